Source: an optimization exercise on an open RTL-to-GDS flow (aim: small area, a short achievable clock period and few clock cycles per item). Production flows keep margins and buffers that such runs may drop. At most, simulation tests tie the RTL to the original design; equivalence was not proved. Runs are listed by start time; runs that overlapped did not see each other's results, and the first one shown may already differ from the original design. Some runs may be left out. An edit can pass the tests and still lose a function that they never use. For runs 5 to 7 and 9, only the layout was checked, not whether the RTL still works. Power is estimated from default activity; no workload was simulated.

<file path="design/flow/constraint.sdc">
create_clock -name core_clock -period 8.0 [get_ports {clk}]
set_input_delay 1.6000 -clock core_clock [delete_from_list [all_inputs] [get_ports {clk}]]
set_output_delay 1.6000 -clock core_clock [all_outputs]
set_load 0.01 [all_outputs]
</file>
<file path="design/flow/config.mk">
export PLATFORM = sky130hd
export DESIGN_NAME = hamming_codec
export DESIGN_NICKNAME = hamming_codec
export VERILOG_FILES = /design/flow/design.v
export SDC_FILE = /design/flow/constraint.sdc
export NUM_CORES = 4
export LEC_CHECK = 0
export CAP_MARGIN = 20
export CORE_MARGIN = 2
export CORE_UTILIZATION = 20
export PLACE_DENSITY = 0.45
export SLEW_MARGIN = 20
</file>
<file path="design/flow/design.v">
module ham_fixed #(
    parameter R = 3
) (
    input  wire         dec,         
    input  wire [254:0] w,           
    output reg  [254:0] c            
);
    localparam N = (1 << R) - 1;
    localparam K = N - R;
    function [2039:0] make_cols;
        input integer r;
        integer wt, v, b, cnt, j;
        begin
            make_cols = 2040'd0;
            j = 0;
            for (wt = r; wt >= 1; wt = wt - 1)
                for (v = (1 << r) - 1; v >= 1; v = v - 1) begin
                    cnt = 0;
                    for (b = 0; b < r; b = b + 1)
                        cnt = cnt + ((v >> b) & 1);
                    if (cnt == wt) begin
                        make_cols[8*j +: 8] = v[7:0];
                        j = j + 1;
                    end
                end
        end
    endfunction
    localparam [2039:0] COLS = make_cols(R);
    reg [R-1:0] s;        
    integer i, j;
    always @(*) begin
        s = {R{1'b0}};
        for (j = 0; j < N; j = j + 1)
            if (j < K || dec)
                if (w[j])
                    s = s ^ COLS[8*j +: R];
        c = 255'd0;
        if (!dec) begin
            c[K-1:0] = w[K-1:0];
            for (i = 0; i < R; i = i + 1)
                c[K + i] = s[R-1-i];
        end else begin
            c[N-1:0] = w[N-1:0];
            for (j = 0; j < N; j = j + 1)
                if (s == COLS[8*j +: R])
                    c[j] = ~w[j];
        end
    end
endmodule
module hamming_codec (
    input  wire         clk,
    input  wire         rst,         
    input  wire         in_valid,
    output wire         in_ready,
    input  wire         in_op,       
    input  wire [3:0]   in_r,        
    input  wire [254:0] in_word,
    output reg          out_valid,
    input  wire         out_ready,
    output reg  [254:0] out_word,
    output reg          out_err      
);
    wire [254:0] res [2:8];
    genvar g;
    generate
        for (g = 2; g <= 8; g = g + 1) begin : g_code
            ham_fixed #(.R(g)) u_code (.dec(in_op), .w(in_word), .c(res[g]));
        end
    endgenerate
    reg [254:0] result;
    reg         bad_r;
    always @(*) begin
        bad_r  = 1'b0;
        case (in_r)
            4'd2: result = res[2];
            4'd3: result = res[3];
            4'd4: result = res[4];
            4'd5: result = res[5];
            4'd6: result = res[6];
            4'd7: result = res[7];
            4'd8: result = res[8];
            default: begin
                result = 255'd0;
                bad_r  = 1'b1;
            end
        endcase
    end
    assign in_ready = !out_valid || out_ready;
    always @(posedge clk) begin
        if (rst)
            out_valid <= 1'b0;
        else if (in_ready)
            out_valid <= in_valid;
    end
    always @(posedge clk) begin
        if (in_valid && in_ready) begin
            out_word <= result;
            out_err  <= bad_r;
        end
    end
endmodule
</file>
<file path="design/flow/run.sh">
#!/bin/bash
# synth_recipe.tcl (not shown) runs the flow's synth.tcl, then flattens the netlist and writes it again
# the make line also repeats each setting of config.mk as NAME=value (left out here)
make -C /OpenROAD-flow-scripts/flow DESIGN_CONFIG=/design/flow/config.mk WORK_HOME=/design/flow/orfs CLKGATE_MAP_FILE= SYNTH_SCRIPT=/design/flow/synth_recipe.tcl finish
</file>
==> results of run 1 <==
final timing paths:
path | from | end | slack, ns | depth (start not counted)
worst max-delay path | in_word[50] | out_word[164] | 0.75 | 11
worst min-delay path | out_valid | out_valid | 0.55 | 2
worst max register to register | out_valid | out_word[16] | 5.38 | 3
worst min register to register | out_valid | out_valid | 0.55 | 2
area by class of cell:
cell class,count,area (um2),area share
Multi-Input combinational cell,2428,20280,0.5095
Sequential cell,257,7707,0.1936
Inverter,13,48.80,0.001226
Tap cell,1903,2381,0.05982
Clock buffer,45,1040,0.02612
Clock inverter,27,276.5,0.006947
Antenna cell,5,12.51,0.0003144
Timing Repair Buffer,878,8055,0.2024
critical path, cell delays in order:
cell and delay (ns):
sky130_fd_sc_hd__clkdlybuf4s50_1 0.81, sky130_fd_sc_hd__xnor2_1 0.81, sky130_fd_sc_hd__xnor3_1 0.51, sky130_fd_sc_hd__xnor2_1 0.20, sky130_fd_sc_hd__xnor2_1 0.45, sky130_fd_sc_hd__xnor3_1 0.53
sky130_fd_sc_hd__xor3_1 0.94, sky130_fd_sc_hd__nand4_2 0.63, sky130_fd_sc_hd__nor4_1 0.80, sky130_fd_sc_hd__xnor2_1 0.20, sky130_fd_sc_hd__nor2_1 0.07
Yosys cell counts, drive strengths merged, types with 8 or more instances:
master     n  area share
a211oi    22      0.0057
a21o      10      0.0026
a21oi    142       0.024
a221o     20      0.0069
a221oi    61       0.018
a2bb2oi    9      0.0027
a31oi     13      0.0028
a32oi      9      0.0027
and2      11      0.0024
and3      21      0.0045
and4       8      0.0024
buf       95       0.017
clkbuf   181       0.023
edfxtp   256        0.26
inv       12      0.0015
mux2i     23      0.0079
nand2    168       0.022
nand2b    21      0.0045
nand3     44      0.0077
nand4     28      0.0075
nor2     264       0.034
nor3     140       0.031
nor3b     31      0.0080
nor4      65       0.021
nor4b     14      0.0053
o21ai     91       0.016
o221ai    22      0.0066
o22ai     24      0.0052
o31ai     16      0.0041
o32ai     11      0.0033
or2       18      0.0039
or3       23      0.0049
xnor2    654        0.20
xnor3    155        0.12
xor2     161       0.049
xor3      28       0.023
logic make-up (layout without fill, tap and decap cells):
group,Yosys count,count (layout),share of synthesized area
AND/OR/NAND/NOR,886,886,0.1681
AO/OA/AOI/OAI,514,514,0.1204
buffers and inverters,289,963,0.04214
flip-flops,257,257,0.2649
multiplexers,30,30,0.01062
XOR/XNOR,998,998,0.3939
other,0,5,0
metal layers:
metal | vias to the layer above | global-route usage
met5 | - | 0
met4 | 20 | 0.1465
met3 | 452 | 0.05479
met2 | 2059 | 0.4533
met1 | 14600 | 0.3382
li1 | 11990 | -
per-stage QoR:
| step | hold slack [ns] | area (um2) |
|---|---|---|
| detailed placement | 0.5604 | 38470 |
| global route | 0.6003 | 39790 |
| CTS | 0.5704 | 39790 |
| floorplan | 0.5929 | 29100 |
| finish | 0.5522 | 39800 |
| global placement | 0.5531 | 38470 |
state kept, by name, summed over array words and instances, names as in the netlist:
signal	flops
out_err	1
out_valid	1
out_word	255
==> results.ini, run 1 <==
[yosys]
syn_nets=3238
synth_warnings=8
dominantRegCellSynth=sky130_fd_sc_hd__edfxtp_1
synthCells=2974
number_of_flip_flops_and_latches_in_the_synthesized_netlist=257
yosysSeqAreaShare=0.2649
synth_enable_flop_cells=256
yosys.cell_types.count=92
netlist_area_um2=29100
avgSynthCellArea_um2=9.783
asyncSetResetFlopFracSynth=0

[timing]
setup_ws_ns=0.7485
finalHoldViolations=0
achievable_freq_mhz=137.9
setup_viol=0
finClkSkew_ns=0.03224
period_minus_slack_ns=7.251
max_slew.worst_pin.slew_ns=1.218
timing.slew.headroom=0.1878
finalSetupTns_ns=0
final_period_utilization=0.9064
rsz0062_at_grt=false
report.final.slew_viol_count=0

[clock_network]
cts-root-to-sink-buffers=3
cts_tree=done
tritoncts_num_sinks=257
clock-root-buffer=sky130_fd_sc_hd__clkbuf_16
post_cts.resized_instances=0
clkTransAtPathRegs_ns=0.06
clock_insertion_delay_worst_skew_ns=0.62
cts-htree-levels=2
cts_inserted_buffers=40
cts_hold_buf=0
cts_setup_buffers=0

[route]
drt_iter0_markers=4142
met2_wirelength_um=98310
routed_via_density=5.242
via_count=29130
antenna_violating_nets_post_route=0
drt_first_pass_iters=6
drc=0
met3_layer_wire_length_in_the_routed_design_um=18520
post_drt_wl_per_cell_um=38.23
drt-met1-wl_um=81830
routed.top_layer=met5
postRouteWirelength_um=212400

[finish]
mostFrequentLayoutCell=sky130_fd_sc_hd__xnor2_1
fillCellCount=15490
syn2layout_area_growth_pct=36.80
finalNonFillerCells=5556
most_frequent_cells_in_the_layout=645 x sky130_fd_sc_hd__xnor2_1, 520 x sky130_fd_sc_hd__clkdlybuf4s50_1, 345 x sky130_fd_sc_hd__buf_4, 259 x sky130_fd_sc_hd__nor2_1, 256 x sky130_fd_sc_hd__edfxtp_1
postLayoutCoreUtil=0.2764
drive_above_1_share=0.1587
finalNetCount=3882

[status]
result_of_the_run=timing/DRC/antenna clean

[global_routing]
vias_in_the_first_global_route=27700
total_routing_usage_reported_by_global_routing=0.2754
global_route_wire_length_before_repair_um=272600
largest_net_degree_at_the_start_of_global_routing=145
remaining_global_route_overflow=0
grt_antenna_before_repair=23

[floorplanning]
floorplan.initialDensity=0.2020
dieWidth_um=385.4
ioPinCount=522
design.core.area_um2=144000
fp.dieArea_um2=148500
chipHeight_um=385.4
row_count=139

[critical_path]
crit_path_max_fanout=11
cp-end-kind=flop
timing.critical_path.from_type=primary input
critical_path_arrival_ns=7.59
setup.worst_path.class=primary input to flop
crit_required_ns=8.34

[hold_path]
hp-class=flop to flop

[placed_design]
dpl.cell_count=5479
port_buffers=521
dpl.hpwl_um=169800
gp_routability_congestion=1.007
minimum_setup_slack_after_placement_ns=0.2780

[job]
drv.max_cap_violation_count=0

Testbench counts, summed over its fixed seeds: cycles 12,008, items 12,000.
Power of run 1 is left out: the tool's default activity adds up to more than one toggle a clock period on the data nets, which glitch-free logic cannot reach.
==> run 2: changes to the inputs <==
==> design/flow/design.v (replaced) <==
module hamming_codec (
    input  wire         clk,
    input  wire         rst,         
    input  wire         in_valid,
    output wire         in_ready,
    input  wire         in_op,       
    input  wire [3:0]   in_r,        
    input  wire [254:0] in_word,
    output reg          out_valid,
    input  wire         out_ready,
    output wire [254:0] out_word,
    output reg          out_err      
);
    wire dec = in_op;
    reg  [8:2] sel;                  
    always @(*) begin
        sel = 7'd0;
        case (in_r)
            4'd2: sel[2] = 1'b1;
            4'd3: sel[3] = 1'b1;
            4'd4: sel[4] = 1'b1;
            4'd5: sel[5] = 1'b1;
            4'd6: sel[6] = 1'b1;
            4'd7: sel[7] = 1'b1;
            4'd8: sel[8] = 1'b1;
            default: ;
        endcase
    end
    wire bad_r = ~|sel;
    wire [1:0] p2;
    wire [2:0] p3;
    wire [3:0] p4;
    wire [4:0] p5;
    wire [5:0] p6;
    wire [6:0] p7;
    wire [7:0] p8;
    assign p2[1] = ^(in_word & 255'h1);
    assign p2[0] = ^(in_word & 255'h1);
    assign p3[2] = ^(in_word & 255'h7);
    assign p3[1] = ^(in_word & 255'hb);
    assign p3[0] = ^(in_word & 255'hd);
    assign p4[3] = ^(in_word & 255'hef);
    assign p4[2] = ^(in_word & 255'h337);
    assign p4[1] = ^(in_word & 255'h55b);
    assign p4[0] = ^(in_word & 255'h69d);
    assign p5[4] = ^(in_word & 255'hf0fdf);
    assign p5[3] = ^(in_word & 255'h7171ef);
    assign p5[2] = ^(in_word & 255'h192b677);
    assign p5[1] = ^(in_word & 255'h2a4dabb);
    assign p5[0] = ^(in_word & 255'h348ed3d);
    assign p6[5] = ^(in_word & 255'h7c00ffc1ffbf);
    assign p6[4] = ^(in_word & 255'h7843f03de1fdf);
    assign p6[3] = ^(in_word & 255'h3889c71c6ee3ef);
    assign p6[2] = ^(in_word & 255'hc912d964b76cf7);
    assign p6[1] = ^(in_word & 255'h152236aa93bb57b);
    assign p6[0] = ^(in_word & 255'h1a443b4d23dda7d);
    assign p7[6] = ^(in_word & 255'h1f800007fff0001ffffe07fff7f);
    assign p7[5] = ^(in_word & 255'h3e0801ff801f07fe007fef83ffbf);
    assign p7[4] = ^(in_word & 255'h3c2107e0781e1787e1f81f7bc3fdf);
    assign p7[3] = ^(in_word & 255'h1c44238e388e22bb8ee38e3bddc7ef);
    assign p7[2] = ^(in_word & 255'h648845b2c93244ddb36cb25deed9f7);
    assign p7[1] = ^(in_word & 255'ha91086d5525488eed5b5549ef76afb);
    assign p7[0] = ^(in_word & 255'hd2210769a46910f769da691f7bb4fd);
    assign p8[7] = ^(in_word & 255'h3f800000000fffff800000000ffffffffe00000ffffffffe03ffffeff);
    assign p8[6] = ^(in_word & 255'hfc0800007fff0001f8000fffff00000fffe07fff0001ffffefc0ffff7f);
    assign p8[5] = ^(in_word & 255'h1f041001ff801f003e083ff003ff003ff003ef83ff07fe007ff7df07ffbf);
    assign p8[4] = ^(in_word & 255'h1e108207e0781e103c213c3f0fc0f0fc0f03c37bc3f787e1f81fbef787fdf);
    assign p8[3] = ^(in_word & 255'he2210438e388e221c4425dc771c7171c711c45bddc7bb8ee38e3df7bb8fef);
    assign p8[2] = ^(in_word & 255'h32442085b2c93244648846ed9b6592b65926489deed9ddb36cb25efbddb3f7);
    assign p8[1] = ^(in_word & 255'h54884106d5525488a9108776adaaa4daaa4a911ef76aeed5b5549f7deed5fb);
    assign p8[0] = ^(in_word & 255'h6910820769a46910d22107bb4ed348ed348d221f7bb4f769da691fbef769fd);
    wire [7:0] s_in =
        ({8{sel[2]}} & {6'd0, p2 ^ ({2{dec}} & {in_word[1], in_word[2]})}) |
        ({8{sel[3]}} & {5'd0, p3 ^ ({3{dec}} & {in_word[4], in_word[5], in_word[6]})}) |
        ({8{sel[4]}} & {4'd0, p4 ^ ({4{dec}} & {in_word[11], in_word[12], in_word[13], in_word[14]})}) |
        ({8{sel[5]}} & {3'd0, p5 ^ ({5{dec}} & {in_word[26], in_word[27], in_word[28], in_word[29], in_word[30]})}) |
        ({8{sel[6]}} & {2'd0, p6 ^ ({6{dec}} & {in_word[57], in_word[58], in_word[59], in_word[60], in_word[61], in_word[62]})}) |
        ({8{sel[7]}} & {1'd0, p7 ^ ({7{dec}} & {in_word[120], in_word[121], in_word[122], in_word[123], in_word[124], in_word[125], in_word[126]})}) |
        ({8{sel[8]}} & (p8 ^ ({8{dec}} & {in_word[247], in_word[248], in_word[249], in_word[250], in_word[251], in_word[252], in_word[253], in_word[254]})));
    wire [254:0] w_in;
    wire m0 = dec ? |(sel & 7'b1111111) : |(sel & 7'b1111111);
    assign w_in[0:0] = in_word[0:0] & {1{m0}};
    wire m1 = dec ? |(sel & 7'b1111111) : |(sel & 7'b1111110);
    assign w_in[2:1] = in_word[2:1] & {2{m1}};
    wire m2 = dec ? |(sel & 7'b1111110) : |(sel & 7'b1111110);
    assign w_in[3:3] = in_word[3:3] & {1{m2}};
    wire m3 = dec ? |(sel & 7'b1111110) : |(sel & 7'b1111100);
    assign w_in[6:4] = in_word[6:4] & {3{m3}};
    wire m4 = dec ? |(sel & 7'b1111100) : |(sel & 7'b1111100);
    assign w_in[10:7] = in_word[10:7] & {4{m4}};
    wire m5 = dec ? |(sel & 7'b1111100) : |(sel & 7'b1111000);
    assign w_in[14:11] = in_word[14:11] & {4{m5}};
    wire m6 = dec ? |(sel & 7'b1111000) : |(sel & 7'b1111000);
    assign w_in[25:15] = in_word[25:15] & {11{m6}};
    wire m7 = dec ? |(sel & 7'b1111000) : |(sel & 7'b1110000);
    assign w_in[30:26] = in_word[30:26] & {5{m7}};
    wire m8 = dec ? |(sel & 7'b1110000) : |(sel & 7'b1110000);
    assign w_in[56:31] = in_word[56:31] & {26{m8}};
    wire m9 = dec ? |(sel & 7'b1110000) : |(sel & 7'b1100000);
    assign w_in[62:57] = in_word[62:57] & {6{m9}};
    wire m10 = dec ? |(sel & 7'b1100000) : |(sel & 7'b1100000);
    assign w_in[119:63] = in_word[119:63] & {57{m10}};
    wire m11 = dec ? |(sel & 7'b1100000) : |(sel & 7'b1000000);
    assign w_in[126:120] = in_word[126:120] & {7{m11}};
    wire m12 = dec ? |(sel & 7'b1000000) : |(sel & 7'b1000000);
    assign w_in[246:127] = in_word[246:127] & {120{m12}};
    wire m13 = dec ? |(sel & 7'b1000000) : |(sel & 7'b0000000);
    assign w_in[254:247] = in_word[254:247] & {8{m13}};
    reg [254:0] w_q;
    reg [7:0]   s_q;
    reg [8:2]   sel_q;
    reg         dec_q;
    assign in_ready = !out_valid || out_ready;
    always @(posedge clk) begin
        if (rst)
            out_valid <= 1'b0;
        else if (in_ready)
            out_valid <= in_valid;
    end
    always @(posedge clk) begin
        if (in_ready) begin
            w_q     <= w_in;
            s_q     <= s_in;
            sel_q   <= sel;
            dec_q   <= dec;
            out_err <= bad_r;
        end
    end
    wire [255:0] hit;
    assign hit[0] = dec_q & (s_q == 8'd0);
    assign hit[1] = dec_q ? (s_q == 8'd1) : s_q[0];
    assign hit[2] = dec_q ? (s_q == 8'd2) : s_q[1];
    assign hit[3] = dec_q & (s_q == 8'd3);
    assign hit[4] = dec_q ? (s_q == 8'd4) : s_q[2];
    assign hit[5] = dec_q & (s_q == 8'd5);
    assign hit[6] = dec_q & (s_q == 8'd6);
    assign hit[7] = dec_q & (s_q == 8'd7);
    assign hit[8] = dec_q ? (s_q == 8'd8) : s_q[3];
    assign hit[9] = dec_q & (s_q == 8'd9);
    assign hit[10] = dec_q & (s_q == 8'd10);
    assign hit[11] = dec_q & (s_q == 8'd11);
    assign hit[12] = dec_q & (s_q == 8'd12);
    assign hit[13] = dec_q & (s_q == 8'd13);
    assign hit[14] = dec_q & (s_q == 8'd14);
    assign hit[15] = dec_q & (s_q == 8'd15);
    assign hit[16] = dec_q ? (s_q == 8'd16) : s_q[4];
    assign hit[17] = dec_q & (s_q == 8'd17);
    assign hit[18] = dec_q & (s_q == 8'd18);
    assign hit[19] = dec_q & (s_q == 8'd19);
    assign hit[20] = dec_q & (s_q == 8'd20);
    assign hit[21] = dec_q & (s_q == 8'd21);
    assign hit[22] = dec_q & (s_q == 8'd22);
    assign hit[23] = dec_q & (s_q == 8'd23);
    assign hit[24] = dec_q & (s_q == 8'd24);
    assign hit[25] = dec_q & (s_q == 8'd25);
    assign hit[26] = dec_q & (s_q == 8'd26);
    assign hit[27] = dec_q & (s_q == 8'd27);
    assign hit[28] = dec_q & (s_q == 8'd28);
    assign hit[29] = dec_q & (s_q == 8'd29);
    assign hit[30] = dec_q & (s_q == 8'd30);
    assign hit[31] = dec_q & (s_q == 8'd31);
    assign hit[32] = dec_q ? (s_q == 8'd32) : s_q[5];
    assign hit[33] = dec_q & (s_q == 8'd33);
    assign hit[34] = dec_q & (s_q == 8'd34);
    assign hit[35] = dec_q & (s_q == 8'd35);
    assign hit[36] = dec_q & (s_q == 8'd36);
    assign hit[37] = dec_q & (s_q == 8'd37);
    assign hit[38] = dec_q & (s_q == 8'd38);
    assign hit[39] = dec_q & (s_q == 8'd39);
    assign hit[40] = dec_q & (s_q == 8'd40);
    assign hit[41] = dec_q & (s_q == 8'd41);
    assign hit[42] = dec_q & (s_q == 8'd42);
    assign hit[43] = dec_q & (s_q == 8'd43);
    assign hit[44] = dec_q & (s_q == 8'd44);
    assign hit[45] = dec_q & (s_q == 8'd45);
    assign hit[46] = dec_q & (s_q == 8'd46);
    assign hit[47] = dec_q & (s_q == 8'd47);
    assign hit[48] = dec_q & (s_q == 8'd48);
    assign hit[49] = dec_q & (s_q == 8'd49);
    assign hit[50] = dec_q & (s_q == 8'd50);
    assign hit[51] = dec_q & (s_q == 8'd51);
    assign hit[52] = dec_q & (s_q == 8'd52);
    assign hit[53] = dec_q & (s_q == 8'd53);
    assign hit[54] = dec_q & (s_q == 8'd54);
    assign hit[55] = dec_q & (s_q == 8'd55);
    assign hit[56] = dec_q & (s_q == 8'd56);
    assign hit[57] = dec_q & (s_q == 8'd57);
    assign hit[58] = dec_q & (s_q == 8'd58);
    assign hit[59] = dec_q & (s_q == 8'd59);
    assign hit[60] = dec_q & (s_q == 8'd60);
    assign hit[61] = dec_q & (s_q == 8'd61);
    assign hit[62] = dec_q & (s_q == 8'd62);
    assign hit[63] = dec_q & (s_q == 8'd63);
    assign hit[64] = dec_q ? (s_q == 8'd64) : s_q[6];
    assign hit[65] = dec_q & (s_q == 8'd65);
    assign hit[66] = dec_q & (s_q == 8'd66);
    assign hit[67] = dec_q & (s_q == 8'd67);
    assign hit[68] = dec_q & (s_q == 8'd68);
    assign hit[69] = dec_q & (s_q == 8'd69);
    assign hit[70] = dec_q & (s_q == 8'd70);
    assign hit[71] = dec_q & (s_q == 8'd71);
    assign hit[72] = dec_q & (s_q == 8'd72);
    assign hit[73] = dec_q & (s_q == 8'd73);
    assign hit[74] = dec_q & (s_q == 8'd74);
    assign hit[75] = dec_q & (s_q == 8'd75);
    assign hit[76] = dec_q & (s_q == 8'd76);
    assign hit[77] = dec_q & (s_q == 8'd77);
    assign hit[78] = dec_q & (s_q == 8'd78);
    assign hit[79] = dec_q & (s_q == 8'd79);
    assign hit[80] = dec_q & (s_q == 8'd80);
    assign hit[81] = dec_q & (s_q == 8'd81);
    assign hit[82] = dec_q & (s_q == 8'd82);
    assign hit[83] = dec_q & (s_q == 8'd83);
    assign hit[84] = dec_q & (s_q == 8'd84);
    assign hit[85] = dec_q & (s_q == 8'd85);
    assign hit[86] = dec_q & (s_q == 8'd86);
    assign hit[87] = dec_q & (s_q == 8'd87);
    assign hit[88] = dec_q & (s_q == 8'd88);
    assign hit[89] = dec_q & (s_q == 8'd89);
    assign hit[90] = dec_q & (s_q == 8'd90);
    assign hit[91] = dec_q & (s_q == 8'd91);
    assign hit[92] = dec_q & (s_q == 8'd92);
    assign hit[93] = dec_q & (s_q == 8'd93);
    assign hit[94] = dec_q & (s_q == 8'd94);
    assign hit[95] = dec_q & (s_q == 8'd95);
    assign hit[96] = dec_q & (s_q == 8'd96);
    assign hit[97] = dec_q & (s_q == 8'd97);
    assign hit[98] = dec_q & (s_q == 8'd98);
    assign hit[99] = dec_q & (s_q == 8'd99);
    assign hit[100] = dec_q & (s_q == 8'd100);
    assign hit[101] = dec_q & (s_q == 8'd101);
    assign hit[102] = dec_q & (s_q == 8'd102);
    assign hit[103] = dec_q & (s_q == 8'd103);
    assign hit[104] = dec_q & (s_q == 8'd104);
    assign hit[105] = dec_q & (s_q == 8'd105);
    assign hit[106] = dec_q & (s_q == 8'd106);
    assign hit[107] = dec_q & (s_q == 8'd107);
    assign hit[108] = dec_q & (s_q == 8'd108);
    assign hit[109] = dec_q & (s_q == 8'd109);
    assign hit[110] = dec_q & (s_q == 8'd110);
    assign hit[111] = dec_q & (s_q == 8'd111);
    assign hit[112] = dec_q & (s_q == 8'd112);
    assign hit[113] = dec_q & (s_q == 8'd113);
    assign hit[114] = dec_q & (s_q == 8'd114);
    assign hit[115] = dec_q & (s_q == 8'd115);
    assign hit[116] = dec_q & (s_q == 8'd116);
    assign hit[117] = dec_q & (s_q == 8'd117);
    assign hit[118] = dec_q & (s_q == 8'd118);
    assign hit[119] = dec_q & (s_q == 8'd119);
    assign hit[120] = dec_q & (s_q == 8'd120);
    assign hit[121] = dec_q & (s_q == 8'd121);
    assign hit[122] = dec_q & (s_q == 8'd122);
    assign hit[123] = dec_q & (s_q == 8'd123);
    assign hit[124] = dec_q & (s_q == 8'd124);
    assign hit[125] = dec_q & (s_q == 8'd125);
    assign hit[126] = dec_q & (s_q == 8'd126);
    assign hit[127] = dec_q & (s_q == 8'd127);
    assign hit[128] = dec_q ? (s_q == 8'd128) : s_q[7];
    assign hit[129] = dec_q & (s_q == 8'd129);
    assign hit[130] = dec_q & (s_q == 8'd130);
    assign hit[131] = dec_q & (s_q == 8'd131);
    assign hit[132] = dec_q & (s_q == 8'd132);
    assign hit[133] = dec_q & (s_q == 8'd133);
    assign hit[134] = dec_q & (s_q == 8'd134);
    assign hit[135] = dec_q & (s_q == 8'd135);
    assign hit[136] = dec_q & (s_q == 8'd136);
    assign hit[137] = dec_q & (s_q == 8'd137);
    assign hit[138] = dec_q & (s_q == 8'd138);
    assign hit[139] = dec_q & (s_q == 8'd139);
    assign hit[140] = dec_q & (s_q == 8'd140);
    assign hit[141] = dec_q & (s_q == 8'd141);
    assign hit[142] = dec_q & (s_q == 8'd142);
    assign hit[143] = dec_q & (s_q == 8'd143);
    assign hit[144] = dec_q & (s_q == 8'd144);
    assign hit[145] = dec_q & (s_q == 8'd145);
    assign hit[146] = dec_q & (s_q == 8'd146);
    assign hit[147] = dec_q & (s_q == 8'd147);
    assign hit[148] = dec_q & (s_q == 8'd148);
    assign hit[149] = dec_q & (s_q == 8'd149);
    assign hit[150] = dec_q & (s_q == 8'd150);
    assign hit[151] = dec_q & (s_q == 8'd151);
    assign hit[152] = dec_q & (s_q == 8'd152);
    assign hit[153] = dec_q & (s_q == 8'd153);
    assign hit[154] = dec_q & (s_q == 8'd154);
    assign hit[155] = dec_q & (s_q == 8'd155);
    assign hit[156] = dec_q & (s_q == 8'd156);
    assign hit[157] = dec_q & (s_q == 8'd157);
    assign hit[158] = dec_q & (s_q == 8'd158);
    assign hit[159] = dec_q & (s_q == 8'd159);
    assign hit[160] = dec_q & (s_q == 8'd160);
    assign hit[161] = dec_q & (s_q == 8'd161);
    assign hit[162] = dec_q & (s_q == 8'd162);
    assign hit[163] = dec_q & (s_q == 8'd163);
    assign hit[164] = dec_q & (s_q == 8'd164);
    assign hit[165] = dec_q & (s_q == 8'd165);
    assign hit[166] = dec_q & (s_q == 8'd166);
    assign hit[167] = dec_q & (s_q == 8'd167);
    assign hit[168] = dec_q & (s_q == 8'd168);
    assign hit[169] = dec_q & (s_q == 8'd169);
    assign hit[170] = dec_q & (s_q == 8'd170);
    assign hit[171] = dec_q & (s_q == 8'd171);
    assign hit[172] = dec_q & (s_q == 8'd172);
    assign hit[173] = dec_q & (s_q == 8'd173);
    assign hit[174] = dec_q & (s_q == 8'd174);
    assign hit[175] = dec_q & (s_q == 8'd175);
    assign hit[176] = dec_q & (s_q == 8'd176);
    assign hit[177] = dec_q & (s_q == 8'd177);
    assign hit[178] = dec_q & (s_q == 8'd178);
    assign hit[179] = dec_q & (s_q == 8'd179);
    assign hit[180] = dec_q & (s_q == 8'd180);
    assign hit[181] = dec_q & (s_q == 8'd181);
    assign hit[182] = dec_q & (s_q == 8'd182);
    assign hit[183] = dec_q & (s_q == 8'd183);
    assign hit[184] = dec_q & (s_q == 8'd184);
    assign hit[185] = dec_q & (s_q == 8'd185);
    assign hit[186] = dec_q & (s_q == 8'd186);
    assign hit[187] = dec_q & (s_q == 8'd187);
    assign hit[188] = dec_q & (s_q == 8'd188);
    assign hit[189] = dec_q & (s_q == 8'd189);
    assign hit[190] = dec_q & (s_q == 8'd190);
    assign hit[191] = dec_q & (s_q == 8'd191);
    assign hit[192] = dec_q & (s_q == 8'd192);
    assign hit[193] = dec_q & (s_q == 8'd193);
    assign hit[194] = dec_q & (s_q == 8'd194);
    assign hit[195] = dec_q & (s_q == 8'd195);
    assign hit[196] = dec_q & (s_q == 8'd196);
    assign hit[197] = dec_q & (s_q == 8'd197);
    assign hit[198] = dec_q & (s_q == 8'd198);
    assign hit[199] = dec_q & (s_q == 8'd199);
    assign hit[200] = dec_q & (s_q == 8'd200);
    assign hit[201] = dec_q & (s_q == 8'd201);
    assign hit[202] = dec_q & (s_q == 8'd202);
    assign hit[203] = dec_q & (s_q == 8'd203);
    assign hit[204] = dec_q & (s_q == 8'd204);
    assign hit[205] = dec_q & (s_q == 8'd205);
    assign hit[206] = dec_q & (s_q == 8'd206);
    assign hit[207] = dec_q & (s_q == 8'd207);
    assign hit[208] = dec_q & (s_q == 8'd208);
    assign hit[209] = dec_q & (s_q == 8'd209);
    assign hit[210] = dec_q & (s_q == 8'd210);
    assign hit[211] = dec_q & (s_q == 8'd211);
    assign hit[212] = dec_q & (s_q == 8'd212);
    assign hit[213] = dec_q & (s_q == 8'd213);
    assign hit[214] = dec_q & (s_q == 8'd214);
    assign hit[215] = dec_q & (s_q == 8'd215);
    assign hit[216] = dec_q & (s_q == 8'd216);
    assign hit[217] = dec_q & (s_q == 8'd217);
    assign hit[218] = dec_q & (s_q == 8'd218);
    assign hit[219] = dec_q & (s_q == 8'd219);
    assign hit[220] = dec_q & (s_q == 8'd220);
    assign hit[221] = dec_q & (s_q == 8'd221);
    assign hit[222] = dec_q & (s_q == 8'd222);
    assign hit[223] = dec_q & (s_q == 8'd223);
    assign hit[224] = dec_q & (s_q == 8'd224);
    assign hit[225] = dec_q & (s_q == 8'd225);
    assign hit[226] = dec_q & (s_q == 8'd226);
    assign hit[227] = dec_q & (s_q == 8'd227);
    assign hit[228] = dec_q & (s_q == 8'd228);
    assign hit[229] = dec_q & (s_q == 8'd229);
    assign hit[230] = dec_q & (s_q == 8'd230);
    assign hit[231] = dec_q & (s_q == 8'd231);
    assign hit[232] = dec_q & (s_q == 8'd232);
    assign hit[233] = dec_q & (s_q == 8'd233);
    assign hit[234] = dec_q & (s_q == 8'd234);
    assign hit[235] = dec_q & (s_q == 8'd235);
    assign hit[236] = dec_q & (s_q == 8'd236);
    assign hit[237] = dec_q & (s_q == 8'd237);
    assign hit[238] = dec_q & (s_q == 8'd238);
    assign hit[239] = dec_q & (s_q == 8'd239);
    assign hit[240] = dec_q & (s_q == 8'd240);
    assign hit[241] = dec_q & (s_q == 8'd241);
    assign hit[242] = dec_q & (s_q == 8'd242);
    assign hit[243] = dec_q & (s_q == 8'd243);
    assign hit[244] = dec_q & (s_q == 8'd244);
    assign hit[245] = dec_q & (s_q == 8'd245);
    assign hit[246] = dec_q & (s_q == 8'd246);
    assign hit[247] = dec_q & (s_q == 8'd247);
    assign hit[248] = dec_q & (s_q == 8'd248);
    assign hit[249] = dec_q & (s_q == 8'd249);
    assign hit[250] = dec_q & (s_q == 8'd250);
    assign hit[251] = dec_q & (s_q == 8'd251);
    assign hit[252] = dec_q & (s_q == 8'd252);
    assign hit[253] = dec_q & (s_q == 8'd253);
    assign hit[254] = dec_q & (s_q == 8'd254);
    assign hit[255] = dec_q & (s_q == 8'd255);
    assign out_word[0] = w_q[0] ^ ((sel_q[2] & hit[3]) | (sel_q[3] & hit[7]) | (sel_q[4] & hit[15]) | (sel_q[5] & hit[31]) | (sel_q[6] & hit[63]) | (sel_q[7] & hit[127]) | (sel_q[8] & hit[255]));
    assign out_word[1] = w_q[1] ^ ((sel_q[2] & hit[2]) | (sel_q[3] & hit[6]) | (sel_q[4] & hit[14]) | (sel_q[5] & hit[30]) | (sel_q[6] & hit[62]) | (sel_q[7] & hit[126]) | (sel_q[8] & hit[254]));
    assign out_word[2] = w_q[2] ^ ((sel_q[2] & hit[1]) | (sel_q[3] & hit[5]) | (sel_q[4] & hit[13]) | (sel_q[5] & hit[29]) | (sel_q[6] & hit[61]) | (sel_q[7] & hit[125]) | (sel_q[8] & hit[253]));
    assign out_word[3] = w_q[3] ^ ((sel_q[3] & hit[3]) | (sel_q[4] & hit[11]) | (sel_q[5] & hit[27]) | (sel_q[6] & hit[59]) | (sel_q[7] & hit[123]) | (sel_q[8] & hit[251]));
    assign out_word[4] = w_q[4] ^ ((sel_q[3] & hit[4]) | (sel_q[4] & hit[7]) | (sel_q[5] & hit[23]) | (sel_q[6] & hit[55]) | (sel_q[7] & hit[119]) | (sel_q[8] & hit[247]));
    assign out_word[5] = w_q[5] ^ ((sel_q[3] & hit[2]) | (sel_q[4] & hit[12]) | (sel_q[5] & hit[15]) | (sel_q[6] & hit[47]) | (sel_q[7] & hit[111]) | (sel_q[8] & hit[239]));
    assign out_word[6] = w_q[6] ^ ((sel_q[3] & hit[1]) | (sel_q[4] & hit[10]) | (sel_q[5] & hit[28]) | (sel_q[6] & hit[31]) | (sel_q[7] & hit[95]) | (sel_q[8] & hit[223]));
    assign out_word[7] = w_q[7] ^ ((sel_q[4] & hit[9]) | (sel_q[5] & hit[26]) | (sel_q[6] & hit[60]) | (sel_q[7] & hit[63]) | (sel_q[8] & hit[191]));
    assign out_word[8] = w_q[8] ^ ((sel_q[4] & hit[6]) | (sel_q[5] & hit[25]) | (sel_q[6] & hit[58]) | (sel_q[7] & hit[124]) | (sel_q[8] & hit[127]));
    assign out_word[9] = w_q[9] ^ ((sel_q[4] & hit[5]) | (sel_q[5] & hit[22]) | (sel_q[6] & hit[57]) | (sel_q[7] & hit[122]) | (sel_q[8] & hit[252]));
    assign out_word[10] = w_q[10] ^ ((sel_q[4] & hit[3]) | (sel_q[5] & hit[21]) | (sel_q[6] & hit[54]) | (sel_q[7] & hit[121]) | (sel_q[8] & hit[250]));
    assign out_word[11] = w_q[11] ^ ((sel_q[4] & hit[8]) | (sel_q[5] & hit[19]) | (sel_q[6] & hit[53]) | (sel_q[7] & hit[118]) | (sel_q[8] & hit[249]));
    assign out_word[12] = w_q[12] ^ ((sel_q[4] & hit[4]) | (sel_q[5] & hit[14]) | (sel_q[6] & hit[51]) | (sel_q[7] & hit[117]) | (sel_q[8] & hit[246]));
    assign out_word[13] = w_q[13] ^ ((sel_q[4] & hit[2]) | (sel_q[5] & hit[13]) | (sel_q[6] & hit[46]) | (sel_q[7] & hit[115]) | (sel_q[8] & hit[245]));
    assign out_word[14] = w_q[14] ^ ((sel_q[4] & hit[1]) | (sel_q[5] & hit[11]) | (sel_q[6] & hit[45]) | (sel_q[7] & hit[110]) | (sel_q[8] & hit[243]));
    assign out_word[15] = w_q[15] ^ ((sel_q[5] & hit[7]) | (sel_q[6] & hit[43]) | (sel_q[7] & hit[109]) | (sel_q[8] & hit[238]));
    assign out_word[16] = w_q[16] ^ ((sel_q[5] & hit[24]) | (sel_q[6] & hit[39]) | (sel_q[7] & hit[107]) | (sel_q[8] & hit[237]));
    assign out_word[17] = w_q[17] ^ ((sel_q[5] & hit[20]) | (sel_q[6] & hit[30]) | (sel_q[7] & hit[103]) | (sel_q[8] & hit[235]));
    assign out_word[18] = w_q[18] ^ ((sel_q[5] & hit[18]) | (sel_q[6] & hit[29]) | (sel_q[7] & hit[94]) | (sel_q[8] & hit[231]));
    assign out_word[19] = w_q[19] ^ ((sel_q[5] & hit[17]) | (sel_q[6] & hit[27]) | (sel_q[7] & hit[93]) | (sel_q[8] & hit[222]));
    assign out_word[20] = w_q[20] ^ ((sel_q[5] & hit[12]) | (sel_q[6] & hit[23]) | (sel_q[7] & hit[91]) | (sel_q[8] & hit[221]));
    assign out_word[21] = w_q[21] ^ ((sel_q[5] & hit[10]) | (sel_q[6] & hit[15]) | (sel_q[7] & hit[87]) | (sel_q[8] & hit[219]));
    assign out_word[22] = w_q[22] ^ ((sel_q[5] & hit[9]) | (sel_q[6] & hit[56]) | (sel_q[7] & hit[79]) | (sel_q[8] & hit[215]));
    assign out_word[23] = w_q[23] ^ ((sel_q[5] & hit[6]) | (sel_q[6] & hit[52]) | (sel_q[7] & hit[62]) | (sel_q[8] & hit[207]));
    assign out_word[24] = w_q[24] ^ ((sel_q[5] & hit[5]) | (sel_q[6] & hit[50]) | (sel_q[7] & hit[61]) | (sel_q[8] & hit[190]));
    assign out_word[25] = w_q[25] ^ ((sel_q[5] & hit[3]) | (sel_q[6] & hit[49]) | (sel_q[7] & hit[59]) | (sel_q[8] & hit[189]));
    assign out_word[26] = w_q[26] ^ ((sel_q[5] & hit[16]) | (sel_q[6] & hit[44]) | (sel_q[7] & hit[55]) | (sel_q[8] & hit[187]));
    assign out_word[27] = w_q[27] ^ ((sel_q[5] & hit[8]) | (sel_q[6] & hit[42]) | (sel_q[7] & hit[47]) | (sel_q[8] & hit[183]));
    assign out_word[28] = w_q[28] ^ ((sel_q[5] & hit[4]) | (sel_q[6] & hit[41]) | (sel_q[7] & hit[31]) | (sel_q[8] & hit[175]));
    assign out_word[29] = w_q[29] ^ ((sel_q[5] & hit[2]) | (sel_q[6] & hit[38]) | (sel_q[7] & hit[120]) | (sel_q[8] & hit[159]));
    assign out_word[30] = w_q[30] ^ ((sel_q[5] & hit[1]) | (sel_q[6] & hit[37]) | (sel_q[7] & hit[116]) | (sel_q[8] & hit[126]));
    assign out_word[31] = w_q[31] ^ ((sel_q[6] & hit[35]) | (sel_q[7] & hit[114]) | (sel_q[8] & hit[125]));
    assign out_word[32] = w_q[32] ^ ((sel_q[6] & hit[28]) | (sel_q[7] & hit[113]) | (sel_q[8] & hit[123]));
    assign out_word[33] = w_q[33] ^ ((sel_q[6] & hit[26]) | (sel_q[7] & hit[108]) | (sel_q[8] & hit[119]));
    assign out_word[34] = w_q[34] ^ ((sel_q[6] & hit[25]) | (sel_q[7] & hit[106]) | (sel_q[8] & hit[111]));
    assign out_word[35] = w_q[35] ^ ((sel_q[6] & hit[22]) | (sel_q[7] & hit[105]) | (sel_q[8] & hit[95]));
    assign out_word[36] = w_q[36] ^ ((sel_q[6] & hit[21]) | (sel_q[7] & hit[102]) | (sel_q[8] & hit[63]));
    assign out_word[37] = w_q[37] ^ ((sel_q[6] & hit[19]) | (sel_q[7] & hit[101]) | (sel_q[8] & hit[248]));
    assign out_word[38] = w_q[38] ^ ((sel_q[6] & hit[14]) | (sel_q[7] & hit[99]) | (sel_q[8] & hit[244]));
    assign out_word[39] = w_q[39] ^ ((sel_q[6] & hit[13]) | (sel_q[7] & hit[92]) | (sel_q[8] & hit[242]));
    assign out_word[40] = w_q[40] ^ ((sel_q[6] & hit[11]) | (sel_q[7] & hit[90]) | (sel_q[8] & hit[241]));
    assign out_word[41] = w_q[41] ^ ((sel_q[6] & hit[7]) | (sel_q[7] & hit[89]) | (sel_q[8] & hit[236]));
    assign out_word[42] = w_q[42] ^ ((sel_q[6] & hit[48]) | (sel_q[7] & hit[86]) | (sel_q[8] & hit[234]));
    assign out_word[43] = w_q[43] ^ ((sel_q[6] & hit[40]) | (sel_q[7] & hit[85]) | (sel_q[8] & hit[233]));
    assign out_word[44] = w_q[44] ^ ((sel_q[6] & hit[36]) | (sel_q[7] & hit[83]) | (sel_q[8] & hit[230]));
    assign out_word[45] = w_q[45] ^ ((sel_q[6] & hit[34]) | (sel_q[7] & hit[78]) | (sel_q[8] & hit[229]));
    assign out_word[46] = w_q[46] ^ ((sel_q[6] & hit[33]) | (sel_q[7] & hit[77]) | (sel_q[8] & hit[227]));
    assign out_word[47] = w_q[47] ^ ((sel_q[6] & hit[24]) | (sel_q[7] & hit[75]) | (sel_q[8] & hit[220]));
    assign out_word[48] = w_q[48] ^ ((sel_q[6] & hit[20]) | (sel_q[7] & hit[71]) | (sel_q[8] & hit[218]));
    assign out_word[49] = w_q[49] ^ ((sel_q[6] & hit[18]) | (sel_q[7] & hit[60]) | (sel_q[8] & hit[217]));
    assign out_word[50] = w_q[50] ^ ((sel_q[6] & hit[17]) | (sel_q[7] & hit[58]) | (sel_q[8] & hit[214]));
    assign out_word[51] = w_q[51] ^ ((sel_q[6] & hit[12]) | (sel_q[7] & hit[57]) | (sel_q[8] & hit[213]));
    assign out_word[52] = w_q[52] ^ ((sel_q[6] & hit[10]) | (sel_q[7] & hit[54]) | (sel_q[8] & hit[211]));
    assign out_word[53] = w_q[53] ^ ((sel_q[6] & hit[9]) | (sel_q[7] & hit[53]) | (sel_q[8] & hit[206]));
    assign out_word[54] = w_q[54] ^ ((sel_q[6] & hit[6]) | (sel_q[7] & hit[51]) | (sel_q[8] & hit[205]));
    assign out_word[55] = w_q[55] ^ ((sel_q[6] & hit[5]) | (sel_q[7] & hit[46]) | (sel_q[8] & hit[203]));
    assign out_word[56] = w_q[56] ^ ((sel_q[6] & hit[3]) | (sel_q[7] & hit[45]) | (sel_q[8] & hit[199]));
    assign out_word[57] = w_q[57] ^ ((sel_q[6] & hit[32]) | (sel_q[7] & hit[43]) | (sel_q[8] & hit[188]));
    assign out_word[58] = w_q[58] ^ ((sel_q[6] & hit[16]) | (sel_q[7] & hit[39]) | (sel_q[8] & hit[186]));
    assign out_word[59] = w_q[59] ^ ((sel_q[6] & hit[8]) | (sel_q[7] & hit[30]) | (sel_q[8] & hit[185]));
    assign out_word[60] = w_q[60] ^ ((sel_q[6] & hit[4]) | (sel_q[7] & hit[29]) | (sel_q[8] & hit[182]));
    assign out_word[61] = w_q[61] ^ ((sel_q[6] & hit[2]) | (sel_q[7] & hit[27]) | (sel_q[8] & hit[181]));
    assign out_word[62] = w_q[62] ^ ((sel_q[6] & hit[1]) | (sel_q[7] & hit[23]) | (sel_q[8] & hit[179]));
    assign out_word[63] = w_q[63] ^ ((sel_q[7] & hit[15]) | (sel_q[8] & hit[174]));
    assign out_word[64] = w_q[64] ^ ((sel_q[7] & hit[112]) | (sel_q[8] & hit[173]));
    assign out_word[65] = w_q[65] ^ ((sel_q[7] & hit[104]) | (sel_q[8] & hit[171]));
    assign out_word[66] = w_q[66] ^ ((sel_q[7] & hit[100]) | (sel_q[8] & hit[167]));
    assign out_word[67] = w_q[67] ^ ((sel_q[7] & hit[98]) | (sel_q[8] & hit[158]));
    assign out_word[68] = w_q[68] ^ ((sel_q[7] & hit[97]) | (sel_q[8] & hit[157]));
    assign out_word[69] = w_q[69] ^ ((sel_q[7] & hit[88]) | (sel_q[8] & hit[155]));
    assign out_word[70] = w_q[70] ^ ((sel_q[7] & hit[84]) | (sel_q[8] & hit[151]));
    assign out_word[71] = w_q[71] ^ ((sel_q[7] & hit[82]) | (sel_q[8] & hit[143]));
    assign out_word[72] = w_q[72] ^ ((sel_q[7] & hit[81]) | (sel_q[8] & hit[124]));
    assign out_word[73] = w_q[73] ^ ((sel_q[7] & hit[76]) | (sel_q[8] & hit[122]));
    assign out_word[74] = w_q[74] ^ ((sel_q[7] & hit[74]) | (sel_q[8] & hit[121]));
    assign out_word[75] = w_q[75] ^ ((sel_q[7] & hit[73]) | (sel_q[8] & hit[118]));
    assign out_word[76] = w_q[76] ^ ((sel_q[7] & hit[70]) | (sel_q[8] & hit[117]));
    assign out_word[77] = w_q[77] ^ ((sel_q[7] & hit[69]) | (sel_q[8] & hit[115]));
    assign out_word[78] = w_q[78] ^ ((sel_q[7] & hit[67]) | (sel_q[8] & hit[110]));
    assign out_word[79] = w_q[79] ^ ((sel_q[7] & hit[56]) | (sel_q[8] & hit[109]));
    assign out_word[80] = w_q[80] ^ ((sel_q[7] & hit[52]) | (sel_q[8] & hit[107]));
    assign out_word[81] = w_q[81] ^ ((sel_q[7] & hit[50]) | (sel_q[8] & hit[103]));
    assign out_word[82] = w_q[82] ^ ((sel_q[7] & hit[49]) | (sel_q[8] & hit[94]));
    assign out_word[83] = w_q[83] ^ ((sel_q[7] & hit[44]) | (sel_q[8] & hit[93]));
    assign out_word[84] = w_q[84] ^ ((sel_q[7] & hit[42]) | (sel_q[8] & hit[91]));
    assign out_word[85] = w_q[85] ^ ((sel_q[7] & hit[41]) | (sel_q[8] & hit[87]));
    assign out_word[86] = w_q[86] ^ ((sel_q[7] & hit[38]) | (sel_q[8] & hit[79]));
    assign out_word[87] = w_q[87] ^ ((sel_q[7] & hit[37]) | (sel_q[8] & hit[62]));
    assign out_word[88] = w_q[88] ^ ((sel_q[7] & hit[35]) | (sel_q[8] & hit[61]));
    assign out_word[89] = w_q[89] ^ ((sel_q[7] & hit[28]) | (sel_q[8] & hit[59]));
    assign out_word[90] = w_q[90] ^ ((sel_q[7] & hit[26]) | (sel_q[8] & hit[55]));
    assign out_word[91] = w_q[91] ^ ((sel_q[7] & hit[25]) | (sel_q[8] & hit[47]));
    assign out_word[92] = w_q[92] ^ ((sel_q[7] & hit[22]) | (sel_q[8] & hit[31]));
    assign out_word[93] = w_q[93] ^ ((sel_q[7] & hit[21]) | (sel_q[8] & hit[240]));
    assign out_word[94] = w_q[94] ^ ((sel_q[7] & hit[19]) | (sel_q[8] & hit[232]));
    assign out_word[95] = w_q[95] ^ ((sel_q[7] & hit[14]) | (sel_q[8] & hit[228]));
    assign out_word[96] = w_q[96] ^ ((sel_q[7] & hit[13]) | (sel_q[8] & hit[226]));
    assign out_word[97] = w_q[97] ^ ((sel_q[7] & hit[11]) | (sel_q[8] & hit[225]));
    assign out_word[98] = w_q[98] ^ ((sel_q[7] & hit[7]) | (sel_q[8] & hit[216]));
    assign out_word[99] = w_q[99] ^ ((sel_q[7] & hit[96]) | (sel_q[8] & hit[212]));
    assign out_word[100] = w_q[100] ^ ((sel_q[7] & hit[80]) | (sel_q[8] & hit[210]));
    assign out_word[101] = w_q[101] ^ ((sel_q[7] & hit[72]) | (sel_q[8] & hit[209]));
    assign out_word[102] = w_q[102] ^ ((sel_q[7] & hit[68]) | (sel_q[8] & hit[204]));
    assign out_word[103] = w_q[103] ^ ((sel_q[7] & hit[66]) | (sel_q[8] & hit[202]));
    assign out_word[104] = w_q[104] ^ ((sel_q[7] & hit[65]) | (sel_q[8] & hit[201]));
    assign out_word[105] = w_q[105] ^ ((sel_q[7] & hit[48]) | (sel_q[8] & hit[198]));
    assign out_word[106] = w_q[106] ^ ((sel_q[7] & hit[40]) | (sel_q[8] & hit[197]));
    assign out_word[107] = w_q[107] ^ ((sel_q[7] & hit[36]) | (sel_q[8] & hit[195]));
    assign out_word[108] = w_q[108] ^ ((sel_q[7] & hit[34]) | (sel_q[8] & hit[184]));
    assign out_word[109] = w_q[109] ^ ((sel_q[7] & hit[33]) | (sel_q[8] & hit[180]));
    assign out_word[110] = w_q[110] ^ ((sel_q[7] & hit[24]) | (sel_q[8] & hit[178]));
    assign out_word[111] = w_q[111] ^ ((sel_q[7] & hit[20]) | (sel_q[8] & hit[177]));
    assign out_word[112] = w_q[112] ^ ((sel_q[7] & hit[18]) | (sel_q[8] & hit[172]));
    assign out_word[113] = w_q[113] ^ ((sel_q[7] & hit[17]) | (sel_q[8] & hit[170]));
    assign out_word[114] = w_q[114] ^ ((sel_q[7] & hit[12]) | (sel_q[8] & hit[169]));
    assign out_word[115] = w_q[115] ^ ((sel_q[7] & hit[10]) | (sel_q[8] & hit[166]));
    assign out_word[116] = w_q[116] ^ ((sel_q[7] & hit[9]) | (sel_q[8] & hit[165]));
    assign out_word[117] = w_q[117] ^ ((sel_q[7] & hit[6]) | (sel_q[8] & hit[163]));
    assign out_word[118] = w_q[118] ^ ((sel_q[7] & hit[5]) | (sel_q[8] & hit[156]));
    assign out_word[119] = w_q[119] ^ ((sel_q[7] & hit[3]) | (sel_q[8] & hit[154]));
    assign out_word[120] = w_q[120] ^ ((sel_q[7] & hit[64]) | (sel_q[8] & hit[153]));
    assign out_word[121] = w_q[121] ^ ((sel_q[7] & hit[32]) | (sel_q[8] & hit[150]));
    assign out_word[122] = w_q[122] ^ ((sel_q[7] & hit[16]) | (sel_q[8] & hit[149]));
    assign out_word[123] = w_q[123] ^ ((sel_q[7] & hit[8]) | (sel_q[8] & hit[147]));
    assign out_word[124] = w_q[124] ^ ((sel_q[7] & hit[4]) | (sel_q[8] & hit[142]));
    assign out_word[125] = w_q[125] ^ ((sel_q[7] & hit[2]) | (sel_q[8] & hit[141]));
    assign out_word[126] = w_q[126] ^ ((sel_q[7] & hit[1]) | (sel_q[8] & hit[139]));
    assign out_word[127] = w_q[127] ^ ((sel_q[8] & hit[135]));
    assign out_word[128] = w_q[128] ^ ((sel_q[8] & hit[120]));
    assign out_word[129] = w_q[129] ^ ((sel_q[8] & hit[116]));
    assign out_word[130] = w_q[130] ^ ((sel_q[8] & hit[114]));
    assign out_word[131] = w_q[131] ^ ((sel_q[8] & hit[113]));
    assign out_word[132] = w_q[132] ^ ((sel_q[8] & hit[108]));
    assign out_word[133] = w_q[133] ^ ((sel_q[8] & hit[106]));
    assign out_word[134] = w_q[134] ^ ((sel_q[8] & hit[105]));
    assign out_word[135] = w_q[135] ^ ((sel_q[8] & hit[102]));
    assign out_word[136] = w_q[136] ^ ((sel_q[8] & hit[101]));
    assign out_word[137] = w_q[137] ^ ((sel_q[8] & hit[99]));
    assign out_word[138] = w_q[138] ^ ((sel_q[8] & hit[92]));
    assign out_word[139] = w_q[139] ^ ((sel_q[8] & hit[90]));
    assign out_word[140] = w_q[140] ^ ((sel_q[8] & hit[89]));
    assign out_word[141] = w_q[141] ^ ((sel_q[8] & hit[86]));
    assign out_word[142] = w_q[142] ^ ((sel_q[8] & hit[85]));
    assign out_word[143] = w_q[143] ^ ((sel_q[8] & hit[83]));
    assign out_word[144] = w_q[144] ^ ((sel_q[8] & hit[78]));
    assign out_word[145] = w_q[145] ^ ((sel_q[8] & hit[77]));
    assign out_word[146] = w_q[146] ^ ((sel_q[8] & hit[75]));
    assign out_word[147] = w_q[147] ^ ((sel_q[8] & hit[71]));
    assign out_word[148] = w_q[148] ^ ((sel_q[8] & hit[60]));
    assign out_word[149] = w_q[149] ^ ((sel_q[8] & hit[58]));
    assign out_word[150] = w_q[150] ^ ((sel_q[8] & hit[57]));
    assign out_word[151] = w_q[151] ^ ((sel_q[8] & hit[54]));
    assign out_word[152] = w_q[152] ^ ((sel_q[8] & hit[53]));
    assign out_word[153] = w_q[153] ^ ((sel_q[8] & hit[51]));
    assign out_word[154] = w_q[154] ^ ((sel_q[8] & hit[46]));
    assign out_word[155] = w_q[155] ^ ((sel_q[8] & hit[45]));
    assign out_word[156] = w_q[156] ^ ((sel_q[8] & hit[43]));
    assign out_word[157] = w_q[157] ^ ((sel_q[8] & hit[39]));
    assign out_word[158] = w_q[158] ^ ((sel_q[8] & hit[30]));
    assign out_word[159] = w_q[159] ^ ((sel_q[8] & hit[29]));
    assign out_word[160] = w_q[160] ^ ((sel_q[8] & hit[27]));
    assign out_word[161] = w_q[161] ^ ((sel_q[8] & hit[23]));
    assign out_word[162] = w_q[162] ^ ((sel_q[8] & hit[15]));
    assign out_word[163] = w_q[163] ^ ((sel_q[8] & hit[224]));
    assign out_word[164] = w_q[164] ^ ((sel_q[8] & hit[208]));
    assign out_word[165] = w_q[165] ^ ((sel_q[8] & hit[200]));
    assign out_word[166] = w_q[166] ^ ((sel_q[8] & hit[196]));
    assign out_word[167] = w_q[167] ^ ((sel_q[8] & hit[194]));
    assign out_word[168] = w_q[168] ^ ((sel_q[8] & hit[193]));
    assign out_word[169] = w_q[169] ^ ((sel_q[8] & hit[176]));
    assign out_word[170] = w_q[170] ^ ((sel_q[8] & hit[168]));
    assign out_word[171] = w_q[171] ^ ((sel_q[8] & hit[164]));
    assign out_word[172] = w_q[172] ^ ((sel_q[8] & hit[162]));
    assign out_word[173] = w_q[173] ^ ((sel_q[8] & hit[161]));
    assign out_word[174] = w_q[174] ^ ((sel_q[8] & hit[152]));
    assign out_word[175] = w_q[175] ^ ((sel_q[8] & hit[148]));
    assign out_word[176] = w_q[176] ^ ((sel_q[8] & hit[146]));
    assign out_word[177] = w_q[177] ^ ((sel_q[8] & hit[145]));
    assign out_word[178] = w_q[178] ^ ((sel_q[8] & hit[140]));
    assign out_word[179] = w_q[179] ^ ((sel_q[8] & hit[138]));
    assign out_word[180] = w_q[180] ^ ((sel_q[8] & hit[137]));
    assign out_word[181] = w_q[181] ^ ((sel_q[8] & hit[134]));
    assign out_word[182] = w_q[182] ^ ((sel_q[8] & hit[133]));
    assign out_word[183] = w_q[183] ^ ((sel_q[8] & hit[131]));
    assign out_word[184] = w_q[184] ^ ((sel_q[8] & hit[112]));
    assign out_word[185] = w_q[185] ^ ((sel_q[8] & hit[104]));
    assign out_word[186] = w_q[186] ^ ((sel_q[8] & hit[100]));
    assign out_word[187] = w_q[187] ^ ((sel_q[8] & hit[98]));
    assign out_word[188] = w_q[188] ^ ((sel_q[8] & hit[97]));
    assign out_word[189] = w_q[189] ^ ((sel_q[8] & hit[88]));
    assign out_word[190] = w_q[190] ^ ((sel_q[8] & hit[84]));
    assign out_word[191] = w_q[191] ^ ((sel_q[8] & hit[82]));
    assign out_word[192] = w_q[192] ^ ((sel_q[8] & hit[81]));
    assign out_word[193] = w_q[193] ^ ((sel_q[8] & hit[76]));
    assign out_word[194] = w_q[194] ^ ((sel_q[8] & hit[74]));
    assign out_word[195] = w_q[195] ^ ((sel_q[8] & hit[73]));
    assign out_word[196] = w_q[196] ^ ((sel_q[8] & hit[70]));
    assign out_word[197] = w_q[197] ^ ((sel_q[8] & hit[69]));
    assign out_word[198] = w_q[198] ^ ((sel_q[8] & hit[67]));
    assign out_word[199] = w_q[199] ^ ((sel_q[8] & hit[56]));
    assign out_word[200] = w_q[200] ^ ((sel_q[8] & hit[52]));
    assign out_word[201] = w_q[201] ^ ((sel_q[8] & hit[50]));
    assign out_word[202] = w_q[202] ^ ((sel_q[8] & hit[49]));
    assign out_word[203] = w_q[203] ^ ((sel_q[8] & hit[44]));
    assign out_word[204] = w_q[204] ^ ((sel_q[8] & hit[42]));
    assign out_word[205] = w_q[205] ^ ((sel_q[8] & hit[41]));
    assign out_word[206] = w_q[206] ^ ((sel_q[8] & hit[38]));
    assign out_word[207] = w_q[207] ^ ((sel_q[8] & hit[37]));
    assign out_word[208] = w_q[208] ^ ((sel_q[8] & hit[35]));
    assign out_word[209] = w_q[209] ^ ((sel_q[8] & hit[28]));
    assign out_word[210] = w_q[210] ^ ((sel_q[8] & hit[26]));
    assign out_word[211] = w_q[211] ^ ((sel_q[8] & hit[25]));
    assign out_word[212] = w_q[212] ^ ((sel_q[8] & hit[22]));
    assign out_word[213] = w_q[213] ^ ((sel_q[8] & hit[21]));
    assign out_word[214] = w_q[214] ^ ((sel_q[8] & hit[19]));
    assign out_word[215] = w_q[215] ^ ((sel_q[8] & hit[14]));
    assign out_word[216] = w_q[216] ^ ((sel_q[8] & hit[13]));
    assign out_word[217] = w_q[217] ^ ((sel_q[8] & hit[11]));
    assign out_word[218] = w_q[218] ^ ((sel_q[8] & hit[7]));
    assign out_word[219] = w_q[219] ^ ((sel_q[8] & hit[192]));
    assign out_word[220] = w_q[220] ^ ((sel_q[8] & hit[160]));
    assign out_word[221] = w_q[221] ^ ((sel_q[8] & hit[144]));
    assign out_word[222] = w_q[222] ^ ((sel_q[8] & hit[136]));
    assign out_word[223] = w_q[223] ^ ((sel_q[8] & hit[132]));
    assign out_word[224] = w_q[224] ^ ((sel_q[8] & hit[130]));
    assign out_word[225] = w_q[225] ^ ((sel_q[8] & hit[129]));
    assign out_word[226] = w_q[226] ^ ((sel_q[8] & hit[96]));
    assign out_word[227] = w_q[227] ^ ((sel_q[8] & hit[80]));
    assign out_word[228] = w_q[228] ^ ((sel_q[8] & hit[72]));
    assign out_word[229] = w_q[229] ^ ((sel_q[8] & hit[68]));
    assign out_word[230] = w_q[230] ^ ((sel_q[8] & hit[66]));
    assign out_word[231] = w_q[231] ^ ((sel_q[8] & hit[65]));
    assign out_word[232] = w_q[232] ^ ((sel_q[8] & hit[48]));
    assign out_word[233] = w_q[233] ^ ((sel_q[8] & hit[40]));
    assign out_word[234] = w_q[234] ^ ((sel_q[8] & hit[36]));
    assign out_word[235] = w_q[235] ^ ((sel_q[8] & hit[34]));
    assign out_word[236] = w_q[236] ^ ((sel_q[8] & hit[33]));
    assign out_word[237] = w_q[237] ^ ((sel_q[8] & hit[24]));
    assign out_word[238] = w_q[238] ^ ((sel_q[8] & hit[20]));
    assign out_word[239] = w_q[239] ^ ((sel_q[8] & hit[18]));
    assign out_word[240] = w_q[240] ^ ((sel_q[8] & hit[17]));
    assign out_word[241] = w_q[241] ^ ((sel_q[8] & hit[12]));
    assign out_word[242] = w_q[242] ^ ((sel_q[8] & hit[10]));
    assign out_word[243] = w_q[243] ^ ((sel_q[8] & hit[9]));
    assign out_word[244] = w_q[244] ^ ((sel_q[8] & hit[6]));
    assign out_word[245] = w_q[245] ^ ((sel_q[8] & hit[5]));
    assign out_word[246] = w_q[246] ^ ((sel_q[8] & hit[3]));
    assign out_word[247] = w_q[247] ^ ((sel_q[8] & hit[128]));
    assign out_word[248] = w_q[248] ^ ((sel_q[8] & hit[64]));
    assign out_word[249] = w_q[249] ^ ((sel_q[8] & hit[32]));
    assign out_word[250] = w_q[250] ^ ((sel_q[8] & hit[16]));
    assign out_word[251] = w_q[251] ^ ((sel_q[8] & hit[8]));
    assign out_word[252] = w_q[252] ^ ((sel_q[8] & hit[4]));
    assign out_word[253] = w_q[253] ^ ((sel_q[8] & hit[2]));
    assign out_word[254] = w_q[254] ^ ((sel_q[8] & hit[1]));
endmodule
==> results.ini, run 2 <==
[clock_network]
clkTransAtPathRegs_ns=0.07
clock_insertion_delay_worst_skew_ns=0.59
cts_inserted_buffers=36
clock-root-buffer=sky130_fd_sc_hd__clkbuf_16
cts-root-to-sink-buffers=3
post_cts.resized_instances=0
cts_hold_buf=0
cts_setup_buffers=0
tritoncts_num_sinks=273
cts_tree=done
cts-htree-levels=2

[timing]
report.final.slew_viol_count=0
final_period_utilization=0.8471
max_slew.worst_pin.slew_ns=1.164
period_minus_slack_ns=6.776
rsz0062_at_grt=false
achievable_freq_mhz=147.6
finalSetupTns_ns=0
finalHoldViolations=0
setup_viol=0
finClkSkew_ns=0.02308
timing.slew.headroom=0.2182

[critical_path]
cp-end-kind=primary output
setup.worst_path.class=flop to primary output
regToRegSetupSlack_ns=4.91
critical_path_arrival_ns=5.18
critical-path-top-delay-family=simple AND/OR/NAND/NOR gates
crit_required_ns=6.40
most_common_cell_type_on_the_critical_path=sky130_fd_sc_hd__nand2_1
timing.critical_path.from_type=flop
critical-path-max-stage-delay_ns=0.95
crit_path_max_fanout=17
critical-path-slowest-cell=sky130_fd_sc_hd__nor3_1
cp.buffers_inverters=2
cp_cell_sequence=nand2b_1 > nor3_1 > nand2_1 > nor2_1 > buf_4 > nand2_1 > xnor2_1 > clkdlybuf4s50_1

[yosys]
dominantRegCellSynth=sky130_fd_sc_hd__edfxtp_1
synth.most_common_cell=sky130_fd_sc_hd__xnor2_1
synth_warnings=1
synthCells=2246
netlist_area_um2=23670
synthTopCellsByArea=sky130_fd_sc_hd__edfxtp_1 35%, sky130_fd_sc_hd__xnor2_1 24%, sky130_fd_sc_hd__xnor3_1 10%, sky130_fd_sc_hd__xor2_1 7.9%, sky130_fd_sc_hd__and2_1 6.0%
synth.top_cell.area_share=0.3450
yosysSeqAreaShare=0.3459
asyncSetResetFlopFracSynth=0
syn_nets=2510
yosys.cell_types.count=54
avgSynthCellArea_um2=10.54
ranking_of_synthesized_cells_by_instance_count=638 x sky130_fd_sc_hd__xnor2_1, 272 x sky130_fd_sc_hd__edfxtp_1, 227 x sky130_fd_sc_hd__and2_1
number_of_flip_flops_and_latches_in_the_synthesized_netlist=273
synth_enable_flop_cells=272
yosys.area.top_type=sky130_fd_sc_hd__edfxtp_1

[placed_design]
dpl_cell_area_um2=30830
port_buffers=521
dpl.hpwl_um=124100
gp_routability_congestion=0.9754

[global_routing]
remaining_global_route_overflow=0
global_route_wire_length_before_repair_um=192700
largest_net_degree_at_the_start_of_global_routing=110
vias_in_the_first_global_route=19690
grt_antenna_before_repair=20
total_routing_usage_reported_by_global_routing=0.2395

[route]
routed_via_density=4.640
drt_first_pass_iters=8
post_drt_wl_per_cell_um=34.74
antenna_violating_nets_post_route=0
drt_iter0_markers=2483
via_count=20030
drc=0
postRouteWirelength_um=150000

[finish]
postLayoutCoreUtil=0.2720
largest_registers=w_q (255), s_q (8), sel_q (7)
fillCellCount=12500
finalNetCount=3011
largest_register_ff_count=255
drive_above_1_share=0.04908
mostFrequentLayoutCell=sky130_fd_sc_hd__xnor2_1
most_frequent_cells_in_the_layout=637 x sky130_fd_sc_hd__xnor2_1, 520 x sky130_fd_sc_hd__clkdlybuf4s50_1, 272 x sky130_fd_sc_hd__edfxtp_1, 227 x sky130_fd_sc_hd__and2_1, 213 x sky130_fd_sc_hd__xor2_1
stdcell_area_um2=32030
registers.top_by_ff_count=w_q
seqCellArea_um2=8188
syn2layout_area_growth_pct=35.32
multiInputGateArea_um2=15060

[pwr]
worst_ir_drop_vdd_mv=0.1881
leakagePower_nw=11.90
power.density_cell_area_nw_per_um2=245.2
design_power_total_mw=7.854

[floorplanning]
dieWidth_um=348.0
design.core.area_um2=117800
floorplan.initialDensity=0.2010
fp.dieArea_um2=121100
ioPinCount=522
chipHeight_um=348.0
row_count=126

[hold_path]
hp-class=flop to flop

[status]
result_of_the_run=timing/DRC/antenna clean

[job]
drv.max_cap_violation_count=0

-- run 2: cell count changes after synthesis, sizes merged, moves of 32 or more --
cell    change
and2      +217
nor2      -131
nor3      -125
a21oi     -102
clkbuf     -99
o21ai      -70
buf        -66
nor4       -60
xor2       +55
xnor3      -47
o22ai      +46
a221oi     -41
nand2      +32
-- run 2: path summary, 6_finish.rpt --
kind	cells past startpoint	start	endpoint
setup / recovery	8	s_q[0]	out_word[173]
hold / removal	1	out_valid	w_q[174]
setup reg to reg	3	out_valid	w_q[35]
hold reg to reg	1	out_valid	w_q[174]
-- run 2: power breakdown --
part,internal [mW],switching [mW],total [mW]
sequential,1.69,0.137,1.83
combinational,2.12,2.20,4.32
clock,0.980,0.727,1.71
total,4.79,3.06,7.85
-- run 2: cell type report --
cell class              instances  area share
multi-input cells            1847      0.4700
clock buffers                  50     0.03137
repair buffers                574      0.1751
well taps                    1536     0.06000
flip-flops and latches        273      0.2556
inverters                      15    0.001797
clock inverters                12    0.005351
diodes                         10   0.0007812
-- run 2: cells by family after synthesis --
family	synth area share
XOR/XNOR	0.4345
buffers and inverters	0.02135
flip-flops	0.3459
AND/OR/NAND/NOR	0.1347
AO/OA/AOI/OAI	0.06353
-- run 2: per-stage QoR --
step                      instances  hold WS, ns  worst slack [ns]
after floorplan                2246        1.669             1.336
after global placement         4243        1.212             1.872
after detailed placement       4245        1.205             1.998
after CTS                      4307        1.222             1.334
after global routing           4315        1.260             1.163
final                          4317        1.187             1.224
-- run 2: metal layers --
| layer | vias up | track usage | share of wire |
|---|---|---|---|
| met1 | 10130 | 0.3108 | 0.42 |
| met3 | 196 | 0.03741 | 0.069 |
| met5 | - | 0 | 0.00044 |
| li1 | 8607 | - | - |
| met2 | 1087 | 0.3999 | 0.47 |
| met4 | 10 | 0.08950 | 0.038 |
-- run 2: worst register-to-register path: stages (launching register included) --
cell	delay, ns
sky130_fd_sc_hd__dfxtp_1	0.33
sky130_fd_sc_hd__nand2b_4	0.61
sky130_fd_sc_hd__buf_4	0.90
sky130_fd_sc_hd__buf_4	0.78
Testbench counts for the RTL of run 2, summed over its fixed seeds: cycles 12,008, items 12,000.
==> run 3: changes to the inputs <==
==> design/flow/design.v (replaced) <==
module hamming_codec (
    input  wire         clk,
    input  wire         rst,         
    input  wire         in_valid,
    output wire         in_ready,
    input  wire         in_op,       
    input  wire [3:0]   in_r,        
    input  wire [254:0] in_word,
    output reg          out_valid,
    input  wire         out_ready,
    output wire [254:0] out_word,
    output reg          out_err      
);
    wire dec = in_op;
    reg  [8:2] sel;                  
    always @(*) begin
        sel = 7'd0;
        case (in_r)
            4'd2: sel[2] = 1'b1;
            4'd3: sel[3] = 1'b1;
            4'd4: sel[4] = 1'b1;
            4'd5: sel[5] = 1'b1;
            4'd6: sel[6] = 1'b1;
            4'd7: sel[7] = 1'b1;
            4'd8: sel[8] = 1'b1;
            default: ;
        endcase
    end
    wire bad_r = ~|sel;
    wire [1:0] p2;
    wire [2:0] p3;
    wire [3:0] p4;
    wire [4:0] p5;
    wire [5:0] p6;
    wire [6:0] p7;
    wire [7:0] p8;
    assign p2[1] = ^(in_word & 255'h1);
    assign p2[0] = ^(in_word & 255'h1);
    assign p3[2] = ^(in_word & 255'h7);
    assign p3[1] = ^(in_word & 255'hb);
    assign p3[0] = ^(in_word & 255'hd);
    assign p4[3] = ^(in_word & 255'hef);
    assign p4[2] = ^(in_word & 255'h337);
    assign p4[1] = ^(in_word & 255'h55b);
    assign p4[0] = ^(in_word & 255'h69d);
    assign p5[4] = ^(in_word & 255'hf0fdf);
    assign p5[3] = ^(in_word & 255'h7171ef);
    assign p5[2] = ^(in_word & 255'h192b677);
    assign p5[1] = ^(in_word & 255'h2a4dabb);
    assign p5[0] = ^(in_word & 255'h348ed3d);
    assign p6[5] = ^(in_word & 255'h7c00ffc1ffbf);
    assign p6[4] = ^(in_word & 255'h7843f03de1fdf);
    assign p6[3] = ^(in_word & 255'h3889c71c6ee3ef);
    assign p6[2] = ^(in_word & 255'hc912d964b76cf7);
    assign p6[1] = ^(in_word & 255'h152236aa93bb57b);
    assign p6[0] = ^(in_word & 255'h1a443b4d23dda7d);
    assign p7[6] = ^(in_word & 255'h1f800007fff0001ffffe07fff7f);
    assign p7[5] = ^(in_word & 255'h3e0801ff801f07fe007fef83ffbf);
    assign p7[4] = ^(in_word & 255'h3c2107e0781e1787e1f81f7bc3fdf);
    assign p7[3] = ^(in_word & 255'h1c44238e388e22bb8ee38e3bddc7ef);
    assign p7[2] = ^(in_word & 255'h648845b2c93244ddb36cb25deed9f7);
    assign p7[1] = ^(in_word & 255'ha91086d5525488eed5b5549ef76afb);
    assign p7[0] = ^(in_word & 255'hd2210769a46910f769da691f7bb4fd);
    assign p8[7] = ^(in_word & 255'h3f800000000fffff800000000ffffffffe00000ffffffffe03ffffeff);
    assign p8[6] = ^(in_word & 255'hfc0800007fff0001f8000fffff00000fffe07fff0001ffffefc0ffff7f);
    assign p8[5] = ^(in_word & 255'h1f041001ff801f003e083ff003ff003ff003ef83ff07fe007ff7df07ffbf);
    assign p8[4] = ^(in_word & 255'h1e108207e0781e103c213c3f0fc0f0fc0f03c37bc3f787e1f81fbef787fdf);
    assign p8[3] = ^(in_word & 255'he2210438e388e221c4425dc771c7171c711c45bddc7bb8ee38e3df7bb8fef);
    assign p8[2] = ^(in_word & 255'h32442085b2c93244648846ed9b6592b65926489deed9ddb36cb25efbddb3f7);
    assign p8[1] = ^(in_word & 255'h54884106d5525488a9108776adaaa4daaa4a911ef76aeed5b5549f7deed5fb);
    assign p8[0] = ^(in_word & 255'h6910820769a46910d22107bb4ed348ed348d221f7bb4f769da691fbef769fd);
    wire [7:0] s_in =
        ({8{sel[2]}} & {6'd0, p2 ^ {in_word[1], in_word[2]}}) |
        ({8{sel[3]}} & {5'd0, p3 ^ {in_word[4], in_word[5], in_word[6]}}) |
        ({8{sel[4]}} & {4'd0, p4 ^ {in_word[11], in_word[12], in_word[13], in_word[14]}}) |
        ({8{sel[5]}} & {3'd0, p5 ^ {in_word[26], in_word[27], in_word[28], in_word[29], in_word[30]}}) |
        ({8{sel[6]}} & {2'd0, p6 ^ {in_word[57], in_word[58], in_word[59], in_word[60], in_word[61], in_word[62]}}) |
        ({8{sel[7]}} & {1'd0, p7 ^ {in_word[120], in_word[121], in_word[122], in_word[123], in_word[124], in_word[125], in_word[126]}}) |
        ({8{sel[8]}} & (p8 ^ {in_word[247], in_word[248], in_word[249], in_word[250], in_word[251], in_word[252], in_word[253], in_word[254]}));
    wire [254:0] w_in;
    wire m0 = dec ? |(sel & 7'b1111111) : |(sel & 7'b1111111);
    wire [0:0] wm0 = in_word[0:0] & {1{m0}};
    assign w_in[0] = wm0[0];
    wire m1 = dec ? |(sel & 7'b1111111) : |(sel & 7'b1111110);
    wire [1:0] wm1 = in_word[2:1] & {2{m1}};
    assign w_in[1] = wm1[0] | (~dec & sel[2] & p2[1]);
    assign w_in[2] = wm1[1] | (~dec & sel[2] & p2[0]);
    wire m2 = dec ? |(sel & 7'b1111110) : |(sel & 7'b1111110);
    wire [0:0] wm2 = in_word[3:3] & {1{m2}};
    assign w_in[3] = wm2[0];
    wire m3 = dec ? |(sel & 7'b1111110) : |(sel & 7'b1111100);
    wire [2:0] wm3 = in_word[6:4] & {3{m3}};
    assign w_in[4] = wm3[0] | (~dec & sel[3] & p3[2]);
    assign w_in[5] = wm3[1] | (~dec & sel[3] & p3[1]);
    assign w_in[6] = wm3[2] | (~dec & sel[3] & p3[0]);
    wire m4 = dec ? |(sel & 7'b1111100) : |(sel & 7'b1111100);
    wire [3:0] wm4 = in_word[10:7] & {4{m4}};
    assign w_in[7] = wm4[0];
    assign w_in[8] = wm4[1];
    assign w_in[9] = wm4[2];
    assign w_in[10] = wm4[3];
    wire m5 = dec ? |(sel & 7'b1111100) : |(sel & 7'b1111000);
    wire [3:0] wm5 = in_word[14:11] & {4{m5}};
    assign w_in[11] = wm5[0] | (~dec & sel[4] & p4[3]);
    assign w_in[12] = wm5[1] | (~dec & sel[4] & p4[2]);
    assign w_in[13] = wm5[2] | (~dec & sel[4] & p4[1]);
    assign w_in[14] = wm5[3] | (~dec & sel[4] & p4[0]);
    wire m6 = dec ? |(sel & 7'b1111000) : |(sel & 7'b1111000);
    wire [10:0] wm6 = in_word[25:15] & {11{m6}};
    assign w_in[15] = wm6[0];
    assign w_in[16] = wm6[1];
    assign w_in[17] = wm6[2];
    assign w_in[18] = wm6[3];
    assign w_in[19] = wm6[4];
    assign w_in[20] = wm6[5];
    assign w_in[21] = wm6[6];
    assign w_in[22] = wm6[7];
    assign w_in[23] = wm6[8];
    assign w_in[24] = wm6[9];
    assign w_in[25] = wm6[10];
    wire m7 = dec ? |(sel & 7'b1111000) : |(sel & 7'b1110000);
    wire [4:0] wm7 = in_word[30:26] & {5{m7}};
    assign w_in[26] = wm7[0] | (~dec & sel[5] & p5[4]);
    assign w_in[27] = wm7[1] | (~dec & sel[5] & p5[3]);
    assign w_in[28] = wm7[2] | (~dec & sel[5] & p5[2]);
    assign w_in[29] = wm7[3] | (~dec & sel[5] & p5[1]);
    assign w_in[30] = wm7[4] | (~dec & sel[5] & p5[0]);
    wire m8 = dec ? |(sel & 7'b1110000) : |(sel & 7'b1110000);
    wire [25:0] wm8 = in_word[56:31] & {26{m8}};
    assign w_in[31] = wm8[0];
    assign w_in[32] = wm8[1];
    assign w_in[33] = wm8[2];
    assign w_in[34] = wm8[3];
    assign w_in[35] = wm8[4];
    assign w_in[36] = wm8[5];
    assign w_in[37] = wm8[6];
    assign w_in[38] = wm8[7];
    assign w_in[39] = wm8[8];
    assign w_in[40] = wm8[9];
    assign w_in[41] = wm8[10];
    assign w_in[42] = wm8[11];
    assign w_in[43] = wm8[12];
    assign w_in[44] = wm8[13];
    assign w_in[45] = wm8[14];
    assign w_in[46] = wm8[15];
    assign w_in[47] = wm8[16];
    assign w_in[48] = wm8[17];
    assign w_in[49] = wm8[18];
    assign w_in[50] = wm8[19];
    assign w_in[51] = wm8[20];
    assign w_in[52] = wm8[21];
    assign w_in[53] = wm8[22];
    assign w_in[54] = wm8[23];
    assign w_in[55] = wm8[24];
    assign w_in[56] = wm8[25];
    wire m9 = dec ? |(sel & 7'b1110000) : |(sel & 7'b1100000);
    wire [5:0] wm9 = in_word[62:57] & {6{m9}};
    assign w_in[57] = wm9[0] | (~dec & sel[6] & p6[5]);
    assign w_in[58] = wm9[1] | (~dec & sel[6] & p6[4]);
    assign w_in[59] = wm9[2] | (~dec & sel[6] & p6[3]);
    assign w_in[60] = wm9[3] | (~dec & sel[6] & p6[2]);
    assign w_in[61] = wm9[4] | (~dec & sel[6] & p6[1]);
    assign w_in[62] = wm9[5] | (~dec & sel[6] & p6[0]);
    wire m10 = dec ? |(sel & 7'b1100000) : |(sel & 7'b1100000);
    wire [56:0] wm10 = in_word[119:63] & {57{m10}};
    assign w_in[63] = wm10[0];
    assign w_in[64] = wm10[1];
    assign w_in[65] = wm10[2];
    assign w_in[66] = wm10[3];
    assign w_in[67] = wm10[4];
    assign w_in[68] = wm10[5];
    assign w_in[69] = wm10[6];
    assign w_in[70] = wm10[7];
    assign w_in[71] = wm10[8];
    assign w_in[72] = wm10[9];
    assign w_in[73] = wm10[10];
    assign w_in[74] = wm10[11];
    assign w_in[75] = wm10[12];
    assign w_in[76] = wm10[13];
    assign w_in[77] = wm10[14];
    assign w_in[78] = wm10[15];
    assign w_in[79] = wm10[16];
    assign w_in[80] = wm10[17];
    assign w_in[81] = wm10[18];
    assign w_in[82] = wm10[19];
    assign w_in[83] = wm10[20];
    assign w_in[84] = wm10[21];
    assign w_in[85] = wm10[22];
    assign w_in[86] = wm10[23];
    assign w_in[87] = wm10[24];
    assign w_in[88] = wm10[25];
    assign w_in[89] = wm10[26];
    assign w_in[90] = wm10[27];
    assign w_in[91] = wm10[28];
    assign w_in[92] = wm10[29];
    assign w_in[93] = wm10[30];
    assign w_in[94] = wm10[31];
    assign w_in[95] = wm10[32];
    assign w_in[96] = wm10[33];
    assign w_in[97] = wm10[34];
    assign w_in[98] = wm10[35];
    assign w_in[99] = wm10[36];
    assign w_in[100] = wm10[37];
    assign w_in[101] = wm10[38];
    assign w_in[102] = wm10[39];
    assign w_in[103] = wm10[40];
    assign w_in[104] = wm10[41];
    assign w_in[105] = wm10[42];
    assign w_in[106] = wm10[43];
    assign w_in[107] = wm10[44];
    assign w_in[108] = wm10[45];
    assign w_in[109] = wm10[46];
    assign w_in[110] = wm10[47];
    assign w_in[111] = wm10[48];
    assign w_in[112] = wm10[49];
    assign w_in[113] = wm10[50];
    assign w_in[114] = wm10[51];
    assign w_in[115] = wm10[52];
    assign w_in[116] = wm10[53];
    assign w_in[117] = wm10[54];
    assign w_in[118] = wm10[55];
    assign w_in[119] = wm10[56];
    wire m11 = dec ? |(sel & 7'b1100000) : |(sel & 7'b1000000);
    wire [6:0] wm11 = in_word[126:120] & {7{m11}};
    assign w_in[120] = wm11[0] | (~dec & sel[7] & p7[6]);
    assign w_in[121] = wm11[1] | (~dec & sel[7] & p7[5]);
    assign w_in[122] = wm11[2] | (~dec & sel[7] & p7[4]);
    assign w_in[123] = wm11[3] | (~dec & sel[7] & p7[3]);
    assign w_in[124] = wm11[4] | (~dec & sel[7] & p7[2]);
    assign w_in[125] = wm11[5] | (~dec & sel[7] & p7[1]);
    assign w_in[126] = wm11[6] | (~dec & sel[7] & p7[0]);
    wire m12 = dec ? |(sel & 7'b1000000) : |(sel & 7'b1000000);
    wire [119:0] wm12 = in_word[246:127] & {120{m12}};
    assign w_in[127] = wm12[0];
    assign w_in[128] = wm12[1];
    assign w_in[129] = wm12[2];
    assign w_in[130] = wm12[3];
    assign w_in[131] = wm12[4];
    assign w_in[132] = wm12[5];
    assign w_in[133] = wm12[6];
    assign w_in[134] = wm12[7];
    assign w_in[135] = wm12[8];
    assign w_in[136] = wm12[9];
    assign w_in[137] = wm12[10];
    assign w_in[138] = wm12[11];
    assign w_in[139] = wm12[12];
    assign w_in[140] = wm12[13];
    assign w_in[141] = wm12[14];
    assign w_in[142] = wm12[15];
    assign w_in[143] = wm12[16];
    assign w_in[144] = wm12[17];
    assign w_in[145] = wm12[18];
    assign w_in[146] = wm12[19];
    assign w_in[147] = wm12[20];
    assign w_in[148] = wm12[21];
    assign w_in[149] = wm12[22];
    assign w_in[150] = wm12[23];
    assign w_in[151] = wm12[24];
    assign w_in[152] = wm12[25];
    assign w_in[153] = wm12[26];
    assign w_in[154] = wm12[27];
    assign w_in[155] = wm12[28];
    assign w_in[156] = wm12[29];
    assign w_in[157] = wm12[30];
    assign w_in[158] = wm12[31];
    assign w_in[159] = wm12[32];
    assign w_in[160] = wm12[33];
    assign w_in[161] = wm12[34];
    assign w_in[162] = wm12[35];
    assign w_in[163] = wm12[36];
    assign w_in[164] = wm12[37];
    assign w_in[165] = wm12[38];
    assign w_in[166] = wm12[39];
    assign w_in[167] = wm12[40];
    assign w_in[168] = wm12[41];
    assign w_in[169] = wm12[42];
    assign w_in[170] = wm12[43];
    assign w_in[171] = wm12[44];
    assign w_in[172] = wm12[45];
    assign w_in[173] = wm12[46];
    assign w_in[174] = wm12[47];
    assign w_in[175] = wm12[48];
    assign w_in[176] = wm12[49];
    assign w_in[177] = wm12[50];
    assign w_in[178] = wm12[51];
    assign w_in[179] = wm12[52];
    assign w_in[180] = wm12[53];
    assign w_in[181] = wm12[54];
    assign w_in[182] = wm12[55];
    assign w_in[183] = wm12[56];
    assign w_in[184] = wm12[57];
    assign w_in[185] = wm12[58];
    assign w_in[186] = wm12[59];
    assign w_in[187] = wm12[60];
    assign w_in[188] = wm12[61];
    assign w_in[189] = wm12[62];
    assign w_in[190] = wm12[63];
    assign w_in[191] = wm12[64];
    assign w_in[192] = wm12[65];
    assign w_in[193] = wm12[66];
    assign w_in[194] = wm12[67];
    assign w_in[195] = wm12[68];
    assign w_in[196] = wm12[69];
    assign w_in[197] = wm12[70];
    assign w_in[198] = wm12[71];
    assign w_in[199] = wm12[72];
    assign w_in[200] = wm12[73];
    assign w_in[201] = wm12[74];
    assign w_in[202] = wm12[75];
    assign w_in[203] = wm12[76];
    assign w_in[204] = wm12[77];
    assign w_in[205] = wm12[78];
    assign w_in[206] = wm12[79];
    assign w_in[207] = wm12[80];
    assign w_in[208] = wm12[81];
    assign w_in[209] = wm12[82];
    assign w_in[210] = wm12[83];
    assign w_in[211] = wm12[84];
    assign w_in[212] = wm12[85];
    assign w_in[213] = wm12[86];
    assign w_in[214] = wm12[87];
    assign w_in[215] = wm12[88];
    assign w_in[216] = wm12[89];
    assign w_in[217] = wm12[90];
    assign w_in[218] = wm12[91];
    assign w_in[219] = wm12[92];
    assign w_in[220] = wm12[93];
    assign w_in[221] = wm12[94];
    assign w_in[222] = wm12[95];
    assign w_in[223] = wm12[96];
    assign w_in[224] = wm12[97];
    assign w_in[225] = wm12[98];
    assign w_in[226] = wm12[99];
    assign w_in[227] = wm12[100];
    assign w_in[228] = wm12[101];
    assign w_in[229] = wm12[102];
    assign w_in[230] = wm12[103];
    assign w_in[231] = wm12[104];
    assign w_in[232] = wm12[105];
    assign w_in[233] = wm12[106];
    assign w_in[234] = wm12[107];
    assign w_in[235] = wm12[108];
    assign w_in[236] = wm12[109];
    assign w_in[237] = wm12[110];
    assign w_in[238] = wm12[111];
    assign w_in[239] = wm12[112];
    assign w_in[240] = wm12[113];
    assign w_in[241] = wm12[114];
    assign w_in[242] = wm12[115];
    assign w_in[243] = wm12[116];
    assign w_in[244] = wm12[117];
    assign w_in[245] = wm12[118];
    assign w_in[246] = wm12[119];
    wire m13 = dec ? |(sel & 7'b1000000) : |(sel & 7'b0000000);
    wire [7:0] wm13 = in_word[254:247] & {8{m13}};
    assign w_in[247] = wm13[0] | (~dec & sel[8] & p8[7]);
    assign w_in[248] = wm13[1] | (~dec & sel[8] & p8[6]);
    assign w_in[249] = wm13[2] | (~dec & sel[8] & p8[5]);
    assign w_in[250] = wm13[3] | (~dec & sel[8] & p8[4]);
    assign w_in[251] = wm13[4] | (~dec & sel[8] & p8[3]);
    assign w_in[252] = wm13[5] | (~dec & sel[8] & p8[2]);
    assign w_in[253] = wm13[6] | (~dec & sel[8] & p8[1]);
    assign w_in[254] = wm13[7] | (~dec & sel[8] & p8[0]);
    reg [254:0] w_q;
    reg [7:0]   s_q;
    reg [8:2]   sel_q;
    reg         dec_q;
    assign in_ready = !out_valid || out_ready;
    always @(posedge clk) begin
        if (rst)
            out_valid <= 1'b0;
        else if (in_ready)
            out_valid <= in_valid;
    end
    always @(posedge clk) begin
        if (in_ready) begin
            w_q     <= w_in;
            s_q     <= s_in;
            sel_q   <= sel;
            dec_q   <= dec;
            out_err <= bad_r;
        end
    end
    wire [15:0] lo;
    assign lo[0] = (s_q[3:0] == 4'd0);
    assign lo[1] = (s_q[3:0] == 4'd1);
    assign lo[2] = (s_q[3:0] == 4'd2);
    assign lo[3] = (s_q[3:0] == 4'd3);
    assign lo[4] = (s_q[3:0] == 4'd4);
    assign lo[5] = (s_q[3:0] == 4'd5);
    assign lo[6] = (s_q[3:0] == 4'd6);
    assign lo[7] = (s_q[3:0] == 4'd7);
    assign lo[8] = (s_q[3:0] == 4'd8);
    assign lo[9] = (s_q[3:0] == 4'd9);
    assign lo[10] = (s_q[3:0] == 4'd10);
    assign lo[11] = (s_q[3:0] == 4'd11);
    assign lo[12] = (s_q[3:0] == 4'd12);
    assign lo[13] = (s_q[3:0] == 4'd13);
    assign lo[14] = (s_q[3:0] == 4'd14);
    assign lo[15] = (s_q[3:0] == 4'd15);
    wire [0:0] hi2;
    assign hi2[0] = dec_q & sel_q[2] & (s_q[7:4] == 4'd0);
    wire [0:0] hi3;
    assign hi3[0] = dec_q & sel_q[3] & (s_q[7:4] == 4'd0);
    wire [0:0] hi4;
    assign hi4[0] = dec_q & sel_q[4] & (s_q[7:4] == 4'd0);
    wire [1:0] hi5;
    assign hi5[0] = dec_q & sel_q[5] & (s_q[7:4] == 4'd0);
    assign hi5[1] = dec_q & sel_q[5] & (s_q[7:4] == 4'd1);
    wire [3:0] hi6;
    assign hi6[0] = dec_q & sel_q[6] & (s_q[7:4] == 4'd0);
    assign hi6[1] = dec_q & sel_q[6] & (s_q[7:4] == 4'd1);
    assign hi6[2] = dec_q & sel_q[6] & (s_q[7:4] == 4'd2);
    assign hi6[3] = dec_q & sel_q[6] & (s_q[7:4] == 4'd3);
    wire [7:0] hi7;
    assign hi7[0] = dec_q & sel_q[7] & (s_q[7:4] == 4'd0);
    assign hi7[1] = dec_q & sel_q[7] & (s_q[7:4] == 4'd1);
    assign hi7[2] = dec_q & sel_q[7] & (s_q[7:4] == 4'd2);
    assign hi7[3] = dec_q & sel_q[7] & (s_q[7:4] == 4'd3);
    assign hi7[4] = dec_q & sel_q[7] & (s_q[7:4] == 4'd4);
    assign hi7[5] = dec_q & sel_q[7] & (s_q[7:4] == 4'd5);
    assign hi7[6] = dec_q & sel_q[7] & (s_q[7:4] == 4'd6);
    assign hi7[7] = dec_q & sel_q[7] & (s_q[7:4] == 4'd7);
    wire [15:0] hi8;
    assign hi8[0] = dec_q & sel_q[8] & (s_q[7:4] == 4'd0);
    assign hi8[1] = dec_q & sel_q[8] & (s_q[7:4] == 4'd1);
    assign hi8[2] = dec_q & sel_q[8] & (s_q[7:4] == 4'd2);
    assign hi8[3] = dec_q & sel_q[8] & (s_q[7:4] == 4'd3);
    assign hi8[4] = dec_q & sel_q[8] & (s_q[7:4] == 4'd4);
    assign hi8[5] = dec_q & sel_q[8] & (s_q[7:4] == 4'd5);
    assign hi8[6] = dec_q & sel_q[8] & (s_q[7:4] == 4'd6);
    assign hi8[7] = dec_q & sel_q[8] & (s_q[7:4] == 4'd7);
    assign hi8[8] = dec_q & sel_q[8] & (s_q[7:4] == 4'd8);
    assign hi8[9] = dec_q & sel_q[8] & (s_q[7:4] == 4'd9);
    assign hi8[10] = dec_q & sel_q[8] & (s_q[7:4] == 4'd10);
    assign hi8[11] = dec_q & sel_q[8] & (s_q[7:4] == 4'd11);
    assign hi8[12] = dec_q & sel_q[8] & (s_q[7:4] == 4'd12);
    assign hi8[13] = dec_q & sel_q[8] & (s_q[7:4] == 4'd13);
    assign hi8[14] = dec_q & sel_q[8] & (s_q[7:4] == 4'd14);
    assign hi8[15] = dec_q & sel_q[8] & (s_q[7:4] == 4'd15);
    assign out_word[0] = w_q[0] ^ ((hi2[0] & lo[3]) | (hi3[0] & lo[7]) | (hi4[0] & lo[15]) | (hi5[1] & lo[15]) | (hi6[3] & lo[15]) | (hi7[7] & lo[15]) | (hi8[15] & lo[15]));
    assign out_word[1] = w_q[1] ^ ((hi2[0] & lo[2]) | (hi3[0] & lo[6]) | (hi4[0] & lo[14]) | (hi5[1] & lo[14]) | (hi6[3] & lo[14]) | (hi7[7] & lo[14]) | (hi8[15] & lo[14]));
    assign out_word[2] = w_q[2] ^ ((hi2[0] & lo[1]) | (hi3[0] & lo[5]) | (hi4[0] & lo[13]) | (hi5[1] & lo[13]) | (hi6[3] & lo[13]) | (hi7[7] & lo[13]) | (hi8[15] & lo[13]));
    assign out_word[3] = w_q[3] ^ ((hi3[0] & lo[3]) | (hi4[0] & lo[11]) | (hi5[1] & lo[11]) | (hi6[3] & lo[11]) | (hi7[7] & lo[11]) | (hi8[15] & lo[11]));
    assign out_word[4] = w_q[4] ^ ((hi3[0] & lo[4]) | (hi4[0] & lo[7]) | (hi5[1] & lo[7]) | (hi6[3] & lo[7]) | (hi7[7] & lo[7]) | (hi8[15] & lo[7]));
    assign out_word[5] = w_q[5] ^ ((hi3[0] & lo[2]) | (hi4[0] & lo[12]) | (hi5[0] & lo[15]) | (hi6[2] & lo[15]) | (hi7[6] & lo[15]) | (hi8[14] & lo[15]));
    assign out_word[6] = w_q[6] ^ ((hi3[0] & lo[1]) | (hi4[0] & lo[10]) | (hi5[1] & lo[12]) | (hi6[1] & lo[15]) | (hi7[5] & lo[15]) | (hi8[13] & lo[15]));
    assign out_word[7] = w_q[7] ^ ((hi4[0] & lo[9]) | (hi5[1] & lo[10]) | (hi6[3] & lo[12]) | (hi7[3] & lo[15]) | (hi8[11] & lo[15]));
    assign out_word[8] = w_q[8] ^ ((hi4[0] & lo[6]) | (hi5[1] & lo[9]) | (hi6[3] & lo[10]) | (hi7[7] & lo[12]) | (hi8[7] & lo[15]));
    assign out_word[9] = w_q[9] ^ ((hi4[0] & lo[5]) | (hi5[1] & lo[6]) | (hi6[3] & lo[9]) | (hi7[7] & lo[10]) | (hi8[15] & lo[12]));
    assign out_word[10] = w_q[10] ^ ((hi4[0] & lo[3]) | (hi5[1] & lo[5]) | (hi6[3] & lo[6]) | (hi7[7] & lo[9]) | (hi8[15] & lo[10]));
    assign out_word[11] = w_q[11] ^ ((hi4[0] & lo[8]) | (hi5[1] & lo[3]) | (hi6[3] & lo[5]) | (hi7[7] & lo[6]) | (hi8[15] & lo[9]));
    assign out_word[12] = w_q[12] ^ ((hi4[0] & lo[4]) | (hi5[0] & lo[14]) | (hi6[3] & lo[3]) | (hi7[7] & lo[5]) | (hi8[15] & lo[6]));
    assign out_word[13] = w_q[13] ^ ((hi4[0] & lo[2]) | (hi5[0] & lo[13]) | (hi6[2] & lo[14]) | (hi7[7] & lo[3]) | (hi8[15] & lo[5]));
    assign out_word[14] = w_q[14] ^ ((hi4[0] & lo[1]) | (hi5[0] & lo[11]) | (hi6[2] & lo[13]) | (hi7[6] & lo[14]) | (hi8[15] & lo[3]));
    assign out_word[15] = w_q[15] ^ ((hi5[0] & lo[7]) | (hi6[2] & lo[11]) | (hi7[6] & lo[13]) | (hi8[14] & lo[14]));
    assign out_word[16] = w_q[16] ^ ((hi5[1] & lo[8]) | (hi6[2] & lo[7]) | (hi7[6] & lo[11]) | (hi8[14] & lo[13]));
    assign out_word[17] = w_q[17] ^ ((hi5[1] & lo[4]) | (hi6[1] & lo[14]) | (hi7[6] & lo[7]) | (hi8[14] & lo[11]));
    assign out_word[18] = w_q[18] ^ ((hi5[1] & lo[2]) | (hi6[1] & lo[13]) | (hi7[5] & lo[14]) | (hi8[14] & lo[7]));
    assign out_word[19] = w_q[19] ^ ((hi5[1] & lo[1]) | (hi6[1] & lo[11]) | (hi7[5] & lo[13]) | (hi8[13] & lo[14]));
    assign out_word[20] = w_q[20] ^ ((hi5[0] & lo[12]) | (hi6[1] & lo[7]) | (hi7[5] & lo[11]) | (hi8[13] & lo[13]));
    assign out_word[21] = w_q[21] ^ ((hi5[0] & lo[10]) | (hi6[0] & lo[15]) | (hi7[5] & lo[7]) | (hi8[13] & lo[11]));
    assign out_word[22] = w_q[22] ^ ((hi5[0] & lo[9]) | (hi6[3] & lo[8]) | (hi7[4] & lo[15]) | (hi8[13] & lo[7]));
    assign out_word[23] = w_q[23] ^ ((hi5[0] & lo[6]) | (hi6[3] & lo[4]) | (hi7[3] & lo[14]) | (hi8[12] & lo[15]));
    assign out_word[24] = w_q[24] ^ ((hi5[0] & lo[5]) | (hi6[3] & lo[2]) | (hi7[3] & lo[13]) | (hi8[11] & lo[14]));
    assign out_word[25] = w_q[25] ^ ((hi5[0] & lo[3]) | (hi6[3] & lo[1]) | (hi7[3] & lo[11]) | (hi8[11] & lo[13]));
    assign out_word[26] = w_q[26] ^ ((hi5[1] & lo[0]) | (hi6[2] & lo[12]) | (hi7[3] & lo[7]) | (hi8[11] & lo[11]));
    assign out_word[27] = w_q[27] ^ ((hi5[0] & lo[8]) | (hi6[2] & lo[10]) | (hi7[2] & lo[15]) | (hi8[11] & lo[7]));
    assign out_word[28] = w_q[28] ^ ((hi5[0] & lo[4]) | (hi6[2] & lo[9]) | (hi7[1] & lo[15]) | (hi8[10] & lo[15]));
    assign out_word[29] = w_q[29] ^ ((hi5[0] & lo[2]) | (hi6[2] & lo[6]) | (hi7[7] & lo[8]) | (hi8[9] & lo[15]));
    assign out_word[30] = w_q[30] ^ ((hi5[0] & lo[1]) | (hi6[2] & lo[5]) | (hi7[7] & lo[4]) | (hi8[7] & lo[14]));
    assign out_word[31] = w_q[31] ^ ((hi6[2] & lo[3]) | (hi7[7] & lo[2]) | (hi8[7] & lo[13]));
    assign out_word[32] = w_q[32] ^ ((hi6[1] & lo[12]) | (hi7[7] & lo[1]) | (hi8[7] & lo[11]));
    assign out_word[33] = w_q[33] ^ ((hi6[1] & lo[10]) | (hi7[6] & lo[12]) | (hi8[7] & lo[7]));
    assign out_word[34] = w_q[34] ^ ((hi6[1] & lo[9]) | (hi7[6] & lo[10]) | (hi8[6] & lo[15]));
    assign out_word[35] = w_q[35] ^ ((hi6[1] & lo[6]) | (hi7[6] & lo[9]) | (hi8[5] & lo[15]));
    assign out_word[36] = w_q[36] ^ ((hi6[1] & lo[5]) | (hi7[6] & lo[6]) | (hi8[3] & lo[15]));
    assign out_word[37] = w_q[37] ^ ((hi6[1] & lo[3]) | (hi7[6] & lo[5]) | (hi8[15] & lo[8]));
    assign out_word[38] = w_q[38] ^ ((hi6[0] & lo[14]) | (hi7[6] & lo[3]) | (hi8[15] & lo[4]));
    assign out_word[39] = w_q[39] ^ ((hi6[0] & lo[13]) | (hi7[5] & lo[12]) | (hi8[15] & lo[2]));
    assign out_word[40] = w_q[40] ^ ((hi6[0] & lo[11]) | (hi7[5] & lo[10]) | (hi8[15] & lo[1]));
    assign out_word[41] = w_q[41] ^ ((hi6[0] & lo[7]) | (hi7[5] & lo[9]) | (hi8[14] & lo[12]));
    assign out_word[42] = w_q[42] ^ ((hi6[3] & lo[0]) | (hi7[5] & lo[6]) | (hi8[14] & lo[10]));
    assign out_word[43] = w_q[43] ^ ((hi6[2] & lo[8]) | (hi7[5] & lo[5]) | (hi8[14] & lo[9]));
    assign out_word[44] = w_q[44] ^ ((hi6[2] & lo[4]) | (hi7[5] & lo[3]) | (hi8[14] & lo[6]));
    assign out_word[45] = w_q[45] ^ ((hi6[2] & lo[2]) | (hi7[4] & lo[14]) | (hi8[14] & lo[5]));
    assign out_word[46] = w_q[46] ^ ((hi6[2] & lo[1]) | (hi7[4] & lo[13]) | (hi8[14] & lo[3]));
    assign out_word[47] = w_q[47] ^ ((hi6[1] & lo[8]) | (hi7[4] & lo[11]) | (hi8[13] & lo[12]));
    assign out_word[48] = w_q[48] ^ ((hi6[1] & lo[4]) | (hi7[4] & lo[7]) | (hi8[13] & lo[10]));
    assign out_word[49] = w_q[49] ^ ((hi6[1] & lo[2]) | (hi7[3] & lo[12]) | (hi8[13] & lo[9]));
    assign out_word[50] = w_q[50] ^ ((hi6[1] & lo[1]) | (hi7[3] & lo[10]) | (hi8[13] & lo[6]));
    assign out_word[51] = w_q[51] ^ ((hi6[0] & lo[12]) | (hi7[3] & lo[9]) | (hi8[13] & lo[5]));
    assign out_word[52] = w_q[52] ^ ((hi6[0] & lo[10]) | (hi7[3] & lo[6]) | (hi8[13] & lo[3]));
    assign out_word[53] = w_q[53] ^ ((hi6[0] & lo[9]) | (hi7[3] & lo[5]) | (hi8[12] & lo[14]));
    assign out_word[54] = w_q[54] ^ ((hi6[0] & lo[6]) | (hi7[3] & lo[3]) | (hi8[12] & lo[13]));
    assign out_word[55] = w_q[55] ^ ((hi6[0] & lo[5]) | (hi7[2] & lo[14]) | (hi8[12] & lo[11]));
    assign out_word[56] = w_q[56] ^ ((hi6[0] & lo[3]) | (hi7[2] & lo[13]) | (hi8[12] & lo[7]));
    assign out_word[57] = w_q[57] ^ ((hi6[2] & lo[0]) | (hi7[2] & lo[11]) | (hi8[11] & lo[12]));
    assign out_word[58] = w_q[58] ^ ((hi6[1] & lo[0]) | (hi7[2] & lo[7]) | (hi8[11] & lo[10]));
    assign out_word[59] = w_q[59] ^ ((hi6[0] & lo[8]) | (hi7[1] & lo[14]) | (hi8[11] & lo[9]));
    assign out_word[60] = w_q[60] ^ ((hi6[0] & lo[4]) | (hi7[1] & lo[13]) | (hi8[11] & lo[6]));
    assign out_word[61] = w_q[61] ^ ((hi6[0] & lo[2]) | (hi7[1] & lo[11]) | (hi8[11] & lo[5]));
    assign out_word[62] = w_q[62] ^ ((hi6[0] & lo[1]) | (hi7[1] & lo[7]) | (hi8[11] & lo[3]));
    assign out_word[63] = w_q[63] ^ ((hi7[0] & lo[15]) | (hi8[10] & lo[14]));
    assign out_word[64] = w_q[64] ^ ((hi7[7] & lo[0]) | (hi8[10] & lo[13]));
    assign out_word[65] = w_q[65] ^ ((hi7[6] & lo[8]) | (hi8[10] & lo[11]));
    assign out_word[66] = w_q[66] ^ ((hi7[6] & lo[4]) | (hi8[10] & lo[7]));
    assign out_word[67] = w_q[67] ^ ((hi7[6] & lo[2]) | (hi8[9] & lo[14]));
    assign out_word[68] = w_q[68] ^ ((hi7[6] & lo[1]) | (hi8[9] & lo[13]));
    assign out_word[69] = w_q[69] ^ ((hi7[5] & lo[8]) | (hi8[9] & lo[11]));
    assign out_word[70] = w_q[70] ^ ((hi7[5] & lo[4]) | (hi8[9] & lo[7]));
    assign out_word[71] = w_q[71] ^ ((hi7[5] & lo[2]) | (hi8[8] & lo[15]));
    assign out_word[72] = w_q[72] ^ ((hi7[5] & lo[1]) | (hi8[7] & lo[12]));
    assign out_word[73] = w_q[73] ^ ((hi7[4] & lo[12]) | (hi8[7] & lo[10]));
    assign out_word[74] = w_q[74] ^ ((hi7[4] & lo[10]) | (hi8[7] & lo[9]));
    assign out_word[75] = w_q[75] ^ ((hi7[4] & lo[9]) | (hi8[7] & lo[6]));
    assign out_word[76] = w_q[76] ^ ((hi7[4] & lo[6]) | (hi8[7] & lo[5]));
    assign out_word[77] = w_q[77] ^ ((hi7[4] & lo[5]) | (hi8[7] & lo[3]));
    assign out_word[78] = w_q[78] ^ ((hi7[4] & lo[3]) | (hi8[6] & lo[14]));
    assign out_word[79] = w_q[79] ^ ((hi7[3] & lo[8]) | (hi8[6] & lo[13]));
    assign out_word[80] = w_q[80] ^ ((hi7[3] & lo[4]) | (hi8[6] & lo[11]));
    assign out_word[81] = w_q[81] ^ ((hi7[3] & lo[2]) | (hi8[6] & lo[7]));
    assign out_word[82] = w_q[82] ^ ((hi7[3] & lo[1]) | (hi8[5] & lo[14]));
    assign out_word[83] = w_q[83] ^ ((hi7[2] & lo[12]) | (hi8[5] & lo[13]));
    assign out_word[84] = w_q[84] ^ ((hi7[2] & lo[10]) | (hi8[5] & lo[11]));
    assign out_word[85] = w_q[85] ^ ((hi7[2] & lo[9]) | (hi8[5] & lo[7]));
    assign out_word[86] = w_q[86] ^ ((hi7[2] & lo[6]) | (hi8[4] & lo[15]));
    assign out_word[87] = w_q[87] ^ ((hi7[2] & lo[5]) | (hi8[3] & lo[14]));
    assign out_word[88] = w_q[88] ^ ((hi7[2] & lo[3]) | (hi8[3] & lo[13]));
    assign out_word[89] = w_q[89] ^ ((hi7[1] & lo[12]) | (hi8[3] & lo[11]));
    assign out_word[90] = w_q[90] ^ ((hi7[1] & lo[10]) | (hi8[3] & lo[7]));
    assign out_word[91] = w_q[91] ^ ((hi7[1] & lo[9]) | (hi8[2] & lo[15]));
    assign out_word[92] = w_q[92] ^ ((hi7[1] & lo[6]) | (hi8[1] & lo[15]));
    assign out_word[93] = w_q[93] ^ ((hi7[1] & lo[5]) | (hi8[15] & lo[0]));
    assign out_word[94] = w_q[94] ^ ((hi7[1] & lo[3]) | (hi8[14] & lo[8]));
    assign out_word[95] = w_q[95] ^ ((hi7[0] & lo[14]) | (hi8[14] & lo[4]));
    assign out_word[96] = w_q[96] ^ ((hi7[0] & lo[13]) | (hi8[14] & lo[2]));
    assign out_word[97] = w_q[97] ^ ((hi7[0] & lo[11]) | (hi8[14] & lo[1]));
    assign out_word[98] = w_q[98] ^ ((hi7[0] & lo[7]) | (hi8[13] & lo[8]));
    assign out_word[99] = w_q[99] ^ ((hi7[6] & lo[0]) | (hi8[13] & lo[4]));
    assign out_word[100] = w_q[100] ^ ((hi7[5] & lo[0]) | (hi8[13] & lo[2]));
    assign out_word[101] = w_q[101] ^ ((hi7[4] & lo[8]) | (hi8[13] & lo[1]));
    assign out_word[102] = w_q[102] ^ ((hi7[4] & lo[4]) | (hi8[12] & lo[12]));
    assign out_word[103] = w_q[103] ^ ((hi7[4] & lo[2]) | (hi8[12] & lo[10]));
    assign out_word[104] = w_q[104] ^ ((hi7[4] & lo[1]) | (hi8[12] & lo[9]));
    assign out_word[105] = w_q[105] ^ ((hi7[3] & lo[0]) | (hi8[12] & lo[6]));
    assign out_word[106] = w_q[106] ^ ((hi7[2] & lo[8]) | (hi8[12] & lo[5]));
    assign out_word[107] = w_q[107] ^ ((hi7[2] & lo[4]) | (hi8[12] & lo[3]));
    assign out_word[108] = w_q[108] ^ ((hi7[2] & lo[2]) | (hi8[11] & lo[8]));
    assign out_word[109] = w_q[109] ^ ((hi7[2] & lo[1]) | (hi8[11] & lo[4]));
    assign out_word[110] = w_q[110] ^ ((hi7[1] & lo[8]) | (hi8[11] & lo[2]));
    assign out_word[111] = w_q[111] ^ ((hi7[1] & lo[4]) | (hi8[11] & lo[1]));
    assign out_word[112] = w_q[112] ^ ((hi7[1] & lo[2]) | (hi8[10] & lo[12]));
    assign out_word[113] = w_q[113] ^ ((hi7[1] & lo[1]) | (hi8[10] & lo[10]));
    assign out_word[114] = w_q[114] ^ ((hi7[0] & lo[12]) | (hi8[10] & lo[9]));
    assign out_word[115] = w_q[115] ^ ((hi7[0] & lo[10]) | (hi8[10] & lo[6]));
    assign out_word[116] = w_q[116] ^ ((hi7[0] & lo[9]) | (hi8[10] & lo[5]));
    assign out_word[117] = w_q[117] ^ ((hi7[0] & lo[6]) | (hi8[10] & lo[3]));
    assign out_word[118] = w_q[118] ^ ((hi7[0] & lo[5]) | (hi8[9] & lo[12]));
    assign out_word[119] = w_q[119] ^ ((hi7[0] & lo[3]) | (hi8[9] & lo[10]));
    assign out_word[120] = w_q[120] ^ ((hi7[4] & lo[0]) | (hi8[9] & lo[9]));
    assign out_word[121] = w_q[121] ^ ((hi7[2] & lo[0]) | (hi8[9] & lo[6]));
    assign out_word[122] = w_q[122] ^ ((hi7[1] & lo[0]) | (hi8[9] & lo[5]));
    assign out_word[123] = w_q[123] ^ ((hi7[0] & lo[8]) | (hi8[9] & lo[3]));
    assign out_word[124] = w_q[124] ^ ((hi7[0] & lo[4]) | (hi8[8] & lo[14]));
    assign out_word[125] = w_q[125] ^ ((hi7[0] & lo[2]) | (hi8[8] & lo[13]));
    assign out_word[126] = w_q[126] ^ ((hi7[0] & lo[1]) | (hi8[8] & lo[11]));
    assign out_word[127] = w_q[127] ^ ((hi8[8] & lo[7]));
    assign out_word[128] = w_q[128] ^ ((hi8[7] & lo[8]));
    assign out_word[129] = w_q[129] ^ ((hi8[7] & lo[4]));
    assign out_word[130] = w_q[130] ^ ((hi8[7] & lo[2]));
    assign out_word[131] = w_q[131] ^ ((hi8[7] & lo[1]));
    assign out_word[132] = w_q[132] ^ ((hi8[6] & lo[12]));
    assign out_word[133] = w_q[133] ^ ((hi8[6] & lo[10]));
    assign out_word[134] = w_q[134] ^ ((hi8[6] & lo[9]));
    assign out_word[135] = w_q[135] ^ ((hi8[6] & lo[6]));
    assign out_word[136] = w_q[136] ^ ((hi8[6] & lo[5]));
    assign out_word[137] = w_q[137] ^ ((hi8[6] & lo[3]));
    assign out_word[138] = w_q[138] ^ ((hi8[5] & lo[12]));
    assign out_word[139] = w_q[139] ^ ((hi8[5] & lo[10]));
    assign out_word[140] = w_q[140] ^ ((hi8[5] & lo[9]));
    assign out_word[141] = w_q[141] ^ ((hi8[5] & lo[6]));
    assign out_word[142] = w_q[142] ^ ((hi8[5] & lo[5]));
    assign out_word[143] = w_q[143] ^ ((hi8[5] & lo[3]));
    assign out_word[144] = w_q[144] ^ ((hi8[4] & lo[14]));
    assign out_word[145] = w_q[145] ^ ((hi8[4] & lo[13]));
    assign out_word[146] = w_q[146] ^ ((hi8[4] & lo[11]));
    assign out_word[147] = w_q[147] ^ ((hi8[4] & lo[7]));
    assign out_word[148] = w_q[148] ^ ((hi8[3] & lo[12]));
    assign out_word[149] = w_q[149] ^ ((hi8[3] & lo[10]));
    assign out_word[150] = w_q[150] ^ ((hi8[3] & lo[9]));
    assign out_word[151] = w_q[151] ^ ((hi8[3] & lo[6]));
    assign out_word[152] = w_q[152] ^ ((hi8[3] & lo[5]));
    assign out_word[153] = w_q[153] ^ ((hi8[3] & lo[3]));
    assign out_word[154] = w_q[154] ^ ((hi8[2] & lo[14]));
    assign out_word[155] = w_q[155] ^ ((hi8[2] & lo[13]));
    assign out_word[156] = w_q[156] ^ ((hi8[2] & lo[11]));
    assign out_word[157] = w_q[157] ^ ((hi8[2] & lo[7]));
    assign out_word[158] = w_q[158] ^ ((hi8[1] & lo[14]));
    assign out_word[159] = w_q[159] ^ ((hi8[1] & lo[13]));
    assign out_word[160] = w_q[160] ^ ((hi8[1] & lo[11]));
    assign out_word[161] = w_q[161] ^ ((hi8[1] & lo[7]));
    assign out_word[162] = w_q[162] ^ ((hi8[0] & lo[15]));
    assign out_word[163] = w_q[163] ^ ((hi8[14] & lo[0]));
    assign out_word[164] = w_q[164] ^ ((hi8[13] & lo[0]));
    assign out_word[165] = w_q[165] ^ ((hi8[12] & lo[8]));
    assign out_word[166] = w_q[166] ^ ((hi8[12] & lo[4]));
    assign out_word[167] = w_q[167] ^ ((hi8[12] & lo[2]));
    assign out_word[168] = w_q[168] ^ ((hi8[12] & lo[1]));
    assign out_word[169] = w_q[169] ^ ((hi8[11] & lo[0]));
    assign out_word[170] = w_q[170] ^ ((hi8[10] & lo[8]));
    assign out_word[171] = w_q[171] ^ ((hi8[10] & lo[4]));
    assign out_word[172] = w_q[172] ^ ((hi8[10] & lo[2]));
    assign out_word[173] = w_q[173] ^ ((hi8[10] & lo[1]));
    assign out_word[174] = w_q[174] ^ ((hi8[9] & lo[8]));
    assign out_word[175] = w_q[175] ^ ((hi8[9] & lo[4]));
    assign out_word[176] = w_q[176] ^ ((hi8[9] & lo[2]));
    assign out_word[177] = w_q[177] ^ ((hi8[9] & lo[1]));
    assign out_word[178] = w_q[178] ^ ((hi8[8] & lo[12]));
    assign out_word[179] = w_q[179] ^ ((hi8[8] & lo[10]));
    assign out_word[180] = w_q[180] ^ ((hi8[8] & lo[9]));
    assign out_word[181] = w_q[181] ^ ((hi8[8] & lo[6]));
    assign out_word[182] = w_q[182] ^ ((hi8[8] & lo[5]));
    assign out_word[183] = w_q[183] ^ ((hi8[8] & lo[3]));
    assign out_word[184] = w_q[184] ^ ((hi8[7] & lo[0]));
    assign out_word[185] = w_q[185] ^ ((hi8[6] & lo[8]));
    assign out_word[186] = w_q[186] ^ ((hi8[6] & lo[4]));
    assign out_word[187] = w_q[187] ^ ((hi8[6] & lo[2]));
    assign out_word[188] = w_q[188] ^ ((hi8[6] & lo[1]));
    assign out_word[189] = w_q[189] ^ ((hi8[5] & lo[8]));
    assign out_word[190] = w_q[190] ^ ((hi8[5] & lo[4]));
    assign out_word[191] = w_q[191] ^ ((hi8[5] & lo[2]));
    assign out_word[192] = w_q[192] ^ ((hi8[5] & lo[1]));
    assign out_word[193] = w_q[193] ^ ((hi8[4] & lo[12]));
    assign out_word[194] = w_q[194] ^ ((hi8[4] & lo[10]));
    assign out_word[195] = w_q[195] ^ ((hi8[4] & lo[9]));
    assign out_word[196] = w_q[196] ^ ((hi8[4] & lo[6]));
    assign out_word[197] = w_q[197] ^ ((hi8[4] & lo[5]));
    assign out_word[198] = w_q[198] ^ ((hi8[4] & lo[3]));
    assign out_word[199] = w_q[199] ^ ((hi8[3] & lo[8]));
    assign out_word[200] = w_q[200] ^ ((hi8[3] & lo[4]));
    assign out_word[201] = w_q[201] ^ ((hi8[3] & lo[2]));
    assign out_word[202] = w_q[202] ^ ((hi8[3] & lo[1]));
    assign out_word[203] = w_q[203] ^ ((hi8[2] & lo[12]));
    assign out_word[204] = w_q[204] ^ ((hi8[2] & lo[10]));
    assign out_word[205] = w_q[205] ^ ((hi8[2] & lo[9]));
    assign out_word[206] = w_q[206] ^ ((hi8[2] & lo[6]));
    assign out_word[207] = w_q[207] ^ ((hi8[2] & lo[5]));
    assign out_word[208] = w_q[208] ^ ((hi8[2] & lo[3]));
    assign out_word[209] = w_q[209] ^ ((hi8[1] & lo[12]));
    assign out_word[210] = w_q[210] ^ ((hi8[1] & lo[10]));
    assign out_word[211] = w_q[211] ^ ((hi8[1] & lo[9]));
    assign out_word[212] = w_q[212] ^ ((hi8[1] & lo[6]));
    assign out_word[213] = w_q[213] ^ ((hi8[1] & lo[5]));
    assign out_word[214] = w_q[214] ^ ((hi8[1] & lo[3]));
    assign out_word[215] = w_q[215] ^ ((hi8[0] & lo[14]));
    assign out_word[216] = w_q[216] ^ ((hi8[0] & lo[13]));
    assign out_word[217] = w_q[217] ^ ((hi8[0] & lo[11]));
    assign out_word[218] = w_q[218] ^ ((hi8[0] & lo[7]));
    assign out_word[219] = w_q[219] ^ ((hi8[12] & lo[0]));
    assign out_word[220] = w_q[220] ^ ((hi8[10] & lo[0]));
    assign out_word[221] = w_q[221] ^ ((hi8[9] & lo[0]));
    assign out_word[222] = w_q[222] ^ ((hi8[8] & lo[8]));
    assign out_word[223] = w_q[223] ^ ((hi8[8] & lo[4]));
    assign out_word[224] = w_q[224] ^ ((hi8[8] & lo[2]));
    assign out_word[225] = w_q[225] ^ ((hi8[8] & lo[1]));
    assign out_word[226] = w_q[226] ^ ((hi8[6] & lo[0]));
    assign out_word[227] = w_q[227] ^ ((hi8[5] & lo[0]));
    assign out_word[228] = w_q[228] ^ ((hi8[4] & lo[8]));
    assign out_word[229] = w_q[229] ^ ((hi8[4] & lo[4]));
    assign out_word[230] = w_q[230] ^ ((hi8[4] & lo[2]));
    assign out_word[231] = w_q[231] ^ ((hi8[4] & lo[1]));
    assign out_word[232] = w_q[232] ^ ((hi8[3] & lo[0]));
    assign out_word[233] = w_q[233] ^ ((hi8[2] & lo[8]));
    assign out_word[234] = w_q[234] ^ ((hi8[2] & lo[4]));
    assign out_word[235] = w_q[235] ^ ((hi8[2] & lo[2]));
    assign out_word[236] = w_q[236] ^ ((hi8[2] & lo[1]));
    assign out_word[237] = w_q[237] ^ ((hi8[1] & lo[8]));
    assign out_word[238] = w_q[238] ^ ((hi8[1] & lo[4]));
    assign out_word[239] = w_q[239] ^ ((hi8[1] & lo[2]));
    assign out_word[240] = w_q[240] ^ ((hi8[1] & lo[1]));
    assign out_word[241] = w_q[241] ^ ((hi8[0] & lo[12]));
    assign out_word[242] = w_q[242] ^ ((hi8[0] & lo[10]));
    assign out_word[243] = w_q[243] ^ ((hi8[0] & lo[9]));
    assign out_word[244] = w_q[244] ^ ((hi8[0] & lo[6]));
    assign out_word[245] = w_q[245] ^ ((hi8[0] & lo[5]));
    assign out_word[246] = w_q[246] ^ ((hi8[0] & lo[3]));
    assign out_word[247] = w_q[247] ^ ((hi8[8] & lo[0]));
    assign out_word[248] = w_q[248] ^ ((hi8[4] & lo[0]));
    assign out_word[249] = w_q[249] ^ ((hi8[2] & lo[0]));
    assign out_word[250] = w_q[250] ^ ((hi8[1] & lo[0]));
    assign out_word[251] = w_q[251] ^ ((hi8[0] & lo[8]));
    assign out_word[252] = w_q[252] ^ ((hi8[0] & lo[4]));
    assign out_word[253] = w_q[253] ^ ((hi8[0] & lo[2]));
    assign out_word[254] = w_q[254] ^ ((hi8[0] & lo[1]));
endmodule
--- a/design/flow/config.mk
+++ b/design/flow/config.mk
@@ -6,7 +6,9 @@
 export NUM_CORES = 4
 export LEC_CHECK = 0
+export ABC_CLOCK_PERIOD_IN_PS = 3000
 export CAP_MARGIN = 20
 export CORE_MARGIN = 2
-export CORE_UTILIZATION = 20
-export PLACE_DENSITY = 0.45
+export CORE_UTILIZATION = 50
+export PLACE_DENSITY = 0.65
+export SETUP_SLACK_MARGIN = 4.0
 export SLEW_MARGIN = 20
==> results.ini, run 3 <==
[yosys]
number_of_flip_flops_and_latches_in_the_synthesized_netlist=273
yosys.area.top_type=sky130_fd_sc_hd__edfxtp_1
avgSynthCellArea_um2=10.58
synthTopCellsByArea=sky130_fd_sc_hd__edfxtp_1 35%, sky130_fd_sc_hd__xnor2_1 23%, sky130_fd_sc_hd__xnor3_1 11%, sky130_fd_sc_hd__xor2_1 8.2%, sky130_fd_sc_hd__o22ai_1 4.0%
synth.top_cell.area_share=0.3485
synthCells=2215
syn_nets=2479
yosysSeqAreaShare=0.3493
asyncSetResetFlopFracSynth=0
dominantRegCellSynth=sky130_fd_sc_hd__edfxtp_1
yosys.cell_types.count=50
ranking_of_synthesized_cells_by_instance_count=625 x sky130_fd_sc_hd__xnor2_1, 272 x sky130_fd_sc_hd__edfxtp_1, 219 x sky130_fd_sc_hd__xor2_1
netlist_area_um2=23440
synth.most_common_cell=sky130_fd_sc_hd__xnor2_1
synth_enable_flop_cells=272
synth_warnings=1

[global_routing]
total_routing_usage_reported_by_global_routing=0.8268
remaining_global_route_overflow=216
largest_net_degree_at_the_start_of_global_routing=168

[status]
firstError=[ERROR GRT-0232] Routing congestion too high. Check the congestion heatmap in the GUI.
result_of_the_run=stopped before the end
stage_at_which_the_flow_ended=global routing (5_1_grt)

[clock_network]
cts_inserted_buffers=31
clock-root-buffer=sky130_fd_sc_hd__clkbuf_16
tritoncts_num_sinks=273
cts-htree-levels=1
cts-root-to-sink-buffers=3

[floorplanning]
floorplan.initialDensity=0.5045
chipHeight_um=220.5
row_count=79
ioPinCount=522
dieWidth_um=220.5

[placed_design]
minimum_setup_slack_after_placement_ns=2.251
port_buffers=521
dpl.hpwl_um=88960
gp_routability_congestion=1.041

==> run 3: cells by family after synthesis <==
logic type | count (synthesis) | share of synthesized area
and+or+nand+nor | 557 | 0.1193
AOI/OAI and AO/OA | 253 | 0.06817
xor gates and xnor gates | 970 | 0.4363
buffers and inverters | 161 | 0.02653
DFF | 273 | 0.3493
muxes | 1 | 0.0004271
==> run 3: how the worst max path moves through the flow <==
stage                     start  slack, ns     endpoint
global placement    in_word[24]       2.23     w_q[123]
detailed placement  in_word[24]       2.25     w_q[123]
floorplan             out_ready       2.87     in_ready
CTS                      s_q[5]       3.56  out_word[1]
==> run 3: layer usage <==
layer	GRT overflow	global-route usage
met3	35	0.7458
met5	8	0.5737
met4	53	0.7338
met2	77	0.9411
met1	43	0.8417
==> run 3: timing repair <==
item / in CTS
hold endpoints to repair: 0
hold buffers: 0
setup buffers: 330
resized for setup: 2011
cloned: 23
setup endpoints to repair: 452
pin swaps: 306
==> run 3: through the flow <==
step | std cells | util | instance area (um2)
4_1_cts | 3640 | 0.7918 | 36780
3_5_place_dp | 3230 | 0.6312 | 29320
3_3_place_gp | 3229 | 0.6309 | 29310
2_1_floorplan | 2215 | - | 23600
Testbench counts for the RTL of run 3, summed over its fixed seeds: cycles 12,008, items 12,000.
==> run 4: changes to the inputs <==
--- a/design/flow/config.mk
+++ b/design/flow/config.mk
@@ -6,9 +6,9 @@
 export NUM_CORES = 4
 export LEC_CHECK = 0
-export ABC_CLOCK_PERIOD_IN_PS = 3000
+export ABC_CLOCK_PERIOD_IN_PS = 2500
 export CAP_MARGIN = 20
 export CORE_MARGIN = 2
 export CORE_UTILIZATION = 50
 export PLACE_DENSITY = 0.65
-export SETUP_SLACK_MARGIN = 4.0
+export SETUP_SLACK_MARGIN = 3.0
 export SLEW_MARGIN = 20
==> results.ini, run 4 <==
[finish]
syn2layout_area_growth_pct=32.01
drive_above_1_share=0.07653
finalNetCount=2958
most_frequent_cells_in_the_layout=616 x sky130_fd_sc_hd__xnor2_1, 517 x sky130_fd_sc_hd__clkdlybuf4s50_1, 272 x sky130_fd_sc_hd__edfxtp_1, 217 x sky130_fd_sc_hd__xor2_1, 151 x sky130_fd_sc_hd__o22ai_1
mostFrequentLayoutCell=sky130_fd_sc_hd__xnor2_1
largest_register_ff_count=255
registers.top_by_ff_count=w_q
largest_registers=w_q (255), s_q (8), sel_q (7)

[floorplanning]
fp.dieArea_um2=48620
dieWidth_um=220.5
floorplan.initialDensity=0.5045
ioPinCount=522
row_count=79
design.core.area_um2=46460
chipHeight_um=220.5

[pwr]
worst_ir_drop_vdd_mv=0.2757
power.density_cell_area_nw_per_um2=274.2
leakagePower_nw=12.50

[critical_path]
crit_required_ns=6.40
regToRegStartpoint=out_valid
crit_path_max_fanout=20
setup.worst_path.class=flop to primary output
timing.critical_path.from_type=flop
regToRegSetupSlack_ns=4.85
regToRegEndpoint=w_q[72]
worst_r2r_path_depth=3
cp-end-kind=primary output
critical_path_arrival_ns=3.59

[placed_design]
minimum_setup_slack_after_placement_ns=1.975
gp_routability_congestion=1.072
port_buffers=521
dpl.hpwl_um=89320

[timing]
finalHoldViolations=0
finClkSkew_ns=0.01318
rsz0062_at_grt=true
setup_ws_ns=2.811
period_minus_slack_ns=5.189
final_period_utilization=0.6487
timing.slew.headroom=0.1692
setup_viol=0
report.final.slew_viol_count=0
max_slew.worst_pin.slew_ns=1.246
achievable_freq_mhz=192.7
finalSetupTns_ns=0

[yosys]
synth_warnings=1
dominantRegCellSynth=sky130_fd_sc_hd__edfxtp_1
asyncSetResetFlopFracSynth=0
ranking_of_synthesized_cells_by_instance_count=625 x sky130_fd_sc_hd__xnor2_1, 272 x sky130_fd_sc_hd__edfxtp_1, 219 x sky130_fd_sc_hd__xor2_1
avgSynthCellArea_um2=10.58
synth.most_common_cell=sky130_fd_sc_hd__xnor2_1
synthCells=2215
yosys.area.top_type=sky130_fd_sc_hd__edfxtp_1
number_of_flip_flops_and_latches_in_the_synthesized_netlist=273
synth_compound_gate_area_share=0.06817
synth_xor_area_frac=0.4363
post_synth_fa_ha_maj_area_fraction=0
synth_enable_flop_cells=272
syn_nets=2479
yosys.cell_types.count=50
yosysSeqAreaShare=0.3493
dominant_combinational_cell_family_by_area_after_synthesis=XOR/XNOR gates
yosys.area_share.simple=0.1193
synth.top_cell.area_share=0.3485
synthTopCellsByArea=sky130_fd_sc_hd__edfxtp_1 35%, sky130_fd_sc_hd__xnor2_1 23%, sky130_fd_sc_hd__xnor3_1 11%, sky130_fd_sc_hd__xor2_1 8.2%, sky130_fd_sc_hd__o22ai_1 4.0%
netlist_area_um2=23440
synth_mux_area_frac=0.0004271

[clock_network]
cts-htree-levels=1
clkTransAtPathRegs_ns=0.06
cts_inserted_buffers=31
tritoncts_num_sinks=273
clock_insertion_delay_worst_skew_ns=0.59
clock-root-buffer=sky130_fd_sc_hd__clkbuf_16
cts-root-to-sink-buffers=3
cts_tree=done

[status]
result_of_the_run=timing/DRC/antenna clean

[route]
drt_first_pass_iters=12
via_count=21420
routed_via_density=6.432
postRouteWirelength_um=115700
drc=0
drt_iter0_markers=4781
post_drt_wl_per_cell_um=34.75
antenna_violating_nets_post_route=0

[global_routing]
vias_in_the_first_global_route=19830
largest_net_degree_at_the_start_of_global_routing=121
global_route_wire_length_before_repair_um=152900
total_routing_usage_reported_by_global_routing=0.4577
remaining_global_route_overflow=0
grt_antenna_before_repair=13

[hold_path]
min_to=w_q[234]
hp-class=flop to flop
timing.hold.worst_path_depth=1
hold_start=out_valid

[job]
drv.max_cap_violation_count=0

run 4: cell counts after synthesis:
No cell type changed its count.
run 4: through the flow:
step	utilization	power [mW]	std cells	hold WS (ns)	instance area, um2
final	0.6660	8.485	3330	1.002	30940
after global routing	0.6659	8.625	3328	1.037	30940
after CTS	0.6601	8.242	3317	1.122	30670
after detailed placement	0.6278	6.707	3227	1.101	29170
after global placement	0.6276	6.717	3226	1.074	29150
after floorplan	-	5.089	2215	1.669	23450
run 4: critical path: stages, from the launching register on:
cell and delay [ns]:
sky130_fd_sc_hd__edfxtp_1 0.55, sky130_fd_sc_hd__buf_4 0.24, sky130_fd_sc_hd__nor2b_2 0.34, sky130_fd_sc_hd__nand3_2 0.54
sky130_fd_sc_hd__o22ai_1 0.39, sky130_fd_sc_hd__xor2_1 0.32, sky130_fd_sc_hd__clkdlybuf4s50_1 0.61
run 4: repair_timing:
item / in CTS / in global routing
setup buffers: 33 / 7
setup endpoints to repair: 200 / 105
gates cloned: 0 / 1
gates resized for setup: 55 / 41
hold buffers: 0 / 0
pin swaps: 2 / 2
run 4: cell families after synthesis:
logic type                Yosys count
and+or+nand+nor                   557
xor gates and xnor gates          970
muxes                               1
buffers and inverters             161
DFF                               273
AOI/OAI and AO/OA                 253
run 4: layout make-up:
cell class | count | area, um2
Antenna cell | 5 | 12.51
Clock buffer | 34 | 787.0
Clock inverter | 23 | 200.2
Fill cell | 3581 | 15520
Inverter | 10 | 37.54
Multi-Input combinational cell | 1782 | 15140
Sequential cell | 273 | 8188
Tap cell | 607 | 759.5
Timing Repair Buffer | 596 | 5819
run 4: worst max-delay path by stage:
stage	slack (ns)	from	cells past startpoint	endpoint
after global routing	2.83	s_q[4]	8	out_word[91]
after floorplan	2.87	out_ready	1	in_ready
after detailed placement	1.97	in_word[10]	9	s_q[4]
after CTS	2.80	s_q[4]	8	out_word[91]
final	2.81	s_q[0]	6	out_word[87]
after global placement	1.91	in_word[10]	9	s_q[4]
run 4: report_power, final:
part | leakage [nW] | internal (mW) | switching, mW
sequential | 3.13 | 1.71 | 0.0914
clock | 0.472 | 0.803 | 0.630
combinational | 8.90 | 2.48 | 2.78
total | 12.5 | 4.99 | 3.50
run 4: layer usage:
layer  GRT usage  wire (um)  up-vias
li1            -          -     8560
met1      0.6192      41430    10240
met2      0.6759      49440     2187
met3      0.1424      18220      430
met4      0.2020       6596        4
met5           0         24        -
==> run 5: changes to the inputs <==
==> design/flow/design.v (replaced) <==
module hamming_codec (
    input  wire         clk,
    input  wire         rst,         
    input  wire         in_valid,
    output wire         in_ready,
    input  wire         in_op,       
    input  wire [3:0]   in_r,        
    input  wire [254:0] in_word,
    output reg          out_valid,
    input  wire         out_ready,
    output wire [254:0] out_word,
    output reg          out_err      
);
    wire dec = in_op;
    reg  [8:2] sel;                  
    always @(*) begin
        sel = 7'd0;
        case (in_r)
            4'd2: sel[2] = 1'b1;
            4'd3: sel[3] = 1'b1;
            4'd4: sel[4] = 1'b1;
            4'd5: sel[5] = 1'b1;
            4'd6: sel[6] = 1'b1;
            4'd7: sel[7] = 1'b1;
            4'd8: sel[8] = 1'b1;
            default: ;
        endcase
    end
    wire bad_r = ~|sel;
    wire [1:0] p2;
    wire [2:0] p3;
    wire [3:0] p4;
    wire [4:0] p5;
    wire [5:0] p6;
    wire [6:0] p7;
    wire [7:0] p8;
    assign p2[1] = ^(in_word & 255'h1);
    assign p2[0] = ^(in_word & 255'h1);
    assign p3[2] = ^(in_word & 255'h7);
    assign p3[1] = ^(in_word & 255'hb);
    assign p3[0] = ^(in_word & 255'hd);
    assign p4[3] = ^(in_word & 255'hef);
    assign p4[2] = ^(in_word & 255'h337);
    assign p4[1] = ^(in_word & 255'h55b);
    assign p4[0] = ^(in_word & 255'h69d);
    assign p5[4] = ^(in_word & 255'hf0fdf);
    assign p5[3] = ^(in_word & 255'h7171ef);
    assign p5[2] = ^(in_word & 255'h192b677);
    assign p5[1] = ^(in_word & 255'h2a4dabb);
    assign p5[0] = ^(in_word & 255'h348ed3d);
    assign p6[5] = ^(in_word & 255'h7c00ffc1ffbf);
    assign p6[4] = ^(in_word & 255'h7843f03de1fdf);
    assign p6[3] = ^(in_word & 255'h3889c71c6ee3ef);
    assign p6[2] = ^(in_word & 255'hc912d964b76cf7);
    assign p6[1] = ^(in_word & 255'h152236aa93bb57b);
    assign p6[0] = ^(in_word & 255'h1a443b4d23dda7d);
    assign p7[6] = ^(in_word & 255'h1f800007fff0001ffffe07fff7f);
    assign p7[5] = ^(in_word & 255'h3e0801ff801f07fe007fef83ffbf);
    assign p7[4] = ^(in_word & 255'h3c2107e0781e1787e1f81f7bc3fdf);
    assign p7[3] = ^(in_word & 255'h1c44238e388e22bb8ee38e3bddc7ef);
    assign p7[2] = ^(in_word & 255'h648845b2c93244ddb36cb25deed9f7);
    assign p7[1] = ^(in_word & 255'ha91086d5525488eed5b5549ef76afb);
    assign p7[0] = ^(in_word & 255'hd2210769a46910f769da691f7bb4fd);
    assign p8[7] = ^(in_word & 255'h3f800000000fffff800000000ffffffffe00000ffffffffe03ffffeff);
    assign p8[6] = ^(in_word & 255'hfc0800007fff0001f8000fffff00000fffe07fff0001ffffefc0ffff7f);
    assign p8[5] = ^(in_word & 255'h1f041001ff801f003e083ff003ff003ff003ef83ff07fe007ff7df07ffbf);
    assign p8[4] = ^(in_word & 255'h1e108207e0781e103c213c3f0fc0f0fc0f03c37bc3f787e1f81fbef787fdf);
    assign p8[3] = ^(in_word & 255'he2210438e388e221c4425dc771c7171c711c45bddc7bb8ee38e3df7bb8fef);
    assign p8[2] = ^(in_word & 255'h32442085b2c93244648846ed9b6592b65926489deed9ddb36cb25efbddb3f7);
    assign p8[1] = ^(in_word & 255'h54884106d5525488a9108776adaaa4daaa4a911ef76aeed5b5549f7deed5fb);
    assign p8[0] = ^(in_word & 255'h6910820769a46910d22107bb4ed348ed348d221f7bb4f769da691fbef769fd);
    wire [7:0] s_in =
        ({8{sel[2]}} & {6'd0, p2 ^ {in_word[1], in_word[2]}}) |
        ({8{sel[3]}} & {5'd0, p3 ^ {in_word[4], in_word[5], in_word[6]}}) |
        ({8{sel[4]}} & {4'd0, p4 ^ {in_word[11], in_word[12], in_word[13], in_word[14]}}) |
        ({8{sel[5]}} & {3'd0, p5 ^ {in_word[26], in_word[27], in_word[28], in_word[29], in_word[30]}}) |
        ({8{sel[6]}} & {2'd0, p6 ^ {in_word[57], in_word[58], in_word[59], in_word[60], in_word[61], in_word[62]}}) |
        ({8{sel[7]}} & {1'd0, p7 ^ {in_word[120], in_word[121], in_word[122], in_word[123], in_word[124], in_word[125], in_word[126]}}) |
        ({8{sel[8]}} & (p8 ^ {in_word[247], in_word[248], in_word[249], in_word[250], in_word[251], in_word[252], in_word[253], in_word[254]}));
    wire [254:0] w_in;
    wire m0 = dec ? |(sel & 7'b1111111) : |(sel & 7'b1111111);
    wire [0:0] wm0 = in_word[0:0] & {1{m0}};
    assign w_in[0] = wm0[0];
    wire m1 = dec ? |(sel & 7'b1111111) : |(sel & 7'b1111110);
    wire [1:0] wm1 = in_word[2:1] & {2{m1}};
    assign w_in[1] = wm1[0] | (~dec & sel[2] & p2[1]);
    assign w_in[2] = wm1[1] | (~dec & sel[2] & p2[0]);
    wire m2 = dec ? |(sel & 7'b1111110) : |(sel & 7'b1111110);
    wire [0:0] wm2 = in_word[3:3] & {1{m2}};
    assign w_in[3] = wm2[0];
    wire m3 = dec ? |(sel & 7'b1111110) : |(sel & 7'b1111100);
    wire [2:0] wm3 = in_word[6:4] & {3{m3}};
    assign w_in[4] = wm3[0] | (~dec & sel[3] & p3[2]);
    assign w_in[5] = wm3[1] | (~dec & sel[3] & p3[1]);
    assign w_in[6] = wm3[2] | (~dec & sel[3] & p3[0]);
    wire m4 = dec ? |(sel & 7'b1111100) : |(sel & 7'b1111100);
    wire [3:0] wm4 = in_word[10:7] & {4{m4}};
    assign w_in[7] = wm4[0];
    assign w_in[8] = wm4[1];
    assign w_in[9] = wm4[2];
    assign w_in[10] = wm4[3];
    wire m5 = dec ? |(sel & 7'b1111100) : |(sel & 7'b1111000);
    wire [3:0] wm5 = in_word[14:11] & {4{m5}};
    assign w_in[11] = wm5[0] | (~dec & sel[4] & p4[3]);
    assign w_in[12] = wm5[1] | (~dec & sel[4] & p4[2]);
    assign w_in[13] = wm5[2] | (~dec & sel[4] & p4[1]);
    assign w_in[14] = wm5[3] | (~dec & sel[4] & p4[0]);
    wire m6 = dec ? |(sel & 7'b1111000) : |(sel & 7'b1111000);
    wire [10:0] wm6 = in_word[25:15] & {11{m6}};
    assign w_in[15] = wm6[0];
    assign w_in[16] = wm6[1];
    assign w_in[17] = wm6[2];
    assign w_in[18] = wm6[3];
    assign w_in[19] = wm6[4];
    assign w_in[20] = wm6[5];
    assign w_in[21] = wm6[6];
    assign w_in[22] = wm6[7];
    assign w_in[23] = wm6[8];
    assign w_in[24] = wm6[9];
    assign w_in[25] = wm6[10];
    wire m7 = dec ? |(sel & 7'b1111000) : |(sel & 7'b1110000);
    wire [4:0] wm7 = in_word[30:26] & {5{m7}};
    assign w_in[26] = wm7[0] | (~dec & sel[5] & p5[4]);
    assign w_in[27] = wm7[1] | (~dec & sel[5] & p5[3]);
    assign w_in[28] = wm7[2] | (~dec & sel[5] & p5[2]);
    assign w_in[29] = wm7[3] | (~dec & sel[5] & p5[1]);
    assign w_in[30] = wm7[4] | (~dec & sel[5] & p5[0]);
    wire m8 = dec ? |(sel & 7'b1110000) : |(sel & 7'b1110000);
    wire [25:0] wm8 = in_word[56:31] & {26{m8}};
    assign w_in[31] = wm8[0];
    assign w_in[32] = wm8[1];
    assign w_in[33] = wm8[2];
    assign w_in[34] = wm8[3];
    assign w_in[35] = wm8[4];
    assign w_in[36] = wm8[5];
    assign w_in[37] = wm8[6];
    assign w_in[38] = wm8[7];
    assign w_in[39] = wm8[8];
    assign w_in[40] = wm8[9];
    assign w_in[41] = wm8[10];
    assign w_in[42] = wm8[11];
    assign w_in[43] = wm8[12];
    assign w_in[44] = wm8[13];
    assign w_in[45] = wm8[14];
    assign w_in[46] = wm8[15];
    assign w_in[47] = wm8[16];
    assign w_in[48] = wm8[17];
    assign w_in[49] = wm8[18];
    assign w_in[50] = wm8[19];
    assign w_in[51] = wm8[20];
    assign w_in[52] = wm8[21];
    assign w_in[53] = wm8[22];
    assign w_in[54] = wm8[23];
    assign w_in[55] = wm8[24];
    assign w_in[56] = wm8[25];
    wire m9 = dec ? |(sel & 7'b1110000) : |(sel & 7'b1100000);
    wire [5:0] wm9 = in_word[62:57] & {6{m9}};
    assign w_in[57] = wm9[0] | (~dec & sel[6] & p6[5]);
    assign w_in[58] = wm9[1] | (~dec & sel[6] & p6[4]);
    assign w_in[59] = wm9[2] | (~dec & sel[6] & p6[3]);
    assign w_in[60] = wm9[3] | (~dec & sel[6] & p6[2]);
    assign w_in[61] = wm9[4] | (~dec & sel[6] & p6[1]);
    assign w_in[62] = wm9[5] | (~dec & sel[6] & p6[0]);
    wire m10 = dec ? |(sel & 7'b1100000) : |(sel & 7'b1100000);
    wire [56:0] wm10 = in_word[119:63] & {57{m10}};
    assign w_in[63] = wm10[0];
    assign w_in[64] = wm10[1];
    assign w_in[65] = wm10[2];
    assign w_in[66] = wm10[3];
    assign w_in[67] = wm10[4];
    assign w_in[68] = wm10[5];
    assign w_in[69] = wm10[6];
    assign w_in[70] = wm10[7];
    assign w_in[71] = wm10[8];
    assign w_in[72] = wm10[9];
    assign w_in[73] = wm10[10];
    assign w_in[74] = wm10[11];
    assign w_in[75] = wm10[12];
    assign w_in[76] = wm10[13];
    assign w_in[77] = wm10[14];
    assign w_in[78] = wm10[15];
    assign w_in[79] = wm10[16];
    assign w_in[80] = wm10[17];
    assign w_in[81] = wm10[18];
    assign w_in[82] = wm10[19];
    assign w_in[83] = wm10[20];
    assign w_in[84] = wm10[21];
    assign w_in[85] = wm10[22];
    assign w_in[86] = wm10[23];
    assign w_in[87] = wm10[24];
    assign w_in[88] = wm10[25];
    assign w_in[89] = wm10[26];
    assign w_in[90] = wm10[27];
    assign w_in[91] = wm10[28];
    assign w_in[92] = wm10[29];
    assign w_in[93] = wm10[30];
    assign w_in[94] = wm10[31];
    assign w_in[95] = wm10[32];
    assign w_in[96] = wm10[33];
    assign w_in[97] = wm10[34];
    assign w_in[98] = wm10[35];
    assign w_in[99] = wm10[36];
    assign w_in[100] = wm10[37];
    assign w_in[101] = wm10[38];
    assign w_in[102] = wm10[39];
    assign w_in[103] = wm10[40];
    assign w_in[104] = wm10[41];
    assign w_in[105] = wm10[42];
    assign w_in[106] = wm10[43];
    assign w_in[107] = wm10[44];
    assign w_in[108] = wm10[45];
    assign w_in[109] = wm10[46];
    assign w_in[110] = wm10[47];
    assign w_in[111] = wm10[48];
    assign w_in[112] = wm10[49];
    assign w_in[113] = wm10[50];
    assign w_in[114] = wm10[51];
    assign w_in[115] = wm10[52];
    assign w_in[116] = wm10[53];
    assign w_in[117] = wm10[54];
    assign w_in[118] = wm10[55];
    assign w_in[119] = wm10[56];
    wire m11 = dec ? |(sel & 7'b1100000) : |(sel & 7'b1000000);
    wire [6:0] wm11 = in_word[126:120] & {7{m11}};
    assign w_in[120] = wm11[0] | (~dec & sel[7] & p7[6]);
    assign w_in[121] = wm11[1] | (~dec & sel[7] & p7[5]);
    assign w_in[122] = wm11[2] | (~dec & sel[7] & p7[4]);
    assign w_in[123] = wm11[3] | (~dec & sel[7] & p7[3]);
    assign w_in[124] = wm11[4] | (~dec & sel[7] & p7[2]);
    assign w_in[125] = wm11[5] | (~dec & sel[7] & p7[1]);
    assign w_in[126] = wm11[6] | (~dec & sel[7] & p7[0]);
    wire m12 = dec ? |(sel & 7'b1000000) : |(sel & 7'b1000000);
    wire [119:0] wm12 = in_word[246:127] & {120{m12}};
    assign w_in[127] = wm12[0];
    assign w_in[128] = wm12[1];
    assign w_in[129] = wm12[2];
    assign w_in[130] = wm12[3];
    assign w_in[131] = wm12[4];
    assign w_in[132] = wm12[5];
    assign w_in[133] = wm12[6];
    assign w_in[134] = wm12[7];
    assign w_in[135] = wm12[8];
    assign w_in[136] = wm12[9];
    assign w_in[137] = wm12[10];
    assign w_in[138] = wm12[11];
    assign w_in[139] = wm12[12];
    assign w_in[140] = wm12[13];
    assign w_in[141] = wm12[14];
    assign w_in[142] = wm12[15];
    assign w_in[143] = wm12[16];
    assign w_in[144] = wm12[17];
    assign w_in[145] = wm12[18];
    assign w_in[146] = wm12[19];
    assign w_in[147] = wm12[20];
    assign w_in[148] = wm12[21];
    assign w_in[149] = wm12[22];
    assign w_in[150] = wm12[23];
    assign w_in[151] = wm12[24];
    assign w_in[152] = wm12[25];
    assign w_in[153] = wm12[26];
    assign w_in[154] = wm12[27];
    assign w_in[155] = wm12[28];
    assign w_in[156] = wm12[29];
    assign w_in[157] = wm12[30];
    assign w_in[158] = wm12[31];
    assign w_in[159] = wm12[32];
    assign w_in[160] = wm12[33];
    assign w_in[161] = wm12[34];
    assign w_in[162] = wm12[35];
    assign w_in[163] = wm12[36];
    assign w_in[164] = wm12[37];
    assign w_in[165] = wm12[38];
    assign w_in[166] = wm12[39];
    assign w_in[167] = wm12[40];
    assign w_in[168] = wm12[41];
    assign w_in[169] = wm12[42];
    assign w_in[170] = wm12[43];
    assign w_in[171] = wm12[44];
    assign w_in[172] = wm12[45];
    assign w_in[173] = wm12[46];
    assign w_in[174] = wm12[47];
    assign w_in[175] = wm12[48];
    assign w_in[176] = wm12[49];
    assign w_in[177] = wm12[50];
    assign w_in[178] = wm12[51];
    assign w_in[179] = wm12[52];
    assign w_in[180] = wm12[53];
    assign w_in[181] = wm12[54];
    assign w_in[182] = wm12[55];
    assign w_in[183] = wm12[56];
    assign w_in[184] = wm12[57];
    assign w_in[185] = wm12[58];
    assign w_in[186] = wm12[59];
    assign w_in[187] = wm12[60];
    assign w_in[188] = wm12[61];
    assign w_in[189] = wm12[62];
    assign w_in[190] = wm12[63];
    assign w_in[191] = wm12[64];
    assign w_in[192] = wm12[65];
    assign w_in[193] = wm12[66];
    assign w_in[194] = wm12[67];
    assign w_in[195] = wm12[68];
    assign w_in[196] = wm12[69];
    assign w_in[197] = wm12[70];
    assign w_in[198] = wm12[71];
    assign w_in[199] = wm12[72];
    assign w_in[200] = wm12[73];
    assign w_in[201] = wm12[74];
    assign w_in[202] = wm12[75];
    assign w_in[203] = wm12[76];
    assign w_in[204] = wm12[77];
    assign w_in[205] = wm12[78];
    assign w_in[206] = wm12[79];
    assign w_in[207] = wm12[80];
    assign w_in[208] = wm12[81];
    assign w_in[209] = wm12[82];
    assign w_in[210] = wm12[83];
    assign w_in[211] = wm12[84];
    assign w_in[212] = wm12[85];
    assign w_in[213] = wm12[86];
    assign w_in[214] = wm12[87];
    assign w_in[215] = wm12[88];
    assign w_in[216] = wm12[89];
    assign w_in[217] = wm12[90];
    assign w_in[218] = wm12[91];
    assign w_in[219] = wm12[92];
    assign w_in[220] = wm12[93];
    assign w_in[221] = wm12[94];
    assign w_in[222] = wm12[95];
    assign w_in[223] = wm12[96];
    assign w_in[224] = wm12[97];
    assign w_in[225] = wm12[98];
    assign w_in[226] = wm12[99];
    assign w_in[227] = wm12[100];
    assign w_in[228] = wm12[101];
    assign w_in[229] = wm12[102];
    assign w_in[230] = wm12[103];
    assign w_in[231] = wm12[104];
    assign w_in[232] = wm12[105];
    assign w_in[233] = wm12[106];
    assign w_in[234] = wm12[107];
    assign w_in[235] = wm12[108];
    assign w_in[236] = wm12[109];
    assign w_in[237] = wm12[110];
    assign w_in[238] = wm12[111];
    assign w_in[239] = wm12[112];
    assign w_in[240] = wm12[113];
    assign w_in[241] = wm12[114];
    assign w_in[242] = wm12[115];
    assign w_in[243] = wm12[116];
    assign w_in[244] = wm12[117];
    assign w_in[245] = wm12[118];
    assign w_in[246] = wm12[119];
    wire m13 = dec ? |(sel & 7'b1000000) : |(sel & 7'b0000000);
    wire [7:0] wm13 = in_word[254:247] & {8{m13}};
    assign w_in[247] = wm13[0] | (~dec & sel[8] & p8[7]);
    assign w_in[248] = wm13[1] | (~dec & sel[8] & p8[6]);
    assign w_in[249] = wm13[2] | (~dec & sel[8] & p8[5]);
    assign w_in[250] = wm13[3] | (~dec & sel[8] & p8[4]);
    assign w_in[251] = wm13[4] | (~dec & sel[8] & p8[3]);
    assign w_in[252] = wm13[5] | (~dec & sel[8] & p8[2]);
    assign w_in[253] = wm13[6] | (~dec & sel[8] & p8[1]);
    assign w_in[254] = wm13[7] | (~dec & sel[8] & p8[0]);
    wire [15:0] lo_in;
    assign lo_in[0] = (s_in[3:0] == 4'd0);
    assign lo_in[1] = (s_in[3:0] == 4'd1);
    assign lo_in[2] = (s_in[3:0] == 4'd2);
    assign lo_in[3] = (s_in[3:0] == 4'd3);
    assign lo_in[4] = (s_in[3:0] == 4'd4);
    assign lo_in[5] = (s_in[3:0] == 4'd5);
    assign lo_in[6] = (s_in[3:0] == 4'd6);
    assign lo_in[7] = (s_in[3:0] == 4'd7);
    assign lo_in[8] = (s_in[3:0] == 4'd8);
    assign lo_in[9] = (s_in[3:0] == 4'd9);
    assign lo_in[10] = (s_in[3:0] == 4'd10);
    assign lo_in[11] = (s_in[3:0] == 4'd11);
    assign lo_in[12] = (s_in[3:0] == 4'd12);
    assign lo_in[13] = (s_in[3:0] == 4'd13);
    assign lo_in[14] = (s_in[3:0] == 4'd14);
    assign lo_in[15] = (s_in[3:0] == 4'd15);
    wire [0:0] hi2_in;
    assign hi2_in[0] = dec & sel[2];
    wire [0:0] hi3_in;
    assign hi3_in[0] = dec & sel[3];
    wire [0:0] hi4_in;
    assign hi4_in[0] = dec & sel[4];
    wire [1:0] hi5_in;
    assign hi5_in[0] = dec & sel[5] & ((p5[4:4] ^ {in_word[26]}) == 1'd0);
    assign hi5_in[1] = dec & sel[5] & ((p5[4:4] ^ {in_word[26]}) == 1'd1);
    wire [3:0] hi6_in;
    assign hi6_in[0] = dec & sel[6] & ((p6[5:4] ^ {in_word[57], in_word[58]}) == 2'd0);
    assign hi6_in[1] = dec & sel[6] & ((p6[5:4] ^ {in_word[57], in_word[58]}) == 2'd1);
    assign hi6_in[2] = dec & sel[6] & ((p6[5:4] ^ {in_word[57], in_word[58]}) == 2'd2);
    assign hi6_in[3] = dec & sel[6] & ((p6[5:4] ^ {in_word[57], in_word[58]}) == 2'd3);
    wire [7:0] hi7_in;
    assign hi7_in[0] = dec & sel[7] & ((p7[6:4] ^ {in_word[120], in_word[121], in_word[122]}) == 3'd0);
    assign hi7_in[1] = dec & sel[7] & ((p7[6:4] ^ {in_word[120], in_word[121], in_word[122]}) == 3'd1);
    assign hi7_in[2] = dec & sel[7] & ((p7[6:4] ^ {in_word[120], in_word[121], in_word[122]}) == 3'd2);
    assign hi7_in[3] = dec & sel[7] & ((p7[6:4] ^ {in_word[120], in_word[121], in_word[122]}) == 3'd3);
    assign hi7_in[4] = dec & sel[7] & ((p7[6:4] ^ {in_word[120], in_word[121], in_word[122]}) == 3'd4);
    assign hi7_in[5] = dec & sel[7] & ((p7[6:4] ^ {in_word[120], in_word[121], in_word[122]}) == 3'd5);
    assign hi7_in[6] = dec & sel[7] & ((p7[6:4] ^ {in_word[120], in_word[121], in_word[122]}) == 3'd6);
    assign hi7_in[7] = dec & sel[7] & ((p7[6:4] ^ {in_word[120], in_word[121], in_word[122]}) == 3'd7);
    wire [15:0] hi8_in;
    assign hi8_in[0] = dec & sel[8] & ((p8[7:4] ^ {in_word[247], in_word[248], in_word[249], in_word[250]}) == 4'd0);
    assign hi8_in[1] = dec & sel[8] & ((p8[7:4] ^ {in_word[247], in_word[248], in_word[249], in_word[250]}) == 4'd1);
    assign hi8_in[2] = dec & sel[8] & ((p8[7:4] ^ {in_word[247], in_word[248], in_word[249], in_word[250]}) == 4'd2);
    assign hi8_in[3] = dec & sel[8] & ((p8[7:4] ^ {in_word[247], in_word[248], in_word[249], in_word[250]}) == 4'd3);
    assign hi8_in[4] = dec & sel[8] & ((p8[7:4] ^ {in_word[247], in_word[248], in_word[249], in_word[250]}) == 4'd4);
    assign hi8_in[5] = dec & sel[8] & ((p8[7:4] ^ {in_word[247], in_word[248], in_word[249], in_word[250]}) == 4'd5);
    assign hi8_in[6] = dec & sel[8] & ((p8[7:4] ^ {in_word[247], in_word[248], in_word[249], in_word[250]}) == 4'd6);
    assign hi8_in[7] = dec & sel[8] & ((p8[7:4] ^ {in_word[247], in_word[248], in_word[249], in_word[250]}) == 4'd7);
    assign hi8_in[8] = dec & sel[8] & ((p8[7:4] ^ {in_word[247], in_word[248], in_word[249], in_word[250]}) == 4'd8);
    assign hi8_in[9] = dec & sel[8] & ((p8[7:4] ^ {in_word[247], in_word[248], in_word[249], in_word[250]}) == 4'd9);
    assign hi8_in[10] = dec & sel[8] & ((p8[7:4] ^ {in_word[247], in_word[248], in_word[249], in_word[250]}) == 4'd10);
    assign hi8_in[11] = dec & sel[8] & ((p8[7:4] ^ {in_word[247], in_word[248], in_word[249], in_word[250]}) == 4'd11);
    assign hi8_in[12] = dec & sel[8] & ((p8[7:4] ^ {in_word[247], in_word[248], in_word[249], in_word[250]}) == 4'd12);
    assign hi8_in[13] = dec & sel[8] & ((p8[7:4] ^ {in_word[247], in_word[248], in_word[249], in_word[250]}) == 4'd13);
    assign hi8_in[14] = dec & sel[8] & ((p8[7:4] ^ {in_word[247], in_word[248], in_word[249], in_word[250]}) == 4'd14);
    assign hi8_in[15] = dec & sel[8] & ((p8[7:4] ^ {in_word[247], in_word[248], in_word[249], in_word[250]}) == 4'd15);
    reg [254:0] w_q;
    reg [15:0]  lo_q;
    reg [0:0]   hi2_q, hi3_q, hi4_q;
    reg [1:0]   hi5_q;
    reg [3:0]   hi6_q;
    reg [7:0]   hi7_q;
    reg [15:0]  hi8_q;
    assign in_ready = !out_valid || out_ready;
    always @(posedge clk) begin
        if (rst)
            out_valid <= 1'b0;
        else if (in_ready)
            out_valid <= in_valid;
    end
    always @(posedge clk) begin
        if (in_ready) begin
            w_q     <= w_in;
            lo_q    <= lo_in;
            hi2_q   <= hi2_in;
            hi3_q   <= hi3_in;
            hi4_q   <= hi4_in;
            hi5_q   <= hi5_in;
            hi6_q   <= hi6_in;
            hi7_q   <= hi7_in;
            hi8_q   <= hi8_in;
            out_err <= bad_r;
        end
    end
    assign out_word[0] = w_q[0] ^ ((hi2_q[0] & lo_q[3]) | (hi3_q[0] & lo_q[7]) | (hi4_q[0] & lo_q[15]) | (hi5_q[1] & lo_q[15]) | (hi6_q[3] & lo_q[15]) | (hi7_q[7] & lo_q[15]) | (hi8_q[15] & lo_q[15]));
    assign out_word[1] = w_q[1] ^ ((hi2_q[0] & lo_q[2]) | (hi3_q[0] & lo_q[6]) | (hi4_q[0] & lo_q[14]) | (hi5_q[1] & lo_q[14]) | (hi6_q[3] & lo_q[14]) | (hi7_q[7] & lo_q[14]) | (hi8_q[15] & lo_q[14]));
    assign out_word[2] = w_q[2] ^ ((hi2_q[0] & lo_q[1]) | (hi3_q[0] & lo_q[5]) | (hi4_q[0] & lo_q[13]) | (hi5_q[1] & lo_q[13]) | (hi6_q[3] & lo_q[13]) | (hi7_q[7] & lo_q[13]) | (hi8_q[15] & lo_q[13]));
    assign out_word[3] = w_q[3] ^ ((hi3_q[0] & lo_q[3]) | (hi4_q[0] & lo_q[11]) | (hi5_q[1] & lo_q[11]) | (hi6_q[3] & lo_q[11]) | (hi7_q[7] & lo_q[11]) | (hi8_q[15] & lo_q[11]));
    assign out_word[4] = w_q[4] ^ ((hi3_q[0] & lo_q[4]) | (hi4_q[0] & lo_q[7]) | (hi5_q[1] & lo_q[7]) | (hi6_q[3] & lo_q[7]) | (hi7_q[7] & lo_q[7]) | (hi8_q[15] & lo_q[7]));
    assign out_word[5] = w_q[5] ^ ((hi3_q[0] & lo_q[2]) | (hi4_q[0] & lo_q[12]) | (hi5_q[0] & lo_q[15]) | (hi6_q[2] & lo_q[15]) | (hi7_q[6] & lo_q[15]) | (hi8_q[14] & lo_q[15]));
    assign out_word[6] = w_q[6] ^ ((hi3_q[0] & lo_q[1]) | (hi4_q[0] & lo_q[10]) | (hi5_q[1] & lo_q[12]) | (hi6_q[1] & lo_q[15]) | (hi7_q[5] & lo_q[15]) | (hi8_q[13] & lo_q[15]));
    assign out_word[7] = w_q[7] ^ ((hi4_q[0] & lo_q[9]) | (hi5_q[1] & lo_q[10]) | (hi6_q[3] & lo_q[12]) | (hi7_q[3] & lo_q[15]) | (hi8_q[11] & lo_q[15]));
    assign out_word[8] = w_q[8] ^ ((hi4_q[0] & lo_q[6]) | (hi5_q[1] & lo_q[9]) | (hi6_q[3] & lo_q[10]) | (hi7_q[7] & lo_q[12]) | (hi8_q[7] & lo_q[15]));
    assign out_word[9] = w_q[9] ^ ((hi4_q[0] & lo_q[5]) | (hi5_q[1] & lo_q[6]) | (hi6_q[3] & lo_q[9]) | (hi7_q[7] & lo_q[10]) | (hi8_q[15] & lo_q[12]));
    assign out_word[10] = w_q[10] ^ ((hi4_q[0] & lo_q[3]) | (hi5_q[1] & lo_q[5]) | (hi6_q[3] & lo_q[6]) | (hi7_q[7] & lo_q[9]) | (hi8_q[15] & lo_q[10]));
    assign out_word[11] = w_q[11] ^ ((hi4_q[0] & lo_q[8]) | (hi5_q[1] & lo_q[3]) | (hi6_q[3] & lo_q[5]) | (hi7_q[7] & lo_q[6]) | (hi8_q[15] & lo_q[9]));
    assign out_word[12] = w_q[12] ^ ((hi4_q[0] & lo_q[4]) | (hi5_q[0] & lo_q[14]) | (hi6_q[3] & lo_q[3]) | (hi7_q[7] & lo_q[5]) | (hi8_q[15] & lo_q[6]));
    assign out_word[13] = w_q[13] ^ ((hi4_q[0] & lo_q[2]) | (hi5_q[0] & lo_q[13]) | (hi6_q[2] & lo_q[14]) | (hi7_q[7] & lo_q[3]) | (hi8_q[15] & lo_q[5]));
    assign out_word[14] = w_q[14] ^ ((hi4_q[0] & lo_q[1]) | (hi5_q[0] & lo_q[11]) | (hi6_q[2] & lo_q[13]) | (hi7_q[6] & lo_q[14]) | (hi8_q[15] & lo_q[3]));
    assign out_word[15] = w_q[15] ^ ((hi5_q[0] & lo_q[7]) | (hi6_q[2] & lo_q[11]) | (hi7_q[6] & lo_q[13]) | (hi8_q[14] & lo_q[14]));
    assign out_word[16] = w_q[16] ^ ((hi5_q[1] & lo_q[8]) | (hi6_q[2] & lo_q[7]) | (hi7_q[6] & lo_q[11]) | (hi8_q[14] & lo_q[13]));
    assign out_word[17] = w_q[17] ^ ((hi5_q[1] & lo_q[4]) | (hi6_q[1] & lo_q[14]) | (hi7_q[6] & lo_q[7]) | (hi8_q[14] & lo_q[11]));
    assign out_word[18] = w_q[18] ^ ((hi5_q[1] & lo_q[2]) | (hi6_q[1] & lo_q[13]) | (hi7_q[5] & lo_q[14]) | (hi8_q[14] & lo_q[7]));
    assign out_word[19] = w_q[19] ^ ((hi5_q[1] & lo_q[1]) | (hi6_q[1] & lo_q[11]) | (hi7_q[5] & lo_q[13]) | (hi8_q[13] & lo_q[14]));
    assign out_word[20] = w_q[20] ^ ((hi5_q[0] & lo_q[12]) | (hi6_q[1] & lo_q[7]) | (hi7_q[5] & lo_q[11]) | (hi8_q[13] & lo_q[13]));
    assign out_word[21] = w_q[21] ^ ((hi5_q[0] & lo_q[10]) | (hi6_q[0] & lo_q[15]) | (hi7_q[5] & lo_q[7]) | (hi8_q[13] & lo_q[11]));
    assign out_word[22] = w_q[22] ^ ((hi5_q[0] & lo_q[9]) | (hi6_q[3] & lo_q[8]) | (hi7_q[4] & lo_q[15]) | (hi8_q[13] & lo_q[7]));
    assign out_word[23] = w_q[23] ^ ((hi5_q[0] & lo_q[6]) | (hi6_q[3] & lo_q[4]) | (hi7_q[3] & lo_q[14]) | (hi8_q[12] & lo_q[15]));
    assign out_word[24] = w_q[24] ^ ((hi5_q[0] & lo_q[5]) | (hi6_q[3] & lo_q[2]) | (hi7_q[3] & lo_q[13]) | (hi8_q[11] & lo_q[14]));
    assign out_word[25] = w_q[25] ^ ((hi5_q[0] & lo_q[3]) | (hi6_q[3] & lo_q[1]) | (hi7_q[3] & lo_q[11]) | (hi8_q[11] & lo_q[13]));
    assign out_word[26] = w_q[26] ^ ((hi5_q[1] & lo_q[0]) | (hi6_q[2] & lo_q[12]) | (hi7_q[3] & lo_q[7]) | (hi8_q[11] & lo_q[11]));
    assign out_word[27] = w_q[27] ^ ((hi5_q[0] & lo_q[8]) | (hi6_q[2] & lo_q[10]) | (hi7_q[2] & lo_q[15]) | (hi8_q[11] & lo_q[7]));
    assign out_word[28] = w_q[28] ^ ((hi5_q[0] & lo_q[4]) | (hi6_q[2] & lo_q[9]) | (hi7_q[1] & lo_q[15]) | (hi8_q[10] & lo_q[15]));
    assign out_word[29] = w_q[29] ^ ((hi5_q[0] & lo_q[2]) | (hi6_q[2] & lo_q[6]) | (hi7_q[7] & lo_q[8]) | (hi8_q[9] & lo_q[15]));
    assign out_word[30] = w_q[30] ^ ((hi5_q[0] & lo_q[1]) | (hi6_q[2] & lo_q[5]) | (hi7_q[7] & lo_q[4]) | (hi8_q[7] & lo_q[14]));
    assign out_word[31] = w_q[31] ^ ((hi6_q[2] & lo_q[3]) | (hi7_q[7] & lo_q[2]) | (hi8_q[7] & lo_q[13]));
    assign out_word[32] = w_q[32] ^ ((hi6_q[1] & lo_q[12]) | (hi7_q[7] & lo_q[1]) | (hi8_q[7] & lo_q[11]));
    assign out_word[33] = w_q[33] ^ ((hi6_q[1] & lo_q[10]) | (hi7_q[6] & lo_q[12]) | (hi8_q[7] & lo_q[7]));
    assign out_word[34] = w_q[34] ^ ((hi6_q[1] & lo_q[9]) | (hi7_q[6] & lo_q[10]) | (hi8_q[6] & lo_q[15]));
    assign out_word[35] = w_q[35] ^ ((hi6_q[1] & lo_q[6]) | (hi7_q[6] & lo_q[9]) | (hi8_q[5] & lo_q[15]));
    assign out_word[36] = w_q[36] ^ ((hi6_q[1] & lo_q[5]) | (hi7_q[6] & lo_q[6]) | (hi8_q[3] & lo_q[15]));
    assign out_word[37] = w_q[37] ^ ((hi6_q[1] & lo_q[3]) | (hi7_q[6] & lo_q[5]) | (hi8_q[15] & lo_q[8]));
    assign out_word[38] = w_q[38] ^ ((hi6_q[0] & lo_q[14]) | (hi7_q[6] & lo_q[3]) | (hi8_q[15] & lo_q[4]));
    assign out_word[39] = w_q[39] ^ ((hi6_q[0] & lo_q[13]) | (hi7_q[5] & lo_q[12]) | (hi8_q[15] & lo_q[2]));
    assign out_word[40] = w_q[40] ^ ((hi6_q[0] & lo_q[11]) | (hi7_q[5] & lo_q[10]) | (hi8_q[15] & lo_q[1]));
    assign out_word[41] = w_q[41] ^ ((hi6_q[0] & lo_q[7]) | (hi7_q[5] & lo_q[9]) | (hi8_q[14] & lo_q[12]));
    assign out_word[42] = w_q[42] ^ ((hi6_q[3] & lo_q[0]) | (hi7_q[5] & lo_q[6]) | (hi8_q[14] & lo_q[10]));
    assign out_word[43] = w_q[43] ^ ((hi6_q[2] & lo_q[8]) | (hi7_q[5] & lo_q[5]) | (hi8_q[14] & lo_q[9]));
    assign out_word[44] = w_q[44] ^ ((hi6_q[2] & lo_q[4]) | (hi7_q[5] & lo_q[3]) | (hi8_q[14] & lo_q[6]));
    assign out_word[45] = w_q[45] ^ ((hi6_q[2] & lo_q[2]) | (hi7_q[4] & lo_q[14]) | (hi8_q[14] & lo_q[5]));
    assign out_word[46] = w_q[46] ^ ((hi6_q[2] & lo_q[1]) | (hi7_q[4] & lo_q[13]) | (hi8_q[14] & lo_q[3]));
    assign out_word[47] = w_q[47] ^ ((hi6_q[1] & lo_q[8]) | (hi7_q[4] & lo_q[11]) | (hi8_q[13] & lo_q[12]));
    assign out_word[48] = w_q[48] ^ ((hi6_q[1] & lo_q[4]) | (hi7_q[4] & lo_q[7]) | (hi8_q[13] & lo_q[10]));
    assign out_word[49] = w_q[49] ^ ((hi6_q[1] & lo_q[2]) | (hi7_q[3] & lo_q[12]) | (hi8_q[13] & lo_q[9]));
    assign out_word[50] = w_q[50] ^ ((hi6_q[1] & lo_q[1]) | (hi7_q[3] & lo_q[10]) | (hi8_q[13] & lo_q[6]));
    assign out_word[51] = w_q[51] ^ ((hi6_q[0] & lo_q[12]) | (hi7_q[3] & lo_q[9]) | (hi8_q[13] & lo_q[5]));
    assign out_word[52] = w_q[52] ^ ((hi6_q[0] & lo_q[10]) | (hi7_q[3] & lo_q[6]) | (hi8_q[13] & lo_q[3]));
    assign out_word[53] = w_q[53] ^ ((hi6_q[0] & lo_q[9]) | (hi7_q[3] & lo_q[5]) | (hi8_q[12] & lo_q[14]));
    assign out_word[54] = w_q[54] ^ ((hi6_q[0] & lo_q[6]) | (hi7_q[3] & lo_q[3]) | (hi8_q[12] & lo_q[13]));
    assign out_word[55] = w_q[55] ^ ((hi6_q[0] & lo_q[5]) | (hi7_q[2] & lo_q[14]) | (hi8_q[12] & lo_q[11]));
    assign out_word[56] = w_q[56] ^ ((hi6_q[0] & lo_q[3]) | (hi7_q[2] & lo_q[13]) | (hi8_q[12] & lo_q[7]));
    assign out_word[57] = w_q[57] ^ ((hi6_q[2] & lo_q[0]) | (hi7_q[2] & lo_q[11]) | (hi8_q[11] & lo_q[12]));
    assign out_word[58] = w_q[58] ^ ((hi6_q[1] & lo_q[0]) | (hi7_q[2] & lo_q[7]) | (hi8_q[11] & lo_q[10]));
    assign out_word[59] = w_q[59] ^ ((hi6_q[0] & lo_q[8]) | (hi7_q[1] & lo_q[14]) | (hi8_q[11] & lo_q[9]));
    assign out_word[60] = w_q[60] ^ ((hi6_q[0] & lo_q[4]) | (hi7_q[1] & lo_q[13]) | (hi8_q[11] & lo_q[6]));
    assign out_word[61] = w_q[61] ^ ((hi6_q[0] & lo_q[2]) | (hi7_q[1] & lo_q[11]) | (hi8_q[11] & lo_q[5]));
    assign out_word[62] = w_q[62] ^ ((hi6_q[0] & lo_q[1]) | (hi7_q[1] & lo_q[7]) | (hi8_q[11] & lo_q[3]));
    assign out_word[63] = w_q[63] ^ ((hi7_q[0] & lo_q[15]) | (hi8_q[10] & lo_q[14]));
    assign out_word[64] = w_q[64] ^ ((hi7_q[7] & lo_q[0]) | (hi8_q[10] & lo_q[13]));
    assign out_word[65] = w_q[65] ^ ((hi7_q[6] & lo_q[8]) | (hi8_q[10] & lo_q[11]));
    assign out_word[66] = w_q[66] ^ ((hi7_q[6] & lo_q[4]) | (hi8_q[10] & lo_q[7]));
    assign out_word[67] = w_q[67] ^ ((hi7_q[6] & lo_q[2]) | (hi8_q[9] & lo_q[14]));
    assign out_word[68] = w_q[68] ^ ((hi7_q[6] & lo_q[1]) | (hi8_q[9] & lo_q[13]));
    assign out_word[69] = w_q[69] ^ ((hi7_q[5] & lo_q[8]) | (hi8_q[9] & lo_q[11]));
    assign out_word[70] = w_q[70] ^ ((hi7_q[5] & lo_q[4]) | (hi8_q[9] & lo_q[7]));
    assign out_word[71] = w_q[71] ^ ((hi7_q[5] & lo_q[2]) | (hi8_q[8] & lo_q[15]));
    assign out_word[72] = w_q[72] ^ ((hi7_q[5] & lo_q[1]) | (hi8_q[7] & lo_q[12]));
    assign out_word[73] = w_q[73] ^ ((hi7_q[4] & lo_q[12]) | (hi8_q[7] & lo_q[10]));
    assign out_word[74] = w_q[74] ^ ((hi7_q[4] & lo_q[10]) | (hi8_q[7] & lo_q[9]));
    assign out_word[75] = w_q[75] ^ ((hi7_q[4] & lo_q[9]) | (hi8_q[7] & lo_q[6]));
    assign out_word[76] = w_q[76] ^ ((hi7_q[4] & lo_q[6]) | (hi8_q[7] & lo_q[5]));
    assign out_word[77] = w_q[77] ^ ((hi7_q[4] & lo_q[5]) | (hi8_q[7] & lo_q[3]));
    assign out_word[78] = w_q[78] ^ ((hi7_q[4] & lo_q[3]) | (hi8_q[6] & lo_q[14]));
    assign out_word[79] = w_q[79] ^ ((hi7_q[3] & lo_q[8]) | (hi8_q[6] & lo_q[13]));
    assign out_word[80] = w_q[80] ^ ((hi7_q[3] & lo_q[4]) | (hi8_q[6] & lo_q[11]));
    assign out_word[81] = w_q[81] ^ ((hi7_q[3] & lo_q[2]) | (hi8_q[6] & lo_q[7]));
    assign out_word[82] = w_q[82] ^ ((hi7_q[3] & lo_q[1]) | (hi8_q[5] & lo_q[14]));
    assign out_word[83] = w_q[83] ^ ((hi7_q[2] & lo_q[12]) | (hi8_q[5] & lo_q[13]));
    assign out_word[84] = w_q[84] ^ ((hi7_q[2] & lo_q[10]) | (hi8_q[5] & lo_q[11]));
    assign out_word[85] = w_q[85] ^ ((hi7_q[2] & lo_q[9]) | (hi8_q[5] & lo_q[7]));
    assign out_word[86] = w_q[86] ^ ((hi7_q[2] & lo_q[6]) | (hi8_q[4] & lo_q[15]));
    assign out_word[87] = w_q[87] ^ ((hi7_q[2] & lo_q[5]) | (hi8_q[3] & lo_q[14]));
    assign out_word[88] = w_q[88] ^ ((hi7_q[2] & lo_q[3]) | (hi8_q[3] & lo_q[13]));
    assign out_word[89] = w_q[89] ^ ((hi7_q[1] & lo_q[12]) | (hi8_q[3] & lo_q[11]));
    assign out_word[90] = w_q[90] ^ ((hi7_q[1] & lo_q[10]) | (hi8_q[3] & lo_q[7]));
    assign out_word[91] = w_q[91] ^ ((hi7_q[1] & lo_q[9]) | (hi8_q[2] & lo_q[15]));
    assign out_word[92] = w_q[92] ^ ((hi7_q[1] & lo_q[6]) | (hi8_q[1] & lo_q[15]));
    assign out_word[93] = w_q[93] ^ ((hi7_q[1] & lo_q[5]) | (hi8_q[15] & lo_q[0]));
    assign out_word[94] = w_q[94] ^ ((hi7_q[1] & lo_q[3]) | (hi8_q[14] & lo_q[8]));
    assign out_word[95] = w_q[95] ^ ((hi7_q[0] & lo_q[14]) | (hi8_q[14] & lo_q[4]));
    assign out_word[96] = w_q[96] ^ ((hi7_q[0] & lo_q[13]) | (hi8_q[14] & lo_q[2]));
    assign out_word[97] = w_q[97] ^ ((hi7_q[0] & lo_q[11]) | (hi8_q[14] & lo_q[1]));
    assign out_word[98] = w_q[98] ^ ((hi7_q[0] & lo_q[7]) | (hi8_q[13] & lo_q[8]));
    assign out_word[99] = w_q[99] ^ ((hi7_q[6] & lo_q[0]) | (hi8_q[13] & lo_q[4]));
    assign out_word[100] = w_q[100] ^ ((hi7_q[5] & lo_q[0]) | (hi8_q[13] & lo_q[2]));
    assign out_word[101] = w_q[101] ^ ((hi7_q[4] & lo_q[8]) | (hi8_q[13] & lo_q[1]));
    assign out_word[102] = w_q[102] ^ ((hi7_q[4] & lo_q[4]) | (hi8_q[12] & lo_q[12]));
    assign out_word[103] = w_q[103] ^ ((hi7_q[4] & lo_q[2]) | (hi8_q[12] & lo_q[10]));
    assign out_word[104] = w_q[104] ^ ((hi7_q[4] & lo_q[1]) | (hi8_q[12] & lo_q[9]));
    assign out_word[105] = w_q[105] ^ ((hi7_q[3] & lo_q[0]) | (hi8_q[12] & lo_q[6]));
    assign out_word[106] = w_q[106] ^ ((hi7_q[2] & lo_q[8]) | (hi8_q[12] & lo_q[5]));
    assign out_word[107] = w_q[107] ^ ((hi7_q[2] & lo_q[4]) | (hi8_q[12] & lo_q[3]));
    assign out_word[108] = w_q[108] ^ ((hi7_q[2] & lo_q[2]) | (hi8_q[11] & lo_q[8]));
    assign out_word[109] = w_q[109] ^ ((hi7_q[2] & lo_q[1]) | (hi8_q[11] & lo_q[4]));
    assign out_word[110] = w_q[110] ^ ((hi7_q[1] & lo_q[8]) | (hi8_q[11] & lo_q[2]));
    assign out_word[111] = w_q[111] ^ ((hi7_q[1] & lo_q[4]) | (hi8_q[11] & lo_q[1]));
    assign out_word[112] = w_q[112] ^ ((hi7_q[1] & lo_q[2]) | (hi8_q[10] & lo_q[12]));
    assign out_word[113] = w_q[113] ^ ((hi7_q[1] & lo_q[1]) | (hi8_q[10] & lo_q[10]));
    assign out_word[114] = w_q[114] ^ ((hi7_q[0] & lo_q[12]) | (hi8_q[10] & lo_q[9]));
    assign out_word[115] = w_q[115] ^ ((hi7_q[0] & lo_q[10]) | (hi8_q[10] & lo_q[6]));
    assign out_word[116] = w_q[116] ^ ((hi7_q[0] & lo_q[9]) | (hi8_q[10] & lo_q[5]));
    assign out_word[117] = w_q[117] ^ ((hi7_q[0] & lo_q[6]) | (hi8_q[10] & lo_q[3]));
    assign out_word[118] = w_q[118] ^ ((hi7_q[0] & lo_q[5]) | (hi8_q[9] & lo_q[12]));
    assign out_word[119] = w_q[119] ^ ((hi7_q[0] & lo_q[3]) | (hi8_q[9] & lo_q[10]));
    assign out_word[120] = w_q[120] ^ ((hi7_q[4] & lo_q[0]) | (hi8_q[9] & lo_q[9]));
    assign out_word[121] = w_q[121] ^ ((hi7_q[2] & lo_q[0]) | (hi8_q[9] & lo_q[6]));
    assign out_word[122] = w_q[122] ^ ((hi7_q[1] & lo_q[0]) | (hi8_q[9] & lo_q[5]));
    assign out_word[123] = w_q[123] ^ ((hi7_q[0] & lo_q[8]) | (hi8_q[9] & lo_q[3]));
    assign out_word[124] = w_q[124] ^ ((hi7_q[0] & lo_q[4]) | (hi8_q[8] & lo_q[14]));
    assign out_word[125] = w_q[125] ^ ((hi7_q[0] & lo_q[2]) | (hi8_q[8] & lo_q[13]));
    assign out_word[126] = w_q[126] ^ ((hi7_q[0] & lo_q[1]) | (hi8_q[8] & lo_q[11]));
    assign out_word[127] = w_q[127] ^ ((hi8_q[8] & lo_q[7]));
    assign out_word[128] = w_q[128] ^ ((hi8_q[7] & lo_q[8]));
    assign out_word[129] = w_q[129] ^ ((hi8_q[7] & lo_q[4]));
    assign out_word[130] = w_q[130] ^ ((hi8_q[7] & lo_q[2]));
    assign out_word[131] = w_q[131] ^ ((hi8_q[7] & lo_q[1]));
    assign out_word[132] = w_q[132] ^ ((hi8_q[6] & lo_q[12]));
    assign out_word[133] = w_q[133] ^ ((hi8_q[6] & lo_q[10]));
    assign out_word[134] = w_q[134] ^ ((hi8_q[6] & lo_q[9]));
    assign out_word[135] = w_q[135] ^ ((hi8_q[6] & lo_q[6]));
    assign out_word[136] = w_q[136] ^ ((hi8_q[6] & lo_q[5]));
    assign out_word[137] = w_q[137] ^ ((hi8_q[6] & lo_q[3]));
    assign out_word[138] = w_q[138] ^ ((hi8_q[5] & lo_q[12]));
    assign out_word[139] = w_q[139] ^ ((hi8_q[5] & lo_q[10]));
    assign out_word[140] = w_q[140] ^ ((hi8_q[5] & lo_q[9]));
    assign out_word[141] = w_q[141] ^ ((hi8_q[5] & lo_q[6]));
    assign out_word[142] = w_q[142] ^ ((hi8_q[5] & lo_q[5]));
    assign out_word[143] = w_q[143] ^ ((hi8_q[5] & lo_q[3]));
    assign out_word[144] = w_q[144] ^ ((hi8_q[4] & lo_q[14]));
    assign out_word[145] = w_q[145] ^ ((hi8_q[4] & lo_q[13]));
    assign out_word[146] = w_q[146] ^ ((hi8_q[4] & lo_q[11]));
    assign out_word[147] = w_q[147] ^ ((hi8_q[4] & lo_q[7]));
    assign out_word[148] = w_q[148] ^ ((hi8_q[3] & lo_q[12]));
    assign out_word[149] = w_q[149] ^ ((hi8_q[3] & lo_q[10]));
    assign out_word[150] = w_q[150] ^ ((hi8_q[3] & lo_q[9]));
    assign out_word[151] = w_q[151] ^ ((hi8_q[3] & lo_q[6]));
    assign out_word[152] = w_q[152] ^ ((hi8_q[3] & lo_q[5]));
    assign out_word[153] = w_q[153] ^ ((hi8_q[3] & lo_q[3]));
    assign out_word[154] = w_q[154] ^ ((hi8_q[2] & lo_q[14]));
    assign out_word[155] = w_q[155] ^ ((hi8_q[2] & lo_q[13]));
    assign out_word[156] = w_q[156] ^ ((hi8_q[2] & lo_q[11]));
    assign out_word[157] = w_q[157] ^ ((hi8_q[2] & lo_q[7]));
    assign out_word[158] = w_q[158] ^ ((hi8_q[1] & lo_q[14]));
    assign out_word[159] = w_q[159] ^ ((hi8_q[1] & lo_q[13]));
    assign out_word[160] = w_q[160] ^ ((hi8_q[1] & lo_q[11]));
    assign out_word[161] = w_q[161] ^ ((hi8_q[1] & lo_q[7]));
    assign out_word[162] = w_q[162] ^ ((hi8_q[0] & lo_q[15]));
    assign out_word[163] = w_q[163] ^ ((hi8_q[14] & lo_q[0]));
    assign out_word[164] = w_q[164] ^ ((hi8_q[13] & lo_q[0]));
    assign out_word[165] = w_q[165] ^ ((hi8_q[12] & lo_q[8]));
    assign out_word[166] = w_q[166] ^ ((hi8_q[12] & lo_q[4]));
    assign out_word[167] = w_q[167] ^ ((hi8_q[12] & lo_q[2]));
    assign out_word[168] = w_q[168] ^ ((hi8_q[12] & lo_q[1]));
    assign out_word[169] = w_q[169] ^ ((hi8_q[11] & lo_q[0]));
    assign out_word[170] = w_q[170] ^ ((hi8_q[10] & lo_q[8]));
    assign out_word[171] = w_q[171] ^ ((hi8_q[10] & lo_q[4]));
    assign out_word[172] = w_q[172] ^ ((hi8_q[10] & lo_q[2]));
    assign out_word[173] = w_q[173] ^ ((hi8_q[10] & lo_q[1]));
    assign out_word[174] = w_q[174] ^ ((hi8_q[9] & lo_q[8]));
    assign out_word[175] = w_q[175] ^ ((hi8_q[9] & lo_q[4]));
    assign out_word[176] = w_q[176] ^ ((hi8_q[9] & lo_q[2]));
    assign out_word[177] = w_q[177] ^ ((hi8_q[9] & lo_q[1]));
    assign out_word[178] = w_q[178] ^ ((hi8_q[8] & lo_q[12]));
    assign out_word[179] = w_q[179] ^ ((hi8_q[8] & lo_q[10]));
    assign out_word[180] = w_q[180] ^ ((hi8_q[8] & lo_q[9]));
    assign out_word[181] = w_q[181] ^ ((hi8_q[8] & lo_q[6]));
    assign out_word[182] = w_q[182] ^ ((hi8_q[8] & lo_q[5]));
    assign out_word[183] = w_q[183] ^ ((hi8_q[8] & lo_q[3]));
    assign out_word[184] = w_q[184] ^ ((hi8_q[7] & lo_q[0]));
    assign out_word[185] = w_q[185] ^ ((hi8_q[6] & lo_q[8]));
    assign out_word[186] = w_q[186] ^ ((hi8_q[6] & lo_q[4]));
    assign out_word[187] = w_q[187] ^ ((hi8_q[6] & lo_q[2]));
    assign out_word[188] = w_q[188] ^ ((hi8_q[6] & lo_q[1]));
    assign out_word[189] = w_q[189] ^ ((hi8_q[5] & lo_q[8]));
    assign out_word[190] = w_q[190] ^ ((hi8_q[5] & lo_q[4]));
    assign out_word[191] = w_q[191] ^ ((hi8_q[5] & lo_q[2]));
    assign out_word[192] = w_q[192] ^ ((hi8_q[5] & lo_q[1]));
    assign out_word[193] = w_q[193] ^ ((hi8_q[4] & lo_q[12]));
    assign out_word[194] = w_q[194] ^ ((hi8_q[4] & lo_q[10]));
    assign out_word[195] = w_q[195] ^ ((hi8_q[4] & lo_q[9]));
    assign out_word[196] = w_q[196] ^ ((hi8_q[4] & lo_q[6]));
    assign out_word[197] = w_q[197] ^ ((hi8_q[4] & lo_q[5]));
    assign out_word[198] = w_q[198] ^ ((hi8_q[4] & lo_q[3]));
    assign out_word[199] = w_q[199] ^ ((hi8_q[3] & lo_q[8]));
    assign out_word[200] = w_q[200] ^ ((hi8_q[3] & lo_q[4]));
    assign out_word[201] = w_q[201] ^ ((hi8_q[3] & lo_q[2]));
    assign out_word[202] = w_q[202] ^ ((hi8_q[3] & lo_q[1]));
    assign out_word[203] = w_q[203] ^ ((hi8_q[2] & lo_q[12]));
    assign out_word[204] = w_q[204] ^ ((hi8_q[2] & lo_q[10]));
    assign out_word[205] = w_q[205] ^ ((hi8_q[2] & lo_q[9]));
    assign out_word[206] = w_q[206] ^ ((hi8_q[2] & lo_q[6]));
    assign out_word[207] = w_q[207] ^ ((hi8_q[2] & lo_q[5]));
    assign out_word[208] = w_q[208] ^ ((hi8_q[2] & lo_q[3]));
    assign out_word[209] = w_q[209] ^ ((hi8_q[1] & lo_q[12]));
    assign out_word[210] = w_q[210] ^ ((hi8_q[1] & lo_q[10]));
    assign out_word[211] = w_q[211] ^ ((hi8_q[1] & lo_q[9]));
    assign out_word[212] = w_q[212] ^ ((hi8_q[1] & lo_q[6]));
    assign out_word[213] = w_q[213] ^ ((hi8_q[1] & lo_q[5]));
    assign out_word[214] = w_q[214] ^ ((hi8_q[1] & lo_q[3]));
    assign out_word[215] = w_q[215] ^ ((hi8_q[0] & lo_q[14]));
    assign out_word[216] = w_q[216] ^ ((hi8_q[0] & lo_q[13]));
    assign out_word[217] = w_q[217] ^ ((hi8_q[0] & lo_q[11]));
    assign out_word[218] = w_q[218] ^ ((hi8_q[0] & lo_q[7]));
    assign out_word[219] = w_q[219] ^ ((hi8_q[12] & lo_q[0]));
    assign out_word[220] = w_q[220] ^ ((hi8_q[10] & lo_q[0]));
    assign out_word[221] = w_q[221] ^ ((hi8_q[9] & lo_q[0]));
    assign out_word[222] = w_q[222] ^ ((hi8_q[8] & lo_q[8]));
    assign out_word[223] = w_q[223] ^ ((hi8_q[8] & lo_q[4]));
    assign out_word[224] = w_q[224] ^ ((hi8_q[8] & lo_q[2]));
    assign out_word[225] = w_q[225] ^ ((hi8_q[8] & lo_q[1]));
    assign out_word[226] = w_q[226] ^ ((hi8_q[6] & lo_q[0]));
    assign out_word[227] = w_q[227] ^ ((hi8_q[5] & lo_q[0]));
    assign out_word[228] = w_q[228] ^ ((hi8_q[4] & lo_q[8]));
    assign out_word[229] = w_q[229] ^ ((hi8_q[4] & lo_q[4]));
    assign out_word[230] = w_q[230] ^ ((hi8_q[4] & lo_q[2]));
    assign out_word[231] = w_q[231] ^ ((hi8_q[4] & lo_q[1]));
    assign out_word[232] = w_q[232] ^ ((hi8_q[3] & lo_q[0]));
    assign out_word[233] = w_q[233] ^ ((hi8_q[2] & lo_q[8]));
    assign out_word[234] = w_q[234] ^ ((hi8_q[2] & lo_q[4]));
    assign out_word[235] = w_q[235] ^ ((hi8_q[2] & lo_q[2]));
    assign out_word[236] = w_q[236] ^ ((hi8_q[2] & lo_q[1]));
    assign out_word[237] = w_q[237] ^ ((hi8_q[1] & lo_q[8]));
    assign out_word[238] = w_q[238] ^ ((hi8_q[1] & lo_q[4]));
    assign out_word[239] = w_q[239] ^ ((hi8_q[1] & lo_q[2]));
    assign out_word[240] = w_q[240] ^ ((hi8_q[1] & lo_q[1]));
    assign out_word[241] = w_q[241] ^ ((hi8_q[0] & lo_q[12]));
    assign out_word[242] = w_q[242] ^ ((hi8_q[0] & lo_q[10]));
    assign out_word[243] = w_q[243] ^ ((hi8_q[0] & lo_q[9]));
    assign out_word[244] = w_q[244] ^ ((hi8_q[0] & lo_q[6]));
    assign out_word[245] = w_q[245] ^ ((hi8_q[0] & lo_q[5]));
    assign out_word[246] = w_q[246] ^ ((hi8_q[0] & lo_q[3]));
    assign out_word[247] = w_q[247] ^ ((hi8_q[8] & lo_q[0]));
    assign out_word[248] = w_q[248] ^ ((hi8_q[4] & lo_q[0]));
    assign out_word[249] = w_q[249] ^ ((hi8_q[2] & lo_q[0]));
    assign out_word[250] = w_q[250] ^ ((hi8_q[1] & lo_q[0]));
    assign out_word[251] = w_q[251] ^ ((hi8_q[0] & lo_q[8]));
    assign out_word[252] = w_q[252] ^ ((hi8_q[0] & lo_q[4]));
    assign out_word[253] = w_q[253] ^ ((hi8_q[0] & lo_q[2]));
    assign out_word[254] = w_q[254] ^ ((hi8_q[0] & lo_q[1]));
endmodule
==> design/flow/flow/run.sh (new file) <==
#!/bin/bash
# The standard layout, with every port buffered by a plain buffer
# (sky130_fd_sc_hd__buf_2) instead of the default delay-cell buffer.
set -e
export BUFFER_PORTS_ARGS="-buffer_cell sky130_fd_sc_hd__buf_2"
bash standard.sh > standard.log 2>&1
==> design/flow/standard.sh (new file) <==
#!/bin/bash
# synth_recipe.tcl (not shown) runs the flow's synth.tcl, then flattens the netlist and writes it again
# the make line also repeats each setting of config.mk as NAME=value (left out here)
make -C /OpenROAD-flow-scripts/flow DESIGN_CONFIG=/design/flow/config.mk WORK_HOME=/design/flow/orfs CLKGATE_MAP_FILE= SYNTH_SCRIPT=/design/flow/synth_recipe.tcl "${@:-finish}"
--- a/design/flow/config.mk
+++ b/design/flow/config.mk
@@ -6,9 +6,9 @@
 export NUM_CORES = 4
 export LEC_CHECK = 0
-export ABC_CLOCK_PERIOD_IN_PS = 2500
+export ABC_CLOCK_PERIOD_IN_PS = 3000
 export CAP_MARGIN = 20
 export CORE_MARGIN = 2
-export CORE_UTILIZATION = 50
-export PLACE_DENSITY = 0.65
+export CORE_UTILIZATION = 35
+export PLACE_DENSITY = 0.55
 export SETUP_SLACK_MARGIN = 3.0
 export SLEW_MARGIN = 20
removed: design/flow/run.sh
==> results.ini, run 5 <==
[route]
drt_iter0_markers=3176
drt_first_pass_iters=13
antenna_violating_nets_post_route=0
routed_via_density=5.573
postRouteWirelength_um=122700
drc=0
post_drt_wl_per_cell_um=34.53
via_count=19810

[yosys]
yosys.area.top_type=sky130_fd_sc_hd__edfxtp_1
asyncSetResetFlopFracSynth=0
yosys.area_share.simple=0.09983
synth_mux_area_frac=0.003269
syn_nets=2434
netlist_area_um2=24880
yosys.cell_types.count=49
yosysSeqAreaShare=0.3690
post_synth_fa_ha_maj_area_fraction=0
synthTopCellsByArea=sky130_fd_sc_hd__edfxtp_1 37%, sky130_fd_sc_hd__xnor2_1 24%, sky130_fd_sc_hd__xnor3_1 12%, sky130_fd_sc_hd__and2_1 4.7%, sky130_fd_sc_hd__xor2_1 4.3%
synth_warnings=1
synth_compound_gate_area_share=0.06926
synth_enable_flop_cells=305
synthCells=2170
synth_xor_area_frac=0.4305
number_of_flip_flops_and_latches_in_the_synthesized_netlist=306
dominant_combinational_cell_family_by_area_after_synthesis=XOR/XNOR gates
synth.top_cell.area_share=0.3682
ranking_of_synthesized_cells_by_instance_count=694 x sky130_fd_sc_hd__xnor2_1, 305 x sky130_fd_sc_hd__edfxtp_1, 188 x sky130_fd_sc_hd__and2_1
synth.most_common_cell=sky130_fd_sc_hd__xnor2_1
dominantRegCellSynth=sky130_fd_sc_hd__edfxtp_1
avgSynthCellArea_um2=11.46

[clock_network]
clock-root-buffer=sky130_fd_sc_hd__clkbuf_16
clock_insertion_delay_worst_skew_ns=0.57
cts-htree-levels=2
clkTransAtPathRegs_ns=0.06
cts-root-to-sink-buffers=3
cts_tree=done
tritoncts_num_sinks=306
cts_inserted_buffers=38
post_cts.resized_instances=0

[timing]
report.final.slew_viol_count=0
finalSetupTns_ns=0
setup_ws_ns=3.054
period_minus_slack_ns=4.946
rsz0062_at_grt=false
setup_viol=0
finalHoldViolations=0
achievable_freq_mhz=202.2
max_slew.worst_pin.slew_ns=1.262
timing.slew.headroom=0.1589
finClkSkew_ns=0.01544
final_period_utilization=0.6182

[finish]
finalNetCount=2841
fillCellCount=6845
syn2layout_area_growth_pct=18.31
finalNonFillerCells=3554
most_frequent_cells_in_the_layout=694 x sky130_fd_sc_hd__xnor2_1, 521 x sky130_fd_sc_hd__buf_2, 305 x sky130_fd_sc_hd__edfxtp_1, 188 x sky130_fd_sc_hd__and2_1, 172 x sky130_fd_sc_hd__nand2_1
multiInputGateArea_um2=15020
largest_register_ff_count=255
largest_registers=w_q (255), hi8_q (16), lo_q (16)
mostFrequentLayoutCell=sky130_fd_sc_hd__xnor2_1
drive_above_1_share=0.2383
seqCellArea_um2=9179
registers.top_by_ff_count=w_q
stdcell_area_um2=29430

[critical_path]
timing.critical_path.from_type=primary input
critical_path_arrival_ns=5.24
setup.worst_path.class=primary input to flop
cp-end-kind=flop
crit_path_max_fanout=5
critical-path-slowest-cell=sky130_fd_sc_hd__xnor3_1
most_common_cell_type_on_the_critical_path=sky130_fd_sc_hd__xnor3_1
crit_required_ns=8.30
critical-path-max-stage-delay_ns=0.63
cp_cell_sequence=buf_2 > xnor3_1 > xnor3_1 > xnor2_1 > xnor3_1 > xnor3_1 > xnor3_1 > o221ai_1 > nand2b_1 > nor2_1

[job]
drv.max_cap_violation_count=0

[floorplanning]
design.core.area_um2=70150
floorplan.initialDensity=0.3546
fp.dieArea_um2=73230
dieWidth_um=270.6
ioPinCount=522
row_count=97
chipHeight_um=270.6

[hold_path]
hp-class=flop to flop

[placed_design]
port_buffers=521
minimum_setup_slack_after_placement_ns=2.247
dpl_cell_area_um2=28200
dpl.cell_count=3476
dpl.hpwl_um=96510
gp_routability_congestion=1.005

[global_routing]
total_routing_usage_reported_by_global_routing=0.3246
grt_use_met2=0.5181
grt.busiest_layer=met2
grt_antenna_before_repair=20
grtUsageMet3=0.04935
global_route.usage.met1=0.4574
remaining_global_route_overflow=0
global_route_wire_length_before_repair_um=164200
largest_net_degree_at_the_start_of_global_routing=157
vias_in_the_first_global_route=19010

[pwr]
leakagePower_nw=12.40
worst_ir_drop_vdd_mv=0.2948
power.density_cell_area_nw_per_um2=337.5

[status]
result_of_the_run=timing/DRC/antenna clean

## run 5: kinds of logic (layout without fill, tap and decap cells)
group / count (synthesis) / in the layout
other cells: 0 / 8
buf+inv: 183 / 619
simple gates: 492 / 492
compound gates: 207 / 207
xor+xnor: 974 / 974
mux: 8 / 8
flops: 306 / 306
## run 5: critical path, delay by kind of cell
| family | cells | cell delay (ns) |
|---|---|---|
| AO/OA/AOI/OAI | 1 | 0.35 |
| XOR/XNOR | 6 | 2.67 |
| buffers and inverters | 1 | 0.28 |
| AND/OR/NAND/NOR | 2 | 0.32 |
## run 5: area by class of cell
| type | instances | share of cell area |
|---|---|---|
| diodes | 8 | 0.0006802 |
| clock inverters | 19 | 0.006164 |
| clock buffers | 50 | 0.03490 |
| inverters | 3 | 0.0003826 |
| well taps | 940 | 0.03996 |
| repair buffers | 547 | 0.09565 |
| flip-flops and latches | 306 | 0.3119 |
| multi-input cells | 1681 | 0.5104 |
## run 5: metal layers
layer | wire length (um) | part of all wire | vias up
li1 | - | - | 8221
met1 | 50600 | 0.41 | 10010
met2 | 56370 | 0.46 | 1381
met3 | 12130 | 0.099 | 194
met4 | 3594 | 0.029 | 4
met5 | 23 | 0.00019 | -
## run 5: final timing paths
kind,startpoint,cells after the start,slack [ns],to
setup / recovery,in_word[35],10,3.05,lo_q[9]
hold reg to reg,out_valid,2,0.85,out_valid
hold / removal,out_valid,2,0.85,out_valid
setup reg to reg,out_valid,3,5.12,w_q[53]
## run 5: per-stage QoR
step,power [mW],hold WS (ns),utilization
after CTS,9.823,0.8768,0.4193
final,9.935,0.8513,0.4196
after detailed placement,8.054,0.8740,0.4020
after floorplan,6.165,1.669,-
after global placement,8.083,0.8544,0.4020
after global routing,10.22,0.9261,0.4196
## run 5: timing repair
item,in CTS,in global routing
endpoints found under the setup margin,4,0
hold buffers,0,0
setup buffers,1,0
hold endpoints to repair,0,0
## run 5: power breakdown
group          switching [mW]  internal, mW
Sequential              0.227          1.92
Combinational            3.42          2.62
Clock                   0.741          1.01
Total                    4.38          5.55
==> run 6: changes to the inputs <==
--- a/design/flow/config.mk
+++ b/design/flow/config.mk
@@ -6,9 +6,8 @@
 export NUM_CORES = 4
 export LEC_CHECK = 0
-export ABC_CLOCK_PERIOD_IN_PS = 3000
 export CAP_MARGIN = 20
 export CORE_MARGIN = 2
 export CORE_UTILIZATION = 35
 export PLACE_DENSITY = 0.55
-export SETUP_SLACK_MARGIN = 3.0
+export SETUP_SLACK_MARGIN = 4.0
 export SLEW_MARGIN = 20
==> results.ini, run 6 <==
[status]
result_of_the_run=timing/DRC/antenna clean

[finish]
registers.top_by_ff_count=w_q
finalNetCount=3016
finalNonFillerCells=3727
postLayoutCoreUtil=0.4704
largest_register_ff_count=255
drive_above_1_share=0.3620
mostFrequentLayoutCell=sky130_fd_sc_hd__xnor2_1
most_frequent_cells_in_the_layout=593 x sky130_fd_sc_hd__xnor2_1, 457 x sky130_fd_sc_hd__buf_2, 305 x sky130_fd_sc_hd__edfxtp_1, 189 x sky130_fd_sc_hd__buf_4, 188 x sky130_fd_sc_hd__and2_1
syn2layout_area_growth_pct=32.65
fillCellCount=6576
largest_registers=w_q (255), hi8_q (16), lo_q (16)

[route]
routed_via_density=5.517
drt_first_pass_iters=10
postRouteWirelength_um=127400
post_drt_wl_per_cell_um=34.17
drc=0
drt_iter0_markers=3230
via_count=20560
antenna_violating_nets_post_route=0

[global_routing]
grt_antenna_before_repair=13
total_routing_usage_reported_by_global_routing=0.3339
vias_in_the_first_global_route=19630
global_route_wire_length_before_repair_um=168300
remaining_global_route_overflow=0
largest_net_degree_at_the_start_of_global_routing=142

[clock_network]
clock_insertion_delay_worst_skew_ns=0.57
cts_inserted_buffers=39
clkTransAtPathRegs_ns=0.07
tritoncts_num_sinks=306
cts_tree=done
cts-htree-levels=2
clock-root-buffer=sky130_fd_sc_hd__clkbuf_16
cts-root-to-sink-buffers=3

[timing]
setup_viol=0
report.final.slew_viol_count=0
hold-worst-slack_ns=0.9829
finClkSkew_ns=0.01369
finalSetupTns_ns=0
max_slew.worst_pin.slew_ns=1.089
timing.slew.headroom=0.2742
finalHoldViolations=0
final_period_utilization=0.5314
period_minus_slack_ns=4.251
rsz0062_at_grt=true
achievable_freq_mhz=235.2

[critical_path]
critical-path-max-stage-delay_ns=0.60
critical-path-slowest-cell=sky130_fd_sc_hd__xnor3_1
timing.critical_path.from_type=primary input
setup.worst_path.class=primary input to flop
crit_required_ns=8.33
cp-end-kind=flop
most_common_cell_type_on_the_critical_path=sky130_fd_sc_hd__xnor3_1
critical_path_arrival_ns=4.58
crit_path_max_fanout=5
cp_cell_sequence=buf_4 > xor2_4 > xnor3_1 > xnor3_1 > xnor2_2 > xor2_1 > a221oi_2 > o221ai_4 > buf_6 > nand2_2 > nor3_2

[placed_design]
port_buffers=521
gp_routability_congestion=0.9885
dpl.hpwl_um=97500
dpl.cell_count=3476

[yosys]
yosys.cell_types.count=49
syn_nets=2434
dominantRegCellSynth=sky130_fd_sc_hd__edfxtp_1
number_of_flip_flops_and_latches_in_the_synthesized_netlist=306
synthTopCellsByArea=sky130_fd_sc_hd__edfxtp_1 37%, sky130_fd_sc_hd__xnor2_1 24%, sky130_fd_sc_hd__xnor3_1 12%, sky130_fd_sc_hd__and2_1 4.7%, sky130_fd_sc_hd__xor2_1 4.3%
ranking_of_synthesized_cells_by_instance_count=694 x sky130_fd_sc_hd__xnor2_1, 305 x sky130_fd_sc_hd__edfxtp_1, 188 x sky130_fd_sc_hd__and2_1
avgSynthCellArea_um2=11.46
yosysSeqAreaShare=0.3690
synth.top_cell.area_share=0.3682
synth.most_common_cell=sky130_fd_sc_hd__xnor2_1
asyncSetResetFlopFracSynth=0
synthCells=2170
synth_warnings=1
yosys.area.top_type=sky130_fd_sc_hd__edfxtp_1
synth_enable_flop_cells=305
netlist_area_um2=24880

[pwr]
leakagePower_nw=14.17
worst_ir_drop_vdd_mv=0.3957
power.density_cell_area_nw_per_um2=360.5

[hold_path]
hp-class=flop to flop

[floorplanning]
floorplan.initialDensity=0.3546
dieWidth_um=270.6
ioPinCount=522
design.core.area_um2=70150
chipHeight_um=270.6
fp.dieArea_um2=73230
row_count=97

[job]
drv.max_cap_violation_count=0

[run 6: layer usage]
metal	vias up	global-route usage	wire length (um)
met2	1387	0.5262	58460
met5	-	0	39
li1	8577	-	-
met4	8	0.09916	4162
met1	10350	0.4651	52370
met3	239	0.06408	12330
[run 6: path summary, 6_finish.rpt]
path	depth (start not counted)	from	endpoint	slack, ns
setup / recovery	11	in_word[35]	lo_q[14]	3.75
hold / removal	1	out_valid	w_q[19]	0.98
setup reg to reg	3	out_valid	w_q[122]	5.12
hold reg to reg	1	out_valid	w_q[19]	0.98
[run 6: worst max-delay path: cells and delay by family]
family / cells / cell delay (ns)
buffers and inverters: 2 / 0.39
AO/OA/AOI/OAI: 2 / 0.68
XOR/XNOR: 5 / 1.70
AND/OR/NAND/NOR: 2 / 0.18
[run 6: cells by family (layout without fill, tap and decap cells)]
| family | count (synthesis) | count (layout) | share of synthesized area |
|---|---|---|---|
| XOR/XNOR | 974 | 974 | 0.4305 |
| AND/OR/NAND/NOR | 492 | 494 | 0.09983 |
| flip-flops | 306 | 306 | 0.3690 |
| AO/OA/AOI/OAI | 207 | 207 | 0.06925 |
| buffers and inverters | 183 | 790 | 0.02817 |
| multiplexers | 8 | 8 | 0.003269 |
| other | 0 | 8 | 0 |
[run 6: cell type report]
cell class / count / area (um2) / share of cell area
inverter: 3 / 11.26 / 0.0003412
multi-input combinational: 1683 / 16650 / 0.5047
timing repair buffer: 719 / 4706 / 0.1426
clock inverter: 22 / 250.2 / 0.007583
sequential: 306 / 9179 / 0.2782
tap: 940 / 1176 / 0.03564
clock buffer: 46 / 1002 / 0.03037
antenna: 8 / 20.02 / 0.0006067
[run 6: timing repair]
action	in CTS	in global routing
setup buffers	102	69
setup endpoints to repair	108	61
hold buffers	0	0
cloned	1	3
resized for setup	186	164
pin swaps	57	79
[run 6: through the flow]
step | area (um2) | power [mW] | worst slack [ns]
after global placement | 28440 | 8.305 | 2.420
after floorplan | 25280 | 6.244 | 2.653
after detailed placement | 28440 | 8.268 | 2.472
after CTS | 31570 | 10.87 | 3.728
after global routing | 33000 | 12.22 | 3.707
final | 33000 | 11.90 | 3.749
[run 6: report_power, final]
part	switching [mW]	total, mW	internal (mW)
logic	4.30	8.04	3.74
clock network	0.763	1.80	1.03
registers	0.133	2.06	1.92
==> run 7: too many edits to list; what changed since run 6 <==
design/flow/design.v: 704 -> 1546 lines; modules unchanged: 0
  ham_x2: new, 7 lines
  hamming_codec: edited, 704 -> 1539 lines, shown in part
==> module ham_x2 as of run 7 <==
module ham_x2 (
    input  wire a,
    input  wire b,
    output wire y
);
    assign y = a ^ b;
endmodule
==> module hamming_codec, changes in run 7, first 33 of 993 lines <==
@@ -35,47 +35,882 @@
     wire [6:0] p7;
     wire [7:0] p8;
-    assign p2[1] = ^(in_word & 255'h1);
-    assign p2[0] = ^(in_word & 255'h1);
-    assign p3[2] = ^(in_word & 255'h7);
-    assign p3[1] = ^(in_word & 255'hb);
-    assign p3[0] = ^(in_word & 255'hd);
-    assign p4[3] = ^(in_word & 255'hef);
-    assign p4[2] = ^(in_word & 255'h337);
-    assign p4[1] = ^(in_word & 255'h55b);
-    assign p4[0] = ^(in_word & 255'h69d);
-    assign p5[4] = ^(in_word & 255'hf0fdf);
-    assign p5[3] = ^(in_word & 255'h7171ef);
-    assign p5[2] = ^(in_word & 255'h192b677);
-    assign p5[1] = ^(in_word & 255'h2a4dabb);
-    assign p5[0] = ^(in_word & 255'h348ed3d);
-    assign p6[5] = ^(in_word & 255'h7c00ffc1ffbf);
-    assign p6[4] = ^(in_word & 255'h7843f03de1fdf);
-    assign p6[3] = ^(in_word & 255'h3889c71c6ee3ef);
-    assign p6[2] = ^(in_word & 255'hc912d964b76cf7);
-    assign p6[1] = ^(in_word & 255'h152236aa93bb57b);
-    assign p6[0] = ^(in_word & 255'h1a443b4d23dda7d);
-    assign p7[6] = ^(in_word & 255'h1f800007fff0001ffffe07fff7f);
-    assign p7[5] = ^(in_word & 255'h3e0801ff801f07fe007fef83ffbf);
-    assign p7[4] = ^(in_word & 255'h3c2107e0781e1787e1f81f7bc3fdf);
-    assign p7[3] = ^(in_word & 255'h1c44238e388e22bb8ee38e3bddc7ef);
-    assign p7[2] = ^(in_word & 255'h648845b2c93244ddb36cb25deed9f7);
-    assign p7[1] = ^(in_word & 255'ha91086d5525488eed5b5549ef76afb);
-    assign p7[0] = ^(in_word & 255'hd2210769a46910f769da691f7bb4fd);
-    assign p8[7] = ^(in_word & 255'h3f800000000fffff800000000ffffffffe00000ffffffffe03ffffeff);
-    assign p8[6] = ^(in_word & 255'hfc0800007fff0001f8000fffff00000fffe07fff0001ffffefc0ffff7f);
-    assign p8[5] = ^(in_word & 255'h1f041001ff801f003e083ff003ff003ff003ef83ff07fe007ff7df07ffbf);
--- a/design/flow/config.mk
+++ b/design/flow/config.mk
@@ -10,4 +10,6 @@
 export CORE_UTILIZATION = 35
 export PLACE_DENSITY = 0.55
-export SETUP_SLACK_MARGIN = 4.0
+export SETUP_SLACK_MARGIN = 3.5
 export SLEW_MARGIN = 20
+export SYNTH_HIERARCHICAL = 1
+export SYNTH_MINIMUM_KEEP_SIZE = 0
==> results.ini, run 7 <==
[global_routing]
grtUsageMet3=0.05100
vias_in_the_first_global_route=19420
total_routing_usage_reported_by_global_routing=0.3298
grt_antenna_before_repair=11
global_route.usage.met1=0.4747
grt.busiest_layer=met2
remaining_global_route_overflow=0
largest_net_degree_at_the_start_of_global_routing=147
global_route_wire_length_before_repair_um=160400
grt_use_met2=0.5165

[finish]
fillCellCount=6292
stdcell_area_um2=31840
largest_registers=w_q (255), hi8_q (16), lo_q (16)
finalNetCount=3069
syn2layout_area_growth_pct=33.92
postLayoutCoreUtil=0.4741
drive_above_1_share=0.3278
mostFrequentLayoutCell=sky130_fd_sc_hd__xor2_1
registers.top_by_ff_count=w_q
largest_register_ff_count=255
most_frequent_cells_in_the_layout=663 x sky130_fd_sc_hd__xor2_1, 474 x sky130_fd_sc_hd__buf_2, 305 x sky130_fd_sc_hd__edfxtp_1, 245 x sky130_fd_sc_hd__xnor2_1, 216 x sky130_fd_sc_hd__and2_1

[timing]
final_period_utilization=0.5782
timing.slew.headroom=0.1944
max_slew.worst_pin.slew_ns=1.208
rsz0062_at_grt=true
period_minus_slack_ns=4.625
finalHoldViolations=0
finClkSkew_ns=0.01353
finalSetupTns_ns=0
setup_viol=0
setup_ws_ns=3.375
report.final.slew_viol_count=0
achievable_freq_mhz=216.2

[floorplanning]
design.core.area_um2=67160
fp.dieArea_um2=70030
ioPinCount=522
row_count=95
dieWidth_um=264.6
chipHeight_um=264.6
floorplan.initialDensity=0.3540

[yosys]
dominantRegCellSynth=sky130_fd_sc_hd__edfxtp_1
number_of_flip_flops_and_latches_in_the_synthesized_netlist=306
asyncSetResetFlopFracSynth=0
synth_warnings=7
netlist_area_um2=23780
synth_enable_flop_cells=305
synth.most_common_cell=sky130_fd_sc_hd__xor2_1
ranking_of_synthesized_cells_by_instance_count=837 x sky130_fd_sc_hd__xor2_1, 305 x sky130_fd_sc_hd__edfxtp_1, 245 x sky130_fd_sc_hd__xnor2_1
yosys.cell_types.count=59
avgSynthCellArea_um2=10.69
synth.top_cell.area_share=0.3852
synthCells=2225
yosys.area.top_type=sky130_fd_sc_hd__edfxtp_1
synthTopCellsByArea=sky130_fd_sc_hd__edfxtp_1 39%, sky130_fd_sc_hd__xor2_1 31%, sky130_fd_sc_hd__xnor2_1 9.0%, sky130_fd_sc_hd__and2_1 5.7%, sky130_fd_sc_hd__a22oi_1 2.5%
syn_nets=2489
yosysSeqAreaShare=0.3860

[critical_path]
critical-path-top-delay-family=XOR/XNOR gates
timing.critical_path.from_type=primary input
cp_cell_sequence=buf_2 > xor2_1 > xor2_1 > xor2_1 > xor2_4 > xor2_1 > xor2_2 > and2_4 > o32ai_4 > buf_6 > a2111oi_4
crit_required_ns=8.36
crit_path_max_fanout=4
critical_path_arrival_ns=4.99
regToRegStartpoint=out_valid
cp-end-kind=flop
worst_r2r_path_depth=3
regToRegSetupSlack_ns=5.00
setup.worst_path.class=primary input to flop
critical-path-max-stage-delay_ns=0.55
regToRegEndpoint=w_q[17]
most_common_cell_type_on_the_critical_path=sky130_fd_sc_hd__xor2_1
cp.buffers_inverters=2
critical-path-slowest-cell=sky130_fd_sc_hd__xor2_1

[clock_network]
clock_insertion_delay_worst_skew_ns=0.58
cts_inserted_buffers=39
clock-root-buffer=sky130_fd_sc_hd__clkbuf_16
cts_tree=done
cts-root-to-sink-buffers=3
cts-htree-levels=2
clkTransAtPathRegs_ns=0.06
cts_hold_buf=0
tritoncts_num_sinks=306

[job]
drv.max_cap_violation_count=0

[hold_path]
min_to=out_valid
hp-class=flop to flop
timing.hold.worst_path_depth=2
hold_start=out_valid

[pwr]
worst_ir_drop_vdd_mv=0.3708
power.density_cell_area_nw_per_um2=334.0
design_power_total_mw=10.64
leakagePower_nw=13.25

[placed_design]
minimum_setup_slack_after_placement_ns=1.692
dpl.hpwl_um=93820
gp_routability_congestion=1.036
port_buffers=521
dpl_cell_area_um2=27380

[status]
result_of_the_run=timing/DRC/antenna clean

[route]
antenna_violating_nets_post_route=0
via_count=20110
routed_via_density=5.418
drc=0
drt_iter0_markers=2806
postRouteWirelength_um=119400
post_drt_wl_per_cell_um=32.18
drt_first_pass_iters=10

==> run 7: cell families (layout without fill, tap and decap cells) <==
logic type             count (synthesis)  in the layout  share of synthesized area
flip-flops                           306            306                     0.3860
XOR/XNOR                            1082           1082                     0.3986
buffers and inverters                134            743                    0.02379
AO/OA/AOI/OAI                        215            215                    0.07820
multiplexers                          13             13                   0.006368
other                                  0              4                          0
AND/OR/NAND/NOR                      475            475                     0.1070
==> run 7: stage by stage <==
stage          hold WS (ns)  std cells
2_1_floorplan         1.669       2225
3_3_place_gp          1.126       3518
3_5_place_dp          1.155       3518
4_1_cts               1.154       3657
5_1_grt               1.175       3711
6_report              1.157       3711
==> run 7: worst max path at each step <==
stage | cells after the start | endpoint | start | slack (ns)
global placement | 12 | lo_q[7] | in_word[13] | 1.69
detailed placement | 12 | lo_q[6] | in_word[13] | 1.69
floorplan | 1 | in_ready | out_ready | 2.65
global route | 15 | lo_q[15] | in_word[15] | 3.36
CTS | 15 | lo_q[6] | in_word[24] | 3.45
finish | 11 | lo_q[15] | in_word[37] | 3.37
==> run 7: modules after synthesis, one instance, submodules excluded <==
module | area (um2) | flip-flops and latches | cells inside | copies in the design
hamming_codec | 16530 | 306 | 1398 | 1
ham_x2 | 8.758 | 0 | 1 | 827
==> run 7: metal layers <==
layer | wire, um | part of all wire
met5 | 13 | 0.00011
met2 | 53980 | 0.45
met1 | 51410 | 0.43
met3 | 10580 | 0.089
met4 | 3444 | 0.029
==> run 7: where the power goes <==
part	switching [mW]	internal, mW	leakage, nW
clock	0.757	1.06	0.617
combinational	4.11	2.55	9.12
sequential	0.238	1.93	3.52
==> run 7: repair_timing <==
item | 4_1_cts | 5_1_grt
resized for setup | 169 | 142
endpoints found under the setup margin | 56 | 37
setup buffers | 69 | 50
pin swaps | 46 | 63
==> run 7: layout make-up <==
type	instances	area (um2)	share of cell area
Clock buffer	44	994.7	0.03124
Tap cell	873	1092	0.03430
Antenna cell	4	10.01	0.0003144
Multi-Input combinational cell	1785	16190	0.5085
Sequential cell	306	9179	0.2883
Inverter	2	7.507	0.0002358
Clock inverter	26	289.0	0.009077
Timing Repair Buffer	671	4076	0.1280
==> run 7: worst register-to-register path, delay by kind of cell, from the launching register on <==
family,cells,cell delay (ns)
buffers and inverters,2,1.41
AND/OR/NAND/NOR,1,0.62
flip-flops,1,0.33
==> run 8: changes to the inputs <==
==> design/flow/design.v: back to that of run 3 <==
--- a/design/flow/config.mk
+++ b/design/flow/config.mk
@@ -6,10 +6,9 @@
 export NUM_CORES = 4
 export LEC_CHECK = 0
+export ABC_CLOCK_PERIOD_IN_PS = 3000
 export CAP_MARGIN = 20
 export CORE_MARGIN = 2
 export CORE_UTILIZATION = 35
 export PLACE_DENSITY = 0.55
-export SETUP_SLACK_MARGIN = 3.5
+export SETUP_SLACK_MARGIN = 3.0
 export SLEW_MARGIN = 20
-export SYNTH_HIERARCHICAL = 1
-export SYNTH_MINIMUM_KEEP_SIZE = 0
==> results.ini, run 8 <==
[status]
result_of_the_run=timing/DRC/antenna clean

[global_routing]
grt.busiest_layer=met2
remaining_global_route_overflow=0
global_route_wire_length_before_repair_um=170700
grt_antenna_before_repair=19
global_route.usage.met1=0.4789
vias_in_the_first_global_route=19870
grtUsageMet3=0.07787
total_routing_usage_reported_by_global_routing=0.3593
largest_net_degree_at_the_start_of_global_routing=149
grt_use_met2=0.5773

[yosys]
synth_warnings=1
number_of_flip_flops_and_latches_in_the_synthesized_netlist=273
asyncSetResetFlopFracSynth=0
synth_enable_flop_cells=272
synth.most_common_cell=sky130_fd_sc_hd__xnor2_1
dominantRegCellSynth=sky130_fd_sc_hd__edfxtp_1
ranking_of_synthesized_cells_by_instance_count=625 x sky130_fd_sc_hd__xnor2_1, 272 x sky130_fd_sc_hd__edfxtp_1, 219 x sky130_fd_sc_hd__xor2_1
yosys.cell_types.count=50
synthCells=2215
synth.top_cell.area_share=0.3485
yosysSeqAreaShare=0.3493
netlist_area_um2=23440
yosys.area.top_type=sky130_fd_sc_hd__edfxtp_1
avgSynthCellArea_um2=10.58
synthTopCellsByArea=sky130_fd_sc_hd__edfxtp_1 35%, sky130_fd_sc_hd__xnor2_1 23%, sky130_fd_sc_hd__xnor3_1 11%, sky130_fd_sc_hd__xor2_1 8.2%, sky130_fd_sc_hd__o22ai_1 4.0%
syn_nets=2479

[placed_design]
dpl.cell_count=3492
dpl.hpwl_um=101100
port_buffers=521
gp_routability_congestion=1.009
dpl_cell_area_um2=26990

[critical_path]
setup.worst_path.class=flop to primary output
critical_path_arrival_ns=3.36
crit_required_ns=6.40
timing.critical_path.from_type=flop
crit_path_max_fanout=7
cp_cell_sequence=nor2b_1 > and3_1 > nor2b_1 > a21oi_1 > xnor2_1 > buf_2
critical-path-max-stage-delay_ns=0.71
cp-end-kind=primary output
critical-path-slowest-cell=sky130_fd_sc_hd__nor2b_1
regToRegSetupSlack_ns=5.44
most_common_cell_type_on_the_critical_path=sky130_fd_sc_hd__nor2b_1

[finish]
syn2layout_area_growth_pct=21.48
largest_registers=w_q (255), s_q (8), sel_q (7)
finalNonFillerCells=3594
most_frequent_cells_in_the_layout=625 x sky130_fd_sc_hd__xnor2_1, 521 x sky130_fd_sc_hd__buf_2, 272 x sky130_fd_sc_hd__edfxtp_1, 219 x sky130_fd_sc_hd__xor2_1, 151 x sky130_fd_sc_hd__o22ai_1
postLayoutCoreUtil=0.4315
seqCellArea_um2=8188
registers.top_by_ff_count=w_q
multiInputGateArea_um2=14810
finalNetCount=2960
stdcell_area_um2=28470
largest_register_ff_count=255
drive_above_1_share=0.2506
mostFrequentLayoutCell=sky130_fd_sc_hd__xnor2_1
fillCellCount=6462

[timing]
final_period_utilization=0.6198
setup_viol=0
finalHoldViolations=0
finClkSkew_ns=0.02845
max_slew.worst_pin.slew_ns=1.189
finalSetupTns_ns=0
period_minus_slack_ns=4.958
report.final.slew_viol_count=0
rsz0062_at_grt=false
timing.slew.headroom=0.2073
achievable_freq_mhz=201.7

[route]
drt_first_pass_iters=7
antenna_violating_nets_post_route=0
drt_iter0_markers=3692
drc=0
postRouteWirelength_um=128600
post_drt_wl_per_cell_um=35.78
routed_via_density=5.762
via_count=20710

[floorplanning]
floorplan.initialDensity=0.3552
dieWidth_um=262.8
fp.dieArea_um2=69050
row_count=94
design.core.area_um2=65980
ioPinCount=522
chipHeight_um=262.8

[job]
drv.max_cap_violation_count=0

[pwr]
power.density_cell_area_nw_per_um2=295.5
leakagePower_nw=12.78
worst_ir_drop_vdd_mv=0.2452

[clock_network]
cts-htree-levels=2
clkTransAtPathRegs_ns=0.05
cts_tree=done
tritoncts_num_sinks=273
cts_inserted_buffers=35
clock-root-buffer=sky130_fd_sc_hd__clkbuf_16
cts-root-to-sink-buffers=3
clock_insertion_delay_worst_skew_ns=0.58

[hold_path]
hp-class=flop to flop

-- run 8: cell type report --
| cell class | count | share of cell area |
|---|---|---|
| inverters | 10 | 0.001318 |
| well taps | 864 | 0.03797 |
| diodes | 8 | 0.0007031 |
| clock inverters | 23 | 0.007822 |
| repair buffers | 595 | 0.1131 |
| flip-flops and latches | 273 | 0.2876 |
| clock buffers | 40 | 0.03142 |
| multi-input cells | 1781 | 0.5201 |
-- run 8: cell families (layout without fill, tap and decap cells) --
kind of cell	after synthesis	count (layout)	synth area share
flops	273	273	0.3493
other cells	0	8	0
compound gates	253	253	0.06817
simple gates	557	557	0.1193
mux	1	1	0.0004271
xor+xnor	970	970	0.4363
buf+inv	161	668	0.02653
-- run 8: power by group --
part | leakage [nW] | total [mW] | internal (mW) | switching (mW)
registers | 3.13 | 1.78 | 1.71 | 0.0709
clock network | 0.538 | 1.62 | 0.909 | 0.711
logic | 9.11 | 5.02 | 2.31 | 2.71
-- run 8: repair_timing --
item | in CTS | in global routing
pin swaps | 2 | 1
endpoints found under the setup margin | 86 | 46
setup buffers | 24 | 7
gates resized for setup | 17 | 5
hold buffers | 0 | 0
-- run 8: per-layer routing --
metal | vias to the layer above | share of wire
li1 | 8560 | -
met1 | 10280 | 0.39
met2 | 1587 | 0.46
met3 | 279 | 0.11
met4 | 4 | 0.040
met5 | - | 0.00021
-- run 8: worst max-delay path: cells and delay by family (launching register included) --
family	cells	cell delay [ns]
and+or+nand+nor	3	1.40
xor gates and xnor gates	1	0.45
buffers and inverters	1	0.23
DFF	1	0.50
AOI/OAI and AO/OA	1	0.21
-- run 8: path summary, 6_finish.rpt --
check	cells past startpoint	to	startpoint
max	6	out_word[48]	s_q[5]
min	2	out_valid	out_valid
min reg2reg	2	out_valid	out_valid
max reg2reg	3	w_q[19]	out_valid
-- run 8: metrics by stage --
stage	worst slack (ns)	power (mW)	hold WS [ns]
global placement	2.764	6.626	0.7464
detailed placement	2.825	6.607	0.7508
finish	3.042	8.414	0.7598
CTS	2.992	8.318	0.7597
floorplan	2.873	5.089	1.669
global route	3.003	8.621	0.7934
Testbench counts for the RTL of run 8, summed over its fixed seeds: cycles 12,008, items 12,000.
==> run 9: too many edits to list; what changed since run 8 <==
design/flow/design.v: 696 -> 1546 lines; modules unchanged: 0
  ham_x2: new, 7 lines
  hamming_codec: edited, 696 -> 1539 lines, shown in part
==> module ham_x2 as of run 9 <==
module ham_x2 (
    input  wire a,
    input  wire b,
    output wire y
);
    assign y = a ^ b;
endmodule
==> module hamming_codec as of run 9, first 55 of 1539 lines <==
module hamming_codec (
    input  wire         clk,
    input  wire         rst,         
    input  wire         in_valid,
    output wire         in_ready,
    input  wire         in_op,       
    input  wire [3:0]   in_r,        
    input  wire [254:0] in_word,
    output reg          out_valid,
    input  wire         out_ready,
    output wire [254:0] out_word,
    output reg          out_err      
);
    wire dec = in_op;
    reg  [8:2] sel;                  
    always @(*) begin
        sel = 7'd0;
        case (in_r)
            4'd2: sel[2] = 1'b1;
            4'd3: sel[3] = 1'b1;
            4'd4: sel[4] = 1'b1;
            4'd5: sel[5] = 1'b1;
            4'd6: sel[6] = 1'b1;
            4'd7: sel[7] = 1'b1;
            4'd8: sel[8] = 1'b1;
            default: ;
        endcase
    end
    wire bad_r = ~|sel;
    wire [1:0] p2;
    wire [2:0] p3;
    wire [3:0] p4;
    wire [4:0] p5;
    wire [5:0] p6;
    wire [6:0] p7;
    wire [7:0] p8;
    wire [1:0] s2;
    wire [2:0] s3;
    wire [3:0] s4;
    wire [4:0] s5;
    wire [5:0] s6;
    wire [6:0] s7;
    wire [7:0] s8;
    wire [791:0] x;
    ham_x2 u_x0 (.a(in_word[0]), .b(in_word[1]), .y(x[0]));
    ham_x2 u_x1 (.a(in_word[2]), .b(in_word[4]), .y(x[1]));
    ham_x2 u_x2 (.a(x[0]), .b(in_word[3]), .y(x[2]));
    ham_x2 u_x3 (.a(in_word[5]), .b(in_word[6]), .y(x[3]));
    ham_x2 u_x4 (.a(x[2]), .b(in_word[7]), .y(x[4]));
    ham_x2 u_x5 (.a(in_word[8]), .b(in_word[10]), .y(x[5]));
    ham_x2 u_x6 (.a(x[1]), .b(in_word[9]), .y(x[6]));
    ham_x2 u_x7 (.a(in_word[12]), .b(in_word[15]), .y(x[7]));
    ham_x2 u_x8 (.a(in_word[11]), .b(in_word[14]), .y(x[8]));
    ham_x2 u_x9 (.a(x[3]), .b(in_word[20]), .y(x[9]));
    ham_x2 u_x10 (.a(in_word[13]), .b(in_word[16]), .y(x[10]));
==> design/flow/flow/run.sh (replaced) <==
#!/bin/bash
# The standard layout, with every port buffered by the smallest plain buffer
# (sky130_fd_sc_hd__buf_1) instead of the default delay-cell buffer; timing
# repair resizes the ones on critical paths.
set -e
export BUFFER_PORTS_ARGS="-buffer_cell sky130_fd_sc_hd__buf_1"
bash standard.sh > standard.log 2>&1
--- a/design/flow/config.mk
+++ b/design/flow/config.mk
@@ -6,9 +6,10 @@
 export NUM_CORES = 4
 export LEC_CHECK = 0
-export ABC_CLOCK_PERIOD_IN_PS = 3000
 export CAP_MARGIN = 20
 export CORE_MARGIN = 2
 export CORE_UTILIZATION = 35
 export PLACE_DENSITY = 0.55
-export SETUP_SLACK_MARGIN = 3.0
+export SETUP_SLACK_MARGIN = 3.5
 export SLEW_MARGIN = 20
+export SYNTH_HIERARCHICAL = 1
+export SYNTH_MINIMUM_KEEP_SIZE = 0
==> results.ini, run 9 <==
[status]
result_of_the_run=timing/DRC/antenna clean

[yosys]
synthTopCellsByArea=sky130_fd_sc_hd__xor2_1 41%, sky130_fd_sc_hd__edfxtp_1 40%, sky130_fd_sc_hd__nand2_1 6.1%, sky130_fd_sc_hd__a22oi_1 3.3%, sky130_fd_sc_hd__a222oi_1 2.0%
synth.most_common_cell=sky130_fd_sc_hd__xor2_1
synth.top_cell.area_share=0.4072
netlist_area_um2=23060
ranking_of_synthesized_cells_by_instance_count=1,072 x sky130_fd_sc_hd__xor2_1, 376 x sky130_fd_sc_hd__nand2_1, 305 x sky130_fd_sc_hd__edfxtp_1
asyncSetResetFlopFracSynth=0
synthCells=2224
yosys.area.top_type=sky130_fd_sc_hd__xor2_1
yosysSeqAreaShare=0.3980
dominantRegCellSynth=sky130_fd_sc_hd__edfxtp_1
synth_enable_flop_cells=305
number_of_flip_flops_and_latches_in_the_synthesized_netlist=306
avgSynthCellArea_um2=10.37
yosys.cell_types.count=47
synth_warnings=7
syn_nets=2488

[timing]
hold-worst-slack_ns=1.016
finClkSkew_ns=0.02523
rsz0062_at_grt=true
finalHoldViolations=0
timing.slew.headroom=0.2487
max_slew.worst_pin.slew_ns=1.127
finalSetupTns_ns=0
period_minus_slack_ns=4.559
achievable_freq_mhz=219.3
setup_viol=0
report.final.slew_viol_count=0
final_period_utilization=0.5699

[placed_design]
gp_routability_congestion=1.012
dpl_cell_area_um2=26080
port_buffers=521
dpl.hpwl_um=87380

[finish]
finalNetCount=3051
largest_registers=wn_q (255), hi8_q (16), lo_q (16)
drive_above_1_share=0.1819
seqCellArea_um2=9179
largest_register_ff_count=255
mostFrequentLayoutCell=sky130_fd_sc_hd__xor2_1
most_frequent_cells_in_the_layout=881 x sky130_fd_sc_hd__xor2_1, 418 x sky130_fd_sc_hd__buf_1, 375 x sky130_fd_sc_hd__nand2_1, 305 x sky130_fd_sc_hd__edfxtp_1, 127 x sky130_fd_sc_hd__xor2_2
stdcell_area_um2=30410
registers.top_by_ff_count=wn_q
syn2layout_area_growth_pct=31.86
fillCellCount=6221
multiInputGateArea_um2=15640
postLayoutCoreUtil=0.4641

[hold_path]
hp-class=flop to flop

[global_routing]
largest_net_degree_at_the_start_of_global_routing=176
total_routing_usage_reported_by_global_routing=0.3268
remaining_global_route_overflow=0
grt_antenna_before_repair=2
vias_in_the_first_global_route=19410
global_route_wire_length_before_repair_um=154500

[floorplanning]
dieWidth_um=260.7
floorplan.initialDensity=0.3520
design.core.area_um2=65510
row_count=94
ioPinCount=522
fp.dieArea_um2=67950
chipHeight_um=260.7

[clock_network]
cts-htree-levels=2
cts_inserted_buffers=39
cts_hold_buf=0
clock-root-buffer=sky130_fd_sc_hd__clkbuf_16
clkTransAtPathRegs_ns=0.06
clock_insertion_delay_worst_skew_ns=0.57
cts_tree=done
tritoncts_num_sinks=306
cts-root-to-sink-buffers=3

[critical_path]
cp-end-kind=flop
timing.critical_path.from_type=primary input
crit_required_ns=8.39
crit_path_max_fanout=8
setup.worst_path.class=primary input to flop
critical_path_arrival_ns=4.95

[route]
postRouteWirelength_um=114700
post_drt_wl_per_cell_um=31.21
routed_via_density=5.505
drt_iter0_markers=2728
drt_first_pass_iters=12
via_count=20230
drc=0
antenna_violating_nets_post_route=0

[pwr]
power.density_cell_area_nw_per_um2=316.3
leakagePower_nw=10.18
worst_ir_drop_vdd_mv=0.2870

[job]
drv.max_cap_violation_count=0

==> run 9: metrics by stage <==
| step | cells | power [mW] | setup slack (ns) |
|---|---|---|---|
| CTS | 3617 | 9.053 | 3.441 |
| global placement | 3517 | 6.990 | 1.319 |
| detailed placement | 3517 | 6.971 | 1.420 |
| floorplan | 2224 | 5.271 | 2.653 |
| finish | 3675 | 9.617 | 3.441 |
| global route | 3675 | 9.964 | 3.417 |
==> run 9: area by class of cell <==
type,count,area share
diodes,1,0.00008230
clock buffers,51,0.03358
clock inverters,13,0.003498
inverters,4,0.0004938
multi-input cells,1783,0.5143
flip-flops and latches,306,0.3019
well taps,864,0.03555
repair buffers,653,0.1107
==> run 9: path summary, 6_finish.rpt <==
check	start	endpoint	slack (ns)	cells past startpoint
worst max-delay path	in_word[68]	lo_q[11]	3.44	12
worst min-delay path	out_valid	out_valid	1.02	2
worst max register to register	out_valid	wn_q[53]	5.36	3
worst min register to register	out_valid	out_valid	1.02	2
==> run 9: repair_timing <==
action,CTS,global route
setup buffers,36,57
pin swaps,20,51
gates resized for setup,202,199
setup endpoints to repair,59,38
==> run 9: routing by layer <==
metal | global-route usage | vias to the layer above | share of wire
met5 | 0 | - | 0
met4 | 0.09968 | 0 | 0.036
met3 | 0.04934 | 246 | 0.093
met2 | 0.5182 | 1389 | 0.46
met1 | 0.4587 | 10130 | 0.42
li1 | - | 8471 | -
==> run 9: cells by family (layout without fill, tap and decap cells) <==
group / count (synthesis) / after routing / share of synthesized area
flops: 306 / 306 / 0.3980
compound gates: 212 / 212 / 0.07488
mux: 15 / 15 / 0.008139
buf+inv: 135 / 721 / 0.02355
simple gates: 474 / 474 / 0.08443
other cells: 0 / 1 / 0
xor+xnor: 1082 / 1082 / 0.4110
==> run 9: where the power goes <==
| part | switching (mW) | internal, mW |
|---|---|---|
| combinational | 3.76 | 2.12 |
| sequential | 0.201 | 1.88 |
| clock | 0.722 | 0.929 |
==> run 9: Yosys stat by module, one instance, submodules excluded <==
module / cells inside / area (um2)
hamming_codec: 1397 / 15820
ham_x2: 1 / 8.758
==> run 9: critical path: stages <==
cell	delay, ns
sky130_fd_sc_hd__buf_2	0.21
sky130_fd_sc_hd__xor2_4	0.34
sky130_fd_sc_hd__xor2_4	0.25
sky130_fd_sc_hd__xor2_2	0.27
sky130_fd_sc_hd__xor2_2	0.34
sky130_fd_sc_hd__xor2_1	0.23
sky130_fd_sc_hd__xor2_1	0.28
sky130_fd_sc_hd__xor2_1	0.30
sky130_fd_sc_hd__xor2_2	0.16
sky130_fd_sc_hd__a22o_1	0.29
sky130_fd_sc_hd__a211o_4	0.41
sky130_fd_sc_hd__nor4_1	0.26
==> run 10: changes to the inputs <==
==> design/flow/design.v (replaced) <==
module hamming_codec (
    input  wire         clk,
    input  wire         rst,         
    input  wire         in_valid,
    output wire         in_ready,
    input  wire         in_op,       
    input  wire [3:0]   in_r,        
    input  wire [254:0] in_word,
    output reg          out_valid,
    input  wire         out_ready,
    output wire [254:0] out_word,
    output reg          out_err      
);
    wire dec = in_op;
    reg  [8:2] sel;                  
    always @(*) begin
        sel = 7'd0;
        case (in_r)
            4'd2: sel[2] = 1'b1;
            4'd3: sel[3] = 1'b1;
            4'd4: sel[4] = 1'b1;
            4'd5: sel[5] = 1'b1;
            4'd6: sel[6] = 1'b1;
            4'd7: sel[7] = 1'b1;
            4'd8: sel[8] = 1'b1;
            default: ;
        endcase
    end
    wire bad_r = ~|sel;
    wire [1:0] p2;
    wire [2:0] p3;
    wire [3:0] p4;
    wire [4:0] p5;
    wire [5:0] p6;
    wire [6:0] p7;
    wire [7:0] p8;
    assign p2[1] = ^(in_word & 255'h1);
    assign p2[0] = ^(in_word & 255'h1);
    assign p3[2] = ^(in_word & 255'h7);
    assign p3[1] = ^(in_word & 255'hb);
    assign p3[0] = ^(in_word & 255'hd);
    assign p4[3] = ^(in_word & 255'hef);
    assign p4[2] = ^(in_word & 255'h337);
    assign p4[1] = ^(in_word & 255'h55b);
    assign p4[0] = ^(in_word & 255'h69d);
    assign p5[4] = ^(in_word & 255'hf0fdf);
    assign p5[3] = ^(in_word & 255'h7171ef);
    assign p5[2] = ^(in_word & 255'h192b677);
    assign p5[1] = ^(in_word & 255'h2a4dabb);
    assign p5[0] = ^(in_word & 255'h348ed3d);
    assign p6[5] = ^(in_word & 255'h7c00ffc1ffbf);
    assign p6[4] = ^(in_word & 255'h7843f03de1fdf);
    assign p6[3] = ^(in_word & 255'h3889c71c6ee3ef);
    assign p6[2] = ^(in_word & 255'hc912d964b76cf7);
    assign p6[1] = ^(in_word & 255'h152236aa93bb57b);
    assign p6[0] = ^(in_word & 255'h1a443b4d23dda7d);
    assign p7[6] = ^(in_word & 255'h1f800007fff0001ffffe07fff7f);
    assign p7[5] = ^(in_word & 255'h3e0801ff801f07fe007fef83ffbf);
    assign p7[4] = ^(in_word & 255'h3c2107e0781e1787e1f81f7bc3fdf);
    assign p7[3] = ^(in_word & 255'h1c44238e388e22bb8ee38e3bddc7ef);
    assign p7[2] = ^(in_word & 255'h648845b2c93244ddb36cb25deed9f7);
    assign p7[1] = ^(in_word & 255'ha91086d5525488eed5b5549ef76afb);
    assign p7[0] = ^(in_word & 255'hd2210769a46910f769da691f7bb4fd);
    assign p8[7] = ^(in_word & 255'h3f800000000fffff800000000ffffffffe00000ffffffffe03ffffeff);
    assign p8[6] = ^(in_word & 255'hfc0800007fff0001f8000fffff00000fffe07fff0001ffffefc0ffff7f);
    assign p8[5] = ^(in_word & 255'h1f041001ff801f003e083ff003ff003ff003ef83ff07fe007ff7df07ffbf);
    assign p8[4] = ^(in_word & 255'h1e108207e0781e103c213c3f0fc0f0fc0f03c37bc3f787e1f81fbef787fdf);
    assign p8[3] = ^(in_word & 255'he2210438e388e221c4425dc771c7171c711c45bddc7bb8ee38e3df7bb8fef);
    assign p8[2] = ^(in_word & 255'h32442085b2c93244648846ed9b6592b65926489deed9ddb36cb25efbddb3f7);
    assign p8[1] = ^(in_word & 255'h54884106d5525488a9108776adaaa4daaa4a911ef76aeed5b5549f7deed5fb);
    assign p8[0] = ^(in_word & 255'h6910820769a46910d22107bb4ed348ed348d221f7bb4f769da691fbef769fd);
    wire [7:0] s_in =
        ({8{sel[2]}} & {6'd0, p2 ^ {in_word[1], in_word[2]}}) |
        ({8{sel[3]}} & {5'd0, p3 ^ {in_word[4], in_word[5], in_word[6]}}) |
        ({8{sel[4]}} & {4'd0, p4 ^ {in_word[11], in_word[12], in_word[13], in_word[14]}}) |
        ({8{sel[5]}} & {3'd0, p5 ^ {in_word[26], in_word[27], in_word[28], in_word[29], in_word[30]}}) |
        ({8{sel[6]}} & {2'd0, p6 ^ {in_word[57], in_word[58], in_word[59], in_word[60], in_word[61], in_word[62]}}) |
        ({8{sel[7]}} & {1'd0, p7 ^ {in_word[120], in_word[121], in_word[122], in_word[123], in_word[124], in_word[125], in_word[126]}}) |
        ({8{sel[8]}} & (p8 ^ {in_word[247], in_word[248], in_word[249], in_word[250], in_word[251], in_word[252], in_word[253], in_word[254]}));
    wire [254:0] w_in;
    wire m0 = dec ? |(sel & 7'b1111111) : |(sel & 7'b1111111);
    wire [0:0] wm0 = in_word[0:0] & {1{m0}};
    assign w_in[0] = wm0[0];
    wire m1 = dec ? |(sel & 7'b1111111) : |(sel & 7'b1111110);
    wire [1:0] wm1 = in_word[2:1] & {2{m1}};
    assign w_in[1] = wm1[0] | (~dec & sel[2] & p2[1]);
    assign w_in[2] = wm1[1] | (~dec & sel[2] & p2[0]);
    wire m2 = dec ? |(sel & 7'b1111110) : |(sel & 7'b1111110);
    wire [0:0] wm2 = in_word[3:3] & {1{m2}};
    assign w_in[3] = wm2[0];
    wire m3 = dec ? |(sel & 7'b1111110) : |(sel & 7'b1111100);
    wire [2:0] wm3 = in_word[6:4] & {3{m3}};
    assign w_in[4] = wm3[0] | (~dec & sel[3] & p3[2]);
    assign w_in[5] = wm3[1] | (~dec & sel[3] & p3[1]);
    assign w_in[6] = wm3[2] | (~dec & sel[3] & p3[0]);
    wire m4 = dec ? |(sel & 7'b1111100) : |(sel & 7'b1111100);
    wire [3:0] wm4 = in_word[10:7] & {4{m4}};
    assign w_in[7] = wm4[0];
    assign w_in[8] = wm4[1];
    assign w_in[9] = wm4[2];
    assign w_in[10] = wm4[3];
    wire m5 = dec ? |(sel & 7'b1111100) : |(sel & 7'b1111000);
    wire [3:0] wm5 = in_word[14:11] & {4{m5}};
    assign w_in[11] = wm5[0] | (~dec & sel[4] & p4[3]);
    assign w_in[12] = wm5[1] | (~dec & sel[4] & p4[2]);
    assign w_in[13] = wm5[2] | (~dec & sel[4] & p4[1]);
    assign w_in[14] = wm5[3] | (~dec & sel[4] & p4[0]);
    wire m6 = dec ? |(sel & 7'b1111000) : |(sel & 7'b1111000);
    wire [10:0] wm6 = in_word[25:15] & {11{m6}};
    assign w_in[15] = wm6[0];
    assign w_in[16] = wm6[1];
    assign w_in[17] = wm6[2];
    assign w_in[18] = wm6[3];
    assign w_in[19] = wm6[4];
    assign w_in[20] = wm6[5];
    assign w_in[21] = wm6[6];
    assign w_in[22] = wm6[7];
    assign w_in[23] = wm6[8];
    assign w_in[24] = wm6[9];
    assign w_in[25] = wm6[10];
    wire m7 = dec ? |(sel & 7'b1111000) : |(sel & 7'b1110000);
    wire [4:0] wm7 = in_word[30:26] & {5{m7}};
    assign w_in[26] = wm7[0] | (~dec & sel[5] & p5[4]);
    assign w_in[27] = wm7[1] | (~dec & sel[5] & p5[3]);
    assign w_in[28] = wm7[2] | (~dec & sel[5] & p5[2]);
    assign w_in[29] = wm7[3] | (~dec & sel[5] & p5[1]);
    assign w_in[30] = wm7[4] | (~dec & sel[5] & p5[0]);
    wire m8 = dec ? |(sel & 7'b1110000) : |(sel & 7'b1110000);
    wire [25:0] wm8 = in_word[56:31] & {26{m8}};
    assign w_in[31] = wm8[0];
    assign w_in[32] = wm8[1];
    assign w_in[33] = wm8[2];
    assign w_in[34] = wm8[3];
    assign w_in[35] = wm8[4];
    assign w_in[36] = wm8[5];
    assign w_in[37] = wm8[6];
    assign w_in[38] = wm8[7];
    assign w_in[39] = wm8[8];
    assign w_in[40] = wm8[9];
    assign w_in[41] = wm8[10];
    assign w_in[42] = wm8[11];
    assign w_in[43] = wm8[12];
    assign w_in[44] = wm8[13];
    assign w_in[45] = wm8[14];
    assign w_in[46] = wm8[15];
    assign w_in[47] = wm8[16];
    assign w_in[48] = wm8[17];
    assign w_in[49] = wm8[18];
    assign w_in[50] = wm8[19];
    assign w_in[51] = wm8[20];
    assign w_in[52] = wm8[21];
    assign w_in[53] = wm8[22];
    assign w_in[54] = wm8[23];
    assign w_in[55] = wm8[24];
    assign w_in[56] = wm8[25];
    wire m9 = dec ? |(sel & 7'b1110000) : |(sel & 7'b1100000);
    wire [5:0] wm9 = in_word[62:57] & {6{m9}};
    assign w_in[57] = wm9[0] | (~dec & sel[6] & p6[5]);
    assign w_in[58] = wm9[1] | (~dec & sel[6] & p6[4]);
    assign w_in[59] = wm9[2] | (~dec & sel[6] & p6[3]);
    assign w_in[60] = wm9[3] | (~dec & sel[6] & p6[2]);
    assign w_in[61] = wm9[4] | (~dec & sel[6] & p6[1]);
    assign w_in[62] = wm9[5] | (~dec & sel[6] & p6[0]);
    wire m10 = dec ? |(sel & 7'b1100000) : |(sel & 7'b1100000);
    wire [56:0] wm10 = in_word[119:63] & {57{m10}};
    assign w_in[63] = wm10[0];
    assign w_in[64] = wm10[1];
    assign w_in[65] = wm10[2];
    assign w_in[66] = wm10[3];
    assign w_in[67] = wm10[4];
    assign w_in[68] = wm10[5];
    assign w_in[69] = wm10[6];
    assign w_in[70] = wm10[7];
    assign w_in[71] = wm10[8];
    assign w_in[72] = wm10[9];
    assign w_in[73] = wm10[10];
    assign w_in[74] = wm10[11];
    assign w_in[75] = wm10[12];
    assign w_in[76] = wm10[13];
    assign w_in[77] = wm10[14];
    assign w_in[78] = wm10[15];
    assign w_in[79] = wm10[16];
    assign w_in[80] = wm10[17];
    assign w_in[81] = wm10[18];
    assign w_in[82] = wm10[19];
    assign w_in[83] = wm10[20];
    assign w_in[84] = wm10[21];
    assign w_in[85] = wm10[22];
    assign w_in[86] = wm10[23];
    assign w_in[87] = wm10[24];
    assign w_in[88] = wm10[25];
    assign w_in[89] = wm10[26];
    assign w_in[90] = wm10[27];
    assign w_in[91] = wm10[28];
    assign w_in[92] = wm10[29];
    assign w_in[93] = wm10[30];
    assign w_in[94] = wm10[31];
    assign w_in[95] = wm10[32];
    assign w_in[96] = wm10[33];
    assign w_in[97] = wm10[34];
    assign w_in[98] = wm10[35];
    assign w_in[99] = wm10[36];
    assign w_in[100] = wm10[37];
    assign w_in[101] = wm10[38];
    assign w_in[102] = wm10[39];
    assign w_in[103] = wm10[40];
    assign w_in[104] = wm10[41];
    assign w_in[105] = wm10[42];
    assign w_in[106] = wm10[43];
    assign w_in[107] = wm10[44];
    assign w_in[108] = wm10[45];
    assign w_in[109] = wm10[46];
    assign w_in[110] = wm10[47];
    assign w_in[111] = wm10[48];
    assign w_in[112] = wm10[49];
    assign w_in[113] = wm10[50];
    assign w_in[114] = wm10[51];
    assign w_in[115] = wm10[52];
    assign w_in[116] = wm10[53];
    assign w_in[117] = wm10[54];
    assign w_in[118] = wm10[55];
    assign w_in[119] = wm10[56];
    wire m11 = dec ? |(sel & 7'b1100000) : |(sel & 7'b1000000);
    wire [6:0] wm11 = in_word[126:120] & {7{m11}};
    assign w_in[120] = wm11[0] | (~dec & sel[7] & p7[6]);
    assign w_in[121] = wm11[1] | (~dec & sel[7] & p7[5]);
    assign w_in[122] = wm11[2] | (~dec & sel[7] & p7[4]);
    assign w_in[123] = wm11[3] | (~dec & sel[7] & p7[3]);
    assign w_in[124] = wm11[4] | (~dec & sel[7] & p7[2]);
    assign w_in[125] = wm11[5] | (~dec & sel[7] & p7[1]);
    assign w_in[126] = wm11[6] | (~dec & sel[7] & p7[0]);
    wire m12 = dec ? |(sel & 7'b1000000) : |(sel & 7'b1000000);
    wire [119:0] wm12 = in_word[246:127] & {120{m12}};
    assign w_in[127] = wm12[0];
    assign w_in[128] = wm12[1];
    assign w_in[129] = wm12[2];
    assign w_in[130] = wm12[3];
    assign w_in[131] = wm12[4];
    assign w_in[132] = wm12[5];
    assign w_in[133] = wm12[6];
    assign w_in[134] = wm12[7];
    assign w_in[135] = wm12[8];
    assign w_in[136] = wm12[9];
    assign w_in[137] = wm12[10];
    assign w_in[138] = wm12[11];
    assign w_in[139] = wm12[12];
    assign w_in[140] = wm12[13];
    assign w_in[141] = wm12[14];
    assign w_in[142] = wm12[15];
    assign w_in[143] = wm12[16];
    assign w_in[144] = wm12[17];
    assign w_in[145] = wm12[18];
    assign w_in[146] = wm12[19];
    assign w_in[147] = wm12[20];
    assign w_in[148] = wm12[21];
    assign w_in[149] = wm12[22];
    assign w_in[150] = wm12[23];
    assign w_in[151] = wm12[24];
    assign w_in[152] = wm12[25];
    assign w_in[153] = wm12[26];
    assign w_in[154] = wm12[27];
    assign w_in[155] = wm12[28];
    assign w_in[156] = wm12[29];
    assign w_in[157] = wm12[30];
    assign w_in[158] = wm12[31];
    assign w_in[159] = wm12[32];
    assign w_in[160] = wm12[33];
    assign w_in[161] = wm12[34];
    assign w_in[162] = wm12[35];
    assign w_in[163] = wm12[36];
    assign w_in[164] = wm12[37];
    assign w_in[165] = wm12[38];
    assign w_in[166] = wm12[39];
    assign w_in[167] = wm12[40];
    assign w_in[168] = wm12[41];
    assign w_in[169] = wm12[42];
    assign w_in[170] = wm12[43];
    assign w_in[171] = wm12[44];
    assign w_in[172] = wm12[45];
    assign w_in[173] = wm12[46];
    assign w_in[174] = wm12[47];
    assign w_in[175] = wm12[48];
    assign w_in[176] = wm12[49];
    assign w_in[177] = wm12[50];
    assign w_in[178] = wm12[51];
    assign w_in[179] = wm12[52];
    assign w_in[180] = wm12[53];
    assign w_in[181] = wm12[54];
    assign w_in[182] = wm12[55];
    assign w_in[183] = wm12[56];
    assign w_in[184] = wm12[57];
    assign w_in[185] = wm12[58];
    assign w_in[186] = wm12[59];
    assign w_in[187] = wm12[60];
    assign w_in[188] = wm12[61];
    assign w_in[189] = wm12[62];
    assign w_in[190] = wm12[63];
    assign w_in[191] = wm12[64];
    assign w_in[192] = wm12[65];
    assign w_in[193] = wm12[66];
    assign w_in[194] = wm12[67];
    assign w_in[195] = wm12[68];
    assign w_in[196] = wm12[69];
    assign w_in[197] = wm12[70];
    assign w_in[198] = wm12[71];
    assign w_in[199] = wm12[72];
    assign w_in[200] = wm12[73];
    assign w_in[201] = wm12[74];
    assign w_in[202] = wm12[75];
    assign w_in[203] = wm12[76];
    assign w_in[204] = wm12[77];
    assign w_in[205] = wm12[78];
    assign w_in[206] = wm12[79];
    assign w_in[207] = wm12[80];
    assign w_in[208] = wm12[81];
    assign w_in[209] = wm12[82];
    assign w_in[210] = wm12[83];
    assign w_in[211] = wm12[84];
    assign w_in[212] = wm12[85];
    assign w_in[213] = wm12[86];
    assign w_in[214] = wm12[87];
    assign w_in[215] = wm12[88];
    assign w_in[216] = wm12[89];
    assign w_in[217] = wm12[90];
    assign w_in[218] = wm12[91];
    assign w_in[219] = wm12[92];
    assign w_in[220] = wm12[93];
    assign w_in[221] = wm12[94];
    assign w_in[222] = wm12[95];
    assign w_in[223] = wm12[96];
    assign w_in[224] = wm12[97];
    assign w_in[225] = wm12[98];
    assign w_in[226] = wm12[99];
    assign w_in[227] = wm12[100];
    assign w_in[228] = wm12[101];
    assign w_in[229] = wm12[102];
    assign w_in[230] = wm12[103];
    assign w_in[231] = wm12[104];
    assign w_in[232] = wm12[105];
    assign w_in[233] = wm12[106];
    assign w_in[234] = wm12[107];
    assign w_in[235] = wm12[108];
    assign w_in[236] = wm12[109];
    assign w_in[237] = wm12[110];
    assign w_in[238] = wm12[111];
    assign w_in[239] = wm12[112];
    assign w_in[240] = wm12[113];
    assign w_in[241] = wm12[114];
    assign w_in[242] = wm12[115];
    assign w_in[243] = wm12[116];
    assign w_in[244] = wm12[117];
    assign w_in[245] = wm12[118];
    assign w_in[246] = wm12[119];
    wire m13 = dec ? |(sel & 7'b1000000) : |(sel & 7'b0000000);
    wire [7:0] wm13 = in_word[254:247] & {8{m13}};
    assign w_in[247] = wm13[0] | (~dec & sel[8] & p8[7]);
    assign w_in[248] = wm13[1] | (~dec & sel[8] & p8[6]);
    assign w_in[249] = wm13[2] | (~dec & sel[8] & p8[5]);
    assign w_in[250] = wm13[3] | (~dec & sel[8] & p8[4]);
    assign w_in[251] = wm13[4] | (~dec & sel[8] & p8[3]);
    assign w_in[252] = wm13[5] | (~dec & sel[8] & p8[2]);
    assign w_in[253] = wm13[6] | (~dec & sel[8] & p8[1]);
    assign w_in[254] = wm13[7] | (~dec & sel[8] & p8[0]);
    reg [254:0] wn_q;        
    reg [7:0]   s_q;
    reg [8:2]   sel_q;
    reg         dec_q;
    assign in_ready = !out_valid || out_ready;
    always @(posedge clk) begin
        if (rst)
            out_valid <= 1'b0;
        else if (in_ready)
            out_valid <= in_valid;
    end
    always @(posedge clk) begin
        if (in_ready) begin
            wn_q    <= ~w_in;
            s_q     <= s_in;
            sel_q   <= sel;
            dec_q   <= dec;
            out_err <= bad_r;
        end
    end
    wire [15:0] lo;
    assign lo[0] = (s_q[3:0] == 4'd0);
    assign lo[1] = (s_q[3:0] == 4'd1);
    assign lo[2] = (s_q[3:0] == 4'd2);
    assign lo[3] = (s_q[3:0] == 4'd3);
    assign lo[4] = (s_q[3:0] == 4'd4);
    assign lo[5] = (s_q[3:0] == 4'd5);
    assign lo[6] = (s_q[3:0] == 4'd6);
    assign lo[7] = (s_q[3:0] == 4'd7);
    assign lo[8] = (s_q[3:0] == 4'd8);
    assign lo[9] = (s_q[3:0] == 4'd9);
    assign lo[10] = (s_q[3:0] == 4'd10);
    assign lo[11] = (s_q[3:0] == 4'd11);
    assign lo[12] = (s_q[3:0] == 4'd12);
    assign lo[13] = (s_q[3:0] == 4'd13);
    assign lo[14] = (s_q[3:0] == 4'd14);
    assign lo[15] = (s_q[3:0] == 4'd15);
    wire [0:0] hi2;
    assign hi2[0] = dec_q & sel_q[2] & (s_q[7:4] == 4'd0);
    wire [0:0] hi3;
    assign hi3[0] = dec_q & sel_q[3] & (s_q[7:4] == 4'd0);
    wire [0:0] hi4;
    assign hi4[0] = dec_q & sel_q[4] & (s_q[7:4] == 4'd0);
    wire [1:0] hi5;
    assign hi5[0] = dec_q & sel_q[5] & (s_q[7:4] == 4'd0);
    assign hi5[1] = dec_q & sel_q[5] & (s_q[7:4] == 4'd1);
    wire [3:0] hi6;
    assign hi6[0] = dec_q & sel_q[6] & (s_q[7:4] == 4'd0);
    assign hi6[1] = dec_q & sel_q[6] & (s_q[7:4] == 4'd1);
    assign hi6[2] = dec_q & sel_q[6] & (s_q[7:4] == 4'd2);
    assign hi6[3] = dec_q & sel_q[6] & (s_q[7:4] == 4'd3);
    wire [7:0] hi7;
    assign hi7[0] = dec_q & sel_q[7] & (s_q[7:4] == 4'd0);
    assign hi7[1] = dec_q & sel_q[7] & (s_q[7:4] == 4'd1);
    assign hi7[2] = dec_q & sel_q[7] & (s_q[7:4] == 4'd2);
    assign hi7[3] = dec_q & sel_q[7] & (s_q[7:4] == 4'd3);
    assign hi7[4] = dec_q & sel_q[7] & (s_q[7:4] == 4'd4);
    assign hi7[5] = dec_q & sel_q[7] & (s_q[7:4] == 4'd5);
    assign hi7[6] = dec_q & sel_q[7] & (s_q[7:4] == 4'd6);
    assign hi7[7] = dec_q & sel_q[7] & (s_q[7:4] == 4'd7);
    wire [15:0] hi8;
    assign hi8[0] = dec_q & sel_q[8] & (s_q[7:4] == 4'd0);
    assign hi8[1] = dec_q & sel_q[8] & (s_q[7:4] == 4'd1);
    assign hi8[2] = dec_q & sel_q[8] & (s_q[7:4] == 4'd2);
    assign hi8[3] = dec_q & sel_q[8] & (s_q[7:4] == 4'd3);
    assign hi8[4] = dec_q & sel_q[8] & (s_q[7:4] == 4'd4);
    assign hi8[5] = dec_q & sel_q[8] & (s_q[7:4] == 4'd5);
    assign hi8[6] = dec_q & sel_q[8] & (s_q[7:4] == 4'd6);
    assign hi8[7] = dec_q & sel_q[8] & (s_q[7:4] == 4'd7);
    assign hi8[8] = dec_q & sel_q[8] & (s_q[7:4] == 4'd8);
    assign hi8[9] = dec_q & sel_q[8] & (s_q[7:4] == 4'd9);
    assign hi8[10] = dec_q & sel_q[8] & (s_q[7:4] == 4'd10);
    assign hi8[11] = dec_q & sel_q[8] & (s_q[7:4] == 4'd11);
    assign hi8[12] = dec_q & sel_q[8] & (s_q[7:4] == 4'd12);
    assign hi8[13] = dec_q & sel_q[8] & (s_q[7:4] == 4'd13);
    assign hi8[14] = dec_q & sel_q[8] & (s_q[7:4] == 4'd14);
    assign hi8[15] = dec_q & sel_q[8] & (s_q[7:4] == 4'd15);
    assign out_word[0] = ~(wn_q[0] ^ ((hi2[0] & lo[3]) | (hi3[0] & lo[7]) | (hi4[0] & lo[15]) | (hi5[1] & lo[15]) | (hi6[3] & lo[15]) | (hi7[7] & lo[15]) | (hi8[15] & lo[15])));
    assign out_word[1] = ~(wn_q[1] ^ ((hi2[0] & lo[2]) | (hi3[0] & lo[6]) | (hi4[0] & lo[14]) | (hi5[1] & lo[14]) | (hi6[3] & lo[14]) | (hi7[7] & lo[14]) | (hi8[15] & lo[14])));
    assign out_word[2] = ~(wn_q[2] ^ ((hi2[0] & lo[1]) | (hi3[0] & lo[5]) | (hi4[0] & lo[13]) | (hi5[1] & lo[13]) | (hi6[3] & lo[13]) | (hi7[7] & lo[13]) | (hi8[15] & lo[13])));
    assign out_word[3] = ~(wn_q[3] ^ ((hi3[0] & lo[3]) | (hi4[0] & lo[11]) | (hi5[1] & lo[11]) | (hi6[3] & lo[11]) | (hi7[7] & lo[11]) | (hi8[15] & lo[11])));
    assign out_word[4] = ~(wn_q[4] ^ ((hi3[0] & lo[4]) | (hi4[0] & lo[7]) | (hi5[1] & lo[7]) | (hi6[3] & lo[7]) | (hi7[7] & lo[7]) | (hi8[15] & lo[7])));
    assign out_word[5] = ~(wn_q[5] ^ ((hi3[0] & lo[2]) | (hi4[0] & lo[12]) | (hi5[0] & lo[15]) | (hi6[2] & lo[15]) | (hi7[6] & lo[15]) | (hi8[14] & lo[15])));
    assign out_word[6] = ~(wn_q[6] ^ ((hi3[0] & lo[1]) | (hi4[0] & lo[10]) | (hi5[1] & lo[12]) | (hi6[1] & lo[15]) | (hi7[5] & lo[15]) | (hi8[13] & lo[15])));
    assign out_word[7] = ~(wn_q[7] ^ ((hi4[0] & lo[9]) | (hi5[1] & lo[10]) | (hi6[3] & lo[12]) | (hi7[3] & lo[15]) | (hi8[11] & lo[15])));
    assign out_word[8] = ~(wn_q[8] ^ ((hi4[0] & lo[6]) | (hi5[1] & lo[9]) | (hi6[3] & lo[10]) | (hi7[7] & lo[12]) | (hi8[7] & lo[15])));
    assign out_word[9] = ~(wn_q[9] ^ ((hi4[0] & lo[5]) | (hi5[1] & lo[6]) | (hi6[3] & lo[9]) | (hi7[7] & lo[10]) | (hi8[15] & lo[12])));
    assign out_word[10] = ~(wn_q[10] ^ ((hi4[0] & lo[3]) | (hi5[1] & lo[5]) | (hi6[3] & lo[6]) | (hi7[7] & lo[9]) | (hi8[15] & lo[10])));
    assign out_word[11] = ~(wn_q[11] ^ ((hi4[0] & lo[8]) | (hi5[1] & lo[3]) | (hi6[3] & lo[5]) | (hi7[7] & lo[6]) | (hi8[15] & lo[9])));
    assign out_word[12] = ~(wn_q[12] ^ ((hi4[0] & lo[4]) | (hi5[0] & lo[14]) | (hi6[3] & lo[3]) | (hi7[7] & lo[5]) | (hi8[15] & lo[6])));
    assign out_word[13] = ~(wn_q[13] ^ ((hi4[0] & lo[2]) | (hi5[0] & lo[13]) | (hi6[2] & lo[14]) | (hi7[7] & lo[3]) | (hi8[15] & lo[5])));
    assign out_word[14] = ~(wn_q[14] ^ ((hi4[0] & lo[1]) | (hi5[0] & lo[11]) | (hi6[2] & lo[13]) | (hi7[6] & lo[14]) | (hi8[15] & lo[3])));
    assign out_word[15] = ~(wn_q[15] ^ ((hi5[0] & lo[7]) | (hi6[2] & lo[11]) | (hi7[6] & lo[13]) | (hi8[14] & lo[14])));
    assign out_word[16] = ~(wn_q[16] ^ ((hi5[1] & lo[8]) | (hi6[2] & lo[7]) | (hi7[6] & lo[11]) | (hi8[14] & lo[13])));
    assign out_word[17] = ~(wn_q[17] ^ ((hi5[1] & lo[4]) | (hi6[1] & lo[14]) | (hi7[6] & lo[7]) | (hi8[14] & lo[11])));
    assign out_word[18] = ~(wn_q[18] ^ ((hi5[1] & lo[2]) | (hi6[1] & lo[13]) | (hi7[5] & lo[14]) | (hi8[14] & lo[7])));
    assign out_word[19] = ~(wn_q[19] ^ ((hi5[1] & lo[1]) | (hi6[1] & lo[11]) | (hi7[5] & lo[13]) | (hi8[13] & lo[14])));
    assign out_word[20] = ~(wn_q[20] ^ ((hi5[0] & lo[12]) | (hi6[1] & lo[7]) | (hi7[5] & lo[11]) | (hi8[13] & lo[13])));
    assign out_word[21] = ~(wn_q[21] ^ ((hi5[0] & lo[10]) | (hi6[0] & lo[15]) | (hi7[5] & lo[7]) | (hi8[13] & lo[11])));
    assign out_word[22] = ~(wn_q[22] ^ ((hi5[0] & lo[9]) | (hi6[3] & lo[8]) | (hi7[4] & lo[15]) | (hi8[13] & lo[7])));
    assign out_word[23] = ~(wn_q[23] ^ ((hi5[0] & lo[6]) | (hi6[3] & lo[4]) | (hi7[3] & lo[14]) | (hi8[12] & lo[15])));
    assign out_word[24] = ~(wn_q[24] ^ ((hi5[0] & lo[5]) | (hi6[3] & lo[2]) | (hi7[3] & lo[13]) | (hi8[11] & lo[14])));
    assign out_word[25] = ~(wn_q[25] ^ ((hi5[0] & lo[3]) | (hi6[3] & lo[1]) | (hi7[3] & lo[11]) | (hi8[11] & lo[13])));
    assign out_word[26] = ~(wn_q[26] ^ ((hi5[1] & lo[0]) | (hi6[2] & lo[12]) | (hi7[3] & lo[7]) | (hi8[11] & lo[11])));
    assign out_word[27] = ~(wn_q[27] ^ ((hi5[0] & lo[8]) | (hi6[2] & lo[10]) | (hi7[2] & lo[15]) | (hi8[11] & lo[7])));
    assign out_word[28] = ~(wn_q[28] ^ ((hi5[0] & lo[4]) | (hi6[2] & lo[9]) | (hi7[1] & lo[15]) | (hi8[10] & lo[15])));
    assign out_word[29] = ~(wn_q[29] ^ ((hi5[0] & lo[2]) | (hi6[2] & lo[6]) | (hi7[7] & lo[8]) | (hi8[9] & lo[15])));
    assign out_word[30] = ~(wn_q[30] ^ ((hi5[0] & lo[1]) | (hi6[2] & lo[5]) | (hi7[7] & lo[4]) | (hi8[7] & lo[14])));
    assign out_word[31] = ~(wn_q[31] ^ ((hi6[2] & lo[3]) | (hi7[7] & lo[2]) | (hi8[7] & lo[13])));
    assign out_word[32] = ~(wn_q[32] ^ ((hi6[1] & lo[12]) | (hi7[7] & lo[1]) | (hi8[7] & lo[11])));
    assign out_word[33] = ~(wn_q[33] ^ ((hi6[1] & lo[10]) | (hi7[6] & lo[12]) | (hi8[7] & lo[7])));
    assign out_word[34] = ~(wn_q[34] ^ ((hi6[1] & lo[9]) | (hi7[6] & lo[10]) | (hi8[6] & lo[15])));
    assign out_word[35] = ~(wn_q[35] ^ ((hi6[1] & lo[6]) | (hi7[6] & lo[9]) | (hi8[5] & lo[15])));
    assign out_word[36] = ~(wn_q[36] ^ ((hi6[1] & lo[5]) | (hi7[6] & lo[6]) | (hi8[3] & lo[15])));
    assign out_word[37] = ~(wn_q[37] ^ ((hi6[1] & lo[3]) | (hi7[6] & lo[5]) | (hi8[15] & lo[8])));
    assign out_word[38] = ~(wn_q[38] ^ ((hi6[0] & lo[14]) | (hi7[6] & lo[3]) | (hi8[15] & lo[4])));
    assign out_word[39] = ~(wn_q[39] ^ ((hi6[0] & lo[13]) | (hi7[5] & lo[12]) | (hi8[15] & lo[2])));
    assign out_word[40] = ~(wn_q[40] ^ ((hi6[0] & lo[11]) | (hi7[5] & lo[10]) | (hi8[15] & lo[1])));
    assign out_word[41] = ~(wn_q[41] ^ ((hi6[0] & lo[7]) | (hi7[5] & lo[9]) | (hi8[14] & lo[12])));
    assign out_word[42] = ~(wn_q[42] ^ ((hi6[3] & lo[0]) | (hi7[5] & lo[6]) | (hi8[14] & lo[10])));
    assign out_word[43] = ~(wn_q[43] ^ ((hi6[2] & lo[8]) | (hi7[5] & lo[5]) | (hi8[14] & lo[9])));
    assign out_word[44] = ~(wn_q[44] ^ ((hi6[2] & lo[4]) | (hi7[5] & lo[3]) | (hi8[14] & lo[6])));
    assign out_word[45] = ~(wn_q[45] ^ ((hi6[2] & lo[2]) | (hi7[4] & lo[14]) | (hi8[14] & lo[5])));
    assign out_word[46] = ~(wn_q[46] ^ ((hi6[2] & lo[1]) | (hi7[4] & lo[13]) | (hi8[14] & lo[3])));
    assign out_word[47] = ~(wn_q[47] ^ ((hi6[1] & lo[8]) | (hi7[4] & lo[11]) | (hi8[13] & lo[12])));
    assign out_word[48] = ~(wn_q[48] ^ ((hi6[1] & lo[4]) | (hi7[4] & lo[7]) | (hi8[13] & lo[10])));
    assign out_word[49] = ~(wn_q[49] ^ ((hi6[1] & lo[2]) | (hi7[3] & lo[12]) | (hi8[13] & lo[9])));
    assign out_word[50] = ~(wn_q[50] ^ ((hi6[1] & lo[1]) | (hi7[3] & lo[10]) | (hi8[13] & lo[6])));
    assign out_word[51] = ~(wn_q[51] ^ ((hi6[0] & lo[12]) | (hi7[3] & lo[9]) | (hi8[13] & lo[5])));
    assign out_word[52] = ~(wn_q[52] ^ ((hi6[0] & lo[10]) | (hi7[3] & lo[6]) | (hi8[13] & lo[3])));
    assign out_word[53] = ~(wn_q[53] ^ ((hi6[0] & lo[9]) | (hi7[3] & lo[5]) | (hi8[12] & lo[14])));
    assign out_word[54] = ~(wn_q[54] ^ ((hi6[0] & lo[6]) | (hi7[3] & lo[3]) | (hi8[12] & lo[13])));
    assign out_word[55] = ~(wn_q[55] ^ ((hi6[0] & lo[5]) | (hi7[2] & lo[14]) | (hi8[12] & lo[11])));
    assign out_word[56] = ~(wn_q[56] ^ ((hi6[0] & lo[3]) | (hi7[2] & lo[13]) | (hi8[12] & lo[7])));
    assign out_word[57] = ~(wn_q[57] ^ ((hi6[2] & lo[0]) | (hi7[2] & lo[11]) | (hi8[11] & lo[12])));
    assign out_word[58] = ~(wn_q[58] ^ ((hi6[1] & lo[0]) | (hi7[2] & lo[7]) | (hi8[11] & lo[10])));
    assign out_word[59] = ~(wn_q[59] ^ ((hi6[0] & lo[8]) | (hi7[1] & lo[14]) | (hi8[11] & lo[9])));
    assign out_word[60] = ~(wn_q[60] ^ ((hi6[0] & lo[4]) | (hi7[1] & lo[13]) | (hi8[11] & lo[6])));
    assign out_word[61] = ~(wn_q[61] ^ ((hi6[0] & lo[2]) | (hi7[1] & lo[11]) | (hi8[11] & lo[5])));
    assign out_word[62] = ~(wn_q[62] ^ ((hi6[0] & lo[1]) | (hi7[1] & lo[7]) | (hi8[11] & lo[3])));
    assign out_word[63] = ~(wn_q[63] ^ ((hi7[0] & lo[15]) | (hi8[10] & lo[14])));
    assign out_word[64] = ~(wn_q[64] ^ ((hi7[7] & lo[0]) | (hi8[10] & lo[13])));
    assign out_word[65] = ~(wn_q[65] ^ ((hi7[6] & lo[8]) | (hi8[10] & lo[11])));
    assign out_word[66] = ~(wn_q[66] ^ ((hi7[6] & lo[4]) | (hi8[10] & lo[7])));
    assign out_word[67] = ~(wn_q[67] ^ ((hi7[6] & lo[2]) | (hi8[9] & lo[14])));
    assign out_word[68] = ~(wn_q[68] ^ ((hi7[6] & lo[1]) | (hi8[9] & lo[13])));
    assign out_word[69] = ~(wn_q[69] ^ ((hi7[5] & lo[8]) | (hi8[9] & lo[11])));
    assign out_word[70] = ~(wn_q[70] ^ ((hi7[5] & lo[4]) | (hi8[9] & lo[7])));
    assign out_word[71] = ~(wn_q[71] ^ ((hi7[5] & lo[2]) | (hi8[8] & lo[15])));
    assign out_word[72] = ~(wn_q[72] ^ ((hi7[5] & lo[1]) | (hi8[7] & lo[12])));
    assign out_word[73] = ~(wn_q[73] ^ ((hi7[4] & lo[12]) | (hi8[7] & lo[10])));
    assign out_word[74] = ~(wn_q[74] ^ ((hi7[4] & lo[10]) | (hi8[7] & lo[9])));
    assign out_word[75] = ~(wn_q[75] ^ ((hi7[4] & lo[9]) | (hi8[7] & lo[6])));
    assign out_word[76] = ~(wn_q[76] ^ ((hi7[4] & lo[6]) | (hi8[7] & lo[5])));
    assign out_word[77] = ~(wn_q[77] ^ ((hi7[4] & lo[5]) | (hi8[7] & lo[3])));
    assign out_word[78] = ~(wn_q[78] ^ ((hi7[4] & lo[3]) | (hi8[6] & lo[14])));
    assign out_word[79] = ~(wn_q[79] ^ ((hi7[3] & lo[8]) | (hi8[6] & lo[13])));
    assign out_word[80] = ~(wn_q[80] ^ ((hi7[3] & lo[4]) | (hi8[6] & lo[11])));
    assign out_word[81] = ~(wn_q[81] ^ ((hi7[3] & lo[2]) | (hi8[6] & lo[7])));
    assign out_word[82] = ~(wn_q[82] ^ ((hi7[3] & lo[1]) | (hi8[5] & lo[14])));
    assign out_word[83] = ~(wn_q[83] ^ ((hi7[2] & lo[12]) | (hi8[5] & lo[13])));
    assign out_word[84] = ~(wn_q[84] ^ ((hi7[2] & lo[10]) | (hi8[5] & lo[11])));
    assign out_word[85] = ~(wn_q[85] ^ ((hi7[2] & lo[9]) | (hi8[5] & lo[7])));
    assign out_word[86] = ~(wn_q[86] ^ ((hi7[2] & lo[6]) | (hi8[4] & lo[15])));
    assign out_word[87] = ~(wn_q[87] ^ ((hi7[2] & lo[5]) | (hi8[3] & lo[14])));
    assign out_word[88] = ~(wn_q[88] ^ ((hi7[2] & lo[3]) | (hi8[3] & lo[13])));
    assign out_word[89] = ~(wn_q[89] ^ ((hi7[1] & lo[12]) | (hi8[3] & lo[11])));
    assign out_word[90] = ~(wn_q[90] ^ ((hi7[1] & lo[10]) | (hi8[3] & lo[7])));
    assign out_word[91] = ~(wn_q[91] ^ ((hi7[1] & lo[9]) | (hi8[2] & lo[15])));
    assign out_word[92] = ~(wn_q[92] ^ ((hi7[1] & lo[6]) | (hi8[1] & lo[15])));
    assign out_word[93] = ~(wn_q[93] ^ ((hi7[1] & lo[5]) | (hi8[15] & lo[0])));
    assign out_word[94] = ~(wn_q[94] ^ ((hi7[1] & lo[3]) | (hi8[14] & lo[8])));
    assign out_word[95] = ~(wn_q[95] ^ ((hi7[0] & lo[14]) | (hi8[14] & lo[4])));
    assign out_word[96] = ~(wn_q[96] ^ ((hi7[0] & lo[13]) | (hi8[14] & lo[2])));
    assign out_word[97] = ~(wn_q[97] ^ ((hi7[0] & lo[11]) | (hi8[14] & lo[1])));
    assign out_word[98] = ~(wn_q[98] ^ ((hi7[0] & lo[7]) | (hi8[13] & lo[8])));
    assign out_word[99] = ~(wn_q[99] ^ ((hi7[6] & lo[0]) | (hi8[13] & lo[4])));
    assign out_word[100] = ~(wn_q[100] ^ ((hi7[5] & lo[0]) | (hi8[13] & lo[2])));
    assign out_word[101] = ~(wn_q[101] ^ ((hi7[4] & lo[8]) | (hi8[13] & lo[1])));
    assign out_word[102] = ~(wn_q[102] ^ ((hi7[4] & lo[4]) | (hi8[12] & lo[12])));
    assign out_word[103] = ~(wn_q[103] ^ ((hi7[4] & lo[2]) | (hi8[12] & lo[10])));
    assign out_word[104] = ~(wn_q[104] ^ ((hi7[4] & lo[1]) | (hi8[12] & lo[9])));
    assign out_word[105] = ~(wn_q[105] ^ ((hi7[3] & lo[0]) | (hi8[12] & lo[6])));
    assign out_word[106] = ~(wn_q[106] ^ ((hi7[2] & lo[8]) | (hi8[12] & lo[5])));
    assign out_word[107] = ~(wn_q[107] ^ ((hi7[2] & lo[4]) | (hi8[12] & lo[3])));
    assign out_word[108] = ~(wn_q[108] ^ ((hi7[2] & lo[2]) | (hi8[11] & lo[8])));
    assign out_word[109] = ~(wn_q[109] ^ ((hi7[2] & lo[1]) | (hi8[11] & lo[4])));
    assign out_word[110] = ~(wn_q[110] ^ ((hi7[1] & lo[8]) | (hi8[11] & lo[2])));
    assign out_word[111] = ~(wn_q[111] ^ ((hi7[1] & lo[4]) | (hi8[11] & lo[1])));
    assign out_word[112] = ~(wn_q[112] ^ ((hi7[1] & lo[2]) | (hi8[10] & lo[12])));
    assign out_word[113] = ~(wn_q[113] ^ ((hi7[1] & lo[1]) | (hi8[10] & lo[10])));
    assign out_word[114] = ~(wn_q[114] ^ ((hi7[0] & lo[12]) | (hi8[10] & lo[9])));
    assign out_word[115] = ~(wn_q[115] ^ ((hi7[0] & lo[10]) | (hi8[10] & lo[6])));
    assign out_word[116] = ~(wn_q[116] ^ ((hi7[0] & lo[9]) | (hi8[10] & lo[5])));
    assign out_word[117] = ~(wn_q[117] ^ ((hi7[0] & lo[6]) | (hi8[10] & lo[3])));
    assign out_word[118] = ~(wn_q[118] ^ ((hi7[0] & lo[5]) | (hi8[9] & lo[12])));
    assign out_word[119] = ~(wn_q[119] ^ ((hi7[0] & lo[3]) | (hi8[9] & lo[10])));
    assign out_word[120] = ~(wn_q[120] ^ ((hi7[4] & lo[0]) | (hi8[9] & lo[9])));
    assign out_word[121] = ~(wn_q[121] ^ ((hi7[2] & lo[0]) | (hi8[9] & lo[6])));
    assign out_word[122] = ~(wn_q[122] ^ ((hi7[1] & lo[0]) | (hi8[9] & lo[5])));
    assign out_word[123] = ~(wn_q[123] ^ ((hi7[0] & lo[8]) | (hi8[9] & lo[3])));
    assign out_word[124] = ~(wn_q[124] ^ ((hi7[0] & lo[4]) | (hi8[8] & lo[14])));
    assign out_word[125] = ~(wn_q[125] ^ ((hi7[0] & lo[2]) | (hi8[8] & lo[13])));
    assign out_word[126] = ~(wn_q[126] ^ ((hi7[0] & lo[1]) | (hi8[8] & lo[11])));
    assign out_word[127] = ~(wn_q[127] ^ ((hi8[8] & lo[7])));
    assign out_word[128] = ~(wn_q[128] ^ ((hi8[7] & lo[8])));
    assign out_word[129] = ~(wn_q[129] ^ ((hi8[7] & lo[4])));
    assign out_word[130] = ~(wn_q[130] ^ ((hi8[7] & lo[2])));
    assign out_word[131] = ~(wn_q[131] ^ ((hi8[7] & lo[1])));
    assign out_word[132] = ~(wn_q[132] ^ ((hi8[6] & lo[12])));
    assign out_word[133] = ~(wn_q[133] ^ ((hi8[6] & lo[10])));
    assign out_word[134] = ~(wn_q[134] ^ ((hi8[6] & lo[9])));
    assign out_word[135] = ~(wn_q[135] ^ ((hi8[6] & lo[6])));
    assign out_word[136] = ~(wn_q[136] ^ ((hi8[6] & lo[5])));
    assign out_word[137] = ~(wn_q[137] ^ ((hi8[6] & lo[3])));
    assign out_word[138] = ~(wn_q[138] ^ ((hi8[5] & lo[12])));
    assign out_word[139] = ~(wn_q[139] ^ ((hi8[5] & lo[10])));
    assign out_word[140] = ~(wn_q[140] ^ ((hi8[5] & lo[9])));
    assign out_word[141] = ~(wn_q[141] ^ ((hi8[5] & lo[6])));
    assign out_word[142] = ~(wn_q[142] ^ ((hi8[5] & lo[5])));
    assign out_word[143] = ~(wn_q[143] ^ ((hi8[5] & lo[3])));
    assign out_word[144] = ~(wn_q[144] ^ ((hi8[4] & lo[14])));
    assign out_word[145] = ~(wn_q[145] ^ ((hi8[4] & lo[13])));
    assign out_word[146] = ~(wn_q[146] ^ ((hi8[4] & lo[11])));
    assign out_word[147] = ~(wn_q[147] ^ ((hi8[4] & lo[7])));
    assign out_word[148] = ~(wn_q[148] ^ ((hi8[3] & lo[12])));
    assign out_word[149] = ~(wn_q[149] ^ ((hi8[3] & lo[10])));
    assign out_word[150] = ~(wn_q[150] ^ ((hi8[3] & lo[9])));
    assign out_word[151] = ~(wn_q[151] ^ ((hi8[3] & lo[6])));
    assign out_word[152] = ~(wn_q[152] ^ ((hi8[3] & lo[5])));
    assign out_word[153] = ~(wn_q[153] ^ ((hi8[3] & lo[3])));
    assign out_word[154] = ~(wn_q[154] ^ ((hi8[2] & lo[14])));
    assign out_word[155] = ~(wn_q[155] ^ ((hi8[2] & lo[13])));
    assign out_word[156] = ~(wn_q[156] ^ ((hi8[2] & lo[11])));
    assign out_word[157] = ~(wn_q[157] ^ ((hi8[2] & lo[7])));
    assign out_word[158] = ~(wn_q[158] ^ ((hi8[1] & lo[14])));
    assign out_word[159] = ~(wn_q[159] ^ ((hi8[1] & lo[13])));
    assign out_word[160] = ~(wn_q[160] ^ ((hi8[1] & lo[11])));
    assign out_word[161] = ~(wn_q[161] ^ ((hi8[1] & lo[7])));
    assign out_word[162] = ~(wn_q[162] ^ ((hi8[0] & lo[15])));
    assign out_word[163] = ~(wn_q[163] ^ ((hi8[14] & lo[0])));
    assign out_word[164] = ~(wn_q[164] ^ ((hi8[13] & lo[0])));
    assign out_word[165] = ~(wn_q[165] ^ ((hi8[12] & lo[8])));
    assign out_word[166] = ~(wn_q[166] ^ ((hi8[12] & lo[4])));
    assign out_word[167] = ~(wn_q[167] ^ ((hi8[12] & lo[2])));
    assign out_word[168] = ~(wn_q[168] ^ ((hi8[12] & lo[1])));
    assign out_word[169] = ~(wn_q[169] ^ ((hi8[11] & lo[0])));
    assign out_word[170] = ~(wn_q[170] ^ ((hi8[10] & lo[8])));
    assign out_word[171] = ~(wn_q[171] ^ ((hi8[10] & lo[4])));
    assign out_word[172] = ~(wn_q[172] ^ ((hi8[10] & lo[2])));
    assign out_word[173] = ~(wn_q[173] ^ ((hi8[10] & lo[1])));
    assign out_word[174] = ~(wn_q[174] ^ ((hi8[9] & lo[8])));
    assign out_word[175] = ~(wn_q[175] ^ ((hi8[9] & lo[4])));
    assign out_word[176] = ~(wn_q[176] ^ ((hi8[9] & lo[2])));
    assign out_word[177] = ~(wn_q[177] ^ ((hi8[9] & lo[1])));
    assign out_word[178] = ~(wn_q[178] ^ ((hi8[8] & lo[12])));
    assign out_word[179] = ~(wn_q[179] ^ ((hi8[8] & lo[10])));
    assign out_word[180] = ~(wn_q[180] ^ ((hi8[8] & lo[9])));
    assign out_word[181] = ~(wn_q[181] ^ ((hi8[8] & lo[6])));
    assign out_word[182] = ~(wn_q[182] ^ ((hi8[8] & lo[5])));
    assign out_word[183] = ~(wn_q[183] ^ ((hi8[8] & lo[3])));
    assign out_word[184] = ~(wn_q[184] ^ ((hi8[7] & lo[0])));
    assign out_word[185] = ~(wn_q[185] ^ ((hi8[6] & lo[8])));
    assign out_word[186] = ~(wn_q[186] ^ ((hi8[6] & lo[4])));
    assign out_word[187] = ~(wn_q[187] ^ ((hi8[6] & lo[2])));
    assign out_word[188] = ~(wn_q[188] ^ ((hi8[6] & lo[1])));
    assign out_word[189] = ~(wn_q[189] ^ ((hi8[5] & lo[8])));
    assign out_word[190] = ~(wn_q[190] ^ ((hi8[5] & lo[4])));
    assign out_word[191] = ~(wn_q[191] ^ ((hi8[5] & lo[2])));
    assign out_word[192] = ~(wn_q[192] ^ ((hi8[5] & lo[1])));
    assign out_word[193] = ~(wn_q[193] ^ ((hi8[4] & lo[12])));
    assign out_word[194] = ~(wn_q[194] ^ ((hi8[4] & lo[10])));
    assign out_word[195] = ~(wn_q[195] ^ ((hi8[4] & lo[9])));
    assign out_word[196] = ~(wn_q[196] ^ ((hi8[4] & lo[6])));
    assign out_word[197] = ~(wn_q[197] ^ ((hi8[4] & lo[5])));
    assign out_word[198] = ~(wn_q[198] ^ ((hi8[4] & lo[3])));
    assign out_word[199] = ~(wn_q[199] ^ ((hi8[3] & lo[8])));
    assign out_word[200] = ~(wn_q[200] ^ ((hi8[3] & lo[4])));
    assign out_word[201] = ~(wn_q[201] ^ ((hi8[3] & lo[2])));
    assign out_word[202] = ~(wn_q[202] ^ ((hi8[3] & lo[1])));
    assign out_word[203] = ~(wn_q[203] ^ ((hi8[2] & lo[12])));
    assign out_word[204] = ~(wn_q[204] ^ ((hi8[2] & lo[10])));
    assign out_word[205] = ~(wn_q[205] ^ ((hi8[2] & lo[9])));
    assign out_word[206] = ~(wn_q[206] ^ ((hi8[2] & lo[6])));
    assign out_word[207] = ~(wn_q[207] ^ ((hi8[2] & lo[5])));
    assign out_word[208] = ~(wn_q[208] ^ ((hi8[2] & lo[3])));
    assign out_word[209] = ~(wn_q[209] ^ ((hi8[1] & lo[12])));
    assign out_word[210] = ~(wn_q[210] ^ ((hi8[1] & lo[10])));
    assign out_word[211] = ~(wn_q[211] ^ ((hi8[1] & lo[9])));
    assign out_word[212] = ~(wn_q[212] ^ ((hi8[1] & lo[6])));
    assign out_word[213] = ~(wn_q[213] ^ ((hi8[1] & lo[5])));
    assign out_word[214] = ~(wn_q[214] ^ ((hi8[1] & lo[3])));
    assign out_word[215] = ~(wn_q[215] ^ ((hi8[0] & lo[14])));
    assign out_word[216] = ~(wn_q[216] ^ ((hi8[0] & lo[13])));
    assign out_word[217] = ~(wn_q[217] ^ ((hi8[0] & lo[11])));
    assign out_word[218] = ~(wn_q[218] ^ ((hi8[0] & lo[7])));
    assign out_word[219] = ~(wn_q[219] ^ ((hi8[12] & lo[0])));
    assign out_word[220] = ~(wn_q[220] ^ ((hi8[10] & lo[0])));
    assign out_word[221] = ~(wn_q[221] ^ ((hi8[9] & lo[0])));
    assign out_word[222] = ~(wn_q[222] ^ ((hi8[8] & lo[8])));
    assign out_word[223] = ~(wn_q[223] ^ ((hi8[8] & lo[4])));
    assign out_word[224] = ~(wn_q[224] ^ ((hi8[8] & lo[2])));
    assign out_word[225] = ~(wn_q[225] ^ ((hi8[8] & lo[1])));
    assign out_word[226] = ~(wn_q[226] ^ ((hi8[6] & lo[0])));
    assign out_word[227] = ~(wn_q[227] ^ ((hi8[5] & lo[0])));
    assign out_word[228] = ~(wn_q[228] ^ ((hi8[4] & lo[8])));
    assign out_word[229] = ~(wn_q[229] ^ ((hi8[4] & lo[4])));
    assign out_word[230] = ~(wn_q[230] ^ ((hi8[4] & lo[2])));
    assign out_word[231] = ~(wn_q[231] ^ ((hi8[4] & lo[1])));
    assign out_word[232] = ~(wn_q[232] ^ ((hi8[3] & lo[0])));
    assign out_word[233] = ~(wn_q[233] ^ ((hi8[2] & lo[8])));
    assign out_word[234] = ~(wn_q[234] ^ ((hi8[2] & lo[4])));
    assign out_word[235] = ~(wn_q[235] ^ ((hi8[2] & lo[2])));
    assign out_word[236] = ~(wn_q[236] ^ ((hi8[2] & lo[1])));
    assign out_word[237] = ~(wn_q[237] ^ ((hi8[1] & lo[8])));
    assign out_word[238] = ~(wn_q[238] ^ ((hi8[1] & lo[4])));
    assign out_word[239] = ~(wn_q[239] ^ ((hi8[1] & lo[2])));
    assign out_word[240] = ~(wn_q[240] ^ ((hi8[1] & lo[1])));
    assign out_word[241] = ~(wn_q[241] ^ ((hi8[0] & lo[12])));
    assign out_word[242] = ~(wn_q[242] ^ ((hi8[0] & lo[10])));
    assign out_word[243] = ~(wn_q[243] ^ ((hi8[0] & lo[9])));
    assign out_word[244] = ~(wn_q[244] ^ ((hi8[0] & lo[6])));
    assign out_word[245] = ~(wn_q[245] ^ ((hi8[0] & lo[5])));
    assign out_word[246] = ~(wn_q[246] ^ ((hi8[0] & lo[3])));
    assign out_word[247] = ~(wn_q[247] ^ ((hi8[8] & lo[0])));
    assign out_word[248] = ~(wn_q[248] ^ ((hi8[4] & lo[0])));
    assign out_word[249] = ~(wn_q[249] ^ ((hi8[2] & lo[0])));
    assign out_word[250] = ~(wn_q[250] ^ ((hi8[1] & lo[0])));
    assign out_word[251] = ~(wn_q[251] ^ ((hi8[0] & lo[8])));
    assign out_word[252] = ~(wn_q[252] ^ ((hi8[0] & lo[4])));
    assign out_word[253] = ~(wn_q[253] ^ ((hi8[0] & lo[2])));
    assign out_word[254] = ~(wn_q[254] ^ ((hi8[0] & lo[1])));
endmodule
==> design/flow/config.mk (replaced) <==
export PLATFORM = sky130hd
export DESIGN_NAME = hamming_codec
export DESIGN_NICKNAME = hamming_codec
export VERILOG_FILES = /design/flow/design.v
export SDC_FILE = /design/flow/constraint.sdc
export NUM_CORES = 4
export LEC_CHECK = 0
export CAP_MARGIN = 20
export CORE_MARGIN = 2
export CORE_UTILIZATION = 55
export PLACE_DENSITY = 0.8
export SETUP_SLACK_MARGIN = 4.0
export SLEW_MARGIN = 20
==> results.ini, run 10 <==
[clock_network]
clock-root-buffer=sky130_fd_sc_hd__clkbuf_16
cts-root-to-sink-buffers=3
cts-htree-levels=1
cts_inserted_buffers=30
tritoncts_num_sinks=273

[floorplanning]
ioPinCount=522
dieWidth_um=207.1
chipHeight_um=207.1
floorplan.initialDensity=0.5568
row_count=74

[yosys]
dominantRegCellSynth=sky130_fd_sc_hd__edfxtp_1
asyncSetResetFlopFracSynth=0
yosysSeqAreaShare=0.3610
synth_warnings=1
yosys.cell_types.count=52
yosys.area.top_type=sky130_fd_sc_hd__edfxtp_1
synth.most_common_cell=sky130_fd_sc_hd__xnor2_1
netlist_area_um2=22680
ranking_of_synthesized_cells_by_instance_count=696 x sky130_fd_sc_hd__xnor2_1, 343 x sky130_fd_sc_hd__nand2_1, 272 x sky130_fd_sc_hd__edfxtp_1
synthTopCellsByArea=sky130_fd_sc_hd__edfxtp_1 36%, sky130_fd_sc_hd__xnor2_1 27%, sky130_fd_sc_hd__xor2_1 9.0%, sky130_fd_sc_hd__nand2_1 5.7%, sky130_fd_sc_hd__xnor3_1 5.6%
number_of_flip_flops_and_latches_in_the_synthesized_netlist=273
synth.top_cell.area_share=0.3601
synth_enable_flop_cells=272
syn_nets=2499
avgSynthCellArea_um2=10.15
synthCells=2235

[placed_design]
port_buffers=521
dpl_cell_area_um2=25130
dpl.hpwl_um=87670
gp_routability_congestion=1.122
dpl.cell_count=3173

[status]
result_of_the_run=stopped before the end
stage_at_which_the_flow_ended=global routing (5_1_grt)
firstError=[ERROR GRT-0232] Routing congestion too high. Check the congestion heatmap in the GUI.

[global_routing]
remaining_global_route_overflow=6
total_routing_usage_reported_by_global_routing=0.6816
largest_net_degree_at_the_start_of_global_routing=191

==> run 10: logic make-up after synthesis <==
group | synth area share
AOI/OAI and AO/OA | 0.07111
xor gates and xnor gates | 0.4409
buffers and inverters | 0.02913
DFF | 0.3610
muxes | 0.0004413
and+or+nand+nor | 0.09742
==> run 10: worst max-delay path by stage <==
| stage | to | slack (ns) | cells after the start |
|---|---|---|---|
| global placement | s_q[1] | 2.55 | 10 |
| detailed placement | s_q[1] | 2.59 | 10 |
| floorplan | in_ready | 2.87 | 1 |
| CTS | out_word[35] | 3.78 | 10 |
==> run 10: per-layer routing <==
metal | global-route usage | GRT overflow
met1 | 0.7425 | 1
met2 | 0.8422 | 3
met3 | 0.5206 | 1
met4 | 0.5308 | 1
met5 | 0.3092 | 0
==> run 10: through the flow <==
step	worst slack (ns)	utilization
after global placement	2.547	0.6165
after detailed placement	2.591	0.6168
after floorplan	2.873	-
after CTS	3.780	0.7371
==> run 10: what timing repair did <==
action | CTS
cloned | 12
endpoints found under the setup margin | 268
hold buffers | 0
gates resized for setup | 688
pin swaps | 150
setup buffers | 126
Testbench counts for the RTL of run 10, summed over its fixed seeds: cycles 12,008, items 12,000.
==> run 11: changes to the inputs <==
--- a/design/flow/config.mk
+++ b/design/flow/config.mk
@@ -8,6 +8,6 @@
 export CAP_MARGIN = 20
 export CORE_MARGIN = 2
-export CORE_UTILIZATION = 55
-export PLACE_DENSITY = 0.8
-export SETUP_SLACK_MARGIN = 4.0
+export CORE_UTILIZATION = 35
+export PLACE_DENSITY = 0.55
+export SETUP_SLACK_MARGIN = 3.0
 export SLEW_MARGIN = 20
==> results.ini, run 11 <==
[status]
result_of_the_run=timing/DRC/antenna clean

[floorplanning]
dieWidth_um=258.6
floorplan.initialDensity=0.3531
ioPinCount=522
row_count=93
design.core.area_um2=64230
fp.dieArea_um2=66860
chipHeight_um=258.6

[yosys]
number_of_flip_flops_and_latches_in_the_synthesized_netlist=273
yosys.cell_types.count=52
avgSynthCellArea_um2=10.15
synth.top_cell.area_share=0.3601
asyncSetResetFlopFracSynth=0
yosysSeqAreaShare=0.3610
yosys.area.top_type=sky130_fd_sc_hd__edfxtp_1
netlist_area_um2=22680
synth.most_common_cell=sky130_fd_sc_hd__xnor2_1
synthCells=2235
dominantRegCellSynth=sky130_fd_sc_hd__edfxtp_1
ranking_of_synthesized_cells_by_instance_count=696 x sky130_fd_sc_hd__xnor2_1, 343 x sky130_fd_sc_hd__nand2_1, 272 x sky130_fd_sc_hd__edfxtp_1
synth_warnings=1
syn_nets=2499
synth_enable_flop_cells=272
synthTopCellsByArea=sky130_fd_sc_hd__edfxtp_1 36%, sky130_fd_sc_hd__xnor2_1 27%, sky130_fd_sc_hd__xor2_1 9.0%, sky130_fd_sc_hd__nand2_1 5.7%, sky130_fd_sc_hd__xnor3_1 5.6%

[critical_path]
cp-end-kind=primary output
regToRegEndpoint=wn_q[28]
timing.critical_path.from_type=flop
worst_r2r_path_depth=3
critical-path-slowest-cell=sky130_fd_sc_hd__nor2_2
setup.worst_path.class=flop to primary output
regToRegStartpoint=out_valid
cp_cell_sequence=nand2b_1 > nor2_2 > a221oi_1 > o21ai_1 > xnor2_1 > buf_1
critical-path-max-stage-delay_ns=0.94
crit_path_max_fanout=14
crit_required_ns=6.40
critical_path_arrival_ns=3.55
regToRegSetupSlack_ns=5.52

[pwr]
leakagePower_nw=7.883
combPwrFrac=0.592
clock_power_share=0.192
design_power_total_mw=8.021
power.net_switching_mw=3.593
worst_ir_drop_vdd_mv=0.2572
power.density_cell_area_nw_per_um2=299.6
internal_power_mw=4.428
switching_share=0.4479
seq_power_share=0.217

[timing]
finClkSkew_ns=0.01904
finalSetupTns_ns=0
max_slew.worst_pin.slew_ns=1.241
final_period_utilization=0.6440
setup_ws_ns=2.848
setup_viol=0
period_minus_slack_ns=5.152
timing.slew.headroom=0.1728
rsz0062_at_grt=true
report.final.slew_viol_count=0
finalHoldViolations=0
achievable_freq_mhz=194.1
hold-worst-slack_ns=0.7007

[clock_network]
clock-root-buffer=sky130_fd_sc_hd__clkbuf_16
cts-htree-levels=2
clkTransAtPathRegs_ns=0.06
clock_insertion_delay_worst_skew_ns=0.55
cts_inserted_buffers=34
cts-root-to-sink-buffers=3
cts_tree=done
tritoncts_num_sinks=273

[finish]
syn2layout_area_growth_pct=18.05
mostFrequentLayoutCell=sky130_fd_sc_hd__xnor2_1
registers.top_by_ff_count=wn_q
largest_registers=wn_q (255), s_q (8), sel_q (7)
finalNetCount=2963
drive_above_1_share=0.06206
fillCellCount=6455
finalNonFillerCells=3583
most_frequent_cells_in_the_layout=695 x sky130_fd_sc_hd__xnor2_1, 520 x sky130_fd_sc_hd__buf_1, 333 x sky130_fd_sc_hd__nand2_1, 272 x sky130_fd_sc_hd__edfxtp_1, 233 x sky130_fd_sc_hd__xor2_1
stdcell_area_um2=26780
largest_register_ff_count=255
postLayoutCoreUtil=0.4169

[placed_design]
minimum_setup_slack_after_placement_ns=2.299
dpl.hpwl_um=100700
port_buffers=521
dpl_cell_area_um2=25490
dpl.cell_count=3505
gp_routability_congestion=1.008

[route]
drt_first_pass_iters=8
post_drt_wl_per_cell_um=35.11
antenna_violating_nets_post_route=0
postRouteWirelength_um=125800
drt_iter0_markers=3510
drc=0
routed_via_density=5.695
via_count=20410

[global_routing]
global_route.usage.met1=0.5117
largest_net_degree_at_the_start_of_global_routing=174
grt_use_met2=0.5551
grtUsageMet3=0.08783
grt.busiest_layer=met2
vias_in_the_first_global_route=19370
total_routing_usage_reported_by_global_routing=0.3642
remaining_global_route_overflow=0
global_route_wire_length_before_repair_um=166100
grt_antenna_before_repair=8

[job]
drv.max_cap_violation_count=0

[hold_path]
timing.hold.worst_path_depth=2
hp-class=flop to flop
min_to=out_valid
hold_start=out_valid

==> run 11: cell counts after synthesis <==
Identical to the previous run, type by type.
==> run 11: layout make-up <==
| cell class | instances | area, um2 | share of cell area |
|---|---|---|---|
| Sequential cell | 273 | 8188 | 0.3058 |
| Clock buffer | 41 | 877.1 | 0.03276 |
| Tap cell | 855 | 1070 | 0.03995 |
| Antenna cell | 5 | 12.51 | 0.0004673 |
| Inverter | 7 | 28.78 | 0.001075 |
| Multi-Input combinational cell | 1807 | 14000 | 0.5229 |
| Timing Repair Buffer | 576 | 2430 | 0.09074 |
| Clock inverter | 19 | 168.9 | 0.006308 |
==> run 11: logic make-up (layout without fill, tap and decap cells) <==
group,Yosys count,in the layout,synth area share
other,0,5,0
buffers and inverters,155,643,0.02913
multiplexers,1,1,0.0004413
AND/OR/NAND/NOR,542,542,0.09742
flip-flops,273,273,0.3610
XOR/XNOR,1015,1015,0.4409
AO/OA/AOI/OAI,249,249,0.07111
==> run 11: worst max path at each step <==
stage	slack, ns	to	start
global route	2.99	out_word[0]	s_q[1]
finish	2.85	out_word[30]	s_q[2]
detailed placement	2.30	s_q[5]	in_word[10]
CTS	2.96	out_word[60]	s_q[0]
floorplan	2.87	in_ready	out_ready
global placement	2.19	s_q[5]	in_word[10]
==> run 11: critical path: cells and delay by family, from the launching register on <==
| kind | cells | cell delay [ns] |
|---|---|---|
| AND/OR/NAND/NOR | 2 | 1.25 |
| flip-flops | 1 | 0.77 |
| AO/OA/AOI/OAI | 2 | 0.61 |
| XOR/XNOR | 1 | 0.18 |
| buffers and inverters | 1 | 0.17 |
==> run 11: repair_timing <==
item,in CTS,in global routing
resized for setup,8,20
setup endpoints to repair,33,48
hold buffers,0,0
setup buffers,3,9
==> run 11: power groups by stage <==
stage	logic, mW	registers (mW)	clock network [mW]
final	4.75	1.74	1.54
after floorplan	3.14	1.72	0
after global routing	4.89	1.74	1.59
after detailed placement	4.54	1.78	0
after global placement	4.59	1.78	0
after CTS	4.59	1.75	1.54
==> run 11: layer usage <==
layer	vias up	wire, um
met1	10120	51570
met4	6	4347
li1	8444	-
met2	1595	55280
met3	240	14570
met5	-	40
==> run 12: changes to the inputs <==
--- a/design/flow/config.mk
+++ b/design/flow/config.mk
@@ -8,6 +8,6 @@
 export CAP_MARGIN = 20
 export CORE_MARGIN = 2
-export CORE_UTILIZATION = 35
-export PLACE_DENSITY = 0.55
-export SETUP_SLACK_MARGIN = 3.0
+export CORE_UTILIZATION = 45
+export PLACE_DENSITY = 0.7
+export SETUP_SLACK_MARGIN = 3.5
 export SLEW_MARGIN = 20
==> results.ini, run 12 <==
[floorplanning]
row_count=82
design.core.area_um2=49970
dieWidth_um=228.5
ioPinCount=522
chipHeight_um=228.5
fp.dieArea_um2=52220
floorplan.initialDensity=0.4539

[route]
routed_via_density=6.131
postRouteWirelength_um=119600
post_drt_wl_per_cell_um=34.96
via_count=20980
antenna_violating_nets_post_route=0
drt_first_pass_iters=10
drt_iter0_markers=4332
drc=0

[timing]
finalSetupTns_ns=0
max_slew.worst_pin.slew_ns=1.111
finalHoldViolations=0
timing.slew.headroom=0.2592
achievable_freq_mhz=217.5
rsz0062_at_grt=true
setup_viol=0
report.final.slew_viol_count=0
final_period_utilization=0.5746
period_minus_slack_ns=4.597
finClkSkew_ns=0.02130
setup_ws_ns=3.403

[clock_network]
clkTransAtPathRegs_ns=0.06
clock-root-buffer=sky130_fd_sc_hd__clkbuf_16
tritoncts_num_sinks=273
cts_tree=done
clock_insertion_delay_worst_skew_ns=0.59
cts-root-to-sink-buffers=3
cts_inserted_buffers=30
cts-htree-levels=1

[yosys]
synth.most_common_cell=sky130_fd_sc_hd__xnor2_1
yosys.area.top_type=sky130_fd_sc_hd__edfxtp_1
yosys.cell_types.count=52
dominantRegCellSynth=sky130_fd_sc_hd__edfxtp_1
number_of_flip_flops_and_latches_in_the_synthesized_netlist=273
syn_nets=2499
ranking_of_synthesized_cells_by_instance_count=696 x sky130_fd_sc_hd__xnor2_1, 343 x sky130_fd_sc_hd__nand2_1, 272 x sky130_fd_sc_hd__edfxtp_1
synthCells=2235
avgSynthCellArea_um2=10.15
synth.top_cell.area_share=0.3601
synth_warnings=1
synthTopCellsByArea=sky130_fd_sc_hd__edfxtp_1 36%, sky130_fd_sc_hd__xnor2_1 27%, sky130_fd_sc_hd__xor2_1 9.0%, sky130_fd_sc_hd__nand2_1 5.7%, sky130_fd_sc_hd__xnor3_1 5.6%
yosysSeqAreaShare=0.3610
netlist_area_um2=22680
synth_enable_flop_cells=272
asyncSetResetFlopFracSynth=0

[hold_path]
hp-class=flop to flop
hold_start=out_valid
min_to=out_valid
timing.hold.worst_path_depth=2

[pwr]
leakagePower_nw=8.155
power.density_cell_area_nw_per_um2=295.1
seq_power_share=0.215
combPwrFrac=0.622
worst_ir_drop_vdd_mv=0.2958
clock_power_share=0.163
internal_power_mw=4.367
power.net_switching_mw=3.606
switching_share=0.4522

[finish]
drive_above_1_share=0.09091
largest_registers=wn_q (255), s_q (8), sel_q (7)
finalNonFillerCells=3422
multiInputGateArea_um2=14410
seqCellArea_um2=8188
finalNetCount=2981
registers.top_by_ff_count=wn_q
mostFrequentLayoutCell=sky130_fd_sc_hd__xnor2_1
fillCellCount=4655
largest_register_ff_count=255
most_frequent_cells_in_the_layout=687 x sky130_fd_sc_hd__xnor2_1, 509 x sky130_fd_sc_hd__buf_1, 323 x sky130_fd_sc_hd__nand2_1, 272 x sky130_fd_sc_hd__edfxtp_1, 230 x sky130_fd_sc_hd__xor2_1
postLayoutCoreUtil=0.5408
stdcell_area_um2=27020
syn2layout_area_growth_pct=19.13

[status]
result_of_the_run=timing/DRC/antenna clean

[critical_path]
critical_path_arrival_ns=3.00
regToRegEndpoint=sel_q[6]
startpoint=s_q[1]
crit_required_ns=6.40
regToRegSetupSlack_ns=5.43
crit_path_max_fanout=14
setup.worst_path.class=flop to primary output
regToRegStartpoint=out_valid
timing.critical_path.from_type=flop
cp-end-kind=primary output
worst_r2r_path_depth=3

[global_routing]
global_route_wire_length_before_repair_um=158700
vias_in_the_first_global_route=19500
largest_net_degree_at_the_start_of_global_routing=165
total_routing_usage_reported_by_global_routing=0.4394
grt_antenna_before_repair=11
remaining_global_route_overflow=0

[placed_design]
gp_routability_congestion=1.063
dpl_cell_area_um2=25220
port_buffers=521
dpl.cell_count=3321
minimum_setup_slack_after_placement_ns=1.993
dpl.hpwl_um=95520

[job]
drv.max_cap_violation_count=0

==> run 12: cell counts after synthesis <==
No cell type changed its count.
==> run 12: cell type report <==
| cell class | instances | area share |
|---|---|---|
| Timing Repair Buffer | 598 | 0.09821 |
| Inverter | 7 | 0.001065 |
| Clock buffer | 39 | 0.02903 |
| Antenna cell | 11 | 0.001019 |
| Multi-Input combinational cell | 1807 | 0.5334 |
| Clock inverter | 15 | 0.003149 |
| Tap cell | 672 | 0.03112 |
| Sequential cell | 273 | 0.3030 |
==> run 12: metal layers <==
layer  vias to the layer above  GRT usage  routed length, um
met5                         -          0                 13
met4                         2     0.1569               5673
met3                       353     0.1201              17590
met2                      1980     0.6449              50310
met1                     10150     0.6207              46050
li1                       8491          -                  -
==> run 12: power groups by stage <==
stage / Combinational, mW / Sequential, mW / Clock (mW)
2_1_floorplan: 3.14 / 1.72 / 0
3_3_place_gp: 4.55 / 1.77 / 0
3_5_place_dp: 4.51 / 1.78 / 0
4_1_cts: 4.73 / 1.71 / 1.28
5_1_grt: 5.05 / 1.71 / 1.33
6_report: 4.96 / 1.71 / 1.30
==> run 12: worst max-delay path: stages, from the launching register on <==
cell                       delay (ns)
sky130_fd_sc_hd__edfxtp_1        0.43
sky130_fd_sc_hd__buf_12          0.18
sky130_fd_sc_hd__nor2_1          0.30
sky130_fd_sc_hd__nand2_2         0.37
sky130_fd_sc_hd__buf_4           0.32
sky130_fd_sc_hd__o22ai_1         0.17
sky130_fd_sc_hd__a21oi_1         0.16
sky130_fd_sc_hd__xor2_1          0.29
sky130_fd_sc_hd__buf_1           0.18
==> run 12: worst max path at each step <==
stage	endpoint	slack, ns	cells after the start
after floorplan	in_ready	2.87	1
after global placement	s_q[5]	1.85	10
after detailed placement	s_q[5]	1.99	10
after CTS	s_q[5]	3.41	10
after global routing	s_q[5]	3.38	10
final	out_word[58]	3.40	8
==> run 12: cell families after synthesis <==
kind of cell / synth area share
xor gates and xnor gates: 0.4409
buffers and inverters: 0.02913
DFF: 0.3610
AOI/OAI and AO/OA: 0.07111
muxes: 0.0004413
and+or+nand+nor: 0.09742
==> run 12: what timing repair did <==
item | 4_1_cts | 5_1_grt
gates resized for setup | 90 | 49
setup buffers | 26 | 10
endpoints found under the setup margin | 207 | 86
pin swaps | 3 | 3
hold buffers | 0 | 0
==> run 12: per-stage QoR <==
step | hold WS, ns | power, mW
6_report | 0.8735 | 7.973
5_1_grt | 0.9752 | 8.100
4_1_cts | 0.8959 | 7.730
3_5_place_dp | 0.8887 | 6.285
3_3_place_gp | 0.8619 | 6.320
2_1_floorplan | 1.669 | 4.862
==> run 13: changes to the inputs <==
--- a/design/flow/config.mk
+++ b/design/flow/config.mk
@@ -8,6 +8,6 @@
 export CAP_MARGIN = 20
 export CORE_MARGIN = 2
-export CORE_UTILIZATION = 45
-export PLACE_DENSITY = 0.7
+export CORE_UTILIZATION = 50
+export PLACE_DENSITY = 0.75
 export SETUP_SLACK_MARGIN = 3.5
 export SLEW_MARGIN = 20
==> results.ini, run 13 <==
[floorplanning]
fp.dieArea_um2=47080
floorplan.initialDensity=0.5031
ioPinCount=522
row_count=78
dieWidth_um=217.0
chipHeight_um=217.0
design.core.area_um2=45090

[hold_path]
hp-class=flop to flop
min_to=out_valid
hold_start=out_valid
timing.hold.worst_path_depth=2

[critical_path]
cp_cell_sequence=nor2_2 > nand3_2 > buf_4 > o22ai_1 > a21oi_1 > o211ai_1 > xnor2_1 > buf_1
cp-end-kind=primary output
worst_r2r_path_depth=2
critical_path_arrival_ns=3.04
regToRegEndpoint=wn_q[2]
cp.buffers_inverters=2
regToRegStartpoint=out_valid
critical-path-max-stage-delay_ns=0.55
critical-path-slowest-cell=sky130_fd_sc_hd__edfxtp_1
crit_path_max_fanout=13
regToRegSetupSlack_ns=5.67
setup.worst_path.class=flop to primary output
crit_required_ns=6.40
critical-path-top-delay-family=simple AND/OR/NAND/NOR gates
timing.critical_path.from_type=flop

[finish]
postLayoutCoreUtil=0.5996
fillCellCount=3921
syn2layout_area_growth_pct=19.19
registers.top_by_ff_count=wn_q
largest_registers=wn_q (255), s_q (8), sel_q (7)
most_frequent_cells_in_the_layout=680 x sky130_fd_sc_hd__xnor2_1, 499 x sky130_fd_sc_hd__buf_1, 327 x sky130_fd_sc_hd__nand2_1, 272 x sky130_fd_sc_hd__edfxtp_1, 230 x sky130_fd_sc_hd__xor2_1
drive_above_1_share=0.09690
largest_register_ff_count=255
stdcell_area_um2=27030
finalNetCount=2987
mostFrequentLayoutCell=sky130_fd_sc_hd__xnor2_1

[yosys]
yosys.cell_types.count=52
synth.most_common_cell=sky130_fd_sc_hd__xnor2_1
syn_nets=2499
ranking_of_synthesized_cells_by_instance_count=696 x sky130_fd_sc_hd__xnor2_1, 343 x sky130_fd_sc_hd__nand2_1, 272 x sky130_fd_sc_hd__edfxtp_1
asyncSetResetFlopFracSynth=0
synth_warnings=1
netlist_area_um2=22680
yosys.area.top_type=sky130_fd_sc_hd__edfxtp_1
yosysSeqAreaShare=0.3610
synthCells=2235
dominantRegCellSynth=sky130_fd_sc_hd__edfxtp_1
synth.top_cell.area_share=0.3601
synthTopCellsByArea=sky130_fd_sc_hd__edfxtp_1 36%, sky130_fd_sc_hd__xnor2_1 27%, sky130_fd_sc_hd__xor2_1 9.0%, sky130_fd_sc_hd__nand2_1 5.7%, sky130_fd_sc_hd__xnor3_1 5.6%
number_of_flip_flops_and_latches_in_the_synthesized_netlist=273
synth_enable_flop_cells=272
avgSynthCellArea_um2=10.15

[timing]
report.final.slew_viol_count=0
timing.slew.headroom=0.2711
final_period_utilization=0.5800
rsz0062_at_grt=true
setup_viol=0
finalSetupTns_ns=0
finalHoldViolations=0
hold-worst-slack_ns=1.160
period_minus_slack_ns=4.640
finClkSkew_ns=0.01181
max_slew.worst_pin.slew_ns=1.093
achievable_freq_mhz=215.5

[pwr]
power.density_cell_area_nw_per_um2=301.6
leakagePower_nw=8.223
worst_ir_drop_vdd_mv=0.2017
design_power_total_mw=8.154

[route]
antenna_violating_nets_post_route=0
drt_iter0_markers=4890
via_count=21440
drt_first_pass_iters=11
drc=0
routed_via_density=6.393
postRouteWirelength_um=118700
post_drt_wl_per_cell_um=35.40

[global_routing]
vias_in_the_first_global_route=19500
remaining_global_route_overflow=0
global_route_wire_length_before_repair_um=156200
total_routing_usage_reported_by_global_routing=0.4843
grt_antenna_before_repair=9
largest_net_degree_at_the_start_of_global_routing=168

[clock_network]
tritoncts_num_sinks=273
cts_inserted_buffers=34
clock_insertion_delay_worst_skew_ns=0.55
cts_tree=done
cts-root-to-sink-buffers=3
cts-htree-levels=2
clkTransAtPathRegs_ns=0.06
clock-root-buffer=sky130_fd_sc_hd__clkbuf_16

[placed_design]
port_buffers=521
gp_routability_congestion=1.047
dpl_cell_area_um2=25100
dpl.hpwl_um=92670

[job]
drv.max_cap_violation_count=0

[status]
result_of_the_run=timing/DRC/antenna clean

==> run 13: kinds of logic after synthesis <==
group,synth area share
XOR/XNOR,0.4409
buffers and inverters,0.02913
AND/OR/NAND/NOR,0.09742
flip-flops,0.3610
AO/OA/AOI/OAI,0.07111
multiplexers,0.0004413
==> run 13: cell type report <==
cell class,count,area [um2],area share
inverters,7,28.78,0.001064
clock buffers,40,873.3,0.03230
clock inverters,18,165.2,0.006109
diodes,8,20.02,0.0007405
well taps,600,750.7,0.02777
repair buffers,600,2633,0.09738
multi-input cells,1807,14380,0.5318
flip-flops and latches,273,8188,0.3029
==> run 13: power breakdown <==
part	internal, mW	leakage [nW]	total [mW]	switching, mW
logic	2.02	5.47	4.91	2.90
clock network	0.851	0.500	1.52	0.669
registers	1.66	2.25	1.72	0.0597
==> run 13: through the flow <==
stage,setup slack (ns),instances
floorplan,2.873,2235
global placement,2.154,3246
detailed placement,2.290,3246
CTS,3.503,3333
global route,3.395,3351
finish,3.360,3353
==> run 13: layer usage <==
layer | part of all wire | up-vias | GRT usage | wire [um]
met5 | 0.00010 | - | 0 | 12
met4 | 0.065 | 2 | 0.2288 | 7771
met3 | 0.17 | 479 | 0.1625 | 19730
met2 | 0.41 | 2321 | 0.6860 | 48580
met1 | 0.36 | 10140 | 0.6644 | 42590
li1 | - | 8496 | - | -
==> run 13: how the worst max path moves through the flow <==
| stage | slack [ns] | to | depth (start not counted) | start |
|---|---|---|---|---|
| 6_report | 3.36 | out_word[14] | 8 | s_q[2] |
| 5_1_grt | 3.39 | out_word[16] | 8 | s_q[2] |
| 4_1_cts | 3.50 | out_word[26] | 8 | s_q[5] |
| 3_5_place_dp | 2.29 | s_q[5] | 10 | in_word[11] |
| 3_3_place_gp | 2.15 | s_q[5] | 10 | in_word[11] |
| 2_1_floorplan | 2.87 | in_ready | 1 | out_ready |
==> run 13: repair_timing <==
action	CTS	global route
pin swaps	1	1
setup buffers	29	12
setup endpoints to repair	209	91
hold buffers	0	0
resized for setup	84	55
==> run 13: worst min-delay path: cells and delay by family, from the launching register on <==
kind	cells	cell delay [ns]
flops	1	0.34
simple gates	1	0.61
compound gates	1	0.16

## what the ideal ports hide
How much do the figures lean on ideal ports? The routed layouts below were timed once more, with nothing changed but the port constraints. Step 1 (the two cells are an assumption about what drives the block):
set clk [get_ports {clk}]
set_driving_cell -lib_cell sky130_fd_sc_hd__clkbuf_16 $clk
set_driving_cell -lib_cell sky130_fd_sc_hd__buf_2 [delete_from_list [all_inputs] $clk]
Step 2 adds t to the input delays and takes it off the output delays; t is the mean of the earliest and latest rising clock arrival at the registers after step 1. Input paths then give back, and output paths get back, about the clock's delay inside the block. a / b / c = ideal ports / drivers / drivers and shift; a / b = the first two.
run | shift t [ns] | setup WS [ns] | worst register clock-pin slew, ns | worst data-port slew with drivers (ns) | pins driven straight from the clock port
run 1 | 0.677 | 0.749 / 0.794 / 0.117 | 0.07 / 0.07 | 0.23 | 1
run 2 | 0.647 | 1.224 / 1.155 / 1.802 | 0.07 / 0.07 | 0.12 | 1
run 4 | 0.643 | 2.811 / 2.756 / 2.331 | 0.07 / 0.07 | 0.11 | 1
run 5 | 0.613 | 3.054 / 3.081 / 2.468 | 0.07 / 0.07 | 0.10 | 1
run 6 | 0.635 | 3.749 / 3.757 / 3.122 | 0.07 / 0.07 | 0.10 | 1
run 7 | 0.630 | 3.375 / 3.399 / 2.769 | 0.07 / 0.07 | 0.11 | 1
run 8 | 0.626 | 3.042 / 2.982 / 2.750 | 0.07 / 0.07 | 0.13 | 1
run 9 | 0.619 | 3.441 / 3.471 / 2.853 | 0.06 / 0.06 | 0.09 | 1
run 11 | 0.607 | 2.848 / 2.787 / 2.405 | 0.07 / 0.07 | 0.14 | 1
run 12 | 0.638 | 3.403 / 3.349 / 2.801 | 0.07 / 0.07 | 0.15 | 1
run 13 | 0.608 | 3.360 / 3.306 / 2.839 | 0.06 / 0.06 | 0.15 | 1
After both steps setup and hold are still met in every run listed. The setup slack of run 1, which loses most, moves by +0.045 ns with the drivers and by -0.632 ns with both steps.
